What follows belongs to an exercise in optimizing a design on an open flow for small area, a short achievable clock period and few clock cycles; a production flow would make more cautious choices. Only simulation tests tie the RTL to the original design; equivalence was not proved. Order is by start time. A run may have started before the one above it ended, and the first run may already hold edits. The series may have gaps, and a smaller design here may also do less where the tests do not look. Power figures rest on the tool's default switching activity, not on a simulated workload.

==> flow/design.v <==
module fcodec (
    input  wire        clk,
    input  wire        rst,
    input  wire        bus_req,
    input  wire        bus_we,
    input  wire [1:0]  bus_size,    
    input  wire [11:0] bus_addr,
    input  wire [31:0] bus_wdata,
    output wire        bus_ready,
    output reg  [31:0] bus_rdata,
    output wire        bus_err
);
    localparam [2:0] OP_NOP = 3'd0, OP_ENCODE = 3'd1, OP_DECODE = 3'd2, OP_VERIFY = 3'd3;
    localparam [3:0] ERR_OK = 4'd0, ERR_NAR = 4'd1, ERR_TRUNC = 4'd2, ERR_ILL = 4'd3;
    localparam [2:0] TAG_NONE = 3'd0, TAG_V = 3'd1, TAG_I = 3'd2, TAG_P = 3'd3,
                     TAG_STR = 3'd4, TAG_UNK = 3'd5;
    localparam [1:0] S_IDLE = 2'd0, S_ENC = 2'd1, S_CHK = 2'd2, S_DONE = 2'd3;
    reg  [2:0]  ctrl_op;
    reg  [1:0]  ctrl_sel;
    reg  [3:0]  st_err;
    reg         st_ok;
    reg         st_present;
    reg  [2:0]  st_lastop;
    reg  [31:0] enc_hdr;
    reg  [8:0]  tx_len;
    reg  [8:0]  rx_len;
    reg  [7:0]  res_reg;
    reg  [7:0]  res_len;
    reg  [2:0]  res_tag;
    reg  [31:0] res_val;
    reg  [8:0]  disp_len;
    reg  [7:0]  csum_calc;
    reg  [7:0]  csum_recv;
    reg  [8*260-1:0] tx_buf;
    reg  [8*260-1:0] rx_buf;
    reg  [8*256-1:0] disp_buf;
    reg  [1:0]  state;
    reg  [8:0]  ptr;       
    reg  [8:0]  cnt;       
    reg  [7:0]  sum;       
    reg  [8:0]  dcount;    
    reg         do_filter;
    wire [9:0] boff = bus_addr[9:0];
    wire misaligned = (bus_size == 2'd3) ||
                      (bus_size == 2'd1 && bus_addr[0]) ||
                      (bus_size == 2'd2 && bus_addr[1:0] != 2'b00);
    wire in_regs = (bus_addr < 12'h024);
    wire in_tx   = (bus_addr[11:10] == 2'b01) && (boff < 10'h104);
    wire in_rx   = (bus_addr[11:10] == 2'b10) && (boff < 10'h104);
    wire in_disp = (bus_addr[11:10] == 2'b11) && (boff < 10'h100);
    wire [3:0] reg_idx = bus_addr[5:2];
    reg  access_err;
    always @(*) begin
        access_err = 1'b0;
        if (misaligned)
            access_err = 1'b1;
        else if (in_regs) begin
            if (bus_size != 2'd2)
                access_err = 1'b1;
            else if (bus_we) begin
                case (reg_idx)
                    4'd0, 4'd2: access_err = 1'b0;
                    4'd4:       access_err = (bus_wdata > 32'd260);
                    default:    access_err = 1'b1;
                endcase
            end
        end else if (in_tx || in_rx)
            access_err = 1'b0;
        else if (in_disp)
            access_err = bus_we;
        else
            access_err = 1'b1;
    end
    wire idle      = (state == S_IDLE);
    wire ctrl_wr   = bus_req && idle && !access_err && bus_we && in_regs && reg_idx == 4'd0;
    wire simple_ok = bus_req && idle && !(bus_we && in_regs && reg_idx == 4'd0 && !access_err);
    assign bus_ready = simple_ok || (state == S_DONE);
    assign bus_err   = (state == S_DONE) ? 1'b0 : access_err;
    wire host_wr = bus_req && idle && bus_we && !access_err;
    reg [3:0] lane_mask;
    always @(*) begin
        case (bus_size)
            2'd0:    lane_mask = 4'b0001 << bus_addr[1:0];
            2'd1:    lane_mask = 4'b0011 << bus_addr[1:0];
            default: lane_mask = 4'b1111;
        endcase
    end
    wire [31:0] lane_data = bus_wdata << (8 * bus_addr[1:0]);
    wire [6:0]  word_idx  = boff[8:2];
    wire [7:0] tx_byte = tx_buf[8*ptr +: 8];
    wire [7:0] rx_byte = rx_buf[8*ptr +: 8];
    wire [7:0] rx0 = rx_buf[7:0];
    wire [7:0] rx1 = rx_buf[15:8];
    wire [7:0] rx2 = rx_buf[23:16];
    wire [7:0] rx3 = rx_buf[31:24];
    wire chk_present = (rx_len >= 9'd4) && (rx_len >= 9'd5 + {1'b0, rx3});
    wire gate_ok   = (rx_len > 9'd6) && (rx0 == 8'hF0) && (rx1 == 8'hA1);
    wire is_float  = (rx2 == 8'hC1) || (rx2 == 8'hC2);
    wire is_triple = (rx2 == 8'hC3);
    wire is_string = (rx2 == 8'hDE) || (rx2 == 8'hDF) || (rx2 == 8'hE0);
    wire fits      = ({1'b0, rx3} + 9'd4) <= rx_len;
    wire printable = (rx_byte >= 8'h20) && (rx_byte <= 8'h7E);
    reg        enc_write;    
    reg        disp_clear;   
    reg        disp_we;      
    always @(*) begin
        enc_write  = (state == S_ENC) && (cnt == 9'd0);
        disp_clear = ctrl_wr && bus_wdata[2:0] == OP_DECODE && bus_wdata[5:4] != 2'd3;
        disp_we    = (state == S_CHK) && (cnt != 9'd0) && do_filter && printable;
    end
    always @(posedge clk) begin
        if (rst) begin
            ctrl_op    <= 3'd0;
            ctrl_sel   <= 2'd0;
            st_err     <= 4'd0;
            st_ok      <= 1'b0;
            st_present <= 1'b0;
            st_lastop  <= 3'd0;
            enc_hdr    <= 32'd0;
            tx_len     <= 9'd0;
            rx_len     <= 9'd0;
            res_reg    <= 8'd0;
            res_len    <= 8'd0;
            res_tag    <= TAG_NONE;
            res_val    <= 32'd0;
            disp_len   <= 9'd0;
            csum_calc  <= 8'd0;
            csum_recv  <= 8'd0;
            state      <= S_IDLE;
            ptr        <= 9'd0;
            cnt        <= 9'd0;
            sum        <= 8'd0;
            dcount     <= 9'd0;
            do_filter  <= 1'b0;
        end else begin
            case (state)
            S_IDLE: begin
                if (host_wr && in_regs && reg_idx == 4'd2)
                    enc_hdr <= bus_wdata;
                if (host_wr && in_regs && reg_idx == 4'd4)
                    rx_len <= bus_wdata[8:0];
                if (ctrl_wr) begin
                    ctrl_op   <= bus_wdata[2:0];
                    ctrl_sel  <= bus_wdata[5:4];
                    st_lastop <= bus_wdata[2:0];
                    case (bus_wdata[2:0])
                    OP_NOP: begin
                        st_err <= ERR_OK; st_ok <= 1'b0; st_present <= 1'b0;
                        state  <= S_DONE;
                    end
                    OP_ENCODE: begin
                        ptr   <= 9'd4;
                        cnt   <= {1'b0, enc_hdr[31:24]};
                        sum   <= enc_hdr[23:16] + enc_hdr[31:24];
                        state <= S_ENC;
                    end
                    OP_DECODE, OP_VERIFY: begin
                        if (bus_wdata[2:0] == OP_DECODE && bus_wdata[5:4] == 2'd3) begin
                            st_err <= ERR_ILL; st_ok <= 1'b0; st_present <= 1'b0;
                            state  <= S_DONE;
                        end else begin
                            ptr       <= 9'd4;
                            sum       <= rx2 + rx3;
                            dcount    <= 9'd0;
                            do_filter <= (bus_wdata[2:0] == OP_DECODE) && gate_ok &&
                                         is_string && fits;
                            if (chk_present ||
                                ((bus_wdata[2:0] == OP_DECODE) && gate_ok && is_string && fits))
                                cnt <= {1'b0, rx3};
                            else
                                cnt <= 9'd0;
                            state <= S_CHK;
                        end
                    end
                    default: begin
                        st_err <= ERR_ILL; st_ok <= 1'b0; st_present <= 1'b0;
                        state  <= S_DONE;
                    end
                    endcase
                end
            end
            S_ENC: begin
                if (cnt != 9'd0) begin
                    sum <= sum + tx_byte;
                    ptr <= ptr + 9'd1;
                    cnt <= cnt - 9'd1;
                end else begin
                    tx_len     <= {1'b0, enc_hdr[31:24]} + 9'd5;
                    csum_calc  <= sum;
                    csum_recv  <= 8'd0;
                    st_err     <= ERR_OK;
                    st_ok      <= 1'b0;
                    st_present <= 1'b0;
                    state      <= S_DONE;
                end
            end
            S_CHK: begin
                if (cnt != 9'd0) begin
                    sum <= sum + rx_byte;
                    ptr <= ptr + 9'd1;
                    cnt <= cnt - 9'd1;
                    if (disp_we)
                        dcount <= dcount + 9'd1;
                end else begin
                    if (chk_present) begin
                        csum_calc  <= sum;
                        csum_recv  <= rx_byte;    
                        st_ok      <= (sum == rx_byte);
                        st_present <= 1'b1;
                    end else begin
                        csum_calc  <= 8'd0;
                        csum_recv  <= 8'd0;
                        st_ok      <= 1'b0;
                        st_present <= 1'b0;
                    end
                    st_err <= ERR_OK;
                    if (ctrl_op == OP_DECODE) begin
                        res_reg  <= 8'd0;
                        res_len  <= 8'd0;
                        res_tag  <= TAG_NONE;
                        res_val  <= 32'd0;
                        disp_len <= 9'd0;
                        if (!gate_ok) begin
                            st_err <= ERR_NAR;
                        end else begin
                            res_reg <= rx2;
                            res_len <= rx3;
                            if (is_float) begin
                                if (!fits || rx3 < 8'd4)
                                    st_err <= ERR_TRUNC;
                                else begin
                                    res_val <= rx_buf[63:32];
                                    res_tag <= (rx2 == 8'hC1) ? TAG_V : TAG_I;
                                end
                            end else if (is_triple) begin
                                if (!fits || rx3 < 8'd12)
                                    st_err <= ERR_TRUNC;
                                else begin
                                    case (ctrl_sel)
                                        2'd0:    res_val <= rx_buf[63:32];
                                        2'd1:    res_val <= rx_buf[95:64];
                                        default: res_val <= rx_buf[127:96];
                                    endcase
                                    res_tag <= TAG_V + {1'b0, ctrl_sel};
                                end
                            end else if (is_string) begin
                                if (!fits)
                                    st_err <= ERR_TRUNC;
                                else begin
                                    res_tag  <= TAG_STR;
                                    disp_len <= dcount;
                                end
                            end else begin
                                res_tag <= TAG_UNK;
                            end
                        end
                    end
                    state <= S_DONE;
                end
            end
            S_DONE: begin
                state <= S_IDLE;
            end
            endcase
        end
    end
    genvar g;
    generate
        for (g = 0; g < 260; g = g + 1) begin : g_tx
            wire host_we = host_wr && in_tx && (word_idx == g / 4) && lane_mask[g % 4];
            always @(posedge clk) begin
                if (host_we)
                    tx_buf[8*g +: 8] <= lane_data[8*(g%4) +: 8];
                else if (enc_write && g < 4)
                    tx_buf[8*g +: 8] <= enc_hdr[8*(g%4) +: 8];
                else if (enc_write && g == 4 + enc_hdr[31:24])
                    tx_buf[8*g +: 8] <= sum;
            end
        end
        for (g = 0; g < 260; g = g + 1) begin : g_rx
            wire host_we = host_wr && in_rx && (word_idx == g / 4) && lane_mask[g % 4];
            always @(posedge clk) begin
                if (host_we)
                    rx_buf[8*g +: 8] <= lane_data[8*(g%4) +: 8];
            end
        end
        for (g = 0; g < 256; g = g + 1) begin : g_disp
            always @(posedge clk) begin
                if (disp_clear)
                    disp_buf[8*g +: 8] <= 8'h00;
                else if (disp_we && dcount == g)
                    disp_buf[8*g +: 8] <= rx_byte;
            end
        end
    endgenerate
    reg [31:0] reg_word;
    always @(*) begin
        case (reg_idx)
            4'd0:    reg_word = {26'd0, ctrl_sel, 1'b0, ctrl_op};
            4'd1:    reg_word = {21'd0, st_lastop, 2'b00, st_present, st_ok, st_err};
            4'd2:    reg_word = enc_hdr;
            4'd3:    reg_word = {23'd0, tx_len};
            4'd4:    reg_word = {23'd0, rx_len};
            4'd5:    reg_word = {13'd0, res_tag, res_len, res_reg};
            4'd6:    reg_word = res_val;
            4'd7:    reg_word = {23'd0, disp_len};
            default: reg_word = {16'd0, csum_recv, csum_calc};
        endcase
    end
    wire [31:0] tx_word   = tx_buf[32*word_idx +: 32];
    wire [31:0] rx_word   = rx_buf[32*word_idx +: 32];
    wire [31:0] disp_word = disp_buf[32*word_idx[5:0] +: 32];
    reg [31:0] raw_word;
    reg [31:0] shifted;
    always @(*) begin
        if (in_regs)      raw_word = reg_word;
        else if (in_tx)   raw_word = tx_word;
        else if (in_rx)   raw_word = rx_word;
        else              raw_word = disp_word;
        shifted = raw_word >> (8 * bus_addr[1:0]);
        case (bus_size)
            2'd0:    bus_rdata = {24'd0, shifted[7:0]};
            2'd1:    bus_rdata = {16'd0, shifted[15:0]};
            default: bus_rdata = shifted;
        endcase
    end
endmodule
==> flow/run.sh <==
#!/bin/bash
# synth_recipe.tcl (not shown) runs the flow's synth.tcl, then flattens the netlist and writes it again
# the make line also repeats each setting of config.mk as NAME=value (left out here)
make -C /OpenROAD-flow-scripts/flow DESIGN_CONFIG=/design/flow/config.mk WORK_HOME=/design/flow/orfs CLKGATE_MAP_FILE= SYNTH_SCRIPT=/design/flow/synth_recipe.tcl finish
==> flow/config.mk <==
export PLATFORM = sky130hd
export DESIGN_NAME = fcodec
export DESIGN_NICKNAME = fcodec
export VERILOG_FILES = /design/flow/design.v
export SDC_FILE = /design/flow/constraint.sdc
export NUM_CORES = 8
export LEC_CHECK = 0
export CAP_MARGIN = 20
export CORE_MARGIN = 2
export CORE_UTILIZATION = 30
export PLACE_DENSITY = 0.4
export SLEW_MARGIN = 20
==> flow/constraint.sdc <==
create_clock -name core_clock -period 12.0 [get_ports {clk}]
set_input_delay 2.4000 -clock core_clock [delete_from_list [all_inputs] [get_ports {clk}]]
set_output_delay 2.4000 -clock core_clock [all_outputs]
set_load 0.01 [all_outputs]
==> results.py, run 1 <==
metrics = {
    "synth": {
        "synth_cell_types": 94,
        "async_flop_share_pct": 0,
        "synth.most_common_cell": "edfxtp_1",
        "synth_mux_area_share_pct": 23.46,
        "synthXorXnorAreaFrac_pct": 0.1462,
        "ys_ff_latch": 6381,
        "synth_commonest_cells": "4160 x edfxtp_1, 3406 x o21ai_0, 3044 x mux4_2, 2221 x dfxtp_1, 2156 x nand3_1",
        "synth_compound_area_share_pct": 9.558,
        "synth_edf_count": 4160,
        "synthTopCellsByArea": "edfxtp_1 40%, mux4_2 22%, dfxtp_1 14%",
        "synth_simple_gate_area_share_pct": 8.575,
        "avgSynthCellArea_um2": 13.17,
        "yosys.area_share.adder_pct": 0.2683,
        "yosysTopAreaCell": "edfxtp_1",
        "seq_area_frac_synth_pct": 54.38,
        "synth_comb_area_leader": "multiplexers",
        "syn_inst": 23650,
        "netlist_area_mm2": 0.3115,
        "synth_top_cell_area_share_pct": 40.11,
        "ys.flop_type": "edfxtp_1",
        "yosys_warnings": 1,
    },
    "layout": {
        "final_area_mm2": 0.3558,
        "top_regs": "rx_buf x2080, tx_buf x2080, disp_buf x2048",
        "layout.cells.non_filler": 37600,
        "area_growth_syn_to_layout_pct": 14.23,
        "drive_gt1_share_pct": 24.26,
        "nets": 23110,
    },
    "sta": {
        "rsz0062_at_grt": "false",
        "period_share_pct": 93.48,
        "drv_slew": 0,
        "max_slew_margin_pct": 10.60,
        "period_needed_ns": 11.22,
        "finalHoldViolations": 0,
        "setup-tns-final_ns": 0,
        "clock_skew_ns": 0.1476,
        "fmax_ghz": 0.08914,
        "tightest_slew_ns": 1.332,
        "setup_viol": 0,
    },
    "setup_path": {
        "r2r-end": "disp_buf[1839]",
        "cp_slowest_cell": "mux4_2",
        "cp-endpoint": "bus_rdata[14]",
        "endpoint_kind": "output port",
        "required_ns": 9.60,
        "critical_path_class": "input port to output port",
        "path_max_fanout": 42,
        "cp.arrival_ns": 8.82,
        "cp_common_cell": "mux4_2",
        "r2r-start": "ptr[1]",
        "critPathMaxStageDelay_ns": 0.73,
        "worst-r2r-cell-count": 15,
        "worstPathCellList": "buf_16 -> buf_12 -> buf_4 -> mux4_2 -> mux4_2 -> mux4_2 -> a221oi_1 -> or3_1 -> o21ai_0 -> o21ai_0 -> o22ai_1 -> buf_4 -> clkdlybuf4s50_1",
        "startpoint": "bus_addr[2]",
        "startpoint_type": "input port",
        "worst-r2r-setup-slack_ns": 2.70,
    },
    "die": {
        "dieArea_mm2": 1.046,
        "start_util_pct": 30.06,
        "rows": 374,
        "fp.dieH_um": 1023,
        "core_area_mm2": 1.036,
        "die_w_um": 1023,
        "ioPinCount": 84,
    },
    "routing": {
        "wl_um": 1636000,
        "drc": 0,
        "drt_iter0_drc": 37830,
        "postRouteAntennaNets": 0,
        "routed_via_density": 6.251,
        "vias": 235100,
        "firstDrtPassIters": 9,
        "wl_per_cell_um": 43.50,
    },
    "cts": {
        "clkSlewWorstSetupHoldPaths_ns": 0.06,
        "cts.sinks": 6381,
        "htreeDepth": 6,
        "post_cts_resized": 0,
        "clockBufferDepth": 5,
        "post_cts_buffers": 0,
        "cts_buffers": 755,
        "cts_tree": "done",
        "clkLatencyLatePin_ns": 1.35,
        "root_buffer": "clkbuf_16",
        "ctsHoldBuffers": 0,
    },
    "placed_design": {
        "routabilityCongestion": 1.006,
        "placedInstanceArea_mm2": 0.3300,
        "port_buffers": 83,
        "placed_cells": 35960,
        "dp_hpwl_um": 1132000,
    },
    "power_and_ir_drop": {
        "peakVddDrop_mv": 0.1210,
        "power.density_mw_per_mm2": 158.6,
        "leakagePower_nw": 112.5,
        "power_mw": 56.45,
    },
    "min_path": {
        "hp-class": "register to register",
    },
    "status": {
        "outcome": "timing/DRC/antenna clean",
    },
    "grt": {
        "antenna_found_initial": 285,
        "grt_pass1_vias": 214700,
        "grt_pass1_wl_um": 2138000,
        "groute.usage.overall_pct": 30.21,
        "grt_overflow": 0,
        "grt_max_degree": 251,
    },
    "job": {
        "max-cap-violations": 0,
    },
}
-- how the worst min path moves through the flow --
stage	to	depth (start not counted)	start
2_1_floorplan	res_val[15]	2	res_val[15]
3_3_place_gp	disp_buf[1765]	2	disp_buf[1765]
3_5_place_dp	res_len[7]	2	res_len[7]
4_1_cts	res_reg[5]	2	res_reg[5]
5_1_grt	res_len[7]	2	res_len[7]
6_report	csum_recv[0]	2	csum_recv[0]
-- stage by stage --
stage | util (%) | setup slack (ns) | hold WS, ns
floorplan | - | 3.393 | 0.4240
global placement | 31.82 | 0.4787 | 0.4437
detailed placement | 31.85 | 0.9607 | 0.4480
CTS | 34.27 | 0.9482 | 0.4575
global route | 34.30 | 0.8871 | 0.4646
finish | 34.34 | 0.7818 | 0.4570
-- cell families (layout without fill, tap and decap cells) --
logic type	after synthesis	in the layout
fa+ha+maj	65	65
flops	6381	6381
xor+xnor	52	52
simple gates	5793	5793
buf+inv	2660	2641
compound gates	5203	5203
other cells	0	250
mux	3493	3493
-- worst max-delay path, delay by kind of cell --
family / cells / cell delay, ns
AOI/OAI and AO/OA: 4 / 1.78
and+or+nand+nor: 1 / 0.20
buffers and inverters: 5 / 1.99
muxes: 3 / 1.95
-- power by group --
part | internal (mW) | switching [mW]
Combinational | 2.66 | 5.78
Sequential | 23.9 | 0.247
Clock | 13.7 | 10.2
-- final cells by class --
class                   instances  area, µm²
repair buffers               1157      10330
clock inverters               400       4446
fillers                    100500     680200
diodes                        250      625.6
inverters                      96      474.2
flip-flops and latches       6381     169400
well taps                   13720      17170
clock buffers                 988      20560
multi-input cells           14610     132700
-- placed cells by master, fill, tap and decap left out, drive strengths merged, types with 81 or more instances in the layout --
cell / count
nor2: 736
and3: 273
a21oi: 627
edfxtp: 4160
nand3: 2156
inv: 98
nand2: 1978
buf: 1082
nor3: 377
dfxtp: 2221
mux4: 3044
diode: 250
mux2i: 430
o21ai: 3409
clkbuf: 990
a221oi: 81
a22oi: 222
clkinv: 299
a22o: 409
-- per-layer routing --
layer / up-vias / global-route usage (%) / wire [µm]
met3: 3507 / 9.220 / 185600
met2: 16890 / 44.38 / 705000
met1: 122700 / 38.76 / 622500
li1: 91930 / - / -
met5: - / 0 / 536
met4: 74 / 19.35 / 122100
Testbench counts, summed over its fixed seeds: cycles 318,663.
==> run 2: changes to the inputs <==
==> flow/design.v (replaced) <==
module fcodec (
    input  wire        clk,
    input  wire        rst,
    input  wire        bus_req,
    input  wire        bus_we,
    input  wire [1:0]  bus_size,    
    input  wire [11:0] bus_addr,
    input  wire [31:0] bus_wdata,
    output wire        bus_ready,
    output reg  [31:0] bus_rdata,
    output wire        bus_err
);
    localparam [2:0] OP_NOP = 3'd0, OP_ENCODE = 3'd1, OP_DECODE = 3'd2, OP_VERIFY = 3'd3;
    localparam [3:0] ERR_OK = 4'd0, ERR_NAR = 4'd1, ERR_TRUNC = 4'd2, ERR_ILL = 4'd3;
    localparam [2:0] TAG_NONE = 3'd0, TAG_V = 3'd1, TAG_I = 3'd2, TAG_P = 3'd3,
                     TAG_STR = 3'd4, TAG_UNK = 3'd5;
    function [7:0] sum4;
        input [31:0] w;
        sum4 = w[7:0] + w[15:8] + w[23:16] + w[31:24];
    endfunction
    function prn;
        input [7:0] b;
        prn = (b >= 8'h20) && (b <= 8'h7E);
    endfunction
    function [2:0] pc4;
        input [31:0] w;
        pc4 = {2'd0, prn(w[7:0])} + {2'd0, prn(w[15:8])} +
              {2'd0, prn(w[23:16])} + {2'd0, prn(w[31:24])};
    endfunction
    function [31:0] below;
        input [31:0] w;
        input [1:0]  n;
        below = w & ((32'd1 << (8 * n)) - 32'd1);
    endfunction
    reg  [2:0]  ctrl_op;
    reg  [1:0]  ctrl_sel;
    reg  [3:0]  st_err;
    reg         st_ok;
    reg         st_present;
    reg  [2:0]  st_lastop;
    reg  [31:0] enc_hdr;
    reg  [8:0]  tx_len;
    reg  [8:0]  rx_len;
    reg  [7:0]  res_reg;
    reg  [7:0]  res_len;
    reg  [2:0]  res_tag;
    reg  [31:0] res_val;
    reg  [8:0]  disp_len;
    reg  [7:0]  csum_calc;
    reg  [7:0]  csum_recv;
    reg  [32*65-1:0] tx_buf;
    reg  [32*65-1:0] rx_buf;
    reg  [28*64-1:0] disp_buf;
    reg  [6:0]  ptx;       
    reg  [6:0]  prx;       
    reg  [5:0]  pdp;       
    reg  [31:0] tx_rd;
    reg  [31:0] rx_rd;
    reg  [27:0] dp_rd;
    integer k;
    always @(*) begin
        tx_rd = 32'd0;
        rx_rd = 32'd0;
        dp_rd = 28'd0;
        for (k = 0; k < 65; k = k + 1) begin
            tx_rd = tx_rd | ({32{ptx == k}} & tx_buf[32*k +: 32]);
            rx_rd = rx_rd | ({32{prx == k}} & rx_buf[32*k +: 32]);
        end
        for (k = 0; k < 64; k = k + 1)
            dp_rd = dp_rd | ({28{pdp == k}} & disp_buf[28*k +: 28]);
    end
    wire [9:0] boff = bus_addr[9:0];
    wire [7:0] word = boff[9:2];
    wire misaligned = (bus_size == 2'd3) ||
                      (bus_size == 2'd1 && bus_addr[0]) ||
                      (bus_size == 2'd2 && bus_addr[1:0] != 2'b00);
    wire in_regs = (bus_addr < 12'h024);
    wire in_tx   = (bus_addr[11:10] == 2'b01) && (boff < 10'h104);
    wire in_rx   = (bus_addr[11:10] == 2'b10) && (boff < 10'h104);
    wire in_disp = (bus_addr[11:10] == 2'b11) && (boff < 10'h100);
    wire [3:0] reg_idx = bus_addr[5:2];
    reg  access_err;
    always @(*) begin
        access_err = 1'b0;
        if (misaligned)
            access_err = 1'b1;
        else if (in_regs) begin
            if (bus_size != 2'd2)
                access_err = 1'b1;
            else if (bus_we) begin
                case (reg_idx)
                    4'd0, 4'd2: access_err = 1'b0;
                    4'd4:       access_err = (bus_wdata > 32'd260);
                    default:    access_err = 1'b1;
                endcase
            end
        end else if (in_tx || in_rx)
            access_err = 1'b0;
        else if (in_disp)
            access_err = bus_we;
        else
            access_err = 1'b1;
    end
    wire acc   = bus_req && !access_err;
    wire a_rd  = acc && !bus_we;
    wire a_wr  = acc && bus_we;
    wire full  = (bus_size == 2'd2);
    reg [3:0] lane_mask;
    always @(*) begin
        case (bus_size)
            2'd0:    lane_mask = 4'b0001 << bus_addr[1:0];
            2'd1:    lane_mask = 4'b0011 << bus_addr[1:0];
            default: lane_mask = 4'b1111;
        endcase
    end
    wire [31:0] lane_data = bus_wdata << (8 * bus_addr[1:0]);
    wire [31:0] lmask = {{8{lane_mask[3]}}, {8{lane_mask[2]}}, {8{lane_mask[1]}}, {8{lane_mask[0]}}};
    wire [9:0] next_off  = boff + (bus_size == 2'd0 ? 10'd1 : bus_size == 2'd1 ? 10'd2 : 10'd4);
    wire [6:0] next_word = next_off[8:2];
    wire hit_tx = (word[6:0] == ptx);
    wire hit_rx = (word[6:0] == prx);
    wire hit_dp = (word[5:0] == pdp);
    wire [7:0] rx0 = rx_buf[7:0];
    wire [7:0] rx1 = rx_buf[15:8];
    wire [7:0] rx2 = rx_buf[23:16];
    wire [7:0] rx3 = rx_buf[31:24];
    wire [7:0] enc_n = enc_hdr[31:24];
    wire [7:0] enc_r = enc_hdr[23:16];
    wire [6:0] tx_tw = {1'b0, enc_n[7:2]} + 7'd1;
    wire [1:0] tx_tb = enc_n[1:0];
    wire [6:0] rx_tw = {1'b0, rx3[7:2]} + 7'd1;
    wire [1:0] rx_tb = rx3[1:0];
    wire chk_present = (rx_len >= 9'd4) && (rx_len >= 9'd5 + {1'b0, rx3});
    wire gate_ok   = (rx_len > 9'd6) && (rx0 == 8'hF0) && (rx1 == 8'hA1);
    wire is_float  = (rx2 == 8'hC1) || (rx2 == 8'hC2);
    wire is_triple = (rx2 == 8'hC3);
    wire is_string = (rx2 == 8'hDE) || (rx2 == 8'hDF) || (rx2 == 8'hE0);
    wire fits      = ({1'b0, rx3} + 9'd4) <= rx_len;
    wire str_ok    = gate_ok && is_string && fits;
    reg  [6:0]  tq;  reg [7:0] ts1, tw1, tw0;  reg tvalid;
    reg  [6:0]  rq;  reg [7:0] rs1, rw1, rw0;  reg rvalid;
    reg  [8:0]  rc1; reg [2:0] rcw1, rcw0;
    reg         fb_busy, fb_rx, fb_done;
    reg  [7:0]  fb_s;
    reg  [8:0]  fb_c;
    reg         cp_busy, cp_flush;
    reg  [6:0]  cp_dw;           
    reg  [1:0]  cp_sc;           
    reg  [20:0] cp_stage;
    reg        tx_base_ok;  reg [7:0] tx_base;
    always @(*) begin
        tx_base_ok = 1'b1;
        tx_base    = 8'd0;
        if (tx_tw == 7'd1)
            tx_base = 8'd0;
        else if (fb_done && !fb_rx)
            tx_base = fb_s;
        else if (tvalid && tx_tw == tq - 7'd1)
            tx_base = ts1;
        else if (tvalid && tx_tw == tq)
            tx_base = ts1 + tw1;
        else if (tvalid && tx_tw == tq + 7'd1)
            tx_base = ts1 + tw1 + tw0;
        else
            tx_base_ok = 1'b0;
    end
    reg        rx_base_ok;  reg [7:0] rx_base;  reg [8:0] rx_basec;
    always @(*) begin
        rx_base_ok = 1'b1;
        rx_base    = 8'd0;
        rx_basec   = 9'd0;
        if (rx_tw == 7'd1) begin
            rx_base = 8'd0; rx_basec = 9'd0;
        end else if (fb_done && fb_rx) begin
            rx_base = fb_s; rx_basec = fb_c;
        end else if (rvalid && rx_tw == rq - 7'd1) begin
            rx_base = rs1; rx_basec = rc1;
        end else if (rvalid && rx_tw == rq) begin
            rx_base = rs1 + rw1; rx_basec = rc1 + rcw1;
        end else if (rvalid && rx_tw == rq + 7'd1) begin
            rx_base = rs1 + rw1 + rw0; rx_basec = rc1 + rcw1 + rcw0;
        end else
            rx_base_ok = 1'b0;
    end
    wire [31:0] tx_part   = below(tx_rd, tx_tb);
    wire [31:0] rx_part   = below(rx_rd, rx_tb);
    wire [7:0]  enc_sum   = enc_r + enc_n + tx_base + sum4(tx_part);
    wire [7:0]  chk_sum   = rx2 + rx3 + rx_base + sum4(rx_part);
    wire [7:0]  chk_recv  = rx_rd[8*rx_tb +: 8];
    wire [8:0]  str_cnt   = rx_basec + {6'd0, pc4(rx_part)};
    wire        ctrl_wr  = a_wr && in_regs && reg_idx == 4'd0;
    wire [2:0]  w_op     = bus_wdata[2:0];
    wire [1:0]  w_sel    = bus_wdata[5:4];
    wire        w_enc    = (w_op == OP_ENCODE);
    wire        w_chk    = (w_op == OP_VERIFY) || (w_op == OP_DECODE && w_sel != 2'd3);
    wire        w_dec    = (w_op == OP_DECODE && w_sel != 2'd3);
    wire        rx_need  = chk_present || (w_op == OP_DECODE && str_ok);
    wire        enc_go   = !fb_busy && tx_base_ok && ptx == tx_tw;
    wire        chk_go   = !fb_busy && !cp_busy && (!rx_need || (rx_base_ok && prx == rx_tw));
    wire        cmd_go   = w_enc ? enc_go : w_chk ? chk_go : 1'b1;
    wire dp_avail = !cp_busy || ({1'b0, pdp} < cp_dw);
    wire st_tx   = a_rd && in_tx && !hit_tx;
    wire st_rx   = acc && in_rx && (cp_busy || (!bus_we && !hit_rx));
    wire st_dp   = a_rd && in_disp && (!hit_dp || !dp_avail);
    wire st_ctrl = ctrl_wr && !cmd_go;
    wire stall   = st_tx || st_rx || st_dp || st_ctrl;
    assign bus_ready = bus_req && !stall;
    assign bus_err   = access_err;
    wire done    = acc && !stall;           
    wire cmd     = done && ctrl_wr;
    wire enc_cmp = cmd && w_enc;
    wire chk_cmp = cmd && w_chk;
    wire dec_cmp = cmd && w_dec;
    wire tx_hw   = done && bus_we && in_tx;
    wire rx_hw   = done && bus_we && in_rx;
    wire [31:0] tx_merged = (tx_rd & ~lmask) | (lane_data & lmask);
    wire [31:0] rx_merged = (rx_rd & ~lmask) | (lane_data & lmask);
    wire        tx_mok    = full || hit_tx;
    wire        rx_mok    = full || hit_rx;
    wire [7:0]  tx_ms     = sum4(tx_merged);
    wire [7:0]  rx_ms     = sum4(rx_merged);
    wire [2:0]  rx_mc     = pc4(rx_merged);
    wire [6:0] cp_last = (rx_tb == 2'd0) ? rx_tw - 7'd1 : rx_tw;   
    reg  [3:0] cp_v;
    reg  [2:0] cp_pos [0:3];
    reg  [2:0] cp_tot;
    reg  [6:0] cp_win [0:6];
    integer i, j;
    always @(*) begin
        for (j = 0; j < 4; j = j + 1)
            cp_v[j] = prn(rx_rd[8*j +: 8]) &&
                      ((prx < rx_tw) || (prx == rx_tw && j < rx_tb));
        cp_pos[0] = {1'b0, cp_sc};
        for (j = 1; j < 4; j = j + 1)
            cp_pos[j] = cp_pos[j-1] + {2'd0, cp_v[j-1]};
        cp_tot = cp_pos[3] + {2'd0, cp_v[3]};
        for (i = 0; i < 7; i = i + 1) begin
            cp_win[i] = (i < 3 && i < cp_sc) ? cp_stage[7*(i % 3) +: 7] : 7'd0;
            for (j = 0; j < 4; j = j + 1)
                if (cp_v[j] && cp_pos[j] == i)
                    cp_win[i] = rx_rd[8*j +: 7];
        end
    end
    wire cp_step  = cp_busy && !cp_flush;
    wire cp_wr    = (cp_step && cp_tot[2]) || (cp_busy && cp_flush);
    wire [27:0] cp_wdata = cp_flush ? {7'd0, cp_stage} :
                           {cp_win[3], cp_win[2], cp_win[1], cp_win[0]};
    always @(posedge clk) begin
        if (rst) begin
            ctrl_op    <= 3'd0;
            ctrl_sel   <= 2'd0;
            st_err     <= 4'd0;
            st_ok      <= 1'b0;
            st_present <= 1'b0;
            st_lastop  <= 3'd0;
            enc_hdr    <= 32'd0;
            tx_len     <= 9'd0;
            rx_len     <= 9'd0;
            res_reg    <= 8'd0;
            res_len    <= 8'd0;
            res_tag    <= TAG_NONE;
            res_val    <= 32'd0;
            disp_len   <= 9'd0;
            csum_calc  <= 8'd0;
            csum_recv  <= 8'd0;
            ptx <= 7'd0; prx <= 7'd0; pdp <= 6'd0;
            tq <= 7'd1; ts1 <= 8'd0; tw1 <= 8'd0; tw0 <= 8'd0; tvalid <= 1'b0;
            rq <= 7'd1; rs1 <= 8'd0; rw1 <= 8'd0; rw0 <= 8'd0; rvalid <= 1'b0;
            rc1 <= 9'd0; rcw1 <= 3'd0; rcw0 <= 3'd0;
            fb_busy <= 1'b0; fb_rx <= 1'b0; fb_done <= 1'b0; fb_s <= 8'd0; fb_c <= 9'd0;
            cp_busy <= 1'b0; cp_flush <= 1'b0; cp_dw <= 7'd0; cp_sc <= 2'd0; cp_stage <= 21'd0;
        end else begin
            if (done && bus_we && in_regs && reg_idx == 4'd2)
                enc_hdr <= bus_wdata;
            if (done && bus_we && in_regs && reg_idx == 4'd4)
                rx_len <= bus_wdata[8:0];
            if (cmd) begin
                ctrl_op   <= w_op;
                ctrl_sel  <= w_sel;
                st_lastop <= w_op;
                fb_done   <= 1'b0;
                case (w_op)
                OP_NOP: begin
                    st_err <= ERR_OK; st_ok <= 1'b0; st_present <= 1'b0;
                end
                OP_ENCODE: begin
                    tx_len     <= {1'b0, enc_n} + 9'd5;
                    csum_calc  <= enc_sum;
                    csum_recv  <= 8'd0;
                    st_err     <= ERR_OK;
                    st_ok      <= 1'b0;
                    st_present <= 1'b0;
                end
                OP_DECODE, OP_VERIFY: begin
                    if (!w_chk) begin
                        st_err <= ERR_ILL; st_ok <= 1'b0; st_present <= 1'b0;
                    end else begin
                        if (chk_present) begin
                            csum_calc  <= chk_sum;
                            csum_recv  <= chk_recv;
                            st_ok      <= (chk_sum == chk_recv);
                            st_present <= 1'b1;
                        end else begin
                            csum_calc  <= 8'd0;
                            csum_recv  <= 8'd0;
                            st_ok      <= 1'b0;
                            st_present <= 1'b0;
                        end
                        st_err <= ERR_OK;
                        if (w_op == OP_DECODE) begin
                            res_reg  <= 8'd0;
                            res_len  <= 8'd0;
                            res_tag  <= TAG_NONE;
                            res_val  <= 32'd0;
                            disp_len <= 9'd0;
                            if (!gate_ok) begin
                                st_err <= ERR_NAR;
                            end else begin
                                res_reg <= rx2;
                                res_len <= rx3;
                                if (is_float) begin
                                    if (!fits || rx3 < 8'd4)
                                        st_err <= ERR_TRUNC;
                                    else begin
                                        res_val <= rx_buf[63:32];
                                        res_tag <= (rx2 == 8'hC1) ? TAG_V : TAG_I;
                                    end
                                end else if (is_triple) begin
                                    if (!fits || rx3 < 8'd12)
                                        st_err <= ERR_TRUNC;
                                    else begin
                                        case (w_sel)
                                            2'd0:    res_val <= rx_buf[63:32];
                                            2'd1:    res_val <= rx_buf[95:64];
                                            default: res_val <= rx_buf[127:96];
                                        endcase
                                        res_tag <= TAG_V + {1'b0, w_sel};
                                    end
                                end else if (is_string) begin
                                    if (!fits)
                                        st_err <= ERR_TRUNC;
                                    else begin
                                        res_tag  <= TAG_STR;
                                        disp_len <= str_cnt;
                                    end
                                end else begin
                                    res_tag <= TAG_UNK;
                                end
                            end
                        end
                    end
                end
                default: begin
                    st_err <= ERR_ILL; st_ok <= 1'b0; st_present <= 1'b0;
                end
                endcase
            end
            if (tx_hw && word[6:0] != 7'd0) begin
                if (word[6:0] == 7'd1) begin
                    tq <= 7'd1; ts1 <= 8'd0; tw1 <= 8'd0; tw0 <= tx_ms; tvalid <= tx_mok;
                end else if (tvalid) begin
                    if (word[6:0] == tq - 7'd1) begin
                        if (tx_mok) tw1 <= tx_ms; else tvalid <= 1'b0;
                    end else if (word[6:0] == tq) begin
                        if (tx_mok) tw0 <= tx_ms; else tvalid <= 1'b0;
                    end else if (word[6:0] == tq + 7'd1) begin
                        if (tx_mok) begin
                            ts1 <= ts1 + tw1; tw1 <= tw0; tw0 <= tx_ms; tq <= word[6:0];
                        end
                    end else if (word[6:0] < tq)
                        tvalid <= 1'b0;
                end
            end
            if (enc_cmp && tx_tw <= tq)
                tvalid <= 1'b0;
            if (rx_hw && word[6:0] != 7'd0) begin
                if (word[6:0] == 7'd1) begin
                    rq <= 7'd1; rs1 <= 8'd0; rw1 <= 8'd0; rw0 <= rx_ms;
                    rc1 <= 9'd0; rcw1 <= 3'd0; rcw0 <= rx_mc; rvalid <= rx_mok;
                end else if (rvalid) begin
                    if (word[6:0] == rq - 7'd1) begin
                        if (rx_mok) begin rw1 <= rx_ms; rcw1 <= rx_mc; end
                        else rvalid <= 1'b0;
                    end else if (word[6:0] == rq) begin
                        if (rx_mok) begin rw0 <= rx_ms; rcw0 <= rx_mc; end
                        else rvalid <= 1'b0;
                    end else if (word[6:0] == rq + 7'd1) begin
                        if (rx_mok) begin
                            rs1 <= rs1 + rw1; rw1 <= rw0; rw0 <= rx_ms;
                            rc1 <= rc1 + {6'd0, rcw1}; rcw1 <= rcw0; rcw0 <= rx_mc;
                            rq <= word[6:0];
                        end
                    end else if (word[6:0] < rq)
                        rvalid <= 1'b0;
                end
            end
            if (fb_busy) begin
                fb_s <= fb_s + sum4(fb_rx ? rx_rd : tx_rd);
                fb_c <= fb_c + {6'd0, pc4(rx_rd)};
                if (fb_rx ? (prx == rx_tw - 7'd1) : (ptx == tx_tw - 7'd1)) begin
                    fb_busy <= 1'b0;
                    fb_done <= 1'b1;
                end
            end else if (ctrl_wr && !fb_done && !cmd_go) begin
                if (w_enc && !tx_base_ok) begin
                    fb_busy <= 1'b1; fb_rx <= 1'b0; fb_s <= 8'd0; fb_c <= 9'd0;
                end else if (w_chk && !cp_busy && rx_need && !rx_base_ok) begin
                    fb_busy <= 1'b1; fb_rx <= 1'b1; fb_s <= 8'd0; fb_c <= 9'd0;
                end
            end
            if (cp_busy) begin
                if (cp_wr)
                    cp_dw <= cp_dw + 7'd1;
                if (cp_flush) begin
                    cp_flush <= 1'b0;
                    cp_busy  <= 1'b0;
                end else begin
                    cp_sc    <= cp_tot[1:0];
                    cp_stage <= cp_tot[2] ? {cp_win[6], cp_win[5], cp_win[4]}
                                          : {cp_win[2], cp_win[1], cp_win[0]};
                    if (prx == cp_last) begin
                        if (cp_tot[1:0] != 2'd0)
                            cp_flush <= 1'b1;
                        else
                            cp_busy <= 1'b0;
                    end
                end
            end else if (dec_cmp && str_ok && str_cnt != 9'd0) begin
                cp_busy  <= 1'b1;
                cp_flush <= 1'b0;
                cp_dw    <= 7'd0;
                cp_sc    <= 2'd0;
            end
            if (fb_busy && !fb_rx)
                ptx <= (ptx == tx_tw - 7'd1) ? tx_tw : ptx + 7'd1;
            else if (ctrl_wr && w_enc && !cmd_go && !fb_done && !tx_base_ok && !fb_busy)
                ptx <= 7'd1;                                    
            else if (done && in_tx)
                ptx <= next_word;
            else if (st_tx)
                ptx <= word[6:0];
            else if (done && bus_we && in_regs && reg_idx == 4'd2)
                ptx <= {1'b0, bus_wdata[31:26]} + 7'd1;         
            else if (enc_cmp)
                ptx <= 7'd0;                                    
            else if (ctrl_wr && w_enc)
                ptx <= tx_tw;
            if (cp_busy) begin
                if (!cp_flush)
                    prx <= (prx == cp_last) ? 7'd0 : prx + 7'd1;
            end else if (fb_busy && fb_rx)
                prx <= (prx == rx_tw - 7'd1) ? rx_tw : prx + 7'd1;
            else if (ctrl_wr && w_chk && !cmd_go && !fb_done && rx_need && !rx_base_ok && !fb_busy)
                prx <= 7'd1;                                    
            else if (dec_cmp && str_ok && str_cnt != 9'd0)
                prx <= 7'd1;                                    
            else if (done && in_rx)
                prx <= next_word;
            else if (st_rx)
                prx <= word[6:0];
            else if (done && bus_we && in_regs && reg_idx == 4'd4)
                prx <= rx_tw;                                   
            else if (ctrl_wr && w_chk)
                prx <= rx_tw;
            if (done && in_disp)
                pdp <= next_word[5:0];
            else if (st_dp && !hit_dp)
                pdp <= word[5:0];
            else if (dec_cmp)
                pdp <= 6'd0;
        end
    end
    wire [31:0] tx_ldata = enc_cmp ? {4{enc_sum}} : lane_data;
    genvar g, b;
    generate
        for (g = 0; g < 65; g = g + 1) begin : g_tx
            for (b = 0; b < 4; b = b + 1) begin : g_b
                wire host_we = tx_hw && word[6:0] == g && lane_mask[b];
                if (g == 0) begin : g_hdr
                    always @(posedge clk)
                        if (host_we || enc_cmp)
                            tx_buf[32*g + 8*b +: 8] <= enc_cmp ? enc_hdr[8*b +: 8] : lane_data[8*b +: 8];
                end else begin : g_pl
                    wire enc_we = enc_cmp && tx_tw == g && tx_tb == b;
                    always @(posedge clk)
                        if (host_we || enc_we)
                            tx_buf[32*g + 8*b +: 8] <= tx_ldata[8*b +: 8];
                end
            end
        end
        for (g = 0; g < 65; g = g + 1) begin : g_rx
            for (b = 0; b < 4; b = b + 1) begin : g_b
                wire host_we = rx_hw && word[6:0] == g && lane_mask[b];
                always @(posedge clk)
                    if (host_we)
                        rx_buf[32*g + 8*b +: 8] <= lane_data[8*b +: 8];
            end
        end
        for (g = 0; g < 64; g = g + 1) begin : g_disp
            always @(posedge clk)
                if (cp_wr && cp_dw[5:0] == g)
                    disp_buf[28*g +: 28] <= cp_wdata;
        end
    endgenerate
    reg [31:0] reg_word;
    always @(*) begin
        case (reg_idx)
            4'd0:    reg_word = {26'd0, ctrl_sel, 1'b0, ctrl_op};
            4'd1:    reg_word = {21'd0, st_lastop, 2'b00, st_present, st_ok, st_err};
            4'd2:    reg_word = enc_hdr;
            4'd3:    reg_word = {23'd0, tx_len};
            4'd4:    reg_word = {23'd0, rx_len};
            4'd5:    reg_word = {13'd0, res_tag, res_len, res_reg};
            4'd6:    reg_word = res_val;
            4'd7:    reg_word = {23'd0, disp_len};
            default: reg_word = {16'd0, csum_recv, csum_calc};
        endcase
    end
    wire [8:0]  dp_base = {1'b0, pdp, 2'b00};
    wire [31:0] dp_word = {
        {1'b0, dp_rd[27:21] & {7{(dp_base + 9'd3) < disp_len}}},
        {1'b0, dp_rd[20:14] & {7{(dp_base + 9'd2) < disp_len}}},
        {1'b0, dp_rd[13:7]  & {7{(dp_base + 9'd1) < disp_len}}},
        {1'b0, dp_rd[6:0]   & {7{ dp_base         < disp_len}}}};
    reg [31:0] raw_word;
    reg [31:0] shifted;
    always @(*) begin
        if (in_regs)      raw_word = reg_word;
        else if (in_tx)   raw_word = tx_rd;
        else if (in_rx)   raw_word = rx_rd;
        else              raw_word = dp_word;
        shifted = raw_word >> (8 * bus_addr[1:0]);
        case (bus_size)
            2'd0:    bus_rdata = {24'd0, shifted[7:0]};
            2'd1:    bus_rdata = {16'd0, shifted[15:0]};
            default: bus_rdata = shifted;
        endcase
    end
endmodule
==> results.py, run 2 <==
metrics = {
    "die": {
        "ioPinCount": 84,
        "rows": 335,
        "core_area_mm2": 0.8316,
        "start_util_pct": 30.08,
        "dieArea_mm2": 0.8411,
        "fp.dieH_um": 917.1,
        "die_w_um": 917.1,
    },
    "layout": {
        "multiInputGateArea_mm2": 0.06453,
        "drive_gt1_share_pct": 16.46,
        "top_regs": "rx_buf x2080, tx_buf x2080, disp_buf x1792",
        "final_area_mm2": 0.2979,
        "fillers": 79640,
        "seq_area_mm2": 0.1845,
        "layout_common_cells": "5952 x edfxtp_1, 2499 x a22oi_1, 1282 x nand2_1",
        "fin_util_pct": 35.82,
        "nets": 18110,
        "final_common_cell": "edfxtp_1",
        "area_growth_syn_to_layout_pct": 19.10,
    },
    "placed_design": {
        "routabilityCongestion": 0.9742,
        "port_buffers": 83,
        "dp_hpwl_um": 954700,
        "placedInstanceArea_mm2": 0.2750,
    },
    "min_path": {
        "whs_path_depth": 2,
        "whs_endpoint": "tw1[4]",
        "min_from": "tw1[4]",
        "hp-class": "register to register",
    },
    "setup_path": {
        "r2r-start": "prx[0]",
        "required_ns": 9.60,
        "endpoint_kind": "output port",
        "critical_path_class": "register to output port",
        "path_max_fanout": 19,
        "startpoint_type": "register",
        "worst-r2r-setup-slack_ns": 1.12,
        "r2r-end": "disp_buf[1109]",
        "worstPathCellList": "ha_2 -> nand2b_1 -> nor2_4 -> buf_4 -> a2111oi_1 -> buf_4 -> nand4_1 -> or3_1 -> or4_1 -> buf_4 -> a2111o_1 -> o21ai_0 -> mux2i_1 -> clkdlybuf4s50_1",
        "cp_slowest_cell": "mux2i_1",
        "critPathMaxStageDelay_ns": 1.06,
        "worst-r2r-cell-count": 23,
        "crit_family": "simple AND/OR/NAND/NOR gates",
        "cp_common_cell": "buf_4",
        "cp.arrival_ns": 8.84,
        "crit_buf_inv": 4,
    },
    "synth": {
        "synth_top_cell_area_share_pct": 71.45,
        "yosysTopAreaCell": "edfxtp_1",
        "syn_inst": 16720,
        "yosys_warnings": 3,
        "ys.flop_type": "edfxtp_1",
        "ys_ff_latch": 6238,
        "synth_cell_types": 116,
        "seq_area_frac_synth_pct": 73.74,
        "async_flop_share_pct": 0,
        "synth_commonest_cells": "5952 x edfxtp_1, 2499 x a22oi_1, 1299 x nand2_1, 981 x nor2_1, 718 x clkbuf_1",
        "synth.most_common_cell": "edfxtp_1",
        "netlist_area_mm2": 0.2501,
        "synthTopCellsByArea": "edfxtp_1 71%, a22oi_1 7.5%, dfxtp_1 2.3%",
        "synth_edf_count": 5952,
        "avgSynthCellArea_um2": 14.96,
    },
    "grt": {
        "antenna_found_initial": 164,
        "grt_max_degree": 148,
        "grt_pass1_vias": 168100,
        "grt_pass1_wl_um": 1797000,
        "grt_overflow": 0,
        "groute.usage.overall_pct": 32.38,
    },
    "sta": {
        "fmax_ghz": 0.08897,
        "tightest_slew_ns": 1.396,
        "drv_slew": 0,
        "rsz0062_at_grt": "false",
        "period_needed_ns": 11.24,
        "max_slew_margin_pct": 6.901,
        "finalHoldViolations": 0,
        "period_share_pct": 93.66,
        "setup_viol": 0,
        "setup-tns-final_ns": 0,
        "clock_skew_ns": 0.1245,
    },
    "cts": {
        "cts.sinks": 6238,
        "root_buffer": "clkbuf_16",
        "cts_tree": "done",
        "clkLatencyLatePin_ns": 1.21,
        "cts_buffers": 702,
        "post_cts_resized": 0,
        "clkSlewWorstSetupHoldPaths_ns": 0.06,
        "post_cts_buffers": 0,
        "ctsHoldBuffers": 0,
        "htreeDepth": 6,
        "clockBufferDepth": 4,
    },
    "routing": {
        "drc": 0,
        "postRouteAntennaNets": 0,
        "wl_per_cell_um": 47.90,
        "dr_wl_met3_um": 146400,
        "drt_iter0_drc": 32380,
        "vias": 183400,
        "wl_um": 1414000,
        "dr.max_layer_used": "met5",
        "wl_met2_um": 620400,
        "firstDrtPassIters": 12,
        "m1WireLength_um": 554100,
        "routed_via_density": 6.212,
    },
    "job": {
        "max-cap-violations": 0,
    },
    "status": {
        "outcome": "timing/DRC/antenna clean",
    },
    "power_and_ir_drop": {
        "power.density_mw_per_mm2": 158.9,
        "peakVddDrop_mv": 0.1319,
        "leakagePower_nw": 95.50,
    },
}
==> run 2: cell types whose count changed after synthesis, sizes merged, moves of 219 or more <==
cell / delta
o21ai: -3192
mux4: -3043
a22oi: +2277
dfxtp: -1935
nand3: -1800
edfxtp: +1792
clkbuf: -890
nand2: -675
buf: -663
mux2i: -311
nand4: +289
a22o: -277
nor2: +270
o22ai: +219
==> run 2: worst register-to-register path, delay by kind of cell (launching register included) <==
family	cells	cell delay, ns
AOI/OAI and AO/OA	4	1.49
buffers and inverters	4	1.20
and+or+nand+nor	8	4.11
xor gates and xnor gates	1	0.34
adders and majority gates	6	2.76
DFF	1	0.66
==> run 2: cell type report <==
cell class	instances	area share, %
antenna	73	0.06132
clock buffer	905	6.239
clock inverter	382	1.352
inverter	262	0.3301
multi-input combinational	9207	21.66
sequential	6238	61.92
tap	11120	4.671
timing repair buffer	1335	3.764
==> run 2: metal layers <==
layer,vias up,GRT usage [%]
li1,69320,-
met1,98130,43.17
met2,13150,49.23
met3,2749,7.462
met4,51,17.15
met5,-,0
==> run 2: where the power goes <==
part / switching, mW / total (mW) / internal, mW
clock: 9.61 / 21.6 / 12.0
combinational: 1.41 / 1.80 / 0.389
sequential: 0.00150 / 23.9 / 23.9
total: 11.0 / 47.3 / 36.3
==> run 2: worst max-delay path by stage <==
stage	start	depth (start not counted)	endpoint	slack (ns)
CTS	prx[0]	17	bus_rdata[15]	1.24
floorplan	bus_addr[1]	21	tw1[7]	2.16
global placement	prx[0]	22	disp_buf[1109]	1.21
global route	prx[0]	23	disp_buf[1109]	1.00
finish	prx[0]	14	bus_rdata[5]	0.76
detailed placement	prx[0]	23	disp_buf[1109]	1.39
==> run 2: logic make-up after synthesis <==
| kind of cell | share of synthesized area [%] |
|---|---|
| buf+inv | 2.060 |
| mux | 0.6563 |
| other cells | 0.001499 |
| flops | 73.74 |
| xor+xnor | 0.9144 |
| simple gates | 7.906 |
| compound gates | 12.77 |
| fa+ha+maj | 1.946 |
==> run 2: metrics by stage <==
stage | instances | power (mW) | hold slack [ns] | setup slack, ns
finish | 29520 | 47.33 | 0.4590 | 0.7607
global route | 29460 | 48.25 | 0.4825 | 1.002
floorplan | 16720 | 25.15 | 0.4312 | 2.161
detailed placement | 28160 | 26.11 | 0.4534 | 1.390
CTS | 29450 | 47.41 | 0.4612 | 1.242
global placement | 28150 | 26.11 | 0.4456 | 1.210
Testbench counts for the RTL of run 2, summed over its fixed seeds: cycles 137,872.
==> run 3: changes to the inputs <==
--- a/flow/design.v
+++ b/flow/design.v
@@ -52,9 +52,9 @@
     reg  [32*65-1:0] rx_buf;
     reg  [28*64-1:0] disp_buf;
-    reg  [6:0]  ptx;       
-    reg  [6:0]  prx;       
-    reg  [5:0]  pdp;       
-    reg  [31:0] tx_rd;
-    reg  [31:0] rx_rd;
+    reg  [6:0]  qa_tx, qa_rx;   reg [5:0] qa_dp;
+    reg  [31:0] q_tx,  q_rx;    reg [27:0] q_dp;
+    reg         qv_tx, qv_rx,   qv_dp;
+    reg  [6:0]  na_tx, na_rx;   reg [5:0] na_dp;    
+    reg  [31:0] tx_rd, rx_rd;
     reg  [27:0] dp_rd;
     integer k;
@@ -64,12 +64,13 @@
         dp_rd = 28'd0;
         for (k = 0; k < 65; k = k + 1) begin
-            tx_rd = tx_rd | ({32{ptx == k}} & tx_buf[32*k +: 32]);
-            rx_rd = rx_rd | ({32{prx == k}} & rx_buf[32*k +: 32]);
+            tx_rd = tx_rd | ({32{na_tx == k}} & tx_buf[32*k +: 32]);
+            rx_rd = rx_rd | ({32{na_rx == k}} & rx_buf[32*k +: 32]);
         end
         for (k = 0; k < 64; k = k + 1)
-            dp_rd = dp_rd | ({28{pdp == k}} & disp_buf[28*k +: 28]);
+            dp_rd = dp_rd | ({28{na_dp == k}} & disp_buf[28*k +: 28]);
     end
     wire [9:0] boff = bus_addr[9:0];
     wire [7:0] word = boff[9:2];
+    wire [6:0] w7   = word[6:0];
     wire misaligned = (bus_size == 2'd3) ||
                       (bus_size == 2'd1 && bus_addr[0]) ||
@@ -102,8 +103,6 @@
             access_err = 1'b1;
     end
-    wire acc   = bus_req && !access_err;
-    wire a_rd  = acc && !bus_we;
-    wire a_wr  = acc && bus_we;
-    wire full  = (bus_size == 2'd2);
+    wire acc  = bus_req && !access_err;
+    wire full = (bus_size == 2'd2);
     reg [3:0] lane_mask;
     always @(*) begin
@@ -116,9 +115,9 @@
     wire [31:0] lane_data = bus_wdata << (8 * bus_addr[1:0]);
     wire [31:0] lmask = {{8{lane_mask[3]}}, {8{lane_mask[2]}}, {8{lane_mask[1]}}, {8{lane_mask[0]}}};
-    wire [9:0] next_off  = boff + (bus_size == 2'd0 ? 10'd1 : bus_size == 2'd1 ? 10'd2 : 10'd4);
-    wire [6:0] next_word = next_off[8:2];
-    wire hit_tx = (word[6:0] == ptx);
-    wire hit_rx = (word[6:0] == prx);
-    wire hit_dp = (word[5:0] == pdp);
+    wire       to_next   = lane_mask[3];
+    wire [6:0] next_word = to_next ? w7 + 7'd1 : w7;
+    wire hit_tx = qv_tx && (w7 == qa_tx);
+    wire hit_rx = qv_rx && (w7 == qa_rx);
+    wire hit_dp = qv_dp && (word[5:0] == qa_dp);
     wire [7:0] rx0 = rx_buf[7:0];
     wire [7:0] rx1 = rx_buf[15:8];
@@ -141,4 +140,7 @@
     reg  [6:0]  rq;  reg [7:0] rs1, rw1, rw0;  reg rvalid;
     reg  [8:0]  rc1; reg [2:0] rcw1, rcw0;
+    reg         tk_tx, tk_rx, tk_mok;
+    reg  [6:0]  tk_w;
+    reg  [31:0] tk_m;
     reg         fb_busy, fb_rx, fb_done;
     reg  [7:0]  fb_s;
@@ -183,11 +185,11 @@
             rx_base_ok = 1'b0;
     end
-    wire [31:0] tx_part   = below(tx_rd, tx_tb);
-    wire [31:0] rx_part   = below(rx_rd, rx_tb);
-    wire [7:0]  enc_sum   = enc_r + enc_n + tx_base + sum4(tx_part);
-    wire [7:0]  chk_sum   = rx2 + rx3 + rx_base + sum4(rx_part);
-    wire [7:0]  chk_recv  = rx_rd[8*rx_tb +: 8];
+    wire [31:0] tx_part   = below(q_tx, tx_tb);
+    wire [31:0] rx_part   = below(q_rx, rx_tb);
+    wire [7:0]  enc_sum   = (enc_r + enc_n + tx_base) + sum4(tx_part);
+    wire [7:0]  chk_sum   = (rx2 + rx3 + rx_base) + sum4(rx_part);
+    wire [7:0]  chk_recv  = q_rx[8*rx_tb +: 8];
     wire [8:0]  str_cnt   = rx_basec + {6'd0, pc4(rx_part)};
-    wire        ctrl_wr  = a_wr && in_regs && reg_idx == 4'd0;
+    wire        ctrl_wr  = acc && bus_we && in_regs && reg_idx == 4'd0;
     wire [2:0]  w_op     = bus_wdata[2:0];
     wire [1:0]  w_sel    = bus_wdata[5:4];
@@ -195,13 +197,21 @@
     wire        w_chk    = (w_op == OP_VERIFY) || (w_op == OP_DECODE && w_sel != 2'd3);
     wire        w_dec    = (w_op == OP_DECODE && w_sel != 2'd3);
+    wire        tx_at    = qv_tx && qa_tx == tx_tw;
+    wire        rx_at    = qv_rx && qa_rx == rx_tw;
     wire        rx_need  = chk_present || (w_op == OP_DECODE && str_ok);
-    wire        enc_go   = !fb_busy && tx_base_ok && ptx == tx_tw;
-    wire        chk_go   = !fb_busy && !cp_busy && (!rx_need || (rx_base_ok && prx == rx_tw));
+    wire        enc_go   = !fb_busy && !tk_tx && tx_base_ok && tx_at;
+    wire        chk_go   = !fb_busy && !cp_busy && (!rx_need || (!tk_rx && rx_base_ok && rx_at));
     wire        cmd_go   = w_enc ? enc_go : w_chk ? chk_go : 1'b1;
-    wire dp_avail = !cp_busy || ({1'b0, pdp} < cp_dw);
-    wire st_tx   = a_rd && in_tx && !hit_tx;
-    wire st_rx   = acc && in_rx && (cp_busy || (!bus_we && !hit_rx));
-    wire st_dp   = a_rd && in_disp && (!hit_dp || !dp_avail);
-    wire st_ctrl = ctrl_wr && !cmd_go;
+    wire        fb_tx_start = !fb_busy && !fb_done && w_enc && !tk_tx && !tx_base_ok;
+    wire        fb_rx_start = !fb_busy && !fb_done && w_chk && !cp_busy && !tk_rx && rx_need && !rx_base_ok;
+    wire dp_avail = !cp_busy || ({1'b0, qa_dp} < cp_dw);
+    wire r_tx    = bus_addr[11:10] == 2'b01;
+    wire r_rx    = bus_addr[11:10] == 2'b10;
+    wire r_dp    = bus_addr[11:10] == 2'b11;
+    wire is_ctrl = bus_we && bus_size == 2'd2 && bus_addr == 12'h000;
+    wire st_tx   = bus_req && !bus_we && r_tx && !hit_tx;
+    wire st_rx   = bus_req && r_rx && (cp_busy || (!bus_we && !hit_rx));
+    wire st_dp   = bus_req && !bus_we && r_dp && (!hit_dp || !dp_avail);
+    wire st_ctrl = bus_req && is_ctrl && !cmd_go;
     wire stall   = st_tx || st_rx || st_dp || st_ctrl;
     assign bus_ready = bus_req && !stall;
@@ -210,15 +220,16 @@
     wire cmd     = done && ctrl_wr;
     wire enc_cmp = cmd && w_enc;
-    wire chk_cmp = cmd && w_chk;
     wire dec_cmp = cmd && w_dec;
+    wire cp_start = dec_cmp && str_ok && str_cnt != 9'd0;
     wire tx_hw   = done && bus_we && in_tx;
     wire rx_hw   = done && bus_we && in_rx;
-    wire [31:0] tx_merged = (tx_rd & ~lmask) | (lane_data & lmask);
-    wire [31:0] rx_merged = (rx_rd & ~lmask) | (lane_data & lmask);
+    wire hdr_wr  = done && bus_we && in_regs && reg_idx == 4'd2;
+    wire len_wr  = done && bus_we && in_regs && reg_idx == 4'd4;
+    wire [31:0] tx_merged = (q_tx & ~lmask) | (lane_data & lmask);
+    wire [31:0] rx_merged = (q_rx & ~lmask) | (lane_data & lmask);
     wire        tx_mok    = full || hit_tx;
     wire        rx_mok    = full || hit_rx;
-    wire [7:0]  tx_ms     = sum4(tx_merged);
-    wire [7:0]  rx_ms     = sum4(rx_merged);
-    wire [2:0]  rx_mc     = pc4(rx_merged);
+    wire [7:0]  tk_ms     = sum4(tk_m);
+    wire [2:0]  tk_mc     = pc4(tk_m);
     wire [6:0] cp_last = (rx_tb == 2'd0) ? rx_tw - 7'd1 : rx_tw;   
     reg  [3:0] cp_v;
@@ -229,6 +240,6 @@
     always @(*) begin
         for (j = 0; j < 4; j = j + 1)
-            cp_v[j] = prn(rx_rd[8*j +: 8]) &&
-                      ((prx < rx_tw) || (prx == rx_tw && j < rx_tb));
+            cp_v[j] = prn(q_rx[8*j +: 8]) &&
+                      ((qa_rx < rx_tw) || (qa_rx == rx_tw && j < rx_tb));
         cp_pos[0] = {1'b0, cp_sc};
         for (j = 1; j < 4; j = j + 1)
@@ -239,5 +250,5 @@
             for (j = 0; j < 4; j = j + 1)
                 if (cp_v[j] && cp_pos[j] == i)
-                    cp_win[i] = rx_rd[8*j +: 7];
+                    cp_win[i] = q_rx[8*j +: 7];
         end
     end
@@ -246,5 +257,48 @@
     wire [27:0] cp_wdata = cp_flush ? {7'd0, cp_stage} :
                            {cp_win[3], cp_win[2], cp_win[1], cp_win[0]};
+    always @(*) begin
+        if (fb_busy && !fb_rx)
+            na_tx = (qa_tx == tx_tw - 7'd1) ? tx_tw : qa_tx + 7'd1;
+        else if (bus_req && r_tx)
+            na_tx = st_tx ? w7 : next_word;
+        else if (hdr_wr)
+            na_tx = {1'b0, bus_wdata[31:26]} + 7'd1;    
+        else if (enc_cmp)
+            na_tx = 7'd0;                                
+        else if (bus_req && is_ctrl && w_enc)
+            na_tx = fb_tx_start ? 7'd1 : tx_tw;
+        else
+            na_tx = qa_tx;
+        if (cp_busy)
+            na_rx = cp_flush ? qa_rx : (qa_rx == cp_last) ? 7'd0 : qa_rx + 7'd1;
+        else if (fb_busy && fb_rx)
+            na_rx = (qa_rx == rx_tw - 7'd1) ? rx_tw : qa_rx + 7'd1;
+        else if (cp_start)
+            na_rx = 7'd1;
+        else if (bus_req && r_rx)
+            na_rx = st_rx ? w7 : next_word;
+        else if (len_wr)
+            na_rx = rx_tw;                               
+        else if (bus_req && is_ctrl && w_chk)
+            na_rx = fb_rx_start ? 7'd1 : rx_tw;
+        else
+            na_rx = qa_rx;
+        if (bus_req && !bus_we && r_dp)
+            na_dp = st_dp ? word[5:0] : next_word[5:0];
+        else if (dec_cmp)
+            na_dp = 6'd0;
+        else
+            na_dp = qa_dp;
+    end
     always @(posedge clk) begin
+        qa_tx <= na_tx;
+        qa_rx <= na_rx;
+        qa_dp <= na_dp;
+        q_tx  <= (tx_hw && na_tx == w7) ? ((tx_rd & ~lmask) | (lane_data & lmask)) : tx_rd;
+        q_rx  <= (rx_hw && na_rx == w7) ? ((rx_rd & ~lmask) | (lane_data & lmask)) : rx_rd;
+        q_dp  <= dp_rd;
+        tk_w  <= w7;
+        tk_mok <= in_tx ? tx_mok : rx_mok;
+        tk_m  <= in_tx ? tx_merged : rx_merged;
         if (rst) begin
             ctrl_op    <= 3'd0;
@@ -264,14 +318,18 @@
             csum_calc  <= 8'd0;
             csum_recv  <= 8'd0;
-            ptx <= 7'd0; prx <= 7'd0; pdp <= 6'd0;
+            qv_tx <= 1'b0; qv_rx <= 1'b0; qv_dp <= 1'b0;
             tq <= 7'd1; ts1 <= 8'd0; tw1 <= 8'd0; tw0 <= 8'd0; tvalid <= 1'b0;
             rq <= 7'd1; rs1 <= 8'd0; rw1 <= 8'd0; rw0 <= 8'd0; rvalid <= 1'b0;
             rc1 <= 9'd0; rcw1 <= 3'd0; rcw0 <= 3'd0;
+            tk_tx <= 1'b0; tk_rx <= 1'b0;
             fb_busy <= 1'b0; fb_rx <= 1'b0; fb_done <= 1'b0; fb_s <= 8'd0; fb_c <= 9'd0;
             cp_busy <= 1'b0; cp_flush <= 1'b0; cp_dw <= 7'd0; cp_sc <= 2'd0; cp_stage <= 21'd0;
         end else begin
-            if (done && bus_we && in_regs && reg_idx == 4'd2)
+            qv_tx <= !enc_cmp;
+            qv_rx <= 1'b1;
+            qv_dp <= !(cp_wr && cp_dw[5:0] == na_dp);
+            if (hdr_wr)
                 enc_hdr <= bus_wdata;
-            if (done && bus_we && in_regs && reg_idx == 4'd4)
+            if (len_wr)
                 rx_len <= bus_wdata[8:0];
             if (cmd) begin
@@ -356,17 +414,19 @@
                 endcase
             end
-            if (tx_hw && word[6:0] != 7'd0) begin
-                if (word[6:0] == 7'd1) begin
-                    tq <= 7'd1; ts1 <= 8'd0; tw1 <= 8'd0; tw0 <= tx_ms; tvalid <= tx_mok;
+            tk_tx <= tx_hw && w7 != 7'd0;
+            tk_rx <= rx_hw && w7 != 7'd0;
+            if (tk_tx) begin
+                if (tk_w == 7'd1) begin
+                    tq <= 7'd1; ts1 <= 8'd0; tw1 <= 8'd0; tw0 <= tk_ms; tvalid <= tk_mok;
                 end else if (tvalid) begin
-                    if (word[6:0] == tq - 7'd1) begin
-                        if (tx_mok) tw1 <= tx_ms; else tvalid <= 1'b0;
-                    end else if (word[6:0] == tq) begin
-                        if (tx_mok) tw0 <= tx_ms; else tvalid <= 1'b0;
-                    end else if (word[6:0] == tq + 7'd1) begin
-                        if (tx_mok) begin
-                            ts1 <= ts1 + tw1; tw1 <= tw0; tw0 <= tx_ms; tq <= word[6:0];
+                    if (tk_w == tq - 7'd1) begin
+                        if (tk_mok) tw1 <= tk_ms; else tvalid <= 1'b0;
+                    end else if (tk_w == tq) begin
+                        if (tk_mok) tw0 <= tk_ms; else tvalid <= 1'b0;
+                    end else if (tk_w == tq + 7'd1) begin
+                        if (tk_mok) begin
+                            ts1 <= ts1 + tw1; tw1 <= tw0; tw0 <= tk_ms; tq <= tk_w;
                         end
-                    end else if (word[6:0] < tq)
+                    end else if (tk_w < tq)
                         tvalid <= 1'b0;
                 end
@@ -374,38 +434,34 @@
             if (enc_cmp && tx_tw <= tq)
                 tvalid <= 1'b0;
-            if (rx_hw && word[6:0] != 7'd0) begin
-                if (word[6:0] == 7'd1) begin
-                    rq <= 7'd1; rs1 <= 8'd0; rw1 <= 8'd0; rw0 <= rx_ms;
-                    rc1 <= 9'd0; rcw1 <= 3'd0; rcw0 <= rx_mc; rvalid <= rx_mok;
+            if (tk_rx) begin
+                if (tk_w == 7'd1) begin
+                    rq <= 7'd1; rs1 <= 8'd0; rw1 <= 8'd0; rw0 <= tk_ms;
+                    rc1 <= 9'd0; rcw1 <= 3'd0; rcw0 <= tk_mc; rvalid <= tk_mok;
                 end else if (rvalid) begin
-                    if (word[6:0] == rq - 7'd1) begin
-                        if (rx_mok) begin rw1 <= rx_ms; rcw1 <= rx_mc; end
+                    if (tk_w == rq - 7'd1) begin
+                        if (tk_mok) begin rw1 <= tk_ms; rcw1 <= tk_mc; end
                         else rvalid <= 1'b0;
-                    end else if (word[6:0] == rq) begin
-                        if (rx_mok) begin rw0 <= rx_ms; rcw0 <= rx_mc; end
+                    end else if (tk_w == rq) begin
+                        if (tk_mok) begin rw0 <= tk_ms; rcw0 <= tk_mc; end
                         else rvalid <= 1'b0;
-                    end else if (word[6:0] == rq + 7'd1) begin
-                        if (rx_mok) begin
-                            rs1 <= rs1 + rw1; rw1 <= rw0; rw0 <= rx_ms;
-                            rc1 <= rc1 + {6'd0, rcw1}; rcw1 <= rcw0; rcw0 <= rx_mc;
-                            rq <= word[6:0];
+                    end else if (tk_w == rq + 7'd1) begin
+                        if (tk_mok) begin
+                            rs1 <= rs1 + rw1; rw1 <= rw0; rw0 <= tk_ms;
+                            rc1 <= rc1 + {6'd0, rcw1}; rcw1 <= rcw0; rcw0 <= tk_mc;
+                            rq <= tk_w;
                         end
-                    end else if (word[6:0] < rq)
+                    end else if (tk_w < rq)
                         rvalid <= 1'b0;
                 end
             end
             if (fb_busy) begin
-                fb_s <= fb_s + sum4(fb_rx ? rx_rd : tx_rd);
-                fb_c <= fb_c + {6'd0, pc4(rx_rd)};
-                if (fb_rx ? (prx == rx_tw - 7'd1) : (ptx == tx_tw - 7'd1)) begin
+                fb_s <= fb_s + sum4(fb_rx ? q_rx : q_tx);
+                fb_c <= fb_c + {6'd0, pc4(q_rx)};
+                if (fb_rx ? (qa_rx == rx_tw - 7'd1) : (qa_tx == tx_tw - 7'd1)) begin
                     fb_busy <= 1'b0;
                     fb_done <= 1'b1;
                 end
-            end else if (ctrl_wr && !fb_done && !cmd_go) begin
-                if (w_enc && !tx_base_ok) begin
-                    fb_busy <= 1'b1; fb_rx <= 1'b0; fb_s <= 8'd0; fb_c <= 9'd0;
-                end else if (w_chk && !cp_busy && rx_need && !rx_base_ok) begin
-                    fb_busy <= 1'b1; fb_rx <= 1'b1; fb_s <= 8'd0; fb_c <= 9'd0;
-                end
+            end else if (bus_req && is_ctrl && (fb_tx_start || fb_rx_start)) begin
+                fb_busy <= 1'b1; fb_rx <= fb_rx_start; fb_s <= 8'd0; fb_c <= 9'd0;
             end
             if (cp_busy) begin
@@ -419,5 +475,5 @@
                     cp_stage <= cp_tot[2] ? {cp_win[6], cp_win[5], cp_win[4]}
                                           : {cp_win[2], cp_win[1], cp_win[0]};
-                    if (prx == cp_last) begin
+                    if (qa_rx == cp_last) begin
                         if (cp_tot[1:0] != 2'd0)
                             cp_flush <= 1'b1;
@@ -426,5 +482,5 @@
                     end
                 end
-            end else if (dec_cmp && str_ok && str_cnt != 9'd0) begin
+            end else if (cp_start) begin
                 cp_busy  <= 1'b1;
                 cp_flush <= 1'b0;
@@ -432,41 +488,4 @@
                 cp_sc    <= 2'd0;
             end
-            if (fb_busy && !fb_rx)
-                ptx <= (ptx == tx_tw - 7'd1) ? tx_tw : ptx + 7'd1;
-            else if (ctrl_wr && w_enc && !cmd_go && !fb_done && !tx_base_ok && !fb_busy)
-                ptx <= 7'd1;                                    
-            else if (done && in_tx)
-                ptx <= next_word;
-            else if (st_tx)
-                ptx <= word[6:0];
-            else if (done && bus_we && in_regs && reg_idx == 4'd2)
-                ptx <= {1'b0, bus_wdata[31:26]} + 7'd1;         
-            else if (enc_cmp)
-                ptx <= 7'd0;                                    
-            else if (ctrl_wr && w_enc)
-                ptx <= tx_tw;
-            if (cp_busy) begin
-                if (!cp_flush)
-                    prx <= (prx == cp_last) ? 7'd0 : prx + 7'd1;
-            end else if (fb_busy && fb_rx)
-                prx <= (prx == rx_tw - 7'd1) ? rx_tw : prx + 7'd1;
-            else if (ctrl_wr && w_chk && !cmd_go && !fb_done && rx_need && !rx_base_ok && !fb_busy)
-                prx <= 7'd1;                                    
-            else if (dec_cmp && str_ok && str_cnt != 9'd0)
-                prx <= 7'd1;                                    
-            else if (done && in_rx)
-                prx <= next_word;
-            else if (st_rx)
-                prx <= word[6:0];
-            else if (done && bus_we && in_regs && reg_idx == 4'd4)
-                prx <= rx_tw;                                   
-            else if (ctrl_wr && w_chk)
-                prx <= rx_tw;
-            if (done && in_disp)
-                pdp <= next_word[5:0];
-            else if (st_dp && !hit_dp)
-                pdp <= word[5:0];
-            else if (dec_cmp)
-                pdp <= 6'd0;
         end
     end
@@ -476,5 +495,5 @@
         for (g = 0; g < 65; g = g + 1) begin : g_tx
             for (b = 0; b < 4; b = b + 1) begin : g_b
-                wire host_we = tx_hw && word[6:0] == g && lane_mask[b];
+                wire host_we = tx_hw && w7 == g && lane_mask[b];
                 if (g == 0) begin : g_hdr
                     always @(posedge clk)
@@ -491,5 +510,5 @@
         for (g = 0; g < 65; g = g + 1) begin : g_rx
             for (b = 0; b < 4; b = b + 1) begin : g_b
-                wire host_we = rx_hw && word[6:0] == g && lane_mask[b];
+                wire host_we = rx_hw && w7 == g && lane_mask[b];
                 always @(posedge clk)
                     if (host_we)
@@ -517,23 +536,26 @@
         endcase
     end
-    wire [8:0]  dp_base = {1'b0, pdp, 2'b00};
+    wire [8:0]  dp_base = {1'b0, qa_dp, 2'b00};
     wire [31:0] dp_word = {
-        {1'b0, dp_rd[27:21] & {7{(dp_base + 9'd3) < disp_len}}},
-        {1'b0, dp_rd[20:14] & {7{(dp_base + 9'd2) < disp_len}}},
-        {1'b0, dp_rd[13:7]  & {7{(dp_base + 9'd1) < disp_len}}},
-        {1'b0, dp_rd[6:0]   & {7{ dp_base         < disp_len}}}};
+        {1'b0, q_dp[27:21] & {7{(dp_base + 9'd3) < disp_len}}},
+        {1'b0, q_dp[20:14] & {7{(dp_base + 9'd2) < disp_len}}},
+        {1'b0, q_dp[13:7]  & {7{(dp_base + 9'd1) < disp_len}}},
+        {1'b0, q_dp[6:0]   & {7{ dp_base         < disp_len}}}};
     reg [31:0] raw_word;
-    reg [31:0] shifted;
     always @(*) begin
-        if (in_regs)      raw_word = reg_word;
-        else if (in_tx)   raw_word = tx_rd;
-        else if (in_rx)   raw_word = rx_rd;
-        else              raw_word = dp_word;
-        shifted = raw_word >> (8 * bus_addr[1:0]);
-        case (bus_size)
-            2'd0:    bus_rdata = {24'd0, shifted[7:0]};
-            2'd1:    bus_rdata = {16'd0, shifted[15:0]};
-            default: bus_rdata = shifted;
+        case (bus_addr[11:10])
+            2'b00:   raw_word = reg_word;
+            2'b01:   raw_word = q_tx;
+            2'b10:   raw_word = q_rx;
+            default: raw_word = dp_word;
+        endcase
+        case (bus_addr[1:0])
+            2'd0:    bus_rdata[7:0] = raw_word[7:0];
+            2'd1:    bus_rdata[7:0] = raw_word[15:8];
+            2'd2:    bus_rdata[7:0] = raw_word[23:16];
+            default: bus_rdata[7:0] = raw_word[31:24];
         endcase
+        bus_rdata[15:8]  = (bus_size == 2'd0) ? 8'd0 : bus_addr[1] ? raw_word[31:24] : raw_word[15:8];
+        bus_rdata[31:16] = (bus_size == 2'd2) ? raw_word[31:16] : 16'd0;
     end
 endmodule
==> results.py, run 3 <==
metrics = {
    "cts": {
        "cts.sinks": 6375,
        "post_cts_resized": 0,
        "clockBufferDepth": 4,
        "cts_buffers": 710,
        "htreeDepth": 6,
        "root_buffer": "clkbuf_16",
        "ctsHoldBuffers": 0,
        "post_cts_buffers": 0,
        "clkLatencyLatePin_ns": 1.20,
        "clkSlewWorstSetupHoldPaths_ns": 0.06,
        "cts_tree": "done",
    },
    "die": {
        "dieArea_mm2": 0.8490,
        "rows": 337,
        "fp.dieH_um": 921.4,
        "ioPinCount": 84,
        "core_area_mm2": 0.8404,
        "die_w_um": 921.4,
        "start_util_pct": 30.05,
    },
    "synth": {
        "ys.flop_type": "edfxtp_1",
        "synthTopCellsByArea": "edfxtp_1 71%, a22oi_1 5.0%, dfxtp_1 3.4%",
        "async_flop_share_pct": 0,
        "synth_top_cell_area_share_pct": 70.78,
        "seq_area_frac_synth_pct": 74.14,
        "yosys_warnings": 3,
        "synth_commonest_cells": "5952 x edfxtp_1, 1665 x a22oi_1, 1059 x nand2_1, 1013 x nor2_1, 756 x clkbuf_1",
        "avgSynthCellArea_um2": 15.26,
        "synth.most_common_cell": "edfxtp_1",
        "netlist_area_mm2": 0.2525,
        "synth_cell_types": 114,
        "yosysTopAreaCell": "edfxtp_1",
        "syn_inst": 16550,
        "ys_ff_latch": 6375,
        "synth_edf_count": 5952,
    },
    "power_and_ir_drop": {
        "peakVddDrop_mv": 0.1537,
        "power_mw": 50.03,
        "leakagePower_nw": 97.74,
        "power.density_mw_per_mm2": 166.5,
    },
    "routing": {
        "wl_per_cell_um": 47.77,
        "postRouteAntennaNets": 0,
        "routed_via_density": 6.202,
        "firstDrtPassIters": 7,
        "wl_um": 1412000,
        "vias": 183300,
        "drt_iter0_drc": 33080,
        "drc": 0,
    },
    "layout": {
        "fin_util_pct": 35.75,
        "nets": 18020,
        "drive_gt1_share_pct": 16.48,
        "area_growth_syn_to_layout_pct": 18.97,
        "final_common_cell": "edfxtp_1",
        "top_regs": "rx_buf x2080, tx_buf x2080, disp_buf x1792",
        "layout_common_cells": "5952 x edfxtp_1, 1664 x a22oi_1, 1256 x buf_4",
    },
    "min_path": {
        "whs_path_depth": 2,
        "whs_endpoint": "res_tag[2]",
        "min_from": "res_tag[2]",
        "hp-class": "register to register",
    },
    "sta": {
        "fmax_ghz": 0.08747,
        "tightest_slew_ns": 1.281,
        "period_needed_ns": 11.43,
        "max_slew_margin_pct": 12.39,
        "drv_slew": 0,
        "finalHoldViolations": 0,
        "clock_skew_ns": 0.1255,
        "period_share_pct": 95.27,
        "whs_ns": 0.4537,
        "setup_viol": 0,
        "setup-tns-final_ns": 0,
        "rsz0062_at_grt": "false",
    },
    "setup_path": {
        "worst-r2r-setup-slack_ns": 0.60,
        "r2r-start": "rx_buf[26]",
        "path_max_fanout": 19,
        "required_ns": 12.97,
        "cp_common_cell": "buf_4",
        "worstPathCellList": "clkdlybuf4s50_1 -> xor2_1 -> nor4_1 -> nand4_1 -> a41oi_1 -> o21ai_0 -> a211oi_1 -> or3_1 -> and4_1 -> o31a_1 -> o21a_1 -> buf_4 -> nor2_2 -> buf_4 -> and2_2 -> buf_4 -> a22oi_1 -> nand3_1 -> or4_1 -> nor4_1 -> o22ai_1",
        "worst-r2r-cell-count": 30,
        "endpoint_kind": "register",
        "r2r-end": "q_rx[4]",
        "cp_slowest_cell": "nor4_1",
        "cp.arrival_ns": 12.41,
        "startpoint_type": "input port",
        "critPathMaxStageDelay_ns": 1.06,
        "critical_path_class": "input port to register",
    },
    "grt": {
        "grt_pass1_wl_um": 1795000,
        "grt_pass1_vias": 167000,
        "grt_overflow": 0,
        "antenna_found_initial": 173,
        "groute.usage.overall_pct": 31.98,
        "grt_max_degree": 70,
    },
    "placed_design": {
        "port_buffers": 83,
        "dp_hpwl_um": 956600,
        "routabilityCongestion": 0.9667,
    },
    "job": {
        "max-cap-violations": 0,
    },
    "status": {
        "outcome": "timing/DRC/antenna clean",
    },
}
run 3: changes by cell type after synthesis, sizes merged, moves of 40 or more:
cell / before / now
a221oi: 133 / 606
a22o: 132 / 622
a22oi: 2499 / 1665
and2: 33 / 112
and3: 253 / 146
buf: 293 / 253
dfxtp: 286 / 423
nand2: 1303 / 1059
nand4: 311 / 379
nor3: 263 / 216
run 3: logic make-up after synthesis:
kind of cell / Yosys count / synth area share, %
adder cells (fa/ha/maj): 288 / 1.760
AND/OR/NAND/NOR: 3714 / 7.017
flip-flops: 6375 / 74.14
AO/OA/AOI/OAI: 4400 / 13.13
buffers and inverters: 1268 / 1.982
other: 1 / 0.001485
multiplexers: 225 / 0.9653
XOR/XNOR: 281 / 1.011
run 3: where the power goes:
group / internal [mW] / total [mW] / switching (mW) / leakage, nW
logic: 0.833 / 3.20 / 2.36 / 29.0
registers: 24.4 / 24.9 / 0.531 / 57.7
clock network: 12.3 / 21.9 / 9.67 / 11.1
total: 37.5 / 50.0 / 12.6 / 97.7
run 3: worst max path at each step:
stage               cells past startpoint             end         from
floorplan                              25  disp_buf[1015]   rx_buf[26]
global placement                       21         q_rx[1]  bus_addr[3]
detailed placement                     21         q_rx[4]  bus_addr[7]
CTS                                    30         q_rx[4]   rx_buf[26]
global route                           30         q_rx[4]   rx_buf[26]
finish                                 21         q_rx[4]  bus_addr[7]
run 3: critical path, delay by kind of cell:
kind / cells / cell delay [ns]
AND/OR/NAND/NOR: 9 / 4.58
XOR/XNOR: 1 / 0.35
AO/OA/AOI/OAI: 7 / 3.04
buffers and inverters: 4 / 1.91
run 3: routing by layer:
layer  part of all wire [%]  GRT usage (%)  vias up
met4                    5.1          14.22       46
li1                       -              -    69320
met5                  0.021              0        -
met1                     42          45.26    98720
met3                     11          7.273     2289
met2                     43          46.90    12900
run 3: through the flow:
step           setup WS [ns]  cell area, µm²  instances
4_1_cts               0.9838          300000      29450
6_report              0.5672          300400      29550
2_1_floorplan          2.682          252500      16550
3_5_place_dp        -0.01227          277200      28150
3_3_place_gp       -0.002626          276700      28130
5_1_grt               0.5687          300300      29500
run 3: area by class of cell:
cell class / instances / area, µm²
Tap cell: 11190 / 14000
Fill cell: 80220 / 540000
Inverter: 259 / 984.7
Multi-Input combinational cell: 8909 / 63230
Timing Repair Buffer: 1423 / 11890
Antenna cell: 99 / 247.7
Clock inverter: 325 / 3405
Clock buffer: 975 / 19430
Sequential cell: 6375 / 187200
Testbench counts for the RTL of run 3, summed over its fixed seeds: cycles 138,024.
==> run 4: changes to the inputs <==
--- a/flow/config.mk
+++ b/flow/config.mk
@@ -8,5 +8,6 @@
 export CAP_MARGIN = 20
 export CORE_MARGIN = 2
-export CORE_UTILIZATION = 30
-export PLACE_DENSITY = 0.4
+export CORE_UTILIZATION = 55
+export PLACE_DENSITY = 0.6
+export SETUP_SLACK_MARGIN = 5
 export SLEW_MARGIN = 20
==> results.py, run 4 <==
metrics = {
    "grt": {
        "grt_pass1_vias": 174400,
        "antenna_found_initial": 172,
        "top_usage_layer": "met2",
        "grt_max_degree": 110,
        "grt_pass1_wl_um": 1655000,
        "grtUsageMet2_pct": 70.45,
        "grt.met3_usage_pct": 30.21,
        "grt_overflow": 0,
        "groute.usage.overall_pct": 54.27,
        "gr-usage-met1_pct": 69.12,
    },
    "routing": {
        "wl_um": 1315000,
        "drt_iter0_drc": 45450,
        "wl_per_cell_um": 51.46,
        "vias": 200500,
        "firstDrtPassIters": 17,
        "postRouteAntennaNets": 0,
        "drc": 0,
        "routed_via_density": 7.845,
    },
    "layout": {
        "layout_common_cells": "5952 x edfxtp_1, 1593 x buf_4, 1510 x a22oi_1",
        "final_common_cell": "edfxtp_1",
        "nets": 19060,
        "layout.cells.non_filler": 25550,
        "top_regs": "rx_buf x2080, tx_buf x2080, disp_buf x1792",
        "drive_gt1_share_pct": 26.85,
        "area_growth_syn_to_layout_pct": 24.98,
    },
    "setup_path": {
        "cp.arrival_ns": 9.34,
        "critPathMaxStageDelay_ns": 0.55,
        "cp_common_cell": "buf_4",
        "r2r-start": "rx_buf[27]",
        "cp_slowest_cell": "or4_4",
        "path_max_fanout": 16,
        "r2r-end": "q_rx[23]",
        "startpoint_type": "register",
        "worst-r2r-cell-count": 30,
        "required_ns": 13.04,
        "endpoint_kind": "register",
        "critical_path_class": "register to register",
        "worst-r2r-setup-slack_ns": 3.70,
    },
    "min_path": {
        "hp-class": "register to register",
        "whs_path_depth": 2,
        "min_from": "res_reg[5]",
        "whs_endpoint": "res_reg[5]",
    },
    "die": {
        "fp.dieH_um": 681.6,
        "die_w_um": 681.6,
        "core_area_mm2": 0.4568,
        "dieArea_mm2": 0.4645,
        "start_util_pct": 55.28,
        "rows": 248,
        "ioPinCount": 84,
    },
    "sta": {
        "setup-tns-final_ns": 0,
        "period_share_pct": 69.20,
        "finalHoldViolations": 0,
        "tightest_slew_ns": 1.740,
        "setup_viol": 0,
        "drv_slew": 58,
        "period_needed_ns": 8.304,
        "fmax_ghz": 0.1204,
        "max_slew_margin_pct": -16.27,
        "rsz0062_at_grt": "true",
        "clock_skew_ns": 0.09364,
    },
    "synth": {
        "synthTopCellsByArea": "edfxtp_1 71%, a22oi_1 5.0%, dfxtp_1 3.4%",
        "avgSynthCellArea_um2": 15.26,
        "ys.flop_type": "edfxtp_1",
        "seq_area_frac_synth_pct": 74.14,
        "synth.most_common_cell": "edfxtp_1",
        "synth_commonest_cells": "5952 x edfxtp_1, 1665 x a22oi_1, 1059 x nand2_1, 1013 x nor2_1, 756 x clkbuf_1",
        "netlist_area_mm2": 0.2525,
        "yosys_warnings": 3,
        "async_flop_share_pct": 0,
        "synth_top_cell_area_share_pct": 70.78,
        "syn_inst": 16550,
        "ys_ff_latch": 6375,
        "yosysTopAreaCell": "edfxtp_1",
        "synth_cell_types": 114,
        "synth_edf_count": 5952,
    },
    "cts": {
        "cts_tree": "done",
        "root_buffer": "clkbuf_16",
        "clkSlewWorstSetupHoldPaths_ns": 0.06,
        "clockBufferDepth": 4,
        "cts.sinks": 6375,
        "htreeDepth": 6,
        "ctsHoldBuffers": 0,
        "clkLatencyLatePin_ns": 1.22,
        "cts_buffers": 643,
    },
    "placed_design": {
        "dp_hpwl_um": 818800,
        "routabilityCongestion": 1.071,
        "port_buffers": 83,
        "placed_cells": 22810,
    },
    "status": {
        "failed_checks": "max-capacitance violations, max-slew violations",
        "outcome": "finished with violations",
    },
    "job": {
        "max-cap-violations": 4,
    },
    "power_and_ir_drop": {
        "peakVddDrop_mv": 0.1953,
        "leakagePower_nw": 106.1,
        "power_mw": 48.65,
        "power.density_mw_per_mm2": 154.2,
    },
}
==> run 4: cell types whose count changed in the layout (fill, tap and decap cells not counted), sizes merged, moves of 5 or more <==
cell	delta
and2	+5
buf	+1049
bufbuf	+9
bufinv	-10
clkbuf	-84
clkdlybuf4s50	-67
clkinvlp	+13
diode	+70
dlygate4sd2	+31
nand2	+16
nand3	+6
nor2	+12
o21ai	+12
==> run 4: how the worst max path moves through the flow <==
stage	startpoint	to	slack (ns)
after CTS	rx_buf[27]	q_rx[22]	4.01
after detailed placement	bus_addr[3]	q_rx[30]	0.84
after floorplan	bus_addr[2]	tx_buf[1002]	4.40
final	rx_buf[27]	q_rx[23]	3.70
after global routing	rx_buf[27]	q_rx[23]	3.68
after global placement	bus_addr[3]	q_rx[30]	0.97
==> run 4: metrics by stage <==
| step | utilization (%) | setup slack (ns) | cell area [µm²] | hold slack [ns] |
|---|---|---|---|---|
| 6_report | 69.09 | 3.696 | 315600 | 0.4563 |
| 5_1_grt | 69.02 | 3.685 | 315300 | 0.4764 |
| 3_3_place_gp | 58.88 | 0.9670 | 268900 | 0.4388 |
| 2_1_floorplan | - | 4.399 | 254000 | 0.4288 |
| 4_1_cts | 66.81 | 4.015 | 305200 | 0.4559 |
| 3_5_place_dp | 59.00 | 0.8356 | 269500 | 0.4447 |
==> run 4: timing repair <==
action / CTS / global route
pin swaps: 516 / 462
gates resized for setup: 1680 / 959
setup endpoints to repair: 9991 / 6615
cloned: 45 / 63
setup buffers: 877 / 402
==> run 4: layout make-up <==
cell class / count / area (µm²)
Fill cell: 30820 / 141200
Tap cell: 6125 / 7664
Timing Repair inverter: 1 / 11.26
Sequential cell: 6375 / 187200
Clock inverter: 319 / 2999
Multi-Input combinational cell: 8963 / 72630
Clock buffer: 857 / 17210
Inverter: 259 / 1177
Antenna cell: 169 / 422.9
Timing Repair Buffer: 2483 / 26240
==> run 4: kinds of logic after synthesis <==
| group | Yosys count | share of synthesized area (%) |
|---|---|---|
| adders and majority gates | 288 | 1.760 |
| other | 1 | 0.001485 |
| and+or+nand+nor | 3714 | 7.017 |
| buffers and inverters | 1268 | 1.982 |
| AOI/OAI and AO/OA | 4400 | 13.13 |
| xor gates and xnor gates | 281 | 1.011 |
| DFF | 6375 | 74.14 |
| muxes | 225 | 0.9653 |
==> run 4: power by group <==
group / total [mW] / switching, mW / internal, mW
combinational: 4.14 / 2.89 / 1.25
clock: 19.8 / 9.00 / 10.8
sequential: 24.7 / 0.353 / 24.4
total: 48.7 / 12.2 / 36.4
==> run 4: per-layer routing <==
metal | routed length (µm) | part of all wire (%)
met5 | 3499 | 0.27
met4 | 117000 | 8.9
met3 | 264700 | 20
met2 | 504100 | 38
met1 | 425500 | 32
==> run 4: worst max-delay path: cells and delay by family (launching register included) <==
kind | cells | cell delay, ns
AOI/OAI and AO/OA | 8 | 2.05
xor gates and xnor gates | 2 | 0.42
adders and majority gates | 3 | 1.15
buffers and inverters | 5 | 0.99
DFF | 1 | 0.45
muxes | 1 | 0.14
and+or+nand+nor | 11 | 2.84
==> run 5: changes to the inputs <==
--- a/flow/design.v
+++ b/flow/design.v
@@ -146,5 +146,6 @@
     reg  [7:0]  fb_s;
     reg  [8:0]  fb_c;
-    reg         cp_busy, cp_flush;
+    reg         cp_busy, cp_flush, cp_load;
+    reg         enc_pend, dec_pend;    
     reg  [6:0]  cp_dw;           
     reg  [1:0]  cp_sc;           
@@ -222,6 +223,6 @@
     wire dec_cmp = cmd && w_dec;
     wire cp_start = dec_cmp && str_ok && str_cnt != 9'd0;
-    wire tx_hw   = done && bus_we && in_tx;
-    wire rx_hw   = done && bus_we && in_rx;
+    wire tx_hw   = bus_req && bus_we && in_tx && !misaligned;
+    wire rx_hw   = bus_req && bus_we && in_rx && !misaligned && !cp_busy;
     wire hdr_wr  = done && bus_we && in_regs && reg_idx == 4'd2;
     wire len_wr  = done && bus_we && in_regs && reg_idx == 4'd4;
@@ -253,5 +254,5 @@
         end
     end
-    wire cp_step  = cp_busy && !cp_flush;
+    wire cp_step  = cp_busy && !cp_flush && !cp_load;
     wire cp_wr    = (cp_step && cp_tot[2]) || (cp_busy && cp_flush);
     wire [27:0] cp_wdata = cp_flush ? {7'd0, cp_stage} :
@@ -261,22 +262,20 @@
             na_tx = (qa_tx == tx_tw - 7'd1) ? tx_tw : qa_tx + 7'd1;
         else if (bus_req && r_tx)
-            na_tx = st_tx ? w7 : next_word;
-        else if (hdr_wr)
+            na_tx = hit_tx ? next_word : w7;
+        else if (bus_req && bus_we && bus_addr == 12'h008)
             na_tx = {1'b0, bus_wdata[31:26]} + 7'd1;    
-        else if (enc_cmp)
-            na_tx = 7'd0;                                
         else if (bus_req && is_ctrl && w_enc)
             na_tx = fb_tx_start ? 7'd1 : tx_tw;
+        else if (enc_pend)
+            na_tx = 7'd0;                                
         else
             na_tx = qa_tx;
         if (cp_busy)
-            na_rx = cp_flush ? qa_rx : (qa_rx == cp_last) ? 7'd0 : qa_rx + 7'd1;
+            na_rx = cp_load ? 7'd1 : cp_flush ? qa_rx : (qa_rx == cp_last) ? 7'd0 : qa_rx + 7'd1;
         else if (fb_busy && fb_rx)
             na_rx = (qa_rx == rx_tw - 7'd1) ? rx_tw : qa_rx + 7'd1;
-        else if (cp_start)
-            na_rx = 7'd1;
         else if (bus_req && r_rx)
-            na_rx = st_rx ? w7 : next_word;
-        else if (len_wr)
+            na_rx = hit_rx ? next_word : w7;
+        else if (bus_req && bus_we && bus_addr == 12'h010)
             na_rx = rx_tw;                               
         else if (bus_req && is_ctrl && w_chk)
@@ -285,6 +284,6 @@
             na_rx = qa_rx;
         if (bus_req && !bus_we && r_dp)
-            na_dp = st_dp ? word[5:0] : next_word[5:0];
-        else if (dec_cmp)
+            na_dp = (hit_dp && dp_avail) ? next_word[5:0] : word[5:0];
+        else if (dec_pend)
             na_dp = 6'd0;
         else
@@ -324,4 +323,5 @@
             tk_tx <= 1'b0; tk_rx <= 1'b0;
             fb_busy <= 1'b0; fb_rx <= 1'b0; fb_done <= 1'b0; fb_s <= 8'd0; fb_c <= 9'd0;
+            enc_pend <= 1'b0; dec_pend <= 1'b0; cp_load <= 1'b0;
             cp_busy <= 1'b0; cp_flush <= 1'b0; cp_dw <= 7'd0; cp_sc <= 2'd0; cp_stage <= 21'd0;
         end else begin
@@ -329,4 +329,6 @@
             qv_rx <= 1'b1;
             qv_dp <= !(cp_wr && cp_dw[5:0] == na_dp);
+            enc_pend <= enc_cmp;
+            dec_pend <= dec_cmp;
             if (hdr_wr)
                 enc_hdr <= bus_wdata;
@@ -468,5 +470,7 @@
                 if (cp_wr)
                     cp_dw <= cp_dw + 7'd1;
-                if (cp_flush) begin
+                if (cp_load)
+                    cp_load <= 1'b0;
+                else if (cp_flush) begin
                     cp_flush <= 1'b0;
                     cp_busy  <= 1'b0;
@@ -484,4 +488,5 @@
             end else if (cp_start) begin
                 cp_busy  <= 1'b1;
+                cp_load  <= 1'b1;
                 cp_flush <= 1'b0;
                 cp_dw    <= 7'd0;
==> results.py, run 5 <==
metrics = {
    "status": {
        "outcome": "timing/DRC/antenna clean",
    },
    "setup_path": {
        "critical_path_class": "input port to output port",
        "endpoint_kind": "output port",
        "path_max_fanout": 5,
        "crit_buf_inv": 5,
        "required_ns": 9.60,
        "cp.arrival_ns": 5.32,
        "r2r-end": "tx_buf[143]",
        "worstPathCellList": "buf_12 -> buf_12 -> ha_4 -> nor3b_4 -> buf_8 -> buf_6 -> a22oi_2 -> nand4_1 -> o211a_1 -> a211oi_4 -> nor3_4 -> nor2b_1 -> o21a_1 -> nor2_2 -> buf_2",
        "worst-r2r-cell-count": 33,
        "cp_common_cell": "buf_12",
        "worst-r2r-setup-slack_ns": 4.40,
        "crit_family": "compound AO/OA/AOI/OAI gates",
        "cp_slowest_cell": "a211oi_4",
        "r2r-start": "ts1[0]",
        "critPathMaxStageDelay_ns": 0.49,
        "startpoint_type": "input port",
    },
    "layout": {
        "drive_gt1_share_pct": 21.57,
        "final_common_cell": "edfxtp_1",
        "layout_common_cells": "5952 x edfxtp_1, 1773 x a22oi_1, 1501 x buf_4",
        "layout.cells.non_filler": 25490,
        "final_area_mm2": 0.3056,
        "area_growth_syn_to_layout_pct": 19.71,
        "top_regs": "rx_buf x2080, tx_buf x2080, disp_buf x1792",
        "nets": 18920,
    },
    "synth": {
        "synth_top_cell_area_share_pct": 70.01,
        "synthTopCellsByArea": "edfxtp_1 70%, a22oi_1 5.3%, dfxtp_1 3.3%",
        "synth_cell_types": 105,
        "async_flop_share_pct": 0,
        "synth_commonest_cells": "5952 x edfxtp_1, 1791 x a22oi_1, 1056 x nand2_1, 971 x nor2_1, 748 x clkbuf_1",
        "synth.most_common_cell": "edfxtp_1",
        "synth_edf_count": 5952,
        "yosysTopAreaCell": "edfxtp_1",
        "ys_ff_latch": 6378,
        "ys.flop_type": "edfxtp_1",
        "syn_inst": 17030,
        "yosys_warnings": 3,
        "seq_area_frac_synth_pct": 73.35,
        "netlist_area_mm2": 0.2553,
        "avgSynthCellArea_um2": 14.99,
    },
    "sta": {
        "period_needed_ns": 7.720,
        "rsz0062_at_grt": "true",
        "period_share_pct": 64.34,
        "tightest_slew_ns": 1.454,
        "finalHoldViolations": 0,
        "max_slew_margin_pct": 2.334,
        "clock_skew_ns": 0.1055,
        "setup-tns-final_ns": 0,
        "setup_viol": 0,
        "setup_slack_ns": 4.280,
        "drv_slew": 0,
        "fmax_ghz": 0.1295,
    },
    "die": {
        "rows": 250,
        "die_w_um": 685.3,
        "fp.dieH_um": 685.3,
        "start_util_pct": 55.15,
        "core_area_mm2": 0.4629,
        "ioPinCount": 84,
        "dieArea_mm2": 0.4696,
    },
    "placed_design": {
        "post-place-ws_ns": 1.661,
        "routabilityCongestion": 1.118,
        "placed_cells": 23460,
        "dp_hpwl_um": 870300,
        "port_buffers": 83,
        "placedInstanceArea_mm2": 0.2725,
    },
    "routing": {
        "routed_via_density": 7.971,
        "firstDrtPassIters": 12,
        "wl_per_cell_um": 52.40,
        "postRouteAntennaNets": 0,
        "wl_um": 1336000,
        "drt_iter0_drc": 48040,
        "drc": 0,
        "vias": 203200,
    },
    "cts": {
        "clkLatencyLatePin_ns": 1.20,
        "htreeDepth": 6,
        "cts_tree": "done",
        "cts.sinks": 6378,
        "clockBufferDepth": 4,
        "cts_buffers": 650,
        "ctsHoldBuffers": 0,
        "root_buffer": "clkbuf_16",
        "clkSlewWorstSetupHoldPaths_ns": 0.07,
    },
    "min_path": {
        "whs_path_depth": 2,
        "hp-class": "register to register",
        "whs_endpoint": "csum_recv[6]",
        "min_from": "csum_recv[6]",
    },
    "job": {
        "max-cap-violations": 0,
    },
    "power_and_ir_drop": {
        "p_sw_mw": 16.75,
        "seq_power_share_pct": 45.9,
        "p_clk_share_pct": 36.4,
        "p_int_mw": 38.93,
        "peakVddDrop_mv": 0.2179,
        "combPwrFrac_pct": 17.7,
        "swShare_pct": 30.09,
        "power.density_mw_per_mm2": 182.2,
        "leakagePower_nw": 99.80,
        "power_mw": 55.68,
    },
    "grt": {
        "grt_pass1_vias": 178200,
        "groute.usage.overall_pct": 55.34,
        "grt_max_degree": 84,
        "antenna_found_initial": 190,
        "grt_pass1_wl_um": 1706000,
        "grt_overflow": 0,
    },
}
==> run 5: cell count changes in the layout (fill, tap and decap cells not counted), moves of 109 or more <==
cell / delta
a221oi_2: -122
buf_12: -219
nor2_4: -115
nand3_1: +109
a22oi_2: -137
buf_6: -208
a22o_1: -196
nor3_1: +121
a21oi_1: +115
a22oi_1: +263
==> run 5: per-stage QoR <==
stage | util, % | hold slack (ns)
after global routing | 65.93 | 0.4752
after global placement | 58.79 | 0.4448
final | 66.01 | 0.4621
after detailed placement | 58.86 | 0.4506
after floorplan | - | 0.4287
after CTS | 65.16 | 0.4592
==> run 5: worst max-delay path by stage <==
| stage | startpoint | end | slack, ns | depth (start not counted) |
|---|---|---|---|---|
| after floorplan | rx_buf[26] | disp_buf[1344] | 4.50 | 28 |
| after global placement | bus_addr[3] | q_tx[18] | 1.55 | 21 |
| after detailed placement | bus_addr[3] | q_tx[14] | 1.66 | 22 |
| after CTS | bus_addr[0] | bus_rdata[1] | 4.50 | 12 |
| after global routing | ts1[0] | ts1[1] | 4.34 | 55 |
| final | bus_addr[3] | bus_rdata[2] | 4.28 | 15 |
==> run 5: worst min-delay path, cell delays in order (launching register included) <==
cell     delay (ns)
dfxtp_1        0.31
nand2_1        0.05
a21oi_1        0.05
==> run 5: cell families (layout without fill, tap and decap cells) <==
family | after synthesis | count (layout) | share of synthesized area, %
and+or+nand+nor | 3972 | 3985 | 7.511
adders and majority gates | 289 | 289 | 1.746
muxes | 359 | 359 | 1.507
AOI/OAI and AO/OA | 4459 | 4459 | 12.85
DFF | 6378 | 6378 | 73.35
xor gates and xnor gates | 299 | 299 | 1.070
other | 0 | 204 | 0
buffers and inverters | 1270 | 3345 | 1.970
==> run 5: timing repair <==
| item | CTS | global route |
|---|---|---|
| gates cloned | 34 | 20 |
| setup buffers | 438 | 136 |
| pin swaps | 237 | 129 |
| setup endpoints to repair | 7957 | 4517 |
| resized for setup | 968 | 366 |
==> run 5: layer usage <==
layer | up-vias | global-route usage [%] | part of all wire, %
met1 | 100500 | 69.16 | 32
met3 | 6259 | 31.90 | 20
li1 | 72000 | - | -
met4 | 154 | 38.98 | 9.4
met2 | 24290 | 71.11 | 38
met5 | - | 2.388 | 0.22
==> run 5: power by group through the flow <==
stage / Clock (mW) / Combinational (mW) / Sequential, mW
floorplan: 0 / 3.70 / 25.8
global placement: 0 / 8.22 / 26.0
detailed placement: 0 / 8.27 / 26.0
CTS: 20.0 / 8.75 / 25.5
global route: 20.9 / 9.62 / 25.5
finish: 20.3 / 9.83 / 25.6
==> run 5: cell type report <==
type                    instances  area, µm²
well taps                    6174       7725
inverters                     254       1044
clock buffers                 871      17570
multi-input cells            9391      70660
fillers                     33090     157300
diodes                        204      510.5
flip-flops and latches       6378     187300
repair buffers               1906      17610
clock inverters               314       3198
Testbench counts for the RTL of run 5, summed over its fixed seeds: cycles 138,277.
==> run 6: changes to the inputs <==
--- a/flow/design.v
+++ b/flow/design.v
@@ -28,4 +28,25 @@
               {2'd0, prn(w[23:16])} + {2'd0, prn(w[31:24])};
     endfunction
+    function [6:0] inc7;
+        input [6:0] a;
+        integer n;
+        begin
+            for (n = 0; n < 7; n = n + 1)
+                inc7[n] = a[n] ^ (&(a | ~((7'd1 << n) - 7'd1)));
+        end
+    endfunction
+    function lt7;
+        input [6:0] a, b;
+        integer n;
+        reg     eq;
+        begin
+            lt7 = 1'b0;
+            eq  = 1'b1;
+            for (n = 6; n >= 0; n = n - 1) begin
+                lt7 = lt7 | (eq & !a[n] & b[n]);
+                eq  = eq & (a[n] == b[n]);
+            end
+        end
+    endfunction
     function [31:0] below;
         input [31:0] w;
@@ -76,8 +97,11 @@
                       (bus_size == 2'd1 && bus_addr[0]) ||
                       (bus_size == 2'd2 && bus_addr[1:0] != 2'b00);
-    wire in_regs = (bus_addr < 12'h024);
-    wire in_tx   = (bus_addr[11:10] == 2'b01) && (boff < 10'h104);
-    wire in_rx   = (bus_addr[11:10] == 2'b10) && (boff < 10'h104);
-    wire in_disp = (bus_addr[11:10] == 2'b11) && (boff < 10'h100);
+    wire in_buf  = (boff[9:8] == 2'b00) || (boff[9:2] == 8'h40);        
+    wire in_regs = (bus_addr[11:6] == 6'd0) && (!bus_addr[5] || bus_addr[4:2] == 3'd0);
+    wire in_tx   = (bus_addr[11:10] == 2'b01) && in_buf;
+    wire in_rx   = (bus_addr[11:10] == 2'b10) && in_buf;
+    wire in_disp = (bus_addr[11:10] == 2'b11) && (boff[9:8] == 2'b00);
+    wire len_big = (|bus_wdata[31:9]) ||
+                   (bus_wdata[8] && ((|bus_wdata[7:3]) || (bus_wdata[2] && (|bus_wdata[1:0]))));
     wire [3:0] reg_idx = bus_addr[5:2];
     reg  access_err;
@@ -92,5 +116,5 @@
                 case (reg_idx)
                     4'd0, 4'd2: access_err = 1'b0;
-                    4'd4:       access_err = (bus_wdata > 32'd260);
+                    4'd4:       access_err = len_big;
                     default:    access_err = 1'b1;
                 endcase
@@ -116,5 +140,5 @@
     wire [31:0] lmask = {{8{lane_mask[3]}}, {8{lane_mask[2]}}, {8{lane_mask[1]}}, {8{lane_mask[0]}}};
     wire       to_next   = lane_mask[3];
-    wire [6:0] next_word = to_next ? w7 + 7'd1 : w7;
+    wire [6:0] next_word = to_next ? inc7(w7) : w7;
     wire hit_tx = qv_tx && (w7 == qa_tx);
     wire hit_rx = qv_rx && (w7 == qa_rx);
@@ -126,9 +150,4 @@
     wire [7:0] enc_n = enc_hdr[31:24];
     wire [7:0] enc_r = enc_hdr[23:16];
-    wire [6:0] tx_tw = {1'b0, enc_n[7:2]} + 7'd1;
-    wire [1:0] tx_tb = enc_n[1:0];
-    wire [6:0] rx_tw = {1'b0, rx3[7:2]} + 7'd1;
-    wire [1:0] rx_tb = rx3[1:0];
-    wire chk_present = (rx_len >= 9'd4) && (rx_len >= 9'd5 + {1'b0, rx3});
     wire gate_ok   = (rx_len > 9'd6) && (rx0 == 8'hF0) && (rx1 == 8'hA1);
     wire is_float  = (rx2 == 8'hC1) || (rx2 == 8'hC2);
@@ -136,7 +155,10 @@
     wire is_string = (rx2 == 8'hDE) || (rx2 == 8'hDF) || (rx2 == 8'hE0);
     wire fits      = ({1'b0, rx3} + 9'd4) <= rx_len;
-    wire str_ok    = gate_ok && is_string && fits;
+    reg  [6:0] tx_tw, rx_tw;
+    reg  [1:0] tx_tb, rx_tb;
+    reg        chk_present, str_ok;
     reg  [6:0]  tq;  reg [7:0] ts1, tw1, tw0;  reg tvalid;
     reg  [6:0]  rq;  reg [7:0] rs1, rw1, rw0;  reg rvalid;
+    reg  [6:0]  tqm1, tqp1, rqm1, rqp1;    
     reg  [8:0]  rc1; reg [2:0] rcw1, rcw0;
     reg         tk_tx, tk_rx, tk_mok;
@@ -159,9 +181,9 @@
         else if (fb_done && !fb_rx)
             tx_base = fb_s;
-        else if (tvalid && tx_tw == tq - 7'd1)
+        else if (tvalid && tx_tw == tqm1)
             tx_base = ts1;
         else if (tvalid && tx_tw == tq)
             tx_base = ts1 + tw1;
-        else if (tvalid && tx_tw == tq + 7'd1)
+        else if (tvalid && tx_tw == tqp1)
             tx_base = ts1 + tw1 + tw0;
         else
@@ -177,9 +199,9 @@
         end else if (fb_done && fb_rx) begin
             rx_base = fb_s; rx_basec = fb_c;
-        end else if (rvalid && rx_tw == rq - 7'd1) begin
+        end else if (rvalid && rx_tw == rqm1) begin
             rx_base = rs1; rx_basec = rc1;
         end else if (rvalid && rx_tw == rq) begin
             rx_base = rs1 + rw1; rx_basec = rc1 + rcw1;
-        end else if (rvalid && rx_tw == rq + 7'd1) begin
+        end else if (rvalid && rx_tw == rqp1) begin
             rx_base = rs1 + rw1 + rw0; rx_basec = rc1 + rcw1 + rcw0;
         end else
@@ -206,5 +228,5 @@
     wire        fb_tx_start = !fb_busy && !fb_done && w_enc && !tk_tx && !tx_base_ok;
     wire        fb_rx_start = !fb_busy && !fb_done && w_chk && !cp_busy && !tk_rx && rx_need && !rx_base_ok;
-    wire dp_avail = !cp_busy || ({1'b0, qa_dp} < cp_dw);
+    wire dp_avail = !cp_busy || lt7({1'b0, qa_dp}, cp_dw);
     wire r_tx    = bus_addr[11:10] == 2'b01;
     wire r_rx    = bus_addr[11:10] == 2'b10;
@@ -290,4 +312,24 @@
             na_dp = qa_dp;
     end
+    wire [8:0]  dp_base = {1'b0, na_dp, 2'b00};
+    wire [27:0] dp_keep = {{7{(dp_base + 9'd3) < disp_len}}, {7{(dp_base + 9'd2) < disp_len}},
+                           {7{(dp_base + 9'd1) < disp_len}}, {7{ dp_base         < disp_len}}};
+    wire        rx0_wr  = rx_hw && w7 == 7'd0;
+    wire [7:0]  n_enc_n = rst ? 8'd0 : hdr_wr ? bus_wdata[31:24] : enc_n;
+    wire [8:0]  n_rxlen = rst ? 9'd0 : len_wr ? bus_wdata[8:0] : rx_len;
+    wire [7:0]  n_rx0   = (rx0_wr && lane_mask[0]) ? lane_data[7:0]   : rx0;
+    wire [7:0]  n_rx1   = (rx0_wr && lane_mask[1]) ? lane_data[15:8]  : rx1;
+    wire [7:0]  n_rx2   = (rx0_wr && lane_mask[2]) ? lane_data[23:16] : rx2;
+    wire [7:0]  n_rx3   = (rx0_wr && lane_mask[3]) ? lane_data[31:24] : rx3;
+    always @(posedge clk) begin
+        tx_tw <= {1'b0, n_enc_n[7:2]} + 7'd1;
+        tx_tb <= n_enc_n[1:0];
+        rx_tw <= {1'b0, n_rx3[7:2]} + 7'd1;
+        rx_tb <= n_rx3[1:0];
+        chk_present <= (n_rxlen >= 9'd4) && (n_rxlen >= 9'd5 + {1'b0, n_rx3});
+        str_ok      <= (n_rxlen > 9'd6) && (n_rx0 == 8'hF0) && (n_rx1 == 8'hA1) &&
+                       ((n_rx2 == 8'hDE) || (n_rx2 == 8'hDF) || (n_rx2 == 8'hE0)) &&
+                       (({1'b0, n_rx3} + 9'd4) <= n_rxlen);
+    end
     always @(posedge clk) begin
         qa_tx <= na_tx;
@@ -296,5 +338,5 @@
         q_tx  <= (tx_hw && na_tx == w7) ? ((tx_rd & ~lmask) | (lane_data & lmask)) : tx_rd;
         q_rx  <= (rx_hw && na_rx == w7) ? ((rx_rd & ~lmask) | (lane_data & lmask)) : rx_rd;
-        q_dp  <= dp_rd;
+        q_dp  <= ((cp_wr && cp_dw[5:0] == na_dp) ? cp_wdata : dp_rd) & dp_keep;
         tk_w  <= w7;
         tk_mok <= in_tx ? tx_mok : rx_mok;
@@ -318,5 +360,5 @@
             csum_recv  <= 8'd0;
             qv_tx <= 1'b0; qv_rx <= 1'b0; qv_dp <= 1'b0;
-            tq <= 7'd1; ts1 <= 8'd0; tw1 <= 8'd0; tw0 <= 8'd0; tvalid <= 1'b0;
+            tq <= 7'd1; tqm1 <= 7'd0; tqp1 <= 7'd2; rqm1 <= 7'd0; rqp1 <= 7'd2; ts1 <= 8'd0; tw1 <= 8'd0; tw0 <= 8'd0; tvalid <= 1'b0;
             rq <= 7'd1; rs1 <= 8'd0; rw1 <= 8'd0; rw0 <= 8'd0; rvalid <= 1'b0;
             rc1 <= 9'd0; rcw1 <= 3'd0; rcw0 <= 3'd0;
@@ -328,5 +370,5 @@
             qv_tx <= !enc_cmp;
             qv_rx <= 1'b1;
-            qv_dp <= !(cp_wr && cp_dw[5:0] == na_dp);
+            qv_dp <= !dec_cmp;
             enc_pend <= enc_cmp;
             dec_pend <= dec_cmp;
@@ -420,13 +462,15 @@
             if (tk_tx) begin
                 if (tk_w == 7'd1) begin
-                    tq <= 7'd1; ts1 <= 8'd0; tw1 <= 8'd0; tw0 <= tk_ms; tvalid <= tk_mok;
+                    tq <= 7'd1; tqm1 <= 7'd0; tqp1 <= 7'd2;
+                    ts1 <= 8'd0; tw1 <= 8'd0; tw0 <= tk_ms; tvalid <= tk_mok;
                 end else if (tvalid) begin
-                    if (tk_w == tq - 7'd1) begin
+                    if (tk_w == tqm1) begin
                         if (tk_mok) tw1 <= tk_ms; else tvalid <= 1'b0;
                     end else if (tk_w == tq) begin
                         if (tk_mok) tw0 <= tk_ms; else tvalid <= 1'b0;
-                    end else if (tk_w == tq + 7'd1) begin
+                    end else if (tk_w == tqp1) begin
                         if (tk_mok) begin
-                            ts1 <= ts1 + tw1; tw1 <= tw0; tw0 <= tk_ms; tq <= tk_w;
+                            ts1 <= ts1 + tw1; tw1 <= tw0; tw0 <= tk_ms;
+                            tq <= tk_w; tqm1 <= tq; tqp1 <= tk_w + 7'd1;
                         end
                     end else if (tk_w < tq)
@@ -438,8 +482,9 @@
             if (tk_rx) begin
                 if (tk_w == 7'd1) begin
-                    rq <= 7'd1; rs1 <= 8'd0; rw1 <= 8'd0; rw0 <= tk_ms;
+                    rq <= 7'd1; rqm1 <= 7'd0; rqp1 <= 7'd2;
+                    rs1 <= 8'd0; rw1 <= 8'd0; rw0 <= tk_ms;
                     rc1 <= 9'd0; rcw1 <= 3'd0; rcw0 <= tk_mc; rvalid <= tk_mok;
                 end else if (rvalid) begin
-                    if (tk_w == rq - 7'd1) begin
+                    if (tk_w == rqm1) begin
                         if (tk_mok) begin rw1 <= tk_ms; rcw1 <= tk_mc; end
                         else rvalid <= 1'b0;
@@ -447,9 +492,9 @@
                         if (tk_mok) begin rw0 <= tk_ms; rcw0 <= tk_mc; end
                         else rvalid <= 1'b0;
-                    end else if (tk_w == rq + 7'd1) begin
+                    end else if (tk_w == rqp1) begin
                         if (tk_mok) begin
                             rs1 <= rs1 + rw1; rw1 <= rw0; rw0 <= tk_ms;
                             rc1 <= rc1 + {6'd0, rcw1}; rcw1 <= rcw0; rcw0 <= tk_mc;
-                            rq <= tk_w;
+                            rq <= tk_w; rqm1 <= rq; rqp1 <= tk_w + 7'd1;
                         end
                     end else if (tk_w < rq)
@@ -541,10 +586,5 @@
         endcase
     end
-    wire [8:0]  dp_base = {1'b0, qa_dp, 2'b00};
-    wire [31:0] dp_word = {
-        {1'b0, q_dp[27:21] & {7{(dp_base + 9'd3) < disp_len}}},
-        {1'b0, q_dp[20:14] & {7{(dp_base + 9'd2) < disp_len}}},
-        {1'b0, q_dp[13:7]  & {7{(dp_base + 9'd1) < disp_len}}},
-        {1'b0, q_dp[6:0]   & {7{ dp_base         < disp_len}}}};
+    wire [31:0] dp_word = {1'b0, q_dp[27:21], 1'b0, q_dp[20:14], 1'b0, q_dp[13:7], 1'b0, q_dp[6:0]};
     reg [31:0] raw_word;
     always @(*) begin
--- a/flow/config.mk
+++ b/flow/config.mk
@@ -8,6 +8,6 @@
 export CAP_MARGIN = 20
 export CORE_MARGIN = 2
-export CORE_UTILIZATION = 55
-export PLACE_DENSITY = 0.6
+export CORE_UTILIZATION = 40
+export PLACE_DENSITY = 0.5
 export SETUP_SLACK_MARGIN = 5
 export SLEW_MARGIN = 20
==> results.py, run 6 <==
metrics = {
    "setup_path": {
        "endpoint_kind": "output port",
        "required_ns": 9.60,
        "worstPathCellList": "buf_16 -> clkinvlp_4 -> ha_4 -> nor3b_4 -> buf_12 -> buf_16 -> a222oi_1 -> a21oi_1 -> mux4_2 -> mux2i_4 -> a21oi_4 -> buf_2",
        "critPathMaxStageDelay_ns": 0.64,
        "crit_family": "compound AO/OA/AOI/OAI gates",
        "startpoint_type": "input port",
        "crit_buf_inv": 5,
        "cp.arrival_ns": 5.36,
        "critical_path_class": "input port to output port",
        "path_max_fanout": 6,
        "cp_common_cell": "buf_16",
        "cp_slowest_cell": "a222oi_1",
    },
    "placed_design": {
        "post-place-ws_ns": 1.772,
        "routabilityCongestion": 1.035,
        "port_buffers": 83,
        "dp_hpwl_um": 885200,
        "placed_cells": 25670,
    },
    "layout": {
        "largest_reg_flops": 2080,
        "area_growth_syn_to_layout_pct": 19.61,
        "layout.cells.non_filler": 27430,
        "final_common_cell": "edfxtp_1",
        "nets": 18670,
        "fillers": 54980,
        "top_regs": "tx_buf x2080, rx_buf x2079, disp_buf x1792",
        "drive_gt1_share_pct": 20.23,
        "largest_register": "tx_buf",
        "seq_area_mm2": 0.1879,
        "layout_common_cells": "5920 x edfxtp_1, 1602 x a22oi_1, 1405 x buf_4",
        "multiInputGateArea_mm2": 0.06895,
    },
    "synth": {
        "netlist_area_mm2": 0.2559,
        "synth.most_common_cell": "edfxtp_1",
        "yosys_warnings": 3,
        "async_flop_share_pct": 0,
        "synthTopCellsByArea": "edfxtp_1 69%, a22oi_1 4.8%, dfxtp_1 3.9%",
        "synth_cell_types": 128,
        "avgSynthCellArea_um2": 15.07,
        "synth_top_cell_area_share_pct": 69.48,
        "yosysTopAreaCell": "edfxtp_1",
        "syn_inst": 16980,
        "ys_ff_latch": 6424,
        "ys.flop_type": "edfxtp_1",
        "synth_edf_count": 5920,
        "seq_area_frac_synth_pct": 73.42,
        "synth_commonest_cells": "5920 x edfxtp_1, 1624 x a22oi_1, 1120 x nand2_1, 944 x nor2_1, 645 x clkbuf_1",
    },
    "job": {
        "max-cap-violations": 0,
    },
    "power_and_ir_drop": {
        "p_sw_mw": 16.27,
        "peakVddDrop_mv": 0.1848,
        "seq_power_share_pct": 46.5,
        "leakagePower_nw": 97.72,
        "combPwrFrac_pct": 15.1,
        "power.density_mw_per_mm2": 181.6,
        "p_clk_share_pct": 38.4,
        "p_int_mw": 39.32,
        "swShare_pct": 29.27,
        "power_mw": 55.59,
    },
    "cts": {
        "htreeDepth": 6,
        "root_buffer": "clkbuf_16",
        "clockBufferDepth": 4,
        "cts_tree": "done",
        "cts_buffers": 682,
        "clkSlewWorstSetupHoldPaths_ns": 0.06,
        "clkLatencyLatePin_ns": 1.23,
        "cts.sinks": 6424,
    },
    "die": {
        "dieArea_mm2": 0.6461,
        "start_util_pct": 40.16,
        "rows": 293,
        "ioPinCount": 84,
        "fp.dieH_um": 803.8,
        "core_area_mm2": 0.6372,
        "die_w_um": 803.8,
    },
    "routing": {
        "vias": 192400,
        "postRouteAntennaNets": 0,
        "drc": 0,
        "wl_um": 1354000,
        "routed_via_density": 7.017,
        "drt_iter0_drc": 37790,
        "firstDrtPassIters": 9,
        "wl_per_cell_um": 49.38,
    },
    "sta": {
        "finalHoldViolations": 0,
        "setup_slack_ns": 4.236,
        "clock_skew_ns": 0.1631,
        "period_share_pct": 64.70,
        "fmax_ghz": 0.1288,
        "max_slew_margin_pct": 9.547,
        "drv_slew": 0,
        "setup-tns-final_ns": 0,
        "tightest_slew_ns": 1.354,
        "rsz0062_at_grt": "true",
        "whs_ns": 0.4567,
        "setup_viol": 0,
        "period_needed_ns": 7.764,
    },
    "grt": {
        "top_usage_layer": "met2",
        "grt_overflow": 0,
        "grt_pass1_vias": 174200,
        "grt.met3_usage_pct": 13.57,
        "grt_pass1_wl_um": 1734000,
        "groute.usage.overall_pct": 40.46,
        "grt_max_degree": 95,
        "grtUsageMet2_pct": 58.52,
        "antenna_found_initial": 127,
        "gr-usage-met1_pct": 50.09,
    },
    "min_path": {
        "hp-class": "register to register",
    },
    "status": {
        "outcome": "timing/DRC/antenna clean",
    },
}
## run 6: changes by cell type in the layout (fill, tap and decap cells not counted), moves of 82 or more
cell	previous run	this run
o21ai_0	179	298
nor3_2	124	35
a222oi_1	76	227
buf_4	1501	1405
a22oi_1	1773	1602
nand2_1	1000	1082
mux2i_1	249	149
diode_2	204	118
## run 6: power groups by stage
| stage | Clock [mW] | Combinational [mW] | Sequential, mW |
|---|---|---|---|
| finish | 21.4 | 8.37 | 25.9 |
| CTS | 21.3 | 7.85 | 25.8 |
| global route | 22.2 | 8.41 | 25.8 |
| global placement | 0 | 7.51 | 26.3 |
| detailed placement | 0 | 7.55 | 26.3 |
| floorplan | 0 | 3.44 | 26.0 |
## run 6: tightest hold or removal path, stage by stage (launching register included)
cell and delay, ns:
dfxtp_1 0.31, nand2_1 0.05, a21oi_1 0.05
## run 6: timing repair
action	CTS	global route
endpoints found under the setup margin	6854	2523
cloned	25	16
hold buffers	0	0
resized for setup	759	227
setup buffers	220	121
pin swaps	169	109
## run 6: path summary, 6_finish.rpt
path,from,end,slack [ns],depth (start not counted)
min reg2reg,csum_recv[0],csum_recv[0],0.46,2
min,csum_recv[0],csum_recv[0],0.46,2
max reg2reg,ts1[0],tx_buf[855],4.87,30
max,bus_addr[2],bus_rdata[5],4.24,12
## run 6: kinds of logic (layout without fill, tap and decap cells)
| family | count (synthesis) | in the layout | synth area share, % |
|---|---|---|---|
| flops | 6424 | 6424 | 73.42 |
| compound gates | 4676 | 4681 | 13.49 |
| simple gates | 3759 | 3765 | 7.232 |
| buf+inv | 1325 | 3231 | 2.158 |
| fa+ha+maj | 285 | 285 | 1.722 |
| xor+xnor | 279 | 279 | 0.9609 |
| mux | 226 | 226 | 1.009 |
| other cells | 2 | 127 | 0.002935 |
## run 6: per-stage QoR
step | utilization, % | instance area [µm²]
global route | 48.00 | 305800
CTS | 47.61 | 303400
finish | 48.03 | 306000
detailed placement | 43.37 | 276400
floorplan | - | 256300
global placement | 43.31 | 276000
## run 6: area by class of cell
cell class	count	area share, %
clock inverters	359	1.336
clock buffers	892	5.929
multi-input cells	9245	22.53
well taps	8407	3.437
repair buffers	1698	4.918
inverters	282	0.3643
diodes	118	0.09648
flip-flops and latches	6424	61.39
## run 6: metal layers
| layer | up-vias | part of all wire, % |
|---|---|---|
| met5 | - | 0.021 |
| met4 | 36 | 9.6 |
| met3 | 4276 | 14 |
| met2 | 17850 | 42 |
| met1 | 98760 | 34 |
| li1 | 71520 | - |
Testbench counts for the RTL of run 6, summed over its fixed seeds: cycles 138,024.
==> run 7: changes to the inputs <==
--- a/flow/design.v
+++ b/flow/design.v
@@ -74,4 +74,5 @@
     reg  [28*64-1:0] disp_buf;
     reg  [6:0]  qa_tx, qa_rx;   reg [5:0] qa_dp;
+    reg  [6:0]  qa1_tx, qa1_rx; reg [5:0] qa1_dp;    
     reg  [31:0] q_tx,  q_rx;    reg [27:0] q_dp;
     reg         qv_tx, qv_rx,   qv_dp;
@@ -140,5 +141,4 @@
     wire [31:0] lmask = {{8{lane_mask[3]}}, {8{lane_mask[2]}}, {8{lane_mask[1]}}, {8{lane_mask[0]}}};
     wire       to_next   = lane_mask[3];
-    wire [6:0] next_word = to_next ? inc7(w7) : w7;
     wire hit_tx = qv_tx && (w7 == qa_tx);
     wire hit_rx = qv_rx && (w7 == qa_rx);
@@ -170,4 +170,5 @@
     reg         cp_busy, cp_flush, cp_load;
     reg         enc_pend, dec_pend;    
+    reg  [7:0]  enc_s;                 
     reg  [6:0]  cp_dw;           
     reg  [1:0]  cp_sc;           
@@ -220,6 +221,5 @@
     wire        w_chk    = (w_op == OP_VERIFY) || (w_op == OP_DECODE && w_sel != 2'd3);
     wire        w_dec    = (w_op == OP_DECODE && w_sel != 2'd3);
-    wire        tx_at    = qv_tx && qa_tx == tx_tw;
-    wire        rx_at    = qv_rx && qa_rx == rx_tw;
+    reg         tx_at, rx_at;       
     wire        rx_need  = chk_present || (w_op == OP_DECODE && str_ok);
     wire        enc_go   = !fb_busy && !tk_tx && tx_base_ok && tx_at;
@@ -237,5 +237,6 @@
     wire st_dp   = bus_req && !bus_we && r_dp && (!hit_dp || !dp_avail);
     wire st_ctrl = bus_req && is_ctrl && !cmd_go;
-    wire stall   = st_tx || st_rx || st_dp || st_ctrl;
+    wire st_enc  = bus_req && enc_pend && (r_tx || is_ctrl || bus_addr == 12'h020);
+    wire stall   = st_tx || st_rx || st_dp || st_ctrl || st_enc;
     assign bus_ready = bus_req && !stall;
     assign bus_err   = access_err;
@@ -284,5 +285,5 @@
             na_tx = (qa_tx == tx_tw - 7'd1) ? tx_tw : qa_tx + 7'd1;
         else if (bus_req && r_tx)
-            na_tx = hit_tx ? next_word : w7;
+            na_tx = !hit_tx ? w7 : to_next ? qa1_tx : qa_tx;
         else if (bus_req && bus_we && bus_addr == 12'h008)
             na_tx = {1'b0, bus_wdata[31:26]} + 7'd1;    
@@ -298,5 +299,5 @@
             na_rx = (qa_rx == rx_tw - 7'd1) ? rx_tw : qa_rx + 7'd1;
         else if (bus_req && r_rx)
-            na_rx = hit_rx ? next_word : w7;
+            na_rx = !hit_rx ? w7 : to_next ? qa1_rx : qa_rx;
         else if (bus_req && bus_we && bus_addr == 12'h010)
             na_rx = rx_tw;                               
@@ -306,5 +307,5 @@
             na_rx = qa_rx;
         if (bus_req && !bus_we && r_dp)
-            na_dp = (hit_dp && dp_avail) ? next_word[5:0] : word[5:0];
+            na_dp = !(hit_dp && dp_avail) ? word[5:0] : to_next ? qa1_dp : qa_dp;
         else if (dec_pend)
             na_dp = 6'd0;
@@ -322,8 +323,12 @@
     wire [7:0]  n_rx2   = (rx0_wr && lane_mask[2]) ? lane_data[23:16] : rx2;
     wire [7:0]  n_rx3   = (rx0_wr && lane_mask[3]) ? lane_data[31:24] : rx3;
+    wire [6:0]  n_tx_tw = {1'b0, n_enc_n[7:2]} + 7'd1;
+    wire [6:0]  n_rx_tw = {1'b0, n_rx3[7:2]} + 7'd1;
     always @(posedge clk) begin
-        tx_tw <= {1'b0, n_enc_n[7:2]} + 7'd1;
+        tx_at <= !rst && !enc_cmp && !enc_pend && na_tx == n_tx_tw;
+        rx_at <= !rst && na_rx == n_rx_tw;
+        tx_tw <= n_tx_tw;
         tx_tb <= n_enc_n[1:0];
-        rx_tw <= {1'b0, n_rx3[7:2]} + 7'd1;
+        rx_tw <= n_rx_tw;
         rx_tb <= n_rx3[1:0];
         chk_present <= (n_rxlen >= 9'd4) && (n_rxlen >= 9'd5 + {1'b0, n_rx3});
@@ -336,4 +341,7 @@
         qa_rx <= na_rx;
         qa_dp <= na_dp;
+        qa1_tx <= inc7(na_tx);
+        qa1_rx <= inc7(na_rx);
+        qa1_dp <= na_dp + 6'd1;
         q_tx  <= (tx_hw && na_tx == w7) ? ((tx_rd & ~lmask) | (lane_data & lmask)) : tx_rd;
         q_rx  <= (rx_hw && na_rx == w7) ? ((rx_rd & ~lmask) | (lane_data & lmask)) : rx_rd;
@@ -368,8 +376,10 @@
             cp_busy <= 1'b0; cp_flush <= 1'b0; cp_dw <= 7'd0; cp_sc <= 2'd0; cp_stage <= 21'd0;
         end else begin
-            qv_tx <= !enc_cmp;
+            qv_tx <= !enc_cmp && !enc_pend;
             qv_rx <= 1'b1;
             qv_dp <= !dec_cmp;
             enc_pend <= enc_cmp;
+            if (enc_pend)
+                csum_calc <= enc_s;
             dec_pend <= dec_cmp;
             if (hdr_wr)
@@ -388,5 +398,5 @@
                 OP_ENCODE: begin
                     tx_len     <= {1'b0, enc_n} + 9'd5;
-                    csum_calc  <= enc_sum;
+                    enc_s      <= enc_sum;
                     csum_recv  <= 8'd0;
                     st_err     <= ERR_OK;
@@ -540,5 +550,5 @@
         end
     end
-    wire [31:0] tx_ldata = enc_cmp ? {4{enc_sum}} : lane_data;
+    wire [31:0] tx_ldata = enc_pend ? {4{enc_s}} : lane_data;
     genvar g, b;
     generate
@@ -551,5 +561,5 @@
                             tx_buf[32*g + 8*b +: 8] <= enc_cmp ? enc_hdr[8*b +: 8] : lane_data[8*b +: 8];
                 end else begin : g_pl
-                    wire enc_we = enc_cmp && tx_tw == g && tx_tb == b;
+                    wire enc_we = enc_pend && tx_tw == g && tx_tb == b;
                     always @(posedge clk)
                         if (host_we || enc_we)
@@ -572,35 +582,46 @@
         end
     endgenerate
-    reg [31:0] reg_word;
-    always @(*) begin
-        case (reg_idx)
-            4'd0:    reg_word = {26'd0, ctrl_sel, 1'b0, ctrl_op};
-            4'd1:    reg_word = {21'd0, st_lastop, 2'b00, st_present, st_ok, st_err};
-            4'd2:    reg_word = enc_hdr;
-            4'd3:    reg_word = {23'd0, tx_len};
-            4'd4:    reg_word = {23'd0, rx_len};
-            4'd5:    reg_word = {13'd0, res_tag, res_len, res_reg};
-            4'd6:    reg_word = res_val;
-            4'd7:    reg_word = {23'd0, disp_len};
-            default: reg_word = {16'd0, csum_recv, csum_calc};
+    function [31:0] reg_val;
+        input integer n;
+        case (n)
+            0:       reg_val = {26'd0, ctrl_sel, 1'b0, ctrl_op};
+            1:       reg_val = {21'd0, st_lastop, 2'b00, st_present, st_ok, st_err};
+            2:       reg_val = enc_hdr;
+            3:       reg_val = {23'd0, tx_len};
+            4:       reg_val = {23'd0, rx_len};
+            5:       reg_val = {13'd0, res_tag, res_len, res_reg};
+            6:       reg_val = res_val;
+            7:       reg_val = {23'd0, disp_len};
+            default: reg_val = {16'd0, csum_recv, csum_calc};
         endcase
-    end
+    endfunction
     wire [31:0] dp_word = {1'b0, q_dp[27:21], 1'b0, q_dp[20:14], 1'b0, q_dp[13:7], 1'b0, q_dp[6:0]};
-    reg [31:0] raw_word;
+    wire rg = bus_addr[11:10] == 2'b00;
+    wire [3:0] lsel = 4'b0001 << bus_addr[1:0];
+    reg  [31:0] rd_reg, rd_buf;
     always @(*) begin
-        case (bus_addr[11:10])
-            2'b00:   raw_word = reg_word;
-            2'b01:   raw_word = q_tx;
-            2'b10:   raw_word = q_rx;
-            default: raw_word = dp_word;
-        endcase
-        case (bus_addr[1:0])
-            2'd0:    bus_rdata[7:0] = raw_word[7:0];
-            2'd1:    bus_rdata[7:0] = raw_word[15:8];
-            2'd2:    bus_rdata[7:0] = raw_word[23:16];
-            default: bus_rdata[7:0] = raw_word[31:24];
-        endcase
-        bus_rdata[15:8]  = (bus_size == 2'd0) ? 8'd0 : bus_addr[1] ? raw_word[31:24] : raw_word[15:8];
-        bus_rdata[31:16] = (bus_size == 2'd2) ? raw_word[31:16] : 16'd0;
+        rd_reg = 32'd0;
+        for (k = 0; k < 9; k = k + 1)
+            if (rg && (k == 8 ? bus_addr[5] : bus_addr[5:2] == k))
+                rd_reg = rd_reg | reg_val(k);
+        rd_buf = 32'd0;
+        for (k = 0; k < 4; k = k + 1) begin
+            if (lsel[k]) begin
+                if (r_tx) rd_buf[7:0] = rd_buf[7:0] | q_tx[8*k +: 8];
+                if (r_rx) rd_buf[7:0] = rd_buf[7:0] | q_rx[8*k +: 8];
+                if (r_dp) rd_buf[7:0] = rd_buf[7:0] | dp_word[8*k +: 8];
+            end
+        end
+        if (bus_size != 2'd0) begin
+            if (r_tx) rd_buf[15:8] = bus_addr[1] ? q_tx[31:24] : q_tx[15:8];
+            if (r_rx) rd_buf[15:8] = bus_addr[1] ? q_rx[31:24] : q_rx[15:8];
+            if (r_dp) rd_buf[15:8] = bus_addr[1] ? dp_word[31:24] : dp_word[15:8];
+        end
+        if (bus_size == 2'd2) begin
+            if (r_tx) rd_buf[31:16] = q_tx[31:16];
+            if (r_rx) rd_buf[31:16] = q_rx[31:16];
+            if (r_dp) rd_buf[31:16] = dp_word[31:16];
+        end
+        bus_rdata = rd_reg | rd_buf;
     end
 endmodule
==> results.py, run 7 <==
metrics = {
    "sta": {
        "finalHoldViolations": 0,
        "whs_ns": 0.4658,
        "period_needed_ns": 7.338,
        "setup_viol": 0,
        "rsz0062_at_grt": "true",
        "fmax_ghz": 0.1363,
        "setup-tns-final_ns": 0,
        "drv_slew": 0,
        "tightest_slew_ns": 1.389,
        "clock_skew_ns": 0.1112,
        "period_share_pct": 61.15,
        "max_slew_margin_pct": 7.307,
    },
    "status": {
        "outcome": "timing/DRC/antenna clean",
    },
    "layout": {
        "fillers": 56270,
        "layout_common_cells": "5928 x edfxtp_1, 1680 x a22oi_1, 1514 x buf_4",
        "final_area_mm2": 0.3123,
        "nets": 19410,
        "area_growth_syn_to_layout_pct": 20.61,
        "largest_register": "tx_buf",
        "drive_gt1_share_pct": 20.42,
        "top_regs": "tx_buf x2080, rx_buf x2079, disp_buf x1792",
        "largest_reg_flops": 2080,
        "final_common_cell": "edfxtp_1",
        "layout.cells.non_filler": 28540,
    },
    "cts": {
        "cts_buffers": 702,
        "clockBufferDepth": 4,
        "clkLatencyLatePin_ns": 1.21,
        "htreeDepth": 6,
        "cts_tree": "done",
        "root_buffer": "clkbuf_16",
        "clkSlewWorstSetupHoldPaths_ns": 0.06,
        "cts.sinks": 6454,
        "ctsHoldBuffers": 0,
    },
    "power_and_ir_drop": {
        "p_int_mw": 39.68,
        "swShare_pct": 29.96,
        "power.density_mw_per_mm2": 181.4,
        "p_sw_mw": 16.98,
        "leakagePower_nw": 103.4,
        "peakVddDrop_mv": 0.1806,
        "combPwrFrac_pct": 15.5,
        "power_mw": 56.65,
        "p_clk_share_pct": 39.4,
        "seq_power_share_pct": 45.1,
    },
    "grt": {
        "groute.usage.overall_pct": 46.94,
        "grt_pass1_wl_um": 1990000,
        "antenna_found_initial": 250,
        "grt_max_degree": 75,
        "grt_pass1_vias": 183400,
        "grt_overflow": 0,
    },
    "routing": {
        "vias": 209000,
        "routed_via_density": 7.323,
        "drt_iter0_drc": 45870,
        "wl_um": 1594000,
        "firstDrtPassIters": 12,
        "drc": 0,
        "postRouteAntennaNets": 0,
        "wl_per_cell_um": 55.84,
    },
    "placed_design": {
        "placed_cells": 26560,
        "placedInstanceArea_mm2": 0.2817,
        "dp_hpwl_um": 1072000,
        "port_buffers": 83,
        "routabilityCongestion": 1.066,
    },
    "die": {
        "rows": 295,
        "ioPinCount": 84,
        "fp.dieH_um": 808.6,
        "core_area_mm2": 0.6452,
        "start_util_pct": 40.13,
        "die_w_um": 808.6,
        "dieArea_mm2": 0.6538,
    },
    "synth": {
        "ys.flop_type": "edfxtp_1",
        "synth_cell_types": 111,
        "yosysTopAreaCell": "edfxtp_1",
        "netlist_area_mm2": 0.2589,
        "synth_edf_count": 5928,
        "synth_simple_gate_area_share_pct": 7.094,
        "synth_mux_area_share_pct": 1.429,
        "synthTopCellsByArea": "edfxtp_1 69%, a22oi_1 4.9%, dfxtp_1 4.1%",
        "synth_compound_area_share_pct": 13.88,
        "synth.most_common_cell": "edfxtp_1",
        "avgSynthCellArea_um2": 14.72,
        "synth_commonest_cells": "5928 x edfxtp_1, 1699 x a22oi_1, 1200 x nand2_1, 1070 x nor2_1, 872 x clkbuf_1",
        "synth_top_cell_area_share_pct": 68.75,
        "ys_ff_latch": 6454,
        "seq_area_frac_synth_pct": 72.82,
        "yosys.area_share.adder_pct": 1.759,
        "yosys_warnings": 3,
        "synth_comb_area_leader": "compound AO/OA/AOI/OAI gates",
        "syn_inst": 17600,
        "async_flop_share_pct": 0,
        "synthXorXnorAreaFrac_pct": 0.9640,
    },
    "min_path": {
        "whs_endpoint": "res_len[0]",
        "min_from": "res_len[0]",
        "hp-class": "register to register",
        "whs_path_depth": 2,
    },
    "setup_path": {
        "cp.arrival_ns": 4.94,
        "endpoint_kind": "output port",
        "worst-r2r-setup-slack_ns": 4.91,
        "r2r-end": "q_rx[16]",
        "path_max_fanout": 5,
        "worst-r2r-cell-count": 22,
        "required_ns": 9.60,
        "startpoint_type": "input port",
        "critical_path_class": "input port to output port",
        "startpoint": "bus_addr[3]",
        "r2r-start": "rx_tw[1]",
    },
    "job": {
        "max-cap-violations": 0,
    },
}
[run 7: cell types whose count changed after synthesis, sizes merged, moves of 80 or more]
cell    before   now
a222oi     227    79
nand2     1123  1203
buf        398   202
nor2       959  1075
clkbuf     645   872
mux2i      160   276
[run 7: cells by family after synthesis]
kind of cell    after synthesis
compound gates             4905
buf+inv                    1378
xor+xnor                    285
simple gates               3925
other cells                   1
fa+ha+maj                   297
mux                         351
flops                      6454
[run 7: worst max-delay path: stages]
cell	delay (ns)
buf_16	0.14
buf_12	0.16
buf_12	0.14
clkinvlp_4	0.13
nand2_8	0.14
nor3_4	0.06
buf_6	0.12
buf_6	0.13
buf_6	0.11
a222oi_1	0.46
nand3_1	0.30
or3_4	0.47
buf_6	0.13
[run 7: what timing repair did]
| action | 4_1_cts | 5_1_grt |
|---|---|---|
| setup buffers | 294 | 99 |
| gates cloned | 10 | 2 |
| hold endpoints to repair | 0 | 0 |
| pin swaps | 125 | 87 |
| setup endpoints to repair | 2291 | 348 |
| resized for setup | 515 | 265 |
[run 7: how the worst max path moves through the flow]
stage	cells after the start	end	slack [ns]
final	13	bus_rdata[6]	4.66
after global routing	27	csum_calc[7]	4.71
after CTS	8	bus_err	4.54
after detailed placement	17	q_rx[24]	1.53
after global placement	17	q_rx[18]	1.06
after floorplan	22	q_rx[16]	4.96
[run 7: per-layer routing]
layer	up-vias	global-route usage [%]	share of wire (%)	routed length [µm]
li1	74120	-	-	-
met1	107800	60.05	36	567300
met2	22010	61.99	39	619400
met3	4859	24.54	18	279600
met4	162	29.00	7.8	123900
met5	-	2.162	0.21	3339
[run 7: area by class of cell]
cell class	instances	area, µm²	share of cell area, %
Clock inverter	413	4224	1.353
Timing Repair inverter	1	5.005	0.001603
Clock buffer	890	18880	6.045
Tap cell	8613	10780	3.451
Sequential cell	6454	188600	60.38
Inverter	304	1220	0.3906
Multi-Input combinational cell	9769	71770	22.98
Timing Repair Buffer	1835	16210	5.191
Antenna cell	257	643.1	0.2059
[run 7: stage by stage]
step	setup slack, ns	util [%]
after floorplan	4.959	-
after global placement	1.056	43.55
after detailed placement	1.532	43.66
after CTS	4.541	47.98
after global routing	4.711	48.32
final	4.662	48.40
[run 7: power by group through the flow]
stage | registers, mW | clock network [mW] | logic (mW)
floorplan | 25.8 | 0 | 2.92
global placement | 26.0 | 0 | 7.70
detailed placement | 25.9 | 0 | 7.74
CTS | 25.5 | 22.2 | 8.02
global route | 25.5 | 23.0 | 8.52
finish | 25.5 | 22.3 | 8.78
Testbench counts for the RTL of run 7, summed over its fixed seeds: cycles 138,024.
==> run 8: changes to the inputs <==
--- a/flow/design.v
+++ b/flow/design.v
@@ -174,39 +174,14 @@
     reg  [1:0]  cp_sc;           
     reg  [20:0] cp_stage;
-    reg        tx_base_ok;  reg [7:0] tx_base;
-    always @(*) begin
-        tx_base_ok = 1'b1;
-        tx_base    = 8'd0;
-        if (tx_tw == 7'd1)
-            tx_base = 8'd0;
-        else if (fb_done && !fb_rx)
-            tx_base = fb_s;
-        else if (tvalid && tx_tw == tqm1)
-            tx_base = ts1;
-        else if (tvalid && tx_tw == tq)
-            tx_base = ts1 + tw1;
-        else if (tvalid && tx_tw == tqp1)
-            tx_base = ts1 + tw1 + tw0;
-        else
-            tx_base_ok = 1'b0;
-    end
-    reg        rx_base_ok;  reg [7:0] rx_base;  reg [8:0] rx_basec;
-    always @(*) begin
-        rx_base_ok = 1'b1;
-        rx_base    = 8'd0;
-        rx_basec   = 9'd0;
-        if (rx_tw == 7'd1) begin
-            rx_base = 8'd0; rx_basec = 9'd0;
-        end else if (fb_done && fb_rx) begin
-            rx_base = fb_s; rx_basec = fb_c;
-        end else if (rvalid && rx_tw == rqm1) begin
-            rx_base = rs1; rx_basec = rc1;
-        end else if (rvalid && rx_tw == rq) begin
-            rx_base = rs1 + rw1; rx_basec = rc1 + rcw1;
-        end else if (rvalid && rx_tw == rqp1) begin
-            rx_base = rs1 + rw1 + rw0; rx_basec = rc1 + rcw1 + rcw0;
-        end else
-            rx_base_ok = 1'b0;
-    end
+    reg  txr_one, txr_m1, txr_0, txr_p1;      
+    reg  rxr_one, rxr_m1, rxr_0, rxr_p1;
+    wire tx_base_ok = txr_one || (fb_done && !fb_rx) || txr_m1 || txr_0 || txr_p1;
+    wire rx_base_ok = rxr_one || (fb_done &&  fb_rx) || rxr_m1 || rxr_0 || rxr_p1;
+    wire [7:0] tx_base  = txr_one ? 8'd0 : (fb_done && !fb_rx) ? fb_s :
+                          txr_m1 ? ts1 : txr_0 ? ts1 + tw1 : ts1 + tw1 + tw0;
+    wire [7:0] rx_base  = rxr_one ? 8'd0 : (fb_done &&  fb_rx) ? fb_s :
+                          rxr_m1 ? rs1 : rxr_0 ? rs1 + rw1 : rs1 + rw1 + rw0;
+    wire [8:0] rx_basec = rxr_one ? 9'd0 : (fb_done &&  fb_rx) ? fb_c :
+                          rxr_m1 ? rc1 : rxr_0 ? rc1 + rcw1 : rc1 + rcw1 + rcw0;
     wire [31:0] tx_part   = below(q_tx, tx_tb);
     wire [31:0] rx_part   = below(q_rx, rx_tb);
@@ -325,5 +300,52 @@
     wire [6:0]  n_tx_tw = {1'b0, n_enc_n[7:2]} + 7'd1;
     wire [6:0]  n_rx_tw = {1'b0, n_rx3[7:2]} + 7'd1;
+    reg  [6:0] tq_n, tqm1_n, tqp1_n, rq_n, rqm1_n, rqp1_n;
+    reg        tvalid_n, rvalid_n;
+    always @(*) begin
+        tq_n = tq; tqm1_n = tqm1; tqp1_n = tqp1; tvalid_n = tvalid;
+        rq_n = rq; rqm1_n = rqm1; rqp1_n = rqp1; rvalid_n = rvalid;
+        if (rst) begin
+            tq_n = 7'd1; tqm1_n = 7'd0; tqp1_n = 7'd2; tvalid_n = 1'b0;
+            rq_n = 7'd1; rqm1_n = 7'd0; rqp1_n = 7'd2; rvalid_n = 1'b0;
+        end else begin
+            if (tk_tx) begin
+                if (tk_w == 7'd1) begin
+                    tq_n = 7'd1; tqm1_n = 7'd0; tqp1_n = 7'd2; tvalid_n = tk_mok;
+                end else if (tvalid) begin
+                    if (tk_w == tqm1 || tk_w == tq) begin
+                        if (!tk_mok) tvalid_n = 1'b0;
+                    end else if (tk_w == tqp1) begin
+                        if (tk_mok) begin tq_n = tk_w; tqm1_n = tq; tqp1_n = tk_w + 7'd1; end
+                    end else if (tk_w < tq)
+                        tvalid_n = 1'b0;
+                end
+            end
+            if (enc_cmp && tx_tw <= tq)
+                tvalid_n = 1'b0;
+            if (tk_rx) begin
+                if (tk_w == 7'd1) begin
+                    rq_n = 7'd1; rqm1_n = 7'd0; rqp1_n = 7'd2; rvalid_n = tk_mok;
+                end else if (rvalid) begin
+                    if (tk_w == rqm1 || tk_w == rq) begin
+                        if (!tk_mok) rvalid_n = 1'b0;
+                    end else if (tk_w == rqp1) begin
+                        if (tk_mok) begin rq_n = tk_w; rqm1_n = rq; rqp1_n = tk_w + 7'd1; end
+                    end else if (tk_w < rq)
+                        rvalid_n = 1'b0;
+                end
+            end
+        end
+    end
     always @(posedge clk) begin
+        tq <= tq_n; tqm1 <= tqm1_n; tqp1 <= tqp1_n; tvalid <= tvalid_n;
+        rq <= rq_n; rqm1 <= rqm1_n; rqp1 <= rqp1_n; rvalid <= rvalid_n;
+        txr_one <= n_tx_tw == 7'd1;
+        txr_m1  <= tvalid_n && n_tx_tw == tqm1_n;
+        txr_0   <= tvalid_n && n_tx_tw == tq_n;
+        txr_p1  <= tvalid_n && n_tx_tw == tqp1_n;
+        rxr_one <= n_rx_tw == 7'd1;
+        rxr_m1  <= rvalid_n && n_rx_tw == rqm1_n;
+        rxr_0   <= rvalid_n && n_rx_tw == rq_n;
+        rxr_p1  <= rvalid_n && n_rx_tw == rqp1_n;
         tx_at <= !rst && !enc_cmp && !enc_pend && na_tx == n_tx_tw;
         rx_at <= !rst && na_rx == n_rx_tw;
@@ -368,6 +390,6 @@
             csum_recv  <= 8'd0;
             qv_tx <= 1'b0; qv_rx <= 1'b0; qv_dp <= 1'b0;
-            tq <= 7'd1; tqm1 <= 7'd0; tqp1 <= 7'd2; rqm1 <= 7'd0; rqp1 <= 7'd2; ts1 <= 8'd0; tw1 <= 8'd0; tw0 <= 8'd0; tvalid <= 1'b0;
-            rq <= 7'd1; rs1 <= 8'd0; rw1 <= 8'd0; rw0 <= 8'd0; rvalid <= 1'b0;
+            ts1 <= 8'd0; tw1 <= 8'd0; tw0 <= 8'd0;
+            rs1 <= 8'd0; rw1 <= 8'd0; rw0 <= 8'd0;
             rc1 <= 9'd0; rcw1 <= 3'd0; rcw0 <= 3'd0;
             tk_tx <= 1'b0; tk_rx <= 1'b0;
@@ -472,42 +494,28 @@
             if (tk_tx) begin
                 if (tk_w == 7'd1) begin
-                    tq <= 7'd1; tqm1 <= 7'd0; tqp1 <= 7'd2;
-                    ts1 <= 8'd0; tw1 <= 8'd0; tw0 <= tk_ms; tvalid <= tk_mok;
-                end else if (tvalid) begin
-                    if (tk_w == tqm1) begin
-                        if (tk_mok) tw1 <= tk_ms; else tvalid <= 1'b0;
-                    end else if (tk_w == tq) begin
-                        if (tk_mok) tw0 <= tk_ms; else tvalid <= 1'b0;
-                    end else if (tk_w == tqp1) begin
-                        if (tk_mok) begin
-                            ts1 <= ts1 + tw1; tw1 <= tw0; tw0 <= tk_ms;
-                            tq <= tk_w; tqm1 <= tq; tqp1 <= tk_w + 7'd1;
-                        end
-                    end else if (tk_w < tq)
-                        tvalid <= 1'b0;
+                    ts1 <= 8'd0; tw1 <= 8'd0; tw0 <= tk_ms;
+                end else if (tvalid && tk_mok) begin
+                    if (tk_w == tqm1)
+                        tw1 <= tk_ms;
+                    else if (tk_w == tq)
+                        tw0 <= tk_ms;
+                    else if (tk_w == tqp1) begin
+                        ts1 <= ts1 + tw1; tw1 <= tw0; tw0 <= tk_ms;
+                    end
                 end
             end
-            if (enc_cmp && tx_tw <= tq)
-                tvalid <= 1'b0;
             if (tk_rx) begin
                 if (tk_w == 7'd1) begin
-                    rq <= 7'd1; rqm1 <= 7'd0; rqp1 <= 7'd2;
                     rs1 <= 8'd0; rw1 <= 8'd0; rw0 <= tk_ms;
-                    rc1 <= 9'd0; rcw1 <= 3'd0; rcw0 <= tk_mc; rvalid <= tk_mok;
-                end else if (rvalid) begin
+                    rc1 <= 9'd0; rcw1 <= 3'd0; rcw0 <= tk_mc;
+                end else if (rvalid && tk_mok) begin
                     if (tk_w == rqm1) begin
-                        if (tk_mok) begin rw1 <= tk_ms; rcw1 <= tk_mc; end
-                        else rvalid <= 1'b0;
+                        rw1 <= tk_ms; rcw1 <= tk_mc;
                     end else if (tk_w == rq) begin
-                        if (tk_mok) begin rw0 <= tk_ms; rcw0 <= tk_mc; end
-                        else rvalid <= 1'b0;
+                        rw0 <= tk_ms; rcw0 <= tk_mc;
                     end else if (tk_w == rqp1) begin
-                        if (tk_mok) begin
-                            rs1 <= rs1 + rw1; rw1 <= rw0; rw0 <= tk_ms;
-                            rc1 <= rc1 + {6'd0, rcw1}; rcw1 <= rcw0; rcw0 <= tk_mc;
-                            rq <= tk_w; rqm1 <= rq; rqp1 <= tk_w + 7'd1;
-                        end
-                    end else if (tk_w < rq)
-                        rvalid <= 1'b0;
+                        rs1 <= rs1 + rw1; rw1 <= rw0; rw0 <= tk_ms;
+                        rc1 <= rc1 + {6'd0, rcw1}; rcw1 <= rcw0; rcw0 <= tk_mc;
+                    end
                 end
             end
==> results.py, run 8 <==
metrics = {
    "placed_design": {
        "port_buffers": 83,
        "placedInstanceArea_mm2": 0.2818,
        "post-place-ws_ns": 1.399,
        "routabilityCongestion": 1.110,
        "dp_hpwl_um": 985800,
    },
    "cts": {
        "htreeDepth": 6,
        "clockBufferDepth": 4,
        "ctsHoldBuffers": 0,
        "cts_tree": "done",
        "clkLatencyLatePin_ns": 1.23,
        "root_buffer": "clkbuf_16",
        "clkSlewWorstSetupHoldPaths_ns": 0.06,
        "cts.sinks": 6462,
        "cts_buffers": 694,
    },
    "synth": {
        "synthTopCellsByArea": "edfxtp_1 69%, a22oi_1 4.5%, dfxtp_1 4.1%",
        "ys_ff_latch": 6462,
        "seq_area_frac_synth_pct": 72.61,
        "async_flop_share_pct": 0,
        "synth_cell_types": 111,
        "synth_edf_count": 5928,
        "avgSynthCellArea_um2": 14.71,
        "synth_commonest_cells": "5928 x edfxtp_1, 1557 x a22oi_1, 1155 x nand2_1, 895 x clkbuf_1, 879 x nor2_1",
        "yosysTopAreaCell": "edfxtp_1",
        "yosys_warnings": 3,
        "synth.most_common_cell": "edfxtp_1",
        "ys.flop_type": "edfxtp_1",
        "synth_top_cell_area_share_pct": 68.50,
        "netlist_area_mm2": 0.2599,
        "syn_inst": 17670,
    },
    "setup_path": {
        "worstPathCellList": "buf_8 -> or2_4 -> buf_12 -> nor2_4 -> buf_6 -> buf_16 -> a22o_4 -> a221oi_4 -> nand4_1 -> buf_2",
        "critPathMaxStageDelay_ns": 0.87,
        "critical_path_class": "input port to output port",
        "required_ns": 9.60,
        "endpoint_kind": "output port",
        "worst-r2r-cell-count": 16,
        "path_max_fanout": 7,
        "startpoint_type": "input port",
        "cp_slowest_cell": "nand4_1",
        "startpoint": "bus_addr[11]",
        "worst-r2r-setup-slack_ns": 4.89,
        "cp.arrival_ns": 5.18,
        "r2r-end": "q_tx[28]",
        "r2r-start": "tx_tw[0]",
    },
    "routing": {
        "drc": 0,
        "dr_wl_met3_um": 232400,
        "dr.max_layer_used": "met5",
        "wl_per_cell_um": 52.68,
        "vias": 204500,
        "routed_via_density": 7.192,
        "drt_iter0_drc": 42430,
        "postRouteAntennaNets": 0,
        "firstDrtPassIters": 11,
        "wl_um": 1498000,
        "m1WireLength_um": 515700,
        "wl_met2_um": 607000,
    },
    "sta": {
        "rsz0062_at_grt": "true",
        "finalHoldViolations": 0,
        "period_needed_ns": 7.581,
        "setup-tns-final_ns": 0,
        "setup_viol": 0,
        "setup_slack_ns": 4.419,
        "clock_skew_ns": 0.1250,
        "max_slew_margin_pct": 3.691,
        "period_share_pct": 63.18,
        "drv_slew": 0,
        "fmax_ghz": 0.1319,
        "tightest_slew_ns": 1.439,
    },
    "power_and_ir_drop": {
        "p_int_mw": 38.91,
        "p_clk_share_pct": 38.9,
        "power.density_mw_per_mm2": 177.4,
        "swShare_pct": 29.65,
        "seq_power_share_pct": 46.1,
        "leakagePower_nw": 100.6,
        "combPwrFrac_pct": 15.0,
        "peakVddDrop_mv": 0.1754,
        "p_sw_mw": 16.40,
    },
    "die": {
        "ioPinCount": 84,
        "rows": 296,
        "core_area_mm2": 0.6485,
        "fp.dieH_um": 810.0,
        "start_util_pct": 40.07,
        "dieArea_mm2": 0.6561,
        "die_w_um": 810.0,
    },
    "layout": {
        "final_common_cell": "edfxtp_1",
        "fillers": 56080,
        "layout_common_cells": "5928 x edfxtp_1, 1528 x a22oi_1, 1429 x buf_4",
        "nets": 19350,
        "largest_register": "tx_buf",
        "largest_reg_flops": 2080,
        "drive_gt1_share_pct": 20.63,
        "final_area_mm2": 0.3117,
        "seq_area_mm2": 0.1887,
        "area_growth_syn_to_layout_pct": 19.96,
        "top_regs": "tx_buf x2080, rx_buf x2079, disp_buf x1792",
        "multiInputGateArea_mm2": 0.07293,
    },
    "grt": {
        "antenna_found_initial": 183,
        "grt_pass1_wl_um": 1888000,
        "grt_pass1_vias": 182000,
        "groute.usage.overall_pct": 43.83,
        "grt_overflow": 0,
        "grt_max_degree": 74,
    },
    "status": {
        "outcome": "timing/DRC/antenna clean",
    },
    "min_path": {
        "min_from": "res_len[0]",
        "whs_endpoint": "res_len[0]",
        "hp-class": "register to register",
        "whs_path_depth": 2,
    },
    "job": {
        "max-cap-violations": 0,
    },
}
run 8: cell count changes in the layout (fill, tap and decap cells not counted), sizes merged, moves of 42 or more:
cell | before | now
nand2 | 1203 | 1156
nor3 | 357 | 463
nor2 | 1075 | 883
diode | 257 | 215
clkbuf | 897 | 941
nand3 | 386 | 466
a22oi | 1699 | 1557
mux2 | 67 | 126
buf | 1770 | 1666
a21oi | 586 | 679
a222oi | 79 | 165
a22o | 486 | 436
run 8: worst max-delay path: cells and delay by family:
kind | cells | cell delay, ns
compound gates | 2 | 0.54
simple gates | 3 | 1.15
buf+inv | 5 | 1.02
run 8: stage by stage:
step / utilization [%] / hold WS [ns] / total power, mW / std cells
floorplan: - / 0.4252 / 28.70 / 17670
global placement: 43.40 / 0.4338 / 33.16 / 26580
detailed placement: 43.45 / 0.4449 / 33.17 / 26590
CTS: 47.53 / 0.4641 / 54.42 / 28070
global route: 48.00 / 0.4988 / 55.82 / 28270
finish: 48.07 / 0.4696 / 55.31 / 28440
run 8: metal layers:
metal / vias up / track usage [%]
li1: 74150 / -
met1: 104600 / 53.93
met2: 20430 / 61.11
met3: 5211 / 18.87
met4: 120 / 32.20
met5: - / 1.089
run 8: repair_timing:
action	4_1_cts	5_1_grt
setup buffers	196	128
pin swaps	151	153
gates cloned	8	11
resized for setup	669	387
setup endpoints to repair	3731	1565
run 8: cell type report:
class	instances	area share, %
diodes	215	0.1726
clock buffers	911	6.034
clock inverters	368	1.122
inverters	305	0.4134
multi-input cells	9792	23.39
flip-flops and latches	6462	60.54
well taps	8642	3.469
repair buffers	1741	4.851
run 8: how the worst max path moves through the flow:
stage | end | slack, ns
floorplan | disp_buf[448] | 4.68
detailed placement | q_rx[17] | 1.40
CTS | bus_rdata[8] | 4.73
global placement | q_rx[17] | 1.47
global route | bus_rdata[8] | 4.53
finish | bus_rdata[8] | 4.42
run 8: cells by family after synthesis:
kind of cell | synth area share [%]
xor gates and xnor gates | 0.9760
AOI/OAI and AO/OA | 13.68
adders and majority gates | 1.772
and+or+nand+nor | 7.218
buffers and inverters | 2.104
DFF | 72.61
muxes | 1.633
other | 0.002890
run 8: power by group through the flow:
| stage | clock (mW) | sequential, mW | combinational, mW |
|---|---|---|---|
| 3_5_place_dp | 0 | 25.9 | 7.28 |
| 4_1_cts | 21.5 | 25.4 | 7.54 |
| 5_1_grt | 22.3 | 25.4 | 8.10 |
| 6_report | 21.5 | 25.5 | 8.30 |
| 3_3_place_gp | 0 | 25.9 | 7.26 |
| 2_1_floorplan | 0 | 25.6 | 3.07 |
Testbench counts for the RTL of run 8, summed over its fixed seeds: cycles 138,024.
==> run 9: changes to the inputs <==
==> flow/flow/run.sh (new file) <==
#!/bin/bash
# Layout: the standard ORFS flow (standard.sh), with the bus pins kept
# together on the top edge (flow/io.tcl). ORFS writes each tool's output to
# its own logs (orfs/logs/...); make's output goes to make.log here.
set -euo pipefail
bash standard.sh finish IO_CONSTRAINTS="$PWD/flow/io.tcl" > make.log 2>&1
==> flow/flow/io.tcl (new file) <==
# Keep the bus pins together in the middle of the top edge, so that the
# read-data and handshake logic between them stays compact.
set die [ord::get_db_block]
set w [expr {[[$die getDieArea] dx] / [$die getDbUnitsPerMicron]}]
set lo [expr {int($w * 0.35)}]
set hi [expr {int($w * 0.65)}]
set_io_pin_constraint -region top:$lo-$hi -pin_names {bus_req bus_we bus_size[0] bus_size[1] bus_addr[0] bus_addr[1] bus_addr[2] bus_addr[3] bus_addr[4] bus_addr[5] bus_addr[6] bus_addr[7] bus_addr[8] bus_addr[9] bus_addr[10] bus_addr[11] bus_rdata[0] bus_rdata[1] bus_rdata[2] bus_rdata[3] bus_rdata[4] bus_rdata[5] bus_rdata[6] bus_rdata[7] bus_rdata[8] bus_rdata[9] bus_rdata[10] bus_rdata[11] bus_rdata[12] bus_rdata[13] bus_rdata[14] bus_rdata[15] bus_rdata[16] bus_rdata[17] bus_rdata[18] bus_rdata[19] bus_rdata[20] bus_rdata[21] bus_rdata[22] bus_rdata[23] bus_rdata[24] bus_rdata[25] bus_rdata[26] bus_rdata[27] bus_rdata[28] bus_rdata[29] bus_rdata[30] bus_rdata[31] bus_ready bus_err bus_wdata[0] bus_wdata[1] bus_wdata[2] bus_wdata[3] bus_wdata[4] bus_wdata[5] bus_wdata[6] bus_wdata[7] bus_wdata[8] bus_wdata[9] bus_wdata[10] bus_wdata[11] bus_wdata[12] bus_wdata[13] bus_wdata[14] bus_wdata[15] bus_wdata[16] bus_wdata[17] bus_wdata[18] bus_wdata[19] bus_wdata[20] bus_wdata[21] bus_wdata[22] bus_wdata[23] bus_wdata[24] bus_wdata[25] bus_wdata[26] bus_wdata[27] bus_wdata[28] bus_wdata[29] bus_wdata[30] bus_wdata[31]}
==> flow/standard.sh (new file) <==
#!/bin/bash
# synth_recipe.tcl (not shown) runs the flow's synth.tcl, then flattens the netlist and writes it again
# the make line also repeats each setting of config.mk as NAME=value (left out here)
make -C /OpenROAD-flow-scripts/flow DESIGN_CONFIG=/design/flow/config.mk WORK_HOME=/design/flow/orfs CLKGATE_MAP_FILE= SYNTH_SCRIPT=/design/flow/synth_recipe.tcl "${@:-finish}"
removed: flow/run.sh
==> results.py, run 9 <==
metrics = {
    "status": {
        "outcome": "timing/DRC/antenna clean",
    },
    "min_path": {
        "hp-class": "register to register",
        "min_from": "csum_recv[6]",
        "whs_endpoint": "csum_recv[6]",
        "whs_path_depth": 2,
    },
    "synth": {
        "synth_commonest_cells": "5928 x edfxtp_1, 1557 x a22oi_1, 1155 x nand2_1, 895 x clkbuf_1, 879 x nor2_1",
        "netlist_area_mm2": 0.2599,
        "synth_cell_types": 111,
        "synthTopCellsByArea": "edfxtp_1 69%, a22oi_1 4.5%, dfxtp_1 4.1%",
        "synth_edf_count": 5928,
        "yosys_warnings": 3,
        "ys.flop_type": "edfxtp_1",
        "yosysTopAreaCell": "edfxtp_1",
        "async_flop_share_pct": 0,
        "avgSynthCellArea_um2": 14.71,
        "seq_area_frac_synth_pct": 72.61,
        "synth.most_common_cell": "edfxtp_1",
        "syn_inst": 17670,
        "synth_top_cell_area_share_pct": 68.50,
        "ys_ff_latch": 6462,
    },
    "layout": {
        "largest_reg_flops": 2080,
        "layout_common_cells": "5928 x edfxtp_1, 1535 x a22oi_1, 1372 x buf_4",
        "area_growth_syn_to_layout_pct": 19.29,
        "top_regs": "tx_buf x2080, rx_buf x2079, disp_buf x1792",
        "layout.cells.non_filler": 28260,
        "nets": 19240,
        "final_common_cell": "edfxtp_1",
        "final_area_mm2": 0.3100,
        "drive_gt1_share_pct": 19.54,
        "fin_util_pct": 47.80,
        "largest_register": "tx_buf",
    },
    "cts": {
        "clkSlewWorstSetupHoldPaths_ns": 0.06,
        "htreeDepth": 6,
        "cts_tree": "done",
        "clkLatencyLatePin_ns": 1.22,
        "cts_buffers": 690,
        "root_buffer": "clkbuf_16",
        "cts.sinks": 6462,
        "clockBufferDepth": 4,
    },
    "setup_path": {
        "cp_common_cell": "buf_4",
        "endpoint_kind": "register",
        "r2r-end": "q_tx[15]",
        "cp_slowest_cell": "nor2_1",
        "cp.arrival_ns": 8.38,
        "worstPathCellList": "buf_2 -> clkinvlp_4 -> ha_4 -> or4b_4 -> or4_4 -> o21ai_2 -> a31oi_4 -> mux2i_4 -> ha_4 -> buf_4 -> nand2_1 -> buf_4 -> nor2_1 -> a221oi_1 -> nor3_1 -> buf_4 -> nor4_1 -> a22oi_1",
        "worst-r2r-setup-slack_ns": 4.77,
        "critPathMaxStageDelay_ns": 0.90,
        "critical_path_class": "input port to register",
        "path_max_fanout": 22,
        "worst-r2r-cell-count": 15,
        "required_ns": 13.08,
        "r2r-start": "tx_tw[3]",
        "crit_buf_inv": 5,
        "path_depth": 18,
        "startpoint_type": "input port",
        "crit_family": "simple AND/OR/NAND/NOR gates",
    },
    "placed_design": {
        "dp_hpwl_um": 989100,
        "placed_cells": 26560,
        "placedInstanceArea_mm2": 0.2815,
        "routabilityCongestion": 1.059,
        "port_buffers": 83,
    },
    "grt": {
        "grt_pass1_vias": 182700,
        "antenna_found_initial": 171,
        "grt_max_degree": 132,
        "grt_pass1_wl_um": 1903000,
        "grt_overflow": 0,
        "groute.usage.overall_pct": 44.25,
    },
    "routing": {
        "drc": 0,
        "routed_via_density": 7.236,
        "wl_um": 1506000,
        "drt_iter0_drc": 43630,
        "wl_per_cell_um": 53.31,
        "vias": 204500,
        "firstDrtPassIters": 13,
        "postRouteAntennaNets": 0,
    },
    "sta": {
        "max_slew_margin_pct": 10.63,
        "period_share_pct": 60.81,
        "tightest_slew_ns": 1.341,
        "finalHoldViolations": 0,
        "rsz0062_at_grt": "true",
        "clock_skew_ns": 0.1207,
        "fmax_ghz": 0.1370,
        "setup_viol": 0,
        "whs_ns": 0.4533,
        "period_needed_ns": 7.298,
        "setup-tns-final_ns": 0,
        "drv_slew": 0,
    },
    "die": {
        "dieArea_mm2": 0.6561,
        "rows": 296,
        "fp.dieH_um": 810.0,
        "core_area_mm2": 0.6485,
        "start_util_pct": 40.07,
        "ioPinCount": 84,
        "die_w_um": 810.0,
    },
    "power_and_ir_drop": {
        "power.density_mw_per_mm2": 179.1,
        "peakVddDrop_mv": 0.1935,
        "leakagePower_nw": 99.99,
    },
    "job": {
        "max-cap-violations": 0,
    },
}
-- run 9: cell counts after synthesis --
Identical to the previous run, type by type.
-- run 9: final cells by class --
type | instances | area [µm²]
multi-input combinational | 9792 | 72330
timing repair inverter | 1 | 8.758
fill | 56350 | 338500
timing repair buffer | 1637 | 14180
inverter | 305 | 1275
antenna | 145 | 362.8
clock buffer | 942 | 18810
clock inverter | 331 | 3483
tap | 8642 | 10810
sequential | 6462 | 188700
-- run 9: worst reg2reg max path: stages (launching register included) --
cell      delay, ns
dfxtp_1        0.91
nor2b_1        0.78
a211oi_1       0.23
o31ai_1        0.46
nand2_1        0.20
a211oi_2       0.85
and3_4         0.56
buf_4          0.36
nand3_1        0.26
buf_8          0.27
nor2_4         0.91
buf_6          0.40
a22oi_1        0.29
nand4_1        0.26
nor2_1         0.17
a32oi_1        0.22
-- run 9: metal layers --
layer,global-route usage [%],vias up,wire length (µm)
li1,-,73890,-
met1,53.34,104700,505300
met2,63.40,20420,627100
met3,16.42,5408,217500
met4,36.03,68,155300
met5,0.2338,-,1023
-- run 9: where the power goes --
part | internal [mW] | switching [mW]
Clock | 12.0 | 9.63
Combinational | 1.99 | 6.47
Sequential | 25.0 | 0.407
-- run 9: cell families (layout without fill, tap and decap cells) --
group / count (synthesis) / after routing / share of synthesized area [%]
flops: 6462 / 6462 / 72.61
compound gates: 4864 / 4864 / 13.68
simple gates: 3931 / 3933 / 7.218
buf+inv: 1420 / 3216 / 2.104
mux: 397 / 397 / 1.633
fa+ha+maj: 301 / 301 / 1.772
xor+xnor: 288 / 288 / 0.9760
other cells: 2 / 154 / 0.002890
-- run 9: metrics by stage --
step,power (mW),setup WS [ns]
2_1_floorplan,28.70,4.679
3_3_place_gp,33.36,1.748
3_5_place_dp,33.35,1.693
4_1_cts,54.69,4.745
5_1_grt,55.95,4.836
6_report,55.51,4.702
-- run 9: how the worst max path moves through the flow --
stage	to	startpoint
floorplan	disp_buf[448]	rx_tw[4]
global placement	q_tx[1]	bus_addr[7]
detailed placement	q_tx[1]	bus_addr[1]
CTS	bus_rdata[4]	bus_addr[5]
global route	bus_rdata[4]	bus_addr[10]
finish	q_tx[13]	bus_addr[0]
-- run 9: repair_timing --
item	4_1_cts	5_1_grt
setup endpoints to repair	3562	1642
gates cloned	10	4
resized for setup	578	229
hold buffers	0	0
pin swaps	112	77
setup buffers	175	87
==> run 10: changes to the inputs <==
==> flow/run.sh (new file) <==
#!/bin/bash
# synth_recipe.tcl (not shown) runs the flow's synth.tcl, then flattens the netlist and writes it again
# the make line also repeats each setting of config.mk as NAME=value (left out here)
make -C /OpenROAD-flow-scripts/flow DESIGN_CONFIG=/design/flow/config.mk WORK_HOME=/design/flow/orfs CLKGATE_MAP_FILE= SYNTH_SCRIPT=/design/flow/synth_recipe.tcl finish
--- a/flow/config.mk
+++ b/flow/config.mk
@@ -9,4 +9,6 @@
 export CORE_MARGIN = 2
 export CORE_UTILIZATION = 40
+export CTS_CLUSTER_DIAMETER = 100
+export CTS_CLUSTER_SIZE = 20
 export PLACE_DENSITY = 0.5
 export SETUP_SLACK_MARGIN = 5
removed: flow/flow/run.sh
removed: flow/flow/io.tcl
removed: flow/standard.sh
==> results.py, run 10 <==
metrics = {
    "layout": {
        "layout_common_cells": "5928 x edfxtp_1, 1529 x a22oi_1, 1451 x buf_4",
        "final_common_cell": "edfxtp_1",
        "top_regs": "tx_buf x2080, rx_buf x2079, disp_buf x1792",
        "area_growth_syn_to_layout_pct": 15.48,
        "largest_reg_flops": 2080,
        "drive_gt1_share_pct": 18.09,
        "nets": 19040,
        "final_area_mm2": 0.3001,
        "largest_register": "tx_buf",
    },
    "sta": {
        "tightest_slew_ns": 1.366,
        "max_slew_margin_pct": 8.815,
        "finalHoldViolations": 0,
        "setup-tns-final_ns": 0,
        "period_needed_ns": 7.631,
        "rsz0062_at_grt": "true",
        "period_share_pct": 63.60,
        "setup_viol": 0,
        "clock_skew_ns": 0.1168,
        "fmax_ghz": 0.1310,
        "drv_slew": 0,
    },
    "power_and_ir_drop": {
        "peakVddDrop_mv": 0.1511,
        "leakagePower_nw": 94.97,
        "power_mw": 47.63,
        "power.density_mw_per_mm2": 158.7,
    },
    "synth": {
        "synth_top_cell_area_share_pct": 68.50,
        "synth.most_common_cell": "edfxtp_1",
        "avgSynthCellArea_um2": 14.71,
        "netlist_area_mm2": 0.2599,
        "synth_commonest_cells": "5928 x edfxtp_1, 1557 x a22oi_1, 1155 x nand2_1, 895 x clkbuf_1, 879 x nor2_1",
        "synthTopCellsByArea": "edfxtp_1 69%, a22oi_1 4.5%, dfxtp_1 4.1%",
        "ys.flop_type": "edfxtp_1",
        "yosys_warnings": 3,
        "async_flop_share_pct": 0,
        "ys_ff_latch": 6462,
        "synth_cell_types": 111,
        "syn_inst": 17670,
        "seq_area_frac_synth_pct": 72.61,
        "yosysTopAreaCell": "edfxtp_1",
        "synth_edf_count": 5928,
    },
    "routing": {
        "drt_iter0_drc": 42390,
        "firstDrtPassIters": 21,
        "wl_um": 1486000,
        "wl_per_cell_um": 53.44,
        "drc": 0,
        "routed_via_density": 7.265,
        "postRouteAntennaNets": 0,
        "vias": 202100,
    },
    "die": {
        "start_util_pct": 40.07,
        "core_area_mm2": 0.6485,
        "fp.dieH_um": 810.0,
        "rows": 296,
        "ioPinCount": 84,
        "dieArea_mm2": 0.6561,
        "die_w_um": 810.0,
    },
    "setup_path": {
        "required_ns": 9.60,
        "cp.arrival_ns": 5.23,
        "endpoint_kind": "output port",
        "startpoint_type": "input port",
        "critical_path_class": "input port to output port",
        "path_max_fanout": 7,
    },
    "min_path": {
        "hp-class": "register to register",
    },
    "grt": {
        "groute.usage.overall_pct": 43.56,
        "grt_overflow": 0,
        "grt_max_degree": 74,
        "grt_pass1_vias": 178300,
        "antenna_found_initial": 183,
        "grt_pass1_wl_um": 1873000,
    },
    "placed_design": {
        "routabilityCongestion": 1.110,
        "placedInstanceArea_mm2": 0.2818,
        "port_buffers": 83,
        "dp_hpwl_um": 985800,
    },
    "job": {
        "max-cap-violations": 0,
    },
    "cts": {
        "clkSlewWorstSetupHoldPaths_ns": 0.07,
        "clockBufferDepth": 4,
        "root_buffer": "clkbuf_16",
        "ctsHoldBuffers": 0,
        "clkLatencyLatePin_ns": 1.17,
        "cts.sinks": 6462,
        "cts_tree": "done",
        "cts_buffers": 369,
        "htreeDepth": 5,
    },
    "status": {
        "outcome": "timing/DRC/antenna clean",
    },
}
==> run 10: repair_timing <==
action,CTS,global route
cloned,8,4
endpoints found under the setup margin,3623,1603
setup buffers,230,118
gates resized for setup,696,281
pin swaps,156,120
==> run 10: path summary, 6_finish.rpt <==
path                 from            to  slack [ns]  depth (start not counted)
max          bus_addr[11]  bus_rdata[8]        4.37                         10
min            res_len[2]    res_len[2]        0.47                          2
max reg2reg        rs1[0]         st_ok        4.88                         24
min reg2reg    res_len[2]    res_len[2]        0.47                          2
==> run 10: logic make-up (layout without fill, tap and decap cells) <==
kind of cell | after synthesis | after routing | share of synthesized area, %
buffers and inverters | 1420 | 2699 | 2.104
other | 2 | 228 | 0.002890
xor gates and xnor gates | 288 | 288 | 0.9760
AOI/OAI and AO/OA | 4864 | 4864 | 13.68
and+or+nand+nor | 3931 | 3933 | 7.218
adders and majority gates | 301 | 301 | 1.772
muxes | 397 | 397 | 1.633
DFF | 6462 | 6462 | 72.61
==> run 10: layout make-up <==
cell class	count	area, µm²
timing repair inverter	1	8.758
timing repair buffer	1756	15220
sequential	6462	188700
inverter	305	1277
clock inverter	48	700.7
fill	57110	348400
multi-input combinational	9792	72680
tap	8642	10810
clock buffer	589	10100
antenna	219	548.0
==> run 10: metrics by stage <==
stage	hold slack [ns]	setup WS, ns	std cells	util [%]
after global placement	0.4338	1.465	26580	43.40
after global routing	0.5038	4.534	27620	46.20
after CTS	0.4712	4.710	27470	45.82
after detailed placement	0.4449	1.399	26590	43.45
final	0.4747	4.369	27810	46.28
after floorplan	0.4252	4.679	17670	-
==> run 10: worst max-delay path, stage by stage <==
cell and delay (ns):
buf_6 0.21, or2_4 0.25, buf_12 0.12, nor2_4 0.03, buf_6 0.13, buf_16 0.14, a22o_4 0.25, a221oi_4 0.29
nand4_1 0.89, buf_2 0.44
==> run 10: metal layers <==
metal | track usage (%) | up-vias | routed length [µm]
met5 | 0.5991 | - | 2660
met4 | 31.00 | 145 | 136400
met3 | 18.24 | 4901 | 227000
met2 | 61.30 | 19960 | 606000
met1 | 53.89 | 103900 | 514300
li1 | - | 73120 | -
==> run 10: power by group <==
| part | internal [mW] | leakage (nW) | total [mW] | switching, mW |
|---|---|---|---|---|
| Combinational | 2.00 | 32.2 | 8.27 | 6.27 |
| Sequential | 25.0 | 57.6 | 25.4 | 0.445 |
| Clock | 5.93 | 5.15 | 13.9 | 8.00 |
| Total | 32.9 | 95.0 | 47.6 | 14.7 |
==> run 11: changes to the inputs <==
--- a/flow/design.v
+++ b/flow/design.v
@@ -198,6 +198,6 @@
     reg         tx_at, rx_at;       
     wire        rx_need  = chk_present || (w_op == OP_DECODE && str_ok);
-    wire        enc_go   = !fb_busy && !tk_tx && tx_base_ok && tx_at;
-    wire        chk_go   = !fb_busy && !cp_busy && (!rx_need || (!tk_rx && rx_base_ok && rx_at));
+    reg         enc_go, chk_base, chk_data;
+    wire        chk_go   = chk_base && (!rx_need || chk_data);
     wire        cmd_go   = w_enc ? enc_go : w_chk ? chk_go : 1'b1;
     wire        fb_tx_start = !fb_busy && !fb_done && w_enc && !tk_tx && !tx_base_ok;
@@ -337,5 +337,25 @@
         end
     end
+    wire fb_end    = fb_busy && (fb_rx ? (qa_rx == rx_tw - 7'd1) : (qa_tx == tx_tw - 7'd1));
+    wire fb_go     = !fb_busy && bus_req && is_ctrl && (fb_tx_start || fb_rx_start);
+    wire fb_busy_n = !rst && (fb_busy ? !fb_end : fb_go);
+    wire fb_done_n = !rst && (fb_end || (fb_done && !cmd));
+    wire fb_rx_n   = !rst && (fb_go ? fb_rx_start : fb_rx);
+    wire cp_busy_n = !rst && (cp_busy ? !(!cp_load && (cp_flush || (qa_rx == cp_last && cp_tot[1:0] == 2'd0)))
+                                      : cp_start);
+    wire tk_tx_n   = !rst && tx_hw && w7 != 7'd0;
+    wire tk_rx_n   = !rst && rx_hw && w7 != 7'd0;
+    wire txr_one_n = n_tx_tw == 7'd1;
+    wire txr_n     = tvalid_n && (n_tx_tw == tqm1_n || n_tx_tw == tq_n || n_tx_tw == tqp1_n);
+    wire rxr_one_n = n_rx_tw == 7'd1;
+    wire rxr_n     = rvalid_n && (n_rx_tw == rqm1_n || n_rx_tw == rq_n || n_rx_tw == rqp1_n);
+    wire tx_at_n   = !rst && !enc_cmp && !enc_pend && na_tx == n_tx_tw;
+    wire rx_at_n   = !rst && na_rx == n_rx_tw;
     always @(posedge clk) begin
+        enc_go   <= !fb_busy_n && !tk_tx_n && tx_at_n &&
+                    (txr_one_n || (fb_done_n && !fb_rx_n) || txr_n);
+        chk_base <= !fb_busy_n && !cp_busy_n;
+        chk_data <= !tk_rx_n && rx_at_n &&
+                    (rxr_one_n || (fb_done_n && fb_rx_n) || rxr_n);
         tq <= tq_n; tqm1 <= tqm1_n; tqp1 <= tqp1_n; tvalid <= tvalid_n;
         rq <= rq_n; rqm1 <= rqm1_n; rqp1 <= rqp1_n; rvalid <= rvalid_n;
@@ -348,6 +368,6 @@
         rxr_0   <= rvalid_n && n_rx_tw == rq_n;
         rxr_p1  <= rvalid_n && n_rx_tw == rqp1_n;
-        tx_at <= !rst && !enc_cmp && !enc_pend && na_tx == n_tx_tw;
-        rx_at <= !rst && na_rx == n_rx_tw;
+        tx_at <= tx_at_n;
+        rx_at <= rx_at_n;
         tx_tw <= n_tx_tw;
         tx_tb <= n_enc_n[1:0];
--- a/flow/config.mk
+++ b/flow/config.mk
@@ -6,5 +6,5 @@
 export NUM_CORES = 8
 export LEC_CHECK = 0
-export CAP_MARGIN = 20
+export CAP_MARGIN = 30
 export CORE_MARGIN = 2
 export CORE_UTILIZATION = 40
@@ -13,3 +13,3 @@
 export PLACE_DENSITY = 0.5
 export SETUP_SLACK_MARGIN = 5
-export SLEW_MARGIN = 20
+export SLEW_MARGIN = 30
==> results.py, run 11 <==
metrics = {
    "status": {
        "outcome": "timing/DRC/antenna clean",
    },
    "power_and_ir_drop": {
        "power.density_mw_per_mm2": 154.0,
        "swShare_pct": 29.07,
        "p_clk_share_pct": 30.2,
        "combPwrFrac_pct": 14.5,
        "seq_power_share_pct": 55.3,
        "leakagePower_nw": 93.72,
        "p_int_mw": 32.52,
        "p_sw_mw": 13.33,
        "peakVddDrop_mv": 0.1561,
    },
    "routing": {
        "drc": 0,
        "drt_iter0_drc": 41240,
        "postRouteAntennaNets": 0,
        "firstDrtPassIters": 10,
        "wl_um": 1447000,
        "wl_per_cell_um": 53.13,
        "vias": 195300,
        "routed_via_density": 7.174,
    },
    "layout": {
        "nets": 18650,
        "seq_area_mm2": 0.1887,
        "final_common_cell": "edfxtp_1",
        "layout_common_cells": "5928 x edfxtp_1, 1727 x a22oi_1, 1334 x buf_4",
        "largest_reg_flops": 2080,
        "final_area_mm2": 0.2976,
        "multiInputGateArea_mm2": 0.07108,
        "fillers": 56300,
        "area_growth_syn_to_layout_pct": 15.56,
        "layout.cells.non_filler": 27230,
        "top_regs": "tx_buf x2080, rx_buf x2079, disp_buf x1792",
        "drive_gt1_share_pct": 17.82,
        "largest_register": "tx_buf",
    },
    "cts": {
        "clkLatencyLatePin_ns": 1.16,
        "clockBufferDepth": 4,
        "htreeDepth": 5,
        "cts.sinks": 6463,
        "cts_buffers": 369,
        "clkSlewWorstSetupHoldPaths_ns": 0.09,
        "cts_tree": "done",
        "ctsHoldBuffers": 0,
        "root_buffer": "clkbuf_16",
    },
    "die": {
        "ioPinCount": 84,
        "start_util_pct": 40.16,
        "die_w_um": 806.4,
        "rows": 294,
        "dieArea_mm2": 0.6502,
        "core_area_mm2": 0.6412,
        "fp.dieH_um": 806.4,
    },
    "sta": {
        "max_slew_margin_pct": 15.62,
        "finalHoldViolations": 0,
        "setup_slack_ns": 4.536,
        "setup_viol": 0,
        "fmax_ghz": 0.1340,
        "tightest_slew_ns": 1.252,
        "setup-tns-final_ns": 0,
        "clock_skew_ns": 0.1191,
        "period_share_pct": 62.20,
        "period_needed_ns": 7.464,
        "drv_slew": 0,
        "rsz0062_at_grt": "true",
    },
    "grt": {
        "grt_overflow": 0,
        "antenna_found_initial": 164,
        "top_usage_layer": "met2",
        "gr-usage-met1_pct": 54.90,
        "grt_pass1_wl_um": 1831000,
        "grt_max_degree": 70,
        "grt_pass1_vias": 173100,
        "grtUsageMet2_pct": 62.25,
        "grt.met3_usage_pct": 14.83,
        "groute.usage.overall_pct": 43.09,
    },
    "placed_design": {
        "port_buffers": 83,
        "routabilityCongestion": 1.040,
        "post-place-ws_ns": 1.299,
        "placed_cells": 26160,
        "placedInstanceArea_mm2": 0.2799,
        "dp_hpwl_um": 973200,
    },
    "synth": {
        "avgSynthCellArea_um2": 14.88,
        "async_flop_share_pct": 0,
        "synth_edf_count": 5928,
        "synth_commonest_cells": "5928 x edfxtp_1, 1749 x a22oi_1, 1183 x nand2_1, 1022 x nor2_1, 820 x clkbuf_1",
        "netlist_area_mm2": 0.2575,
        "synthTopCellsByArea": "edfxtp_1 69%, a22oi_1 5.1%, dfxtp_1 4.2%",
        "synth_cell_types": 106,
        "yosys_warnings": 3,
        "yosysTopAreaCell": "edfxtp_1",
        "synth_top_cell_area_share_pct": 69.13,
        "ys_ff_latch": 6463,
        "synth.most_common_cell": "edfxtp_1",
        "ys.flop_type": "edfxtp_1",
        "seq_area_frac_synth_pct": 73.29,
        "syn_inst": 17300,
    },
    "setup_path": {
        "cp.arrival_ns": 5.06,
        "endpoint_kind": "output port",
        "required_ns": 9.60,
        "startpoint_type": "input port",
        "critical_path_class": "input port to output port",
        "worst-r2r-setup-slack_ns": 4.97,
        "path_max_fanout": 5,
    },
    "min_path": {
        "hp-class": "register to register",
    },
    "job": {
        "max-cap-violations": 0,
    },
}
[run 11: changes by cell type in the layout (fill, tap and decap cells not counted), sizes merged, moves of 38 or more]
cell    delta
a21oi    -198
a22oi    +192
nor2     +143
nor3     -126
buf      -113
a222oi   -107
diode    -105
a22o      +87
o21ai     -79
a221oi    +65
mux2i     -53
o211ai    -40
inv       -38
[run 11: layout make-up]
class | count | share of cell area [%]
Antenna cell | 114 | 0.09586
Clock buffer | 557 | 3.389
Clock inverter | 41 | 0.2367
Inverter | 279 | 0.3881
Multi-Input combinational cell | 9543 | 23.89
Sequential cell | 6463 | 63.43
Tap cell | 8584 | 3.609
Timing Repair Buffer | 1644 | 4.969
[run 11: cell families (layout without fill, tap and decap cells)]
family | after synthesis | in the layout | synth area share [%]
buffers and inverters | 1297 | 2521 | 1.955
xor gates and xnor gates | 307 | 307 | 1.044
DFF | 6463 | 6463 | 73.29
other | 1 | 116 | 0.001456
adders and majority gates | 302 | 302 | 1.793
AOI/OAI and AO/OA | 4637 | 4637 | 13.29
and+or+nand+nor | 3983 | 3985 | 7.323
muxes | 310 | 310 | 1.307
[run 11: worst max-delay path, stage by stage]
cell and delay, ns:
buf_16 0.13, buf_12 0.14, mux2_4 0.32, a22oi_2 0.22, o22ai_2 0.13, a221oi_4 0.46, nand4_1 0.82, buf_2 0.42
[run 11: timing repair]
item | 4_1_cts | 5_1_grt
gates resized for setup | 635 | 224
pin swaps | 162 | 76
gates cloned | 7 | 0
setup buffers | 271 | 62
setup endpoints to repair | 1879 | 214
[run 11: through the flow]
step	total power [mW]	utilization [%]	hold slack, ns
after floorplan	28.15	-	0.4158
after global placement	31.70	43.40	0.4250
after detailed placement	31.73	43.65	0.4358
after CTS	45.25	46.10	0.4476
after global routing	46.39	46.37	0.4705
final	45.84	46.41	0.4496
[run 11: path summary, 6_finish.rpt]
path,start,to,depth (start not counted)
setup / recovery,bus_addr[10],bus_rdata[2],8
hold / removal,res_tag[2],res_tag[2],2
setup reg to reg,tx_tw[0],q_tx[12],23
hold reg to reg,res_tag[2],res_tag[2],2
[run 11: power groups by stage]
stage | clock (mW) | sequential [mW] | combinational [mW]
3_3_place_gp | 0 | 25.8 | 5.91
3_5_place_dp | 0 | 25.8 | 5.94
2_1_floorplan | 0 | 25.5 | 2.65
5_1_grt | 14.5 | 25.3 | 6.62
4_1_cts | 13.8 | 25.3 | 6.20
6_report | 13.9 | 25.3 | 6.65
[run 11: layer usage]
metal	share of wire (%)	wire, µm	vias to the layer above
met5	0.041	600	-
met4	8.6	124900	64
met3	14	203700	4191
met2	42	605600	18280
met1	35	511700	101300
li1	-	-	71470
Testbench counts for the RTL of run 11, summed over its fixed seeds: cycles 138,024.
==> run 12: changes to the inputs <==
--- a/flow/config.mk
+++ b/flow/config.mk
@@ -8,8 +8,8 @@
 export CAP_MARGIN = 30
 export CORE_MARGIN = 2
-export CORE_UTILIZATION = 40
+export CORE_UTILIZATION = 47
 export CTS_CLUSTER_DIAMETER = 100
 export CTS_CLUSTER_SIZE = 20
-export PLACE_DENSITY = 0.5
+export PLACE_DENSITY = 0.58
 export SETUP_SLACK_MARGIN = 5
 export SLEW_MARGIN = 30
==> results.py, run 12 <==
metrics = {
    "synth": {
        "synth_mux_area_share_pct": 1.307,
        "synth_commonest_cells": "5928 x edfxtp_1, 1749 x a22oi_1, 1183 x nand2_1, 1022 x nor2_1, 820 x clkbuf_1",
        "synth_cell_types": 106,
        "yosysTopAreaCell": "edfxtp_1",
        "synth_top_cell_area_share_pct": 69.13,
        "ys.flop_type": "edfxtp_1",
        "yosys_warnings": 3,
        "seq_area_frac_synth_pct": 73.29,
        "netlist_area_mm2": 0.2575,
        "synth_comb_area_leader": "compound AO/OA/AOI/OAI gates",
        "avgSynthCellArea_um2": 14.88,
        "syn_inst": 17300,
        "synth.most_common_cell": "edfxtp_1",
        "synth_compound_area_share_pct": 13.29,
        "yosys.area_share.adder_pct": 1.793,
        "synthTopCellsByArea": "edfxtp_1 69%, a22oi_1 5.1%, dfxtp_1 4.2%",
        "ys_ff_latch": 6463,
        "synthXorXnorAreaFrac_pct": 1.044,
        "synth_simple_gate_area_share_pct": 7.323,
        "async_flop_share_pct": 0,
        "synth_edf_count": 5928,
    },
    "routing": {
        "drc": 0,
        "wl_per_cell_um": 52.72,
        "routed_via_density": 7.674,
        "firstDrtPassIters": 21,
        "wl_um": 1373000,
        "vias": 199900,
        "drt_iter0_drc": 44270,
        "postRouteAntennaNets": 0,
    },
    "setup_path": {
        "cp_common_cell": "buf_12",
        "startpoint_type": "input port",
        "cp-endpoint": "bus_rdata[6]",
        "endpoint_kind": "output port",
        "path_depth": 10,
        "critical_path_class": "input port to output port",
        "r2r-end": "disp_buf[975]",
        "required_ns": 9.60,
        "critPathMaxStageDelay_ns": 0.86,
        "crit_family": "buffers and inverters",
        "path_max_fanout": 5,
        "cp.arrival_ns": 5.13,
        "cp_slowest_cell": "a222oi_1",
        "startpoint": "bus_addr[11]",
        "crit_buf_inv": 6,
        "worst-r2r-cell-count": 16,
        "worst-r2r-setup-slack_ns": 5.04,
        "r2r-start": "q_rx[1]",
        "worstPathCellList": "buf_12 -> buf_12 -> or2_4 -> buf_12 -> nor3_4 -> buf_12 -> buf_16 -> a222oi_1 -> nand4_1 -> buf_2",
    },
    "job": {
        "max-cap-violations": 0,
    },
    "cts": {
        "cts_tree": "done",
        "clockBufferDepth": 4,
        "cts.sinks": 6463,
        "root_buffer": "clkbuf_16",
        "clkSlewWorstSetupHoldPaths_ns": 0.10,
        "htreeDepth": 5,
        "cts_buffers": 368,
        "clkLatencyLatePin_ns": 1.14,
    },
    "sta": {
        "setup_viol": 0,
        "max_slew_margin_pct": 17.84,
        "period_share_pct": 62.78,
        "fmax_ghz": 0.1327,
        "finalHoldViolations": 0,
        "clock_skew_ns": 0.09956,
        "tightest_slew_ns": 1.231,
        "setup-tns-final_ns": 0,
        "rsz0062_at_grt": "true",
        "whs_ns": 0.4471,
        "setup_slack_ns": 4.466,
        "period_needed_ns": 7.534,
        "drv_slew": 0,
    },
    "power_and_ir_drop": {
        "leakagePower_nw": 93.92,
        "power.density_mw_per_mm2": 154.4,
        "peakVddDrop_mv": 0.1480,
        "power_mw": 45.69,
    },
    "min_path": {
        "hp-class": "register to register",
    },
    "grt": {
        "grt_overflow": 0,
        "grt_max_degree": 70,
        "grt_pass1_vias": 175200,
        "groute.usage.overall_pct": 48.22,
        "grt_pass1_wl_um": 1750000,
        "antenna_found_initial": 161,
    },
    "layout": {
        "layout_common_cells": "5928 x edfxtp_1, 1728 x a22oi_1, 1383 x buf_4",
        "drive_gt1_share_pct": 17.67,
        "top_regs": "tx_buf x2080, rx_buf x2079, disp_buf x1792",
        "largest_reg_flops": 2080,
        "area_growth_syn_to_layout_pct": 14.90,
        "nets": 18690,
        "final_common_cell": "edfxtp_1",
        "largest_register": "tx_buf",
    },
    "die": {
        "die_w_um": 744.2,
        "fp.dieH_um": 744.2,
        "start_util_pct": 47.23,
        "rows": 271,
        "ioPinCount": 84,
        "dieArea_mm2": 0.5538,
        "core_area_mm2": 0.5452,
    },
    "placed_design": {
        "post-place-ws_ns": 1.852,
        "dp_hpwl_um": 922700,
        "port_buffers": 83,
        "routabilityCongestion": 1.092,
    },
    "status": {
        "outcome": "timing/DRC/antenna clean",
    },
}
run 12: cell counts after synthesis:
No cell type changed its count.
run 12: routing by layer:
metal | up-vias | wire length (µm) | track usage, %
li1 | 71660 | - | -
met1 | 100100 | 438500 | 56.82
met2 | 22070 | 558000 | 67.32
met3 | 5995 | 226800 | 21.99
met4 | 122 | 148200 | 39.46
met5 | - | 1927 | 2.423
run 12: kinds of logic after synthesis:
logic type / count (synthesis)
flops: 6463
compound gates: 4637
simple gates: 3983
buf+inv: 1297
mux: 310
xor+xnor: 307
fa+ha+maj: 302
other cells: 1
run 12: layout make-up:
class	count	area, µm²
tap	7234	9051
timing repair buffer	1688	14950
multi-input combinational	9543	70560
inverter	279	1124
antenna	220	550.5
clock inverter	44	780.7
fill	44330	249400
clock buffer	580	10100
sequential	6463	188700
run 12: worst min-delay path: stages, from the launching register on:
cell and delay [ns]:
dfxtp_1 0.32, nand2_1 0.05, nand2_1 0.04
run 12: how the worst min path moves through the flow:
stage | start | to | slack [ns] | cells after the start
floorplan | res_tag[2] | res_tag[2] | 0.42 | 2
global placement | res_tag[2] | res_tag[2] | 0.43 | 2
detailed placement | res_tag[2] | res_tag[2] | 0.43 | 2
CTS | res_tag[2] | res_tag[2] | 0.44 | 2
global route | res_tag[2] | res_tag[2] | 0.46 | 2
finish | res_tag[2] | res_tag[2] | 0.45 | 2
run 12: repair_timing:
action / 4_1_cts / 5_1_grt
cloned: 9 / 0
hold endpoints to repair: 0 / 0
setup buffers: 260 / 94
pin swaps: 122 / 71
resized for setup: 562 / 231
hold buffers: 0 / 0
endpoints found under the setup margin: 1942 / 795
run 12: where the power goes:
part	leakage, nW	internal [mW]	switching [mW]
Sequential	56.7	24.9	0.453
Combinational	32.0	1.71	4.87
Clock	5.18	5.94	7.83
Total	93.9	32.5	13.2
run 12: per-stage QoR:
stage,cell area [µm²],instances,util [%]
CTS,293100,25720,53.75
floorplan,258000,17300,-
finish,295900,26050,54.26
global placement,276500,24800,50.72
detailed placement,277700,24830,50.94
global route,295400,25870,54.18
==> run 13: changes to the inputs <==
==> flow/config.mk (replaced) <==
export PLATFORM = sky130hd
export DESIGN_NAME = fcodec
export DESIGN_NICKNAME = fcodec
export VERILOG_FILES = /design/flow/design.v
export SDC_FILE = /design/flow/constraint.sdc
export NUM_CORES = 8
export LEC_CHECK = 0
export CAP_MARGIN = 40
export CORE_MARGIN = 2
export CORE_UTILIZATION = 40
export CTS_CLUSTER_DIAMETER = 100
export CTS_CLUSTER_SIZE = 20
export PLACE_DENSITY = 0.5
export SETUP_SLACK_MARGIN = 5
export SLEW_MARGIN = 65
==> results.py, run 13 <==
metrics = {
    "setup_path": {
        "crit_buf_inv": 10,
        "worst-r2r-cell-count": 19,
        "crit_family": "buffers and inverters",
        "path_max_fanout": 15,
        "cp_common_cell": "buf_4",
        "endpoint_kind": "register",
        "required_ns": 13.01,
        "r2r-start": "rx_tw[5]",
        "worst-r2r-setup-slack_ns": 5.14,
        "r2r-end": "disp_buf[261]",
        "critical_path_class": "input port to register",
        "startpoint_type": "input port",
        "cp.arrival_ns": 8.19,
        "worstPathCellList": "dlygate4sd2_1 -> buf_8 -> nor4b_4 -> buf_4 -> buf_4 -> nand3_1 -> nor4_4 -> a21oi_1 -> o211a_1 -> a211o_4 -> buf_4 -> buf_4 -> nand4_1 -> buf_4 -> nor2_4 -> buf_4 -> buf_4 -> buf_4 -> a22o_1 -> nor4_1 -> nand4_1 -> o32a_1",
        "cp_slowest_cell": "nand4_1",
        "critPathMaxStageDelay_ns": 0.47,
    },
    "die": {
        "dieArea_mm2": 0.6502,
        "fp.dieH_um": 806.4,
        "rows": 294,
        "start_util_pct": 40.16,
        "core_area_mm2": 0.6412,
        "die_w_um": 806.4,
        "ioPinCount": 84,
    },
    "layout": {
        "layout_common_cells": "5928 x edfxtp_1, 1731 x a22oi_1, 1262 x buf_4",
        "drive_gt1_share_pct": 22.52,
        "area_growth_syn_to_layout_pct": 19.74,
        "top_regs": "tx_buf x2080, rx_buf x2079, disp_buf x1792",
        "largest_register": "tx_buf",
        "final_common_cell": "edfxtp_1",
        "largest_reg_flops": 2080,
        "layout.cells.non_filler": 27850,
        "nets": 19290,
        "fin_util_pct": 48.09,
    },
    "sta": {
        "setup_viol": 0,
        "drv_slew": 0,
        "finalHoldViolations": 0,
        "fmax_ghz": 0.1393,
        "clock_skew_ns": 0.1111,
        "period_share_pct": 59.81,
        "rsz0062_at_grt": "true",
        "period_needed_ns": 7.177,
        "tightest_slew_ns": 0.6820,
        "max_slew_margin_pct": 54.32,
        "setup-tns-final_ns": 0,
    },
    "grt": {
        "grt_pass1_wl_um": 1839000,
        "grt_pass1_vias": 176800,
        "grtUsageMet2_pct": 62.12,
        "groute.usage.overall_pct": 43.14,
        "grt_overflow": 0,
        "grt_max_degree": 68,
        "gr-usage-met1_pct": 54.71,
        "grt.met3_usage_pct": 14.83,
        "antenna_found_initial": 150,
        "top_usage_layer": "met2",
    },
    "power_and_ir_drop": {
        "seq_power_share_pct": 55.0,
        "p_clk_share_pct": 30.0,
        "power_mw": 46.06,
        "swShare_pct": 28.99,
        "p_sw_mw": 13.35,
        "combPwrFrac_pct": 15.0,
        "power.density_mw_per_mm2": 149.4,
        "peakVddDrop_mv": 0.1501,
        "p_int_mw": 32.71,
        "leakagePower_nw": 98.21,
    },
    "job": {
        "max-cap-violations": 0,
    },
    "synth": {
        "synth_edf_count": 5928,
        "synthTopCellsByArea": "edfxtp_1 69%, a22oi_1 5.1%, dfxtp_1 4.2%",
        "avgSynthCellArea_um2": 14.88,
        "synth.most_common_cell": "edfxtp_1",
        "syn_inst": 17300,
        "yosysTopAreaCell": "edfxtp_1",
        "synth_top_cell_area_share_pct": 69.13,
        "synth_commonest_cells": "5928 x edfxtp_1, 1749 x a22oi_1, 1183 x nand2_1, 1022 x nor2_1, 820 x clkbuf_1",
        "yosys_warnings": 3,
        "netlist_area_mm2": 0.2575,
        "seq_area_frac_synth_pct": 73.29,
        "async_flop_share_pct": 0,
        "synth_cell_types": 106,
        "ys.flop_type": "edfxtp_1",
        "ys_ff_latch": 6463,
    },
    "cts": {
        "cts_buffers": 368,
        "cts_tree": "done",
        "root_buffer": "clkbuf_16",
        "ctsHoldBuffers": 0,
        "clkLatencyLatePin_ns": 1.14,
        "cts.sinks": 6463,
        "clockBufferDepth": 4,
        "htreeDepth": 5,
        "clkSlewWorstSetupHoldPaths_ns": 0.09,
    },
    "routing": {
        "vias": 197600,
        "wl_per_cell_um": 51.99,
        "drc": 0,
        "drt_iter0_drc": 39480,
        "wl_um": 1448000,
        "postRouteAntennaNets": 0,
        "routed_via_density": 7.094,
        "firstDrtPassIters": 7,
    },
    "placed_design": {
        "routabilityCongestion": 1.040,
        "dp_hpwl_um": 1027000,
        "placed_cells": 26940,
        "port_buffers": 83,
    },
    "min_path": {
        "hp-class": "register to register",
        "whs_path_depth": 2,
        "min_from": "res_tag[2]",
        "whs_endpoint": "res_tag[2]",
    },
    "status": {
        "outcome": "timing/DRC/antenna clean",
    },
}
==> run 13: cell counts after synthesis <==
No cell type changed its count.
==> run 13: power groups by stage <==
stage / clock network (mW) / registers, mW / logic (mW)
floorplan: 0 / 25.5 / 2.65
global placement: 0 / 25.8 / 5.91
detailed placement: 0 / 25.8 / 6.33
CTS: 13.8 / 25.3 / 6.46
global route: 14.4 / 25.3 / 6.91
finish: 13.8 / 25.3 / 6.92
==> run 13: what timing repair did <==
| item | 4_1_cts | 5_1_grt |
|---|---|---|
| resized for setup | 321 | 142 |
| gates cloned | 6 | 3 |
| setup buffers | 99 | 53 |
| endpoints found under the hold margin | 0 | 0 |
| pin swaps | 61 | 50 |
| setup endpoints to repair | 695 | 347 |
==> run 13: through the flow <==
step           instance area (µm²)  hold slack [ns]  setup WS (ns)
4_1_cts                     305900           0.4425          4.730
6_report                    308300           0.4400          4.823
3_5_place_dp                293100           0.4302          2.319
2_1_floorplan               258000           0.4158          5.007
3_3_place_gp                278300           0.4250          1.107
5_1_grt                     308100           0.4798          4.944
==> run 13: kinds of logic after synthesis <==
group,share of synthesized area (%)
other,0.001456
AOI/OAI and AO/OA,13.29
xor gates and xnor gates,1.044
adders and majority gates,1.793
and+or+nand+nor,7.323
muxes,1.307
buffers and inverters,1.955
DFF,73.29
==> run 13: cell type report <==
type / instances / area [µm²]
repair buffers: 2282 / 22370
clock inverters: 39 / 548.0
multi-input cells: 9542 / 74330
inverters: 279 / 1145
well taps: 8584 / 10740
fillers: 55330 / 332800
flip-flops and latches: 6463 / 188900
diodes: 97 / 242.7
clock buffers: 562 / 10130
==> run 13: layer usage <==
layer  part of all wire (%)  vias up
met4                    9.0       68
met5                  0.032        -
met3                     14     4503
met1                     35   101900
met2                     42    18370
li1                       -    72740
==> run 13: worst reg2reg max path, cell delays in order (launching register included) <==
cell     delay (ns)
dfxtp_4        0.46
inv_1          0.20
ha_1           0.36
nand4_1        0.11
or2_2          0.35
o32a_2         0.28
nor2_4         0.13
ha_1           0.30
ha_1           0.25
fa_1           0.66
ha_1           0.37
ha_1           0.28
xnor2_1        0.15
buf_4          0.20
nor2_1         0.32
o21a_2         0.31
nand2_4        0.23
or3_4          0.48
nor2_4         0.42
buf_8          0.49
==> run 13: worst max path at each step <==
stage	startpoint	end	slack, ns	depth (start not counted)
6_report	bus_size[0]	q_tx[12]	4.82	22
3_5_place_dp	bus_wdata[0]	q_tx[8]	2.32	24
3_3_place_gp	bus_size[1]	q_tx[8]	1.11	18
5_1_grt	bus_size[0]	q_rx[21]	4.94	21
4_1_cts	bus_size[0]	bus_ready	4.73	9
2_1_floorplan	bus_addr[1]	q_tx[10]	5.01	23
==> run 14: changes to the inputs <==
--- a/flow/config.mk
+++ b/flow/config.mk
@@ -6,10 +6,11 @@
 export NUM_CORES = 8
 export LEC_CHECK = 0
-export CAP_MARGIN = 40
+export CAP_MARGIN = 30
 export CORE_MARGIN = 2
 export CORE_UTILIZATION = 40
 export CTS_CLUSTER_DIAMETER = 100
 export CTS_CLUSTER_SIZE = 20
+export GPL_ROUTABILITY_DRIVEN = 0
 export PLACE_DENSITY = 0.5
 export SETUP_SLACK_MARGIN = 5
-export SLEW_MARGIN = 65
+export SLEW_MARGIN = 30
==> results.py, run 14 <==
metrics = {
    "layout": {
        "top_regs": "tx_buf x2080, rx_buf x2079, disp_buf x1792",
        "area_growth_syn_to_layout_pct": 14.96,
        "final_common_cell": "edfxtp_1",
        "layout_common_cells": "5928 x edfxtp_1, 1727 x a22oi_1, 1282 x buf_4",
        "fin_util_pct": 46.17,
        "largest_reg_flops": 2080,
        "largest_register": "tx_buf",
        "nets": 18570,
        "drive_gt1_share_pct": 17.16,
        "layout.cells.non_filler": 27150,
    },
    "grt": {
        "grt_max_degree": 96,
        "grtUsageMet2_pct": 58.12,
        "top_usage_layer": "met2",
        "grt_pass1_wl_um": 1762000,
        "gr-usage-met1_pct": 50.46,
        "grt_pass1_vias": 173300,
        "grt.met3_usage_pct": 16.14,
        "antenna_found_initial": 147,
        "grt_overflow": 0,
        "groute.usage.overall_pct": 41.12,
    },
    "synth": {
        "synthTopCellsByArea": "edfxtp_1 69%, a22oi_1 5.1%, dfxtp_1 4.2%",
        "synth.most_common_cell": "edfxtp_1",
        "synthXorXnorAreaFrac_pct": 1.044,
        "synth_commonest_cells": "5928 x edfxtp_1, 1749 x a22oi_1, 1183 x nand2_1, 1022 x nor2_1, 820 x clkbuf_1",
        "seq_area_frac_synth_pct": 73.29,
        "netlist_area_mm2": 0.2575,
        "avgSynthCellArea_um2": 14.88,
        "synth_compound_area_share_pct": 13.29,
        "synth_cell_types": 106,
        "syn_inst": 17300,
        "synth_simple_gate_area_share_pct": 7.323,
        "ys_ff_latch": 6463,
        "yosysTopAreaCell": "edfxtp_1",
        "synth_top_cell_area_share_pct": 69.13,
        "synth_comb_area_leader": "compound AO/OA/AOI/OAI gates",
        "yosys.area_share.adder_pct": 1.793,
        "ys.flop_type": "edfxtp_1",
        "synth_mux_area_share_pct": 1.307,
        "async_flop_share_pct": 0,
        "yosys_warnings": 3,
        "synth_edf_count": 5928,
    },
    "routing": {
        "vias": 195400,
        "drt_iter0_drc": 41420,
        "wl_um": 1383000,
        "routed_via_density": 7.199,
        "firstDrtPassIters": 12,
        "postRouteAntennaNets": 0,
        "drc": 0,
        "wl_per_cell_um": 50.92,
    },
    "setup_path": {
        "critPathMaxStageDelay_ns": 0.92,
        "startpoint": "bus_addr[5]",
        "required_ns": 9.60,
        "path_max_fanout": 4,
        "worstPathCellList": "buf_16 -> buf_12 -> clkinvlp_4 -> nand2_4 -> nor3_4 -> buf_6 -> buf_12 -> a222oi_1 -> nand4_1 -> buf_2",
        "cp_slowest_cell": "nand4_1",
        "cp_common_cell": "buf_12",
        "cp.arrival_ns": 5.15,
        "critical_path_class": "input port to output port",
        "endpoint_kind": "output port",
        "startpoint_type": "input port",
        "r2r-start": "rx_tb[0]",
    },
    "power_and_ir_drop": {
        "power_mw": 45.55,
        "leakagePower_nw": 93.25,
        "peakVddDrop_mv": 0.1395,
        "power.density_mw_per_mm2": 153.9,
    },
    "cts": {
        "clkSlewWorstSetupHoldPaths_ns": 0.09,
        "clkLatencyLatePin_ns": 1.18,
        "cts_tree": "done",
        "htreeDepth": 5,
        "cts.sinks": 6463,
        "root_buffer": "clkbuf_16",
        "ctsHoldBuffers": 0,
        "cts_buffers": 366,
        "clockBufferDepth": 4,
    },
    "die": {
        "start_util_pct": 40.16,
        "rows": 294,
        "ioPinCount": 84,
        "die_w_um": 806.4,
        "dieArea_mm2": 0.6502,
        "core_area_mm2": 0.6412,
        "fp.dieH_um": 806.4,
    },
    "sta": {
        "tightest_slew_ns": 1.307,
        "rsz0062_at_grt": "true",
        "max_slew_margin_pct": 12.46,
        "period_share_pct": 62.92,
        "setup-tns-final_ns": 0,
        "drv_slew": 0,
        "clock_skew_ns": 0.1389,
        "finalHoldViolations": 0,
        "setup_viol": 0,
        "fmax_ghz": 0.1324,
        "period_needed_ns": 7.550,
    },
    "placed_design": {
        "port_buffers": 83,
        "placed_cells": 26110,
        "dp_hpwl_um": 908600,
    },
    "status": {
        "outcome": "timing/DRC/antenna clean",
    },
    "min_path": {
        "hp-class": "register to register",
        "min_from": "res_tag[2]",
    },
    "job": {
        "max-cap-violations": 0,
    },
}
-- run 14: cells by family after synthesis --
group / Yosys count
mux: 310
flops: 6463
simple gates: 3983
xor+xnor: 307
buf+inv: 1297
compound gates: 4637
other cells: 1
fa+ha+maj: 302
-- run 14: area by class of cell --
| class | instances | area, µm² |
|---|---|---|
| Fill cell | 56090 | 345100 |
| Multi-Input combinational cell | 9544 | 70750 |
| Tap cell | 8584 | 10740 |
| Timing Repair Buffer | 1561 | 13740 |
| Inverter | 279 | 1161 |
| Clock inverter | 40 | 605.6 |
| Sequential cell | 6463 | 188700 |
| Clock buffer | 567 | 9998 |
| Antenna cell | 112 | 280.3 |
| Timing Repair inverter | 1 | 8.758 |
-- run 14: report_power, final --
group	internal (mW)	switching [mW]
sequential	24.9	0.444
combinational	1.67	4.84
clock	5.85	7.86
total	32.4	13.2
-- run 14: metrics by stage --
stage / instance area [µm²] / hold slack (ns) / worst slack (ns)
finish: 296000 / 0.4420 / 4.450
global route: 295800 / 0.4739 / 4.684
CTS: 293600 / 0.4448 / 4.675
detailed placement: 278800 / 0.4319 / 2.037
global placement: 277600 / 0.4267 / 1.496
floorplan: 258000 / 0.4158 / 5.007
-- run 14: repair_timing --
action	4_1_cts	5_1_grt
gates cloned	6	3
setup buffers	219	83
gates resized for setup	565	259
endpoints found under the setup margin	1923	734
pin swaps	138	73
-- run 14: routing by layer --
| metal | part of all wire (%) | wire length [µm] |
|---|---|---|
| met4 | 10 | 137600 |
| met3 | 15 | 210900 |
| met5 | 0.083 | 1141 |
| met1 | 34 | 465800 |
| met2 | 41 | 567100 |
-- run 14: path summary, 6_finish.rpt --
check / depth (start not counted) / slack [ns] / end
worst min-delay path: 2 / 0.44 / res_tag[2]
worst max register to register: 18 / 4.66 / q_rx[22]
worst min register to register: 2 / 0.44 / res_tag[2]
worst max-delay path: 10 / 4.45 / bus_rdata[3]
-- run 14: critical path: cells and delay by family --
kind,cells,cell delay (ns)
and+or+nand+nor,3,1.10
AOI/OAI and AO/OA,1,0.54
buffers and inverters,6,1.08
==> run 15: changes to the inputs <==
--- a/flow/config.mk
+++ b/flow/config.mk
@@ -11,6 +11,6 @@
 export CTS_CLUSTER_DIAMETER = 100
 export CTS_CLUSTER_SIZE = 20
-export GPL_ROUTABILITY_DRIVEN = 0
 export PLACE_DENSITY = 0.5
 export SETUP_SLACK_MARGIN = 5
 export SLEW_MARGIN = 30
+export TNS_END_PERCENT = 30
==> results.py, run 15 <==
metrics = {
    "routing": {
        "postRouteAntennaNets": 0,
        "wl_per_cell_um": 52.42,
        "routed_via_density": 7.133,
        "drc": 0,
        "wl_um": 1435000,
        "firstDrtPassIters": 10,
        "vias": 195200,
        "drt_iter0_drc": 40090,
    },
    "synth": {
        "yosysTopAreaCell": "edfxtp_1",
        "seq_area_frac_synth_pct": 73.29,
        "synth_top_cell_area_share_pct": 69.13,
        "ys_ff_latch": 6463,
        "synth.most_common_cell": "edfxtp_1",
        "synth_cell_types": 106,
        "synth_edf_count": 5928,
        "yosys_warnings": 3,
        "ys.flop_type": "edfxtp_1",
        "syn_inst": 17300,
        "avgSynthCellArea_um2": 14.88,
        "synth_commonest_cells": "5928 x edfxtp_1, 1749 x a22oi_1, 1183 x nand2_1, 1022 x nor2_1, 820 x clkbuf_1",
        "synthTopCellsByArea": "edfxtp_1 69%, a22oi_1 5.1%, dfxtp_1 4.2%",
        "async_flop_share_pct": 0,
        "netlist_area_mm2": 0.2575,
    },
    "setup_path": {
        "cp_common_cell": "buf_4",
        "crit_family": "simple AND/OR/NAND/NOR gates",
        "critical_path_class": "input port to register",
        "endpoint_kind": "register",
        "path_max_fanout": 14,
        "startpoint": "bus_addr[9]",
        "critPathMaxStageDelay_ns": 0.71,
        "path_depth": 17,
        "worst-r2r-cell-count": 20,
        "worstPathCellList": "dlygate4sd2_1 -> and4b_4 -> buf_4 -> nand4_1 -> buf_4 -> a31oi_1 -> a221o_1 -> o211a_4 -> clkinv_2 -> nor2_2 -> buf_4 -> nand2_1 -> o32ai_1 -> a221oi_1 -> nand3_1 -> nor4_1 -> a21oi_1",
        "r2r-start": "q_rx[5]",
        "crit_buf_inv": 5,
        "cp_slowest_cell": "nor2_2",
        "required_ns": 12.98,
        "startpoint_type": "input port",
        "cp.arrival_ns": 8.35,
    },
    "cts": {
        "cts.sinks": 6463,
        "clkLatencyLatePin_ns": 1.15,
        "cts_tree": "done",
        "clockBufferDepth": 4,
        "root_buffer": "clkbuf_16",
        "htreeDepth": 5,
        "cts_buffers": 371,
        "clkSlewWorstSetupHoldPaths_ns": 0.10,
    },
    "sta": {
        "rsz0062_at_grt": "true",
        "period_share_pct": 61.47,
        "period_needed_ns": 7.376,
        "fmax_ghz": 0.1356,
        "max_slew_margin_pct": 20.43,
        "finalHoldViolations": 0,
        "setup-tns-final_ns": 0,
        "setup_viol": 0,
        "drv_slew": 0,
        "clock_skew_ns": 0.1241,
        "whs_ns": 0.4509,
        "tightest_slew_ns": 1.192,
    },
    "die": {
        "rows": 294,
        "fp.dieH_um": 806.4,
        "core_area_mm2": 0.6412,
        "ioPinCount": 84,
        "start_util_pct": 40.16,
        "die_w_um": 806.4,
        "dieArea_mm2": 0.6502,
    },
    "layout": {
        "layout_common_cells": "5928 x edfxtp_1, 1735 x a22oi_1, 1386 x buf_4",
        "final_common_cell": "edfxtp_1",
        "drive_gt1_share_pct": 17.78,
        "nets": 18710,
        "largest_reg_flops": 2080,
        "area_growth_syn_to_layout_pct": 15.68,
        "largest_register": "tx_buf",
        "top_regs": "tx_buf x2080, rx_buf x2079, disp_buf x1792",
    },
    "placed_design": {
        "routabilityCongestion": 1.038,
        "dp_hpwl_um": 971000,
        "port_buffers": 83,
    },
    "grt": {
        "grt_pass1_wl_um": 1817000,
        "grt_max_degree": 138,
        "grt_pass1_vias": 174000,
        "antenna_found_initial": 169,
        "grt_overflow": 0,
        "groute.usage.overall_pct": 42.70,
    },
    "power_and_ir_drop": {
        "p_clk_share_pct": 30.4,
        "p_sw_mw": 13.31,
        "combPwrFrac_pct": 14.5,
        "peakVddDrop_mv": 0.1704,
        "power_mw": 45.93,
        "power.density_mw_per_mm2": 154.2,
        "seq_power_share_pct": 55.1,
        "leakagePower_nw": 93.99,
        "p_int_mw": 32.62,
        "swShare_pct": 28.97,
    },
    "job": {
        "max-cap-violations": 0,
    },
    "min_path": {
        "min_from": "res_tag[2]",
        "whs_path_depth": 2,
        "hp-class": "register to register",
    },
    "status": {
        "outcome": "timing/DRC/antenna clean",
    },
}
[run 15: final cells by class]
class,count,area (µm²)
inverters,279,1125
fillers,56530,343300
diodes,151,377.9
clock inverters,46,696.9
multi-input cells,9542,70510
well taps,8584,10740
repair buffers,1700,15380
flip-flops and latches,6463,188700
clock buffers,604,10310
[run 15: timing repair]
item | in CTS | in global routing
pin swaps | 141 | 48
setup buffers | 260 | 74
gates cloned | 10 | 3
hold buffers | 0 | 0
resized for setup | 555 | 133
setup endpoints to repair | 1936 | 604
[run 15: power by group through the flow]
stage	Sequential (mW)	Combinational, mW	Clock, mW
6_report	25.3	6.66	14.0
3_5_place_dp	25.7	6.00	0
3_3_place_gp	25.8	5.96	0
4_1_cts	25.2	6.19	13.9
5_1_grt	25.3	6.63	14.6
2_1_floorplan	25.5	2.64	0
[run 15: final timing paths]
path | to | slack [ns]
max | q_rx[29] | 4.62
min | res_tag[2] | 0.45
max reg2reg | disp_buf[307] | 4.92
min reg2reg | res_tag[2] | 0.45
[run 15: logic make-up after synthesis]
logic type / share of synthesized area [%]
simple gates: 7.323
flops: 73.29
other cells: 0.001456
buf+inv: 1.955
fa+ha+maj: 1.793
compound gates: 13.29
xor+xnor: 1.044
mux: 1.307
[run 15: per-stage QoR]
stage / cells / cell area, µm² / util, % / worst slack, ns
6_report: 27370 / 297900 / 46.46 / 4.624
5_1_grt: 27240 / 297600 / 46.41 / 4.809
4_1_cts: 27130 / 295900 / 46.14 / 4.796
3_5_place_dp: 26210 / 280300 / 43.71 / 1.878
3_3_place_gp: 26160 / 278700 / 43.47 / 1.540
2_1_floorplan: 17300 / 258000 / - / 4.456
[run 15: worst min-delay path, stage by stage (launching register included)]
cell and delay, ns:
dfxtp_1 0.32, nand2_1 0.05, nand2_1 0.04
[run 15: layer usage]
layer | up-vias | part of all wire (%) | GRT usage [%]
met5 | - | 0.064 | 0.8257
met4 | 86 | 9.4 | 31.95
met2 | 18220 | 42 | 60.74
li1 | 71600 | - | -
met3 | 4523 | 14 | 15.77
met1 | 100800 | 35 | 53.05
==> run 16: changes to the inputs <==
==> flow/flow/run.sh (new file) <==
#!/bin/bash
# Layout: the standard ORFS flow (standard.sh), with the bus pins kept
# together on the top edge (flow/io.tcl). ORFS writes each tool's output to
# its own logs (orfs/logs/...); make's output goes to make.log here.
set -euo pipefail
bash standard.sh finish IO_CONSTRAINTS="$PWD/flow/io.tcl" > make.log 2>&1
==> flow/flow/io.tcl (new file) <==
# Keep the bus pins together in the middle of the top edge, so that the
# read-data and handshake logic between them stays compact.
set die [ord::get_db_block]
set w [expr {[[$die getDieArea] dx] / [$die getDbUnitsPerMicron]}]
set lo [expr {int($w * 0.35)}]
set hi [expr {int($w * 0.65)}]
set_io_pin_constraint -region top:$lo-$hi -pin_names {bus_req bus_we bus_size[0] bus_size[1] bus_addr[0] bus_addr[1] bus_addr[2] bus_addr[3] bus_addr[4] bus_addr[5] bus_addr[6] bus_addr[7] bus_addr[8] bus_addr[9] bus_addr[10] bus_addr[11] bus_rdata[0] bus_rdata[1] bus_rdata[2] bus_rdata[3] bus_rdata[4] bus_rdata[5] bus_rdata[6] bus_rdata[7] bus_rdata[8] bus_rdata[9] bus_rdata[10] bus_rdata[11] bus_rdata[12] bus_rdata[13] bus_rdata[14] bus_rdata[15] bus_rdata[16] bus_rdata[17] bus_rdata[18] bus_rdata[19] bus_rdata[20] bus_rdata[21] bus_rdata[22] bus_rdata[23] bus_rdata[24] bus_rdata[25] bus_rdata[26] bus_rdata[27] bus_rdata[28] bus_rdata[29] bus_rdata[30] bus_rdata[31] bus_ready bus_err bus_wdata[0] bus_wdata[1] bus_wdata[2] bus_wdata[3] bus_wdata[4] bus_wdata[5] bus_wdata[6] bus_wdata[7] bus_wdata[8] bus_wdata[9] bus_wdata[10] bus_wdata[11] bus_wdata[12] bus_wdata[13] bus_wdata[14] bus_wdata[15] bus_wdata[16] bus_wdata[17] bus_wdata[18] bus_wdata[19] bus_wdata[20] bus_wdata[21] bus_wdata[22] bus_wdata[23] bus_wdata[24] bus_wdata[25] bus_wdata[26] bus_wdata[27] bus_wdata[28] bus_wdata[29] bus_wdata[30] bus_wdata[31]}
==> flow/standard.sh (new file) <==
#!/bin/bash
# synth_recipe.tcl (not shown) runs the flow's synth.tcl, then flattens the netlist and writes it again
# the make line also repeats each setting of config.mk as NAME=value (left out here)
make -C /OpenROAD-flow-scripts/flow DESIGN_CONFIG=/design/flow/config.mk WORK_HOME=/design/flow/orfs CLKGATE_MAP_FILE= SYNTH_SCRIPT=/design/flow/synth_recipe.tcl "${@:-finish}"
--- a/flow/config.mk
+++ b/flow/config.mk
@@ -14,3 +14,2 @@
 export SETUP_SLACK_MARGIN = 5
 export SLEW_MARGIN = 30
-export TNS_END_PERCENT = 30
removed: flow/run.sh
==> results.py, run 16 <==
metrics = {
    "cts": {
        "clkLatencyLatePin_ns": 1.14,
        "root_buffer": "clkbuf_16",
        "cts_buffers": 368,
        "clkSlewWorstSetupHoldPaths_ns": 0.09,
        "cts_tree": "done",
        "cts.sinks": 6463,
        "htreeDepth": 5,
        "clockBufferDepth": 4,
    },
    "placed_design": {
        "dp_hpwl_um": 950300,
        "placed_cells": 26250,
        "routabilityCongestion": 1.054,
        "port_buffers": 83,
    },
    "routing": {
        "drt_iter0_drc": 38550,
        "drc": 0,
        "firstDrtPassIters": 10,
        "wl_per_cell_um": 51.88,
        "wl_um": 1419000,
        "postRouteAntennaNets": 0,
        "routed_via_density": 7.126,
        "vias": 194900,
    },
    "setup_path": {
        "worst-r2r-setup-slack_ns": 4.88,
        "cp.arrival_ns": 5.00,
        "endpoint_kind": "output port",
        "required_ns": 9.60,
        "path_max_fanout": 5,
        "critical_path_class": "input port to output port",
        "startpoint_type": "input port",
    },
    "synth": {
        "synthXorXnorAreaFrac_pct": 1.044,
        "ys.flop_type": "edfxtp_1",
        "synth_cell_types": 106,
        "syn_inst": 17300,
        "yosysTopAreaCell": "edfxtp_1",
        "synthTopCellsByArea": "edfxtp_1 69%, a22oi_1 5.1%, dfxtp_1 4.2%",
        "ys_ff_latch": 6463,
        "synth_edf_count": 5928,
        "seq_area_frac_synth_pct": 73.29,
        "synth_comb_area_leader": "compound AO/OA/AOI/OAI gates",
        "yosys_warnings": 3,
        "async_flop_share_pct": 0,
        "synth.most_common_cell": "edfxtp_1",
        "synth_compound_area_share_pct": 13.29,
        "yosys.area_share.adder_pct": 1.793,
        "synth_top_cell_area_share_pct": 69.13,
        "synth_simple_gate_area_share_pct": 7.323,
        "synth_commonest_cells": "5928 x edfxtp_1, 1749 x a22oi_1, 1183 x nand2_1, 1022 x nor2_1, 820 x clkbuf_1",
        "netlist_area_mm2": 0.2575,
        "avgSynthCellArea_um2": 14.88,
        "synth_mux_area_share_pct": 1.307,
    },
    "layout": {
        "drive_gt1_share_pct": 17.92,
        "fin_util_pct": 46.45,
        "largest_reg_flops": 2080,
        "layout_common_cells": "5928 x edfxtp_1, 1724 x a22oi_1, 1423 x buf_4",
        "top_regs": "tx_buf x2080, rx_buf x2079, disp_buf x1792",
        "layout.cells.non_filler": 27360,
        "area_growth_syn_to_layout_pct": 15.66,
        "final_common_cell": "edfxtp_1",
        "fillers": 56100,
        "nets": 18730,
        "largest_register": "tx_buf",
    },
    "grt": {
        "grt_max_degree": 73,
        "groute.usage.overall_pct": 42.25,
        "grt_pass1_vias": 174400,
        "antenna_found_initial": 137,
        "grt_overflow": 0,
        "grt_pass1_wl_um": 1800000,
    },
    "power_and_ir_drop": {
        "power_mw": 46.07,
        "peakVddDrop_mv": 0.1776,
        "leakagePower_nw": 94.21,
        "power.density_mw_per_mm2": 154.7,
    },
    "sta": {
        "rsz0062_at_grt": "true",
        "setup-tns-final_ns": 0,
        "setup_viol": 0,
        "max_slew_margin_pct": 21.70,
        "fmax_ghz": 0.1351,
        "clock_skew_ns": 0.1301,
        "period_needed_ns": 7.400,
        "tightest_slew_ns": 1.171,
        "finalHoldViolations": 0,
        "period_share_pct": 61.66,
        "drv_slew": 0,
    },
    "min_path": {
        "hp-class": "register to register",
    },
    "status": {
        "outcome": "timing/DRC/antenna clean",
    },
    "job": {
        "max-cap-violations": 0,
    },
    "die": {
        "ioPinCount": 84,
        "dieArea_mm2": 0.6502,
        "start_util_pct": 40.16,
        "die_w_um": 806.4,
        "fp.dieH_um": 806.4,
        "core_area_mm2": 0.6412,
        "rows": 294,
    },
}
## run 16: final cells by class
type	count	area (µm²)	area share, %
multi-input cells	9543	70710	23.74
clock inverters	40	673.1	0.2260
flip-flops and latches	6463	188700	63.37
repair buffers	1725	15280	5.129
well taps	8584	10740	3.606
diodes	122	305.3	0.1025
clock buffers	601	10260	3.446
inverters	279	1134	0.3806
## run 16: final timing paths
check	cells after the start	from	to
max	8	bus_addr[11]	bus_rdata[9]
min	2	res_tag[2]	res_tag[2]
max reg2reg	18	tx_tw[1]	q_tx[20]
min reg2reg	2	res_tag[2]	res_tag[2]
## run 16: kinds of logic after synthesis
family / count (synthesis)
flops: 6463
mux: 310
buf+inv: 1297
other cells: 1
compound gates: 4637
fa+ha+maj: 302
simple gates: 3983
xor+xnor: 307
## run 16: worst max-delay path, cell delays in order
cell	delay [ns]
buf_16	0.12
or2_4	0.22
buf_12	0.13
nor3_4	0.05
buf_4	0.15
a222oi_1	0.82
o211ai_1	0.72
buf_2	0.36
## run 16: through the flow
stage	area (µm²)	hold slack (ns)	worst slack, ns
final	297800	0.4517	4.600
after global routing	297600	0.4663	4.845
after CTS	296000	0.4484	4.725
after detailed placement	280500	0.4361	1.683
after global placement	278900	0.4305	1.369
after floorplan	258000	0.4158	5.007
## run 16: per-layer routing
metal | up-vias | routed length (µm) | GRT usage [%]
met2 | 18110 | 591300 | 60.65
met1 | 100300 | 486500 | 51.82
met5 | - | 956 | 0.3361
met3 | 4825 | 195800 | 14.80
met4 | 68 | 144500 | 33.50
li1 | 71640 | - | -
## run 16: power breakdown
group	switching (mW)	internal, mW	total, mW	leakage, nW
Combinational	5.17	1.76	6.93	32.3
Clock	7.89	6.00	13.9	5.19
Sequential	0.372	24.9	25.2	56.7
Total	13.4	32.6	46.1	94.2
## run 16: what timing repair did
action                                  in CTS  in global routing
setup buffers                              275                 59
hold buffers                                 0                  0
endpoints found under the setup margin    2002               1284
resized for setup                          595                176
cloned                                       6                  2
pin swaps                                  144                 79
==> run 17: changes to the inputs <==
==> flow/flow/run.sh (replaced) <==
#!/bin/bash
# Layout: the standard ORFS flow (standard.sh), with timing-driven global
# placement weighting the most critical nets more strongly. ORFS writes each
# tool's output to its own logs (orfs/logs/...); make's output goes to
# make.log here.
set -euo pipefail
bash standard.sh finish \
  "GLOBAL_PLACEMENT_ARGS=-timing_driven_net_weight_max 5 -timing_driven_nets_percentage 5" \
  > make.log 2>&1
removed: flow/flow/io.tcl
==> results.py, run 17 <==
metrics = {
    "power_and_ir_drop": {
        "combPwrFrac_pct": 14.5,
        "power.density_mw_per_mm2": 154.1,
        "seq_power_share_pct": 55.2,
        "p_sw_mw": 13.26,
        "p_int_mw": 32.60,
        "leakagePower_nw": 93.87,
        "peakVddDrop_mv": 0.1455,
        "power_mw": 45.86,
        "swShare_pct": 28.92,
        "p_clk_share_pct": 30.3,
    },
    "sta": {
        "fmax_ghz": 0.1356,
        "clock_skew_ns": 0.08706,
        "period_share_pct": 61.47,
        "whs_ns": 0.4599,
        "rsz0062_at_grt": "true",
        "finalHoldViolations": 0,
        "period_needed_ns": 7.377,
        "setup_slack_ns": 4.623,
        "max_slew_margin_pct": 21.68,
        "setup-tns-final_ns": 0,
        "tightest_slew_ns": 1.172,
        "drv_slew": 0,
        "setup_viol": 0,
    },
    "grt": {
        "grt_overflow": 0,
        "antenna_found_initial": 142,
        "grt_pass1_vias": 172300,
        "grt_pass1_wl_um": 1766000,
        "groute.usage.overall_pct": 41.29,
        "grt_max_degree": 68,
    },
    "routing": {
        "vias": 193200,
        "wl_um": 1388000,
        "firstDrtPassIters": 12,
        "wl_per_cell_um": 50.95,
        "dr.max_layer_used": "met5",
        "wl_met2_um": 578900,
        "drt_iter0_drc": 39170,
        "drc": 0,
        "dr_wl_met3_um": 200000,
        "m1WireLength_um": 477700,
        "routed_via_density": 7.091,
        "postRouteAntennaNets": 0,
    },
    "cts": {
        "htreeDepth": 5,
        "cts.sinks": 6463,
        "clkSlewWorstSetupHoldPaths_ns": 0.10,
        "root_buffer": "clkbuf_16",
        "clkLatencyLatePin_ns": 1.14,
        "ctsHoldBuffers": 0,
        "clockBufferDepth": 4,
        "cts_tree": "done",
        "cts_buffers": 370,
    },
    "layout": {
        "area_growth_syn_to_layout_pct": 15.59,
        "layout_common_cells": "5928 x edfxtp_1, 1729 x a22oi_1, 1331 x buf_4",
        "layout.cells.non_filler": 27250,
        "largest_reg_flops": 2080,
        "final_common_cell": "edfxtp_1",
        "top_regs": "tx_buf x2080, rx_buf x2079, disp_buf x1792",
        "largest_register": "tx_buf",
        "fillers": 56320,
        "nets": 18650,
        "fin_util_pct": 46.43,
        "drive_gt1_share_pct": 17.86,
        "final_area_mm2": 0.2977,
    },
    "synth": {
        "ys_ff_latch": 6463,
        "async_flop_share_pct": 0,
        "avgSynthCellArea_um2": 14.88,
        "ys.flop_type": "edfxtp_1",
        "synth.most_common_cell": "edfxtp_1",
        "synthTopCellsByArea": "edfxtp_1 69%, a22oi_1 5.1%, dfxtp_1 4.2%",
        "synth_edf_count": 5928,
        "synth_cell_types": 106,
        "synth_commonest_cells": "5928 x edfxtp_1, 1749 x a22oi_1, 1183 x nand2_1, 1022 x nor2_1, 820 x clkbuf_1",
        "seq_area_frac_synth_pct": 73.29,
        "yosys_warnings": 3,
        "synth_top_cell_area_share_pct": 69.13,
        "syn_inst": 17300,
        "netlist_area_mm2": 0.2575,
        "yosysTopAreaCell": "edfxtp_1",
    },
    "setup_path": {
        "critical_path_class": "input port to output port",
        "path_max_fanout": 29,
        "r2r-start": "tx_tw[0]",
        "worst-r2r-setup-slack_ns": 4.81,
        "endpoint_kind": "output port",
        "cp.arrival_ns": 4.98,
        "startpoint": "bus_addr[5]",
        "cp-endpoint": "bus_rdata[3]",
        "startpoint_type": "input port",
        "worst-r2r-cell-count": 21,
        "required_ns": 9.60,
        "r2r-end": "q_tx[2]",
    },
    "die": {
        "ioPinCount": 84,
        "start_util_pct": 40.16,
        "core_area_mm2": 0.6412,
        "die_w_um": 806.4,
        "rows": 294,
        "fp.dieH_um": 806.4,
        "dieArea_mm2": 0.6502,
    },
    "status": {
        "outcome": "timing/DRC/antenna clean",
    },
    "placed_design": {
        "routabilityCongestion": 1.052,
        "dp_hpwl_um": 920700,
        "placedInstanceArea_mm2": 0.2794,
        "port_buffers": 83,
        "placed_cells": 26130,
        "post-place-ws_ns": 1.229,
    },
    "min_path": {
        "hp-class": "register to register",
    },
    "job": {
        "max-cap-violations": 0,
    },
}
[run 17: cell types whose count changed in the layout (fill, tap and decap cells not counted), moves of 19 or more]
cell,previous run,this run
buf_4,1423,1331
a221oi_1,463,438
nor4_1,105,80
a221oi_2,17,41
nor4_2,19,38
[run 17: how the worst min path moves through the flow]
stage,start,endpoint,slack (ns),cells after the start
2_1_floorplan,res_tag[2],res_tag[2],0.42,2
6_report,csum_recv[6],csum_recv[6],0.46,2
4_1_cts,res_tag[2],res_tag[2],0.45,2
3_5_place_dp,res_tag[2],res_tag[2],0.44,2
3_3_place_gp,res_tag[2],res_tag[2],0.43,2
5_1_grt,csum_recv[3],csum_recv[3],0.47,2
[run 17: metal layers]
metal	up-vias	track usage (%)
li1	71420	-
met1	99300	51.20
met2	17850	59.17
met3	4539	15.18
met4	78	30.41
met5	-	0.2923
[run 17: kinds of logic after synthesis]
logic type               count (synthesis)  synth area share (%)
buffers and inverters                 1297                 1.955
multiplexers                           310                 1.307
AND/OR/NAND/NOR                       3983                 7.323
other                                    1              0.001456
flip-flops                            6463                 73.29
XOR/XNOR                               307                 1.044
AO/OA/AOI/OAI                         4637                 13.29
adder cells (fa/ha/maj)                302                 1.793
[run 17: critical path, cell delays in order]
cell	delay, ns
buf_16	0.11
buf_12	0.15
clkinvlp_4	0.12
nand2_4	0.12
nor3_4	0.08
buf_12	0.18
a222oi_1	0.59
nand4_1	0.76
buf_2	0.39
[run 17: layout make-up]
| type | count | area (µm²) | area share (%) |
|---|---|---|---|
| clock buffer | 586 | 10210 | 3.429 |
| clock inverter | 46 | 618.1 | 0.2076 |
| sequential | 6463 | 188700 | 63.41 |
| inverter | 279 | 1179 | 0.3960 |
| multi-input combinational | 9542 | 71290 | 23.95 |
| antenna | 107 | 267.8 | 0.08995 |
| timing repair buffer | 1638 | 14620 | 4.910 |
| tap | 8584 | 10740 | 3.608 |
[run 17: repair_timing]
item,in CTS,in global routing
pin swaps,175,108
gates resized for setup,688,277
hold endpoints to repair,0,0
endpoints found under the setup margin,1859,1019
setup buffers,284,77
gates cloned,5,3
[run 17: power by group through the flow]
| stage | logic (mW) | clock network (mW) | registers (mW) |
|---|---|---|---|
| floorplan | 2.65 | 0 | 25.5 |
| global placement | 5.84 | 0 | 25.8 |
| detailed placement | 5.90 | 0 | 25.8 |
| CTS | 6.16 | 13.8 | 25.3 |
| global route | 6.62 | 14.5 | 25.3 |
| finish | 6.65 | 13.9 | 25.3 |
==> run 18: changes to the inputs <==
--- a/flow/design.v
+++ b/flow/design.v
@@ -166,4 +166,5 @@
     reg  [31:0] tk_m;
     reg         fb_busy, fb_rx, fb_done;
+    reg         fb_first;        
     reg  [7:0]  fb_s;
     reg  [8:0]  fb_c;
@@ -225,11 +226,19 @@
     wire hdr_wr  = done && bus_we && in_regs && reg_idx == 4'd2;
     wire len_wr  = done && bus_we && in_regs && reg_idx == 4'd4;
-    wire [31:0] tx_merged = (q_tx & ~lmask) | (lane_data & lmask);
-    wire [31:0] rx_merged = (q_rx & ~lmask) | (lane_data & lmask);
-    wire        tx_mok    = full || hit_tx;
-    wire        rx_mok    = full || hit_rx;
+    wire        tx_same   = tk_tx && tk_w == w7;
+    wire        rx_same   = tk_rx && tk_w == w7;
+    wire [31:0] tx_old    = tx_same ? tk_m : q_tx;
+    wire [31:0] rx_old    = rx_same ? tk_m : q_rx;
+    wire [31:0] tx_merged = (tx_old & ~lmask) | (lane_data & lmask);
+    wire [31:0] rx_merged = (rx_old & ~lmask) | (lane_data & lmask);
+    wire        tx_mok    = full || (tx_same ? tk_mok : hit_tx);
+    wire        rx_mok    = full || (rx_same ? tk_mok : hit_rx);
+    wire        tx_stale  = tx_hw && na_tx == w7;
+    wire        rx_stale  = rx_hw && na_rx == w7;
     wire [7:0]  tk_ms     = sum4(tk_m);
     wire [2:0]  tk_mc     = pc4(tk_m);
-    wire [6:0] cp_last = (rx_tb == 2'd0) ? rx_tw - 7'd1 : rx_tw;   
+    wire [6:0] tx_twm1 = {1'b0, enc_n[7:2]};                      
+    wire [6:0] rx_twm1 = {1'b0, rx3[7:2]};
+    wire [6:0] cp_last = (rx_tb == 2'd0) ? rx_twm1 : rx_tw;        
     reg  [3:0] cp_v;
     reg  [2:0] cp_pos [0:3];
@@ -258,11 +267,11 @@
     always @(*) begin
         if (fb_busy && !fb_rx)
-            na_tx = (qa_tx == tx_tw - 7'd1) ? tx_tw : qa_tx + 7'd1;
+            na_tx = fb_first ? 7'd1 : (qa_tx == tx_twm1) ? tx_tw : qa_tx + 7'd1;
         else if (bus_req && r_tx)
             na_tx = !hit_tx ? w7 : to_next ? qa1_tx : qa_tx;
         else if (bus_req && bus_we && bus_addr == 12'h008)
             na_tx = {1'b0, bus_wdata[31:26]} + 7'd1;    
-        else if (bus_req && is_ctrl && w_enc)
-            na_tx = fb_tx_start ? 7'd1 : tx_tw;
+        else if (bus_req && is_ctrl)
+            na_tx = tx_tw;                               
         else if (enc_pend)
             na_tx = 7'd0;                                
@@ -272,11 +281,11 @@
             na_rx = cp_load ? 7'd1 : cp_flush ? qa_rx : (qa_rx == cp_last) ? 7'd0 : qa_rx + 7'd1;
         else if (fb_busy && fb_rx)
-            na_rx = (qa_rx == rx_tw - 7'd1) ? rx_tw : qa_rx + 7'd1;
+            na_rx = fb_first ? 7'd1 : (qa_rx == rx_twm1) ? rx_tw : qa_rx + 7'd1;
         else if (bus_req && r_rx)
             na_rx = !hit_rx ? w7 : to_next ? qa1_rx : qa_rx;
         else if (bus_req && bus_we && bus_addr == 12'h010)
             na_rx = rx_tw;                               
-        else if (bus_req && is_ctrl && w_chk)
-            na_rx = fb_rx_start ? 7'd1 : rx_tw;
+        else if (bus_req && is_ctrl)
+            na_rx = rx_tw;                               
         else
             na_rx = qa_rx;
@@ -337,5 +346,5 @@
         end
     end
-    wire fb_end    = fb_busy && (fb_rx ? (qa_rx == rx_tw - 7'd1) : (qa_tx == tx_tw - 7'd1));
+    wire fb_end    = fb_busy && !fb_first && (fb_rx ? (qa_rx == rx_twm1) : (qa_tx == tx_twm1));
     wire fb_go     = !fb_busy && bus_req && is_ctrl && (fb_tx_start || fb_rx_start);
     wire fb_busy_n = !rst && (fb_busy ? !fb_end : fb_go);
@@ -350,6 +359,6 @@
     wire rxr_one_n = n_rx_tw == 7'd1;
     wire rxr_n     = rvalid_n && (n_rx_tw == rqm1_n || n_rx_tw == rq_n || n_rx_tw == rqp1_n);
-    wire tx_at_n   = !rst && !enc_cmp && !enc_pend && na_tx == n_tx_tw;
-    wire rx_at_n   = !rst && na_rx == n_rx_tw;
+    wire tx_at_n   = !rst && !enc_cmp && !enc_pend && !tx_stale && na_tx == n_tx_tw;
+    wire rx_at_n   = !rst && !rx_stale && na_rx == n_rx_tw;
     always @(posedge clk) begin
         enc_go   <= !fb_busy_n && !tk_tx_n && tx_at_n &&
@@ -386,6 +395,6 @@
         qa1_rx <= inc7(na_rx);
         qa1_dp <= na_dp + 6'd1;
-        q_tx  <= (tx_hw && na_tx == w7) ? ((tx_rd & ~lmask) | (lane_data & lmask)) : tx_rd;
-        q_rx  <= (rx_hw && na_rx == w7) ? ((rx_rd & ~lmask) | (lane_data & lmask)) : rx_rd;
+        q_tx  <= tx_rd;
+        q_rx  <= rx_rd;
         q_dp  <= ((cp_wr && cp_dw[5:0] == na_dp) ? cp_wdata : dp_rd) & dp_keep;
         tk_w  <= w7;
@@ -414,10 +423,10 @@
             rc1 <= 9'd0; rcw1 <= 3'd0; rcw0 <= 3'd0;
             tk_tx <= 1'b0; tk_rx <= 1'b0;
-            fb_busy <= 1'b0; fb_rx <= 1'b0; fb_done <= 1'b0; fb_s <= 8'd0; fb_c <= 9'd0;
+            fb_busy <= 1'b0; fb_first <= 1'b0; fb_rx <= 1'b0; fb_done <= 1'b0; fb_s <= 8'd0; fb_c <= 9'd0;
             enc_pend <= 1'b0; dec_pend <= 1'b0; cp_load <= 1'b0;
             cp_busy <= 1'b0; cp_flush <= 1'b0; cp_dw <= 7'd0; cp_sc <= 2'd0; cp_stage <= 21'd0;
         end else begin
-            qv_tx <= !enc_cmp && !enc_pend;
-            qv_rx <= 1'b1;
+            qv_tx <= !enc_cmp && !enc_pend && !tx_stale;
+            qv_rx <= !rx_stale;
             qv_dp <= !dec_cmp;
             enc_pend <= enc_cmp;
@@ -541,12 +550,15 @@
             end
             if (fb_busy) begin
-                fb_s <= fb_s + sum4(fb_rx ? q_rx : q_tx);
-                fb_c <= fb_c + {6'd0, pc4(q_rx)};
-                if (fb_rx ? (qa_rx == rx_tw - 7'd1) : (qa_tx == tx_tw - 7'd1)) begin
+                fb_first <= 1'b0;
+                if (!fb_first) begin
+                    fb_s <= fb_s + sum4(fb_rx ? q_rx : q_tx);
+                    fb_c <= fb_c + {6'd0, pc4(q_rx)};
+                end
+                if (fb_end) begin
                     fb_busy <= 1'b0;
                     fb_done <= 1'b1;
                 end
-            end else if (bus_req && is_ctrl && (fb_tx_start || fb_rx_start)) begin
-                fb_busy <= 1'b1; fb_rx <= fb_rx_start; fb_s <= 8'd0; fb_c <= 9'd0;
+            end else if (fb_go) begin
+                fb_busy <= 1'b1; fb_first <= 1'b1; fb_rx <= fb_rx_start; fb_s <= 8'd0; fb_c <= 9'd0;
             end
             if (cp_busy) begin
==> flow/flow/run.sh (replaced) <==
#!/bin/bash
# Layout: the standard ORFS flow (standard.sh), with the bus pins kept
# together on the top edge (flow/io.tcl). ORFS writes each tool's output to
# its own logs (orfs/logs/...); make's output goes to make.log here.
set -euo pipefail
bash standard.sh finish IO_CONSTRAINTS="$PWD/flow/io.tcl" > make.log 2>&1
==> flow/flow/io.tcl (new file) <==
# Keep the bus pins together in the middle of the top edge, so that the
# read-data and handshake logic between them stays compact.
set die [ord::get_db_block]
set w [expr {[[$die getDieArea] dx] / [$die getDbUnitsPerMicron]}]
set lo [expr {int($w * 0.35)}]
set hi [expr {int($w * 0.65)}]
set_io_pin_constraint -region top:$lo-$hi -pin_names {bus_req bus_we bus_size[0] bus_size[1] bus_addr[0] bus_addr[1] bus_addr[2] bus_addr[3] bus_addr[4] bus_addr[5] bus_addr[6] bus_addr[7] bus_addr[8] bus_addr[9] bus_addr[10] bus_addr[11] bus_rdata[0] bus_rdata[1] bus_rdata[2] bus_rdata[3] bus_rdata[4] bus_rdata[5] bus_rdata[6] bus_rdata[7] bus_rdata[8] bus_rdata[9] bus_rdata[10] bus_rdata[11] bus_rdata[12] bus_rdata[13] bus_rdata[14] bus_rdata[15] bus_rdata[16] bus_rdata[17] bus_rdata[18] bus_rdata[19] bus_rdata[20] bus_rdata[21] bus_rdata[22] bus_rdata[23] bus_rdata[24] bus_rdata[25] bus_rdata[26] bus_rdata[27] bus_rdata[28] bus_rdata[29] bus_rdata[30] bus_rdata[31] bus_ready bus_err bus_wdata[0] bus_wdata[1] bus_wdata[2] bus_wdata[3] bus_wdata[4] bus_wdata[5] bus_wdata[6] bus_wdata[7] bus_wdata[8] bus_wdata[9] bus_wdata[10] bus_wdata[11] bus_wdata[12] bus_wdata[13] bus_wdata[14] bus_wdata[15] bus_wdata[16] bus_wdata[17] bus_wdata[18] bus_wdata[19] bus_wdata[20] bus_wdata[21] bus_wdata[22] bus_wdata[23] bus_wdata[24] bus_wdata[25] bus_wdata[26] bus_wdata[27] bus_wdata[28] bus_wdata[29] bus_wdata[30] bus_wdata[31]}
==> results.py, run 18 <==
metrics = {
    "grt": {
        "grt_max_degree": 74,
        "grt_pass1_wl_um": 1705000,
        "top_usage_layer": "met2",
        "gr-usage-met1_pct": 50.27,
        "antenna_found_initial": 104,
        "grt_pass1_vias": 167300,
        "grt_overflow": 0,
        "grtUsageMet2_pct": 58.41,
        "groute.usage.overall_pct": 39.86,
        "grt.met3_usage_pct": 11.83,
    },
    "synth": {
        "synth_simple_gate_area_share_pct": 6.424,
        "synth_compound_area_share_pct": 13.83,
        "netlist_area_mm2": 0.2555,
        "async_flop_share_pct": 0,
        "synth_comb_area_leader": "compound AO/OA/AOI/OAI gates",
        "syn_inst": 16880,
        "synth_commonest_cells": "5960 x edfxtp_1, 1719 x a22oi_1, 969 x nand2_1, 893 x nor2_1, 877 x clkbuf_1",
        "synth_top_cell_area_share_pct": 70.04,
        "synth_mux_area_share_pct": 0.8970,
        "avgSynthCellArea_um2": 15.14,
        "synth_edf_count": 5960,
        "synth.most_common_cell": "edfxtp_1",
        "ys.flop_type": "edfxtp_1",
        "synth_cell_types": 110,
        "yosys.area_share.adder_pct": 1.767,
        "yosysTopAreaCell": "edfxtp_1",
        "ys_ff_latch": 6464,
        "synthTopCellsByArea": "edfxtp_1 70%, a22oi_1 5.1%, dfxtp_1 3.9%",
        "yosys_warnings": 3,
        "synthXorXnorAreaFrac_pct": 1.052,
        "seq_area_frac_synth_pct": 73.99,
    },
    "setup_path": {
        "startpoint_type": "input port",
        "required_ns": 9.60,
        "cp.arrival_ns": 4.99,
        "critical_path_class": "input port to output port",
        "path_max_fanout": 5,
        "endpoint_kind": "output port",
    },
    "die": {
        "rows": 293,
        "die_w_um": 803.3,
        "ioPinCount": 84,
        "fp.dieH_um": 803.3,
        "dieArea_mm2": 0.6453,
        "core_area_mm2": 0.6364,
        "start_util_pct": 40.15,
    },
    "layout": {
        "top_regs": "tx_buf x2080, rx_buf x2079, disp_buf x1792",
        "largest_register": "tx_buf",
        "nets": 18070,
        "seq_area_mm2": 0.1891,
        "fin_util_pct": 46.10,
        "multiInputGateArea_mm2": 0.06776,
        "area_growth_syn_to_layout_pct": 14.81,
        "final_common_cell": "edfxtp_1",
        "fillers": 55830,
        "largest_reg_flops": 2080,
        "drive_gt1_share_pct": 16.91,
        "layout_common_cells": "5960 x edfxtp_1, 1701 x a22oi_1, 1252 x buf_4",
    },
    "sta": {
        "fmax_ghz": 0.1352,
        "max_slew_margin_pct": 18.67,
        "period_needed_ns": 7.395,
        "finalHoldViolations": 0,
        "setup-tns-final_ns": 0,
        "setup_viol": 0,
        "rsz0062_at_grt": "true",
        "period_share_pct": 61.62,
        "tightest_slew_ns": 1.220,
        "drv_slew": 0,
        "clock_skew_ns": 0.1374,
    },
    "cts": {
        "cts_tree": "done",
        "clkSlewWorstSetupHoldPaths_ns": 0.09,
        "ctsHoldBuffers": 0,
        "clkLatencyLatePin_ns": 1.14,
        "clockBufferDepth": 4,
        "cts_buffers": 370,
        "cts.sinks": 6464,
        "root_buffer": "clkbuf_16",
        "htreeDepth": 5,
    },
    "min_path": {
        "hp-class": "register to register",
    },
    "status": {
        "outcome": "timing/DRC/antenna clean",
    },
    "routing": {
        "wl_um": 1331000,
        "postRouteAntennaNets": 0,
        "drt_iter0_drc": 37250,
        "vias": 186200,
        "wl_per_cell_um": 50.25,
        "firstDrtPassIters": 9,
        "routed_via_density": 7.031,
        "drc": 0,
    },
    "power_and_ir_drop": {
        "leakagePower_nw": 93.56,
        "power_mw": 47.33,
        "peakVddDrop_mv": 0.2162,
        "power.density_mw_per_mm2": 161.3,
    },
    "placed_design": {
        "routabilityCongestion": 1.004,
        "port_buffers": 83,
        "dp_hpwl_um": 875000,
    },
    "job": {
        "max-cap-violations": 0,
    },
}
run 18: where the power goes:
part	switching (mW)	leakage (nW)	internal, mW
Combinational	5.87	28.4	1.74
Sequential	0.383	59.9	25.4
Clock	7.90	5.26	6.03
run 18: critical path: stages:
cell and delay, ns:
buf_16 0.11, buf_12 0.10, or2_4 0.14, buf_12 0.14, buf_12 0.11, nor2_4 0.06
a222oi_1 0.96, nand4_1 0.30, or3_4 0.50, buf_6 0.15
run 18: layout make-up:
| cell class | count | share of cell area, % |
|---|---|---|
| Antenna cell | 62 | 0.05288 |
| Timing Repair Buffer | 1526 | 4.627 |
| Sequential cell | 6464 | 64.45 |
| Multi-Input combinational cell | 9063 | 23.10 |
| Tap cell | 8407 | 3.585 |
| Clock inverter | 38 | 0.2401 |
| Clock buffer | 615 | 3.541 |
| Inverter | 303 | 0.4090 |
run 18: per-layer routing:
| layer | vias up | part of all wire [%] |
|---|---|---|
| li1 | 69760 | - |
| met4 | 82 | 9.5 |
| met5 | - | 0.042 |
| met2 | 16250 | 43 |
| met3 | 3837 | 13 |
| met1 | 96230 | 35 |
run 18: what timing repair did:
action,in CTS,in global routing
resized for setup,466,148
endpoints found under the setup margin,1890,348
cloned,16,3
pin swaps,111,71
setup buffers,217,69
run 18: final timing paths:
kind                                    from            to  slack (ns)  cells after the start
worst max-delay path            bus_addr[11]  bus_rdata[4]        4.61                     10
worst min-delay path            csum_recv[0]  csum_recv[0]        0.47                      2
worst max register to register        rs1[0]         st_ok        5.11                     25
worst min register to register  csum_recv[0]  csum_recv[0]        0.47                      2
run 18: cells by family (layout without fill, tap and decap cells):
family | after synthesis | after routing
XOR/XNOR | 307 | 307
buffers and inverters | 1359 | 2482
multiplexers | 209 | 209
flip-flops | 6464 | 6464
other | 1 | 64
adder cells (fa/ha/maj) | 294 | 294
AND/OR/NAND/NOR | 3455 | 3462
AO/OA/AOI/OAI | 4789 | 4789
run 18: through the flow:
stage | instance area [µm²] | hold WS [ns] | setup WS [ns] | cells
after floorplan | 255700 | 0.4253 | 5.002 | 16880
after global placement | 275200 | 0.4403 | 1.585 | 25400
after detailed placement | 276400 | 0.4449 | 1.920 | 25440
after CTS | 291400 | 0.4668 | 4.584 | 26320
after global routing | 293300 | 0.4898 | 4.776 | 26430
final | 293400 | 0.4711 | 4.605 | 26480
Testbench counts for the RTL of run 18, summed over its fixed seeds: cycles 138,024.
==> run 19: changes to the inputs <==
==> flow/flow/run.sh (replaced) <==
#!/bin/bash
# Layout: the standard ORFS flow (standard.sh), with timing-driven global
# placement weighting the most critical nets more strongly. ORFS writes each
# tool's output to its own logs (orfs/logs/...); make's output goes to
# make.log here.
set -euo pipefail
bash standard.sh finish \
  "GLOBAL_PLACEMENT_ARGS=-timing_driven_net_weight_max 5 -timing_driven_nets_percentage 5" \
  > make.log 2>&1
removed: flow/flow/io.tcl
==> results.py, run 19 <==
metrics = {
    "synth": {
        "synth_mux_area_share_pct": 0.8970,
        "netlist_area_mm2": 0.2555,
        "synth_simple_gate_area_share_pct": 6.424,
        "synth_top_cell_area_share_pct": 70.04,
        "avgSynthCellArea_um2": 15.14,
        "synthXorXnorAreaFrac_pct": 1.052,
        "synth_commonest_cells": "5960 x edfxtp_1, 1719 x a22oi_1, 969 x nand2_1, 893 x nor2_1, 877 x clkbuf_1",
        "synthTopCellsByArea": "edfxtp_1 70%, a22oi_1 5.1%, dfxtp_1 3.9%",
        "async_flop_share_pct": 0,
        "seq_area_frac_synth_pct": 73.99,
        "yosysTopAreaCell": "edfxtp_1",
        "synth_cell_types": 110,
        "synth.most_common_cell": "edfxtp_1",
        "synth_compound_area_share_pct": 13.83,
        "ys.flop_type": "edfxtp_1",
        "yosys_warnings": 3,
        "ys_ff_latch": 6464,
        "yosys.area_share.adder_pct": 1.767,
        "syn_inst": 16880,
        "synth_comb_area_leader": "compound AO/OA/AOI/OAI gates",
        "synth_edf_count": 5960,
    },
    "layout": {
        "seq_area_mm2": 0.1891,
        "fillers": 56040,
        "largest_register": "tx_buf",
        "layout_common_cells": "5960 x edfxtp_1, 1700 x a22oi_1, 1273 x buf_4",
        "nets": 18050,
        "largest_reg_flops": 2080,
        "final_common_cell": "edfxtp_1",
        "drive_gt1_share_pct": 17.04,
        "area_growth_syn_to_layout_pct": 14.62,
        "top_regs": "tx_buf x2080, rx_buf x2079, disp_buf x1792",
        "multiInputGateArea_mm2": 0.06782,
    },
    "power_and_ir_drop": {
        "peakVddDrop_mv": 0.2215,
        "leakagePower_nw": 93.31,
        "power.density_mw_per_mm2": 159.6,
    },
    "setup_path": {
        "critPathMaxStageDelay_ns": 0.69,
        "cp.arrival_ns": 4.91,
        "cp_common_cell": "buf_12",
        "path_max_fanout": 13,
        "crit_buf_inv": 5,
        "worst-r2r-cell-count": 17,
        "startpoint_type": "input port",
        "critical_path_class": "input port to output port",
        "crit_family": "simple AND/OR/NAND/NOR gates",
        "required_ns": 9.60,
        "cp_slowest_cell": "nand4_1",
        "worst-r2r-setup-slack_ns": 5.02,
        "worstPathCellList": "buf_12 -> or2_4 -> buf_12 -> buf_4 -> nor3_2 -> buf_6 -> a222oi_1 -> nand4_1 -> buf_2",
        "r2r-start": "rx_buf[25]",
        "r2r-end": "q_rx[12]",
        "endpoint_kind": "output port",
    },
    "routing": {
        "wl_per_cell_um": 50.10,
        "wl_um": 1327000,
        "routed_via_density": 7.122,
        "drc": 0,
        "dr.max_layer_used": "met5",
        "firstDrtPassIters": 14,
        "m1WireLength_um": 491000,
        "vias": 188600,
        "drt_iter0_drc": 41620,
        "dr_wl_met3_um": 219500,
        "wl_met2_um": 527400,
        "postRouteAntennaNets": 0,
    },
    "min_path": {
        "whs_path_depth": 2,
        "min_from": "csum_recv[7]",
        "hp-class": "register to register",
        "whs_endpoint": "csum_recv[7]",
    },
    "sta": {
        "clock_skew_ns": 0.08502,
        "drv_slew": 0,
        "setup_slack_ns": 4.687,
        "setup_viol": 0,
        "fmax_ghz": 0.1367,
        "rsz0062_at_grt": "true",
        "period_needed_ns": 7.313,
        "period_share_pct": 60.94,
        "finalHoldViolations": 0,
        "max_slew_margin_pct": 22.46,
        "setup-tns-final_ns": 0,
        "tightest_slew_ns": 1.163,
    },
    "grt": {
        "grt_max_degree": 141,
        "grt_overflow": 0,
        "antenna_found_initial": 149,
        "grt_pass1_wl_um": 1695000,
        "groute.usage.overall_pct": 39.67,
        "grt_pass1_vias": 166300,
    },
    "die": {
        "core_area_mm2": 0.6364,
        "start_util_pct": 40.15,
        "dieArea_mm2": 0.6453,
        "ioPinCount": 84,
        "die_w_um": 803.3,
        "rows": 293,
        "fp.dieH_um": 803.3,
    },
    "cts": {
        "cts_buffers": 369,
        "ctsHoldBuffers": 0,
        "cts_tree": "done",
        "clockBufferDepth": 4,
        "htreeDepth": 5,
        "root_buffer": "clkbuf_16",
        "clkLatencyLatePin_ns": 1.15,
        "clkSlewWorstSetupHoldPaths_ns": 0.09,
        "cts.sinks": 6464,
    },
    "placed_design": {
        "port_buffers": 83,
        "routabilityCongestion": 1.032,
        "post-place-ws_ns": 2.308,
        "dp_hpwl_um": 871600,
    },
    "job": {
        "max-cap-violations": 0,
    },
    "status": {
        "outcome": "timing/DRC/antenna clean",
    },
}
-- run 19: cell types whose count changed in the layout (fill, tap and decap cells not counted), sizes merged, moves of 2 or more --
cell,delta
diode,+54
inv,+2
buf,-16
dlygate4sd2,+2
nand3,-2
clkinvlp,+3
dlymetal6s2s,+5
clkdlybuf4s50,-10
clkbuf,-31
-- run 19: final cells by class --
cell class,instances,area share (%)
Sequential cell,6464,64.56
Multi-Input combinational cell,9062,23.15
Timing Repair Buffer,1507,4.466
Tap cell,8407,3.591
Clock buffer,585,3.473
Inverter,303,0.4092
Clock inverter,44,0.2495
Antenna cell,116,0.09911
-- run 19: per-stage QoR --
step,hold WS (ns),util [%],instance area (µm²),instances,power (mW)
floorplan,0.4253,-,255700,16880,28.79
detailed placement,0.4478,43.43,276400,25440,32.64
CTS,0.4585,45.72,290900,26290,46.09
global route,0.4753,45.99,292700,26420,47.29
global placement,0.4423,43.25,275200,25420,32.58
finish,0.4640,46.02,292900,26490,46.74
-- run 19: worst max path at each step --
stage                       startpoint           end  slack (ns)  cells past startpoint
after floorplan            bus_addr[0]  tx_buf[1006]        5.00                      6
after global placement     bus_size[0]       q_dp[5]        1.96                     19
after detailed placement   bus_addr[5]      q_dp[16]        2.31                     19
after CTS                 bus_addr[11]  bus_rdata[4]        4.80                     12
after global routing      bus_addr[11]  bus_rdata[6]        4.77                     12
final                     bus_addr[10]  bus_rdata[3]        4.69                      9
-- run 19: cell families (layout without fill, tap and decap cells) --
| group | Yosys count | after routing |
|---|---|---|
| AO/OA/AOI/OAI | 4789 | 4789 |
| XOR/XNOR | 307 | 307 |
| adder cells (fa/ha/maj) | 294 | 294 |
| buffers and inverters | 1359 | 2439 |
| flip-flops | 6464 | 6464 |
| multiplexers | 209 | 209 |
| other | 1 | 118 |
| AND/OR/NAND/NOR | 3455 | 3461 |
-- run 19: power breakdown --
part	switching [mW]	internal [mW]	total, mW
clock	7.89	5.96	13.8
sequential	0.473	25.4	25.9
combinational	5.40	1.61	7.01
total	13.8	33.0	46.7
-- run 19: metal layers --
layer	vias up	GRT usage, %
li1	69780	-
met4	68	20.79
met1	97900	53.65
met3	3258	17.32
met5	-	0.5011
met2	17640	53.64
-- run 19: worst register-to-register path, cell delays in order (launching register included) --
cell	delay (ns)
dfxtp_1	0.32
buf_4	0.50
or2_1	0.69
mux2i_1	0.19
xnor2_1	0.51
nor3_1	0.25
o311ai_0	0.77
o21ai_4	0.25
ha_1	0.28
buf_4	0.24
clkinv_4	0.20
a2111oi_2	0.09
buf_6	0.26
and2_4	0.25
a22oi_1	0.74
o21ai_0	0.47
a2111oi_1	0.70
nand3_1	0.15
-- run 19: timing repair --
item,in CTS,in global routing
resized for setup,450,168
setup buffers,207,72
pin swaps,100,53
cloned,13,3
setup endpoints to repair,1885,412
==> run 20: changes to the inputs <==
==> flow/flow/run.sh (replaced) <==
#!/bin/bash
# Layout: the standard ORFS flow (standard.sh) with two changes: the bus
# pins are kept together on the top edge (flow/io.tcl), and timing-driven
# global placement weights the most critical nets more strongly. ORFS writes
# each tool's output to its own logs (orfs/logs/...); make's output goes to
# make.log here.
set -euo pipefail
bash standard.sh finish \
  IO_CONSTRAINTS="$PWD/flow/io.tcl" \
  "GLOBAL_PLACEMENT_ARGS=-timing_driven_net_weight_max 5 -timing_driven_nets_percentage 5" \
  > make.log 2>&1
==> flow/flow/io.tcl (new file) <==
# Keep the bus pins together in the middle of the top edge, so that the
# read-data and handshake logic between them stays compact.
set die [ord::get_db_block]
set w [expr {[[$die getDieArea] dx] / [$die getDbUnitsPerMicron]}]
set lo [expr {int($w * 0.35)}]
set hi [expr {int($w * 0.65)}]
set_io_pin_constraint -region top:$lo-$hi -pin_names {bus_req bus_we bus_size[0] bus_size[1] bus_addr[0] bus_addr[1] bus_addr[2] bus_addr[3] bus_addr[4] bus_addr[5] bus_addr[6] bus_addr[7] bus_addr[8] bus_addr[9] bus_addr[10] bus_addr[11] bus_rdata[0] bus_rdata[1] bus_rdata[2] bus_rdata[3] bus_rdata[4] bus_rdata[5] bus_rdata[6] bus_rdata[7] bus_rdata[8] bus_rdata[9] bus_rdata[10] bus_rdata[11] bus_rdata[12] bus_rdata[13] bus_rdata[14] bus_rdata[15] bus_rdata[16] bus_rdata[17] bus_rdata[18] bus_rdata[19] bus_rdata[20] bus_rdata[21] bus_rdata[22] bus_rdata[23] bus_rdata[24] bus_rdata[25] bus_rdata[26] bus_rdata[27] bus_rdata[28] bus_rdata[29] bus_rdata[30] bus_rdata[31] bus_ready bus_err bus_wdata[0] bus_wdata[1] bus_wdata[2] bus_wdata[3] bus_wdata[4] bus_wdata[5] bus_wdata[6] bus_wdata[7] bus_wdata[8] bus_wdata[9] bus_wdata[10] bus_wdata[11] bus_wdata[12] bus_wdata[13] bus_wdata[14] bus_wdata[15] bus_wdata[16] bus_wdata[17] bus_wdata[18] bus_wdata[19] bus_wdata[20] bus_wdata[21] bus_wdata[22] bus_wdata[23] bus_wdata[24] bus_wdata[25] bus_wdata[26] bus_wdata[27] bus_wdata[28] bus_wdata[29] bus_wdata[30] bus_wdata[31]}
==> results.py, run 20 <==
metrics = {
    "layout": {
        "area_growth_syn_to_layout_pct": 15.14,
        "nets": 18120,
        "seq_area_mm2": 0.1891,
        "multiInputGateArea_mm2": 0.06833,
        "final_common_cell": "edfxtp_1",
        "layout_common_cells": "5960 x edfxtp_1, 1698 x a22oi_1, 1293 x buf_4",
        "largest_reg_flops": 2080,
        "layout.cells.non_filler": 26550,
        "fillers": 55900,
        "largest_register": "tx_buf",
        "top_regs": "tx_buf x2080, rx_buf x2079, disp_buf x1792",
        "drive_gt1_share_pct": 17.65,
    },
    "setup_path": {
        "crit_buf_inv": 3,
        "r2r-end": "q_rx[6]",
        "r2r-start": "rx_buf[27]",
        "startpoint_type": "input port",
        "cp.arrival_ns": 4.98,
        "required_ns": 9.60,
        "path_max_fanout": 6,
        "cp_common_cell": "buf_16",
        "worst-r2r-cell-count": 19,
        "critPathMaxStageDelay_ns": 0.77,
        "crit_family": "compound AO/OA/AOI/OAI gates",
        "startpoint": "bus_addr[10]",
        "critical_path_class": "input port to output port",
        "cp_slowest_cell": "a222oi_1",
        "path_depth": 8,
        "cp-endpoint": "bus_rdata[5]",
        "endpoint_kind": "output port",
        "worst-r2r-setup-slack_ns": 5.08,
        "worstPathCellList": "buf_16 -> buf_16 -> mux2_2 -> a22o_1 -> a222oi_1 -> nand4_1 -> or3_4 -> buf_6",
    },
    "sta": {
        "rsz0062_at_grt": "true",
        "setup_viol": 0,
        "fmax_ghz": 0.1355,
        "finalHoldViolations": 0,
        "clock_skew_ns": 0.1170,
        "tightest_slew_ns": 1.171,
        "setup-tns-final_ns": 0,
        "period_share_pct": 61.48,
        "drv_slew": 0,
        "period_needed_ns": 7.378,
        "max_slew_margin_pct": 20.93,
    },
    "synth": {
        "synth_cell_types": 110,
        "avgSynthCellArea_um2": 15.14,
        "synth_commonest_cells": "5960 x edfxtp_1, 1719 x a22oi_1, 969 x nand2_1, 893 x nor2_1, 877 x clkbuf_1",
        "ys.flop_type": "edfxtp_1",
        "yosys_warnings": 3,
        "seq_area_frac_synth_pct": 73.99,
        "synth.most_common_cell": "edfxtp_1",
        "async_flop_share_pct": 0,
        "synth_edf_count": 5960,
        "yosysTopAreaCell": "edfxtp_1",
        "synthTopCellsByArea": "edfxtp_1 70%, a22oi_1 5.1%, dfxtp_1 3.9%",
        "ys_ff_latch": 6464,
        "netlist_area_mm2": 0.2555,
        "synth_top_cell_area_share_pct": 70.04,
        "syn_inst": 16880,
    },
    "cts": {
        "root_buffer": "clkbuf_16",
        "cts.sinks": 6464,
        "clockBufferDepth": 4,
        "cts_tree": "done",
        "htreeDepth": 5,
        "clkSlewWorstSetupHoldPaths_ns": 0.09,
        "ctsHoldBuffers": 0,
        "cts_buffers": 373,
        "clkLatencyLatePin_ns": 1.13,
    },
    "placed_design": {
        "routabilityCongestion": 1.010,
        "placed_cells": 25470,
        "dp_hpwl_um": 870800,
        "port_buffers": 83,
    },
    "power_and_ir_drop": {
        "p_clk_share_pct": 29.4,
        "power.density_mw_per_mm2": 161.1,
        "p_int_mw": 33.18,
        "seq_power_share_pct": 54.2,
        "leakagePower_nw": 93.89,
        "combPwrFrac_pct": 16.4,
        "p_sw_mw": 14.23,
        "swShare_pct": 30.02,
        "peakVddDrop_mv": 0.2106,
        "power_mw": 47.41,
    },
    "grt": {
        "grt_pass1_vias": 167300,
        "antenna_found_initial": 117,
        "grt_overflow": 0,
        "grt_max_degree": 95,
        "grt_pass1_wl_um": 1698000,
        "groute.usage.overall_pct": 39.74,
    },
    "min_path": {
        "hp-class": "register to register",
    },
    "routing": {
        "routed_via_density": 7.014,
        "vias": 186200,
        "drt_iter0_drc": 38160,
        "postRouteAntennaNets": 0,
        "drc": 0,
        "wl_um": 1326000,
        "wl_per_cell_um": 49.93,
        "firstDrtPassIters": 10,
    },
    "die": {
        "core_area_mm2": 0.6364,
        "ioPinCount": 84,
        "rows": 293,
        "dieArea_mm2": 0.6453,
        "start_util_pct": 40.15,
        "die_w_um": 803.3,
        "fp.dieH_um": 803.3,
    },
    "status": {
        "outcome": "timing/DRC/antenna clean",
    },
    "job": {
        "max-cap-violations": 0,
    },
}
run 20: routing by layer:
metal	track usage, %	part of all wire [%]	vias up
met5	0	0.020	-
met4	28.77	9.3	40
met3	11.14	13	3605
met2	58.27	43	15970
met1	50.69	35	96680
li1	-	-	69920
run 20: layout make-up:
type	instances	share of cell area [%]
multi-input cells	9063	23.22
clock buffers	598	3.492
repair buffers	1576	4.699
inverters	303	0.4240
well taps	8407	3.575
diodes	92	0.07824
flip-flops and latches	6464	64.26
clock inverters	46	0.2441
run 20: power groups by stage:
stage          registers [mW]  clock network [mW]  logic, mW
6_report                 25.7                13.9       7.77
5_1_grt                  25.7                14.6       7.67
4_1_cts                  25.7                13.9       7.32
3_5_place_dp             26.2                   0       7.00
3_3_place_gp             26.2                   0       6.94
2_1_floorplan            26.1                   0       2.72
run 20: tightest hold or removal path: stages (launching register included):
cell	delay [ns]
dfxtp_1	0.32
nand2_1	0.05
a21oi_1	0.05
run 20: logic make-up after synthesis:
family | Yosys count | synth area share, %
adders and majority gates | 294 | 1.767
buffers and inverters | 1359 | 2.045
muxes | 209 | 0.8970
xor gates and xnor gates | 307 | 1.052
other | 1 | 0.001467
AOI/OAI and AO/OA | 4789 | 13.83
and+or+nand+nor | 3455 | 6.424
DFF | 6464 | 73.99
run 20: per-stage QoR:
| stage | hold slack (ns) | worst slack (ns) | cell area (µm²) | utilization [%] |
|---|---|---|---|---|
| floorplan | 0.4253 | 5.002 | 255700 | - |
| global placement | 0.4436 | 1.281 | 275400 | 43.28 |
| detailed placement | 0.4478 | 1.954 | 276700 | 43.48 |
| CTS | 0.4589 | 4.698 | 292300 | 45.92 |
| global route | 0.4767 | 4.753 | 294100 | 46.21 |
| finish | 0.4587 | 4.622 | 294200 | 46.23 |
run 20: worst min path at each step:
stage,startpoint,to,depth (start not counted)
global route,csum_recv[3],csum_recv[3],2
floorplan,res_tag[2],res_tag[2],2
detailed placement,csum_recv[4],csum_recv[4],2
global placement,csum_recv[3],csum_recv[3],2
finish,csum_recv[4],csum_recv[4],2
CTS,csum_recv[4],csum_recv[4],2
run 20: repair_timing:
item                                     CTS  global route
setup buffers                            241            76
resized for setup                        602           162
endpoints found under the setup margin  1928           133
cloned                                    12             4
pin swaps                                147            82
==> run 21: changes to the inputs <==
==> flow/flow/run.sh (replaced) <==
#!/bin/bash
# Layout: the standard ORFS flow (standard.sh), with timing-driven global
# placement weighting the most critical nets more strongly. ORFS writes each
# tool's output to its own logs (orfs/logs/...); make's output goes to
# make.log here.
set -euo pipefail
bash standard.sh finish \
  "GLOBAL_PLACEMENT_ARGS=-timing_driven_net_weight_max 10 -timing_driven_nets_percentage 3" \
  > make.log 2>&1
removed: flow/flow/io.tcl
==> results.py, run 21 <==
metrics = {
    "status": {
        "outcome": "timing/DRC/antenna clean",
    },
    "sta": {
        "period_share_pct": 61.54,
        "finalHoldViolations": 0,
        "whs_ns": 0.4624,
        "fmax_ghz": 0.1354,
        "clock_skew_ns": 0.09855,
        "tightest_slew_ns": 1.197,
        "setup-tns-final_ns": 0,
        "drv_slew": 0,
        "setup_viol": 0,
        "max_slew_margin_pct": 19.13,
        "period_needed_ns": 7.385,
        "rsz0062_at_grt": "true",
    },
    "min_path": {
        "whs_endpoint": "csum_recv[5]",
        "min_from": "csum_recv[5]",
        "whs_path_depth": 2,
        "hp-class": "register to register",
    },
    "synth": {
        "yosysTopAreaCell": "edfxtp_1",
        "synthTopCellsByArea": "edfxtp_1 70%, a22oi_1 5.1%, dfxtp_1 3.9%",
        "ys.flop_type": "edfxtp_1",
        "synth_cell_types": 110,
        "syn_inst": 16880,
        "async_flop_share_pct": 0,
        "ys_ff_latch": 6464,
        "synth_edf_count": 5960,
        "yosys_warnings": 3,
        "netlist_area_mm2": 0.2555,
        "synth_top_cell_area_share_pct": 70.04,
        "synth.most_common_cell": "edfxtp_1",
        "synth_commonest_cells": "5960 x edfxtp_1, 1719 x a22oi_1, 969 x nand2_1, 893 x nor2_1, 877 x clkbuf_1",
        "avgSynthCellArea_um2": 15.14,
        "seq_area_frac_synth_pct": 73.99,
    },
    "cts": {
        "cts_tree": "done",
        "htreeDepth": 5,
        "cts_buffers": 369,
        "clkSlewWorstSetupHoldPaths_ns": 0.10,
        "ctsHoldBuffers": 0,
        "root_buffer": "clkbuf_16",
        "clockBufferDepth": 4,
        "clkLatencyLatePin_ns": 1.14,
        "cts.sinks": 6464,
    },
    "placed_design": {
        "port_buffers": 83,
        "placed_cells": 25500,
        "routabilityCongestion": 1.043,
        "placedInstanceArea_mm2": 0.2772,
        "dp_hpwl_um": 906000,
    },
    "layout": {
        "area_growth_syn_to_layout_pct": 15.01,
        "fillers": 55910,
        "final_area_mm2": 0.2939,
        "top_regs": "tx_buf x2080, rx_buf x2079, disp_buf x1792",
        "largest_reg_flops": 2080,
        "nets": 18110,
        "largest_register": "tx_buf",
        "layout.cells.non_filler": 26560,
        "drive_gt1_share_pct": 17.69,
        "seq_area_mm2": 0.1891,
        "final_common_cell": "edfxtp_1",
        "fin_util_pct": 46.18,
        "layout_common_cells": "5960 x edfxtp_1, 1697 x a22oi_1, 1304 x buf_4",
        "multiInputGateArea_mm2": 0.06825,
    },
    "die": {
        "start_util_pct": 40.15,
        "ioPinCount": 84,
        "rows": 293,
        "fp.dieH_um": 803.3,
        "core_area_mm2": 0.6364,
        "dieArea_mm2": 0.6453,
        "die_w_um": 803.3,
    },
    "setup_path": {
        "required_ns": 9.60,
        "worstPathCellList": "buf_16 -> buf_4 -> buf_6 -> nor4_4 -> buf_4 -> a222oi_1 -> nand4_1 -> or3_4 -> buf_6",
        "worst-r2r-setup-slack_ns": 5.14,
        "startpoint_type": "input port",
        "cp.arrival_ns": 4.98,
        "r2r-start": "rx_tw[4]",
        "r2r-end": "q_dp[15]",
        "worst-r2r-cell-count": 23,
        "endpoint_kind": "output port",
        "cp_slowest_cell": "a222oi_1",
        "critPathMaxStageDelay_ns": 0.79,
        "critical_path_class": "input port to output port",
        "path_max_fanout": 6,
    },
    "grt": {
        "grt_max_degree": 103,
        "grt_overflow": 0,
        "groute.usage.overall_pct": 40.43,
        "antenna_found_initial": 170,
        "grt_pass1_vias": 167300,
        "grt_pass1_wl_um": 1724000,
    },
    "power_and_ir_drop": {
        "peakVddDrop_mv": 0.2269,
        "leakagePower_nw": 93.72,
        "power.density_mw_per_mm2": 159.9,
    },
    "routing": {
        "postRouteAntennaNets": 0,
        "wl_um": 1352000,
        "routed_via_density": 7.154,
        "drc": 0,
        "wl_per_cell_um": 50.92,
        "firstDrtPassIters": 10,
        "vias": 190000,
        "drt_iter0_drc": 41050,
    },
    "job": {
        "max-cap-violations": 0,
    },
}
-- run 21: per-stage QoR --
step / setup WS [ns] / power [mW]
after detailed placement: 1.802 / 32.85
after CTS: 4.746 / 46.36
after floorplan: 5.002 / 28.79
after global routing: 4.748 / 47.52
after global placement: 1.425 / 32.79
final: 4.615 / 47.00
-- run 21: worst max path at each step --
| stage | startpoint | endpoint | slack (ns) | cells after the start |
|---|---|---|---|---|
| finish | bus_addr[4] | bus_rdata[5] | 4.62 | 9 |
| global route | bus_addr[10] | bus_rdata[6] | 4.75 | 11 |
| CTS | bus_addr[11] | bus_rdata[6] | 4.75 | 9 |
| detailed placement | bus_size[0] | q_dp[1] | 1.80 | 18 |
| global placement | bus_size[0] | q_dp[19] | 1.43 | 18 |
| floorplan | bus_addr[0] | tx_buf[1006] | 5.00 | 6 |
-- run 21: worst max-delay path, delay by kind of cell --
kind            cells  cell delay [ns]
simple gates        3             0.88
buf+inv             5             0.86
compound gates      1             0.79
-- run 21: cell type report --
type | instances | share of cell area [%]
Clock buffer | 576 | 3.439
Tap cell | 8407 | 3.579
Multi-Input combinational cell | 9062 | 23.22
Timing Repair Buffer | 1569 | 4.641
Sequential cell | 6464 | 64.34
Inverter | 303 | 0.4125
Antenna cell | 133 | 0.1132
Clock inverter | 43 | 0.2546
-- run 21: timing repair --
item / 4_1_cts / 5_1_grt
cloned: 14 / 2
gates resized for setup: 506 / 188
setup buffers: 189 / 92
setup endpoints to repair: 1834 / 405
pin swaps: 114 / 92
-- run 21: per-layer routing --
metal	GRT usage (%)	vias to the layer above	wire length, µm
li1	-	69940	-
met1	55.49	98720	507100
met2	54.70	17870	535900
met3	16.71	3356	219300
met4	20.66	86	89000
met5	0.3316	-	833
-- run 21: cell families (layout without fill, tap and decap cells) --
logic type               count (synthesis)  after routing  synth area share [%]
AND/OR/NAND/NOR                       3455           3461                 6.424
multiplexers                           209            209                0.8970
AO/OA/AOI/OAI                         4789           4789                 13.83
XOR/XNOR                               307            307                 1.052
buffers and inverters                 1359           2491                 2.045
flip-flops                            6464           6464                 73.99
adder cells (fa/ha/maj)                294            294                 1.767
other                                    1            135              0.001467
-- run 21: power by group --
part           internal [mW]  switching [mW]
Clock                   5.97            7.88
Sequential              25.4           0.411
Combinational           1.71            5.64
==> run 22: changes to the inputs <==
--- a/flow/flow/run.sh
+++ b/flow/flow/run.sh
@@ -6,4 +6,4 @@
 set -euo pipefail
 bash standard.sh finish \
-  "GLOBAL_PLACEMENT_ARGS=-timing_driven_net_weight_max 10 -timing_driven_nets_percentage 3" \
+  "GLOBAL_PLACEMENT_ARGS=-timing_driven_net_weight_max 5 -timing_driven_nets_percentage 5" \
   > make.log 2>&1
--- a/flow/config.mk
+++ b/flow/config.mk
@@ -9,6 +9,6 @@
 export CORE_MARGIN = 2
 export CORE_UTILIZATION = 40
-export CTS_CLUSTER_DIAMETER = 100
-export CTS_CLUSTER_SIZE = 20
+export CTS_CLUSTER_DIAMETER = 90
+export CTS_CLUSTER_SIZE = 24
 export PLACE_DENSITY = 0.5
 export SETUP_SLACK_MARGIN = 5
==> results.py, run 22 <==
metrics = {
    "min_path": {
        "hp-class": "register to register",
    },
    "power_and_ir_drop": {
        "swShare_pct": 29.73,
        "p_sw_mw": 13.82,
        "combPwrFrac_pct": 15.1,
        "p_clk_share_pct": 29.3,
        "peakVddDrop_mv": 0.2639,
        "p_int_mw": 32.67,
        "power.density_mw_per_mm2": 158.9,
        "leakagePower_nw": 93.16,
        "seq_power_share_pct": 55.6,
    },
    "placed_design": {
        "routabilityCongestion": 1.032,
        "dp_hpwl_um": 871600,
        "port_buffers": 83,
    },
    "die": {
        "die_w_um": 803.3,
        "dieArea_mm2": 0.6453,
        "core_area_mm2": 0.6364,
        "fp.dieH_um": 803.3,
        "ioPinCount": 84,
        "start_util_pct": 40.15,
        "rows": 293,
    },
    "cts": {
        "cts.sinks": 6464,
        "ctsHoldBuffers": 0,
        "htreeDepth": 5,
        "root_buffer": "clkbuf_16",
        "clkLatencyLatePin_ns": 1.16,
        "clkSlewWorstSetupHoldPaths_ns": 0.11,
        "clockBufferDepth": 4,
        "cts_tree": "done",
        "cts_buffers": 336,
    },
    "sta": {
        "fmax_ghz": 0.1362,
        "finalHoldViolations": 0,
        "period_share_pct": 61.18,
        "clock_skew_ns": 0.1000,
        "setup_viol": 0,
        "drv_slew": 0,
        "period_needed_ns": 7.342,
        "rsz0062_at_grt": "true",
        "tightest_slew_ns": 1.208,
        "setup-tns-final_ns": 0,
        "max_slew_margin_pct": 19.36,
    },
    "synth": {
        "synthXorXnorAreaFrac_pct": 1.052,
        "yosysTopAreaCell": "edfxtp_1",
        "synthTopCellsByArea": "edfxtp_1 70%, a22oi_1 5.1%, dfxtp_1 3.9%",
        "synth_top_cell_area_share_pct": 70.04,
        "yosys.area_share.adder_pct": 1.767,
        "netlist_area_mm2": 0.2555,
        "synth_compound_area_share_pct": 13.83,
        "synth_comb_area_leader": "compound AO/OA/AOI/OAI gates",
        "async_flop_share_pct": 0,
        "yosys_warnings": 3,
        "seq_area_frac_synth_pct": 73.99,
        "synth_edf_count": 5960,
        "avgSynthCellArea_um2": 15.14,
        "ys_ff_latch": 6464,
        "synth.most_common_cell": "edfxtp_1",
        "syn_inst": 16880,
        "synth_commonest_cells": "5960 x edfxtp_1, 1719 x a22oi_1, 969 x nand2_1, 893 x nor2_1, 877 x clkbuf_1",
        "synth_cell_types": 110,
        "synth_mux_area_share_pct": 0.8970,
        "synth_simple_gate_area_share_pct": 6.424,
        "ys.flop_type": "edfxtp_1",
    },
    "layout": {
        "final_common_cell": "edfxtp_1",
        "largest_reg_flops": 2080,
        "fillers": 56020,
        "largest_register": "tx_buf",
        "nets": 18020,
        "area_growth_syn_to_layout_pct": 14.47,
        "fin_util_pct": 45.96,
        "drive_gt1_share_pct": 17.21,
        "top_regs": "tx_buf x2080, rx_buf x2079, disp_buf x1792",
        "layout_common_cells": "5960 x edfxtp_1, 1697 x a22oi_1, 1287 x buf_4",
    },
    "setup_path": {
        "critical_path_class": "input port to output port",
        "path_max_fanout": 8,
        "startpoint_type": "input port",
        "required_ns": 9.60,
        "cp.arrival_ns": 4.94,
        "endpoint_kind": "output port",
    },
    "grt": {
        "grt_pass1_vias": 165800,
        "grt_pass1_wl_um": 1693000,
        "groute.usage.overall_pct": 39.61,
        "grt_overflow": 0,
        "antenna_found_initial": 164,
        "grt_max_degree": 141,
    },
    "routing": {
        "firstDrtPassIters": 20,
        "drt_iter0_drc": 41310,
        "postRouteAntennaNets": 0,
        "wl_um": 1324000,
        "routed_via_density": 7.132,
        "wl_per_cell_um": 50.08,
        "drc": 0,
        "vias": 188600,
    },
    "status": {
        "outcome": "timing/DRC/antenna clean",
    },
    "job": {
        "max-cap-violations": 0,
    },
}
-- run 22: cell count changes in the layout (fill, tap and decap cells not counted), sizes merged, moves of 6 or more --
cell	change
clkinv	+26
inv	+29
diode	+11
clkbuf	-139
dlygate4sd2	+6
buf	-57
-- run 22: worst max-delay path, cell delays in order --
cell      delay [ns]
buf_12          0.15
or2_4           0.23
buf_4           0.13
buf_4           0.10
nor3_1          0.05
buf_4           0.18
a222oi_1        0.56
nand4_1         0.72
buf_2           0.38
-- run 22: cells by family (layout without fill, tap and decap cells) --
logic type	Yosys count	in the layout
flip-flops	6464	6464
AO/OA/AOI/OAI	4789	4789
AND/OR/NAND/NOR	3455	3460
buffers and inverters	1359	2362
XOR/XNOR	307	307
adder cells (fa/ha/maj)	294	294
multiplexers	209	209
other	1	146
-- run 22: per-layer routing --
layer  global-route usage [%]  part of all wire [%]  wire length [µm]
met3                    17.00                    17            218700
met4                    20.72                   6.5             86480
met5                   0.5306                 0.053               701
met2                    53.55                    40            526400
met1                    53.77                    37            491600
-- run 22: final cells by class --
cell class / instances / area [µm²] / area share [%]
antenna: 144 / 360.3 / 0.1232
clock buffer: 439 / 8941 / 3.057
clock inverter: 106 / 1541 / 0.5270
inverter: 303 / 1194 / 0.4080
multi-input combinational: 9061 / 67760 / 23.16
sequential: 6464 / 189100 / 64.64
tap: 8407 / 10520 / 3.596
timing repair buffer: 1514 / 13130 / 4.488
-- run 22: final timing paths --
check	slack, ns	endpoint	startpoint	depth (start not counted)
max	4.66	bus_rdata[3]	bus_addr[10]	9
max reg2reg	4.95	q_dp[1]	qa_rx[1]	19
min reg2reg	0.47	csum_recv[7]	csum_recv[7]	2
min	0.47	csum_recv[7]	csum_recv[7]	2
-- run 22: through the flow --
step	setup slack [ns]	instance area [µm²]	cells	hold slack (ns)	total power, mW
2_1_floorplan	5.002	255700	16880	0.4253	28.79
4_1_cts	4.801	290500	26190	0.4610	45.87
5_1_grt	4.744	292300	26340	0.4774	47.02
3_5_place_dp	2.308	276400	25440	0.4478	32.64
6_report	4.658	292500	26440	0.4664	46.49
3_3_place_gp	1.958	275200	25420	0.4423	32.58
-- run 22: what timing repair did --
action,in CTS,in global routing
endpoints found under the setup margin,1876,372
cloned,13,2
pin swaps,92,61
setup buffers,199,87
gates resized for setup,445,153
-- run 22: power by group through the flow --
stage / Clock, mW / Sequential (mW) / Combinational, mW
floorplan: 0 / 26.1 / 2.72
detailed placement: 0 / 26.3 / 6.31
global placement: 0 / 26.3 / 6.25
CTS: 13.5 / 25.8 / 6.50
finish: 13.6 / 25.9 / 7.01
global route: 14.2 / 25.8 / 6.98
==> run 23: changes to the inputs <==
==> flow/run.sh (new file) <==
#!/bin/bash
# synth_recipe.tcl (not shown) runs the flow's synth.tcl, then flattens the netlist and writes it again
# the make line also repeats each setting of config.mk as NAME=value (left out here)
make -C /OpenROAD-flow-scripts/flow DESIGN_CONFIG=/design/flow/config.mk WORK_HOME=/design/flow/orfs CLKGATE_MAP_FILE= SYNTH_SCRIPT=/design/flow/synth_recipe.tcl finish
--- a/flow/config.mk
+++ b/flow/config.mk
@@ -9,6 +9,6 @@
 export CORE_MARGIN = 2
 export CORE_UTILIZATION = 40
-export CTS_CLUSTER_DIAMETER = 90
-export CTS_CLUSTER_SIZE = 24
+export CTS_CLUSTER_DIAMETER = 100
+export CTS_CLUSTER_SIZE = 20
 export PLACE_DENSITY = 0.5
 export SETUP_SLACK_MARGIN = 5
removed: flow/flow/run.sh
removed: flow/standard.sh
==> results.py, run 23 <==
metrics = {
    "routing": {
        "firstDrtPassIters": 10,
        "vias": 188300,
        "wl_per_cell_um": 49.98,
        "routed_via_density": 7.114,
        "drc": 0,
        "postRouteAntennaNets": 0,
        "drt_iter0_drc": 41720,
        "wl_um": 1322000,
    },
    "layout": {
        "largest_register": "tx_buf",
        "final_area_mm2": 0.2921,
        "area_growth_syn_to_layout_pct": 14.30,
        "layout.cells.non_filler": 26460,
        "final_common_cell": "edfxtp_1",
        "drive_gt1_share_pct": 16.36,
        "fin_util_pct": 45.89,
        "nets": 17990,
        "largest_reg_flops": 2080,
        "layout_common_cells": "5960 x edfxtp_1, 1705 x a22oi_1, 1230 x buf_4",
        "top_regs": "tx_buf x2080, rx_buf x2079, disp_buf x1792",
    },
    "synth": {
        "yosys_warnings": 3,
        "seq_area_frac_synth_pct": 73.99,
        "netlist_area_mm2": 0.2555,
        "avgSynthCellArea_um2": 15.14,
        "ys_ff_latch": 6464,
        "synth_commonest_cells": "5960 x edfxtp_1, 1719 x a22oi_1, 969 x nand2_1, 893 x nor2_1, 877 x clkbuf_1",
        "yosysTopAreaCell": "edfxtp_1",
        "synth_edf_count": 5960,
        "synthTopCellsByArea": "edfxtp_1 70%, a22oi_1 5.1%, dfxtp_1 3.9%",
        "syn_inst": 16880,
        "async_flop_share_pct": 0,
        "synth_cell_types": 110,
        "synth_top_cell_area_share_pct": 70.04,
        "ys.flop_type": "edfxtp_1",
        "synth.most_common_cell": "edfxtp_1",
    },
    "sta": {
        "period_share_pct": 60.52,
        "period_needed_ns": 7.263,
        "tightest_slew_ns": 1.166,
        "clock_skew_ns": 0.1025,
        "whs_ns": 0.4656,
        "setup_slack_ns": 4.737,
        "fmax_ghz": 0.1377,
        "max_slew_margin_pct": 22.14,
        "setup-tns-final_ns": 0,
        "finalHoldViolations": 0,
        "rsz0062_at_grt": "true",
        "setup_viol": 0,
        "drv_slew": 0,
    },
    "setup_path": {
        "cp.arrival_ns": 4.86,
        "critical_path_class": "input port to output port",
        "path_max_fanout": 11,
        "endpoint_kind": "output port",
        "worst-r2r-cell-count": 22,
        "startpoint_type": "input port",
        "required_ns": 9.60,
    },
    "cts": {
        "clkLatencyLatePin_ns": 1.12,
        "root_buffer": "clkbuf_16",
        "htreeDepth": 5,
        "cts.sinks": 6464,
        "clockBufferDepth": 4,
        "cts_tree": "done",
        "ctsHoldBuffers": 0,
        "cts_buffers": 369,
        "clkSlewWorstSetupHoldPaths_ns": 0.09,
    },
    "grt": {
        "groute.usage.overall_pct": 39.53,
        "grt_pass1_wl_um": 1692000,
        "grt_pass1_vias": 165900,
        "grt_max_degree": 70,
        "grt_overflow": 0,
        "antenna_found_initial": 143,
    },
    "min_path": {
        "whs_path_depth": 2,
        "hp-class": "register to register",
    },
    "power_and_ir_drop": {
        "peakVddDrop_mv": 0.3544,
        "leakagePower_nw": 92.86,
        "power_mw": 46.77,
        "power.density_mw_per_mm2": 160.1,
    },
    "job": {
        "max-cap-violations": 0,
    },
    "die": {
        "ioPinCount": 84,
        "die_w_um": 803.3,
        "fp.dieH_um": 803.3,
        "dieArea_mm2": 0.6453,
        "core_area_mm2": 0.6364,
        "rows": 293,
        "start_util_pct": 40.15,
    },
    "placed_design": {
        "post-place-ws_ns": 2.148,
        "port_buffers": 83,
        "dp_hpwl_um": 874900,
        "placed_cells": 25460,
        "routabilityCongestion": 1.031,
        "placedInstanceArea_mm2": 0.2765,
    },
    "status": {
        "outcome": "timing/DRC/antenna clean",
    },
}
==> run 23: final cells by class <==
| cell class | count | area (µm²) |
|---|---|---|
| Antenna cell | 120 | 300.3 |
| Clock buffer | 616 | 10260 |
| Clock inverter | 40 | 665.6 |
| Fill cell | 55990 | 344300 |
| Inverter | 303 | 1192 |
| Multi-Input combinational cell | 9060 | 67530 |
| Sequential cell | 6464 | 189100 |
| Tap cell | 8407 | 10520 |
| Timing Repair Buffer | 1453 | 12520 |
==> run 23: critical path: stages <==
cell       delay [ns]
buf_6            0.14
clkbuf_16        0.18
buf_4            0.15
nand2b_4         0.10
nor3_2           0.05
buf_6            0.14
a222oi_1         0.62
nand4_1          0.68
buf_2            0.36
==> run 23: metal layers <==
metal	GRT usage, %	wire length [µm]	part of all wire [%]	vias up
met5	0	748	0.057	-
met4	18.66	77010	5.8	58
met3	17.23	221400	17	3009
met2	53.46	527300	40	17670
met1	54.35	496100	38	97840
li1	-	-	-	69680
==> run 23: final timing paths <==
path	from	to	slack, ns
max	bus_addr[2]	bus_rdata[3]	4.74
min	tx_len[2]	tx_len[2]	0.47
max reg2reg	qa_rx[6]	q_dp[7]	5.15
min reg2reg	tx_len[2]	tx_len[2]	0.47
==> run 23: repair_timing <==
item,4_1_cts,5_1_grt
hold endpoints to repair,0,0
gates cloned,13,2
gates resized for setup,402,117
pin swaps,96,49
setup buffers,151,50
setup endpoints to repair,1879,684
==> run 23: logic make-up after synthesis <==
| group | share of synthesized area, % |
|---|---|
| adders and majority gates | 1.767 |
| buffers and inverters | 2.045 |
| xor gates and xnor gates | 1.052 |
| and+or+nand+nor | 6.424 |
| AOI/OAI and AO/OA | 13.83 |
| muxes | 0.8970 |
| other | 0.001467 |
| DFF | 73.99 |
==> run 23: power by group <==
group	internal [mW]	total, mW	leakage [nW]	switching (mW)
Combinational	1.60	7.01	27.8	5.42
Clock	5.96	13.9	5.18	7.90
Sequential	25.4	25.9	59.9	0.499
==> run 24: changes to the inputs <==
--- a/flow/config.mk
+++ b/flow/config.mk
@@ -8,8 +8,8 @@
 export CAP_MARGIN = 30
 export CORE_MARGIN = 2
-export CORE_UTILIZATION = 40
+export CORE_UTILIZATION = 47
 export CTS_CLUSTER_DIAMETER = 100
 export CTS_CLUSTER_SIZE = 20
-export PLACE_DENSITY = 0.5
+export PLACE_DENSITY = 0.58
 export SETUP_SLACK_MARGIN = 5
 export SLEW_MARGIN = 30
==> results.py, run 24 <==
metrics = {
    "synth": {
        "ys.flop_type": "edfxtp_1",
        "synth_top_cell_area_share_pct": 70.04,
        "synth_cell_types": 110,
        "netlist_area_mm2": 0.2555,
        "synth_comb_area_leader": "compound AO/OA/AOI/OAI gates",
        "yosys_warnings": 3,
        "synthTopCellsByArea": "edfxtp_1 70%, a22oi_1 5.1%, dfxtp_1 3.9%",
        "yosysTopAreaCell": "edfxtp_1",
        "yosys.area_share.adder_pct": 1.767,
        "ys_ff_latch": 6464,
        "synth_compound_area_share_pct": 13.83,
        "synthXorXnorAreaFrac_pct": 1.052,
        "synth_edf_count": 5960,
        "synth_commonest_cells": "5960 x edfxtp_1, 1719 x a22oi_1, 969 x nand2_1, 893 x nor2_1, 877 x clkbuf_1",
        "syn_inst": 16880,
        "synth.most_common_cell": "edfxtp_1",
        "synth_simple_gate_area_share_pct": 6.424,
        "avgSynthCellArea_um2": 15.14,
        "synth_mux_area_share_pct": 0.8970,
        "async_flop_share_pct": 0,
        "seq_area_frac_synth_pct": 73.99,
    },
    "routing": {
        "drc": 0,
        "postRouteAntennaNets": 0,
        "vias": 189900,
        "firstDrtPassIters": 13,
        "drt_iter0_drc": 43300,
        "m1WireLength_um": 450100,
        "dr.max_layer_used": "met5",
        "wl_met2_um": 519400,
        "dr_wl_met3_um": 216000,
        "wl_um": 1294000,
        "wl_per_cell_um": 51.35,
        "routed_via_density": 7.534,
    },
    "cts": {
        "cts_tree": "done",
        "cts.sinks": 6464,
        "clockBufferDepth": 4,
        "root_buffer": "clkbuf_16",
        "clkLatencyLatePin_ns": 1.10,
        "htreeDepth": 5,
        "clkSlewWorstSetupHoldPaths_ns": 0.09,
        "cts_buffers": 369,
    },
    "grt": {
        "grt_pass1_vias": 167600,
        "grt_overflow": 0,
        "groute.usage.overall_pct": 45.60,
        "grt_max_degree": 87,
        "grt_pass1_wl_um": 1658000,
        "antenna_found_initial": 144,
    },
    "setup_path": {
        "cp.arrival_ns": 8.22,
        "crit_family": "compound AO/OA/AOI/OAI gates",
        "crit_buf_inv": 5,
        "startpoint_type": "input port",
        "required_ns": 12.93,
        "worst-r2r-setup-slack_ns": 5.03,
        "endpoint_kind": "register",
        "path_max_fanout": 19,
        "cp_common_cell": "buf_4",
        "worstPathCellList": "buf_4 -> buf_12 -> buf_4 -> mux2_2 -> o21ai_0 -> a211oi_1 -> or2_2 -> a211oi_4 -> inv_4 -> nand3_2 -> nor2_4 -> buf_4 -> a222oi_1 -> o221ai_1 -> nor4_1 -> nand2_1",
        "critical_path_class": "input port to register",
        "critPathMaxStageDelay_ns": 0.75,
        "cp_slowest_cell": "o221ai_1",
    },
    "sta": {
        "tightest_slew_ns": 1.202,
        "finalHoldViolations": 0,
        "period_needed_ns": 7.283,
        "whs_ns": 0.4747,
        "setup_slack_ns": 4.717,
        "period_share_pct": 60.70,
        "clock_skew_ns": 0.1070,
        "drv_slew": 0,
        "max_slew_margin_pct": 19.24,
        "rsz0062_at_grt": "true",
        "setup_viol": 0,
        "setup-tns-final_ns": 0,
        "fmax_ghz": 0.1373,
    },
    "layout": {
        "fillers": 44140,
        "largest_reg_flops": 2080,
        "multiInputGateArea_mm2": 0.06783,
        "final_common_cell": "edfxtp_1",
        "seq_area_mm2": 0.1891,
        "area_growth_syn_to_layout_pct": 13.68,
        "largest_register": "tx_buf",
        "nets": 17960,
        "final_area_mm2": 0.2905,
        "layout.cells.non_filler": 25200,
        "fin_util_pct": 53.68,
        "drive_gt1_share_pct": 16.56,
        "top_regs": "tx_buf x2080, rx_buf x2079, disp_buf x1792",
        "layout_common_cells": "5960 x edfxtp_1, 1701 x a22oi_1, 1185 x buf_4",
    },
    "die": {
        "die_w_um": 741.4,
        "start_util_pct": 47.22,
        "fp.dieH_um": 741.4,
        "dieArea_mm2": 0.5496,
        "rows": 270,
        "ioPinCount": 84,
        "core_area_mm2": 0.5412,
    },
    "power_and_ir_drop": {
        "peakVddDrop_mv": 0.1965,
        "leakagePower_nw": 92.76,
        "power_mw": 47.16,
        "power.density_mw_per_mm2": 162.4,
    },
    "placed_design": {
        "post-place-ws_ns": 1.855,
        "placed_cells": 24220,
        "placedInstanceArea_mm2": 0.2749,
        "port_buffers": 83,
        "routabilityCongestion": 1.115,
        "dp_hpwl_um": 852100,
    },
    "status": {
        "outcome": "timing/DRC/antenna clean",
    },
    "min_path": {
        "hp-class": "register to register",
    },
    "job": {
        "max-cap-violations": 0,
    },
}
run 24: path summary, 6_finish.rpt:
check | start | cells after the start | to
worst max-delay path | bus_addr[1] | 16 | q_tx[23]
worst min-delay path | csum_recv[0] | 2 | csum_recv[0]
worst max register to register | rx_tw[4] | 23 | q_dp[7]
worst min register to register | csum_recv[0] | 2 | csum_recv[0]
run 24: logic make-up (layout without fill, tap and decap cells):
kind of cell | Yosys count | count (layout)
flops | 6464 | 6464
compound gates | 4789 | 4790
simple gates | 3455 | 3461
buf+inv | 1359 | 2366
xor+xnor | 307 | 307
fa+ha+maj | 294 | 294
mux | 209 | 209
other cells | 1 | 101
run 24: power by group:
part	leakage [nW]	internal, mW	switching (mW)
clock network	5.17	5.95	7.73
registers	59.9	25.4	0.442
logic	27.7	1.71	5.93
run 24: worst reg2reg max path: stages, from the launching register on:
cell	delay [ns]
dfxtp_1	0.38
inv_1	0.10
ha_1	0.30
a21o_1	0.18
a21oi_1	0.16
nor2b_2	0.11
o31ai_4	0.35
and2_1	0.18
ha_1	0.29
ha_1	0.25
fa_2	0.65
ha_1	0.33
ha_1	0.26
xnor2_2	0.21
buf_12	0.21
o21bai_1	0.16
and2_4	0.25
o221ai_1	0.13
or4_4	0.26
buf_16	0.22
nand4_1	0.77
nor4_2	0.63
buf_4	0.27
a31oi_1	0.10
run 24: repair_timing:
action,CTS,global route
setup endpoints to repair,2011,628
gates cloned,10,6
endpoints found under the hold margin,0,0
pin swaps,72,82
hold buffers,0,0
setup buffers,86,119
resized for setup,434,171
run 24: routing by layer:
layer	vias up	global-route usage (%)
li1	69610	-
met1	96620	60.04
met2	19460	62.43
met3	4109	18.39
met4	66	29.22
met5	-	0.4979
run 24: final cells by class:
type / count / share of cell area (%)
Tap cell: 7208 / 3.104
Inverter: 303 / 0.4178
Antenna cell: 99 / 0.08528
Sequential cell: 6464 / 65.09
Multi-Input combinational cell: 9063 / 23.35
Clock buffer: 608 / 3.520
Timing Repair Buffer: 1413 / 4.206
Clock inverter: 42 / 0.2244

[what the ideal ports hide]
How much do the figures lean on ideal ports? The routed layouts below were timed once more, with nothing changed but the port constraints.
Step 1: set_driving_cell puts a clkbuf_16 on clk and a buf_2 on each other input, an assumption about the parent block.
Step 2 adds t to the input delays and takes it off the output delays; t is the mean of the earliest and latest rising clock arrival at the registers after step 1. Input paths then give back, and output paths get back, about the clock's delay inside the block.
Slacks: ideal ports / drivers / drivers and shift; pairs: ideal ports / drivers.
run	shift t [ns]	setup slack, ns	clock arrival spread, ns
run 1	1.391	0.782 / 0.681 / 0.681	0.148 / 0.148
run 2	1.281	0.761 / 0.615 / 1.117	0.146 / 0.146
run 3	1.299	0.567 / 0.497 / -0.802	0.131 / 0.132
run 4	1.277	3.696 / 3.696 / 3.042	0.095 / 0.095
run 5	1.292	4.280 / 4.102 / 3.473	0.106 / 0.105
run 6	1.282	4.236 / 4.149 / 3.512	0.166 / 0.165
run 7	1.309	4.662 / 4.557 / 3.415	0.113 / 0.112
run 8	1.317	4.419 / 4.158 / 3.410	0.130 / 0.129
run 9	1.327	4.702 / 4.702 / 3.523	0.120 / 0.121
run 10	1.253	4.369 / 4.137 / 3.405	0.118 / 0.118
run 11	1.237	4.536 / 4.379 / 3.595	0.142 / 0.142
run 12	1.226	4.466 / 4.145 / 3.521	0.100 / 0.100
run 13	1.230	4.823 / 4.640 / 3.676	0.129 / 0.129
run 14	1.240	4.450 / 4.186 / 3.473	0.151 / 0.152
run 15	1.253	4.624 / 4.445 / 3.416	0.135 / 0.135
run 16	1.217	4.600 / 4.332 / 3.560	0.135 / 0.134
run 17	1.256	4.623 / 4.325 / 3.563	0.123 / 0.123
run 18	1.216	4.605 / 4.329 / 3.574	0.156 / 0.156
run 19	1.240	4.687 / 4.287 / 3.271	0.095 / 0.095
run 20	1.217	4.622 / 4.418 / 3.635	0.123 / 0.123
run 21	1.229	4.615 / 4.188 / 3.383	0.099 / 0.099
run 22	1.244	4.658 / 4.256 / 3.278	0.133 / 0.133
run 23	1.220	4.737 / 4.269 / 3.506	0.104 / 0.105
run 24	1.187	4.717 / 4.336 / 3.532	0.119 / 0.119
Met with ideal ports but missed after step 2: setup timing in run 3. For run 19, which loses most, drivers alone change the setup slack by -0.400 ns; drivers and shift together by -1.416 ns.
